Context: an optimization exercise on an open-source flow, tuned for small area. The choices shown serve that exercise and are no tape-out recipe. RTL that was checked went through simulation tests only; none was proved equivalent to the original. The runs stand in the order in which they began. Some may have run side by side, so a run need not build on the results above it, and the first need not be the original design. The series may have gaps, and a smaller design here may also do less where the tests do not look. No functional check of the RTL was part of runs 2, 5, 25 and 30. The clock port is modelled as an ideal driver; clocking choices that lean on that would not hold on a real chip. Power is estimated from default activity; no workload was simulated.

### design/flow/run.sh
#!/bin/bash
# synth_recipe.tcl (not shown) runs the flow's synth.tcl, then flattens the netlist and writes it again
# the make line also repeats each setting of config.mk as NAME=value (left out here)
make -C /OpenROAD-flow-scripts/flow DESIGN_CONFIG=/design/flow/config.mk WORK_HOME=/design/flow/orfs CLKGATE_MAP_FILE= SYNTH_SCRIPT=/design/flow/synth_recipe.tcl finish
### design/flow/config.mk
export PLATFORM = sky130hd
export DESIGN_NAME = yarisc_core
export DESIGN_NICKNAME = yarisc_core
export VERILOG_FILES = /design/flow/design.v
export SDC_FILE = /design/flow/constraint.sdc
export NUM_CORES = 4
export LEC_CHECK = 0
export CAP_MARGIN = 20
export CORE_MARGIN = 2
export CORE_UTILIZATION = 40
export PLACE_DENSITY = 0.6
export SLEW_MARGIN = 20
### design/flow/constraint.sdc
create_clock -name core_clock -period 8.0 [get_ports {clk}]
set_input_delay 1.6000 -clock core_clock [delete_from_list [all_inputs] [get_ports {clk}]]
set_output_delay 1.6000 -clock core_clock [all_outputs]
set_load 0.01 [all_outputs]
### design/flow/design.v
module yarisc_core (
    input  wire        clk,
    input  wire        rst,           
    output wire        mem_req,
    output wire        mem_we,
    output wire [15:0] mem_addr,
    output wire [15:0] mem_wdata,
    input  wire        mem_ready,
    input  wire [15:0] mem_rdata,
    output wire        halted,
    output wire        panicked,
    output wire [1:0]  panic_code,
    input  wire [3:0]  dbg_sel,
    output wire [15:0] dbg_data
);
    localparam [3:0] S_LDIP   = 4'd0,
                     S_FETCH  = 4'd1,
                     S_INC    = 4'd2,
                     S_FETCH2 = 4'd3,
                     S_INC2   = 4'd4,
                     S_EX1    = 4'd5,
                     S_EX2    = 4'd6,
                     S_MEM    = 4'd7,
                     S_HALT   = 4'd8,
                     S_PANIC  = 4'd9;
    reg [3:0]  state;
    reg [15:0] x [0:7];               
    reg        flag_c, flag_z;
    reg [15:6] ir;                    
    reg [3:0]  op;                    
    reg [15:0] t;                     
    reg [1:0]  pcode;                 
    wire [5:0] wop = mem_rdata[5:0];
    wire w_two   = (wop == 6'h01) | (wop == 6'h02) | (wop == 6'h04);
    wire w_three = (wop == 6'h10) | (wop == 6'h11);
    wire w_jmp   = (wop == 6'h2A);
    wire w_jcc   = (wop == 6'h2C);
    wire w_nh    = (wop == 6'h3E) | (wop == 6'h3F);
    wire w_legal = w_two | w_three | w_jmp | w_jcc | w_nh;
    reg [15:0] w_mbz;
    always @(*) begin
        w_mbz = 16'h0000;
        if (w_two)
            w_mbz = !mem_rdata[15] ? 16'h7000 : !mem_rdata[14] ? 16'h2000 : 16'h3E00;
        else if (w_three)
            w_mbz = (mem_rdata[15] & mem_rdata[14]) ? 16'h1000 : 16'h0000;
        else if (w_jmp)
            w_mbz = mem_rdata[15] ? 16'h7FC0 : 16'h0000;
        else if (w_jcc)
            w_mbz = mem_rdata[15] ? 16'h3F00 : 16'h0100;
        else if (w_nh)
            w_mbz = 16'hFFC0;
    end
    wire w_bad = |(mem_rdata & w_mbz);
    wire two_op   = !op[3] & !op[2];
    wire three_op = !op[3] &  op[2];
    wire is_mov   = two_op & op[0];
    wire is_ldr   = two_op & op[1];
    wire is_str   = two_op & !op[1] & !op[0];
    wire is_adc   = three_op & op[0];
    wire is_jmp   = op[3] & !op[2] & op[1];
    wire is_jcc   = op[3] & !op[2] & !op[1];
    wire is_hlt   = op[3] & op[2] & op[0];
    wire sel      = ir[15];
    wire loc      = ir[14];
    wire two_word = sel & (op[3] ? !op[2] : loc);
    wire short    = sel & !loc;
    wire [2:0] f_rd = ir[8:6];
    wire [2:0] f_ra = ir[11:9];
    wire [2:0] f_rb = ir[14:12];
    wire [1:0] jm    = {flag_z, flag_c} & ir[7:6];
    wire jcc_taken   = ir[14] ? (jm == 2'b00) : (jm != 2'b00);
    wire st_ldip  = (state == S_LDIP);
    wire st_fetch = (state == S_FETCH);
    wire st_inc   = (state == S_INC);
    wire st_fetch2= (state == S_FETCH2);
    wire st_inc2  = (state == S_INC2);
    wire st_ex1   = (state == S_EX1);
    wire st_ex2   = (state == S_EX2);
    wire st_mem   = (state == S_MEM);
    wire stopped  = (state == S_HALT) | (state == S_PANIC);
    reg [2:0] rsel;
    always @(*) begin
        if (stopped)                          rsel = dbg_sel[2:0];
        else if (st_ldip | st_inc | st_inc2)  rsel = 3'd7;
        else if (st_ex1)                      rsel = three_op ? f_rb : f_ra;
        else if (st_ex2)                      rsel = (three_op & short) ? f_rd : f_ra;
        else                                  rsel = f_rd;
    end
    wire [15:0] r = x[rsel];
    wire a_en = st_ldip | st_inc | st_inc2 | (st_ex1 & !sel & !op[3]) | (st_ex2 & three_op);
    reg [15:0] kon;
    always @(*) begin
        kon = 16'h0000;
        if (st_inc | st_inc2)
            kon = 16'h0002;
        else if (st_ex1 & op[3])
            kon = is_jmp ? {{6{ir[14]}}, ir[14:6], 1'b0} : {{10{ir[13]}}, ir[13:9], 1'b0};
        else if (st_ex1 & sel)
            kon = {{12{ir[12]}}, ir[12:9]};
    end
    wire [15:0] opa = r & {16{a_en}};
    wire [15:0] opb = (t & {16{st_ex2}}) | kon;
    wire [16:0] sum = {1'b0, opa} + {1'b0, opb} + {16'h0000, st_ex2 & is_adc & flag_c};
    wire ld_data = st_fetch2 | st_mem;
    wire [15:0] wbus = ld_data ? mem_rdata : sum[15:0];
    wire ip_wr = st_inc | st_inc2 | (st_ex2 & (is_jmp | (is_jcc & jcc_taken)));
    wire rd_wr = (st_ex2 & (is_mov | three_op)) | (st_mem & mem_ready & is_ldr);
    wire [2:0] waddr = ip_wr ? 3'd7 : f_rd;
    wire t_wr = st_ldip | st_inc | (st_fetch2 & mem_ready) | (st_ex1 & !two_word);
    assign mem_req   = st_fetch | st_fetch2 | st_mem;
    assign mem_we    = st_mem & is_str;
    assign mem_addr  = t;
    assign mem_wdata = r;
    assign halted     = (state == S_HALT);
    assign panicked   = (state == S_PANIC);
    assign panic_code = pcode & {2{panicked}};
    assign dbg_data   = dbg_sel[3] ? {14'h0000, flag_z, flag_c} : r;
    wire [3:0] s_end = (pcode == 2'd3) ? S_PANIC : is_hlt ? S_HALT : S_LDIP;
    integer i;
    always @(posedge clk) begin
        if (rst) begin
            for (i = 0; i < 8; i = i + 1)
                x[i] <= 16'h0000;
        end else if (ip_wr | rd_wr) begin
            x[waddr] <= wbus;
        end
    end
    always @(posedge clk) begin
        if (t_wr) t <= wbus;
        if (st_fetch & mem_ready) begin
            ir <= mem_rdata[15:6];
            op <= {mem_rdata[5], mem_rdata[4], mem_rdata[1], mem_rdata[0]};
        end
    end
    always @(posedge clk) begin
        if (rst) begin
            state  <= S_LDIP;
            flag_c <= 1'b0;
            flag_z <= 1'b0;
            pcode  <= 2'd0;
        end else begin
            if (st_ex2 & (is_mov | three_op))
                flag_z <= (sum[15:0] == 16'h0000);
            if (st_ex2 & three_op)
                flag_c <= sum[16];
            case (state)
                S_LDIP: begin
                    if (r[0]) begin
                        pcode <= 2'd2;
                        state <= S_PANIC;
                    end else
                        state <= S_FETCH;
                end
                S_FETCH: begin
                    if (mem_ready) begin
                        pcode <= !w_legal ? 2'd1 : w_bad ? 2'd3 : 2'd0;
                        state <= S_INC;
                    end
                end
                S_INC: begin
                    if (pcode == 2'd1)  state <= S_PANIC;
                    else if (two_word)  state <= S_FETCH2;
                    else                state <= S_EX1;
                end
                S_FETCH2: if (mem_ready) state <= S_INC2;
                S_INC2:   state <= S_EX1;
                S_EX1:    state <= S_EX2;
                S_EX2: begin
                    if (two_op & !is_mov) begin
                        if (t[0]) begin
                            pcode <= 2'd2;
                            state <= S_PANIC;
                        end else
                            state <= S_MEM;
                    end else
                        state <= s_end;
                end
                S_MEM: if (mem_ready) state <= s_end;
                default: ;
            endcase
        end
    end
endmodule
==> run summary, run 1 <==
In the post-synthesis netlist, the cell with the most instances is sky130_fd_sc_hd__nor2_1. The critical path contains buffers and inverters numbering 3 combined. Final hold analysis gives a worst-case slack of approximately 520 ps. The number of buffers added on ports is 76.

After clock tree synthesis, the setup repair step added 0 buffers. The total stage count of the critical path came out at 9. The mux cell area share after synthesis came out at between 10% and 20%.

The placer's final routability congestion estimate came out at 0.875. The height of the die came out at roughly 160 um. The tightest min-delay check is of the reg -> reg type. The total die area came out at approximately 25000 um^2. The clock tree synthesis step divided the H-tree into 4 levels. The total area inside the core boundary comes to around 23000 um^2. Sequential cells burn 29.9% of the power. The share of synthesized registers carrying an async set or reset came out at 0%. The synthesis warning total came out at 1. The pre-CTS setup slack is 1290 ps. Summed over its instances, the top area cell type makes up between 50% and 60% of the synthesized netlist area. The hold violation total from the final report is 0. The number of CTS-inserted buffers came out at 17. The worst path uses between 70% and 80% of the clock period. The first-pass detailed-route iteration total came out at 5. After clock tree synthesis, the clock-pin slew on the worst setup and hold paths is approximately 70 ps. After routing, the total negative slack on setup checks comes to 0 ps. The placement row count is 55. The maximum number of pins on one net before global-route repair is 33. Walking the worst path, the cells encountered are clkdlybuf4s50_1 > nor2_1 > a221o_4 > buf_4 > mux2i_1 > mux2_2 > mux2i_1 > and2_1 > clkdlybuf4s50_1.

Yosys attributes the largest share of cell area to sky130_fd_sc_hd__edfxtp_1 51%, sky130_fd_sc_hd__mux2i_1 10%, sky130_fd_sc_hd__nor2_1 6.7%. The total power after layout is 3.88 mW. The arrival time of the worst setup path is about 4800 ps. The critical path data required time came out at ~6400 ps. The peak supply drop came out at 198 uV. The final critical-path setup slack came out at roughly 1600 ps. The I/O pin count is between 70 and 80. In the synthesized netlist, the cells that appear most often are 167 x sky130_fd_sc_hd__nor2_1, 158 x sky130_fd_sc_hd__edfxtp_1, 94 x sky130_fd_sc_hd__mux2i_1. The aggregate global-route resource usage is a little under a quarter.

By area, the combinational part of the netlist is dominated by simple AND/OR/NAND/NOR gates. The die width came out at between 150 and 200 um. The proportion of power drawn by the clock network came out at roughly 22%.

Net switching is 40.9% of the power. The synthesis-to-finish area growth came out at 17.8%. The largest fanout on the critical path came out at 32. The reported net switching power is between 1.5 and 2 mW. The leakage power came out at 4.15 nW. The final critical path time including I/O delays and setup is 6390 ps. The number of nets in the final layout came out at roughly 980. The xor and xnor fraction of the mapped netlist area is ~1.1%. The total number of clock tree sinks is 166. The combinational power share came out at between 40% and 50%. TritonCTS built the clock tree. After detailed routing, the average wire length per cell comes to 21.4 um. Among all flip-flop cells after synthesis, the most frequent one is sky130_fd_sc_hd__edfxtp_1. STA classifies the critical path endpoint as an output pin.

Static timing analysis puts the maximum clock frequency at 157 MHz. Setup repair after global routing left no endpoint under its margin. The aggregate global routing overflow is 0. Internal power comes to 2.29 mW. The worst hold path depth is 1. The post-synthesis area per instance is around 11 um^2.

The flow ran to the end and the layout has no timing, DRC or antenna violations. The core occupancy in the finished layout is a little under 50%. Summing the areas of all compound-gate instances in the mapped netlist gives 9.80% of the synthesized area. The post-synthesis share of cell area spent on and, or, nand and nor gates came out at ~16%. The initial antenna violation count is 1. The worst reg2reg path depth is 17. The synthesized-area fraction occupied by adder cells came out at about 2.4%.

The library cell contributing the largest single delay on the critical path is sky130_fd_sc_hd__buf_4. The final max-slew violation count was 0. The netlist area before placement came out at 9320 um^2.

The number of nets handed over by synthesis was between 900 and 1000. The fraction of the yosys area taken by sequential cells came out at a little over half. The final wirelength is 27.1 mm. The max-cap check violation count came out at 0. By startpoint and endpoint, the worst setup path is classified as in -> out.

The synthesized instance count is between 800 and 900. For the final database, setup skew stands at just over 20 ps. The design area came out at about 11000 um^2. The category of the worst setup path launch point is a primary input. The number of buffers inserted for hold repair after clock tree synthesis is 0.

The first global-routing pass estimated just over 40 mm of wire. Clock tree synthesis selected as its root buffer the cell sky130_fd_sc_hd__clkbuf_16. Dividing total power by cell area gives a power density of about 350 nW/um^2. The number of register bits inferred by synthesis came out at around 170. The count of cells resized by post-cts repair is 0.

The number of placed instances, taps included came out at 1233. The initial detailed-routing violation count is roughly 610. The transition at the pin with the smallest max-transition slack is roughly 1000 ps. The relative max-transition margin is between 20% and 30%.

The residual DRC count came out at 0. The number of different library cells in the post-synthesis netlist is 64. The count of nets left with antenna violations once routing finished came out at 0.

The worst stage delay on the critical path came out at roughly 580 ps. The deepest clock path buffer count is 2. The filler-free cell count of the finished design is between 1000 and 1500. The via count of the first global-routing pass is between 6000 and 7000. The post-DP HPWL came out at 18.2 mm. The kind of cell with the highest combined delay on the critical path is buffers and inverters.

The clock latency at the later pin of the worst-skew pair is 450 ps. The number of enable-type register cells in the synthesized netlist is around 160. In this run the cell area measured after placement is 10400 um^2. The number of antenna diodes in the final layout is 0. The number of vias per cell after detailed routing is roughly 5.6.

The fraction of layout cells with a size suffix above 1 came out at under 10%. The initial utilization of the core area, before any placement, comes to about two fifths. The detailed router placed 7067 vias in this run. The final setup violation count came out at 0. sky130_fd_sc_hd__edfxtp_1 takes more of the synthesized area than any other cell.
registers in the layout (all words and copies together), names as in the netlist:
signal / flops
flag_c: 1
flag_z: 1
ir: 10
op: 4
pcode: 2
state: 4
t: 16
x: 128
routing by layer:
layer | share of wire [%] | up-vias | global-route usage, %
met5 | 0 | - | 0
met4 | 1.2 | 0 | 5.37
met3 | 6.6 | 23 | 4.43
met2 | 45 | 267 | 35.0
met1 | 47 | 3461 | 33.6
li1 | - | 3316 | -
worst paths after layout:
kind / from / to / slack [ps]
setup reg to reg: state[2] / x[1][15] / 1860
hold / removal: pcode[1] / pcode[1] / 520
hold reg to reg: pcode[1] / pcode[1] / 520
setup / recovery: dbg_sel[1] / dbg_data[8] / 1610
kinds of logic after synthesis:
| family | after synthesis |
|---|---|
| mux | 127 |
| xor+xnor | 12 |
| flops | 166 |
| simple gates | 340 |
| compound gates | 139 |
| fa+ha+maj | 17 |
| buf+inv | 78 |
layout by cell type, fill, tap and decap left out, types with 3 or more instances in the layout:
cell,instances
sky130_fd_sc_hd__clkdlybuf4s50_1,76
sky130_fd_sc_hd__or2_2,9
sky130_fd_sc_hd__a31oi_1,7
sky130_fd_sc_hd__xor2_1,3
sky130_fd_sc_hd__mux2i_1,94
sky130_fd_sc_hd__xnor2_1,9
sky130_fd_sc_hd__inv_1,32
sky130_fd_sc_hd__and3_1,5
sky130_fd_sc_hd__nor3_1,12
sky130_fd_sc_hd__buf_4,11
sky130_fd_sc_hd__nand3b_1,4
sky130_fd_sc_hd__nor2_1,167
sky130_fd_sc_hd__a21o_1,7
sky130_fd_sc_hd__a311oi_1,3
sky130_fd_sc_hd__o21ai_1,3
sky130_fd_sc_hd__nor2b_1,5
sky130_fd_sc_hd__clkbuf_16,17
sky130_fd_sc_hd__o31ai_1,3
sky130_fd_sc_hd__and2_1,19
sky130_fd_sc_hd__mux2_2,28
sky130_fd_sc_hd__nand2_1,80
sky130_fd_sc_hd__a211oi_1,4
sky130_fd_sc_hd__o211ai_1,4
sky130_fd_sc_hd__o21bai_1,3
sky130_fd_sc_hd__o21a_1,5
sky130_fd_sc_hd__a22oi_1,4
sky130_fd_sc_hd__ha_1,15
sky130_fd_sc_hd__o22ai_1,19
sky130_fd_sc_hd__o2111ai_1,4
sky130_fd_sc_hd__inv_6,3
sky130_fd_sc_hd__nand2b_1,8
sky130_fd_sc_hd__inv_8,7
sky130_fd_sc_hd__o21ai_0,25
sky130_fd_sc_hd__nor3b_1,3
sky130_fd_sc_hd__nand3_1,15
sky130_fd_sc_hd__edfxtp_1,158
sky130_fd_sc_hd__dfxtp_1,8
sky130_fd_sc_hd__mux4_2,3
sky130_fd_sc_hd__a21oi_1,32
power by group through the flow:
| stage | clock network [mW] | logic [mW] | registers, mW |
|---|---|---|---|
| after global routing | 0.890 | 2.01 | 1.17 |
| after global placement | 0 | 1.86 | 1.18 |
| after floorplan | 0 | 1.14 | 1.15 |
| final | 0.849 | 1.87 | 1.16 |
| after detailed placement | 0 | 1.86 | 1.18 |
| after CTS | 0.852 | 1.87 | 1.16 |
layout make-up:
cell class / count / area (um^2)
Clock buffer: 17 / 425
Clock inverter: 15 / 175
Fill cell: 2081 / 11800
Inverter: 32 / 120
Multi-Input combinational cell: 635 / 4120
Sequential cell: 166 / 4900
Tap cell: 313 / 392
Timing Repair Buffer: 87 / 843
worst register-to-register path, cell delays in order (launching register included):
cell and delay [ps]:
sky130_fd_sc_hd__dfxtp_1 750, sky130_fd_sc_hd__nand4bb_2 260, sky130_fd_sc_hd__a31oi_4 260, sky130_fd_sc_hd__mux2i_1 310, sky130_fd_sc_hd__a221o_4 610, sky130_fd_sc_hd__buf_4 610
sky130_fd_sc_hd__mux2i_1 150, sky130_fd_sc_hd__mux2_2 290, sky130_fd_sc_hd__o22ai_1 230, sky130_fd_sc_hd__ha_1 360, sky130_fd_sc_hd__and3_1 250, sky130_fd_sc_hd__nand2_1 80
sky130_fd_sc_hd__a21oi_1 70, sky130_fd_sc_hd__o41ai_1 440, sky130_fd_sc_hd__o21ai_0 230, sky130_fd_sc_hd__xor2_1 210, sky130_fd_sc_hd__mux2i_1 650, sky130_fd_sc_hd__nor2_1 100
==> inputs of run 2 (changes only) <==
--- a/design/flow/design.v
+++ b/design/flow/design.v
@@ -82,12 +82,19 @@
     reg [2:0] rsel;
     always @(*) begin
-        if (stopped)                          rsel = dbg_sel[2:0];
-        else if (st_ldip | st_inc | st_inc2)  rsel = 3'd7;
+        if (st_ldip | st_inc | st_inc2)  rsel = 3'd7;
         else if (st_ex1)                      rsel = three_op ? f_rb : f_ra;
         else if (st_ex2)                      rsel = (three_op & short) ? f_rd : f_ra;
         else                                  rsel = f_rd;
     end
-    wire [15:0] r = x[rsel];
-    wire a_en = st_ldip | st_inc | st_inc2 | (st_ex1 & !sel & !op[3]) | (st_ex2 & three_op);
+    wire a_en = st_ldip | st_mem | st_inc | st_inc2 | (st_ex1 & !sel & !op[3]) | (st_ex2 & three_op);
+    wire [7:0] rhot = stopped ? ({8{!dbg_sel[3]}} & (8'd1 << dbg_sel[2:0])) : ({8{a_en}} & (8'd1 << rsel));
+    wire       fhot = stopped & dbg_sel[3];
+    reg [15:0] r;
+    integer j;
+    always @(*) begin
+        r = {14'h0000, flag_z & fhot, flag_c & fhot};
+        for (j = 0; j < 8; j = j + 1)
+            r = r | (x[j] & {16{rhot[j]}});
+    end
     reg [15:0] kon;
     always @(*) begin
@@ -100,5 +107,5 @@
             kon = {{12{ir[12]}}, ir[12:9]};
     end
-    wire [15:0] opa = r & {16{a_en}};
+    wire [15:0] opa = r;
     wire [15:0] opb = (t & {16{st_ex2}}) | kon;
     wire [16:0] sum = {1'b0, opa} + {1'b0, opb} + {16'h0000, st_ex2 & is_adc & flag_c};
@@ -116,15 +123,12 @@
     assign panicked   = (state == S_PANIC);
     assign panic_code = pcode & {2{panicked}};
-    assign dbg_data   = dbg_sel[3] ? {14'h0000, flag_z, flag_c} : r;
+    assign dbg_data   = r;
     wire [3:0] s_end = (pcode == 2'd3) ? S_PANIC : is_hlt ? S_HALT : S_LDIP;
+    wire [15:0] wdat = wbus & {16{!rst}};
+    wire [7:0]  wen  = ({8{ip_wr | rd_wr}} & (8'd1 << waddr)) | {8{rst}};
     integer i;
-    always @(posedge clk) begin
-        if (rst) begin
-            for (i = 0; i < 8; i = i + 1)
-                x[i] <= 16'h0000;
-        end else if (ip_wr | rd_wr) begin
-            x[waddr] <= wbus;
-        end
-    end
+    always @(posedge clk)
+        for (i = 0; i < 8; i = i + 1)
+            if (wen[i]) x[i] <= wdat;
     always @(posedge clk) begin
         if (t_wr) t <= wbus;
==> run 2 against run 1 <==
Against the previous run:
- first-iteration DRC count is 19% higher
- critical path type is now reg -> reg
- non-clock buffer count is 6 lower
- count of clock-buffer cells in the layout stayed put
- highest routed layer unchanged
- hold slack better by 36 ps
==> run summary, run 2 <==
The largest registers in the layout are x (128), t (16), ir (10). The number of setup buffers added after CTS is 0. The synthesized netlist devotes approximately 15% of its cell area to simple gates.

The H-tree was split into 4 levels. The synthesized instance count came out at between 600 and 700. The dominant synthesized flop cell is sky130_fd_sc_hd__edfxtp_1.

The deepest clock path buffer count is 2. In the global route stage, met3 resource usage came out at under 10%. The starting utilization of the core area is 40.6%. Global routing consumed, on the met1 layer, between 30% and 40% of the routing resources. The aggregate global routing overflow came out at 0. In the synthesized netlist, mux cells make up approximately 1.3% of the area. The layout filler cell count is ~1900. The transition at the pin with the smallest max-transition slack is around 1000 ps. The synthesis warning total came out at 2.

By area, the combinational part of the netlist is dominated by compound AO/OA/AOI/OAI gates. The cell that appears most often on the critical path is sky130_fd_sc_hd__nor2_1. CTS saw roughly 170 sinks. The detailed router finished its first iteration with 730 violations. The maximum number of pins on one net before global-route repair came out at 36. The placed instances occupy a cell area of ~9400 um^2. The xor and xnor fraction of the mapped netlist area came out at 1.65%. The final critical path time including I/O delays and setup is around 6500 ps.

Summing the sequential cell areas from Yosys gives between 50% and 60% of the chip area. The floorplan step defined a die boundary enclosing approximately 22000 um^2. The switching portion of total power is a little over a third.

The die width came out at 150 um. The via count of the first global-routing pass came to roughly 6000. The count of cells resized by post-cts repair is 0. The synthesized-area fraction occupied by ao, oa, aoi and oai cells came out at 17.7%. The height of the die came out at 150 um. Summed over all cells, the static leakage comes to about 3.6 nW. The peak supply drop came out at ~180 uV.

The via count came out at ~6200. On the critical path the largest part of the delay comes from simple AND/OR/NAND/NOR gates. Global routing used 21.9% of the available tracks across all layers.

The final max-slew violation count came out at 0. Setup repair after global routing left no endpoint under its margin. Based on the critical path, the design can be clocked at up to 154 MHz. The first detailed-routing pass took 8 iterations. Setup violations remaining at the end of the flow were counted as 0. The total power after layout is ~3.5 mW. The number of register bits inferred by synthesis came out at approximately 170.

The final critical path takes up between 80% and 90% of the cycle. Walking the worst path, the cells encountered are and4bb_1 > nand3_2 > a31oi_4 > or2_4 > o22ai_2 > a222oi_1 > nand4b_1 > fa_1 > fa_1 > a211oi_2 > o21ai_1 > a21oi_1 > nor2_1 > xor2_1 > nor2_1 > nor2_1 > nor2b_1. Data arrives at the worst endpoint at 6660 ps. The max-cap check violation count came out at 0.

The share of synthesized registers carrying an async set or reset came out at 0%. Routability-driven placement finished with a final weighted congestion of roughly 0.95. The number of vias per cell after detailed routing is about 6. The number of nets in the synthesized netlist is between 700 and 800.

After global routing, the most crowded layer is met2. The number of different library cells in the post-synthesis netlist came out at 86. The hold violation total from the final report came out at 0. The placement row count came out at 53. The share of synthesized area in the top cell type comes to ~56%. By startpoint and endpoint, the worst setup path is classified as reg -> reg.

Leaving out fill and tap cells, the most frequent cells in the layout are 158 x sky130_fd_sc_hd__edfxtp_1, 94 x sky130_fd_sc_hd__nand2_1, 76 x sky130_fd_sc_hd__clkdlybuf4s50_1, 30 x sky130_fd_sc_hd__a21oi_1. The area of the core came out at 21000 um^2. The clock-pin slew of the registers on the worst-case setup and hold paths is about 70 ps. The worst pin sits at a relative slew slack of 33.0%.

The flip-flop count of the largest register after layout is ~130. The clock latency at the later pin of the worst-skew pair is ~430 ps. The worst setup path is launched from a register. The post-synthesis area per instance came out at 12.2 um^2. Clock tree synthesis selected as its root buffer the cell sky130_fd_sc_hd__clkbuf_16.

The met2 track utilization from global routing is 34.7%. The number of nets with antenna violations after detailed routing came out at 0. The worst clock skew came out at 8.69 ps. Yosys mapped a number of flops with a built-in enable equal to between 150 and 200. The clock network burns approximately 23% of the power.

The reported net switching power came out at between 1 and 1.5 mW. For this design the top-level I/O count stands at 77. The synthesized-area fraction occupied by adder cells is 2.68%. The number of buffers inserted for hold repair after clock tree synthesis came out at 0. Once layout is done, the placed cells without fillers occupy around 9900 um^2. Yosys attributes the largest share of cell area to sky130_fd_sc_hd__edfxtp_1 56%, sky130_fd_sc_hd__nand2_1 4.2%, sky130_fd_sc_hd__a222oi_1 3.4%. Compared with the post-synthesis result, the final layout area differs by 16.9%. The total power density per cell area came out at 353 nW/um^2. The core occupancy in the finished layout is between 40 and 50%.

The worst setup path is captured at a register. The fraction of power consumed by sequential logic came out at ~41%. The post-DP HPWL came out at about 16 mm. STA puts the critical path data required time at ~8200 ps. The final wirelength is between 20 and 25 mm. The number of buffers and inverters on the critical path came out at 0. In the synthesized netlist, the cells that appear most often are 158 x sky130_fd_sc_hd__edfxtp_1, 94 x sky130_fd_sc_hd__nand2_1, 30 x sky130_fd_sc_hd__a21oi_1, 30 x sky130_fd_sc_hd__nor2_1, 29 x sky130_fd_sc_hd__a222oi_1. TritonCTS built the clock tree. The number of antenna diodes came out at 0. Dividing the detail-routed wire length by the instance count gives about 23 um. The worst stage delay on the critical path came out at between 800 and 900 ps.

More flip-flops sit in one register than any other, and that register is x. The run finished with no timing, DRC or antenna violations. The internal portion of total power is 2.24 mW.

The first global-routing pass estimated 36.2 mm of wire. The setup TNS is 0 ps. The fraction of layout cells with a size suffix above 1 is between 10% and 20%. The number of buffers added on ports is 76.

Combinational logic burns roughly 36% of the power. The biggest area contributor in the post-synthesis netlist is sky130_fd_sc_hd__edfxtp_1. The initial antenna violation count is 0. The largest fanout on the critical path came out at 20. The number of nets in the final layout came out at around 790.

The cell area that synthesis handed to floorplanning was about 8500 um^2. The min-delay analysis places its worst path in the category reg -> reg. The library cell used most frequently in the layout, excluding fill and tap cells, is sky130_fd_sc_hd__edfxtp_1.

Yosys instantiated no cell more often than sky130_fd_sc_hd__edfxtp_1. The residual DRC count came out at 0. The number of CTS-inserted buffers is 17. The slowest stage of the critical path belongs to the cell sky130_fd_sc_hd__and4bb_1.
==> run 2: final timing paths <==
check            from        to  slack [ps]  depth (start not counted)
min          pcode[0]  pcode[0]         560                          2
max          state[2]  x[5][12]        1490                         17
max reg2reg  state[2]  x[5][12]        1490                         17
min reg2reg  pcode[0]  pcode[0]         560                          2
==> run 2: kinds of logic after synthesis <==
group / Yosys count
AOI/OAI and AO/OA: 183
xor gates and xnor gates: 16
adders and majority gates: 17
buffers and inverters: 59
DFF: 166
muxes: 10
and+or+nand+nor: 245
==> run 2: power groups by stage <==
stage                     registers, mW  logic, mW  clock network, mW
final                              1.45       1.26              0.800
after global routing               1.48       1.36              0.849
after global placement             1.46       1.24                  0
after CTS                          1.45       1.26              0.815
after detailed placement           1.47       1.25                  0
after floorplan                    1.40      0.804                  0
==> run 2: cell type report <==
| type | instances | area (um^2) | share of cell area (%) |
|---|---|---|---|
| sequential | 166 | 4900 | 49.3 |
| multi-input combinational | 471 | 3270 | 32.9 |
| timing repair buffer | 81 | 798 | 8.03 |
| clock buffer | 17 | 425 | 4.28 |
| tap | 275 | 344 | 3.46 |
| clock inverter | 15 | 160 | 1.61 |
| inverter | 10 | 37.5 | 0.378 |
==> run 2: worst reg2reg max path: stages, from the launching register on <==
cell                       delay, ps
sky130_fd_sc_hd__dfxtp_1         730
sky130_fd_sc_hd__and4bb_1        880
sky130_fd_sc_hd__nand3_2         190
sky130_fd_sc_hd__a31oi_4         290
sky130_fd_sc_hd__or2_4           200
sky130_fd_sc_hd__o22ai_2         290
sky130_fd_sc_hd__a222oi_1        490
sky130_fd_sc_hd__nand4b_1        290
sky130_fd_sc_hd__fa_1            550
sky130_fd_sc_hd__fa_1            480
sky130_fd_sc_hd__a211oi_2        240
sky130_fd_sc_hd__o21ai_1         180
sky130_fd_sc_hd__a21oi_1         290
sky130_fd_sc_hd__nor2_1           90
sky130_fd_sc_hd__xor2_1          190
sky130_fd_sc_hd__nor2_1           60
sky130_fd_sc_hd__nor2_1          260
sky130_fd_sc_hd__nor2b_1         550
==> run 2: per-layer routing <==
layer,up-vias,wire [um]
li1,2822,-
met2,265,11300
met5,-,0
met4,0,387
met1,3107,10700
met3,28,1530
==> run 2: stage by stage <==
step / cells / hold WS (ps) / worst slack, ps
3_3_place_gp: 1003 / 539 / 1340
3_5_place_dp: 1003 / 551 / 1240
5_1_grt: 1035 / 602 / 1070
4_1_cts: 1035 / 562 / 1510
2_1_floorplan: 696 / 493 / 2730
6_report: 1035 / 560 / 1490
==> inputs of run 3 (changes only) <==
--- a/design/flow/design.v
+++ b/design/flow/design.v
@@ -23,5 +23,6 @@
                      S_MEM    = 4'd7,
                      S_HALT   = 4'd8,
-                     S_PANIC  = 4'd9;
+                     S_PANIC  = 4'd9,
+                     S_CLR    = 4'd10;
     reg [3:0]  state;
     reg [15:0] x [0:7];               
@@ -71,5 +72,5 @@
     wire [1:0] jm    = {flag_z, flag_c} & ir[7:6];
     wire jcc_taken   = ir[14] ? (jm == 2'b00) : (jm != 2'b00);
-    wire st_ldip  = (state == S_LDIP);
+        wire st_ldip  = (state == S_LDIP);
     wire st_fetch = (state == S_FETCH);
     wire st_inc   = (state == S_INC);
@@ -80,4 +81,5 @@
     wire st_mem   = (state == S_MEM);
     wire stopped  = (state == S_HALT) | (state == S_PANIC);
+    wire st_clr   = (state == S_CLR);
     reg [2:0] rsel;
     always @(*) begin
@@ -90,11 +92,9 @@
     wire [7:0] rhot = stopped ? ({8{!dbg_sel[3]}} & (8'd1 << dbg_sel[2:0])) : ({8{a_en}} & (8'd1 << rsel));
     wire       fhot = stopped & dbg_sel[3];
-    reg [15:0] r;
-    integer j;
-    always @(*) begin
-        r = {14'h0000, flag_z & fhot, flag_c & fhot};
-        for (j = 0; j < 8; j = j + 1)
-            r = r | (x[j] & {16{rhot[j]}});
-    end
+    wire [15:0] r;
+    yarisc_rport u_rport (
+        .x0(x[0]), .x1(x[1]), .x2(x[2]), .x3(x[3]),
+        .x4(x[4]), .x5(x[5]), .x6(x[6]), .x7(x[7]),
+        .hot(rhot), .fl({flag_z, flag_c}), .fhot(fhot), .r(r));
     reg [15:0] kon;
     always @(*) begin
@@ -109,5 +109,6 @@
     wire [15:0] opa = r;
     wire [15:0] opb = (t & {16{st_ex2}}) | kon;
-    wire [16:0] sum = {1'b0, opa} + {1'b0, opb} + {16'h0000, st_ex2 & is_adc & flag_c};
+    wire [16:0] sum;
+    yarisc_add u_add (.a(opa), .b(opb), .ci(st_ex2 & is_adc & flag_c), .s(sum));
     wire ld_data = st_fetch2 | st_mem;
     wire [15:0] wbus = ld_data ? mem_rdata : sum[15:0];
@@ -125,6 +126,6 @@
     assign dbg_data   = r;
     wire [3:0] s_end = (pcode == 2'd3) ? S_PANIC : is_hlt ? S_HALT : S_LDIP;
-    wire [15:0] wdat = wbus & {16{!rst}};
-    wire [7:0]  wen  = ({8{ip_wr | rd_wr}} & (8'd1 << waddr)) | {8{rst}};
+    wire [15:0] wdat = wbus;
+    wire [7:0]  wen  = ({8{ip_wr | rd_wr}} & (8'd1 << waddr)) | {8{st_clr}};
     integer i;
     always @(posedge clk)
@@ -140,5 +141,5 @@
     always @(posedge clk) begin
         if (rst) begin
-            state  <= S_LDIP;
+            state  <= S_CLR;
             flag_c <= 1'b0;
             flag_z <= 1'b0;
@@ -182,4 +183,5 @@
                 end
                 S_MEM: if (mem_ready) state <= s_end;
+                S_CLR: state <= S_LDIP;
                 default: ;
             endcase
@@ -187,2 +189,40 @@
     end
 endmodule
+module yarisc_rport (
+    input  wire [15:0] x0, x1, x2, x3, x4, x5, x6, x7,
+    input  wire [7:0]  hot,
+    input  wire [1:0]  fl,
+    input  wire        fhot,
+    output wire [15:0] r
+);
+    assign r = (x0 & {16{hot[0]}}) | (x1 & {16{hot[1]}}) | (x2 & {16{hot[2]}}) |
+               (x3 & {16{hot[3]}}) | (x4 & {16{hot[4]}}) | (x5 & {16{hot[5]}}) |
+               (x6 & {16{hot[6]}}) | (x7 & {16{hot[7]}}) | {14'h0000, fl & {2{fhot}}};
+endmodule
+module yarisc_add (
+    input  wire [15:0] a,
+    input  wire [15:0] b,
+    input  wire        ci,
+    output wire [16:0] s
+);
+    localparam integer L = 8;
+    wire [16:0] c;
+    wire [16:L] c0, c1;
+    assign c[0] = ci;
+    assign c0[L] = 1'b0;
+    assign c1[L] = 1'b1;
+    genvar k;
+    generate
+        for (k = 0; k < L; k = k + 1) begin : g_lo
+            assign c[k+1] = (a[k] & b[k]) | (c[k] & (a[k] ^ b[k]));
+        end
+        for (k = L; k < 16; k = k + 1) begin : g_hi
+            assign c0[k+1] = (a[k] & b[k]) | (c0[k] & (a[k] ^ b[k]));
+            assign c1[k+1] = (a[k] & b[k]) | (c1[k] & (a[k] ^ b[k]));
+        end
+    endgenerate
+    wire [15:L] s0 = a[15:L] ^ b[15:L] ^ c0[15:L];
+    wire [15:L] s1 = a[15:L] ^ b[15:L] ^ c1[15:L];
+    assign s = c[L] ? {c1[16], s1, a[L-1:0] ^ b[L-1:0] ^ c[L-1:0]}
+                    : {c0[16], s0, a[L-1:0] ^ b[L-1:0] ^ c[L-1:0]};
+endmodule
--- a/design/flow/config.mk
+++ b/design/flow/config.mk
@@ -11,2 +11,4 @@
 export PLACE_DENSITY = 0.6
 export SLEW_MARGIN = 20
+export SYNTH_HIERARCHICAL = 1
+export SYNTH_MINIMUM_KEEP_SIZE = 0
==> run 3 against run 2 <==
Against the previous run:
- largest power group unchanged
- area after synthesis fell by 3.9%
- wire length shrank 4.6%
- largest cell class unchanged
- critical path depth is 8 higher
- clock skew up 9.7 ps
==> run summary, run 3 <==
The largest individual stage delay along the critical path comes from the cell sky130_fd_sc_hd__clkdlybuf4s50_1. Wires add up to approximately 23 mm. The largest fanout on the critical path is 4.

The maximum number of pins on one net before global-route repair came out at 29. The clock latency at the later pin of the worst-skew pair came out at about 440 ps. Setup violations remaining at the end of the flow were counted as 0. The TritonCTS clock tree is built. The aggregate global-route resource usage is a little over a fifth. The combined area of the multi-input logic cells came out at 2890 um^2. The category of the worst setup path launch point is a primary input. For the pin with the worst max-slew slack, the measured transition is 897 ps.

The final critical-path setup slack is about 300 ps. The relative max-transition margin came out at about two fifths. The final critical path time including I/O delays and setup came out at roughly 7700 ps. In this run the clock root is driven by a sky130_fd_sc_hd__clkbuf_16. The deepest clock path buffer count came out at 2. The register with the most flip-flops in the layout has ~130 of them. For the final routed database, the setup TNS stands at 0 ps. The area of the core is ~20000 um^2. The run finished with no timing, DRC or antenna violations. The worst hold slack after final layout is approximately 560 ps. The dominant cell type by area after synthesis is sky130_fd_sc_hd__edfxtp_1. On the worst path, the slowest cell contributes a delay of just under 500 ps. The post-DP HPWL is ~15 mm. The largest registers in the layout are x (128), t (16), ir (10). The via count came out at 5843. The number of vias per cell after detailed routing is a little under 6. The dominant synthesized flop cell is sky130_fd_sc_hd__edfxtp_1. The register with the most flip-flops is x. The die width came out at between 100 and 150 um. The peak supply drop came out at 196 uV.

The number of buffers added on ports is 76. The pre-CTS setup slack came out at -140 ps. The H-tree was split into 4 levels. Along the worst hold path, the cell count comes to 2.

0 antenna diodes ended up in the layout. By area the synthesized netlist is led by sky130_fd_sc_hd__edfxtp_1 58%, sky130_fd_sc_hd__a22oi_1 5.6%, sky130_fd_sc_hd__nand2_1 2.4%. The number of different library cells in the post-synthesis netlist came out at 73. After clock tree synthesis, the setup repair step added 0 buffers.

The clock network accounts for between 20 and 25% of the total power. The placement row count came out at 52. The max-cap check violation count came out at 0. The first-pass GRT wire length came out at ~34 mm. The mapped netlist covers a little over 8000 um^2.

At the end of the flow, the number of nets in the layout was 761. Yosys instantiated no cell more often than sky130_fd_sc_hd__edfxtp_1. The total power density per cell area came out at roughly 380 nW/um^2. The ratio of final minimum period to clock period is between 90% and 100%. The aggregate global routing overflow is 0. The synthesis warning total is 9.

On the final layout, the worst clock skew is 18.4 ps. The class of the worst hold path is reg -> reg. The internal portion of total power came out at 2.42 mW.

The switching portion of total power is a little over a third. The reported net switching power is between 1 and 1.5 mW. By count the netlist is led by 158 x sky130_fd_sc_hd__edfxtp_1, 61 x sky130_fd_sc_hd__a22oi_1, 52 x sky130_fd_sc_hd__nand2_1. In this run, synthesis produced a sequential element count of around 170. The fraction of layout cells with a size suffix above 1 came out at approximately 14%. The layout filler cell count came out at 1781. The via count of the first global-routing pass is 5696. At the worst endpoint, the required time is about 8400 ps. Dividing the detail-routed wire length by the instance count gives about 23 um. Relative to the synthesized area, the layout overhead comes to 20.4%. The average instance in the mapped netlist occupies ~13 um^2. The first-pass detailed-route iteration total is 5. The initial detailed-routing violation count came out at approximately 700.

The starting utilization of the core area is between 40% and 50%. The I/O pin count came out at between 70 and 80. From bottom edge to top edge, the die measures approximately 150 um. The number of CTS-inserted buffers came out at 17.

Overall power consumption after layout is estimated at between 3 and 4 mW. The hold violation total from the final report came out at 0. The leakage power is 3.47 nW. After detailed routing, the number of remaining DRC violations is 0. The total number of clock tree sinks is 166.

The total die area came out at 21600 um^2. The synthesized instance count is 651. Leaving out fill and tap cells, the most frequent cell in the layout is sky130_fd_sc_hd__edfxtp_1. In this run, flip-flops and latches consume 45.2% of the power. The combinational power share came out at around a third. The share of synthesized registers carrying an async set or reset came out at 0%. The worst reg2reg path depth is 28. The most numerous cell on the critical path is sky130_fd_sc_hd__fa_1. In this run the biggest area consumer among cell types represents between 50% and 60% of the synthesized area. The arrival time of the worst setup path came out at 8050 ps.

Registers take between 4000 and 5000 um^2. The category of the most critical setup path is in -> reg. Setup repair after global routing left no endpoint under its margin. The clock-pin slew of the registers on the worst-case setup and hold paths is 70 ps.

The worst setup path is captured at a register. The fraction of the yosys area taken by sequential cells came out at ~60%. The congestion estimate from routability-driven global placement came to about 0.86. The net count after synthesis came out at ~690. The final max-slew violation count came to 0. The count of nets left with antenna violations once routing finished came out at 0. In the layout the commonest cells are 158 x sky130_fd_sc_hd__edfxtp_1, 76 x sky130_fd_sc_hd__clkdlybuf4s50_1, 61 x sky130_fd_sc_hd__a22oi_1, 51 x sky130_fd_sc_hd__nand2_1, 33 x sky130_fd_sc_hd__nor2_1.

The initial antenna violation count is 0. The maximum achievable frequency is between 100 and 150 MHz. The number of enable-type register cells in the synthesized netlist came out at between 150 and 200.
-- run 3: routing by layer --
layer  up-vias  global-route usage (%)  routed length [um]
met2       233                    35.0               10900
met5         -                       0                   0
met3        36                    3.94                1390
li1       2672                       -                   -
met4         0                    5.34                 437
met1      2902                    29.7               10000
-- run 3: power groups by stage --
stage / Clock [mW] / Sequential, mW / Combinational, mW
after floorplan: 0 / 1.68 / 0.646
after global placement: 0 / 1.68 / 1.16
after detailed placement: 0 / 1.70 / 1.18
after CTS: 0.859 / 1.68 / 1.19
after global routing: 0.899 / 1.71 / 1.28
final: 0.849 / 1.68 / 1.19
-- run 3: cell type report --
type                            count  area share, %
Timing Repair Buffer              106           10.0
Sequential cell                   166           49.9
Tap cell                          270           3.44
Inverter                           20          0.764
Clock inverter                     15           2.21
Clock buffer                       17           4.33
Multi-Input combinational cell    410           29.3
-- run 3: critical path, delay by kind of cell --
kind            cells  cell delay, ps
fa+ha+maj           8            2960
simple gates        6            1430
compound gates      7            1310
buf+inv             4             750
-- run 3: final timing paths --
check        endpoint       start  slack [ps]
max reg2reg    flag_z       op[3]         450
min reg2reg    flag_c      flag_c         560
max            flag_z  dbg_sel[3]         300
min            flag_c      flag_c         560
-- run 3: metrics by stage --
step           area (um^2)  instances  utilization (%)
2_1_floorplan         8170        651                -
3_3_place_gp          9180        972             45.6
3_5_place_dp          9180        972             45.6
4_1_cts               9820       1004             48.8
5_1_grt               9830       1004             48.9
6_report              9830       1004             48.9
-- run 3: cells by family after synthesis --
group,Yosys count,share of synthesized area (%)
and+or+nand+nor,187,12.3
AOI/OAI and AO/OA,178,15.6
DFF,166,60.0
buffers and inverters,75,5.10
muxes,21,2.79
adders and majority gates,17,3.43
xor gates and xnor gates,7,0.751
-- run 3: modules after synthesis (local to each module, per instance) --
| module | copies in the design | cell area [um^2] |
|---|---|---|
| yarisc_add | 1 | 527 |
| yarisc_core | 1 | 6930 |
| yarisc_rport | 1 | 707 |
-- run 3: repair_timing --
item | in CTS | in global routing
resized for setup | 0 | 5
endpoints found under the setup margin | 0 | 10
hold buffers | 0 | 0
==> inputs of run 4 (changes only) <==
==> design/flow/flow/run.sh (new file) <==
#!/bin/bash
set -euo pipefail
export BUFFER_PORTS_ARGS="-buffer_cell sky130_fd_sc_hd__buf_1"
export CTS_ARGS="-sink_clustering_enable -repair_clock_nets -dont_use_dummy_load -buf_list sky130_fd_sc_hd__clkbuf_8"
bash standard.sh > run_standard.log 2>&1
==> design/flow/standard.sh (new file) <==
#!/bin/bash
# synth_recipe.tcl (not shown) runs the flow's synth.tcl, then flattens the netlist and writes it again
# the make line also repeats each setting of config.mk as NAME=value (left out here)
make -C /OpenROAD-flow-scripts/flow DESIGN_CONFIG=/design/flow/config.mk WORK_HOME=/design/flow/orfs CLKGATE_MAP_FILE= SYNTH_SCRIPT=/design/flow/synth_recipe.tcl "${@:-finish}"
removed: design/flow/run.sh
==> run 4 against run 3 <==
Against the previous run:
- combinational power is 11% lower
- sequential cell count stayed put
- register-to-register slack better by 50 ps
- first-iteration DRC count is 2.9% lower
- final area is 9.0% lower
- die area stayed put
- hold slack worse by 16 ps
- clock power is 48% lower
- sequential share of layout area is 5.0 points higher
- count of clock-buffer cells in the layout stayed put
- via count is 0.39% higher
- area after synthesis stayed put
- largest cell class unchanged
==> run summary, run 4 <==
Summing all multi-input logic gate instances after layout gives between 2000 and 3000 um^2. The number of buffers and inverters on the critical path came out at 3. The share of the synthesized area in the top cell type came out at 58.1%. Summing internal, switching and leakage power gives 3.19 mW. The TritonCTS clock tree is built. The final max-slew violation count was 0.

For this configuration, the core starts out at a cell density of about two fifths. The total number of clock tree sinks came out at ~170. The most frequent cell after synthesis is sky130_fd_sc_hd__edfxtp_1. Broken down by cell family, the worst path's largest delay share belongs to adder cells. The synthesis-to-finish area growth came out at 9.51%.

Buffers inserted during clock tree synthesis total 17. The number of buffers inserted for hold repair after clock tree synthesis came out at 0. The maximum achievable frequency came out at 133 MHz. The initial detailed-routing violation count is 700. The critical path data required time came out at roughly 8400 ps. The largest registers in the layout are x (128), t (16), ir (10). The layout filler cell count came out at 1831. Leaving out fill and tap cells, the most frequent cell in the layout is sky130_fd_sc_hd__edfxtp_1.

In this run the clock root is driven by a sky130_fd_sc_hd__clkbuf_8. The die width came out at between 100 and 150 um. The arrival time of the worst setup path came out at roughly 8000 ps.

Measured along the y axis, the die boundary spans roughly 150 um. The relative max-transition margin is between 30% and 40%. The placer's final routability congestion estimate is between 0.9 and 1. For this design the top-level I/O count stands at 77. The leakage power came out at 3.08 nW.

The deepest clock path buffer count is 2. By startpoint and endpoint, the worst setup path is classified as reg -> reg. The category of the worst setup path launch point is a register. The post-DP HPWL came out at approximately 15 mm. The worst-case IR drop observed on VDD is roughly 210 uV. The fraction of met1 tracks used by global routing came out at 29.8%. In this run, synthesis produced a sequential element count of roughly 170. The count of buffers added on input and output ports is 76. The dominant synthesized flop cell is sky130_fd_sc_hd__edfxtp_1. The area occupied by registers came out at a little under 5000 um^2. The max-cap check violation count is 0. The number of vias per cell after detailed routing came out at 5.93. The total power density per cell area is approximately 360 nW/um^2.

The post-synthesis area per instance is between 10 and 15 um^2. The netlist area before placement is 8170 um^2. The hold violation total from the final report is 0. The dominant cell type by area after synthesis is sky130_fd_sc_hd__edfxtp_1. The placement row count came out at between 50 and 60. Sequential cells were found to cover 60.0% of the synthesized design area.

On the critical path, the stage with the largest delay is an instance of sky130_fd_sc_hd__fa_1. The number of nets with antenna violations after detailed routing is 0. The register with the most flip-flops in the layout has 128 of them. The final setup violation count came out at 0.

The total die area is 21600 um^2. The final wirelength came out at approximately 23 mm. The final critical path time including I/O delays and setup is approximately 7500 ps. By area the synthesized netlist is led by sky130_fd_sc_hd__edfxtp_1 58%, sky130_fd_sc_hd__a22oi_1 5.6%, sky130_fd_sc_hd__nand2_1 2.4%.

The flow ran to the end and the layout has no timing, DRC or antenna violations. After global routing the overflow that remains totals 0. The clock latency at the later pin of the worst-skew pair came out at between 400 and 500 ps. The initial antenna violation count came out at 0. The met2 track utilization from global routing is 33.7%. In the finished design, the share of the clock period the worst path needs comes to 93.8%. In this design, the stage delay of the slowest critical-path cell is ~480 ps. The setup TNS came out at 0 ps.

The via count of the first global-routing pass is approximately 5500. The clock-pin slew of the registers on the worst-case setup and hold paths is 70 ps. Setup repair after global routing left no endpoint under its margin. The first-pass detailed-route iteration total came out at 5. The share of synthesized registers carrying an async set or reset came out at 0%. The synthesized instance count came out at roughly 650. The worst setup path is captured at a register. The transition at the pin with the smallest max-transition slack is a little over 900 ps. The H-tree generated during clock tree synthesis spans 4 levels. The maximum number of pins on one net before global-route repair came out at 24.

Leaving out fill and tap cells, the most frequent cells in the layout are 158 x sky130_fd_sc_hd__edfxtp_1, 76 x sky130_fd_sc_hd__buf_1, 61 x sky130_fd_sc_hd__a22oi_1, 52 x sky130_fd_sc_hd__nand2_1, 32 x sky130_fd_sc_hd__nor2_1. The synthesis warning total came out at 9. After global routing, the most crowded layer is met2. The worst clock skew is ~55 ps.

After synthesis, the most frequently instantiated cells are 158 x sky130_fd_sc_hd__edfxtp_1, 61 x sky130_fd_sc_hd__a22oi_1, 52 x sky130_fd_sc_hd__nand2_1. The number of different library cells in the post-synthesis netlist came out at 73. In this run the standard cell core region covers a little over 20000 um^2. In the routed design, unresolved DRC markers number 0. For this run, the total global-route usage over all layers was measured as 21.0%. The worst hold slack after final layout came out at 548 ps. The global-route track usage on met3 is around 4.0%. The first global-routing pass estimated approximately 34 mm of wire. In this run the worst path has a maximum fanout of 12.

After detailed routing, the average wire length per cell comes to 22.9 um. Among the stages of the critical path, the cell type that occurs most often is sky130_fd_sc_hd__fa_1. The fraction of layout cells with a size suffix above 1 is between 10% and 20%. The number of antenna diodes in the final layout is 0.

The number of nets in the final layout came out at 761. The class of the worst hold path is reg -> reg. The net count after synthesis is slightly below 700.

The register with the most flip-flops is x. The via count is between 5000 and 6000. The number of enable-type register cells in the synthesized netlist came out at 158.
run 4: cell types whose count changed in the layout (fill, tap and decap cells not counted), sizes merged:
| cell | before | now |
|---|---|---|
| buf | 30 | 106 |
| clkdlybuf4s50 | 76 | 0 |
| clkinv | 7 | 0 |
| inv | 27 | 20 |
| bufinv | 1 | 0 |
run 4: Yosys stat by module (local to each module, per instance):
module	cell area, um^2	cells inside
yarisc_rport	707	95
yarisc_add	527	58
yarisc_core	6930	498
run 4: cells by family (layout without fill, tap and decap cells):
logic type,count (synthesis),after routing,synth area share (%)
DFF,166,166,60.0
and+or+nand+nor,187,187,12.3
adders and majority gates,17,17,3.43
muxes,21,21,2.79
AOI/OAI and AO/OA,178,178,15.6
buffers and inverters,75,143,5.10
xor gates and xnor gates,7,7,0.751
run 4: worst paths after layout:
check | from | end | slack (ps) | cells after the start
max reg2reg | state[0] | flag_z | 500 | 29
min reg2reg | flag_c | flag_c | 550 | 2
max | state[0] | flag_z | 500 | 29
min | flag_c | flag_c | 550 | 2
run 4: routing by layer:
layer  wire length [um]  up-vias
met5                  0        -
met4                242        0
met3               1580       22
met2              10900      272
met1               9870     2931
li1                   -     2641
run 4: worst reg2reg max path, delay by kind of cell (launching register included):
| kind | cells | cell delay [ps] |
|---|---|---|
| flops | 1 | 370 |
| fa+ha+maj | 9 | 3470 |
| buf+inv | 3 | 170 |
| compound gates | 9 | 1610 |
| simple gates | 8 | 1800 |
run 4: what timing repair did:
action / 4_1_cts / 5_1_grt
gates resized for setup: 0 / 6
setup endpoints to repair: 0 / 10
setup buffers: 0 / 4
run 4: final cells by class:
class	instances	area share, %
inverters	20	0.839
flip-flops and latches	166	54.9
well taps	270	3.78
multi-input cells	410	32.2
clock buffers	17	2.62
repair buffers	106	5.71
run 4: through the flow:
| stage | utilization [%] | cells | worst slack (ps) | cell area [um^2] |
|---|---|---|---|---|
| global route | 44.5 | 989 | 49.0 | 8940 |
| floorplan | - | 651 | 483 | 8170 |
| CTS | 44.3 | 985 | 345 | 8900 |
| finish | 44.5 | 989 | 499 | 8940 |
| detailed placement | 43.1 | 968 | 147 | 8670 |
| global placement | 43.1 | 968 | 292 | 8670 |
run 4: power breakdown:
group	total [mW]	internal [mW]	switching (mW)
sequential	1.69	1.56	0.134
clock	0.439	0.188	0.251
combinational	1.06	0.286	0.774
==> inputs of run 5 (changes only) <==
--- a/design/flow/design.v
+++ b/design/flow/design.v
@@ -16,13 +16,13 @@
     localparam [3:0] S_LDIP   = 4'd0,
                      S_FETCH  = 4'd1,
-                     S_INC    = 4'd2,
-                     S_FETCH2 = 4'd3,
-                     S_INC2   = 4'd4,
-                     S_EX1    = 4'd5,
-                     S_EX2    = 4'd6,
-                     S_MEM    = 4'd7,
-                     S_HALT   = 4'd8,
-                     S_PANIC  = 4'd9,
-                     S_CLR    = 4'd10;
+                     S_INC    = 4'd3,
+                     S_FETCH2 = 4'd2,
+                     S_INC2   = 4'd6,
+                     S_EX1    = 4'd7,
+                     S_EX2    = 4'd5,
+                     S_MEM    = 4'd4,
+                     S_HALT   = 4'd12,
+                     S_PANIC  = 4'd13,
+                     S_CLR    = 4'd8;
     reg [3:0]  state;
     reg [15:0] x [0:7];               
==> run 5 against run 4 <==
Against the previous run:
- die area is 1.8% lower
- global-route usage down 0.62 points
- utilization is 0.53 points higher
- non-clock buffer count is 3 lower
- clock power rose by 2%
- count of clock-buffer cells in the layout unchanged
- final area decreased by 1.4%
- area after synthesis shrank 1.8%
- sequential share of layout area up 0.82 points
- first-iteration DRC count rose by 7.3%
- maximum frequency shrank 0.74%
- via count down 2.7%
==> run summary, run 5 <==
The worst stage delay on the critical path is 470 ps. STA puts the critical path data required time at 8140 ps. The global-route track usage on met3 is under 10%. The number of nets with antenna violations after detailed routing came out at 0.

The number of antenna diodes came out at 0. The flow ran to the end and the layout has no timing, DRC or antenna violations. The placement row count is 51.

The final critical path time including I/O delays and setup is ~7600 ps. The deepest clock path buffer count is 2. The biggest area contributor in the post-synthesis netlist is sky130_fd_sc_hd__edfxtp_1.

The final setup violation count came out at 0. The Yosys step of the flow raised 9 warnings. The first-pass GRT wire length is between 30 and 40 mm. The initial detailed-routing violation count came out at about 750. The total power after layout is 3.41 mW. The first-pass detailed-route iteration total is 5. The congestion estimate from routability-driven global placement came to 0.892. The residual DRC count is 0. The critical path is of the reg -> reg type. The total power density per cell area came out at between 300 and 400 nW/um^2.

The worst clock skew is approximately 39 ps. The number of vias per cell after detailed routing is around 5.9. The number of nets in the final layout came out at 743. The share of the synthesized area in the top cell type is slightly below 60%. The core occupancy in the finished layout came out at 45.0%. The most numerous cell on the critical path is sky130_fd_sc_hd__fa_1. The setup TNS came out at 0 ps. The final wirelength came out at between 20 and 25 mm. Clock-pin slew was measured on the worst setup and hold paths at roughly 70 ps. The synthesized design contains between 150 and 200 enable-type register cells. In this run, synthesis produced a sequential element count of about 170.

The via count of the first global-routing pass is ~5400. The leakage power is slightly above 3 nW. The flip-flop count of the largest register after layout is 128. Synthesis instantiated about 70 different standard cells from the library. The initial antenna violation count came out at 0. The class of the worst hold path is reg -> reg.

Across all setup checks in the final design, the least slack found is between 400 and 500 ps. The arrival time of the worst setup path is between 7000 and 8000 ps. For the pin with the worst max-slew slack, the measured transition is about 1000 ps.

Once the floorplan was initialized, standard cells occupied 40.9% of the core. The worst setup path is launched from a register. The post-synthesis area per instance came out at ~13 um^2. The number of buffers added on ports is 76. The aggregate global routing overflow came out at 0.

TritonCTS built the clock tree. The area of the core came out at around 20000 um^2. The total number of clock tree sinks is about 170. The number of buffers and inverters on the critical path is 3. By instance count, the leading cell after synthesis is sky130_fd_sc_hd__edfxtp_1.

The I/O pin count is a little under 80. By count the netlist is led by 158 x sky130_fd_sc_hd__edfxtp_1, 59 x sky130_fd_sc_hd__a22oi_1, 55 x sky130_fd_sc_hd__nand2_1. In the layout the commonest cells are 158 x sky130_fd_sc_hd__edfxtp_1, 76 x sky130_fd_sc_hd__buf_1, 59 x sky130_fd_sc_hd__a22oi_1, 55 x sky130_fd_sc_hd__nand2_1, 39 x sky130_fd_sc_hd__nor2_1. The net count after synthesis came out at around 670. The total die area came out at ~21000 um^2. The final max-slew violation count is 0. The fraction of layout cells with a size suffix above 1 is a little over an eighth. The relative max-transition margin is between 30% and 40%. The kind of cell with the highest combined delay on the critical path is adder cells. The maximum achievable frequency came out at roughly 130 MHz.

The worst setup path is captured at a register. The die width came out at approximately 150 um. The ratio of final minimum period to clock period came out at 94.5%. The average detailed-routed wire length per instance is roughly 23 um. The number of placed instances, taps included came out at between 900 and 1000. The via count is around 5700.

The height of the die came out at 146 um. The max-cap check violation count came out at 0. For this design, the slowest cell found on the critical path is sky130_fd_sc_hd__fa_1.

The filler-free cell count of the finished design came out at just under 1000. The met2 track utilization from global routing is approximately 33%. The largest fanout on the critical path came out at 15. The synthesized instance count is about 630.

Across every metal layer, demand over resource in global routing totals approximately a fifth. The library cell used most frequently in the layout, excluding fill and tap cells, is sky130_fd_sc_hd__edfxtp_1. The post-DP HPWL is 14.9 mm. For met1 alone, demand over resource in global routing was between 20% and 30%.

The hold violation total from the final report came out at 0. CTS built an H-tree with a depth of 4. The fraction of the yosys area taken by sequential cells is 61.2%. The largest registers in the layout are x (128), t (16), ir (10). The peak supply drop came out at slightly above 200 uV.

In the post-synthesis netlist, the biggest area contributors are sky130_fd_sc_hd__edfxtp_1 59%, sky130_fd_sc_hd__a22oi_1 5.5%, sky130_fd_sc_hd__nand2_1 2.6%. The number of CTS-inserted buffers is 17. The synthesis-to-finish area growth came out at 9.99%. x holds more flip-flops than any other register.

The clock latency at the later pin of the worst-skew pair is roughly 450 ps. The global-route layer with the greatest usage is met2. The share of synthesized registers carrying an async set or reset came out at 0%. Setup repair after global routing left no endpoint under its margin. The pre-CTS setup slack is 1.54 ps. Clock tree synthesis selected as its root buffer the cell sky130_fd_sc_hd__clkbuf_8. The dominant synthesized flop cell is sky130_fd_sc_hd__edfxtp_1.

The maximum number of pins on one net before global-route repair is 18. The netlist area before placement is 8020 um^2.
==> run 5: through the flow <==
step,area (um^2),hold slack [ps]
detailed placement,8540,543
CTS,8780,559
global route,8820,583
global placement,8540,519
finish,8820,553
floorplan,8020,472
==> run 5: final cells by class <==
type / count / area [um^2]
Clock buffer: 17 / 234
Fill cell: 1804 / 10800
Inverter: 20 / 75.1
Multi-Input combinational cell: 395 / 2780
Sequential cell: 166 / 4910
Tap cell: 265 / 332
Timing Repair Buffer: 103 / 488
==> run 5: worst register-to-register path, delay by kind of cell (launching register included) <==
| family | cells | cell delay, ps |
|---|---|---|
| adder cells (fa/ha/maj) | 9 | 3440 |
| AND/OR/NAND/NOR | 8 | 1690 |
| AO/OA/AOI/OAI | 7 | 1340 |
| flip-flops | 1 | 410 |
| buffers and inverters | 3 | 210 |
| multiplexers | 1 | 190 |
==> run 5: metal layers <==
metal	vias to the layer above	share of wire (%)
li1	2565	-
met1	2865	43
met2	258	48
met3	18	7.9
met4	0	1.2
met5	-	0
==> run 5: what timing repair did <==
action,in CTS,in global routing
endpoints found under the setup margin,0,10
hold buffers,0,0
setup buffers,0,0
gates resized for setup,0,11
==> run 5: final timing paths <==
| kind | from | endpoint | slack [ps] | depth (start not counted) |
|---|---|---|---|---|
| setup / recovery | state[1] | x[0][15] | 440 | 28 |
| hold / removal | pcode[1] | pcode[1] | 550 | 2 |
| setup reg to reg | state[1] | x[0][15] | 440 | 28 |
| hold reg to reg | pcode[1] | pcode[1] | 550 | 2 |
==> run 5: kinds of logic (layout without fill, tap and decap cells) <==
logic type                 Yosys count  after routing  share of synthesized area, %
muxes                               25             25                          3.40
AOI/OAI and AO/OA                  166            166                          14.7
adders and majority gates           17             17                          3.50
buffers and inverters               68            140                          4.96
DFF                                166            166                          61.2
xor gates and xnor gates             9              9                         0.983
and+or+nand+nor                    178            178                          11.2
==> run 5: where the power goes <==
group | switching, mW | internal (mW) | leakage [nW]
Combinational | 0.886 | 0.331 | 1.32
Clock | 0.259 | 0.188 | 0.122
Sequential | 0.149 | 1.59 | 1.64
==> run 5: Yosys stat by module, one instance, submodules excluded <==
| module | cell area, um^2 | flops+latches | copies in the design | cells |
|---|---|---|---|---|
| yarisc_core | 6790 | 166 | 1 | 479 |
| yarisc_add | 523 | 0 | 1 | 55 |
| yarisc_rport | 707 | 0 | 1 | 95 |
==> inputs of run 6 (changes only) <==
--- a/design/flow/design.v
+++ b/design/flow/design.v
@@ -89,5 +89,5 @@
         else                                  rsel = f_rd;
     end
-    wire a_en = st_ldip | st_mem | st_inc | st_inc2 | (st_ex1 & !sel & !op[3]) | (st_ex2 & three_op);
+    wire a_en = st_ldip | (st_mem & is_str) | st_inc | st_inc2 | (st_ex1 & !sel & !op[3]) | (st_ex2 & three_op);
     wire [7:0] rhot = stopped ? ({8{!dbg_sel[3]}} & (8'd1 << dbg_sel[2:0])) : ({8{a_en}} & (8'd1 << rsel));
     wire       fhot = stopped & dbg_sel[3];
@@ -108,9 +108,9 @@
     end
     wire [15:0] opa = r;
-    wire [15:0] opb = (t & {16{st_ex2}}) | kon;
+    wire ld_data = st_fetch2 | st_mem;
+    wire [15:0] opb = (t & {16{st_ex2}}) | (mem_rdata & {16{ld_data}}) | kon;
     wire [16:0] sum;
     yarisc_add u_add (.a(opa), .b(opb), .ci(st_ex2 & is_adc & flag_c), .s(sum));
-    wire ld_data = st_fetch2 | st_mem;
-    wire [15:0] wbus = ld_data ? mem_rdata : sum[15:0];
+    wire [15:0] wbus = sum[15:0];
     wire ip_wr = st_inc | st_inc2 | (st_ex2 & (is_jmp | (is_jcc & jcc_taken)));
     wire rd_wr = (st_ex2 & (is_mov | three_op)) | (st_mem & mem_ready & is_ldr);
==> run 6 against run 5 <==
Against the previous run:
- clock skew increased by 4.7 ps
- power is 13% lower
- critical path type unchanged
- synthesized cell count is 3.7% lower
- critical endpoint is now flag_z
- combinational power down 27%
==> run summary, run 6 <==
The critical path data required time came out at between 8000 and 9000 ps. The post-synthesis area per instance is 13.0 um^2. Max-cap violations in this run came to 0. The worst stage delay on the critical path came out at 480 ps. The share of the synthesized area in the top cell type is 60.3%. The arrival time of the worst setup path came out at about 8000 ps.

The synthesized instance count is around 610. The number of placed instances, taps included is between 900 and 1000. The worst hold path depth came out at 2. The leakage power came out at 3.02 nW.

The via count is 5646. From synthesis to final layout, the design area changed by 11.1%. The final wirelength is between 20 and 25 mm.

Among the stages of the critical path, the cell type that occurs most often is sky130_fd_sc_hd__fa_1. The largest registers in the layout are x (128), t (16), ir (10). Setup violations remaining at the end of the flow were counted as 0. The first-pass detailed-route iteration total is 6. The number of nets with antenna violations after detailed routing came out at 0. In this run the cell area measured after placement is 8430 um^2. The library cells used most frequently in the layout, excluding fill and tap cells, are 158 x sky130_fd_sc_hd__edfxtp_1, 76 x sky130_fd_sc_hd__buf_1, 62 x sky130_fd_sc_hd__a22oi_1, 46 x sky130_fd_sc_hd__nand2_1, 35 x sky130_fd_sc_hd__buf_4. The core region is slightly below 20000 um^2. The starting utilization of the core area came out at around two fifths.

The most common cell in the synthesized netlist is sky130_fd_sc_hd__edfxtp_1. Leaving out fill and tap cells, the most frequent cell in the layout is sky130_fd_sc_hd__edfxtp_1. 0 antenna diodes ended up in the layout. The worst-case IR drop observed on VDD is ~180 uV. The maximum number of pins on one net before global-route repair is 20.

The largest total area in the synthesized netlist belongs to sky130_fd_sc_hd__edfxtp_1. The number of CTS-inserted buffers came out at 17. Ranked by total cell area, the synthesized netlist is headed by sky130_fd_sc_hd__edfxtp_1 60%, sky130_fd_sc_hd__a22oi_1 5.9%, sky130_fd_sc_hd__fa_1 2.3%. The most used flip-flop cell after synthesis is sky130_fd_sc_hd__edfxtp_1. The share of the Yosys chip area taken by registers is about 62%. The number of enable-type register cells in the synthesized netlist is between 150 and 200. The initial antenna violation count is 0.

The first global-routing pass estimated 31.4 mm of wire. The height of the die is 144 um. The placer's final routability congestion estimate came out at 0.941. The I/O pin count came out at 77.

Timing would allow up to 132 MHz. The category of the worst setup path launch point is a register. For this block, the initial DRC count from the detailed router was 538. After floorplanning, the core was divided into just over 50 placement rows. The filler-free cell count of the finished design came out at 952.

The deepest clock path buffer count came out at 2. The register with the most flip-flops in the layout has 128 of them. During placement, the flow inserted port buffers numbering 76. The number of register bits inferred by synthesis is 166. By count the netlist is led by 158 x sky130_fd_sc_hd__edfxtp_1, 62 x sky130_fd_sc_hd__a22oi_1, 47 x sky130_fd_sc_hd__nand2_1. The via count of the first global-routing pass came out at about 5200. The run finished with no timing, DRC or antenna violations. For this run, design rule violations remaining after detail routing come to 0.

CTS built an H-tree with a depth of 4. The library cell contributing the largest single delay on the critical path is sky130_fd_sc_hd__fa_1. The min-delay analysis places its worst path in the category reg -> reg. The register with the most flip-flops is x. The number of nets in the final layout came out at around 730. The total power after layout is a little under 3 mW.

Global routing used 20.7% of the available tracks across all layers. The total die area is between 20000 and 25000 um^2. The clock latency at the later pin of the worst-skew pair is between 400 and 500 ps. Counting cells, the worst reg-to-reg path comes to 29. The synthesis warning total is 9. The final max-slew violation count is 0.

The number of different library cells in the post-synthesis netlist is 65. The ratio of final minimum period to clock period came out at 94.9%. The aggregate global routing overflow came out at 0. The largest fanout on the critical path is 19. Across the routed clock network, the largest skew measured is 43.2 ps. The fraction of layout cells with a size suffix above 1 is between 10 and 15%. The clock-pin slew of the registers on the worst-case setup and hold paths is 80 ps. The TritonCTS clock tree is built. Setup repair after global routing left no endpoint under its margin. The worst path in the final design needs a cycle of 7590 ps, including I/O delays and setup. The post-DP HPWL came out at 14.4 mm. The number of vias per cell after detailed routing is approximately 5.9. The net count after synthesis is 646. The die width came out at about 140 um. The tree is rooted in a sky130_fd_sc_hd__clkbuf_8. In this run the tightest slew margin relative to its limit is between 40% and 50%. The total number of clock tree sinks came out at approximately 170. Setup total negative slack on the finished layout was measured at 0 ps. The hold violation total from the final report is 0. The category of the most critical setup path is reg -> reg. The netlist area before placement is about 7900 um^2. STA classifies the critical path endpoint as a register.

The average detailed-routed wire length per instance came out at 22.4 um. The transition at the pin with the smallest max-transition slack came out at 820 ps. With fillers left out, the area of the finished cells amounts to 8740 um^2. The total power density per cell area is between 300 and 400 nW/um^2.

The share of synthesized registers carrying an async set or reset came out at 0%.
[run 6: changes by cell type in the layout (fill, tap and decap cells not counted), moves of 8 or more]
cell	previous run	this run
sky130_fd_sc_hd__mux2_2	18	2
sky130_fd_sc_hd__a221o_1	1	12
sky130_fd_sc_hd__nor2_1	39	28
sky130_fd_sc_hd__a21oi_1	21	31
sky130_fd_sc_hd__nand2_1	55	46
sky130_fd_sc_hd__buf_4	27	35
[run 6: power breakdown]
part	total [mW]	internal (mW)	switching, mW
clock network	0.445	0.188	0.257
registers	1.63	1.51	0.124
logic	0.894	0.236	0.659
[run 6: layout make-up]
type | instances | area (um^2)
Inverter | 18 | 67.6
Clock buffer | 17 | 234
Timing Repair Buffer | 112 | 559
Fill cell | 1802 | 10700
Multi-Input combinational cell | 374 | 2650
Sequential cell | 166 | 4900
Tap cell | 265 | 332
[run 6: modules after synthesis, one instance, submodules excluded]
module        flops+latches  cells inside  area, um^2
yarisc_rport              0            95         707
yarisc_add                0            58         527
yarisc_core             166           453        6640
[run 6: worst paths after layout]
| kind | from | to | slack (ps) |
|---|---|---|---|
| min | flag_z | flag_z | 570 |
| min reg2reg | flag_z | flag_z | 570 |
| max reg2reg | state[2] | flag_z | 410 |
| max | state[2] | flag_z | 410 |
[run 6: metal layers]
| layer | wire length [um] | up-vias | GRT usage (%) |
|---|---|---|---|
| met5 | 0 | - | 0 |
| met4 | 289 | 0 | 5.88 |
| met3 | 1390 | 25 | 3.64 |
| met2 | 10400 | 272 | 33.4 |
| met1 | 9250 | 2812 | 29.1 |
| li1 | - | 2537 | - |
[run 6: what timing repair did]
action | 4_1_cts | 5_1_grt
setup endpoints to repair | 0 | 1
gates resized for setup | 0 | 10
hold buffers | 0 | 0
setup buffers | 0 | 5
[run 6: critical path: cells and delay by family (launching register included)]
| kind | cells | cell delay [ps] |
|---|---|---|
| mux | 1 | 360 |
| fa+ha+maj | 9 | 3460 |
| buf+inv | 4 | 380 |
| simple gates | 9 | 2010 |
| flops | 1 | 370 |
| compound gates | 6 | 930 |
[run 6: logic make-up after synthesis]
logic type | synth area share [%]
and+or+nand+nor | 10.3
muxes | 1.30
xor gates and xnor gates | 0.779
AOI/OAI and AO/OA | 16.7
DFF | 62.3
adders and majority gates | 3.56
buffers and inverters | 5.07
[run 6: per-stage QoR]
step	setup WS, ps	hold WS [ps]	utilization (%)
floorplan	381	470	-
global placement	280	528	43.4
detailed placement	22.0	554	43.4
CTS	164	564	44.6
global route	3.54	591	45.1
finish	407	567	45.1
==> inputs of run 7 (changes only) <==
==> design/flow/flow/run.sh (replaced) <==
#!/bin/bash
set -euo pipefail
export BUFFER_PORTS_ARGS="-buffer_cell sky130_fd_sc_hd__buf_1"
export CTS_ARGS="-sink_clustering_enable -repair_clock_nets -dont_use_dummy_load -buf_list sky130_fd_sc_hd__clkbuf_16 -sink_clustering_size 30 -sink_clustering_max_diameter 100"
bash standard.sh > run_standard.log 2>&1
==> run 7 against run 6 <==
Against the previous run:
- largest cell class unchanged
- wire length increased by 0.33%
- non-clock buffer count unchanged
- final area up 2.2%
- die area unchanged
- utilization rose by 0.99 points
- sequential share of layout area shrank 1.2 points
- area after synthesis stayed put
- final cell count unchanged
- still clean
- via count down 0.28%
- setup slack improved by 3.6 ps
- power grew 7.0%
- maximum frequency about the same
==> run summary, run 7 <==
The area of the core came out at around 19000 um^2. The placed cell area is roughly 8400 um^2. The library cells used most frequently in the layout, excluding fill and tap cells, are 158 x sky130_fd_sc_hd__edfxtp_1, 76 x sky130_fd_sc_hd__buf_1, 62 x sky130_fd_sc_hd__a22oi_1, 46 x sky130_fd_sc_hd__nand2_1, 35 x sky130_fd_sc_hd__buf_4. The worst setup path is of the reg -> reg kind. The max-cap check violation count came out at 0.

The synthesis warning total is 9. The initial antenna violation count is 0. The residual DRC count came out at 0. The flow ran to the end and the layout has no timing, DRC or antenna violations.

The total die area came out at around 21000 um^2. The worst setup path is captured at a register. Counting along the longest clock path gives a buffer depth of 2.

Once layout is done, the placed cells without fillers occupy a little under 9000 um^2. The height of the die is approximately 140 um. At the pin with the least slew margin, the transition time is 814 ps. Counting cells, the worst reg-to-reg path comes to 29. In the final layout, the registers with the most flip-flops are x (128), t (16), ir (10). The post-DP HPWL came out at between 10 and 15 mm. Buffers inserted during clock tree synthesis total 17. The number of buffers and inverters on the critical path came out at 4. The register with the most flip-flops in the final layout is x. The core occupancy in the finished layout is a little under half.

The pre-CTS setup slack came out at about 22 ps. sky130_fd_sc_hd__edfxtp_1 is the most common cell in the netlist. The leakage power is slightly above 3 nW. TritonCTS built the clock tree. By count the netlist is led by 158 x sky130_fd_sc_hd__edfxtp_1, 62 x sky130_fd_sc_hd__a22oi_1, 47 x sky130_fd_sc_hd__nand2_1.

The number of nets with antenna violations after detailed routing is 0. The arrival time of the worst setup path came out at a little under 8000 ps. 0 antenna diodes ended up in the layout. After detailed routing, the total wire length is between 20 and 25 mm.

The cell sitting at the root of the clock tree is a sky130_fd_sc_hd__clkbuf_16. The largest fanout on the critical path is 19. The I/O pin count is 77. By area the synthesized netlist is led by sky130_fd_sc_hd__edfxtp_1 60%, sky130_fd_sc_hd__a22oi_1 5.9%, sky130_fd_sc_hd__fa_1 2.3%. The dominant synthesized flop cell is sky130_fd_sc_hd__edfxtp_1.

The ratio of final minimum period to clock period came out at a little over nine tenths. The average detailed-routed wire length per instance came out at 22.5 um. The layout filler cell count is around 1800. The number of different library cells in the post-synthesis netlist came out at between 60 and 70. The worst stage delay on the critical path is between 400 and 500 ps. Leaving out fill and tap cells, the most frequent cell in the layout is sky130_fd_sc_hd__edfxtp_1. The H-tree depth reported by CTS is 4. The filler-free cell count of the finished design came out at 952.

The synthesized instance count is 606. The relative max-transition margin came out at 45.8%. The starting utilization of the core area came out at about two fifths.

The tightest min-delay check is of the reg -> reg type. The worst clock skew is 27.3 ps. The number of nets in the final layout is approximately 730. IR analysis of the VDD net gives a maximum drop of ~210 uV. A synthesized cell averages 13.0 um^2. The number of nets in the synthesized netlist is between 600 and 700. The maximum number of pins on one net before global-route repair is 20. The worst hold slack after final layout came out at about 570 ps.

In this design, the largest share of critical-path delay is due to adder cells. The floorplan has a little over 50 rows. The netlist area before placement came out at 7870 um^2. The hold violation total from the final report came out at 0. The number of vias per cell after detailed routing came out at a little under 6. The fraction of layout cells with a size suffix above 1 is 12.4%. Derived from the worst setup path, the maximum achievable clock frequency is 132 MHz. The total power density per cell area came out at 356 nW/um^2.

The aggregate global routing overflow came out at 0. The total power after layout came out at between 3 and 4 mW. The clock latency at the later pin of the worst-skew pair came out at around 430 ps. The synthesis-to-finish area growth came out at 13.5%. The first-pass GRT wire length came out at 31.5 mm. The most numerous cell on the critical path is sky130_fd_sc_hd__fa_1.

Of the post-synthesis cell area, the dominant cell type holds 60.3%. The die width came out at about 140 um. The final setup violation count is 0.

The number of placed instances, taps included, is 930. The first-pass detailed-route iteration total is 5. The clock drives between 150 and 200 sinks. The final critical-path setup slack came out at roughly 400 ps.

The placer's final routability congestion estimate came out at roughly 0.94. The clock-pin slew of the registers on the worst-case setup and hold paths is ~60 ps. The dominant cell type by area after synthesis is sky130_fd_sc_hd__edfxtp_1. The number of enable-type register cells in the synthesized netlist is 158. After synthesis, flip-flops and latches occupy roughly 62% of the total area. For the finished layout, the period the worst path requires is ~7600 ps.

For this design, the slowest cell found on the critical path is sky130_fd_sc_hd__fa_1. The share of synthesized registers carrying an async set or reset is 0%. The worst setup path is launched from a register. The aggregate global-route resource usage came out at 20.8%.

The number of buffers added on ports is 76. The via count came out at 5630. The total stage count of the critical path is 29. The setup TNS is 0 ps.

Setup repair after global routing left no endpoint under its margin. The flip-flop count of the largest register after layout is roughly 130. The worst hold path depth is 2. The initial detailed-routing violation count came out at approximately 600. The final max-slew violation count came out at 0. The number of register bits inferred by synthesis came out at between 150 and 200.

At the worst endpoint, the required time is about 8300 ps. The via count of the first global-routing pass came out at roughly 5200.
-- run 7: cell counts after synthesis --
Identical to the previous run, type by type.
-- run 7: path summary, 6_finish.rpt --
path,from,end,slack (ps)
hold reg to reg,flag_z,flag_z,570
setup reg to reg,state[2],flag_z,410
hold / removal,flag_z,flag_z,570
setup / recovery,state[2],flag_z,410
-- run 7: power breakdown --
| part | leakage [nW] | internal (mW) | switching, mW |
|---|---|---|---|
| Clock | 0.209 | 0.368 | 0.280 |
| Sequential | 1.66 | 1.51 | 0.124 |
| Combinational | 1.24 | 0.236 | 0.662 |
| Total | 3.11 | 2.11 | 1.07 |
-- run 7: cell type report --
type	count	area (um^2)	area share (%)
clock buffers	17	425	4.76
multi-input cells	374	2650	29.6
well taps	265	332	3.71
repair buffers	112	559	6.26
inverters	18	67.6	0.756
flip-flops and latches	166	4900	54.9
-- run 7: modules after synthesis (local to each module, per instance) --
module | flops+latches | copies in the design
yarisc_core | 166 | 1
yarisc_add | 0 | 1
yarisc_rport | 0 | 1
-- run 7: cell families (layout without fill, tap and decap cells) --
kind of cell	after synthesis	count (layout)	synth area share [%]
compound gates	183	183	16.7
xor+xnor	7	7	0.779
fa+ha+maj	17	17	3.56
buf+inv	66	147	5.07
flops	166	166	62.3
mux	10	10	1.30
simple gates	157	157	10.3
-- run 7: what timing repair did --
action / CTS / global route
setup buffers: 0 / 5
hold buffers: 0 / 0
resized for setup: 0 / 10
endpoints found under the setup margin: 0 / 1
-- run 7: per-layer routing --
layer / track usage (%) / vias up / wire (um)
li1: - / 2545 / -
met1: 29.4 / 2807 / 9160
met2: 33.5 / 256 / 10500
met3: 3.94 / 22 / 1490
met4: 5.26 / 0 / 224
met5: 0 / - / 0
-- run 7: worst register-to-register path, delay by kind of cell (launching register included) --
family / cells / cell delay, ps
muxes: 1 / 360
DFF: 1 / 360
and+or+nand+nor: 9 / 2020
adders and majority gates: 9 / 3470
buffers and inverters: 4 / 370
AOI/OAI and AO/OA: 6 / 920
==> inputs of run 8 (changes only) <==
==> design/flow/flow/run.sh (replaced) <==
#!/bin/bash
# The standard layout (standard.sh) with these changes:
#  - synthesis maps the logic with an area-oriented ABC script (flow/area.abc);
#    flip-flops, their names and cell types are those of the standard synthesis;
#  - port buffers use the smallest buffer (buf_1) instead of the resizer's default pick;
#  - clock tree synthesis without dummy loads, with clkbuf_8 buffers.
set -euo pipefail
here=$(pwd)
export FLOW_ABC_SCRIPT="$here/flow/area.abc"
export BUFFER_PORTS_ARGS="-buffer_cell sky130_fd_sc_hd__buf_1"
export CTS_ARGS="-sink_clustering_enable -repair_clock_nets -dont_use_dummy_load -buf_list sky130_fd_sc_hd__clkbuf_8"
sed "s#$here/synth_recipe.tcl#$here/flow/synth.tcl#" standard.sh > flow_standard.sh
grep -q "flow/synth.tcl" flow_standard.sh
bash flow_standard.sh > run_standard.log 2>&1
==> design/flow/flow/area.abc (new file) <==
strash
&get -n
&fraig -x
&put
scorr
dc2
strash
&get -n
&dch -f
&nf -R 1000
&put
topo
stime -c
buffer -c
upsize -c {D}
dnsize -c {D}
==> design/flow/flow/synth.tcl (new file) <==
# synth_recipe.tcl with one change: the combinational logic of every module but
# the adder is mapped with flow/area.abc (an area-oriented ABC script) in place
# of ORFS's abc_speed.script; the adder keeps ORFS's script.
proc synth {args} { yosys synth -nofsm -noshare {*}$args }
proc abc {args} {
  set i [lsearch -exact $args -script]
  if { $i < 0 } { return [yosys abc {*}$args] }
  yosys abc {*}$args yarisc_add
  lset args [expr { $i + 1 }] $::env(FLOW_ABC_SCRIPT)
  yosys abc {*}$args yarisc_core yarisc_rport
}
source $::env(SCRIPTS_DIR)/synth.tcl
# left out here: clear keep_hierarchy, flatten, clean up, hide names made inside functions, write 1_2_yosys.v
==> run 8 against run 7 <==
Against the previous run:
- still clean on timing, DRC and antenna
- combinational power is 64% higher
- sequential share of layout area up 2.4 points
- power grew 18%
- critical endpoint unchanged
==> run summary, run 8 <==
The first-pass detailed-route iteration total is 8. The library cell used as clock root buffer is sky130_fd_sc_hd__clkbuf_8. In the final layout, the registers with the most flip-flops are x (128), t (16), ir (10). Detailed placement ended at an HPWL of between 10 and 15 mm.

On the final layout, the worst clock skew is 41.2 ps. The fraction of the yosys area taken by sequential cells came out at around 63%. Counting the buffers created by CTS gives 17. In this run the static leakage power is between 2 and 3 nW. The final max-slew violation count is 0.

In the global route stage, met1 resource usage came out at between 20% and 30%. The max-cap check violation count is 0. At the end of routability-driven placement, the weighted congestion stood at just under 0.9. The most numerous cell on the critical path is sky130_fd_sc_hd__fa_1. For this run, global-route usage on met2 was measured as 34.5%. The flip-flop count of the largest register after layout is 128. More flip-flops sit in one register than any other, and that register is x. Counting every sink on the clock net gives approximately 170. The region available for standard cell placement spans about 19000 um^2.

In this run the deepest clock path goes through 2 buffers. The worst stage delay on the critical path came out at 480 ps. The library cell used most frequently in the layout, excluding fill and tap cells, is sky130_fd_sc_hd__edfxtp_1. The via count of the first global-routing pass came out at between 5000 and 6000. The residual DRC count came out at 0. The layout filler cell count is 1698. The tightest min-delay check is of the reg -> reg type. The setup TNS came out at 0 ps.

The ratio of final minimum period to clock period is 93.6%. The total power after layout is approximately 3.7 mW. The dominant cell type by area after synthesis is sky130_fd_sc_hd__edfxtp_1.

For the worst setup path, the data arrival time is about 8000 ps. Static timing analysis puts the maximum clock frequency at around 130 MHz. The height of the die came out at approximately 140 um. The Yosys step of the flow raised 9 warnings. The worst setup path is launched from a register. The number of nets in the final layout is between 700 and 800. The number of enable-type register cells in the synthesized netlist is 158.

The most frequent cell after synthesis is sky130_fd_sc_hd__edfxtp_1. The clock-pin slew of the registers on the worst-case setup and hold paths came out at 80 ps. The relative max-transition margin came out at 44.3%.

The placement row count is 50. The final setup violation count came out at 0. The H-tree depth reported by CTS came out at 4. The I/O pin count came out at 77. The number of antenna diodes in the final layout is 0.

In the final layout, flip-flops and latches occupy ~4900 um^2. The hold violation total from the final report came out at 0. The multi-input combinational cells in the finished layout cover a total of 2550 um^2. The worst setup path is captured at a register. The maximum number of pins on one net before global-route repair is 18. The detailed router finished its first iteration with ~680 violations. The initial antenna violation count came out at 0. The critical path data required time came out at roughly 8400 ps. The run finished with no timing, DRC or antenna violations. In this run the most used layer during global routing was met2. After synthesis, the cell types taking the most area are sky130_fd_sc_hd__edfxtp_1 61%, sky130_fd_sc_hd__a222oi_1 3.5%, sky130_fd_sc_hd__a22oi_1 2.7%.

The number of buffers added on ports is 76. The global-route track usage on met3 came out at under 10%. The commonest cells after synthesis are 158 x sky130_fd_sc_hd__edfxtp_1, 46 x sky130_fd_sc_hd__nand2_1, 39 x sky130_fd_sc_hd__nor2_1. In this run the cell area of the synthesized design comes to between 7000 and 8000 um^2.

VDD sags by at most 281 uV. The die width is between 100 and 150 um. The post-synthesis area per instance came out at roughly 13 um^2.

Counting every instance in the synthesized netlist gives ~580. The category of the most critical setup path is reg -> reg. The starting utilization of the core area is about two fifths. The synthesis-to-finish area growth came out at 10.7%.

Among all flip-flop cells after synthesis, the most frequent one is sky130_fd_sc_hd__edfxtp_1. The share of synthesized registers carrying an async set or reset is 0%. In the layout the commonest cells are 158 x sky130_fd_sc_hd__edfxtp_1, 76 x sky130_fd_sc_hd__buf_1, 46 x sky130_fd_sc_hd__nand2_1, 39 x sky130_fd_sc_hd__nor2_1, 28 x sky130_fd_sc_hd__a22oi_1.

The number of nets with antenna violations after detailed routing came out at 0. The aggregate global routing overflow came out at 0. The largest individual stage delay along the critical path comes from the cell sky130_fd_sc_hd__fa_1. The number of vias per cell after detailed routing came out at between 5 and 6. The share of the synthesized area in the top cell type is between 60% and 70%. The number of different library cells in the post-synthesis netlist came out at 77. Setup repair after global routing left no endpoint under its margin.

The largest fanout on the critical path is 15. The die covers approximately 20000 um^2. The fraction of layout cells with a size suffix above 1 is around an eighth.

The final layout contains routed wiring with a total length of about 21 mm. The average detailed-routed wire length per instance is 22.6 um. The total power density per cell area came out at approximately 440 nW/um^2. The net count after synthesis is between 600 and 700. The first-pass GRT wire length is 30.9 mm. The number of register bits inferred by synthesis is around 170.

The via count is approximately 5400. At the pin with the least slew margin, the transition time is ~830 ps. The aggregate global-route resource usage came out at about a fifth. The TritonCTS clock tree is built. For the worst-skew pair, the clock arrives at the later sink with an insertion delay of 450 ps. The final critical path time including I/O delays and setup came out at about 7500 ps.
run 8: what timing repair did:
action	in CTS	in global routing
setup endpoints to repair	0	1
resized for setup	0	2
setup buffers	0	1
hold buffers	0	0
run 8: power breakdown:
group	internal, mW	switching (mW)	total, mW
Sequential	1.69	0.151	1.84
Clock	0.188	0.249	0.437
Combinational	0.400	1.07	1.47
Total	2.28	1.47	3.74
run 8: cells by family after synthesis:
family,after synthesis,share of synthesized area [%]
buffers and inverters,53,4.04
adder cells (fa/ha/maj),17,3.62
AO/OA/AOI/OAI,158,15.8
multiplexers,7,0.922
XOR/XNOR,5,0.566
flip-flops,166,63.4
AND/OR/NAND/NOR,173,11.6
run 8: layer usage:
metal  wire length (um)  part of all wire, %  vias up
li1                   -                    -     2460
met1               9170                   44     2688
met2              10300                   49      205
met3               1140                  5.5       24
met4                245                  1.2        0
met5                  0                    0        -
run 8: critical path: cells and delay by family (launching register included):
family          cells  cell delay (ps)
compound gates      7             1480
buf+inv             4              380
simple gates        9             1670
flops               1              420
fa+ha+maj           8             3060
mux                 1              390
run 8: cell type report:
cell class | instances | area share, %
Tap cell | 260 | 3.80
Inverter | 16 | 0.701
Sequential cell | 166 | 57.3
Clock buffer | 17 | 2.73
Multi-Input combinational cell | 360 | 29.8
Timing Repair Buffer | 103 | 5.70
run 8: worst paths after layout:
kind                            startpoint  endpoint  slack, ps  cells after the start
worst max register to register    state[2]    flag_z        510                     29
worst min-delay path                flag_c    flag_c        500                      2
worst max-delay path              state[2]    flag_z        510                     29
worst min register to register      flag_c    flag_c        500                      2
run 8: Yosys stat by module, one instance, submodules excluded:
module	cells inside	flip-flops and latches	copies in the design
yarisc_add	58	0	1
yarisc_core	442	166	1
yarisc_rport	79	0	1
run 8: through the flow:
step                      std cells  util (%)  hold WS (ps)  setup WS (ps)  cell area [um^2]
after detailed placement        904      44.2           499            235              8320
after global routing            922      45.5           518           10.5              8560
after floorplan                 579         -           463            170              7740
final                           922      45.5           504            510              8560
after CTS                       921      45.4           506            396              8550
after global placement          904      44.2           505            383              8320
==> inputs of run 9 (changes only) <==
==> design/flow/flow/area.abc (replaced) <==
strash
&get -n
&fraig -x
&put
scorr
dc2
strash
&get -n
&dch -f
&nf -R 1000
&put
==> run 9 against run 8 <==
Against the previous run:
- final area fell by 1.2%
- utilization rose by 0.23 points
- hold slack improved by 3.2 ps
- critical path type unchanged
==> run summary, run 9 <==
The run finished with no timing, DRC or antenna violations. The net count after synthesis came out at 598. TritonCTS built the clock tree.

The critical path data required time came out at 8310 ps. The met2 track utilization from global routing came out at between 30% and 40%. The wire-length estimate of the detail-placed layout is 13.9 mm. Buffers added to address setup during post-CTS repair amount to 0. The clock latency at the later pin of the worst-skew pair is between 400 and 500 ps. The worst hold path depth came out at 2.

The worst reg2reg path depth is 30. The final layout contains routed wiring with a total length of 21.0 mm. The height of the die came out at between 100 and 150 um. The deepest clock path buffer count came out at 2. The number of enable-type register cells in the synthesized netlist came out at ~160. The number of buffers inserted for hold repair after clock tree synthesis is 0. The category of the most critical setup path is reg -> reg. Across every metal layer, demand over resource in global routing totals between 20% and 30%. The share of the synthesized area in the top cell type is 63.3%.

After global routing the overflow that remains totals 0. The residual DRC count came out at 0. The number of CTS-inserted buffers is 17. The post-synthesis area per instance came out at approximately 13 um^2.

For this design, the sink count on the clock tree is ~170. Cells fill 45.7% of the core in the end. The library cell used as clock root buffer is sky130_fd_sc_hd__clkbuf_8. The number of nets in the final layout is between 700 and 800. The maximum achievable frequency is 133 MHz.

Setup violations remaining at the end of the flow were counted as 0. The starting utilization of the core area came out at around two fifths. The initial detailed-routing violation count came out at 704. The worst setup path is launched from a register. The synthesis-to-finish area growth came out at 13.0%. The worst hold slack after final layout is 507 ps. The combinational power share came out at around two fifths. The transition at the pin with the smallest max-transition slack is 801 ps. The fraction of layout cells with a size suffix above 1 is roughly a tenth.

In the synthesized netlist the dominant register cell turns out to be sky130_fd_sc_hd__edfxtp_1. The area occupied by registers came out at about 4900 um^2. In this run the remaining antenna-violating nets after routing total 0. The kind of capture point of the worst setup path is a register.

The final critical path time including I/O delays and setup came out at between 7000 and 8000 ps. The number of register bits inferred by synthesis is around 170. The I/O pin count is 77.

The via count of the first global-routing pass came out at roughly 5200. The final max-slew violation count is 0. The max-cap check violation count is 0.

The maximum number of pins on one net before global-route repair came out at 18. The number of vias per cell after detailed routing came out at roughly 6.1. The share of synthesized registers carrying an async set or reset is 0%. The via count is 5522. The first-pass GRT wire length came out at ~31 mm. The total power density per cell area came out at 443 nW/um^2. In the layout the commonest cells are 158 x sky130_fd_sc_hd__edfxtp_1, 76 x sky130_fd_sc_hd__buf_1, 47 x sky130_fd_sc_hd__nand2_1, 39 x sky130_fd_sc_hd__nor2_1, 30 x sky130_fd_sc_hd__buf_4. Ranked by flip-flop count, first place goes to x.

The reported net switching power is between 1 and 1.5 mW. The netlist area before placement came out at roughly 7500 um^2. On the critical path, the stage with the largest delay is an instance of sky130_fd_sc_hd__dfxtp_1. The min-delay analysis places its worst path in the category reg -> reg. The worst stage delay on the critical path is roughly 490 ps. The area of the core is between 15000 and 20000 um^2. Of all nets on the critical path, the largest fanout is 8.

The first-pass detailed-route iteration total came out at 6. The proportion of power drawn by the clock network is about an eighth. The initial antenna violation count was 0.

The register with the most flip-flops in the layout has between 100 and 150 of them. Ranked by total cell area, the synthesized netlist is headed by sky130_fd_sc_hd__edfxtp_1 63%, sky130_fd_sc_hd__a222oi_1 3.6%, sky130_fd_sc_hd__a22oi_1 2.8%. The dominant cell type by area after synthesis is sky130_fd_sc_hd__edfxtp_1. The global-route track usage on met3 is just under 5%. Measured along the x axis, the die boundary spans 141 um. Summed over all failing endpoints, the final setup total negative slack is 0 ps. Routability-driven placement finished with a final weighted congestion of 0.928. After detailed routing, the average wire length per cell comes to 23.4 um. The fraction of met1 tracks used by global routing came out at between 20% and 30%. Summing all multi-input logic gate instances after layout gives approximately 2500 um^2.

The relative max-transition margin came out at 46.4%. The fraction of the yosys area taken by sequential cells is approximately 65%. Yosys printed 9 warnings. The library cell used most frequently in the layout, excluding fill and tap cells, is sky130_fd_sc_hd__edfxtp_1.

The fraction of power consumed by sequential logic came out at slightly below 50%. The internal portion of total power is about 2.3 mW. The leakage power is just under 3 nW. The number of buffers added on ports came out at 76. The hold violation total from the final report is 0. The most numerous cell type found on the critical path is sky130_fd_sc_hd__fa_1. Setup repair after global routing left no endpoint under its margin. The global-route layer with the greatest usage is met2.

The commonest cells after synthesis are 158 x sky130_fd_sc_hd__edfxtp_1, 47 x sky130_fd_sc_hd__nand2_1, 41 x sky130_fd_sc_hd__nor2_1. The largest registers in the layout are x (128), t (16), ir (10). The total die area came out at between 15000 and 20000 um^2. The H-tree depth reported by CTS is 4. The ratio of final minimum period to clock period came out at 94.1%. The clock-pin slew of the registers on the worst-case setup and hold paths came out at around 80 ps. The arrival time of the worst setup path is about 8000 ps. The count of cells resized by post-cts repair is 0. The switching portion of total power came out at just under 40%. The placement row count is 50. The peak supply drop is ~210 uV. The layout filler cell count came out at 1671. The number of different library cells in the post-synthesis netlist came out at 54. Yosys instantiated no cell more often than sky130_fd_sc_hd__edfxtp_1.

After technology mapping, the gate count stands at between 500 and 600. The worst clock skew came out at ~25 ps. The number of antenna diodes is 0.
-- run 9: cell types whose count changed after synthesis, sizes merged --
cell           before  now
clkdlybuf4s25       1    0
inv                16   11
buf                30   16
clkinv              0    5
clkbuf              6    0
-- run 9: worst max-delay path: cells and delay by family (launching register included) --
family | cells | cell delay (ps)
adder cells (fa/ha/maj) | 9 | 3380
AND/OR/NAND/NOR | 12 | 2040
buffers and inverters | 3 | 210
flip-flops | 1 | 490
AO/OA/AOI/OAI | 6 | 1300
-- run 9: through the flow --
step	power, mW	area, um^2	instances	setup slack, ps
after floorplan	2.68	7490	558	199
after global placement	3.28	8210	882	332
after detailed placement	3.33	8210	882	239
after CTS	3.77	8450	899	233
after global routing	3.94	8460	899	9.95
final	3.75	8460	899	472
-- run 9: cell type report --
type                            count  area share [%]
Clock buffer                       17            2.76
Sequential cell                   166            57.9
Inverter                           16           0.710
Timing Repair Buffer              106            6.03
Multi-Input combinational cell    360            29.1
Tap cell                          234            3.46
-- run 9: routing by layer --
metal | wire length, um | part of all wire [%] | vias up
met1 | 8990 | 43 | 2767
met5 | 0 | 0 | -
met3 | 1530 | 7.3 | 30
met4 | 399 | 1.9 | 0
met2 | 10100 | 48 | 263
li1 | - | - | 2462
-- run 9: path summary, 6_finish.rpt --
path / startpoint / end / slack, ps
max: state[3] / flag_z / 470
min: flag_c / flag_c / 510
max reg2reg: state[3] / flag_z / 470
min reg2reg: flag_c / flag_c / 510
-- run 9: per-module statistics from Yosys (local to each module, per instance) --
module	flip-flops and latches	area, um^2	times used
yarisc_add	0	527	1
yarisc_core	166	6420	1
yarisc_rport	0	544	1
-- run 9: kinds of logic (layout without fill, tap and decap cells) --
group / count (synthesis) / after routing / share of synthesized area [%]
compound gates: 158 / 158 / 15.7
flops: 166 / 166 / 65.5
mux: 7 / 7 / 0.952
buf+inv: 32 / 139 / 2.40
simple gates: 173 / 173 / 11.1
fa+ha+maj: 17 / 17 / 3.74
xor+xnor: 5 / 5 / 0.585
-- run 9: power groups by stage --
stage / clock network (mW) / logic [mW] / registers [mW]
floorplan: 0 / 0.835 / 1.85
global placement: 0 / 1.44 / 1.84
detailed placement: 0 / 1.47 / 1.86
CTS: 0.452 / 1.48 / 1.84
global route: 0.480 / 1.59 / 1.87
finish: 0.442 / 1.47 / 1.84
==> inputs of run 10 (changes only) <==
--- a/design/flow/config.mk
+++ b/design/flow/config.mk
@@ -6,9 +6,9 @@
 export NUM_CORES = 4
 export LEC_CHECK = 0
-export CAP_MARGIN = 20
+export CAP_MARGIN = 0
 export CORE_MARGIN = 2
 export CORE_UTILIZATION = 40
 export PLACE_DENSITY = 0.6
-export SLEW_MARGIN = 20
+export SLEW_MARGIN = 0
 export SYNTH_HIERARCHICAL = 1
 export SYNTH_MINIMUM_KEEP_SIZE = 0
==> run 10 against run 9 <==
Against the previous run:
- clock power about the same
- sequential share of layout area unchanged
- critical endpoint unchanged
- power unchanged
- non-clock buffer count unchanged
- sequential cell count unchanged
- still clean
- die area unchanged
- global-route usage unchanged
- wire length unchanged
- highest routed layer unchanged
- critical path depth unchanged
- combinational power about the same
- utilization unchanged
==> run summary, run 10 <==
The flow ran to the end and the layout has no timing, DRC or antenna violations. In this run the worst path has a maximum fanout of 8. The most used flip-flop cell after synthesis is sky130_fd_sc_hd__edfxtp_1.

Leaving out fill and tap cells, the most frequent cell in the layout is sky130_fd_sc_hd__edfxtp_1. For the pin with the worst max-slew slack, the measured transition is around 800 ps. The post-DP HPWL is between 10 and 15 mm. The clock-pin slew of the registers on the worst-case setup and hold paths came out at around 80 ps. The number of buffers inserted for hold repair after clock tree synthesis is 0. After floorplanning, the core was divided into 50 placement rows. The via count of the first global-routing pass came out at approximately 5200. TritonCTS built the clock tree. The initial antenna violation count is 0. The worst setup path is launched from a register.

The largest registers in the layout are x (128), t (16), ir (10). Summed over all failing endpoints, the final setup total negative slack is 0 ps. The library cell contributing the largest single delay on the critical path is sky130_fd_sc_hd__dfxtp_1.

Summed over all cells, the static leakage comes to roughly 2.9 nW. Yosys attributes the largest share of cell area to sky130_fd_sc_hd__edfxtp_1 63%, sky130_fd_sc_hd__a222oi_1 3.6%, sky130_fd_sc_hd__a22oi_1 2.8%. The final route contains approximately 5500 vias.

The filler-free cell count of the finished design is between 800 and 900. The net count after synthesis came out at about 600. The count of cells resized by post-cts repair came out at 0. The most numerous cell on the critical path is sky130_fd_sc_hd__fa_1. In this run the horizontal extent of the chip is between 100 and 150 um. The count of nets left with antenna violations once routing finished came out at 0. The portion of synthesized area spent on multiplexers is less than 1%. The deepest clock path buffer count is 2. The I/O pin count came out at slightly below 80. The post-synthesis area per instance is between 10 and 15 um^2.

In this run the power density over the cells is 443 nW/um^2. The setup path with the least slack is of type reg -> reg. The worst reg2reg path depth came out at 30. Summing the areas of all fa, ha and maj instances in the mapped netlist gives under 10% of the synthesized area.

The class of the worst hold path is reg -> reg. The critical path data required time came out at between 8000 and 9000 ps. The max-cap check violation count came out at 0.

The synthesized instance count is 558. The final critical path time including I/O delays and setup is about 7500 ps. Dividing the detail-routed wire length by the instance count gives around 23 um. The number of placed instances, taps included came out at between 800 and 900.

During placement, the flow inserted port buffers numbering 76. The share of the synthesized area in the top cell type is a little over three fifths. The hold violation total from the final report came out at 0. The peak supply drop is 211 uV. The clock latency at the later pin of the worst-skew pair is around 450 ps. In the finished design, the share of the clock period the worst path needs comes to between 90% and 100%.

The worst stage delay on the critical path came out at just under 500 ps. The starting utilization of the core area is about two fifths. The register with the most flip-flops is x. The share of synthesized registers carrying an async set or reset is 0%. The initial detailed-routing violation count is between 700 and 800. The clock tree synthesis step divided the H-tree into 4 levels. The placer's final routability congestion estimate is just over 0.9.

The number of antenna diodes is 0. The total die area is just under 20000 um^2. Synthesis instantiated 54 different standard cells from the library.

The final max-slew violation count is 0. The number of setup buffers added after CTS is 0. The area of the core is ~19000 um^2. The relative max-transition margin came out at approximately 46%. The final wirelength is ~21 mm. Summing every instance area after synthesis gives 7490 um^2. The fraction of layout cells with a size suffix above 1 is 9.32%.

The maximum achievable frequency is ~130 MHz. The total number of clock tree sinks came out at 166. After detailed routing, the number of remaining DRC violations is 0. For this run, the post-layout net count is 707.

The placed cell area came out at about 8200 um^2. Counting instances, the worst hold path has a depth of 2. The flip-flop count of the largest register after layout came out at 128.

The number of register bits inferred by synthesis is ~170. The final setup violation count came out at 0. Of all cell types, the one taking the most synthesized area is sky130_fd_sc_hd__edfxtp_1.

With fillers left out, the area of the finished cells amounts to roughly 8500 um^2. In this run the clock root is driven by a sky130_fd_sc_hd__clkbuf_8. Setup repair after global routing left no endpoint under its margin. The aggregate global routing overflow is 0. The layout filler cell count is around 1700.

The synthesized-area fraction occupied by ao, oa, aoi and oai cells came out at around 16%. The number of enable-type register cells in the synthesized netlist came out at around 160. After Yosys synthesis, and, or, nand and nor cells account for between 10% and 20% of the synthesized area.

The arrival time of the worst setup path came out at 7840 ps. The number of CTS-inserted buffers came out at 17. The first-pass GRT wire length came out at 31.4 mm. The combined area of the multi-input logic cells came out at around 2500 um^2. In the layout the commonest cells are 158 x sky130_fd_sc_hd__edfxtp_1, 76 x sky130_fd_sc_hd__buf_1, 47 x sky130_fd_sc_hd__nand2_1, 39 x sky130_fd_sc_hd__nor2_1, 30 x sky130_fd_sc_hd__buf_4. The fraction of the yosys area taken by sequential cells is between 60% and 70%.

By count the netlist is led by 158 x sky130_fd_sc_hd__edfxtp_1, 47 x sky130_fd_sc_hd__nand2_1, 41 x sky130_fd_sc_hd__nor2_1. The maximum number of pins on one net before global-route repair came out at 18. The xor and xnor fraction of the mapped netlist area is less than 1%.

The synthesis warning total is 9. The kind of capture point of the worst setup path is a register. The largest family of logic cells by synthesized area is compound AO/OA/AOI/OAI gates.

Dividing the detail-routed via count by the number of cells gives ~6.1. The worst clock skew is ~25 ps. The most common cell in the synthesized netlist is sky130_fd_sc_hd__edfxtp_1. The aggregate global-route resource usage came out at a little over a fifth. The area growth from synthesis to layout is 13.0%. The first-pass detailed-route iteration total came out at 6. The area occupied by registers is 4900 um^2. The height of the die is 141 um.
==> run 10: cell counts in the layout (fill, tap and decap cells not counted) <==
Identical to the previous run, type by type.
==> run 10: area by class of cell <==
type                            count  share of cell area (%)
Inverter                           16                   0.710
Clock buffer                       17                    2.76
Sequential cell                   166                    57.9
Multi-Input combinational cell    360                    29.1
Timing Repair Buffer              106                    6.03
Tap cell                          234                    3.46
==> run 10: critical path, delay by kind of cell (launching register included) <==
family          cells  cell delay (ps)
flops               1              490
buf+inv             3              210
fa+ha+maj           9             3380
simple gates       12             2040
compound gates      6             1300
==> run 10: path summary, 6_finish.rpt <==
kind,slack (ps),from,to
worst max-delay path,470,state[3],flag_z
worst min register to register,510,flag_c,flag_c
worst min-delay path,510,flag_c,flag_c
worst max register to register,470,state[3],flag_z
==> run 10: per-stage QoR <==
step           power [mW]  hold WS [ps]  setup WS, ps  util (%)
2_1_floorplan        2.68           456           199         -
3_3_place_gp         3.28           488           332      44.4
3_5_place_dp         3.33           491           239      44.4
4_1_cts              3.77           501           233      45.6
5_1_grt              3.94           527          9.95      45.7
6_report             3.75           507           472      45.7
==> run 10: logic make-up (layout without fill, tap and decap cells) <==
kind of cell,after synthesis,in the layout
flops,166,166
buf+inv,32,139
compound gates,158,158
simple gates,173,173
xor+xnor,5,5
mux,7,7
fa+ha+maj,17,17
==> run 10: where the power goes <==
group | leakage, nW | total [mW] | switching [mW] | internal (mW)
Combinational | 1.20 | 1.47 | 1.08 | 0.393
Clock | 0.122 | 0.442 | 0.254 | 0.188
Sequential | 1.62 | 1.84 | 0.150 | 1.69
==> run 10: modules after synthesis, one instance, submodules excluded <==
module	flops+latches	times used	cells	cell area [um^2]
yarisc_core	166	1	429	6420
yarisc_rport	0	1	71	544
yarisc_add	0	1	58	527
==> run 10: routing by layer <==
layer  global-route usage (%)  up-vias  routed length, um
met5                        0        -                  0
met4                     6.32        0                399
met3                     4.86       30               1530
met2                     34.4      263              10100
met1                     29.1     2767               8990
li1                         -     2462                  -
==> inputs of run 11 (changes only) <==
--- a/design/flow/design.v
+++ b/design/flow/design.v
@@ -33,25 +33,7 @@
     reg [1:0]  pcode;                 
     wire [5:0] wop = mem_rdata[5:0];
-    wire w_two   = (wop == 6'h01) | (wop == 6'h02) | (wop == 6'h04);
-    wire w_three = (wop == 6'h10) | (wop == 6'h11);
-    wire w_jmp   = (wop == 6'h2A);
-    wire w_jcc   = (wop == 6'h2C);
-    wire w_nh    = (wop == 6'h3E) | (wop == 6'h3F);
-    wire w_legal = w_two | w_three | w_jmp | w_jcc | w_nh;
-    reg [15:0] w_mbz;
-    always @(*) begin
-        w_mbz = 16'h0000;
-        if (w_two)
-            w_mbz = !mem_rdata[15] ? 16'h7000 : !mem_rdata[14] ? 16'h2000 : 16'h3E00;
-        else if (w_three)
-            w_mbz = (mem_rdata[15] & mem_rdata[14]) ? 16'h1000 : 16'h0000;
-        else if (w_jmp)
-            w_mbz = mem_rdata[15] ? 16'h7FC0 : 16'h0000;
-        else if (w_jcc)
-            w_mbz = mem_rdata[15] ? 16'h3F00 : 16'h0100;
-        else if (w_nh)
-            w_mbz = 16'hFFC0;
-    end
-    wire w_bad = |(mem_rdata & w_mbz);
+    wire w_legal = (wop == 6'h01) | (wop == 6'h02) | (wop == 6'h04) | (wop == 6'h10) |
+                   (wop == 6'h11) | (wop == 6'h2A) | (wop == 6'h2C) | (wop == 6'h3E) |
+                   (wop == 6'h3F);
     wire two_op   = !op[3] & !op[2];
     wire three_op = !op[3] &  op[2];
@@ -70,4 +52,10 @@
     wire [2:0] f_ra = ir[11:9];
     wire [2:0] f_rb = ir[14:12];
+    wire bad_bits =
+        (two_op   & (sel ? (loc ? |ir[13:9] : ir[13]) : |ir[14:12])) |
+        (three_op & sel & loc & ir[12]) |
+        (is_jmp   & sel & |ir[14:6]) |
+        (is_jcc   & (sel ? |ir[13:8] : ir[8])) |
+        (op[3] & op[2] & |ir[15:6]);
     wire [1:0] jm    = {flag_z, flag_c} & ir[7:6];
     wire jcc_taken   = ir[14] ? (jm == 2'b00) : (jm != 2'b00);
@@ -160,9 +148,10 @@
                 S_FETCH: begin
                     if (mem_ready) begin
-                        pcode <= !w_legal ? 2'd1 : w_bad ? 2'd3 : 2'd0;
+                        pcode <= {1'b0, !w_legal};
                         state <= S_INC;
                     end
                 end
                 S_INC: begin
+                    if (!pcode[0]) pcode <= {2{bad_bits}};
                     if (pcode == 2'd1)  state <= S_PANIC;
                     else if (two_word)  state <= S_FETCH2;
@@ -206,23 +195,26 @@
     output wire [16:0] s
 );
-    localparam integer L = 8;
-    wire [16:0] c;
-    wire [16:L] c0, c1;
-    assign c[0] = ci;
-    assign c0[L] = 1'b0;
-    assign c1[L] = 1'b1;
+    wire [8:0]  cl;
+    wire [8:0]  ch;
+    wire [7:0]  sl, th;
+    assign cl[0] = ci;
+    assign ch[0] = 1'b0;
     genvar k;
     generate
-        for (k = 0; k < L; k = k + 1) begin : g_lo
-            assign c[k+1] = (a[k] & b[k]) | (c[k] & (a[k] ^ b[k]));
-        end
-        for (k = L; k < 16; k = k + 1) begin : g_hi
-            assign c0[k+1] = (a[k] & b[k]) | (c0[k] & (a[k] ^ b[k]));
-            assign c1[k+1] = (a[k] & b[k]) | (c1[k] & (a[k] ^ b[k]));
+        for (k = 0; k < 8; k = k + 1) begin : g_byte
+            assign cl[k+1] = (a[k] & b[k]) | (cl[k] & (a[k] ^ b[k]));
+            assign sl[k]   = a[k] ^ b[k] ^ cl[k];
+            assign ch[k+1] = (a[k+8] & b[k+8]) | (ch[k] & (a[k+8] ^ b[k+8]));
+            assign th[k]   = a[k+8] ^ b[k+8] ^ ch[k];
         end
     endgenerate
-    wire [15:L] s0 = a[15:L] ^ b[15:L] ^ c0[15:L];
-    wire [15:L] s1 = a[15:L] ^ b[15:L] ^ c1[15:L];
-    assign s = c[L] ? {c1[16], s1, a[L-1:0] ^ b[L-1:0] ^ c[L-1:0]}
-                    : {c0[16], s0, a[L-1:0] ^ b[L-1:0] ^ c[L-1:0]};
+    wire [8:0] run;                   
+    assign run[0] = 1'b1;
+    generate
+        for (k = 0; k < 8; k = k + 1) begin : g_run
+            assign run[k+1] = run[k] & th[k];
+        end
+    endgenerate
+    wire [7:0] sh = th ^ ({8{cl[8]}} & run[7:0]);
+    assign s = {ch[8] | (cl[8] & run[8]), sh, sl};
 endmodule
==> design/flow/flow/synth.tcl (replaced) <==
# synth_recipe.tcl with one change: the combinational logic is mapped with
# flow/area.abc (an area-oriented ABC script) in place of ORFS's
# abc_speed.script.
proc synth {args} { yosys synth -nofsm -noshare {*}$args }
proc abc {args} {
  set i [lsearch -exact $args -script]
  if { $i >= 0 } { lset args [expr { $i + 1 }] $::env(FLOW_ABC_SCRIPT) }
  yosys abc {*}$args
}
source $::env(SCRIPTS_DIR)/synth.tcl
# left out here: clear keep_hierarchy, flatten, clean up, hide names made inside functions, write 1_2_yosys.v
--- a/design/flow/config.mk
+++ b/design/flow/config.mk
@@ -6,9 +6,11 @@
 export NUM_CORES = 4
 export LEC_CHECK = 0
-export CAP_MARGIN = 0
+export CAP_MARGIN = 20
 export CORE_MARGIN = 2
 export CORE_UTILIZATION = 40
+export GPL_ROUTABILITY_DRIVEN = 0
+export GPL_TIMING_DRIVEN = 0
 export PLACE_DENSITY = 0.6
-export SLEW_MARGIN = 0
+export SLEW_MARGIN = 20
 export SYNTH_HIERARCHICAL = 1
 export SYNTH_MINIMUM_KEEP_SIZE = 0
==> run 11 against run 10 <==
Against the previous run:
- hold slack gained 19 ps
- via count shrank 3.6%
- critical path depth shrank 1
- non-clock buffer count grew 5
- maximum frequency grew 0.40%
- synthesized cell count shrank 3.9%
- clock power shrank 1%
- count of clock-buffer cells in the layout is the same
- register-to-register slack gained 30 ps
- wire length shrank 0.96%
- first-iteration DRC count grew 26%
- clock skew grew 7.1 ps
- critical path type unchanged
- still clean on timing, DRC and antenna
==> run summary, run 11 <==
The flow ran to the end and the layout has no timing, DRC or antenna violations. The die width is 140 um. The number of vias per cell after detailed routing came out at a little over 6. In the final layout, the registers with the most flip-flops are x (128), t (16), ir (10). The number of placed instances, taps included is about 850.

In the post-synthesis netlist, the cell with the most instances is sky130_fd_sc_hd__edfxtp_1. Ranked by instance count, the synthesized netlist is headed by 158 x sky130_fd_sc_hd__edfxtp_1, 41 x sky130_fd_sc_hd__nand2_1, 31 x sky130_fd_sc_hd__nor2_1. The ratio of final minimum period to clock period came out at a little over nine tenths. Measured against its own limit, the worst slew margin works out to a little over a quarter.

The largest fanout on the critical path is 10. Clock tree synthesis found a total of 166 sinks. The critical path starts at op[3]. The register with the most flip-flops in the final layout is x. The share of the synthesized area in the top cell type came out at between 60% and 70%. The aggregate global-route resource usage is between 20% and 30%. The number of antenna diodes is 0. The number of enable-type register cells in the synthesized netlist came out at 158. The average detailed-routed wire length per instance came out at around 24 um. The routed design could run at a clock period as short as ~7500 ps.

The share of synthesized registers carrying an async set or reset is 0%. The first-pass GRT wire length is 31.2 mm. The startpoint identified for the worst register-to-register timing path is op[3]. Based on the critical path, the design can be clocked at up to ~130 MHz.

STA classifies the critical path startpoint as a register. The fraction of layout cells with a size suffix above 1 is a little over an eighth. Sorting the synthesized cells by area gives the leading types as sky130_fd_sc_hd__edfxtp_1 64%, sky130_fd_sc_hd__fa_1 4.1%, sky130_fd_sc_hd__a222oi_1 3.7%. The post-synthesis area per instance came out at 13.8 um^2. Yosys printed 9 warnings.

The leakage power came out at ~2.9 nW. The via count came out at about 5300. Counting stages on the worst path, the most repeated cell is sky130_fd_sc_hd__fa_1. The I/O pin count is between 70 and 80. The clock reaches the later pin of the worst-skew pair after about 460 ps. Once layout is complete, the cells apart from fillers number between 800 and 900. The endpoint identified for the worst register-to-register timing path is flag_z. The biggest area contributor in the post-synthesis netlist is sky130_fd_sc_hd__edfxtp_1. The transition at the pin with the smallest max-transition slack came out at 1100 ps. The worst reg2reg path depth came out at 29. The critical path is of the reg -> reg type.

The final max-slew violation count came out at 0. The H-tree depth reported by CTS came out at 4. In this run the remaining antenna-violating nets after routing total 0.

In this run the worst setup path terminates at flag_z. The total die area came out at slightly below 20000 um^2. The library cell used most frequently in the layout, excluding fill and tap cells, is sky130_fd_sc_hd__edfxtp_1. The largest single stage delay on the critical path is between 400 and 500 ps. For this run the aggregate overflow at the end of global routing stands at 0. The number of hold buffers added after CTS was 0. TritonCTS built the clock tree. The core occupancy in the finished layout is between 40% and 50%. The peak supply drop is ~200 uV.

The number of buffers added on ports came out at 76. The clock-pin slew of the registers on the worst-case setup and hold paths came out at ~90 ps. Clock skew on the completed layout was measured at approximately 32 ps. The final setup violation count came out at 0. The number of register bits inferred by synthesis came out at approximately 170. The worst hold slack after final layout is 526 ps.

The area of the core came out at about 18000 um^2. The floorplan step set the die height to approximately 140 um. The number of different library cells used by synthesis comes to 46. The initial detailed-routing violation count is 887. The residual DRC count is 0. The starting utilization of the core area came out at 41.0%. The first-pass detailed-route iteration total came out at 5.

For this run, the leading register cell type out of synthesis is sky130_fd_sc_hd__edfxtp_1. The tightest min-delay check is of the reg -> reg type. The clock passes through at most 2 buffers. The worst setup path is captured at a register. The post-DP HPWL is around 14 mm.

The flip-flop count of the largest register after layout came out at 128. The net count after synthesis is 576. The critical path data required time came out at about 8400 ps. In this run the power density over the cells is between 400 and 500 nW/um^2. The synthesis-to-finish area growth came out at 18.7%. The via count of the first global-routing pass came out at between 5000 and 6000. After synthesis, flip-flops and latches occupy about two thirds of the total area. The cell count after synthesis came out at roughly 540. The number of nets in the final layout is between 600 and 700. The worst register-to-register path has a setup slack of 500 ps. The max-cap check violation count is 0. The hold violation total from the final report is 0. The arrival time of the worst setup path came out at a little under 8000 ps. The library cell used as clock root buffer is sky130_fd_sc_hd__clkbuf_8.

The netlist area before placement is 7390 um^2. The number of CTS-inserted buffers is 17. The final wirelength came out at between 20 and 25 mm. Entering global routing, the biggest net connects 23 pins.

The largest individual stage delay along the critical path comes from the cell sky130_fd_sc_hd__fa_2. The start point of the worst hold path is flag_c. Leaving out fill and tap cells, the most frequent cells in the layout are 158 x sky130_fd_sc_hd__edfxtp_1, 76 x sky130_fd_sc_hd__buf_1, 39 x sky130_fd_sc_hd__nand2_1, 30 x sky130_fd_sc_hd__nor2_1, 27 x sky130_fd_sc_hd__a222oi_1. The initial antenna violation count came out at 0. The placement row count is slightly below 50.
-- run 11: modules after synthesis (local to each module, per instance) --
| module | area, um^2 | flip-flops and latches |
|---|---|---|
| yarisc_add | 499 | 0 |
| yarisc_core | 6350 | 166 |
| yarisc_rport | 544 | 0 |
-- run 11: power by group --
part           switching (mW)  internal, mW  total, mW
sequential              0.161          1.71       1.87
clock                   0.249         0.187      0.437
combinational            1.14         0.532       1.67
total                    1.55          2.43       3.98
-- run 11: area by class of cell --
type                            count  area [um^2]
Fill cell                        1630         9250
Clock buffer                       17          234
Timing Repair Buffer               95          543
Inverter                           25         93.8
Multi-Input combinational cell    329         2590
Buffer                             16          120
Sequential cell                   166         4910
Tap cell                          229          287
-- run 11: cells by family after synthesis --
logic type,Yosys count,share of synthesized area [%]
and+or+nand+nor,149,9.63
muxes,5,0.677
xor gates and xnor gates,9,1.07
AOI/OAI and AO/OA,149,15.0
DFF,166,66.3
buffers and inverters,41,2.89
adders and majority gates,17,4.40
-- run 11: worst min-delay path by stage --
stage                        end  slack [ps]  depth (start not counted)
final                     flag_c         530                          2
after global routing      flag_c         560                          2
after CTS                 flag_c         530                          2
after detailed placement  flag_c         520                          2
after global placement    flag_c         500                          2
after floorplan           flag_c         460                          2
-- run 11: repair_timing --
item                       4_1_cts  5_1_grt
setup buffers                    2        4
hold endpoints to repair         0        0
resized for setup               13       17
setup endpoints to repair       46       48
pin swaps                        1        6
-- run 11: per-layer routing --
metal  GRT usage [%]  vias up  part of all wire [%]
li1                -     2364                     -
met1            28.7     2654                    41
met2            34.5      263                    48
met3            6.09       40                   8.8
met4            7.95        0                   2.1
met5               0        -                     0
-- run 11: critical path, delay by kind of cell (launching register included) --
family / cells / cell delay (ps)
compound gates: 6 / 1160
xor+xnor: 1 / 160
fa+ha+maj: 8 / 2840
buf+inv: 2 / 270
flops: 1 / 430
simple gates: 12 / 2550
-- run 11: metrics by stage --
| step | power [mW] | worst slack [ps] | setup TNS (ps) | cell area [um^2] |
|---|---|---|---|---|
| final | 3.98 | 502 | 0 | 8780 |
| after global routing | 4.20 | -7.12 | -7.12 | 8780 |
| after CTS | 3.97 | 47.7 | 0 | 8690 |
| after detailed placement | 3.50 | -549 | -6160 | 8390 |
| after global placement | 3.29 | -2140 | -84760 | 7970 |
| after floorplan | 2.72 | 701 | 0 | 7390 |
==> inputs of run 12 (changes only) <==
--- a/design/flow/config.mk
+++ b/design/flow/config.mk
@@ -9,6 +9,4 @@
 export CORE_MARGIN = 2
 export CORE_UTILIZATION = 40
-export GPL_ROUTABILITY_DRIVEN = 0
-export GPL_TIMING_DRIVEN = 0
 export PLACE_DENSITY = 0.6
 export SLEW_MARGIN = 20
==> run 12 against run 11 <==
Against the previous run:
- still clean on timing, DRC and antenna
- setup slack better by 22 ps
- wire length rose by 3.3%
- combinational power down 13%
- area after synthesis unchanged
- power shrank 4.9%
- utilization fell by 2.6 points
- die area is the same
- sequential power about the same
- via count down 0.30%
- final area down 5.4%
- sequential cell count unchanged
- critical endpoint unchanged
- largest cell class unchanged
- largest power group unchanged
==> run summary, run 12 <==
The residual DRC count is 0. The number of cells on the worst reg-to-reg path is 27. The initial antenna violation count came out at 0. The number of register bits inferred by synthesis came out at 166. The met3 layer wire length in the routed design is ~1.8 mm. The number of enable-type register cells in the synthesized netlist is 158.

IR analysis of the VDD net gives a maximum drop of ~190 uV. Among cell families on the critical path, the largest total delay comes from adder cells. The number of CTS-inserted buffers came out at 17. The hold violation total from the final report is 0. For this design the ratio of total power to cell area is between 400 and 500 nW/um^2. For this block, wires on met1 add up to ~9 mm. In the synthesized netlist the async set-or-reset flop fraction comes to 0%. The synthesis-to-finish area growth is 12.3%. The final critical path time including I/O delays and setup came out at 7480 ps. The most frequent cell after synthesis is sky130_fd_sc_hd__edfxtp_1.

The flip-flop count of the largest register after layout is 128. In the synthesized netlist the dominant register cell turns out to be sky130_fd_sc_hd__edfxtp_1. TritonCTS built the clock tree. The worst register-to-register path begins at state[0]. The number of antenna diodes came out at 0. The category of the worst setup path launch point is a register.

The routed wire length on met2 is 10.1 mm. The first-pass detailed-route iteration total is 6. In the layout the commonest cells are 158 x sky130_fd_sc_hd__edfxtp_1, 76 x sky130_fd_sc_hd__buf_1, 41 x sky130_fd_sc_hd__nand2_1, 30 x sky130_fd_sc_hd__nor2_1, 27 x sky130_fd_sc_hd__a222oi_1. Yosys attributes the largest share of cell area to sky130_fd_sc_hd__edfxtp_1 64%, sky130_fd_sc_hd__fa_1 4.1%, sky130_fd_sc_hd__a222oi_1 3.7%.

The tree is rooted in a sky130_fd_sc_hd__clkbuf_8. The run finished with no timing, DRC or antenna violations. The tree built by TritonCTS fans out to roughly 170 sinks. The die width came out at 140 um. The library cell used most frequently in the layout, excluding fill and tap cells, is sky130_fd_sc_hd__edfxtp_1. The share of the synthesized area in the top cell type came out at ~64%. The deepest clock path buffer count came out at 2. The H-tree was split into 4 levels. The largest registers in the layout are x (128), t (16), ir (10). The first routing iteration left 788 violations.

The initial utilization of the core area, before any placement, comes to about two fifths. Clock-pin slew was measured on the worst setup and hold paths at 70 ps. The critical path data required time came out at 8350 ps. The I/O pin count is between 70 and 80.

In this run the worst hold path is classified as reg -> reg. The highest metal layer carrying signal wires in the routed design is met4. STA classifies the critical path endpoint as a register. The maximum number of pins on one net before global-route repair came out at 19. The worst hold slack after final layout came out at ~530 ps. The number of buffers added on ports is 76. After the last flow step, the layout net total stands at 676.

The leakage power came out at around 2.7 nW. The largest fanout on the critical path is 14. The routed layout has about 5300 vias. The number of buffers and inverters on the critical path is 1.

The most numerous cell on the critical path is sky130_fd_sc_hd__fa_1. The maximum achievable frequency is 134 MHz. The synthesized instance count came out at 536.

The placer's final routability congestion estimate is roughly 0.94. The max-cap check violation count came out at 0. The first-pass GRT wire length came out at approximately 32 mm. When the netlist entered floorplanning its net count stood at roughly 580. The ratio of final minimum period to clock period came out at 93.4%. The number of nets with antenna violations after detailed routing is 0. The setup TNS is 0 ps. On the final layout, the worst clock skew is just under 40 ps.

The number of setup buffers added after CTS is 0. The post-DP HPWL came out at 14.2 mm. After synthesis, the most frequently instantiated cells are 158 x sky130_fd_sc_hd__edfxtp_1, 41 x sky130_fd_sc_hd__nand2_1, 31 x sky130_fd_sc_hd__nor2_1.

The final max-slew violation count came out at 0. The design draws roughly 3.8 mW. The worst stage delay on the critical path is 600 ps. The fraction of layout cells with a size suffix above 1 is 7.57%. The transition at the pin with the smallest max-transition slack came out at roughly 1100 ps. The total stage count of the critical path came out at 27.

The post-synthesis area per instance came out at around 14 um^2. The netlist area before placement is 7390 um^2. At the later pin of the worst-skew pair, clock insertion delay measures approximately 470 ps.

Global routing finished with a remaining overflow of 0. The dominant cell type by area after synthesis is sky130_fd_sc_hd__edfxtp_1. The relative max-transition margin is 24.5%. The via count of the first global-routing pass came out at 5136. The number of vias per cell after detailed routing came out at roughly 6.1. The average detailed-routed wire length per instance came out at approximately 25 um.

Setup violations remaining at the end of the flow were counted as 0. The number of different library cells in the post-synthesis netlist is 46. The fraction of the yosys area taken by sequential cells is about two thirds.

The height of the die came out at 140 um. Along the worst hold path, the cell count comes to 2. The final layout contains routed wiring with a total length of 21.5 mm. The synthesis warning total is 9.

The most critical setup path has its startpoint at state[0]. The arrival time of the worst setup path came out at a little under 8000 ps. The area of the core is about 18000 um^2. The placement row count is between 40 and 50. The aggregate global-route resource usage is roughly 22%. The floorplan step defined a die boundary enclosing ~20000 um^2. The start point of the worst hold path is flag_c. The category of the most critical setup path is reg -> reg. The library cell contributing the largest single delay on the critical path is sky130_fd_sc_hd__dfxtp_1. The register with the most flip-flops is x.

Setup repair after global routing left no endpoint under its margin.
==> run 12: worst paths after layout <==
kind,slack (ps),endpoint
min reg2reg,530,flag_c
max reg2reg,520,flag_z
max,520,flag_z
min,530,flag_c
==> run 12: kinds of logic (layout without fill, tap and decap cells) <==
| family | after synthesis | after routing | synth area share (%) |
|---|---|---|---|
| AO/OA/AOI/OAI | 149 | 149 | 15.0 |
| XOR/XNOR | 9 | 9 | 1.07 |
| buffers and inverters | 41 | 139 | 2.89 |
| AND/OR/NAND/NOR | 149 | 149 | 9.63 |
| adder cells (fa/ha/maj) | 17 | 17 | 4.40 |
| multiplexers | 5 | 5 | 0.677 |
| flip-flops | 166 | 166 | 66.3 |
==> run 12: worst reg2reg max path, delay by kind of cell, from the launching register on <==
| family | cells | cell delay, ps |
|---|---|---|
| xor+xnor | 1 | 220 |
| simple gates | 11 | 2140 |
| buf+inv | 1 | 60 |
| compound gates | 5 | 1270 |
| mux | 1 | 240 |
| fa+ha+maj | 8 | 2840 |
| flops | 1 | 600 |
==> run 12: final cells by class <==
class	count	area (um^2)
clock buffer	17	234
fill	1654	9720
inverter	25	93.8
multi-input combinational	329	2340
sequential	166	4900
tap	229	287
timing repair buffer	97	443
==> run 12: Yosys stat by module (local to each module, per instance) <==
module | cell area (um^2) | times used | flops+latches
yarisc_core | 6350 | 1 | 166
yarisc_add | 499 | 1 | 0
yarisc_rport | 544 | 1 | 0
==> run 12: what timing repair did <==
action / in CTS / in global routing
resized for setup: 0 / 3
endpoints found under the setup margin: 0 / 1
hold buffers: 0 / 0
==> run 12: metrics by stage <==
| stage | util [%] | cell area [um^2] | worst slack, ps | instances |
|---|---|---|---|---|
| 2_1_floorplan | - | 7390 | 701 | 536 |
| 3_3_place_gp | 44.7 | 8060 | 836 | 846 |
| 3_5_place_dp | 44.7 | 8060 | 499 | 846 |
| 4_1_cts | 46.0 | 8290 | 436 | 863 |
| 5_1_grt | 46.1 | 8300 | 5.26 | 863 |
| 6_report | 46.1 | 8300 | 525 | 863 |
==> run 12: power by group <==
| group | switching (mW) | internal, mW |
|---|---|---|
| sequential | 0.167 | 1.71 |
| clock | 0.261 | 0.188 |
| combinational | 1.08 | 0.375 |
==> run 12: layer usage <==
metal | GRT usage [%] | vias up
met5 | 0 | -
met4 | 7.21 | 0
met3 | 5.57 | 32
met2 | 34.3 | 279
met1 | 30.6 | 2657
li1 | - | 2337
==> inputs of run 13 (changes only) <==
--- a/design/flow/flow/run.sh
+++ b/design/flow/flow/run.sh
@@ -9,5 +9,5 @@
 export FLOW_ABC_SCRIPT="$here/flow/area.abc"
 export BUFFER_PORTS_ARGS="-buffer_cell sky130_fd_sc_hd__buf_1"
-export CTS_ARGS="-sink_clustering_enable -repair_clock_nets -dont_use_dummy_load -buf_list sky130_fd_sc_hd__clkbuf_8"
+export CTS_ARGS="-repair_clock_nets -dont_use_dummy_load -buf_list sky130_fd_sc_hd__clkbuf_8"
 sed "s#$here/synth_recipe.tcl#$here/flow/synth.tcl#" standard.sh > flow_standard.sh
 grep -q "flow/synth.tcl" flow_standard.sh
==> run 13 against run 12 <==
Against the previous run:
- global-route usage did not move
- largest cell class unchanged
- combinational power barely moved
- critical path depth did not move
- still clean on timing, DRC and antenna
- clock power barely moved
==> run summary, run 13 <==
The via count of the first global-routing pass came out at ~5100. The final setup violation count came out at 0. The worst setup path is captured at a register. On the final layout, the worst clock skew is between 30 and 40 ps. The fraction of layout cells with a size suffix above 1 came out at 7.57%. The fraction of the yosys area taken by sequential cells is between 60% and 70%.

The first-pass detailed-route iteration total is 6. The synthesis-to-finish area growth is 12.3%. The worst hold path belongs to the class reg -> reg.

between 70 and 80 I/O pins were placed. The height of the die is roughly 140 um. The library cell used most frequently in the layout, excluding fill and tap cells, is sky130_fd_sc_hd__edfxtp_1. The netlist area before placement is around 7400 um^2. The initial antenna violation count came out at 0. The arrival time of the worst setup path came out at around 7800 ps. The number of vias per cell after detailed routing came out at roughly 6. The most frequent cell after synthesis is sky130_fd_sc_hd__edfxtp_1. The die width is about 140 um. The hold violation total from the final report is 0. The synthesized instance count is ~540. The via count came out at between 5000 and 6000. The number of buffers added on ports came out at 76. x holds more flip-flops than any other register. The initial detailed-routing violation count came out at around 800.

In this run, synthesis produced a sequential element count of approximately 170. The total die area came out at 19600 um^2. The worst setup path is of the reg -> reg kind. The largest fanout on the critical path came out at 14. Summing internal, switching and leakage power gives about 3.8 mW. The clock-pin slew of the registers on the worst-case setup and hold paths is around 70 ps.

The maximum number of pins on one net before global-route repair came out at 19. The final wirelength came out at 21.5 mm. For the finished layout, the period the worst path requires is 7480 ps. Once the floorplan was initialized, standard cells occupied about two fifths of the core. The tool flagged a number of max-cap violations equal to 0. The tree is rooted in a sky130_fd_sc_hd__clkbuf_8.

The category of the worst setup path launch point is a register. The total power density per cell area is ~460 nW/um^2. The flip-flop count of the largest register after layout is approximately 130.

Global routing consumed, over all layers together, roughly 22% of the routing resources. The peak supply drop came out at roughly 190 uV. The number of nets in the final layout is ~680. Of the post-synthesis cell area, the dominant cell type holds 64.2%. The count of nets left with antenna violations once routing finished came out at 0. The setup slack of the worst register-to-register path is between 500 and 600 ps. The clock latency at the later pin of the worst-skew pair is about 470 ps. The number of antenna diodes came out at 0. The deepest clock path buffer count came out at 2. The final max-slew violation count came to 0. The placer's final routability congestion estimate is 0.937. Hold repair after CTS inserted 0 buffers.

The setup TNS came out at 0 ps. TritonCTS built the clock tree. The ratio of final minimum period to clock period is approximately 93%. The net count after synthesis is 576. The total area inside the core boundary comes to around 18000 um^2. The leakage power came out at ~2.7 nW. The top cell types in the final layout, fill and taps aside, are 158 x sky130_fd_sc_hd__edfxtp_1, 76 x sky130_fd_sc_hd__buf_1, 41 x sky130_fd_sc_hd__nand2_1, 30 x sky130_fd_sc_hd__nor2_1, 27 x sky130_fd_sc_hd__a222oi_1.

In this run the number of H-tree levels came out at 4. The relative max-transition margin came out at roughly 25%. The aggregate global routing overflow is 0. The maximum achievable frequency came out at ~130 MHz. At the pin with the least slew margin, the transition time is ~1100 ps. The total number of clock tree sinks is 166. The residual DRC count is 0. The first-pass GRT wire length came out at ~32 mm. The flow ran to the end and the layout has no timing, DRC or antenna violations. Dividing the detail-routed wire length by the instance count gives between 20 and 25 um. The number of enable-type register cells in the synthesized netlist came out at between 150 and 200.

The share of synthesized registers carrying an async set or reset is 0%. The layout filler cell count is ~1700. The wire-length estimate of the detail-placed layout is 14.2 mm. By count the netlist is led by 158 x sky130_fd_sc_hd__edfxtp_1, 41 x sky130_fd_sc_hd__nand2_1, 31 x sky130_fd_sc_hd__nor2_1.

For this run, the number of Yosys warnings is 9. The dominant synthesized flop cell is sky130_fd_sc_hd__edfxtp_1. After synthesis, the netlist uses 46 different library cells. The number of CTS-inserted buffers is 17.

The placement row count is between 40 and 50. The synthesized design spends more area on one cell type than any other, namely sky130_fd_sc_hd__edfxtp_1. The critical path data required time came out at roughly 8400 ps. The average instance in the mapped netlist occupies between 10 and 15 um^2. Sorting the synthesized cells by area gives the leading types as sky130_fd_sc_hd__edfxtp_1 64%, sky130_fd_sc_hd__fa_1 4.1%, sky130_fd_sc_hd__a222oi_1 3.7%. The largest registers in the layout are x (128), t (16), ir (10).

Setup repair after global routing left no endpoint under its margin.
-- run 13: area by class of cell --
cell class                 instances  area, um^2  share of cell area [%]
timing repair buffer              97         443                    5.34
multi-input combinational        329        2340                    28.2
inverter                          25        93.8                    1.13
tap                              229         287                    3.45
clock buffer                      17         234                    2.82
sequential                       166        4900                    59.1
-- run 13: routing by layer --
layer  up-vias  track usage, %  share of wire [%]
li1       2337               -                  -
met5         -               0                  0
met4         0            7.21                1.7
met1      2657            30.6                 43
met2       279            34.3                 47
met3        32            5.57                8.5
-- run 13: logic make-up after synthesis --
family | after synthesis | share of synthesized area, %
AND/OR/NAND/NOR | 149 | 9.63
XOR/XNOR | 9 | 1.07
adder cells (fa/ha/maj) | 17 | 4.40
buffers and inverters | 41 | 2.89
multiplexers | 5 | 0.677
flip-flops | 166 | 66.3
AO/OA/AOI/OAI | 149 | 15.0
-- run 13: worst max-delay path: stages (launching register included) --
cell                       delay (ps)
sky130_fd_sc_hd__dfxtp_1          600
sky130_fd_sc_hd__nor2b_1          290
sky130_fd_sc_hd__nand2_1          160
sky130_fd_sc_hd__a21oi_1          370
sky130_fd_sc_hd__mux2i_1          240
sky130_fd_sc_hd__a22oi_1          110
sky130_fd_sc_hd__nor2_2           320
sky130_fd_sc_hd__o32ai_2          160
sky130_fd_sc_hd__a222oi_1         350
sky130_fd_sc_hd__nand3_1          320
sky130_fd_sc_hd__fa_1             530
sky130_fd_sc_hd__fa_1             390
sky130_fd_sc_hd__fa_1             390
sky130_fd_sc_hd__fa_1             390
sky130_fd_sc_hd__fa_1             390
sky130_fd_sc_hd__fa_1             370
sky130_fd_sc_hd__clkinv_1          60
sky130_fd_sc_hd__fa_1             180
sky130_fd_sc_hd__fa_1             200
sky130_fd_sc_hd__nor3b_1           80
sky130_fd_sc_hd__nor2b_1          150
sky130_fd_sc_hd__nor2b_1          150
sky130_fd_sc_hd__nor2b_1          170
sky130_fd_sc_hd__nand3_1          100
sky130_fd_sc_hd__xnor2_1          220
sky130_fd_sc_hd__nor4_1           250
sky130_fd_sc_hd__nand4_1          150
sky130_fd_sc_hd__a211oi_1         280
-- run 13: what timing repair did --
| action | in CTS | in global routing |
|---|---|---|
| setup endpoints to repair | 0 | 1 |
| gates resized for setup | 0 | 3 |
| setup buffers | 0 | 0 |
-- run 13: modules after synthesis, one instance, submodules excluded --
module        times used  flops+latches
yarisc_rport           1              0
yarisc_add             1              0
yarisc_core            1            166
-- run 13: final timing paths --
| check | startpoint | to | cells after the start |
|---|---|---|---|
| max | state[0] | flag_z | 27 |
| min | flag_c | flag_c | 2 |
| max reg2reg | state[0] | flag_z | 27 |
| min reg2reg | flag_c | flag_c | 2 |
-- run 13: report_power, final --
part / internal, mW / switching (mW) / leakage (nW)
logic: 0.375 / 1.08 / 0.981
registers: 1.71 / 0.167 / 1.62
clock network: 0.188 / 0.261 / 0.122
total: 2.27 / 1.51 / 2.72
-- run 13: per-stage QoR --
stage	instance area (um^2)	hold WS (ps)	cells	setup WS, ps	utilization (%)
floorplan	7390	456	536	701	-
global placement	8060	512	846	836	44.7
detailed placement	8060	519	846	499	44.7
CTS	8290	528	863	436	46.0
global route	8300	553	863	5.26	46.1
finish	8300	529	863	525	46.1
==> inputs of run 14 (changes only) <==
--- a/design/flow/flow/run.sh
+++ b/design/flow/flow/run.sh
@@ -9,5 +9,5 @@
 export FLOW_ABC_SCRIPT="$here/flow/area.abc"
 export BUFFER_PORTS_ARGS="-buffer_cell sky130_fd_sc_hd__buf_1"
-export CTS_ARGS="-repair_clock_nets -dont_use_dummy_load -buf_list sky130_fd_sc_hd__clkbuf_8"
+export CTS_ARGS="-sink_clustering_enable -repair_clock_nets -dont_use_dummy_load -buf_list \"sky130_fd_sc_hd__clkbuf_4 sky130_fd_sc_hd__clkbuf_8\""
 sed "s#$here/synth_recipe.tcl#$here/flow/synth.tcl#" standard.sh > flow_standard.sh
 grep -q "flow/synth.tcl" flow_standard.sh
==> run 14 against run 13 <==
Against the previous run:
- largest power group unchanged
- wire length unchanged
- sequential power hardly changed
- hold slack unchanged
- non-clock buffer count stayed put
- power did not move
- still clean
- sequential share of layout area unchanged
- global-route usage stayed put
- final area stayed put
- clock skew stayed put
- combinational power is essentially flat
==> run summary, run 14 <==
The run finished with no timing, DRC or antenna violations. TritonCTS built the clock tree. By area the synthesized netlist is led by sky130_fd_sc_hd__edfxtp_1 64%, sky130_fd_sc_hd__fa_1 4.1%, sky130_fd_sc_hd__a222oi_1 3.7%.

The fraction of layout cells with a size suffix above 1 came out at ~7.6%. The worst setup path is launched from a register. The hold violation total from the final report came to 0. The area of the core came out at approximately 18000 um^2. The placed cell area came out at around 8100 um^2. The number of buffers inserted for hold repair after clock tree synthesis is 0. The aggregate global-route resource usage is between 20 and 25%. The min-delay analysis places its worst path in the category reg -> reg. The ratio of final minimum period to clock period came out at around 93%. Counting flops per register, the top entry is x. The relative max-transition margin came out at 24.5%.

The peak supply drop came out at 190 uV. No sink is reached through more buffers than the 2 on the longest clock path. The number of register bits inferred by synthesis came out at roughly 170. The initial antenna violation count came out at 0.

The tree is rooted in a sky130_fd_sc_hd__clkbuf_8. The number of buffers added on ports came out at 76. The via count is between 5000 and 6000. Detailed placement ended at an HPWL of 14.2 mm. The area growth from synthesis to layout is 12.3%. The number of nets handed over by synthesis was roughly 580. The number of nets with antenna violations after detailed routing came out at 0.

After routing the design area is just over 8000 um^2. The dominant cell type by area after synthesis is sky130_fd_sc_hd__edfxtp_1. The clock net in this run drives a total of approximately 170 sinks.

After Yosys synthesis, XOR and XNOR cells account for roughly 1.1% of the synthesized area. The residual DRC count is 0. The starting utilization of the core area is approximately two fifths. Setup repair after global routing left no endpoint under its margin. The final setup violation count came out at 0.

Counting flops with a built-in enable in the synthesized netlist gives between 150 and 200. The first-pass GRT wire length is 31.8 mm. The I/O pin count came out at 77. The synthesis warning total came out at 9. By instance count, the leading cell after synthesis is sky130_fd_sc_hd__edfxtp_1.

STA classifies the critical path endpoint as a register. The leakage power came out at 2.72 nW. The largest fanout on the critical path is 14.

The maximum achievable frequency came out at approximately 130 MHz. The arrival time of the worst setup path is 7820 ps. The post-synthesis area per instance is about 14 um^2.

The critical path data required time is between 8000 and 9000 ps. The synthesized instance count is ~540. In the layout the commonest cells are 158 x sky130_fd_sc_hd__edfxtp_1, 76 x sky130_fd_sc_hd__buf_1, 41 x sky130_fd_sc_hd__nand2_1, 30 x sky130_fd_sc_hd__nor2_1, 27 x sky130_fd_sc_hd__a222oi_1. The smallest clock period supported by the final layout is computed as 7480 ps. The netlist area before placement is around 7400 um^2. Among all flip-flop cells after synthesis, the most frequent one is sky130_fd_sc_hd__edfxtp_1. The die width is between 100 and 150 um. Across the run, the number of max-cap violations was 0.

The synthesized netlist devotes around 15% of its cell area to compound gates. The H-tree depth reported by CTS is 4. Total power for the finished layout comes to 3.78 mW.

In this run the power density over the cells is ~460 nW/um^2. In the routed layout, each cell is associated on average with a via count of around 6.1. The via count of the first global-routing pass came out at about 5000. The maximum number of pins on one net before global-route repair came out at 19. The first-pass detailed-route iteration total is 6.

The worst clock skew came out at just under 40 ps. The final max-slew violation count is 0. The average detailed-routed wire length per instance came out at about 25 um. The commonest cells after synthesis are 158 x sky130_fd_sc_hd__edfxtp_1, 41 x sky130_fd_sc_hd__nand2_1, 31 x sky130_fd_sc_hd__nor2_1.

The aggregate global routing overflow came out at 0. The largest registers in the layout are x (128), t (16), ir (10). The floorplan has 49 rows. The clock-pin slew of the registers on the worst-case setup and hold paths came out at 70 ps.

The register with the most flip-flops in the layout has between 100 and 150 of them. The category of the most critical setup path is reg -> reg. After synthesis, the share of cell area in mux cells is 0.677%. The post-synthesis share of cell area spent on and, or, nand and nor gates came out at 9.63%. Leaving out fill and tap cells, the most frequent cell in the layout is sky130_fd_sc_hd__edfxtp_1.

At the later pin of the worst-skew pair, clock insertion delay measures between 400 and 500 ps. The final critical-path setup slack came out at 525 ps. Of the total synthesized cell area, the portion taken by full adders, half adders and majority gates is 4.40%. Routability-driven placement finished with a final weighted congestion of around 0.94. The height of the die is approximately 140 um. The number of different library cells in the post-synthesis netlist is 46. The transition at the pin with the smallest max-transition slack is around 1100 ps. The initial detailed-routing violation count is ~800. The total die area is 19600 um^2. The pre-CTS setup slack came out at ~500 ps.

The share of the synthesized area in the top cell type came out at approximately 64%. The fraction of the yosys area taken by sequential cells came out at 66.3%. The number of antenna diodes in the final layout is 0. The number of CTS-inserted buffers came out at 17. After synthesis, the largest family of logic cells by area is compound AO/OA/AOI/OAI gates.

The number of nets in the final layout is between 600 and 700. The setup TNS came out at 0 ps. The share of synthesized registers carrying an async set or reset is 0%. The final wirelength is 21.5 mm.
run 14: worst paths after layout:
path                               start     end  slack [ps]  depth (start not counted)
worst max register to register  state[0]  flag_z         520                         27
worst max-delay path            state[0]  flag_z         520                         27
worst min-delay path              flag_c  flag_c         530                          2
worst min register to register    flag_c  flag_c         530                          2
run 14: worst max-delay path, cell delays in order (launching register included):
cell and delay [ps]:
sky130_fd_sc_hd__dfxtp_1 600, sky130_fd_sc_hd__nor2b_1 290, sky130_fd_sc_hd__nand2_1 160, sky130_fd_sc_hd__a21oi_1 370, sky130_fd_sc_hd__mux2i_1 240, sky130_fd_sc_hd__a22oi_1 110
sky130_fd_sc_hd__nor2_2 320, sky130_fd_sc_hd__o32ai_2 160, sky130_fd_sc_hd__a222oi_1 350, sky130_fd_sc_hd__nand3_1 320, sky130_fd_sc_hd__fa_1 530, sky130_fd_sc_hd__fa_1 390
sky130_fd_sc_hd__fa_1 390, sky130_fd_sc_hd__fa_1 390, sky130_fd_sc_hd__fa_1 390, sky130_fd_sc_hd__fa_1 370, sky130_fd_sc_hd__clkinv_1 60, sky130_fd_sc_hd__fa_1 180
sky130_fd_sc_hd__fa_1 200, sky130_fd_sc_hd__nor3b_1 80, sky130_fd_sc_hd__nor2b_1 150, sky130_fd_sc_hd__nor2b_1 150, sky130_fd_sc_hd__nor2b_1 170, sky130_fd_sc_hd__nand3_1 100
sky130_fd_sc_hd__xnor2_1 220, sky130_fd_sc_hd__nor4_1 250, sky130_fd_sc_hd__nand4_1 150, sky130_fd_sc_hd__a211oi_1 280
run 14: area by class of cell:
type                    instances  area [um^2]
clock buffers                  17          234
fillers                      1654         9720
inverters                      25         93.8
multi-input cells             329         2340
flip-flops and latches        166         4900
well taps                     229          287
repair buffers                 97          443
run 14: metal layers:
| metal | share of wire, % | vias up | GRT usage (%) | wire length, um |
|---|---|---|---|---|
| li1 | - | 2337 | - | - |
| met1 | 43 | 2657 | 30.6 | 9250 |
| met2 | 47 | 279 | 34.3 | 10100 |
| met3 | 8.5 | 32 | 5.57 | 1820 |
| met4 | 1.7 | 0 | 7.21 | 370 |
| met5 | 0 | - | 0 | 0 |
run 14: power by group:
| group | internal [mW] | total, mW | switching (mW) | leakage [nW] |
|---|---|---|---|---|
| Sequential | 1.71 | 1.88 | 0.167 | 1.62 |
| Clock | 0.188 | 0.448 | 0.261 | 0.122 |
| Combinational | 0.375 | 1.46 | 1.08 | 0.981 |
| Total | 2.27 | 3.78 | 1.51 | 2.72 |
run 14: cells by family (layout without fill, tap and decap cells):
group                      count (synthesis)  after routing
DFF                                      166            166
AOI/OAI and AO/OA                        149            149
and+or+nand+nor                          149            149
buffers and inverters                     41            139
adders and majority gates                 17             17
xor gates and xnor gates                   9              9
muxes                                      5              5
run 14: Yosys stat by module, one instance, submodules excluded:
module | cells inside | times used
yarisc_rport | 71 | 1
yarisc_core | 416 | 1
yarisc_add | 49 | 1
run 14: timing repair:
| action | 4_1_cts | 5_1_grt |
|---|---|---|
| endpoints found under the setup margin | 0 | 1 |
| resized for setup | 0 | 3 |
| setup buffers | 0 | 0 |
| endpoints found under the hold margin | 0 | 0 |
run 14: through the flow:
stage | std cells | hold slack (ps) | util (%)
floorplan | 536 | 456 | -
global placement | 846 | 512 | 44.7
detailed placement | 846 | 519 | 44.7
CTS | 863 | 528 | 46.0
global route | 863 | 553 | 46.1
finish | 863 | 529 | 46.1
==> inputs of run 15 (changes only) <==
--- a/design/flow/flow/run.sh
+++ b/design/flow/flow/run.sh
@@ -9,5 +9,5 @@
 export FLOW_ABC_SCRIPT="$here/flow/area.abc"
 export BUFFER_PORTS_ARGS="-buffer_cell sky130_fd_sc_hd__buf_1"
-export CTS_ARGS="-sink_clustering_enable -repair_clock_nets -dont_use_dummy_load -buf_list \"sky130_fd_sc_hd__clkbuf_4 sky130_fd_sc_hd__clkbuf_8\""
+export CTS_ARGS="-sink_clustering_enable -repair_clock_nets -dont_use_dummy_load -buf_list sky130_fd_sc_hd__clkbuf_8 -sink_clustering_size 40 -sink_clustering_max_diameter 200"
 sed "s#$here/synth_recipe.tcl#$here/flow/synth.tcl#" standard.sh > flow_standard.sh
 grep -q "flow/synth.tcl" flow_standard.sh
==> run 15 against run 14 <==
Against the previous run:
- still clean
- hold slack stayed put
- die area stayed put
- utilization stayed put
- largest power group unchanged
- highest routed layer unchanged
==> run summary, run 15 <==
The register with the most flip-flops in the layout has 128 of them. For this run, global-route usage on met2 was measured as roughly 34%. The arrival time of the worst setup path came out at between 7000 and 8000 ps.

The H-tree depth reported by CTS came out at 4. The layer flagged by global routing as most heavily used is met2. The fraction of layout cells with a size suffix above 1 is between 7 and 8%.

The final max-slew violation count is 0. The placement row count came out at between 40 and 50. STA classifies the critical path startpoint as a register. Setup repair after global routing left no endpoint under its margin. The via count of the first global-routing pass is 5136.

The I/O pin count is 77. Wires add up to ~21 mm. In this run the critical register-to-register path is launched from state[0]. The net count of the finished layout is slightly below 700. The later pin in the worst-skew pair is clocked with a latency of about 470 ps. The clock network accounts for between 10% and 20% of the total power.

The largest registers in the layout are x (128), t (16), ir (10). The start point of the worst hold path is flag_c. Counting cells, the worst reg-to-reg path comes to 27. The initial detailed-routing violation count came out at 788. The peak supply drop came out at 190 uV. The count of cells resized by post-cts repair came out at 0. For hold timing, the worst endpoint is flag_c. For this run, design rule violations remaining after detail routing come to 0. The transition at the pin with the smallest max-transition slack is 1130 ps. The hold violation total from the final report is 0.

More flip-flops sit in one register than any other, and that register is x. The total die area came out at a little under 20000 um^2. After legalization and detailed placement, the total HPWL measured around 14 mm. The library cell used most frequently in the layout, excluding fill and tap cells, is sky130_fd_sc_hd__edfxtp_1.

The setup TNS came out at 0 ps. The final critical-path setup slack is around 520 ps. The area of the core came out at about 18000 um^2. The number of vias per cell after detailed routing is just over 6. The ratio of final minimum period to clock period came out at between 90% and 100%.

The category of the most critical setup path is reg -> reg. In this run the tightest slew margin relative to its limit is 24.5%. The global-route track usage on met3 is 5.57%. The fraction of met1 tracks used by global routing came out at 30.6%. The fraction of the yosys area taken by sequential cells is 66.3%.

Timing would allow up to ~130 MHz. Counting instances in the post-synthesis netlist gives the leading cell types as 158 x sky130_fd_sc_hd__edfxtp_1, 41 x sky130_fd_sc_hd__nand2_1, 31 x sky130_fd_sc_hd__nor2_1. The starting utilization of the core area is approximately two fifths. The maximum number of pins on one net before global-route repair is 19. The total number of clock tree sinks is 166.

During placement, the flow inserted port buffers numbering between 70 and 80. Summed over all nets, the switching power comes to ~1.5 mW. The worst register-to-register path has a setup slack of 520 ps. The aggregate global routing overflow is 0. The endpoint of the worst-slack reg-to-reg timing path is flag_z. By instance count, the leading cell after synthesis is sky130_fd_sc_hd__edfxtp_1. The floorplan step set the die height to ~140 um.

The net count after synthesis is about 580. The share of synthesized registers carrying an async set or reset is 0%. After detailed routing, the average wire length per cell comes to 24.9 um.

The synthesis-to-finish area growth came out at 12.3%. The critical path data required time is roughly 8400 ps. The final setup violation count came out at 0. The via count came out at roughly 5300. The initial antenna violation count is 0. TritonCTS built the clock tree. The clock passes through at most 2 buffers.

At the end of routability-driven placement, the weighted congestion stood at 0.937. Summing every instance area after synthesis gives approximately 7400 um^2. The number of nets with antenna violations after detailed routing came out at 0. In the synthesized netlist the dominant register cell turns out to be sky130_fd_sc_hd__edfxtp_1. The number of different library cells in the post-synthesis netlist is between 40 and 50.

In this run, the combinational gates consume approximately two fifths of the power. The aggregate global-route resource usage came out at between 20% and 30%. In this run the clock root is driven by a sky130_fd_sc_hd__clkbuf_8. Net switching is between 30% and 40% of the power. Across the run, the number of max-cap violations was 0. The first-pass GRT wire length came out at 31.8 mm. The final critical path time including I/O delays and setup is 7480 ps.

After synthesis the netlist holds a flip-flop and latch count of between 150 and 200. In the layout the commonest cells are 158 x sky130_fd_sc_hd__edfxtp_1, 76 x sky130_fd_sc_hd__buf_1, 41 x sky130_fd_sc_hd__nand2_1, 30 x sky130_fd_sc_hd__nor2_1, 27 x sky130_fd_sc_hd__a222oi_1. The number of enable-type register cells in the synthesized netlist came out at 158. The synthesized instance count is approximately 540. From left edge to right edge, the die measures 140 um. For this design the ratio of total power to cell area is approximately 460 nW/um^2.

The synthesis warning total is 9. The worst hold path depth came out at 2. Dividing the synthesized area by the synthesized cell count gives between 10 and 15 um^2.

The clock-pin slew of the registers on the worst-case setup and hold paths is roughly 70 ps. The share of the synthesized area in the top cell type came out at between 60 and 70%. The dominant cell type by area after synthesis is sky130_fd_sc_hd__edfxtp_1. The leakage power came out at approximately 2.7 nW. The run finished with no timing, DRC or antenna violations. The clock arrives with 39.2 ps of skew. After clock tree synthesis, the flow added hold-fix buffers numbering 0.

Sequential cells burn 49.6% of the power. The first-pass detailed-route iteration total is 6. The number of CTS-inserted buffers is 17. The class of the worst hold path is reg -> reg.

The worst setup path is captured at a register. The internal portion of total power came out at around 2.3 mW. After synthesis, the cell types taking the most area are sky130_fd_sc_hd__edfxtp_1 64%, sky130_fd_sc_hd__fa_1 4.1%, sky130_fd_sc_hd__a222oi_1 3.7%. The largest fanout on the critical path came out at 14. The pre-CTS setup slack came out at about 500 ps.

Once the clock tree was built, the setup fixing pass inserted 0 buffers. The number of antenna diodes came out at 0.
==> run 15: cell counts after synthesis <==
No cell type changed its count.
==> run 15: worst max-delay path by stage <==
stage | start | endpoint | slack (ps) | depth (start not counted)
after floorplan | dbg_sel[3] | flag_z | 700 | 22
after global placement | state[0] | flag_z | 840 | 26
after detailed placement | state[0] | flag_z | 500 | 26
after CTS | state[0] | flag_z | 440 | 26
after global routing | state[0] | flag_z | 5 | 27
final | state[0] | flag_z | 520 | 27
==> run 15: Yosys stat by module (local to each module, per instance) <==
module / cells / flip-flops and latches / times used
yarisc_core: 416 / 166 / 1
yarisc_rport: 71 / 0 / 1
yarisc_add: 49 / 0 / 1
==> run 15: kinds of logic after synthesis <==
logic type                 count (synthesis)  synth area share (%)
DFF                                      166                  66.3
adders and majority gates                 17                  4.40
muxes                                      5                 0.677
xor gates and xnor gates                   9                  1.07
AOI/OAI and AO/OA                        149                  15.0
and+or+nand+nor                          149                  9.63
buffers and inverters                     41                  2.89
==> run 15: cell type report <==
class	instances	area, um^2
clock buffer	17	234
fill	1654	9720
inverter	25	93.8
multi-input combinational	329	2340
sequential	166	4900
tap	229	287
timing repair buffer	97	443
==> run 15: routing by layer <==
| layer | part of all wire, % | routed length [um] |
|---|---|---|
| met3 | 8.5 | 1820 |
| met2 | 47 | 10100 |
| met4 | 1.7 | 370 |
| met1 | 43 | 9250 |
| met5 | 0 | 0 |
==> run 15: per-stage QoR <==
step                instances  power (mW)  utilization, %  hold WS [ps]  area, um^2
floorplan                 536        2.72               -           456        7390
global placement          846        3.31            44.7           512        8060
detailed placement        846        3.35            44.7           519        8060
CTS                       863        3.79            46.0           528        8290
global route              863        3.98            46.1           553        8300
finish                    863        3.78            46.1           529        8300
==> run 15: worst max-delay path: stages, from the launching register on <==
cell and delay, ps:
sky130_fd_sc_hd__dfxtp_1 600, sky130_fd_sc_hd__nor2b_1 290, sky130_fd_sc_hd__nand2_1 160, sky130_fd_sc_hd__a21oi_1 370, sky130_fd_sc_hd__mux2i_1 240, sky130_fd_sc_hd__a22oi_1 110
sky130_fd_sc_hd__nor2_2 320, sky130_fd_sc_hd__o32ai_2 160, sky130_fd_sc_hd__a222oi_1 350, sky130_fd_sc_hd__nand3_1 320, sky130_fd_sc_hd__fa_1 530, sky130_fd_sc_hd__fa_1 390
sky130_fd_sc_hd__fa_1 390, sky130_fd_sc_hd__fa_1 390, sky130_fd_sc_hd__fa_1 390, sky130_fd_sc_hd__fa_1 370, sky130_fd_sc_hd__clkinv_1 60, sky130_fd_sc_hd__fa_1 180
sky130_fd_sc_hd__fa_1 200, sky130_fd_sc_hd__nor3b_1 80, sky130_fd_sc_hd__nor2b_1 150, sky130_fd_sc_hd__nor2b_1 150, sky130_fd_sc_hd__nor2b_1 170, sky130_fd_sc_hd__nand3_1 100
sky130_fd_sc_hd__xnor2_1 220, sky130_fd_sc_hd__nor4_1 250, sky130_fd_sc_hd__nand4_1 150, sky130_fd_sc_hd__a211oi_1 280
==> run 15: power by group through the flow <==
stage               sequential (mW)  clock [mW]  combinational [mW]
detailed placement             1.89           0                1.46
global route                   1.91       0.489                1.58
CTS                            1.87       0.454                1.47
floorplan                      1.86           0               0.858
global placement               1.88           0                1.44
finish                         1.88       0.448                1.46
==> inputs of run 16 (changes only) <==
--- a/design/flow/flow/run.sh
+++ b/design/flow/flow/run.sh
@@ -9,5 +9,5 @@
 export FLOW_ABC_SCRIPT="$here/flow/area.abc"
 export BUFFER_PORTS_ARGS="-buffer_cell sky130_fd_sc_hd__buf_1"
-export CTS_ARGS="-sink_clustering_enable -repair_clock_nets -dont_use_dummy_load -buf_list sky130_fd_sc_hd__clkbuf_8 -sink_clustering_size 40 -sink_clustering_max_diameter 200"
+export CTS_ARGS="-sink_clustering_enable -repair_clock_nets -dont_use_dummy_load -buf_list sky130_fd_sc_hd__clkbuf_8 -sink_clustering_size 25 -sink_clustering_levels 1 -num_static_layers 1"
 sed "s#$here/synth_recipe.tcl#$here/flow/synth.tcl#" standard.sh > flow_standard.sh
 grep -q "flow/synth.tcl" flow_standard.sh
==> run 16 against run 15 <==
Against the previous run:
- still clean
- maximum frequency down 0.88%
- wire length decreased by 0.67%
- clock power is essentially flat
- via count up 0.47%
- non-clock buffer count stayed put
- first-iteration DRC count up 11%
- power about the same
- largest cell class unchanged
==> run summary, run 16 <==
The number of enable-type register cells in the synthesized netlist came out at between 150 and 200. By instance count, the leading cell after synthesis is sky130_fd_sc_hd__edfxtp_1. The category of the most critical setup path is reg -> reg. For this block, wires on met1 add up to 8.75 mm. The worst stage delay on the critical path came out at between 600 and 700 ps.

The via count is approximately 5300. The share of synthesized registers carrying an async set or reset is 0%. The height of the die is 140 um. The run finished with no timing, DRC or antenna violations. The core region is 18000 um^2. The H-tree depth reported by CTS is 4. The most critical setup path has its endpoint at flag_z.

The number of antenna diodes came out at 0. The cell that appears most often on the critical path is sky130_fd_sc_hd__fa_1. After technology mapping, the gate count stands at between 500 and 600. Signal routing reaches up to met5. The number of buffers inserted for hold repair after clock tree synthesis is 0. The placement row count is 49. The ratio of final minimum period to clock period is roughly 94%. Across the run, the number of max-cap violations was 0. The class of the worst hold path is reg -> reg. The net count after synthesis is between 500 and 600. The worst clock skew came out at between 30 and 40 ps.

The placer's final routability congestion estimate came out at 0.937. The category of the worst setup path launch point is a register. The met3 layer wire length in the routed design came out at approximately 2.1 mm.

The clock-pin slew of the registers on the worst-case setup and hold paths is approximately 70 ps. The number of different library cells in the post-synthesis netlist came out at 46. Along the worst hold path, the cell count comes to 2.

The cell sitting at the root of the clock tree is a sky130_fd_sc_hd__clkbuf_8. The post-route netlist has between 7 and 8% of its cells at a drive strength greater than 1. The total power after layout is about 3.8 mW.

The maximum achievable frequency came out at ~130 MHz. The relative max-transition margin came out at around 22%. The design area is between 8000 and 9000 um^2. In this run the critical register-to-register path is captured at flag_z. For this block, the initial DRC count from the detailed router was slightly below 900. The final max-slew violation count came to 0. The post-DP HPWL is about 14 mm.

The library cell used most frequently in the layout, excluding fill and tap cells, is sky130_fd_sc_hd__edfxtp_1. Summed over all layers, the routed wires come to roughly 21 mm. The hold violation total from the final report came to 0.

The number of vias per cell after detailed routing is about 6. The netlist area before placement came out at about 7400 um^2. The routed design uses 9.98 mm of met2 wire.

In the synthesized netlist the dominant register cell turns out to be sky130_fd_sc_hd__edfxtp_1. The total power density per cell area came out at 455 nW/um^2. Before CTS, the worst setup slack after placement is around 500 ps. Port buffering added 76 buffers. The core occupancy in the finished layout is approximately 46%. The flip-flop count of the largest register after layout came out at 128. The fraction of the yosys area taken by sequential cells is between 60% and 70%. The setup slack of the worst register-to-register path is between 400 and 500 ps. The worst reg2reg path depth came out at 26. After synthesis, the cell types taking the most area are sky130_fd_sc_hd__edfxtp_1 64%, sky130_fd_sc_hd__fa_1 4.1%, sky130_fd_sc_hd__a222oi_1 3.7%. x holds more flip-flops than any other register. For this design, the slowest cell found on the critical path is sky130_fd_sc_hd__dfxtp_1. The first global-routing pass estimated approximately 32 mm of wire. The number of nets with antenna violations after detailed routing is 0.

The die covers 19600 um^2. The TritonCTS clock tree is built. The aggregate global routing overflow came out at 0.

The number of register bits inferred by synthesis is between 150 and 200. The peak supply drop came out at about 190 uV. The first-pass detailed-route iteration total is 5.

The startpoint identified for the worst register-to-register timing path is state[0]. The critical path starts at state[0]. The deepest clock path buffer count is 2.

The initial antenna violation count is 0. The largest registers in the layout are x (128), t (16), ir (10). The synthesis warning total is 9. In this run the mean area of a mapped cell was roughly 14 um^2. Setup repair after global routing left no endpoint under its margin. Ranked by instance count, the synthesized netlist is headed by 158 x sky130_fd_sc_hd__edfxtp_1, 41 x sky130_fd_sc_hd__nand2_1, 31 x sky130_fd_sc_hd__nor2_1. The final critical-path setup slack came out at 458 ps. The library cells used most frequently in the layout, excluding fill and tap cells, are 158 x sky130_fd_sc_hd__edfxtp_1, 76 x sky130_fd_sc_hd__buf_1, 41 x sky130_fd_sc_hd__nand2_1, 30 x sky130_fd_sc_hd__nor2_1, 27 x sky130_fd_sc_hd__a222oi_1. Summed over all failing endpoints, the final setup total negative slack is 0 ps. The final critical path time including I/O delays and setup is between 7000 and 8000 ps. Of all cell types, the one taking the most synthesized area is sky130_fd_sc_hd__edfxtp_1. The placed cell area came out at 8060 um^2. The final setup violation count is 0. STA puts the critical path data arrival time at 7890 ps.

The residual DRC count came out at 0. The I/O pin count is 77. The share of the synthesized area in the top cell type came out at approximately 64%.

The number of nets in the final layout is a little under 700. The number of CTS-inserted buffers is 17. Dividing the detail-routed wire length by the instance count gives 24.7 um. The largest fanout on the critical path is 14.

The die width came out at 140 um. The starting utilization of the core area came out at between 40 and 50%. For the worst-skew pair, the clock arrives at the later sink with an insertion delay of ~460 ps.

The kind of capture point of the worst setup path is a register. The synthesis-to-finish area growth is 12.3%. The via count of the first global-routing pass is ~5100. In this run the static leakage power is 2.72 nW. The total number of clock tree sinks came out at roughly 170.

The aggregate global-route resource usage is between 20% and 30%. The maximum number of pins on one net before global-route repair is 19. The transition at the pin with the smallest max-transition slack is 1160 ps. Data on the critical path is required at its endpoint by about 8300 ps.
==> run 16: cell count changes in the layout (fill, tap and decap cells not counted) <==
cell	delta
sky130_fd_sc_hd__o21ai_1	-1
sky130_fd_sc_hd__o21ai_2	+1
==> run 16: Yosys stat by module (local to each module, per instance) <==
module        area (um^2)  flip-flops and latches  cells  copies in the design
yarisc_core          6350                     166    416                     1
yarisc_rport          544                       0     71                     1
yarisc_add            499                       0     49                     1
==> run 16: where the power goes <==
part | leakage (nW) | internal [mW] | total [mW] | switching [mW]
Sequential | 1.62 | 1.71 | 1.87 | 0.166
Combinational | 0.982 | 0.376 | 1.46 | 1.08
Clock | 0.122 | 0.188 | 0.448 | 0.260
==> run 16: worst min path at each step <==
stage | from | end | slack, ps
2_1_floorplan | flag_c | flag_c | 460
3_3_place_gp | flag_c | flag_c | 510
3_5_place_dp | flag_c | flag_c | 520
4_1_cts | flag_c | flag_c | 530
5_1_grt | flag_c | flag_c | 550
6_report | flag_c | flag_c | 530
==> run 16: metal layers <==
layer  vias up  GRT usage, %
met1      2631          30.5
li1       2340             -
met3        29          4.89
met4         2          7.89
met2       328          34.2
met5         -          2.01
==> run 16: area by class of cell <==
cell class,count,area [um^2]
multi-input combinational,329,2340
timing repair buffer,97,443
sequential,166,4900
fill,1643,9720
inverter,25,93.8
tap,229,287
clock buffer,17,234
==> run 16: logic make-up after synthesis <==
group           after synthesis  share of synthesized area [%]
xor+xnor                      9                           1.07
mux                           5                          0.677
simple gates                149                           9.63
fa+ha+maj                    17                           4.40
flops                       166                           66.3
buf+inv                      41                           2.89
compound gates              149                           15.0
==> run 16: metrics by stage <==
step / instances / hold slack, ps
final: 863 / 528
after global routing: 863 / 552
after CTS: 863 / 527
after detailed placement: 846 / 519
after global placement: 846 / 512
after floorplan: 536 / 456
==> run 16: timing repair <==
| action | in CTS | in global routing |
|---|---|---|
| setup buffers | 0 | 0 |
| setup endpoints to repair | 0 | 1 |
| resized for setup | 0 | 3 |
==> run 16: critical path: cells and delay by family (launching register included) <==
kind	cells	cell delay, ps
xor+xnor	1	250
simple gates	11	2390
buf+inv	1	60
compound gates	5	1270
fa+ha+maj	8	2830
flops	1	610
==> inputs of run 17 (changes only) <==
==> design/flow/flow/run.sh (replaced) <==
#!/bin/bash
# The standard layout (standard.sh) with these changes:
#  - synthesis maps the logic with an area-oriented ABC script (flow/area.abc);
#    flip-flops, their names and cell types are those of the standard synthesis;
#  - port buffers use the smallest buffer (buf_1) instead of the resizer's default pick;
#  - clock tree synthesis without dummy loads, with clkbuf_4 buffers; after it,
#    flow/post_cts.tcl gives clkbuf_8 to the root and to buffers whose
#    flip-flops would see a slow clock edge.
set -euo pipefail
here=$(pwd)
export FLOW_ABC_SCRIPT="$here/flow/area.abc"
export BUFFER_PORTS_ARGS="-buffer_cell sky130_fd_sc_hd__buf_1"
export CTS_ARGS="-sink_clustering_enable -repair_clock_nets -dont_use_dummy_load -buf_list sky130_fd_sc_hd__clkbuf_4"
export POST_CTS_TCL="$here/flow/post_cts.tcl"
sed "s#$here/synth_recipe.tcl#$here/flow/synth.tcl#" standard.sh > flow_standard.sh
grep -q "flow/synth.tcl" flow_standard.sh
bash flow_standard.sh > run_standard.log 2>&1
==> design/flow/flow/post_cts.tcl (new file) <==
# After CTS (clkbuf_4 tree): give clkbuf_8 to every clock buffer whose
# flip-flop clock pins would see a slow edge, and to the root buffer; then
# legalize the placement again.
estimate_parasitics -placement
proc clk_sink_slew { inst } {
  set opin [get_pins -of_objects $inst -filter "direction==output"]
  set net [get_nets -of_objects $opin]
  set mx 0
  foreach p [get_pins -of_objects $net -filter "direction==input"] {
    set s [get_property $p slew_max]
    if { $s > $mx } { set mx $s }
  }
  return $mx
}
for { set pass 0 } { $pass < 3 } { incr pass } {
  set changed 0
  foreach inst [get_cells -hier *] {
    if { [get_property $inst ref_name] ne "sky130_fd_sc_hd__clkbuf_4" } { continue }
    set name [get_full_name $inst]
    if { [string match clkbuf_0_* $name] || [clk_sink_slew $inst] > 0.095 } {
      puts "post_cts: $name -> clkbuf_8"
      replace_cell $inst sky130_fd_sc_hd__clkbuf_8
      incr changed
    }
  }
  if { $changed == 0 } { break }
  estimate_parasitics -placement
}
foreach inst [get_cells -hier *] {
  if { [string match *clkbuf* [get_property $inst ref_name]] } {
    puts "post_cts: [get_full_name $inst] [get_property $inst ref_name] [clk_sink_slew $inst]"
  }
}
detailed_placement
check_placement -verbose
==> run 17 against run 16 <==
Against the previous run:
- highest routed layer is now met4
- largest cell class unchanged
- sequential power is essentially flat
- critical path depth is the same
- combinational power is essentially flat
- global-route usage grew 0.059 points
- final cell count is the same
- critical endpoint unchanged
==> run summary, run 17 <==
The internal portion of total power is about 2.2 mW. The number of register bits inferred by synthesis is approximately 170. TritonCTS built the clock tree.

The relative max-transition margin came out at between 20% and 30%. Measured along the y axis, the die boundary spans roughly 140 um. The average detailed-routed wire length per instance is ~25 um.

The final critical path time including I/O delays and setup is ~7500 ps. The synthesis warning total came out at 9. The first-pass detailed-route iteration total came out at 5. The number of placed instances, taps included came out at approximately 850. sky130_fd_sc_hd__edfxtp_1 is the most common cell in the netlist. In this run the core area contains 49 standard-cell rows. The leading cell type in the layout, fill and taps excluded is sky130_fd_sc_hd__edfxtp_1. The starting utilization of the core area came out at approximately two fifths. After layout, the design draws a total of roughly 3.8 mW. Synthesis produced a netlist with a net count of roughly 580. The combinational power share is 38.9%. between 70 and 80 I/O pins were placed. The total power density per cell area came out at roughly 450 nW/um^2.

The run finished with no timing, DRC or antenna violations. Setup repair after global routing left no endpoint under its margin. The number of nets in the final layout came out at a little under 700.

The largest total area in the synthesized netlist belongs to sky130_fd_sc_hd__edfxtp_1. In the synthesized netlist, the number of instances is around 540. The number of different library cells in the post-synthesis netlist is 46. The final max-slew violation count is 0. The number of buffers added on ports is between 70 and 80. The critical path data required time came out at between 8000 and 9000 ps. The flip-flop count of the largest register after layout came out at 128. The netlist area before placement came out at 7390 um^2.

Summed over all failing endpoints, the final setup total negative slack is 0 ps. The leakage power came out at around 2.7 nW. The fraction of layout cells with a size suffix above 1 is ~7.6%.

The category of the worst setup path launch point is a register. The peak supply drop is ~190 uV. The filler-free cell count of the finished design is between 800 and 900. Across all layers, the routed design uses 5296 vias. Sorting the synthesized cells by area gives the leading types as sky130_fd_sc_hd__edfxtp_1 64%, sky130_fd_sc_hd__fa_1 4.1%, sky130_fd_sc_hd__a222oi_1 3.7%. The largest registers in the layout are x (128), t (16), ir (10). For this run the aggregate overflow at the end of global routing stands at 0. The post-DP HPWL came out at around 14 mm.

The worst setup path is captured at a register. In the synthesized netlist the dominant register cell turns out to be sky130_fd_sc_hd__edfxtp_1. The max-cap check violation count came out at 0.

The share of the synthesized area in the top cell type came out at between 60 and 70%. The number of vias per cell after detailed routing is a little over 6. The aggregate global-route resource usage came out at between 20 and 25%. The clock-pin slew of the registers on the worst-case setup and hold paths is roughly 90 ps.

In the layout the commonest cells are 158 x sky130_fd_sc_hd__edfxtp_1, 76 x sky130_fd_sc_hd__buf_1, 41 x sky130_fd_sc_hd__nand2_1, 30 x sky130_fd_sc_hd__nor2_1, 27 x sky130_fd_sc_hd__a222oi_1. The category of the most critical setup path is reg -> reg. The total die area came out at ~20000 um^2. The fraction of power consumed by sequential logic is around 50%. The switching portion of total power is around 40%. The initial antenna violation count came to 0. Measured on the finished design, the core utilization comes to roughly 46%.

By count the netlist is led by 158 x sky130_fd_sc_hd__edfxtp_1, 41 x sky130_fd_sc_hd__nand2_1, 31 x sky130_fd_sc_hd__nor2_1. The area of the core came out at roughly 18000 um^2. The largest fanout on the critical path is 14. The start of the worst register-to-register path is state[0]. The maximum number of pins on one net before global-route repair is 19.

The share of synthesized registers carrying an async set or reset came out at 0%. The fraction of the yosys area taken by sequential cells is between 60% and 70%. The proportion of power drawn by the clock network came out at between 10% and 20%. The most critical setup path has its startpoint at state[0]. The residual DRC count is 0.

The final setup violation count came out at 0. After layout, the worst path uses approximately 94% of the clock period. The transition at the pin with the smallest max-transition slack came out at around 1200 ps. On the final layout, the worst clock skew is 31.6 ps. The final layout contains routed wiring with a total length of around 21 mm. At the end of routability-driven placement, the weighted congestion stood at about 0.94. The post-synthesis area per instance came out at between 10 and 15 um^2. The via count of the first global-routing pass is just over 5000. x holds more flip-flops than any other register. The total number of clock tree sinks came out at between 150 and 200. Relative to the synthesized area, the layout overhead comes to 11.8%.

The number of antenna diodes in the final layout is 0. The min-delay analysis places its worst path in the category reg -> reg. The initial detailed-routing violation count is approximately 810. The reported net switching power is approximately 1.5 mW. In this run the most critical hold path is launched from flag_c. The worst hold slack after final layout is ~530 ps. The first global-routing pass estimated between 30 and 40 mm of wire. Timing would allow up to ~130 MHz. The arrival time of the worst setup path came out at around 7900 ps.

The die width is between 100 and 150 um. The number of nets with antenna violations after detailed routing is 0. The hold violation total from the final report is 0.

Counting flops with a built-in enable in the synthesized netlist gives about 160. The clock latency at the later pin of the worst-skew pair is between 400 and 500 ps.
==> run 17: cell count changes in the layout (fill, tap and decap cells not counted) <==
cell and change:
sky130_fd_sc_hd__clkbuf_4 +5, sky130_fd_sc_hd__clkbuf_8 -5, sky130_fd_sc_hd__o21ai_1 +1, sky130_fd_sc_hd__o21ai_2 -1
==> run 17: per-module statistics from Yosys (local to each module, per instance) <==
module	copies in the design	cell area, um^2	cells inside
yarisc_rport	1	544	71
yarisc_core	1	6350	416
yarisc_add	1	499	49
==> run 17: area by class of cell <==
class / instances / area [um^2]
multi-input combinational: 329 / 2340
inverter: 25 / 93.8
clock buffer: 17 / 203
timing repair buffer: 97 / 443
tap: 229 / 287
fill: 1649 / 9760
sequential: 166 / 4900
==> run 17: cells by family (layout without fill, tap and decap cells) <==
family | Yosys count | count (layout) | synth area share [%]
compound gates | 149 | 149 | 15.0
xor+xnor | 9 | 9 | 1.07
fa+ha+maj | 17 | 17 | 4.40
buf+inv | 41 | 139 | 2.89
flops | 166 | 166 | 66.3
mux | 5 | 5 | 0.677
simple gates | 149 | 149 | 9.63
==> run 17: worst max-delay path, stage by stage, from the launching register on <==
cell and delay [ps]:
sky130_fd_sc_hd__dfxtp_1 610, sky130_fd_sc_hd__nor2b_1 290, sky130_fd_sc_hd__nand2_1 160, sky130_fd_sc_hd__a21oi_1 380, sky130_fd_sc_hd__mux2i_1 240, sky130_fd_sc_hd__a22oi_1 110
sky130_fd_sc_hd__nor2_2 310, sky130_fd_sc_hd__o32ai_2 160, sky130_fd_sc_hd__a222oi_1 380, sky130_fd_sc_hd__nand3_1 340, sky130_fd_sc_hd__fa_1 530, sky130_fd_sc_hd__fa_1 390
sky130_fd_sc_hd__fa_1 400, sky130_fd_sc_hd__fa_1 390, sky130_fd_sc_hd__fa_1 390, sky130_fd_sc_hd__fa_1 370, sky130_fd_sc_hd__clkinv_1 60, sky130_fd_sc_hd__fa_1 180
sky130_fd_sc_hd__fa_1 200, sky130_fd_sc_hd__nor3b_1 80, sky130_fd_sc_hd__nor2b_1 150, sky130_fd_sc_hd__nor2b_1 150, sky130_fd_sc_hd__nor2b_1 170, sky130_fd_sc_hd__xor2_1 250
sky130_fd_sc_hd__nor4_1 330, sky130_fd_sc_hd__nand4_1 160, sky130_fd_sc_hd__a211oi_1 280
==> run 17: final timing paths <==
| kind | endpoint | slack [ps] | cells past startpoint |
|---|---|---|---|
| max | flag_z | 470 | 26 |
| min | flag_c | 530 | 2 |
| max reg2reg | flag_z | 470 | 26 |
| min reg2reg | flag_c | 530 | 2 |
==> run 17: metrics by stage <==
step	instance area, um^2	setup slack (ps)
after floorplan	7390	701
after global placement	8060	836
after detailed placement	8060	499
after global routing	8270	55.0
final	8270	474
==> run 17: power groups by stage <==
stage | clock network, mW | registers [mW] | logic [mW]
6_report | 0.417 | 1.87 | 1.46
5_1_grt | 0.459 | 1.91 | 1.58
3_5_place_dp | 0 | 1.89 | 1.46
3_3_place_gp | 0 | 1.88 | 1.44
2_1_floorplan | 0 | 1.86 | 0.858
==> run 17: routing by layer <==
layer | GRT usage (%) | share of wire (%) | vias to the layer above
met5 | 0 | 0 | -
met4 | 6.84 | 1.6 | 0
met3 | 5.33 | 8.6 | 30
met2 | 34.6 | 47 | 284
met1 | 30.8 | 43 | 2643
li1 | - | - | 2339
==> inputs of run 18 (changes only) <==
--- a/design/flow/flow/run.sh
+++ b/design/flow/flow/run.sh
@@ -5,5 +5,5 @@
 #  - port buffers use the smallest buffer (buf_1) instead of the resizer's default pick;
 #  - clock tree synthesis without dummy loads, with clkbuf_4 buffers; after it,
-#    flow/post_cts.tcl gives clkbuf_8 to the root and to buffers whose
+#    flow/post_cts.tcl gives clkbuf_16 to the root and clkbuf_8 to buffers whose
 #    flip-flops would see a slow clock edge.
 set -euo pipefail
--- a/design/flow/flow/post_cts.tcl
+++ b/design/flow/flow/post_cts.tcl
@@ -1,4 +1,4 @@
-# After CTS (clkbuf_4 tree): give clkbuf_8 to every clock buffer whose
-# flip-flop clock pins would see a slow edge, and to the root buffer; then
+# After CTS (clkbuf_4 tree): give clkbuf_16 to the root buffer and clkbuf_8 to
+# every clock buffer whose flip-flop clock pins would see a slow edge; then
 # legalize the placement again.
 estimate_parasitics -placement
@@ -13,4 +13,9 @@
   return $mx
 }
+foreach inst [get_cells -hier clkbuf_0_*] {
+  puts "post_cts: [get_full_name $inst] -> clkbuf_16"
+  replace_cell $inst sky130_fd_sc_hd__clkbuf_16
+}
+estimate_parasitics -placement
 for { set pass 0 } { $pass < 3 } { incr pass } {
   set changed 0
@@ -18,5 +23,5 @@
     if { [get_property $inst ref_name] ne "sky130_fd_sc_hd__clkbuf_4" } { continue }
     set name [get_full_name $inst]
-    if { [string match clkbuf_0_* $name] || [clk_sink_slew $inst] > 0.095 } {
+    if { [clk_sink_slew $inst] > 0.112 } {
       puts "post_cts: $name -> clkbuf_8"
       replace_cell $inst sky130_fd_sc_hd__clkbuf_8
==> run 18 against run 17 <==
Against the previous run:
- still clean on timing, DRC and antenna
- sequential share of layout area is 0.054 points higher
- clock power decreased by 1%
- count of clock-buffer cells in the layout is the same
- global-route usage decreased by 0.059 points
- via count is 0.62% higher
- critical endpoint unchanged
- largest power group unchanged
==> run summary, run 18 <==
The critical path data required time is a little over 8000 ps. The aggregate global-route resource usage is roughly 22%. The number of enable-type register cells in the synthesized netlist is roughly 160. IR analysis of the VDD net gives a maximum drop of about 190 uV. The starting utilization of the core area came out at approximately two fifths. The setup TNS is 0 ps. The die is about 140 um tall.

The proportion of power drawn by the clock network came out at approximately 11%. The total power after layout is about 3.7 mW. The kind of capture point of the worst setup path is a register. The first-pass detailed-route iteration total came out at 6. For this run, the register share of the synthesized area comes to between 60% and 70%. The fraction of power consumed by sequential logic came out at between 50% and 60%. The residual DRC count came out at 0. By count the netlist is led by 158 x sky130_fd_sc_hd__edfxtp_1, 41 x sky130_fd_sc_hd__nand2_1, 31 x sky130_fd_sc_hd__nor2_1. The die width came out at approximately 140 um.

Of the total power, combinational logic draws between 30 and 40%. The clock latency at the later pin of the worst-skew pair is roughly 380 ps. The analysis attributes to cell leakage a power of 2.71 nW.

Leaving out fill and tap cells, the most frequent cell in the layout is sky130_fd_sc_hd__edfxtp_1. The final max-slew violation count came out at 0. The die covers around 20000 um^2.

By instance count, the leading cell after synthesis is sky130_fd_sc_hd__edfxtp_1. The post-DP HPWL is between 10 and 15 mm. In this run the standard cell core region covers approximately 18000 um^2. After routing the design area is approximately 8300 um^2. The arrival time of the worst setup path is around 7800 ps. The internal portion of total power came out at 2.24 mW. The flip-flop count of the largest register after layout came out at 128.

The ratio of final minimum period to clock period is between 90% and 100%. The transition at the pin with the smallest max-transition slack came out at approximately 1200 ps. Across the routed clock network, the largest skew measured is roughly 26 ps. The final wirelength is approximately 21 mm. The number of nets with antenna violations after detailed routing came out at 0. The worst setup path is launched from a register. The share of the synthesized area in the top cell type is 64.2%. The flow ran to the end and the layout has no timing, DRC or antenna violations. The maximum achievable frequency is roughly 130 MHz. The max-cap check violation count is 0.

The largest registers in the layout are x (128), t (16), ir (10). Among all flip-flop cells after synthesis, the most frequent one is sky130_fd_sc_hd__edfxtp_1. The via count of the first global-routing pass is 5124. The number of vias per cell after detailed routing came out at 6.17. The placed cell area came out at 8060 um^2. The number of register bits inferred by synthesis came out at approximately 170. The share of synthesized registers carrying an async set or reset is 0%. The clock-pin slew of the registers on the worst-case setup and hold paths came out at 90 ps.

77 I/O pins were placed. The filler cells instantiated in the layout total between 1500 and 2000. The maximum number of pins on one net before global-route repair is 19. The net count after synthesis is approximately 580.

The net count of the finished layout is between 600 and 700. The placement row count is 49. The relative max-transition margin came out at 22.8%.

Setup repair after global routing left no endpoint under its margin. The core occupancy in the finished layout came out at between 40% and 50%. The reported net switching power is ~1.5 mW.

The hold violation total from the final report came to 0. In this run switching power makes up between 40% and 50% of total power. The largest fanout on the critical path came out at 14.

The tightest min-delay check is of the reg -> reg type. The initial detailed-routing violation count came out at a little over 700. The average detailed-routed wire length per instance came out at between 20 and 25 um.

The first-pass GRT wire length is approximately 32 mm. The total number of clock tree sinks came out at 166. Dividing the synthesized area by the synthesized cell count gives 13.8 um^2. The number of different library cells in the post-synthesis netlist is 46. The initial antenna violation count came to 0. After synthesis, the cell types taking the most area are sky130_fd_sc_hd__edfxtp_1 64%, sky130_fd_sc_hd__fa_1 4.1%, sky130_fd_sc_hd__a222oi_1 3.7%.

Of the cells placed in the final design, the portion with a size suffix greater than 1 is around 7.6%. For the finished layout, the period the worst path requires is roughly 7500 ps. TritonCTS built the clock tree. The number of antenna diodes came out at 0. The placer's final routability congestion estimate came out at 0.937. Input and output buffers added on the ports amount to 76.

In this run the power density over the cells is 453 nW/um^2. The synthesis warning total is 9. The top cell types in the final layout, fill and taps aside, are 158 x sky130_fd_sc_hd__edfxtp_1, 76 x sky130_fd_sc_hd__buf_1, 41 x sky130_fd_sc_hd__nand2_1, 30 x sky130_fd_sc_hd__nor2_1, 27 x sky130_fd_sc_hd__a222oi_1. By startpoint and endpoint, the worst setup path is classified as reg -> reg. The area growth from synthesis to layout is 11.7%. Setup violations remaining at the end of the flow were counted as 0. The register with the most flip-flops is x. The synthesized instance count is approximately 540. The via count is 5329. The aggregate global routing overflow came out at 0.

The dominant cell type by area after synthesis is sky130_fd_sc_hd__edfxtp_1. The netlist area before placement came out at about 7400 um^2.
==> run 18: power by group through the flow <==
stage	sequential [mW]	clock, mW	combinational [mW]
floorplan	1.86	0	0.858
global placement	1.88	0	1.44
detailed placement	1.89	0	1.46
global route	1.91	0.452	1.58
finish	1.87	0.411	1.46
==> run 18: worst paths after layout <==
| path | from | endpoint | slack, ps | depth (start not counted) |
|---|---|---|---|---|
| worst max-delay path | state[0] | flag_z | 500 | 26 |
| worst min-delay path | flag_c | flag_c | 530 | 2 |
| worst max register to register | state[0] | flag_z | 500 | 26 |
| worst min register to register | flag_c | flag_c | 530 | 2 |
==> run 18: cell families after synthesis <==
group	after synthesis	synth area share, %
AOI/OAI and AO/OA	149	15.0
adders and majority gates	17	4.40
xor gates and xnor gates	9	1.07
buffers and inverters	41	2.89
muxes	5	0.677
DFF	166	66.3
and+or+nand+nor	149	9.63
==> run 18: final cells by class <==
cell class	instances	area (um^2)	area share (%)
Multi-Input combinational cell	329	2340	28.3
Sequential cell	166	4900	59.4
Timing Repair Buffer	97	443	5.36
Clock buffer	17	195	2.36
Tap cell	229	287	3.47
Inverter	25	93.8	1.14
==> run 18: worst max-delay path, cell delays in order, from the launching register on <==
cell	delay, ps
sky130_fd_sc_hd__dfxtp_1	620
sky130_fd_sc_hd__nor2b_1	290
sky130_fd_sc_hd__nand2_1	160
sky130_fd_sc_hd__a21oi_1	370
sky130_fd_sc_hd__mux2i_1	240
sky130_fd_sc_hd__a22oi_1	110
sky130_fd_sc_hd__nor2_2	310
sky130_fd_sc_hd__o32ai_2	160
sky130_fd_sc_hd__a222oi_1	350
sky130_fd_sc_hd__nand3_1	320
sky130_fd_sc_hd__fa_1	530
sky130_fd_sc_hd__fa_1	390
sky130_fd_sc_hd__fa_1	390
sky130_fd_sc_hd__fa_1	390
sky130_fd_sc_hd__fa_1	390
sky130_fd_sc_hd__fa_1	370
sky130_fd_sc_hd__clkinv_1	60
sky130_fd_sc_hd__fa_1	180
sky130_fd_sc_hd__fa_1	200
sky130_fd_sc_hd__nor3b_1	80
sky130_fd_sc_hd__nor2b_1	150
sky130_fd_sc_hd__nor2b_1	150
sky130_fd_sc_hd__nor2b_1	170
sky130_fd_sc_hd__xor2_1	250
sky130_fd_sc_hd__nor4_1	320
sky130_fd_sc_hd__nand4_1	160
sky130_fd_sc_hd__a211oi_1	270
==> run 18: through the flow <==
| stage | instances | hold WS (ps) | setup WS (ps) |
|---|---|---|---|
| 6_report | 863 | 533 | 503 |
| 5_1_grt | 863 | 557 | 13.1 |
| 3_5_place_dp | 846 | 519 | 499 |
| 3_3_place_gp | 846 | 512 | 836 |
| 2_1_floorplan | 536 | 456 | 701 |
==> run 18: Yosys stat by module (local to each module, per instance) <==
module	times used	cells	flip-flops and latches	area, um^2
yarisc_rport	1	71	0	544
yarisc_add	1	49	0	499
yarisc_core	1	416	166	6350
==> run 18: routing by layer <==
| layer | vias up | routed length [um] | share of wire (%) | track usage [%] |
|---|---|---|---|---|
| met3 | 35 | 1970 | 9.2 | 5.26 |
| met2 | 286 | 10000 | 47 | 34.4 |
| met5 | - | 0 | 0 | 0 |
| met1 | 2666 | 9060 | 42 | 30.5 |
| li1 | 2342 | - | - | - |
| met4 | 0 | 433 | 2.0 | 7.58 |
==> inputs of run 19 (changes only) <==
--- a/design/flow/flow/post_cts.tcl
+++ b/design/flow/flow/post_cts.tcl
@@ -23,5 +23,5 @@
     if { [get_property $inst ref_name] ne "sky130_fd_sc_hd__clkbuf_4" } { continue }
     set name [get_full_name $inst]
-    if { [clk_sink_slew $inst] > 0.112 } {
+    if { [clk_sink_slew $inst] > 0.118 } {
       puts "post_cts: $name -> clkbuf_8"
       replace_cell $inst sky130_fd_sc_hd__clkbuf_8
==> run 19 against run 18 <==
Against the previous run:
- utilization is 0.10 points lower
- hold slack improved by 1.4 ps
- final cell count did not move
- sequential share of layout area grew 0.14 points
- highest routed layer unchanged
- final area fell by 0.23%
- clock skew rose by 11 ps
- largest cell class unchanged
- count of clock-buffer cells in the layout is the same
- sequential power hardly changed
- critical endpoint unchanged
- area after synthesis stayed put
- first-iteration DRC count grew 17%
- still clean on timing, DRC and antenna
- global-route usage is essentially flat
- critical path type unchanged
- clock power is 5.1% lower
==> run summary, run 19 <==
The combined area of the multi-input logic cells came out at 2340 um^2. Routability-driven placement finished with a final weighted congestion of 0.937. The hold violation total from the final report is 0.

The core occupancy in the finished layout came out at 45.7%. The synthesis-to-finish area growth is 11.5%. The number of buffers added on ports came out at 76. The peak supply drop is 191 uV.

The netlist area before placement is 7390 um^2. The via count came out at 5304. In this run the static leakage power is ~2.7 nW. The area of the core is between 15000 and 20000 um^2. After synthesis, the cell types taking the most area are sky130_fd_sc_hd__edfxtp_1 64%, sky130_fd_sc_hd__fa_1 4.1%, sky130_fd_sc_hd__a222oi_1 3.7%. The final wirelength is between 20 and 25 mm. In the synthesized netlist, the cells that appear most often are 158 x sky130_fd_sc_hd__edfxtp_1, 41 x sky130_fd_sc_hd__nand2_1, 31 x sky130_fd_sc_hd__nor2_1. The initial utilization of the core area, before any placement, comes to 41.0%. The critical path data required time is ~8300 ps.

The number of antenna diodes came out at 0. The number of placed instances, taps included came out at 846. For this run, the slowest stage of the critical path takes 620 ps. For the worst setup path, the data arrival time is slightly below 8000 ps.

The setup TNS came out at 0 ps. The initial antenna violation count is 0. Summing the sequential cell areas from Yosys gives 66.3% of the chip area. With fillers left out, the area of the finished cells amounts to 8240 um^2.

In this run the horizontal extent of the chip is around 140 um. The net count after synthesis is roughly 580. The max-cap check violation count is 0.

The post-DP HPWL is roughly 14 mm. Counting flops with a built-in enable in the synthesized netlist gives ~160. The fraction of layout cells with a size suffix above 1 came out at roughly 7.6%.

Setup repair after global routing left no endpoint under its margin. The via count of the first global-routing pass is 5139. The placed cell area came out at just over 8000 um^2. Leaving out fill and tap cells, the most frequent cells in the layout are 158 x sky130_fd_sc_hd__edfxtp_1, 76 x sky130_fd_sc_hd__buf_1, 41 x sky130_fd_sc_hd__nand2_1, 30 x sky130_fd_sc_hd__nor2_1, 27 x sky130_fd_sc_hd__a222oi_1. After synthesis, the netlist uses 46 different library cells. The final critical-path setup slack is just over 500 ps. The layout filler cell count came out at roughly 1700. The share of the synthesized area in the top cell type came out at ~64%. In the post-synthesis netlist, the cell with the most instances is sky130_fd_sc_hd__edfxtp_1.

The clock latency at the later pin of the worst-skew pair came out at 390 ps. The synthesized design spends more area on one cell type than any other, namely sky130_fd_sc_hd__edfxtp_1. The tightest min-delay check is of the reg -> reg type. The final max-slew violation count came out at 0. The first-pass detailed-route iteration total is 6. The setup path with the least slack is of type reg -> reg. The number of nets with antenna violations after detailed routing came out at 0. The flip-flop count of the largest register after layout came out at roughly 130.

The TritonCTS clock tree is built. The first routing iteration left roughly 830 violations. The residual DRC count came out at 0. The slowest stage of the critical path belongs to the cell sky130_fd_sc_hd__dfxtp_1. The transition at the pin with the smallest max-transition slack came out at ~1100 ps. Measured along the y axis, the die boundary spans approximately 140 um. STA classifies the critical path startpoint as a register. Before CTS, the worst setup slack after placement is around 500 ps. The filler-free cell count of the finished design is about 860. The relative max-transition margin came out at 25.1%. The aggregate global-route resource usage is 22.0%.

The I/O pin count is 77. For this run, the number of Yosys warnings is 9. In the synthesized netlist the dominant register cell turns out to be sky130_fd_sc_hd__edfxtp_1.

The area occupied by registers is just under 5000 um^2. The kind of capture point of the worst setup path is a register. The placement row count is just under 50. The total overflow left after global routing is 0. The synthesized instance count is 536. The leading cell type in the layout, fill and taps excluded is sky130_fd_sc_hd__edfxtp_1.

Dividing the detail-routed wire length by the instance count gives about 25 um. The flow ran to the end and the layout has no timing, DRC or antenna violations. The number of vias per cell after detailed routing came out at ~6.1. After synthesis, the share of flip-flops with an asynchronous set or reset is 0%. The worst reg2reg path depth came out at 26.

The total power density per cell area came out at between 400 and 500 nW/um^2. The largest registers in the layout are x (128), t (16), ir (10). The final critical path time including I/O delays and setup came out at 7480 ps. The cell that appears most often on the critical path is sky130_fd_sc_hd__fa_1. The final setup violation count came out at 0. The first-pass GRT wire length came out at 31.8 mm. The number of nets in the final layout came out at approximately 680.

After clock tree synthesis, the clock-pin slew on the worst setup and hold paths is ~90 ps. More flip-flops sit in one register than any other, and that register is x. The maximum achievable frequency came out at between 100 and 150 MHz. A synthesized cell averages 13.8 um^2. The number of register bits inferred by synthesis came out at between 150 and 200. The total die area is approximately 20000 um^2. The ratio of final minimum period to clock period came out at between 90% and 100%. Entering global routing, the biggest net connects 19 pins. The clock arrives with about 37 ps of skew. The largest fanout on the critical path came out at 14.

The worst hold path depth came out at 2. The total number of clock tree sinks is 166.
run 19: worst paths after layout:
kind	start	to	slack [ps]
setup / recovery	state[0]	flag_z	520
hold / removal	flag_c	flag_c	530
setup reg to reg	state[0]	flag_z	520
hold reg to reg	flag_c	flag_c	530
run 19: where the power goes:
group,internal [mW],switching (mW)
clock,0.143,0.247
combinational,0.375,1.08
sequential,1.71,0.166
run 19: final cells by class:
cell class / instances / share of cell area, %
Clock buffer: 17 / 2.14
Inverter: 25 / 1.14
Multi-Input combinational cell: 329 / 28.4
Sequential cell: 166 / 59.5
Tap cell: 229 / 3.48
Timing Repair Buffer: 97 / 5.37
run 19: metrics by stage:
step	hold slack (ps)	power (mW)
global placement	512	3.31
global route	557	3.93
detailed placement	519	3.35
floorplan	456	2.72
finish	535	3.72
run 19: critical path: cells and delay by family (launching register included):
family	cells	cell delay (ps)
compound gates	5	1260
xor+xnor	1	250
fa+ha+maj	8	2850
buf+inv	1	60
flops	1	620
mux	1	240
simple gates	10	2090
run 19: modules after synthesis (local to each module, per instance):
module        cell area (um^2)  cells inside
yarisc_rport               544            71
yarisc_core               6350           416
yarisc_add                 499            49
run 19: kinds of logic (layout without fill, tap and decap cells):
| group | Yosys count | after routing | synth area share [%] |
|---|---|---|---|
| fa+ha+maj | 17 | 17 | 4.40 |
| buf+inv | 41 | 139 | 2.89 |
| xor+xnor | 9 | 9 | 1.07 |
| simple gates | 149 | 149 | 9.63 |
| flops | 166 | 166 | 66.3 |
| mux | 5 | 5 | 0.677 |
| compound gates | 149 | 149 | 15.0 |
run 19: per-layer routing:
metal,wire [um],share of wire (%),GRT usage (%),up-vias
li1,-,-,-,2339
met1,8920,42,30.3,2640
met2,10100,47,34.4,296
met3,2050,9.6,5.47,29
met4,341,1.6,7.63,0
met5,0,0,0,-
==> inputs of run 20 (changes only) <==
--- a/design/flow/flow/run.sh
+++ b/design/flow/flow/run.sh
@@ -7,4 +7,5 @@
 #    flow/post_cts.tcl gives clkbuf_16 to the root and clkbuf_8 to buffers whose
 #    flip-flops would see a slow clock edge.
+#  - placement-stage repair buffers with buf_2 at most (flow/small_bufs.tcl).
 set -euo pipefail
 here=$(pwd)
@@ -13,4 +14,6 @@
 export CTS_ARGS="-sink_clustering_enable -repair_clock_nets -dont_use_dummy_load -buf_list sky130_fd_sc_hd__clkbuf_4"
 export POST_CTS_TCL="$here/flow/post_cts.tcl"
+export PRE_GLOBAL_PLACE_TCL="$here/flow/small_bufs.tcl"
+export PRE_RESIZE_TCL="$here/flow/small_bufs.tcl"
 sed "s#$here/synth_recipe.tcl#$here/flow/synth.tcl#" standard.sh > flow_standard.sh
 grep -q "flow/synth.tcl" flow_standard.sh
==> design/flow/flow/small_bufs.tcl (new file) <==
# Placement-stage repair: buffer high-fanout nets with buf_2 rather than
# buf_4 and larger buffers.
set_dont_use {sky130_fd_sc_hd__buf_4 sky130_fd_sc_hd__buf_6 sky130_fd_sc_hd__buf_8 sky130_fd_sc_hd__buf_12 sky130_fd_sc_hd__buf_16}
==> run 20 against run 19 <==
Against the previous run:
- sequential share of layout area down 0.61 points
- final area grew 1.1%
- global-route usage down 0.23 points
- sequential power about the same
- final cell count up 0.46%
- wire length is 1.1% lower
- first-iteration DRC count rose by 25%
- synthesized cell count unchanged
- clock skew is 0.62 ps higher
==> run summary, run 20 <==
The switching portion of total power is between 40% and 50%. The initial antenna violation count is 0. The setup TNS is 0 ps. Clock-pin slew was measured on the worst setup and hold paths at 100 ps. The post-DP HPWL came out at around 14 mm.

The register with the most flip-flops is x. Setup repair after global routing left no endpoint under its margin. For this run, the leading register cell type out of synthesis is sky130_fd_sc_hd__edfxtp_1.

The number of antenna diodes is 0. The final wirelength came out at between 20 and 25 mm. The height of the die came out at approximately 140 um. The clock latency at the later pin of the worst-skew pair is approximately 400 ps.

Leaving out fill and tap cells, the most frequent cell in the layout is sky130_fd_sc_hd__edfxtp_1. The starting utilization of the core area is around 41%. The most numerous cell on the critical path is sky130_fd_sc_hd__fa_1.

The total die area came out at just under 20000 um^2. Setup violations remaining at the end of the flow were counted as 0. The flow ran to the end and the layout has no timing, DRC or antenna violations.

The placed cell area came out at 8130 um^2. TritonCTS built the clock tree. The transition at the pin with the smallest max-transition slack is between 1000 and 1500 ps. Summed over all cells, the static leakage comes to roughly 2.8 nW.

In the post-synthesis netlist, the biggest area contributors are sky130_fd_sc_hd__edfxtp_1 64%, sky130_fd_sc_hd__fa_1 4.1%, sky130_fd_sc_hd__a222oi_1 3.7%. By count the netlist is led by 158 x sky130_fd_sc_hd__edfxtp_1, 41 x sky130_fd_sc_hd__nand2_1, 31 x sky130_fd_sc_hd__nor2_1. The synthesized instance count came out at 536. The cell family contributing the most delay on the critical path is adder cells. The internal portion of total power is around 2.2 mW. The final critical path time including I/O delays and setup came out at about 7500 ps. The number of nets in the final layout came out at a little under 700. The class of the worst hold path is reg -> reg. The placer's final routability congestion estimate is approximately 0.94. The top cell types in the final layout, fill and taps aside, are 158 x sky130_fd_sc_hd__edfxtp_1, 76 x sky130_fd_sc_hd__buf_1, 41 x sky130_fd_sc_hd__nand2_1, 30 x sky130_fd_sc_hd__nor2_1, 27 x sky130_fd_sc_hd__a222oi_1. The design area came out at ~8300 um^2. For this run, design rule violations remaining after detail routing come to 0.

In this run, the number of DRC markers left after iteration 0 of detailed routing was 1045. During placement, the flow inserted port buffers numbering 76. The register with the most flip-flops in the layout has around 130 of them. The number of buffers and inverters on the critical path is 1. The number of vias per cell after detailed routing is between 6 and 7. The final max-slew violation count came out at 0. The dominant cell type by area after synthesis is sky130_fd_sc_hd__edfxtp_1.

The critical path data required time came out at a little over 8000 ps. Of the post-synthesis cell area, the dominant cell type holds between 60% and 70%. Once detail routing completed, the nets flagged for antenna violations numbered 0. The number of different library cells in the post-synthesis netlist came out at 46. The worst clock skew came out at 37.8 ps.

The ratio of final minimum period to clock period came out at 93.8%. The hold violation total from the final report came to 0. The via count of the first global-routing pass is about 5200.

The peak supply drop is ~200 uV. Dividing the detail-routed wire length by the instance count gives around 24 um. The die width is 140 um. The layout filler cell count came out at 1647. After synthesis, the share of flip-flops with an asynchronous set or reset is 0%. The synthesis warning total came out at 9. In this run the standard cell core region covers between 15000 and 20000 um^2.

In this run the mean area of a mapped cell was approximately 14 um^2. The tool flagged a number of max-cap violations equal to 0. The category of the most critical setup path is reg -> reg. The number of register bits inferred by synthesis came out at roughly 170. The reported net switching power came out at 1.49 mW. The largest registers in the layout are x (128), t (16), ir (10). The netlist area before placement came out at 7390 um^2. The first-pass GRT wire length is 31.5 mm. The largest fanout on the critical path came out at 13. The fraction of layout cells with a size suffix above 1 is 5.80%. Combinational logic burns 39.0% of the power.

The arrival time of the worst setup path came out at 7790 ps. The aggregate global-route resource usage is between 20% and 30%. The library cell contributing the largest single delay on the critical path is sky130_fd_sc_hd__edfxtp_1. The relative max-transition margin came out at around 25%. After floorplanning, the core was divided into 49 placement rows. The clock net in this run drives a total of between 150 and 200 sinks. Summing the sequential cell areas from Yosys gives 66.3% of the chip area. The total power density per cell area is around 450 nW/um^2. The core occupancy in the finished layout is 46.2%.

The kind of capture point of the worst setup path is a register. During I/O placement, the number of pins put on the boundary was 77. The maximum number of pins on one net before global-route repair came out at 17. The synthesized design contains ~160 enable-type register cells. The first-pass detailed-route iteration total came out at 6. The via count is between 5000 and 6000. The aggregate global routing overflow came out at 0. The synthesis-to-finish area growth came out at 12.7%. The worst stage delay on the critical path came out at 580 ps. The most common cell in the synthesized netlist is sky130_fd_sc_hd__edfxtp_1. The proportion of power drawn by the clock network came out at approximately a tenth. The number of nets handed over by synthesis was approximately 580. The fraction of power consumed by sequential logic is roughly half.

STA classifies the critical path startpoint as a register. Derived from the worst setup path, the maximum achievable clock frequency is 133 MHz.
## run 20: cell families after synthesis
kind of cell | after synthesis | synth area share [%]
compound gates | 149 | 15.0
xor+xnor | 9 | 1.07
fa+ha+maj | 17 | 4.40
buf+inv | 41 | 2.89
flops | 166 | 66.3
mux | 5 | 0.677
simple gates | 149 | 9.63
## run 20: power by group through the flow
stage	clock network (mW)	registers (mW)	logic [mW]
global route	0.435	1.92	1.58
floorplan	0	1.86	0.858
finish	0.393	1.88	1.45
detailed placement	0	1.90	1.44
global placement	0	1.88	1.42
## run 20: worst reg2reg max path: stages (launching register included)
cell and delay, ps:
sky130_fd_sc_hd__edfxtp_1 580, sky130_fd_sc_hd__nand2b_1 300, sky130_fd_sc_hd__nor2_1 220, sky130_fd_sc_hd__a21oi_2 120
sky130_fd_sc_hd__o21ai_0 200, sky130_fd_sc_hd__a21oi_1 60, sky130_fd_sc_hd__or3_1 360, sky130_fd_sc_hd__nand2b_1 240
sky130_fd_sc_hd__o32ai_4 270, sky130_fd_sc_hd__a222oi_1 380, sky130_fd_sc_hd__nand3_2 240, sky130_fd_sc_hd__fa_1 510
sky130_fd_sc_hd__fa_1 410, sky130_fd_sc_hd__fa_1 390, sky130_fd_sc_hd__fa_1 390, sky130_fd_sc_hd__fa_1 390
sky130_fd_sc_hd__fa_1 380, sky130_fd_sc_hd__clkinv_1 70, sky130_fd_sc_hd__fa_1 180, sky130_fd_sc_hd__fa_1 200
sky130_fd_sc_hd__nor3b_1 80, sky130_fd_sc_hd__nor2b_1 150, sky130_fd_sc_hd__nor2b_1 150, sky130_fd_sc_hd__nor2b_1 170
sky130_fd_sc_hd__xor2_1 270, sky130_fd_sc_hd__nor4_2 310, sky130_fd_sc_hd__nand4_1 130, sky130_fd_sc_hd__a211oi_1 270
## run 20: final cells by class
cell class | instances | area, um^2 | area share, %
timing repair buffer | 101 | 505 | 6.07
tap | 229 | 287 | 3.44
clock buffer | 17 | 176 | 2.12
multi-input combinational | 329 | 2360 | 28.4
sequential | 166 | 4910 | 58.9
inverter | 25 | 93.8 | 1.13
## run 20: path summary, 6_finish.rpt
path,endpoint,depth (start not counted),slack [ps],from
max,flag_z,27,500,op[3]
min,flag_c,2,530,flag_c
max reg2reg,flag_z,27,500,op[3]
min reg2reg,flag_c,2,530,flag_c
## run 20: per-stage QoR
stage / hold slack (ps) / instances / power (mW) / worst slack [ps]
6_report: 533 / 867 / 3.73 / 497
3_3_place_gp: 516 / 850 / 3.30 / 620
3_5_place_dp: 521 / 850 / 3.34 / 267
2_1_floorplan: 456 / 536 / 2.72 / 701
5_1_grt: 560 / 867 / 3.94 / 42.4
## run 20: modules after synthesis (local to each module, per instance)
module | cells | flops+latches | cell area, um^2 | times used
yarisc_add | 49 | 0 | 499 | 1
yarisc_core | 416 | 166 | 6350 | 1
yarisc_rport | 71 | 0 | 544 | 1
## run 20: per-layer routing
layer  GRT usage, %  part of all wire [%]  up-vias
li1               -                     -     2354
met1           30.1                    40     2621
met2           33.8                    46      324
met3           5.37                    11       46
met4           7.95                   2.9        0
met5              0                     0        -
==> inputs of run 21 (changes only) <==
--- a/design/flow/flow/run.sh
+++ b/design/flow/flow/run.sh
@@ -7,5 +7,4 @@
 #    flow/post_cts.tcl gives clkbuf_16 to the root and clkbuf_8 to buffers whose
 #    flip-flops would see a slow clock edge.
-#  - placement-stage repair buffers with buf_2 at most (flow/small_bufs.tcl).
 set -euo pipefail
 here=$(pwd)
@@ -14,6 +13,4 @@
 export CTS_ARGS="-sink_clustering_enable -repair_clock_nets -dont_use_dummy_load -buf_list sky130_fd_sc_hd__clkbuf_4"
 export POST_CTS_TCL="$here/flow/post_cts.tcl"
-export PRE_GLOBAL_PLACE_TCL="$here/flow/small_bufs.tcl"
-export PRE_RESIZE_TCL="$here/flow/small_bufs.tcl"
 sed "s#$here/synth_recipe.tcl#$here/flow/synth.tcl#" standard.sh > flow_standard.sh
 grep -q "flow/synth.tcl" flow_standard.sh
--- a/design/flow/flow/post_cts.tcl
+++ b/design/flow/flow/post_cts.tcl
@@ -23,5 +23,5 @@
     if { [get_property $inst ref_name] ne "sky130_fd_sc_hd__clkbuf_4" } { continue }
     set name [get_full_name $inst]
-    if { [clk_sink_slew $inst] > 0.118 } {
+    if { [clk_sink_slew $inst] > 0.124 } {
       puts "post_cts: $name -> clkbuf_8"
       replace_cell $inst sky130_fd_sc_hd__clkbuf_8
removed: design/flow/flow/small_bufs.tcl
==> run 21 against run 20 <==
Against the previous run:
- synthesized cell count unchanged
- non-clock buffer count fell by 4
- utilization is 0.60 points lower
- clock skew decreased by 3.4 ps
- critical path depth fell by 1
- global-route usage up 0.23 points
- die area did not move
- area after synthesis stayed put
- count of clock-buffer cells in the layout is the same
- hold slack worse by 0.61 ps
- critical path type unchanged
- largest cell class unchanged
- largest power group unchanged
==> run summary, run 21 <==
The number of antenna diodes in the final layout is 0. The pre-CTS setup slack came out at between 400 and 500 ps. In this run the core area contains 49 standard-cell rows. The final max-slew violation count is 0. The biggest area contributor in the post-synthesis netlist is sky130_fd_sc_hd__edfxtp_1. Wires add up to 21.4 mm. For this run, the slowest stage of the critical path takes about 600 ps. The total area inside the core boundary comes to 18000 um^2. The met2 track utilization from global routing came out at roughly a third. Derived from the worst setup path, the maximum achievable clock frequency is between 100 and 150 MHz. The largest registers in the layout are x (128), t (16), ir (10). The total overflow left after global routing is 0. The placed cell area came out at ~8100 um^2. The worst hold path depth came out at 2. The total power density per cell area is ~450 nW/um^2. The starting utilization of the core area is between 40% and 50%. The number of nets with antenna violations after detailed routing is 0. The netlist area before placement is approximately 7400 um^2. For met1 alone, demand over resource in global routing was just over 30%. The hold violation total from the final report is 0. The total stage count of the critical path came out at 26. The via count of the first global-routing pass came out at between 5000 and 6000.

Among cell families on the critical path, the largest total delay comes from adder cells. The residual DRC count is 0. The top cell types in the final layout, fill and taps aside, are 158 x sky130_fd_sc_hd__edfxtp_1, 76 x sky130_fd_sc_hd__buf_1, 41 x sky130_fd_sc_hd__nand2_1, 30 x sky130_fd_sc_hd__nor2_1, 27 x sky130_fd_sc_hd__a222oi_1. The proportion of power drawn by the clock network came out at a little over 10%. By count the netlist is led by 158 x sky130_fd_sc_hd__edfxtp_1, 41 x sky130_fd_sc_hd__nand2_1, 31 x sky130_fd_sc_hd__nor2_1. The net count after synthesis came out at between 500 and 600. The fraction of power consumed by sequential logic came out at 50.6%. The number of buffers added on ports came out at 76. The setup TNS is 0 ps. The initial detailed-routing violation count came out at 877. STA classifies the critical path startpoint as a register. Global routing consumed, over all layers together, 22.0% of the routing resources. At the worst endpoint, the required time is 8270 ps. The most frequent cell after synthesis is sky130_fd_sc_hd__edfxtp_1. The number of nets in the final layout came out at slightly below 700. The flow ran to the end and the layout has no timing, DRC or antenna violations. Across the whole layout, storage elements account for ~4900 um^2. The number of vias per cell after detailed routing is 6.23. The leakage power is approximately 2.7 nW. Counting every sink on the clock net gives around 170.

The cell count after synthesis came out at 536. After synthesis the netlist holds a flip-flop and latch count of about 170. Setup repair after global routing left no endpoint under its margin. The initial antenna violation count came out at 0. The combinational power share is between 30% and 40%.

The flip-flop count of the largest register after layout is roughly 130. Among all stages on the critical path, the largest delay is contributed by sky130_fd_sc_hd__dfxtp_1. The worst clock skew came out at 34.4 ps.

The final setup violation count is 0. Of the post-synthesis cell area, the dominant cell type holds between 60 and 70%. The post-DP HPWL came out at ~14 mm. At the end of the flow the core is filled with cells to between 40% and 50%. The reported net switching power came out at approximately 1.5 mW. Entering global routing, the biggest net connects 19 pins. The clock latency at the later pin of the worst-skew pair came out at around 380 ps. Together, buffers and inverters on the worst path number 1. The max-cap check violation count is 0.

The die is around 140 um wide. The final critical-path setup slack came out at 467 ps. The final critical path time including I/O delays and setup is 7530 ps. After layout, the worst path uses between 90% and 100% of the clock period.

Yosys attributes the largest share of cell area to sky130_fd_sc_hd__edfxtp_1 64%, sky130_fd_sc_hd__fa_1 4.1%, sky130_fd_sc_hd__a222oi_1 3.7%. The relative max-transition margin came out at about a quarter. TritonCTS built the clock tree. The first-pass GRT wire length came out at approximately 32 mm. Ranked by flip-flop count, first place goes to x. The arrival time of the worst setup path came out at a little under 8000 ps. The switching portion of total power is between 40% and 50%. The fraction of the yosys area taken by sequential cells came out at about two thirds. The dominant synthesized flop cell is sky130_fd_sc_hd__edfxtp_1. The peak supply drop is 189 uV. The layout filler cell count is 1659. In this design, the critical path's most frequently occurring cell is sky130_fd_sc_hd__fa_1. The first-pass detailed-route iteration total came out at 6. The library cell used most frequently in the layout, excluding fill and tap cells, is sky130_fd_sc_hd__edfxtp_1. The fraction of layout cells with a size suffix above 1 came out at under 10%.

After global routing, the most crowded layer is met2. The design area came out at 8220 um^2. The critical path is of the reg -> reg type. The combined area of the multi-input logic cells is 2340 um^2. The post-synthesis area per instance came out at 13.8 um^2. The Yosys step of the flow raised 9 warnings. The placer's final routability congestion estimate is between 0.9 and 1.

The transition at the pin with the smallest max-transition slack is about 1100 ps. The I/O pin count came out at 77. The global-route track usage on met3 came out at under 10%. Dividing the detail-routed wire length by the instance count gives 24.8 um. The total die area is around 20000 um^2. The synthesis-to-finish area growth is 11.2%.

Counting flops with a built-in enable in the synthesized netlist gives 158. The worst setup path is captured at a register. The path class of the tightest hold or removal check is reg -> reg. The worst reg2reg path depth is 26. The largest fanout on the critical path is 14. The internal portion of the total power is approximately 2.2 mW.

The die is between 100 and 150 um tall. Counting flops with an async set or reset pin after synthesis yields a share of 0%. The clock-pin slew of the registers on the worst-case setup and hold paths is 90 ps. The via count came out at ~5400. The number of different library cells in the post-synthesis netlist came out at 46.
==> run 21: through the flow <==
| stage | total power, mW | hold slack (ps) | cells |
|---|---|---|---|
| floorplan | 2.72 | 456 | 536 |
| global placement | 3.31 | 512 | 846 |
| detailed placement | 3.35 | 519 | 846 |
| global route | 3.91 | 557 | 863 |
| finish | 3.70 | 532 | 863 |
==> run 21: worst paths after layout <==
check        startpoint      to  slack (ps)
max            state[0]  flag_z         470
max reg2reg    state[0]  flag_z         470
min              flag_c  flag_c         530
min reg2reg      flag_c  flag_c         530
==> run 21: cell type report <==
type                    instances  area share (%)
flip-flops and latches        166            59.6
multi-input cells             329            28.4
repair buffers                 97            5.39
clock buffers                  17            1.92
well taps                     229            3.48
inverters                      25            1.14
==> run 21: cells by family after synthesis <==
kind of cell | synth area share (%)
AO/OA/AOI/OAI | 15.0
XOR/XNOR | 1.07
adder cells (fa/ha/maj) | 4.40
buffers and inverters | 2.89
flip-flops | 66.3
multiplexers | 0.677
AND/OR/NAND/NOR | 9.63
==> run 21: routing by layer <==
metal,vias to the layer above,wire [um]
met5,-,0
met4,0,406
met3,35,1920
met2,300,9990
met1,2704,9120
li1,2335,-
==> run 21: power by group through the flow <==
stage               Clock [mW]  Combinational (mW)  Sequential (mW)
detailed placement           0                1.46             1.89
global route             0.415                1.58             1.91
floorplan                    0               0.858             1.86
global placement             0                1.44             1.88
finish                   0.373                1.46             1.87
==> run 21: worst min-delay path, cell delays in order, from the launching register on <==
cell and delay [ps]:
sky130_fd_sc_hd__dfxtp_1 360, sky130_fd_sc_hd__nand2_1 70, sky130_fd_sc_hd__a21oi_1 60
==> run 21: per-module statistics from Yosys, one instance, submodules excluded <==
module | copies in the design | flip-flops and latches | cell area [um^2] | cells
yarisc_rport | 1 | 0 | 544 | 71
yarisc_core | 1 | 166 | 6350 | 416
yarisc_add | 1 | 0 | 499 | 49
==> inputs of run 22 (changes only) <==
--- a/design/flow/flow/post_cts.tcl
+++ b/design/flow/flow/post_cts.tcl
@@ -23,5 +23,5 @@
     if { [get_property $inst ref_name] ne "sky130_fd_sc_hd__clkbuf_4" } { continue }
     set name [get_full_name $inst]
-    if { [clk_sink_slew $inst] > 0.124 } {
+    if { [clk_sink_slew $inst] > 0.118 } {
       puts "post_cts: $name -> clkbuf_8"
       replace_cell $inst sky130_fd_sc_hd__clkbuf_8
--- a/design/flow/config.mk
+++ b/design/flow/config.mk
@@ -8,6 +8,6 @@
 export CAP_MARGIN = 20
 export CORE_MARGIN = 2
-export CORE_UTILIZATION = 40
-export PLACE_DENSITY = 0.6
+export CORE_UTILIZATION = 55
+export PLACE_DENSITY = 0.75
 export SLEW_MARGIN = 20
 export SYNTH_HIERARCHICAL = 1
==> run 22 against run 21 <==
Against the previous run:
- synthesized cell count stayed put
- register-to-register slack worse by 40 ps
- sequential power hardly changed
- maximum frequency is 0.56% lower
- setup slack worse by 43 ps
- utilization is 16 points higher
- critical path type unchanged
==> run summary, run 22 <==
The run finished with no timing, DRC or antenna violations. The number of different library cells in the post-synthesis netlist came out at 46. The starting utilization of the core area came out at 56.1%.

Entering global routing, the biggest net connects 20 pins. The setup path with the least slack is of type reg -> reg. The leakage power came out at roughly 2.7 nW. The largest fanout on the critical path came out at 10. The first detailed-routing pass ran for 6 iterations.

For this design the ratio of total power to cell area is between 400 and 500 nW/um^2. The routed design has 19.7 mm of wire. The fraction of layout cells with a size suffix above 1 came out at roughly 7.6%. The kind of capture point of the worst setup path is a register. The initial detailed-routing violation count is between 700 and 800. After routing, the total negative slack on setup checks comes to 0 ps. Sorting the synthesized cells by how often they occur yields 158 x sky130_fd_sc_hd__edfxtp_1, 41 x sky130_fd_sc_hd__nand2_1, 31 x sky130_fd_sc_hd__nor2_1. The first-pass GRT wire length is around 30 mm. After synthesis, the cell types taking the most area are sky130_fd_sc_hd__edfxtp_1 64%, sky130_fd_sc_hd__fa_1 4.1%, sky130_fd_sc_hd__a222oi_1 3.7%. The dominant cell type by area after synthesis is sky130_fd_sc_hd__edfxtp_1. The final max-slew violation count came to 0.

The layer flagged by global routing as most heavily used is met2. The total number of clock tree sinks came out at roughly 170. The netlist area before placement came out at 7390 um^2.

The aggregate global routing overflow is 0. The most numerous cell type found on the critical path is sky130_fd_sc_hd__fa_1. The synthesis warning total came out at 9. The register with the most flip-flops in the layout has around 130 of them. For the final database, setup skew stands at 29.2 ps. The most frequent cell after synthesis is sky130_fd_sc_hd__edfxtp_1.

The tightest min-delay check is of the reg -> reg type. The peak supply drop came out at roughly 270 uV. The clock latency at the later pin of the worst-skew pair came out at roughly 380 ps.

The transition at the pin with the smallest max-transition slack came out at 1060 ps. In the layout the commonest cells are 158 x sky130_fd_sc_hd__edfxtp_1, 76 x sky130_fd_sc_hd__buf_1, 41 x sky130_fd_sc_hd__nand2_1, 30 x sky130_fd_sc_hd__nor2_1, 27 x sky130_fd_sc_hd__a222oi_1. At the end of routability-driven placement, the weighted congestion stood at between 0.9 and 1. During placement, the flow inserted port buffers numbering 76. The category of the worst setup path launch point is a register.

Setup repair after global routing left no endpoint under its margin. The I/O pin count came out at 77. The die width is ~120 um.

The core occupancy in the finished layout is between 60 and 70%. The number of nets in the final layout is 676. The hold violation total from the final report is 0.

The post-synthesis area per instance is about 14 um^2. Setup violations remaining at the end of the flow were counted as 0. The residual DRC count came out at 0. The ratio of final minimum period to clock period came out at a little over nine tenths. Measured along the y axis, the die boundary spans between 100 and 150 um. The fraction of met1 tracks used by global routing is about 40%. The largest registers in the layout are x (128), t (16), ir (10). The met2 track utilization from global routing is about 44%. The core region is around 13000 um^2. The initial antenna violation count is 0. The global-route track usage on met3 is approximately 6.9%. The via count of the first global-routing pass is between 5000 and 6000. The clock-pin slew of the registers on the worst-case setup and hold paths came out at around 100 ps.

Relative to the synthesized area, the layout overhead comes to 10.3%. More flip-flops sit in one register than any other, and that register is x. The share of synthesized registers carrying an async set or reset came out at 0%. Max-cap violations in this run came to 0. On the worst path, the slowest cell contributes a delay of approximately 510 ps. The fraction of the yosys area taken by sequential cells is 66.3%. TritonCTS built the clock tree. The relative max-transition margin is slightly below 30%. The number of antenna diodes came out at 0.

The share of the synthesized area in the top cell type came out at 64.2%. The leading cell type in the layout, fill and taps excluded is sky130_fd_sc_hd__edfxtp_1. The number of nets with antenna violations after detailed routing came out at 0. The synthesized instance count is around 540.

The post-DP HPWL came out at 13.2 mm. The number of enable-type register cells in the synthesized netlist came out at approximately 160. In the synthesized netlist the dominant register cell turns out to be sky130_fd_sc_hd__edfxtp_1. The via count came out at ~5300.

The total die area is 14400 um^2. The average detailed-routed wire length per instance is between 20 and 25 um. The number of vias per cell after detailed routing came out at approximately 6.6.

Data on the critical path arrives at its endpoint at between 7000 and 8000 ps. The aggregate global-route resource usage came out at between 20% and 30%. The net count after synthesis came out at between 500 and 600. The maximum achievable frequency came out at approximately 130 MHz. The library cell contributing the largest single delay on the critical path is sky130_fd_sc_hd__fa_1. The critical path data required time came out at 8280 ps. The final critical path time including I/O delays and setup is roughly 7600 ps. After synthesis the netlist holds a flip-flop and latch count of ~170.

The placement row count came out at 42.
run 22: cell counts after synthesis:
No cell type changed its count.
run 22: area by class of cell:
cell class | count | area (um^2)
inverters | 25 | 93.8
flip-flops and latches | 166 | 4910
repair buffers | 97 | 443
fillers | 1053 | 5040
multi-input cells | 329 | 2330
well taps | 176 | 220
clock buffers | 17 | 158
run 22: layer usage:
| metal | vias to the layer above | part of all wire [%] |
|---|---|---|
| met3 | 40 | 11 |
| met4 | 0 | 2.0 |
| met1 | 2600 | 39 |
| li1 | 2348 | - |
| met5 | - | 0 |
| met2 | 355 | 48 |
run 22: logic make-up (layout without fill, tap and decap cells):
group	count (synthesis)	count (layout)	share of synthesized area (%)
and+or+nand+nor	149	149	9.63
buffers and inverters	41	139	2.89
xor gates and xnor gates	9	9	1.07
muxes	5	5	0.677
adders and majority gates	17	17	4.40
DFF	166	166	66.3
AOI/OAI and AO/OA	149	149	15.0
run 22: modules after synthesis, one instance, submodules excluded:
module / cells inside / times used / flops+latches / area, um^2
yarisc_core: 416 / 1 / 166 / 6350
yarisc_add: 49 / 1 / 0 / 499
yarisc_rport: 71 / 1 / 0 / 544
run 22: worst paths after layout:
| check | slack [ps] | depth (start not counted) | startpoint | to |
|---|---|---|---|---|
| worst max-delay path | 420 | 28 | state[2] | flag_z |
| worst min register to register | 540 | 2 | flag_c | flag_c |
| worst min-delay path | 540 | 2 | flag_c | flag_c |
| worst max register to register | 420 | 28 | state[2] | flag_z |
run 22: metrics by stage:
step	hold slack [ps]	worst slack [ps]	total power, mW	cell area [um^2]	std cells
detailed placement	512	477	3.31	7990	793
floorplan	456	701	2.72	7390	536
finish	535	425	3.67	8150	810
global placement	507	910	3.26	7990	793
global route	554	11.8	3.86	8150	810
run 22: critical path, delay by kind of cell (launching register included):
family          cells  cell delay, ps
compound gates      6            1460
xor+xnor            1             230
fa+ha+maj           8            2810
buf+inv             1              60
flops               1             470
simple gates       12            2440
run 22: power by group:
part / switching, mW / internal [mW]
combinational: 1.05 / 0.381
sequential: 0.165 / 1.71
clock: 0.237 / 0.127
total: 1.46 / 2.21
==> inputs of run 23 (changes only) <==
--- a/design/flow/config.mk
+++ b/design/flow/config.mk
@@ -8,6 +8,6 @@
 export CAP_MARGIN = 20
 export CORE_MARGIN = 2
-export CORE_UTILIZATION = 55
-export PLACE_DENSITY = 0.75
+export CORE_UTILIZATION = 65
+export PLACE_DENSITY = 0.85
 export SLEW_MARGIN = 20
 export SYNTH_HIERARCHICAL = 1
==> run 23 against run 22 <==
Against the previous run:
- sequential share of layout area is 0.41 points higher
- sequential cell count unchanged
- highest routed layer unchanged
- final area shrank 0.71%
- largest power group unchanged
- die area fell by 15%
- synthesized cell count unchanged
==> run summary, run 23 <==
The repair_antennas step left the layout with diodes totalling 0. The height of the die came out at between 100 and 150 um. Leaving out fill and tap cells, the most frequent cell in the layout is sky130_fd_sc_hd__edfxtp_1.

The area growth from synthesis to layout is 9.49%. The cell count after synthesis came out at around 540. The synthesized design devotes to its leading area cell type between 60 and 70% of total area.

The final wirelength came out at 20.0 mm. Setup repair after global routing left no endpoint under its margin. Across all setup checks in the final design, the least slack found is 578 ps. The total die area is 12200 um^2. The aggregate global routing overflow came out at 0.

The TritonCTS clock tree is built. The kind of capture point of the worst setup path is a register. The run finished with no timing, DRC or antenna violations.

The filler-free cell count of the finished design is 770. The placer's final routability congestion estimate came out at ~0.95. After synthesis, the cell types taking the most area are sky130_fd_sc_hd__edfxtp_1 64%, sky130_fd_sc_hd__fa_1 4.1%, sky130_fd_sc_hd__a222oi_1 3.7%. The number of nets with antenna violations after detailed routing is 0. The post-synthesis share of cell area spent on and, or, nand and nor gates is between 9 and 10%. The area of the core is 11000 um^2. Synthesis inferred ~170 register bits. The mux cell area share after synthesis is 0.677%. The initial detailed-routing violation count is between 1000 and 1500. The largest total area in the synthesized netlist belongs to sky130_fd_sc_hd__edfxtp_1.

The via count of the first global-routing pass came out at ~5300. The fraction of the yosys area taken by sequential cells came out at 66.3%. The category of the worst setup path launch point is a register. The synthesis warning total came out at 9. In this run the worst path has a maximum fanout of 14. The most frequent cell after synthesis is sky130_fd_sc_hd__edfxtp_1. 77 I/O pins were placed.

Broken down by cell family, the worst path's largest delay share belongs to adder cells. The aggregate global-route resource usage is 33.2%. Among all flip-flop cells after synthesis, the most frequent one is sky130_fd_sc_hd__edfxtp_1. The most numerous cell on the critical path is sky130_fd_sc_hd__fa_1.

Among all stages on the critical path, the largest delay is contributed by sky130_fd_sc_hd__dfxtp_1. For this run, the slowest stage of the critical path takes slightly above 600 ps. Headroom to the max-slew limit came out at about a quarter. In the final layout, the registers with the most flip-flops are x (128), t (16), ir (10). The class of the worst hold path is reg -> reg. Summing the areas of all compound-gate instances in the mapped netlist gives between 10% and 20% of the synthesized area. The total power density per cell area is 457 nW/um^2. The leakage power came out at 2.68 nW. The number of different library cells in the post-synthesis netlist is 46. The maximum number of pins on one net before global-route repair is 18. The initial utilization of the core area, before any placement, comes to between 60% and 70%. The number of nets in the final layout came out at around 670. The mapped netlist covers ~7400 um^2.

The worst hold slack after final layout came out at ~580 ps. The final critical path time including I/O delays and setup came out at between 7000 and 8000 ps. The ratio of final minimum period to clock period came out at a little over 90%. Before CTS, the worst setup slack after placement is around 560 ps. Static timing analysis puts the maximum clock frequency at roughly 130 MHz. The final setup violation count is 0. The number of placed instances, taps included came out at approximately 750. The worst clock skew came out at 35.8 ps. The total number of clock tree sinks came out at 166. The number of enable-type register cells in the synthesized netlist is ~160. The first TritonRoute pass finished after 6 iterations. The layout filler cell count is 706.

The setup slack of the worst register-to-register path came out at 580 ps. The post-synthesis area per instance is roughly 14 um^2. The placement row count is 38. By area, the combinational part of the netlist is dominated by compound AO/OA/AOI/OAI gates. The synthesized-area fraction occupied by adder cells is 4.40%. The max-cap check violation count is 0. The number of buffers added on ports came out at 76.

The register with the most flip-flops in the layout has between 100 and 150 of them. The die width is 111 um. The net count after synthesis came out at 576. The average detailed-routed wire length per instance is 26.0 um. The hold violation total from the final report came out at 0.

After synthesis, the most frequently instantiated cells are 158 x sky130_fd_sc_hd__edfxtp_1, 41 x sky130_fd_sc_hd__nand2_1, 31 x sky130_fd_sc_hd__nor2_1. The clock latency at the later pin of the worst-skew pair came out at between 300 and 400 ps. The residual DRC count is 0. The register with the most flip-flops is x. The xor and xnor fraction of the mapped netlist area came out at approximately 1.1%. The clock-pin slew of the registers on the worst-case setup and hold paths is ~90 ps. The number of vias per cell after detailed routing is a little over 7.

Detailed placement ended at an HPWL of ~14 mm. IR analysis of the VDD net gives a maximum drop of roughly 290 uV. Across all layers, the routed design uses 5531 vias. The first-pass GRT wire length came out at about 30 mm. The setup TNS is 0 ps. The critical path data required time came out at roughly 8300 ps.

Of the cells placed in the final design, the portion with a size suffix greater than 1 is 6.83%. The arrival time of the worst setup path came out at 7680 ps. The number of buffers and inverters on the critical path came out at 1. The top cell types in the final layout, fill and taps aside, are 158 x sky130_fd_sc_hd__edfxtp_1, 76 x sky130_fd_sc_hd__buf_1, 41 x sky130_fd_sc_hd__nand2_1, 30 x sky130_fd_sc_hd__nor2_1, 27 x sky130_fd_sc_hd__a222oi_1. The initial antenna violation count was 0.

The category of the most critical setup path is reg -> reg. The final max-slew violation count is 0. The share of synthesized registers carrying an async set or reset is 0%. The transition at the pin with the smallest max-transition slack is between 1000 and 1500 ps.
==> run 23: cell types whose count changed in the layout (fill, tap and decap cells not counted), sizes merged <==
cell	before	now
buf	97	93
==> run 23: cell families after synthesis <==
family	count (synthesis)
flops	166
compound gates	149
simple gates	149
buf+inv	41
fa+ha+maj	17
xor+xnor	9
mux	5
==> run 23: per-stage QoR <==
stage / instance area [um^2] / power [mW] / utilization, %
floorplan: 7390 / 2.72 / -
finish: 8100 / 3.70 / 73.7
global route: 8100 / 3.86 / 73.7
detailed placement: 7920 / 3.30 / 72.1
global placement: 7920 / 3.23 / 72.1
==> run 23: worst paths after layout <==
kind                               start     end  cells after the start
worst min-delay path              flag_c  flag_c                      2
worst max register to register  state[0]  flag_z                     27
worst max-delay path            state[0]  flag_z                     27
worst min register to register    flag_c  flag_c                      2
==> run 23: worst min-delay path, delay by kind of cell (launching register included) <==
| family | cells | cell delay (ps) |
|---|---|---|
| AOI/OAI and AO/OA | 1 | 60 |
| DFF | 1 | 390 |
| and+or+nand+nor | 1 | 90 |
==> run 23: layout make-up <==
class	instances	area, um^2	share of cell area, %
sequential	166	4900	60.6
multi-input combinational	329	2330	28.8
timing repair buffer	93	413	5.10
clock buffer	17	176	2.18
tap	140	175	2.16
inverter	25	93.8	1.16
==> run 23: Yosys stat by module, one instance, submodules excluded <==
| module | area [um^2] | flops+latches | times used | cells inside |
|---|---|---|---|---|
| yarisc_add | 499 | 0 | 1 | 49 |
| yarisc_core | 6350 | 166 | 1 | 416 |
| yarisc_rport | 544 | 0 | 1 | 71 |
==> run 23: metal layers <==
| layer | routed length [um] | global-route usage (%) |
|---|---|---|
| met5 | 0 | 0 |
| met4 | 714 | 13.7 |
| met3 | 3020 | 7.55 |
| met2 | 9290 | 50.1 |
| met1 | 6990 | 47.6 |
==> run 23: where the power goes <==
| group | leakage, nW | internal (mW) | total (mW) | switching (mW) |
|---|---|---|---|---|
| Combinational | 0.959 | 0.362 | 1.42 | 1.06 |
| Sequential | 1.62 | 1.71 | 1.89 | 0.183 |
| Clock | 0.0989 | 0.143 | 0.387 | 0.243 |
==> inputs of run 24 (changes only) <==
--- a/design/flow/config.mk
+++ b/design/flow/config.mk
@@ -8,6 +8,6 @@
 export CAP_MARGIN = 20
 export CORE_MARGIN = 2
-export CORE_UTILIZATION = 65
-export PLACE_DENSITY = 0.85
+export CORE_UTILIZATION = 75
+export PLACE_DENSITY = 0.92
 export SLEW_MARGIN = 20
 export SYNTH_HIERARCHICAL = 1
==> run 24 against run 23 <==
Against the previous run:
- final area grew 0.17%
- final cell count decreased by 0.65%
- area after synthesis did not move
- register-to-register slack got worse by 280 ps
- critical path depth grew 1
- combinational power rose by 4%
- non-clock buffer count grew 2
- sequential cell count unchanged
- global-route usage rose by 7.1 points
- power grew 0.66%
==> run summary, run 24 <==
The flow ran to the end and the layout has no timing, DRC or antenna violations. The total power after layout is around 3.7 mW. In the synthesized netlist the async set-or-reset flop fraction comes to 0%. For this run, the top clock speed supported by timing is 130 MHz. The final setup violation count came out at 0. The flip-flop count of the largest register after layout came out at around 130. The hold violation total from the final report is 0. The I/O pin count came out at 77. The largest fanout on the critical path is 13.

The via count of the first global-routing pass came to between 5000 and 6000. Global routing consumed, on the met1 layer, a little under three fifths of the routing resources. The core occupancy in the finished layout is 83.7%. The number of nets with antenna violations after detailed routing came out at 0. The pre-CTS setup slack is around 210 ps. The post-DP HPWL is between 10 and 15 mm. The region available for standard cell placement spans slightly below 10000 um^2. The first global-routing pass estimated about 30 mm of wire.

The number of vias per cell after detailed routing is between 7 and 8. The number of register bits inferred by synthesis came out at 166. Compared with the post-synthesis result, the final layout area differs by 9.68%. The total number of clock tree sinks is 166. The aggregate global-route resource usage is between 40 and 50%. Among the stages of the critical path, the cell type that occurs most often is sky130_fd_sc_hd__fa_1.

For the pin with the worst max-slew slack, the measured transition is between 1000 and 1500 ps. The worst reg2reg path depth is 28. The critical path data required time is 8260 ps. The clock-pin slew of the registers on the worst-case setup and hold paths came out at around 100 ps. The category of the worst setup path launch point is a register. The library cell contributing the largest single delay on the critical path is sky130_fd_sc_hd__edfxtp_1. The dominant synthesized flop cell is sky130_fd_sc_hd__edfxtp_1. TritonCTS built the clock tree. The critical path starts at op[3]. The average detailed-routed wire length per instance came out at between 20 and 30 um. Following the worst setup path forward leads to its endpoint at flag_z. The final max-slew violation count is 0. The leakage power came out at 2.69 nW. The die is between 100 and 150 um tall. The tightest hold path in the finished design has a slack of between 500 and 600 ps.

The final critical-path setup slack is approximately 300 ps. Summing over every cut layer, the via total after detailed routing is around 5700. The number of antenna diodes is 0. The initial antenna violation count is 0. The setup path with the least slack is of type reg -> reg. The tightest min-delay check is of the reg -> reg type. Power spread over the standard cell area amounts to between 400 and 500 nW/um^2. The placement row count came out at 36. The net count after synthesis is approximately 580.

The arrival time of the worst setup path is around 8000 ps. The worst clock skew came out at between 30 and 40 ps. Yosys attributes the largest share of cell area to sky130_fd_sc_hd__edfxtp_1 64%, sky130_fd_sc_hd__fa_1 4.1%, sky130_fd_sc_hd__a222oi_1 3.7%. The tool flagged a number of max-cap violations equal to 0. In this run the critical register-to-register path is captured at flag_z. The peak supply drop came out at around 340 uV. In the post-synthesis netlist, the cell with the most instances is sky130_fd_sc_hd__edfxtp_1. The synthesized instance count is ~540.

In the layout the commonest cells are 158 x sky130_fd_sc_hd__edfxtp_1, 76 x sky130_fd_sc_hd__buf_1, 41 x sky130_fd_sc_hd__nand2_1, 30 x sky130_fd_sc_hd__nor2_1, 27 x sky130_fd_sc_hd__a222oi_1. The share of the synthesized area in the top cell type is 64.2%. The worst stage delay on the critical path is between 500 and 600 ps.

The maximum number of pins on one net before global-route repair is 23. The residual DRC count is 0. The die width is slightly above 100 um. The final wirelength is 20.3 mm.

The dominant cell type by area after synthesis is sky130_fd_sc_hd__edfxtp_1. The initial utilization of the core area, before any placement, comes to 76.4%. The setup check on the worst reg-to-reg path leaves a slack of around 300 ps. Subtracting the final worst setup slack from the clock period gives 7700 ps. After global routing, the most crowded layer is met2.

After synthesis, the most frequently instantiated cells are 158 x sky130_fd_sc_hd__edfxtp_1, 41 x sky130_fd_sc_hd__nand2_1, 31 x sky130_fd_sc_hd__nor2_1. The first-pass detailed-route iteration total came out at 9. The fraction of layout cells with a size suffix above 1 is 8.23%.

The netlist area before placement came out at about 7400 um^2. The global-route track usage on met3 is between 10% and 20%. x holds more flip-flops than any other register. The number of enable-type register cells in the synthesized netlist came out at roughly 160. The post-synthesis area per instance came out at about 14 um^2.

The fraction of the yosys area taken by sequential cells is 66.3%. The number of nets in the final layout came out at approximately 670. In the final layout, the registers with the most flip-flops are x (128), t (16), ir (10). The number of different library cells in the post-synthesis netlist is between 40 and 50. The leading cell type in the layout, fill and taps excluded is sky130_fd_sc_hd__edfxtp_1.

The number of buffers added on ports came out at between 70 and 80. The total overflow left after global routing is 0. STA classifies the critical path endpoint as a register. The worst register-to-register path begins at op[3]. The initial detailed-routing violation count is a little under 1000.

Dividing the final minimum period by the clock period gives between 90% and 100%. For this run, the number of Yosys warnings is 9. The placer's final routability congestion estimate came out at 1.07. The relative max-transition margin is 23.3%. The total die area came out at between 10000 and 15000 um^2. Global routing consumed, on the met2 layer, slightly above 60% of the routing resources. The clock latency at the later pin of the worst-skew pair is between 300 and 400 ps.
-- run 24: cell counts after synthesis --
No cell type changed its count.
-- run 24: how the worst min path moves through the flow --
stage / from / endpoint / slack [ps] / cells after the start
2_1_floorplan: flag_c / flag_c / 460 / 2
3_3_place_gp: flag_c / flag_c / 520 / 2
3_5_place_dp: flag_c / flag_c / 520 / 2
5_1_grt: flag_c / flag_c / 590 / 2
6_report: flag_c / flag_c / 560 / 2
-- run 24: logic make-up after synthesis --
| kind of cell | Yosys count | synth area share (%) |
|---|---|---|
| flip-flops | 166 | 66.3 |
| AO/OA/AOI/OAI | 149 | 15.0 |
| AND/OR/NAND/NOR | 149 | 9.63 |
| buffers and inverters | 41 | 2.89 |
| adder cells (fa/ha/maj) | 17 | 4.40 |
| XOR/XNOR | 9 | 1.07 |
| multiplexers | 5 | 0.677 |
-- run 24: through the flow --
step	setup TNS (ps)	cell area [um^2]	cells
finish	0	8110	765
global route	-94.8	8110	765
detailed placement	0	7920	748
global placement	0	7920	748
floorplan	0	7390	536
-- run 24: per-module statistics from Yosys (local to each module, per instance) --
| module | cells inside | flip-flops and latches | copies in the design | area [um^2] |
|---|---|---|---|---|
| yarisc_core | 416 | 166 | 1 | 6350 |
| yarisc_rport | 71 | 0 | 1 | 544 |
| yarisc_add | 49 | 0 | 1 | 499 |
-- run 24: final cells by class --
type,count,area [um^2]
clock buffers,17,158
inverters,25,93.8
flip-flops and latches,166,4910
well taps,133,166
repair buffers,95,428
multi-input cells,329,2360
fillers,490,1570
-- run 24: per-layer routing --
metal  wire length [um]  part of all wire, %
met2               9400                   46
met5                  0                    0
met3               3290                   16
met1               6800                   34
met4                781                  3.9
-- run 24: power breakdown --
part | leakage, nW | switching, mW | internal, mW
registers | 1.62 | 0.182 | 1.71
logic | 0.978 | 1.09 | 0.381
clock network | 0.0911 | 0.237 | 0.127
-- run 24: worst max-delay path, delay by kind of cell (launching register included) --
family	cells	cell delay [ps]
xor+xnor	1	240
compound gates	6	1400
flops	1	570
buf+inv	1	70
fa+ha+maj	8	2890
simple gates	12	2480
==> inputs of run 25 (changes only) <==
--- a/design/flow/design.v
+++ b/design/flow/design.v
@@ -15,14 +15,14 @@
 );
     localparam [3:0] S_LDIP   = 4'd0,
-                     S_FETCH  = 4'd1,
-                     S_INC    = 4'd3,
-                     S_FETCH2 = 4'd2,
-                     S_INC2   = 4'd6,
+                     S_FETCH  = 4'd4,
+                     S_INC    = 4'd5,
+                     S_FETCH2 = 4'd1,
+                     S_INC2   = 4'd3,
                      S_EX1    = 4'd7,
-                     S_EX2    = 4'd5,
-                     S_MEM    = 4'd4,
-                     S_HALT   = 4'd12,
-                     S_PANIC  = 4'd13,
-                     S_CLR    = 4'd8;
+                     S_EX2    = 4'd6,
+                     S_MEM    = 4'd2,
+                     S_HALT   = 4'd8,
+                     S_PANIC  = 4'd12,
+                     S_CLR    = 4'd10;
     reg [3:0]  state;
     reg [15:0] x [0:7];               
--- a/design/flow/config.mk
+++ b/design/flow/config.mk
@@ -8,6 +8,6 @@
 export CAP_MARGIN = 20
 export CORE_MARGIN = 2
-export CORE_UTILIZATION = 75
-export PLACE_DENSITY = 0.92
+export CORE_UTILIZATION = 65
+export PLACE_DENSITY = 0.85
 export SLEW_MARGIN = 20
 export SYNTH_HIERARCHICAL = 1
==> run 25 against run 24 <==
Against the previous run:
- power down 16%
- combinational power down 29%
- highest routed layer unchanged
- hold slack better by 15 ps
- still clean
- largest cell class unchanged
- clock power up 3%
==> run summary, run 25 <==
The synthesis-to-finish area growth came out at 10.4%. The peak supply drop came out at 247 uV. The via count of the first global-routing pass is between 5000 and 6000. STA classifies the critical path startpoint as a register. After synthesis, flip-flops and latches occupy 66.8% of the total area. The share of the synthesized area in the top cell type is 64.7%. The most numerous cell on the critical path is sky130_fd_sc_hd__fa_1. Yosys printed 9 warnings. The post-synthesis area per instance is around 14 um^2.

In the routed design, unresolved DRC markers number 0. The netlist area before placement is roughly 7300 um^2. The area occupied by registers is 4900 um^2. Timing would allow up to around 130 MHz. The final wirelength came out at 20.1 mm. The largest registers in the layout are x (128), t (16), ir (10).

Global routing consumed, over all layers together, a little over a third of the routing resources. The maximum number of pins on one net before global-route repair came out at 18. The count of buffers added on input and output ports is 76.

The height of the die came out at 110 um. The placer's final routability congestion estimate is 0.983. The average detailed-routed wire length per instance came out at ~26 um. Detailed routing inserted a total of 5450 vias. The transition at the pin with the smallest max-transition slack is approximately 1200 ps. The number of register bits inferred by synthesis is approximately 170.

Adding up every negative setup slack in the final design gives 0 ps. After floorplanning, the core was divided into 38 placement rows. The synthesized instance count came out at approximately 530. The placed cell area came out at 7880 um^2.

The run finished with no timing, DRC or antenna violations. The die width came out at approximately 110 um. The register with the most flip-flops is x. In this run the worst hold path is classified as reg -> reg.

By count the netlist is led by 158 x sky130_fd_sc_hd__edfxtp_1, 44 x sky130_fd_sc_hd__nand2_1, 34 x sky130_fd_sc_hd__nor2_1. Along the worst path, the maximum fanout reaches 10. The total die area is 12200 um^2. Setup violations remaining at the end of the flow were counted as 0. The global-route track usage on met3 is a little under a tenth. The area of the core came out at approximately 11000 um^2. The pre-CTS setup slack is 309 ps.

The relative max-transition margin is between 10% and 20%. Counting every sink on the clock net gives approximately 170. The first-pass GRT wire length came out at 30.3 mm. The number of placed instances, taps included came out at between 700 and 800. The critical path is of the reg -> reg type. The aggregate global routing overflow is 0. The kind of capture point of the worst setup path is a register. On the final layout, the worst hold slack is between 500 and 600 ps.

The post-DP HPWL came out at about 14 mm. The final max-slew violation count is 0. The first-pass detailed-route iteration total is 12. The core occupancy in the finished layout is between 70% and 80%.

Once layout is done, the placed cells without fillers occupy 8100 um^2. The total power density per cell area came out at roughly 390 nW/um^2. Subtracting the final worst setup slack from the clock period gives 7480 ps. The number of vias per cell after detailed routing is a little over 7. Between clock sinks in the finished design, the worst skew comes to ~35 ps. The combined area of the multi-input logic cells came out at 2300 um^2. The leakage power is 2.74 nW. The number of enable-type register cells in the synthesized netlist came out at 158. The TritonCTS clock tree is built. The fraction of met1 tracks used by global routing came out at between 40% and 50%. The total power after layout is between 3 and 4 mW.

The most used flip-flop cell after synthesis is sky130_fd_sc_hd__edfxtp_1. The top cell types in the final layout, fill and taps aside, are 158 x sky130_fd_sc_hd__edfxtp_1, 76 x sky130_fd_sc_hd__buf_1, 44 x sky130_fd_sc_hd__nand2_1, 33 x sky130_fd_sc_hd__nor2_1, 27 x sky130_fd_sc_hd__a222oi_1. Fill cells in the final layout number between 700 and 800. Among all cell types in the netlist, the one instantiated most often is sky130_fd_sc_hd__edfxtp_1. The clock-pin slew of the registers on the worst-case setup and hold paths is about 90 ps. The global-route layer with the greatest usage is met2. The flip-flop count of the largest register after layout came out at 128. The share of synthesized registers carrying an async set or reset is 0%. The library cell used most frequently in the layout, excluding fill and tap cells, is sky130_fd_sc_hd__edfxtp_1. The initial antenna violation count came to 0.

Max-cap violations in this run came to 0. The worst stage delay on the critical path is slightly below 500 ps. The number of nets in the final layout is 670. The hold violation total from the final report was 0.

Of all cell types, the one taking the most synthesized area is sky130_fd_sc_hd__edfxtp_1. Of the cells placed in the final design, the portion with a size suffix greater than 1 is a little under 9%. The net count after synthesis came out at about 570. 77 I/O pins were placed. Of the available clock period, the critical path in the final layout requires about 93%. Once detail routing completed, the nets flagged for antenna violations numbered 0. The final critical-path setup slack came out at roughly 520 ps. STA puts the critical path data required time at approximately 8300 ps.

The library cell contributing the largest single delay on the critical path is sky130_fd_sc_hd__fa_1. The initial utilization of the core area, before any placement, comes to about two thirds. The arrival time of the worst setup path came out at roughly 8000 ps. The met2 track utilization from global routing is 54.1%. The initial detailed-routing violation count came out at approximately 930. The number of different library cells in the post-synthesis netlist came out at 45. The clock latency at the later pin of the worst-skew pair is 390 ps. The number of antenna diodes came out at 0. Yosys attributes the largest share of cell area to sky130_fd_sc_hd__edfxtp_1 65%, sky130_fd_sc_hd__fa_1 4.1%, sky130_fd_sc_hd__a222oi_1 3.7%. For this run, the number of standard cells in the final layout without fillers is between 700 and 800.
run 25: cell count changes after synthesis, moves of 3 or more:
cell,delta
sky130_fd_sc_hd__a211oi_1,-6
sky130_fd_sc_hd__a31oi_1,+5
sky130_fd_sc_hd__and3_1,+3
sky130_fd_sc_hd__nand2_1,+3
sky130_fd_sc_hd__nand3_1,-3
sky130_fd_sc_hd__nor2_1,+3
sky130_fd_sc_hd__nor3_1,-3
sky130_fd_sc_hd__o21a_1,-3
sky130_fd_sc_hd__o21ai_0,-3
run 25: final cells by class:
type                       count  area share (%)
tap                          140            2.16
clock buffer                  17            2.02
inverter                      25            1.16
timing repair buffer          99            5.65
sequential                   166            60.5
multi-input combinational    321            28.5
run 25: Yosys stat by module (local to each module, per instance):
module | cells | flops+latches
yarisc_add | 49 | 0
yarisc_core | 408 | 166
yarisc_rport | 71 | 0
run 25: routing by layer:
metal | vias up | part of all wire (%)
li1 | 2313 | -
met1 | 2589 | 35
met2 | 470 | 48
met3 | 78 | 14
met4 | 0 | 4.1
met5 | - | 0
run 25: logic make-up after synthesis:
logic type	synth area share, %
buffers and inverters	2.92
XOR/XNOR	1.07
AO/OA/AOI/OAI	14.4
AND/OR/NAND/NOR	9.51
adder cells (fa/ha/maj)	4.43
multiplexers	0.835
flip-flops	66.8
run 25: final timing paths:
check | start | end | slack (ps) | cells past startpoint
setup reg to reg | state[2] | flag_z | 520 | 30
setup / recovery | state[2] | flag_z | 520 | 30
hold reg to reg | pcode[0] | pcode[0] | 570 | 2
hold / removal | pcode[0] | pcode[0] | 570 | 2
run 25: worst max-delay path: cells and delay by family (launching register included):
kind	cells	cell delay, ps
adders and majority gates	8	2910
xor gates and xnor gates	1	160
buffers and inverters	2	280
and+or+nand+nor	13	2240
AOI/OAI and AO/OA	5	1140
muxes	1	220
DFF	1	430
run 25: report_power, final:
part	switching (mW)	internal (mW)
Combinational	0.762	0.280
Clock	0.243	0.132
Sequential	0.139	1.59
Total	1.14	2.00
==> inputs of run 26 (changes only) <==
--- a/design/flow/design.v
+++ b/design/flow/design.v
@@ -15,14 +15,14 @@
 );
     localparam [3:0] S_LDIP   = 4'd0,
-                     S_FETCH  = 4'd4,
-                     S_INC    = 4'd5,
-                     S_FETCH2 = 4'd1,
-                     S_INC2   = 4'd3,
+                     S_FETCH  = 4'd1,
+                     S_INC    = 4'd3,
+                     S_FETCH2 = 4'd2,
+                     S_INC2   = 4'd6,
                      S_EX1    = 4'd7,
-                     S_EX2    = 4'd6,
-                     S_MEM    = 4'd2,
-                     S_HALT   = 4'd8,
-                     S_PANIC  = 4'd12,
-                     S_CLR    = 4'd10;
+                     S_EX2    = 4'd5,
+                     S_MEM    = 4'd4,
+                     S_HALT   = 4'd12,
+                     S_PANIC  = 4'd13,
+                     S_CLR    = 4'd8;
     reg [3:0]  state;
     reg [15:0] x [0:7];               
--- a/design/flow/config.mk
+++ b/design/flow/config.mk
@@ -7,4 +7,6 @@
 export LEC_CHECK = 0
 export CAP_MARGIN = 20
+export CELL_PAD_IN_SITES_DETAIL_PLACEMENT = 0
+export CELL_PAD_IN_SITES_GLOBAL_PLACEMENT = 0
 export CORE_MARGIN = 2
 export CORE_UTILIZATION = 65
==> run 26 against run 25 <==
Against the previous run:
- utilization is 0.35 points lower
- maximum frequency increased by 0.74%
- clock skew increased by 0.71 ps
- largest power group unchanged
- combinational power grew 37%
- clock power increased by 3%
- wire length fell by 0.38%
==> run summary, run 26 <==
After detailed routing, the average wire length per cell comes to 26.0 um. The global-route track usage on met3 came out at 7.55%. In the post-synthesis netlist, the cell with the most instances is sky130_fd_sc_hd__edfxtp_1.

The ratio of final minimum period to clock period came out at 92.8%. Counting flops per register, the top entry is x. The final critical-path setup slack is 578 ps. The final wirelength is about 20 mm.

The max-cap check violation count is 0. The synthesized instance count is around 540. The fraction of the yosys area taken by sequential cells came out at between 60% and 70%. After filler insertion, the fill cell instance count of the layout stands at 706.

The number of vias per cell after detailed routing is ~7.2. In the final layout, the registers with the most flip-flops are x (128), t (16), ir (10). The final setup violation count is 0. The starting utilization of the core area is between 60% and 70%. The via count is between 5000 and 6000. The library cell contributing the largest single delay on the critical path is sky130_fd_sc_hd__dfxtp_1. Setup repair after global routing left no endpoint under its margin.

The final critical path time including I/O delays and setup is between 7000 and 8000 ps. The share of synthesized registers carrying an async set or reset came out at 0%. The hold violation total from the final report came out at 0. The peak supply drop came out at 294 uV. Sorting the synthesized cells by how often they occur yields 158 x sky130_fd_sc_hd__edfxtp_1, 41 x sky130_fd_sc_hd__nand2_1, 31 x sky130_fd_sc_hd__nor2_1. The fraction of met1 tracks used by global routing came out at a little under half.

After synthesis the netlist holds a flip-flop and latch count of 166. The total number of clock tree sinks came out at about 170. The post-DP HPWL came out at 13.6 mm. The first-pass GRT wire length is slightly above 30 mm.

The maximum number of pins on one net before global-route repair is 18. The post-synthesis area per instance is 13.8 um^2. The die width is about 110 um. On the worst path, the slowest cell contributes a delay of between 600 and 700 ps. Data on the critical path is required at its endpoint by roughly 8300 ps.

The class of the worst hold path is reg -> reg. The fraction of layout cells with a size suffix above 1 is 6.83%. The area of the core is 11000 um^2. The relative max-transition margin is around 25%. The aggregate global routing overflow came out at 0.

The netlist area before placement is between 7000 and 8000 um^2. Of all nets on the critical path, the largest fanout is 14. Dividing total power by cell area gives a power density of around 460 nW/um^2. The final max-slew violation count came to 0. In the layout the commonest cells are 158 x sky130_fd_sc_hd__edfxtp_1, 76 x sky130_fd_sc_hd__buf_1, 41 x sky130_fd_sc_hd__nand2_1, 30 x sky130_fd_sc_hd__nor2_1, 27 x sky130_fd_sc_hd__a222oi_1. The number of antenna diodes is 0. The clock latency at the later pin of the worst-skew pair came out at between 300 and 400 ps.

The floorplan step defined a die boundary enclosing 12200 um^2. TritonCTS built the clock tree. The core occupancy in the finished layout is between 70% and 80%. Yosys mapped the design onto 46 distinct sky130hd cell types. The critical path is of the reg -> reg type.

The net count after synthesis came out at between 500 and 600. The initial antenna violation count came to 0. The setup TNS came out at 0 ps. The initial detailed-routing violation count is roughly 1100. The height of the die is ~110 um. The aggregate global-route resource usage is about a third. The number of nets with antenna violations after detailed routing came out at 0. The pre-CTS setup slack came out at roughly 560 ps. In this run the biggest area consumer among cell types represents approximately 64% of the synthesized area.

Clock-pin slew was measured on the worst setup and hold paths at around 90 ps. The arrival time of the worst setup path came out at between 7000 and 8000 ps. The maximum achievable frequency came out at 135 MHz. The number of buffers added on ports came out at 76. Leaving out fill and tap cells, the most frequent cell in the layout is sky130_fd_sc_hd__edfxtp_1. The category of the worst setup path launch point is a register. The most used flip-flop cell after synthesis is sky130_fd_sc_hd__edfxtp_1. The total power after layout is around 3.7 mW.

The transition at the pin with the smallest max-transition slack is about 1100 ps. The residual DRC count came out at 0. In this run the core area contains 38 standard-cell rows. The first-pass detailed-route iteration total came out at 6.

sky130_fd_sc_hd__edfxtp_1 takes more of the synthesized area than any other cell. The via count of the first global-routing pass is 5303. The worst clock skew is roughly 36 ps. The flip-flop count of the largest register after layout is 128. The kind of capture point of the worst setup path is a register. The flow ran to the end and the layout has no timing, DRC or antenna violations. By area the synthesized netlist is led by sky130_fd_sc_hd__edfxtp_1 64%, sky130_fd_sc_hd__fa_1 4.1%, sky130_fd_sc_hd__a222oi_1 3.7%. The number of enable-type register cells in the synthesized netlist is roughly 160.

The global-route layer with the greatest usage is met2. Relative to the synthesized area, the layout overhead comes to 9.49%. The placer's final routability congestion estimate is between 0.9 and 1. The I/O pin count is a little under 80. The number of nets in the final layout came out at approximately 670. The met2 track utilization from global routing is around 50%. The leakage power is approximately 2.7 nW. By instance count, the cell type seen most on the critical path is sky130_fd_sc_hd__fa_1. For this run, the number of Yosys warnings is 9.
## run 26: changes by cell type after synthesis, sizes merged, moves of 3 or more
cell and delta:
a211oi +6, nor3 +3, nand3 +3, o21a +3, nand2 -3, a31oi -5
and3 -3, nor2 -3, o21ai +3
## run 26: logic make-up after synthesis
kind of cell | share of synthesized area (%)
flops | 66.3
compound gates | 15.0
simple gates | 9.63
buf+inv | 2.89
fa+ha+maj | 4.40
xor+xnor | 1.07
mux | 0.677
## run 26: path summary, 6_finish.rpt
| kind | from | to | slack, ps | depth (start not counted) |
|---|---|---|---|---|
| worst max-delay path | state[0] | flag_z | 580 | 27 |
| worst max register to register | state[0] | flag_z | 580 | 27 |
| worst min register to register | flag_c | flag_c | 580 | 2 |
| worst min-delay path | flag_c | flag_c | 580 | 2 |
## run 26: worst max-delay path: cells and delay by family, from the launching register on
| kind | cells | cell delay (ps) |
|---|---|---|
| fa+ha+maj | 8 | 2820 |
| simple gates | 11 | 2090 |
| compound gates | 5 | 1290 |
| flops | 1 | 610 |
| mux | 1 | 240 |
| xor+xnor | 1 | 230 |
| buf+inv | 1 | 70 |
## run 26: layer usage
metal / vias to the layer above / part of all wire (%)
li1: 2338 / -
met1: 2611 / 35
met2: 513 / 46
met3: 69 / 15
met4: 0 / 3.6
met5: - / 0
## run 26: area by class of cell
| type | count | area (um^2) | share of cell area, % |
|---|---|---|---|
| flip-flops and latches | 166 | 4900 | 60.6 |
| multi-input cells | 329 | 2330 | 28.8 |
| inverters | 25 | 93.8 | 1.16 |
| clock buffers | 17 | 176 | 2.18 |
| well taps | 140 | 175 | 2.16 |
| repair buffers | 93 | 413 | 5.10 |
## run 26: report_power, final
group	switching (mW)	total [mW]	internal, mW
sequential	0.183	1.89	1.71
clock	0.243	0.387	0.143
combinational	1.06	1.42	0.362
## run 26: per-stage QoR
| step | hold WS, ps | instance area (um^2) | std cells |
|---|---|---|---|
| after global routing | 581 | 8100 | 770 |
| final | 576 | 8100 | 770 |
| after detailed placement | 543 | 7920 | 753 |
| after floorplan | 456 | 7390 | 536 |
| after global placement | 518 | 7920 | 753 |
## run 26: modules after synthesis (local to each module, per instance)
| module | cells | area, um^2 | flip-flops and latches | copies in the design |
|---|---|---|---|---|
| yarisc_rport | 71 | 544 | 0 | 1 |
| yarisc_core | 416 | 6350 | 166 | 1 |
| yarisc_add | 49 | 499 | 0 | 1 |
==> inputs of run 27 (changes only) <==
--- a/design/flow/flow/post_cts.tcl
+++ b/design/flow/flow/post_cts.tcl
@@ -23,5 +23,5 @@
     if { [get_property $inst ref_name] ne "sky130_fd_sc_hd__clkbuf_4" } { continue }
     set name [get_full_name $inst]
-    if { [clk_sink_slew $inst] > 0.118 } {
+    if { [clk_sink_slew $inst] > 0.124 } {
       puts "post_cts: $name -> clkbuf_8"
       replace_cell $inst sky130_fd_sc_hd__clkbuf_8
--- a/design/flow/config.mk
+++ b/design/flow/config.mk
@@ -7,6 +7,4 @@
 export LEC_CHECK = 0
 export CAP_MARGIN = 20
-export CELL_PAD_IN_SITES_DETAIL_PLACEMENT = 0
-export CELL_PAD_IN_SITES_GLOBAL_PLACEMENT = 0
 export CORE_MARGIN = 2
 export CORE_UTILIZATION = 65
==> run 27 against run 26 <==
Against the previous run:
- setup slack got worse by 18 ps
- still clean on timing, DRC and antenna
- sequential power about the same
- power is 0.33% lower
- synthesized cell count did not move
- die area is the same
- maximum frequency is 0.24% lower
- highest routed layer unchanged
==> run summary, run 27 <==
The net count after synthesis is between 500 and 600. The relative max-transition margin is between 20 and 25%. The height of the die is 111 um.

TritonCTS built the clock tree. The number of buffers added on ports came out at 76. After synthesis, the share of cell area in mux cells is 0.677%. The aggregate global-route resource usage is around 33%. The dominant synthesized flop cell is sky130_fd_sc_hd__edfxtp_1. The ratio of final minimum period to clock period came out at ~93%. The total power density per cell area is 456 nW/um^2. The number of register bits inferred by synthesis came out at about 170. The largest registers in the layout are x (128), t (16), ir (10). In this run, the combinational gates consume 38.6% of the power. The synthesized instance count came out at 536.

The share of synthesized registers carrying an async set or reset is 0%. The pre-CTS setup slack came out at 562 ps. The netlist area before placement is between 7000 and 8000 um^2. The number of antenna diodes came out at 0. Internal power comes to 2.20 mW. Summing the areas of all compound-gate instances in the mapped netlist gives between 10% and 20% of the synthesized area. The largest individual stage delay along the critical path comes from the cell sky130_fd_sc_hd__dfxtp_1.

After synthesis, the mean cell area works out to about 14 um^2. In the final layout, the multi-input gates occupy around 2300 um^2. The starting utilization of the core area is slightly below 70%. The post-synthesis share of cell area spent on and, or, nand and nor gates came out at 9.63%. The floorplan step defined a die boundary enclosing around 12000 um^2.

After detailed routing, the average wire length per cell comes to roughly 26 um. The fraction of the yosys area taken by sequential cells came out at approximately 66%. Once layout is complete, the utilization of the core stands at between 70% and 80%. The synthesis-to-finish area growth is 9.32%. The via count of the first global-routing pass came to 5296. The number of nets with antenna violations after detailed routing came out at 0. The floorplan has 38 rows. The class of the worst hold path is reg -> reg. After Yosys synthesis, full adders, half adders and majority gates account for between 4 and 5% of the synthesized area. The xor and xnor fraction of the mapped netlist area came out at under 10%. The max-cap check violation count is 0. For this design the top-level I/O count stands at a little under 80.

The register with the most flip-flops is x. The maximum number of pins on one net before global-route repair is 18. Wires add up to between 20 and 25 mm.

The share of the synthesized area in the top cell type is approximately 64%. Registers take about 4900 um^2. The synthesized netlist contains 46 unique library cells. The fraction of power consumed by sequential logic came out at between 50% and 60%.

The final max-slew violation count came out at 0. STA classifies the critical path startpoint as a register. The number of nets in the final layout is 672.

The flip-flop count of the largest register after layout came out at roughly 130. The peak supply drop is 297 uV. The arrival time of the worst setup path came out at approximately 7700 ps. The category of the most critical setup path is reg -> reg. The aggregate global routing overflow is 0. The worst stage delay on the critical path came out at 610 ps. The library cell used most frequently in the layout, excluding fill and tap cells, is sky130_fd_sc_hd__edfxtp_1. The synthesis warning total came out at 9. The area of the core came out at between 10000 and 15000 um^2. The setup TNS came out at 0 ps. The most frequent cell after synthesis is sky130_fd_sc_hd__edfxtp_1. The final setup violation count came out at 0. The initial antenna violation count is 0. The hold violation total from the final report is 0.

The critical path data required time is just over 8000 ps. The via count is 5480. The reported net switching power came out at approximately 1.5 mW. The largest family of logic cells by synthesized area is compound AO/OA/AOI/OAI gates.

The initial detailed-routing violation count is a little over 1000. The first global-routing pass estimated slightly above 30 mm of wire. The cell that appears most often on the critical path is sky130_fd_sc_hd__fa_1. The worst clock skew came out at 44.8 ps. The transition at the pin with the smallest max-transition slack came out at about 1100 ps.

The fraction of layout cells with a size suffix above 1 came out at between 6 and 7%. After clock tree synthesis, the clock-pin slew on the worst setup and hold paths is roughly 100 ps. The layout filler cell count came out at 709. The leakage power is between 2 and 3 nW.

sky130_fd_sc_hd__edfxtp_1 takes more of the synthesized area than any other cell. The first-pass detailed-route iteration total is 6. For this run, the top clock speed supported by timing is 134 MHz.

At the end of routability-driven placement, the weighted congestion stood at around 0.95. Setup repair after global routing left no endpoint under its margin. Clock tree synthesis found a total of roughly 170 sinks. The flow ran to the end and the layout has no timing, DRC or antenna violations. Clock latency on the worst-skew pair, taken at its later pin, is 380 ps. The number of buffers and inverters on the critical path is 1. The final critical path time including I/O delays and setup is around 7400 ps.

The post-DP HPWL came out at ~14 mm. Among cell families on the critical path, the largest total delay comes from adder cells. In the layout the commonest cells are 158 x sky130_fd_sc_hd__edfxtp_1, 76 x sky130_fd_sc_hd__buf_1, 41 x sky130_fd_sc_hd__nand2_1, 30 x sky130_fd_sc_hd__nor2_1, 27 x sky130_fd_sc_hd__a222oi_1.

The residual DRC count came out at 0. The die width came out at 111 um. The largest fanout on the critical path came out at 14. The worst setup path is captured at a register. The commonest cells after synthesis are 158 x sky130_fd_sc_hd__edfxtp_1, 41 x sky130_fd_sc_hd__nand2_1, 31 x sky130_fd_sc_hd__nor2_1.

The number of vias per cell after detailed routing came out at between 7 and 8. The number of enable-type register cells in the synthesized netlist came out at between 150 and 200. By area the synthesized netlist is led by sky130_fd_sc_hd__edfxtp_1 64%, sky130_fd_sc_hd__fa_1 4.1%, sky130_fd_sc_hd__a222oi_1 3.7%. Across all setup checks in the final design, the least slack found is about 560 ps. The proportion of power drawn by the clock network is between 10% and 20%.

The switching portion of total power came out at between 40% and 50%.
-- run 27: cell counts after synthesis --
No cell type changed its count.
-- run 27: layout make-up --
cell class              instances  share of cell area, %
inverters                      25                   1.16
multi-input cells             329                   28.9
clock buffers                  17                   2.03
flip-flops and latches        166                   60.7
well taps                     140                   2.17
repair buffers                 93                   5.11
-- run 27: power by group through the flow --
stage | Sequential (mW) | Clock (mW) | Combinational (mW)
floorplan | 1.86 | 0 | 0.858
detailed placement | 1.90 | 0 | 1.40
finish | 1.89 | 0.374 | 1.42
global route | 1.92 | 0.409 | 1.52
global placement | 1.87 | 0 | 1.36
-- run 27: worst reg2reg max path, cell delays in order (launching register included) --
cell and delay, ps:
sky130_fd_sc_hd__dfxtp_1 610, sky130_fd_sc_hd__nor2b_1 290, sky130_fd_sc_hd__nand2_1 160, sky130_fd_sc_hd__a21oi_1 350, sky130_fd_sc_hd__mux2i_1 240, sky130_fd_sc_hd__a22oi_1 110
sky130_fd_sc_hd__nor2_2 290, sky130_fd_sc_hd__o32ai_2 160, sky130_fd_sc_hd__a222oi_1 430, sky130_fd_sc_hd__nand3_1 320, sky130_fd_sc_hd__fa_1 520, sky130_fd_sc_hd__fa_1 390
sky130_fd_sc_hd__fa_1 390, sky130_fd_sc_hd__fa_1 390, sky130_fd_sc_hd__fa_1 390, sky130_fd_sc_hd__fa_1 390, sky130_fd_sc_hd__clkinv_1 70, sky130_fd_sc_hd__fa_1 170
sky130_fd_sc_hd__fa_1 200, sky130_fd_sc_hd__nor3b_1 70, sky130_fd_sc_hd__nor2b_1 150, sky130_fd_sc_hd__nor2b_1 150, sky130_fd_sc_hd__nor2b_1 180, sky130_fd_sc_hd__nand2_1 110
sky130_fd_sc_hd__xnor2_1 230, sky130_fd_sc_hd__nor4_1 250, sky130_fd_sc_hd__nand4_1 120, sky130_fd_sc_hd__a211oi_1 250
-- run 27: cells by family after synthesis --
family | Yosys count
xor+xnor | 9
flops | 166
simple gates | 149
mux | 5
fa+ha+maj | 17
buf+inv | 41
compound gates | 149
-- run 27: through the flow --
stage                     total power [mW]  instance area [um^2]  std cells  hold WS, ps
final                                 3.69                  8080        770          580
after floorplan                       2.72                  7390        536          456
after detailed placement              3.30                  7920        753          543
after global placement                3.23                  7920        753          518
after global routing                  3.85                  8080        770          581
-- run 27: final timing paths --
path	from	end	slack (ps)	cells past startpoint
worst min-delay path	flag_c	flag_c	580	2
worst max-delay path	state[0]	flag_z	560	27
worst min register to register	flag_c	flag_c	580	2
worst max register to register	state[0]	flag_z	560	27
-- run 27: per-module statistics from Yosys (local to each module, per instance) --
module | cell area, um^2 | times used | cells inside | flops+latches
yarisc_rport | 544 | 1 | 71 | 0
yarisc_core | 6350 | 1 | 416 | 166
yarisc_add | 499 | 1 | 49 | 0
-- run 27: metal layers --
| layer | track usage [%] | vias to the layer above | share of wire, % |
|---|---|---|---|
| met5 | 0 | - | 0 |
| met3 | 7.38 | 60 | 15 |
| met4 | 13.9 | 0 | 3.3 |
| met1 | 47.4 | 2590 | 35 |
| met2 | 50.0 | 496 | 47 |
| li1 | - | 2334 | - |
==> inputs of run 28 (changes only) <==
--- a/design/flow/design.v
+++ b/design/flow/design.v
@@ -23,5 +23,8 @@
                      S_MEM    = 4'd4,
                      S_HALT   = 4'd12,
-                     S_PANIC  = 4'd13,
+                     S_PAN1   = 4'd13,      
+                     S_PAN2   = 4'd14,      
+                     S_PAN3   = 4'd15,      
+                     S_INCI   = 4'd11,      
                      S_CLR    = 4'd8;
     reg [3:0]  state;
@@ -31,5 +34,5 @@
     reg [3:0]  op;                    
     reg [15:0] t;                     
-    reg [1:0]  pcode;                 
+    reg        badp;                  
     wire [5:0] wop = mem_rdata[5:0];
     wire w_legal = (wop == 6'h01) | (wop == 6'h02) | (wop == 6'h04) | (wop == 6'h10) |
@@ -62,5 +65,5 @@
         wire st_ldip  = (state == S_LDIP);
     wire st_fetch = (state == S_FETCH);
-    wire st_inc   = (state == S_INC);
+    wire st_inc   = (state == S_INC) | (state == S_INCI);
     wire st_fetch2= (state == S_FETCH2);
     wire st_inc2  = (state == S_INC2);
@@ -68,5 +71,5 @@
     wire st_ex2   = (state == S_EX2);
     wire st_mem   = (state == S_MEM);
-    wire stopped  = (state == S_HALT) | (state == S_PANIC);
+    wire stopped  = (state == S_HALT) | panicked;
     wire st_clr   = (state == S_CLR);
     reg [2:0] rsel;
@@ -110,8 +113,8 @@
     assign mem_wdata = r;
     assign halted     = (state == S_HALT);
-    assign panicked   = (state == S_PANIC);
-    assign panic_code = pcode & {2{panicked}};
+    assign panicked   = (state == S_PAN1) | (state == S_PAN2) | (state == S_PAN3);
+    assign panic_code = {(state == S_PAN2) | (state == S_PAN3), (state == S_PAN1) | (state == S_PAN3)};
     assign dbg_data   = r;
-    wire [3:0] s_end = (pcode == 2'd3) ? S_PANIC : is_hlt ? S_HALT : S_LDIP;
+    wire [3:0] s_end = badp ? S_PAN3 : is_hlt ? S_HALT : S_LDIP;
     wire [15:0] wdat = wbus;
     wire [7:0]  wen  = ({8{ip_wr | rd_wr}} & (8'd1 << waddr)) | {8{st_clr}};
@@ -121,4 +124,5 @@
             if (wen[i]) x[i] <= wdat;
     always @(posedge clk) begin
+        if (state == S_INC) badp <= bad_bits;
         if (t_wr) t <= wbus;
         if (st_fetch & mem_ready) begin
@@ -132,5 +136,4 @@
             flag_c <= 1'b0;
             flag_z <= 1'b0;
-            pcode  <= 2'd0;
         end else begin
             if (st_ex2 & (is_mov | three_op))
@@ -140,21 +143,17 @@
             case (state)
                 S_LDIP: begin
-                    if (r[0]) begin
-                        pcode <= 2'd2;
-                        state <= S_PANIC;
-                    end else
+                    if (r[0])
+                        state <= S_PAN2;
+                    else
                         state <= S_FETCH;
                 end
                 S_FETCH: begin
-                    if (mem_ready) begin
-                        pcode <= {1'b0, !w_legal};
-                        state <= S_INC;
-                    end
-                end
+                    if (mem_ready)
+                        state <= w_legal ? S_INC : S_INCI;
+                end
+                S_INCI: state <= S_PAN1;
                 S_INC: begin
-                    if (!pcode[0]) pcode <= {2{bad_bits}};
-                    if (pcode == 2'd1)  state <= S_PANIC;
-                    else if (two_word)  state <= S_FETCH2;
-                    else                state <= S_EX1;
+                    if (two_word) state <= S_FETCH2;
+                    else          state <= S_EX1;
                 end
                 S_FETCH2: if (mem_ready) state <= S_INC2;
@@ -163,8 +162,7 @@
                 S_EX2: begin
                     if (two_op & !is_mov) begin
-                        if (t[0]) begin
-                            pcode <= 2'd2;
-                            state <= S_PANIC;
-                        end else
+                        if (t[0])
+                            state <= S_PAN2;
+                        else
                             state <= S_MEM;
                     end else
==> run 28 against run 27 <==
Against the previous run:
- highest routed layer unchanged
- largest cell class unchanged
- area after synthesis fell by 0.95%
- sequential share of layout area increased by 0.20 points
- clock power is 3% lower
- hold slack lost 25 ps
==> run summary, run 28 <==
The flow ran to the end and the layout has no timing, DRC or antenna violations. The average detailed-routed wire length per instance is between 20 and 30 um. The Yosys step of the flow raised 9 warnings. In this run the worst hold path is classified as reg -> reg. The post-DP HPWL is about 13 mm. The initial antenna violation count is 0. By area the synthesized netlist is led by sky130_fd_sc_hd__edfxtp_1 65%, sky130_fd_sc_hd__a222oi_1 4.5%, sky130_fd_sc_hd__fa_1 4.1%. The I/O pin count is 77. TritonCTS built the clock tree. The flip-flop count of the largest register after layout is around 130.

The number of antenna diodes in the final layout is 0. The relative max-transition margin is between 10% and 20%. The transition at the pin with the smallest max-transition slack is about 1200 ps. The critical path data required time is between 8000 and 9000 ps. The total number of clock tree sinks came out at around 170. The clock-pin slew of the registers on the worst-case setup and hold paths is 110 ps. The number of enable-type register cells in the synthesized netlist is around 160. The max-cap check violation count is 0. The layout filler cell count is approximately 710. The area of the core is 10900 um^2.

The aggregate global routing overflow came out at 0. The worst hold path terminates at flag_c. The share of synthesized registers carrying an async set or reset came out at 0%. The total power density per cell area came out at about 390 nW/um^2. The net count after synthesis came out at 563. Setup violations remaining at the end of the flow were counted as 0.

The residual DRC count is 0. The worst stage delay on the critical path came out at roughly 510 ps. The register with the most flip-flops in the final layout is x. The start of the worst register-to-register path is state[0]. After detailed routing, the total wire length is 19.6 mm. IR analysis of the VDD net gives a maximum drop of 224 uV.

Sequential cells were found to cover around two thirds of the synthesized design area. Summing all multi-input logic gate instances after layout gives 2280 um^2. By count the netlist is led by 159 x sky130_fd_sc_hd__edfxtp_1, 41 x sky130_fd_sc_hd__nand2_1, 33 x sky130_fd_sc_hd__a222oi_1.

The count of nets left with antenna violations once routing finished came out at 0. The pre-CTS setup slack came out at roughly 340 ps. The floorplan step set the die height to 110 um. Of all nets on the critical path, the largest fanout is 10. The final critical path time including I/O delays and setup is about 7600 ps. The leakage power came out at roughly 2.7 nW. The worst hold path depth came out at 2.

The library cell used most frequently in the layout, excluding fill and tap cells, is sky130_fd_sc_hd__edfxtp_1. The number of register bits inferred by synthesis is 165. In the final layout, flip-flops and latches occupy approximately 4900 um^2. The die width is 110 um. The initial detailed-routing violation count came out at 883. The worst reg2reg path depth came out at 28. The post-synthesis area per instance came out at roughly 14 um^2. The setup slack of the worst register-to-register path is around 430 ps. The worst clock skew is around 37 ps.

In the post-synthesis netlist, the cell with the most instances is sky130_fd_sc_hd__edfxtp_1. The category of the most critical setup path is reg -> reg. For this run, the total global-route usage over all layers was measured as approximately 34%. The congestion estimate from routability-driven global placement came to just over 1. Once the floorplan was initialized, standard cells occupied between 60% and 70% of the core. By instance count, the cell type seen most on the critical path is sky130_fd_sc_hd__fa_1. The first global-routing pass estimated a little under 30 mm of wire. The hold violation total from the final report came to 0.

The synthesized instance count is 523. The clock latency at the later pin of the worst-skew pair came out at about 380 ps. The worst hold slack after final layout is 556 ps. The ratio of final minimum period to clock period came out at 94.6%. The die covers ~12000 um^2. The number of nets in the final layout came out at between 600 and 700. Port buffering added 76 buffers. The netlist area before placement is ~7300 um^2. The category of the worst setup path launch point is a register.

The library cells used most frequently in the layout, excluding fill and tap cells, are 159 x sky130_fd_sc_hd__edfxtp_1, 76 x sky130_fd_sc_hd__buf_1, 41 x sky130_fd_sc_hd__nand2_1, 33 x sky130_fd_sc_hd__a222oi_1, 31 x sky130_fd_sc_hd__a22oi_1. The library cell contributing the largest single delay on the critical path is sky130_fd_sc_hd__or3_1. The maximum achievable frequency is around 130 MHz. The area growth from synthesis to layout is 9.81%. The final max-slew violation count is 0. In the final layout, the registers with the most flip-flops are x (128), t (16), ir (10). The first-pass detailed-route iteration total is 7. The number of different library cells in the post-synthesis netlist came out at 46. For this run, the leading register cell type out of synthesis is sky130_fd_sc_hd__edfxtp_1.

Data arrives at the worst endpoint at about 8000 ps. After layout, the worst setup slack is about 430 ps. The largest total area in the synthesized netlist belongs to sky130_fd_sc_hd__edfxtp_1. The via count of the first global-routing pass came out at 5090. Cells with a size suffix above 1 make up roughly 7.7% of the layout. The detailed router placed 5539 vias in this run. The start point of the worst hold path is flag_c. Summed over its instances, the top area cell type makes up 65.2% of the synthesized netlist area. The number of vias per cell after detailed routing is roughly 7.3.

STA classifies the critical path endpoint as a register. The worst register-to-register path ends at flag_z. The initialized floorplan defines 38 standard-cell rows. Entering global routing, the biggest net connects 19 pins.
==> run 28: power by group <==
group          total (mW)  internal (mW)  switching (mW)
clock               0.363          0.127           0.236
sequential           1.74           1.58           0.154
combinational        1.05          0.268           0.781
==> run 28: layer usage <==
layer  routed length (um)  track usage (%)  vias up  part of all wire (%)
li1                     -                -     2319                     -
met1                 6920             46.0     2649                    35
met2                 8980             51.6      478                    46
met3                 2820             11.2       93                    14
met4                  891             14.0        0                   4.5
met5                    0                0        -                     0
==> run 28: stage by stage <==
| step | setup TNS [ps] | std cells | utilization [%] | power [mW] | instance area (um^2) |
|---|---|---|---|---|---|
| detailed placement | 0 | 744 | 71.9 | 2.77 | 7860 |
| floorplan | 0 | 523 | - | 2.33 | 7320 |
| global route | -5.81 | 761 | 73.5 | 3.28 | 8040 |
| finish | 0 | 761 | 73.5 | 3.15 | 8040 |
| global placement | 0 | 744 | 71.9 | 2.70 | 7860 |
==> run 28: how the worst max path moves through the flow <==
stage | endpoint | startpoint | cells past startpoint | slack [ps]
floorplan | flag_z | dbg_sel[3] | 23 | 640
global placement | flag_z | state[2] | 28 | 850
detailed placement | flag_z | state[2] | 27 | 340
global route | flag_z | state[0] | 28 | -6
finish | flag_z | state[0] | 28 | 430
==> run 28: cells by family after synthesis <==
logic type | synth area share, %
and+or+nand+nor | 9.81
buffers and inverters | 2.87
AOI/OAI and AO/OA | 14.4
xor gates and xnor gates | 0.957
DFF | 66.8
muxes | 0.700
adders and majority gates | 4.44
==> run 28: area by class of cell <==
type                            count  share of cell area [%]
Multi-Input combinational cell    318                    28.4
Timing Repair Buffer               97                    5.51
Sequential cell                   165                    60.9
Inverter                           24                    1.12
Clock buffer                       17                    1.96
Tap cell                          140                    2.18
==> run 28: critical path, delay by kind of cell, from the launching register on <==
family,cells,cell delay (ps)
adder cells (fa/ha/maj),8,2820
AND/OR/NAND/NOR,11,2300
AO/OA/AOI/OAI,5,1170
flip-flops,1,480
buffers and inverters,2,290
multiplexers,1,230
XOR/XNOR,1,170
==> run 28: modules after synthesis (local to each module, per instance) <==
module | area (um^2) | copies in the design | flops+latches | cells
yarisc_core | 6280 | 1 | 165 | 403
yarisc_rport | 544 | 1 | 0 | 71
yarisc_add | 499 | 1 | 0 | 49
==> inputs of run 29 (changes only) <==
--- a/design/flow/flow/post_cts.tcl
+++ b/design/flow/flow/post_cts.tcl
@@ -23,5 +23,5 @@
     if { [get_property $inst ref_name] ne "sky130_fd_sc_hd__clkbuf_4" } { continue }
     set name [get_full_name $inst]
-    if { [clk_sink_slew $inst] > 0.124 } {
+    if { [clk_sink_slew $inst] > 0.118 } {
       puts "post_cts: $name -> clkbuf_8"
       replace_cell $inst sky130_fd_sc_hd__clkbuf_8
==> run 29 against run 28 <==
Against the previous run:
- still clean
- final cell count unchanged
- count of clock-buffer cells in the layout stayed put
- synthesized cell count stayed put
- first-iteration DRC count shrank 2.5%
- via count fell by 0.65%
- area after synthesis did not move
- global-route usage is essentially flat
- critical path depth unchanged
- final area about the same
- sequential power about the same
- setup slack lost 56 ps
- highest routed layer unchanged
==> run summary, run 29 <==
The total number of clock tree sinks is 165. The synthesized-area fraction occupied by ao, oa, aoi and oai cells came out at 14.4%. Dividing the detail-routed via count by the number of cells gives 7.23. The ratio of final minimum period to clock period is approximately 95%.

The slowest stage of the critical path is the sky130_fd_sc_hd__or3_1 cell. The post-synthesis area per instance is between 10 and 15 um^2. The fraction of the yosys area taken by sequential cells is between 60% and 70%. Entering global routing, the biggest net connects 19 pins.

In this run the critical register-to-register path is captured at flag_z. The first-pass detailed-route iteration total came out at 8. After floorplanning, the core was divided into 38 placement rows. After detailed routing, the number of remaining DRC violations is 0. The number of antenna diodes came out at 0. The mux cell area share after synthesis is less than 1%. The transition at the pin with the smallest max-transition slack is around 1200 ps.

Summing all flip-flop and latch instances after layout gives ~4900 um^2. For this run, the number of standard cells in the final layout without fillers is ~760. The final critical path time including I/O delays and setup came out at approximately 7600 ps. The final layout contains routed wiring with a total length of just under 20 mm. After legalization and detailed placement, the total HPWL measured ~13 mm. For this run the aggregate overflow at the end of global routing stands at 0.

The largest registers in the layout are x (128), t (16), ir (10). Between clock sinks in the finished design, the worst skew comes to 33.3 ps. The number of nets in the final layout came out at about 660. The synthesized instance count came out at around 520.

The number of placed instances, taps included is 744. The die width is approximately 110 um. Once detail routing completed, the nets flagged for antenna violations numbered 0. The core occupancy in the finished layout came out at about three quarters.

The routed wire length on met2 came out at just over 9 mm. The synthesis warning total came out at 9. By count the netlist is led by 159 x sky130_fd_sc_hd__edfxtp_1, 41 x sky130_fd_sc_hd__nand2_1, 33 x sky130_fd_sc_hd__a222oi_1.

The first-pass GRT wire length came out at 29.1 mm. The largest fanout on the critical path came out at 10. The dominant cell type by area after synthesis is sky130_fd_sc_hd__edfxtp_1.

The net count after synthesis came out at about 560. The floorplan step defined a die boundary enclosing about 12000 um^2. The category of the worst setup path launch point is a register.

The met3 layer wire length in the routed design is 2.87 mm. The relative max-transition margin came out at 18.9%. between 70 and 80 I/O pins were placed. In the final layout, the multi-input gates occupy 2280 um^2. The share of the synthesized area in the top cell type is between 60% and 70%. Among all cell types in the netlist, the one instantiated most often is sky130_fd_sc_hd__edfxtp_1. The leading cell type in the layout, fill and taps excluded is sky130_fd_sc_hd__edfxtp_1. The timing endpoint of the critical path is flag_z. Cells with a size suffix above 1 make up roughly 7.7% of the layout. The final setup violation count is 0.

The library cells used most frequently in the layout, excluding fill and tap cells, are 159 x sky130_fd_sc_hd__edfxtp_1, 76 x sky130_fd_sc_hd__buf_1, 41 x sky130_fd_sc_hd__nand2_1, 33 x sky130_fd_sc_hd__a222oi_1, 31 x sky130_fd_sc_hd__a22oi_1. Static timing analysis puts the maximum clock frequency at between 100 and 150 MHz. The netlist area before placement is approximately 7300 um^2. The arrival time of the worst setup path came out at a little under 8000 ps. x holds more flip-flops than any other register. The share of synthesized registers carrying an async set or reset came out at 0%.

The start point of the worst hold path is flag_c. The critical path is of the reg -> reg type. The TritonCTS clock tree is built. The hold violation total from the final report is 0. By area, the combinational part of the netlist is dominated by compound AO/OA/AOI/OAI gates. Once the floorplan was initialized, standard cells occupied between 60 and 70% of the core.

The worst-case IR drop observed on VDD is 225 uV. The area of the core came out at roughly 11000 um^2. By area the synthesized netlist is led by sky130_fd_sc_hd__edfxtp_1 65%, sky130_fd_sc_hd__a222oi_1 4.5%, sky130_fd_sc_hd__fa_1 4.1%. The congestion estimate from routability-driven global placement came to around 1. The synthesized netlist devotes 9.81% of its cell area to simple gates. The flow ran to the end and the layout has no timing, DRC or antenna violations. The setup slack of the worst register-to-register path is 370 ps.

The synthesized-area fraction occupied by adder cells is ~4.4%. OpenSTA, run right after detailed placement, puts the worst setup slack at ~340 ps. The total power density per cell area is 391 nW/um^2. The initial antenna violation count came out at 0. The max-cap check violation count is 0. The dominant synthesized flop cell is sky130_fd_sc_hd__edfxtp_1. The clock-pin slew of the registers on the worst-case setup and hold paths came out at about 110 ps. The aggregate global-route resource usage is about a third. The flip-flop count of the largest register after layout came out at 128. The height of the die is approximately 110 um. The synthesis-to-finish area growth is 9.89%.

The worst stage delay on the critical path is 520 ps. The leakage power came out at roughly 2.7 nW. For the final routed database, the setup TNS stands at 0 ps. The worst setup path is captured at a register. Setup slack on the critical path of the routed design comes to between 300 and 400 ps.

For the worst-skew pair, the clock arrives at the later sink with an insertion delay of between 300 and 400 ps. The most critical setup path has its startpoint at state[0]. Counting stages on the worst path, the most repeated cell is sky130_fd_sc_hd__fa_1. Dividing the detail-routed wire length by the instance count gives approximately 26 um. The number of register bits inferred by synthesis came out at roughly 170. Summing the areas of all xor and xnor instances in the mapped netlist gives less than 1% of the synthesized area.

The length of routed wiring on met1 is between 6 and 7 mm. The final max-slew violation count came out at 0. The number of enable-type register cells in the synthesized netlist is 159. The start of the worst register-to-register path is state[0]. The layout filler cell count is around 710. The class of the worst hold path is reg -> reg.

The via count of the first global-routing pass is 5090. The via count is about 5500. The number of buffers added on ports is 76. The total power after layout came out at about 3.2 mW. For the worst flop-to-flop path, the logic depth is 28. The initial detailed-routing violation count is 861. The number of different library cells in the post-synthesis netlist is 46. In this run the top signal layer used is met4.

The critical path data required time is around 8300 ps.
[run 29: kinds of logic (layout without fill, tap and decap cells)]
family | count (synthesis) | count (layout)
buf+inv | 40 | 138
compound gates | 141 | 141
mux | 5 | 5
xor+xnor | 8 | 8
fa+ha+maj | 17 | 17
flops | 165 | 165
simple gates | 147 | 147
[run 29: worst min-delay path by stage]
stage / slack [ps] / cells past startpoint / endpoint
3_3_place_gp: 530 / 2 / flag_c
6_report: 550 / 2 / flag_c
5_1_grt: 590 / 2 / flag_c
2_1_floorplan: 470 / 2 / flag_c
3_5_place_dp: 520 / 2 / flag_c
[run 29: worst max-delay path: cells and delay by family (launching register included)]
kind | cells | cell delay (ps)
xor+xnor | 1 | 170
flops | 1 | 490
simple gates | 11 | 2330
mux | 1 | 230
compound gates | 5 | 1180
fa+ha+maj | 8 | 2830
buf+inv | 2 | 290
[run 29: Yosys stat by module (local to each module, per instance)]
module / area (um^2) / cells inside
yarisc_core: 6280 / 403
yarisc_rport: 544 / 71
yarisc_add: 499 / 49
[run 29: where the power goes]
group,total (mW),internal (mW),switching [mW]
registers,1.73,1.58,0.152
clock network,0.369,0.133,0.236
logic,1.05,0.268,0.780
[run 29: cell type report]
class | instances | share of cell area, %
inverters | 24 | 1.12
clock buffers | 17 | 2.04
well taps | 140 | 2.18
flip-flops and latches | 165 | 60.8
multi-input cells | 318 | 28.3
repair buffers | 97 | 5.50
[run 29: per-layer routing]
| layer | vias up | track usage, % |
|---|---|---|
| met5 | - | 0 |
| met4 | 0 | 14.0 |
| met3 | 76 | 11.1 |
| met2 | 514 | 51.6 |
| met1 | 2594 | 46.0 |
| li1 | 2319 | - |
[run 29: per-stage QoR]
stage / hold slack (ps) / cell area, um^2
after floorplan: 468 / 7320
after global routing: 586 / 8050
after global placement: 529 / 7860
final: 554 / 8050
after detailed placement: 518 / 7860
==> inputs of run 30 (changes only) <==
--- a/design/flow/design.v
+++ b/design/flow/design.v
@@ -134,10 +134,8 @@
         if (rst) begin
             state  <= S_CLR;
-            flag_c <= 1'b0;
-            flag_z <= 1'b0;
         end else begin
-            if (st_ex2 & (is_mov | three_op))
-                flag_z <= (sum[15:0] == 16'h0000);
-            if (st_ex2 & three_op)
+            if ((st_ex2 & (is_mov | three_op)) | st_clr)
+                flag_z <= !st_clr & (sum[15:0] == 16'h0000);
+            if ((st_ex2 & three_op) | st_clr)
                 flag_c <= sum[16];
             case (state)
==> run 30 against run 29 <==
Against the previous run:
- setup slack improved by 54 ps
- utilization increased by 0.080 points
- via count increased by 0.45%
- power increased by 1.6%
- count of clock-buffer cells in the layout unchanged
- synthesized cell count increased by 0.57%
- die area increased by 0.25%
- register-to-register slack improved by 50 ps
- critical endpoint is now flag_z
- maximum frequency increased by 0.71%
- sequential share of layout area increased by 0.17 points
==> run summary, run 30 <==
The flow ran to the end and the layout has no timing, DRC or antenna violations. The setup slack of the worst register-to-register path is between 400 and 500 ps. During synthesis, Yosys emitted a total of 9 warnings. Cells with a size suffix above 1 make up 7.40% of the layout. Along the worst path, the maximum fanout reaches 16. The congestion estimate from routability-driven global placement came to between 0.9 and 1. The dominant synthesized flop cell is sky130_fd_sc_hd__edfxtp_1.

After detailed routing, the number of vias per cell comes to between 7 and 8. The die is approximately 110 um wide. The hold violation total from the final report is 0. Cells fill between 70% and 80% of the core in the end. The repair_antennas step left the layout with diodes totalling 0. The worst stage delay on the critical path came out at ~530 ps.

The worst register-to-register path ends at flag_z. The synthesis-to-finish area growth is 9.73%. The kind of capture point of the worst setup path is a register. The clock latency at the later pin of the worst-skew pair came out at 370 ps. The final wirelength is between 15 and 20 mm.

After clock tree synthesis, the clock-pin slew on the worst setup and hold paths is about 90 ps. The number of nets with antenna violations after detailed routing is 0. The arrival time of the worst setup path came out at 7780 ps. The worst hold slack after final layout came out at about 670 ps. By startpoint and endpoint, the worst setup path is classified as reg -> reg. The number of different library cells in the post-synthesis netlist is 49. The first global-routing pass estimated between 20 and 30 mm of wire. The setup TNS came out at 0 ps.

The dominant cell type by area after synthesis is sky130_fd_sc_hd__edfxtp_1. For this run, the top clock speed supported by timing is approximately 130 MHz. Global routing finished with a remaining overflow of 0. The total number of clock tree sinks came out at 165. The post-DP HPWL came out at about 12 mm. The via count of the first global-routing pass came out at ~5200. The library cell contributing the largest single delay on the critical path is sky130_fd_sc_hd__fa_1. The start of the worst register-to-register path is state[2]. In this run the biggest area consumer among cell types represents between 60% and 70% of the synthesized area.

The initial antenna violation count came out at 0. The number of buffers added on ports is between 70 and 80. The final max-slew violation count was 0.

The number of enable-type register cells in the synthesized netlist came out at roughly 160. Summing all non-filler instances in the final layout gives an area of between 8000 and 9000 um^2. The final setup violation count is 0. The final critical path time including I/O delays and setup came out at around 7600 ps. Leaving out fill and tap cells, the most frequent cells in the layout are 161 x sky130_fd_sc_hd__edfxtp_1, 76 x sky130_fd_sc_hd__buf_1, 44 x sky130_fd_sc_hd__nand2_1, 31 x sky130_fd_sc_hd__a222oi_1, 30 x sky130_fd_sc_hd__a22oi_1. The worst hold path terminates at state[0]. The synthesized instance count came out at ~530. Summed over all cells, the static leakage comes to 2.71 nW. The most numerous cell type found on the critical path is sky130_fd_sc_hd__fa_1. The first-pass detailed-route iteration total came out at 8. The placed cell area is a little under 8000 um^2.

Power spread over the standard cell area amounts to between 300 and 400 nW/um^2. In this run the standard cell core region covers ~11000 um^2. The flip-flop count of the largest register after layout is 128. The relative max-transition margin is 31.3%. After synthesis the cells add up to between 7000 and 8000 um^2. The aggregate global-route resource usage is between 30% and 40%. The total die area is between 10000 and 15000 um^2. The startpoint identified for the worst hold timing path is state[0].

The share of synthesized registers carrying an async set or reset is 0%. Leaving out fill and tap cells, the most frequent cell in the layout is sky130_fd_sc_hd__edfxtp_1. The peak supply drop is between 200 and 250 uV. The commonest cells after synthesis are 161 x sky130_fd_sc_hd__edfxtp_1, 44 x sky130_fd_sc_hd__nand2_1, 31 x sky130_fd_sc_hd__a222oi_1. Yosys instantiated no cell more often than sky130_fd_sc_hd__edfxtp_1.

STA puts the critical path data required time at between 8000 and 9000 ps. Ranked by total cell area, the synthesized netlist is headed by sky130_fd_sc_hd__edfxtp_1 66%, sky130_fd_sc_hd__a222oi_1 4.2%, sky130_fd_sc_hd__fa_1 4.1%. The net count after synthesis came out at about 570.

The via count came out at between 5000 and 6000. The ratio of final minimum period to clock period is 94.7%. The max-cap check violation count came out at 0. Setup repair after global routing left no endpoint under its margin. The starting utilization of the core area is about two thirds. The height of the die came out at around 110 um. The average instance in the mapped netlist occupies between 10 and 15 um^2. The placement row count came out at 38. The class of the worst hold path is reg -> reg.

The largest registers in the layout are x (128), t (16), ir (10). The worst clock skew is 36.2 ps. The initial detailed-routing violation count came out at roughly 840. More flip-flops sit in one register than any other, and that register is x. The number of nets in the final layout is about 660.

TritonCTS built the clock tree. The average detailed-routed wire length per instance is 25.4 um. The total power after layout came out at 3.20 mW. The fraction of the yosys area taken by sequential cells came out at 66.9%. The most critical setup path has its startpoint at state[2]. The category of the worst setup path launch point is a register. The residual DRC count came out at 0. The transition at the pin with the smallest max-transition slack is 1030 ps. The worst reg2reg path depth came out at 29. The worst hold path depth came out at 2. The I/O pin count came out at 77. Synthesis inferred roughly 170 register bits. Entering global routing, the biggest net connects 21 pins.
run 30: power breakdown:
group / switching [mW] / internal (mW) / total [mW]
registers: 0.152 / 1.60 / 1.75
logic: 0.806 / 0.273 / 1.08
clock network: 0.234 / 0.138 / 0.372
run 30: critical path, delay by kind of cell, from the launching register on:
| family | cells | cell delay (ps) |
|---|---|---|
| xor+xnor | 1 | 220 |
| simple gates | 13 | 2710 |
| compound gates | 5 | 1090 |
| fa+ha+maj | 8 | 2840 |
| buf+inv | 2 | 250 |
| flops | 1 | 320 |
run 30: logic make-up after synthesis:
family	share of synthesized area (%)
flip-flops	66.9
AND/OR/NAND/NOR	10.2
AO/OA/AOI/OAI	14.2
buffers and inverters	2.96
adder cells (fa/ha/maj)	4.43
XOR/XNOR	0.954
multiplexers	0.273
run 30: Yosys stat by module, one instance, submodules excluded:
module | times used | flops+latches | cells inside
yarisc_add | 1 | 0 | 49
yarisc_core | 1 | 165 | 406
yarisc_rport | 1 | 0 | 71
run 30: worst max path at each step:
stage / depth (start not counted) / slack [ps] / end
6_report: 29 / 430 / flag_z
5_1_grt: 29 / 20 / flag_z
3_5_place_dp: 28 / 320 / flag_z
2_1_floorplan: 27 / 510 / flag_z
3_3_place_gp: 28 / 750 / flag_z
run 30: cell type report:
class / instances / area [um^2]
Clock buffer: 17 / 170
Fill cell: 690 / 2880
Inverter: 26 / 97.6
Multi-Input combinational cell: 319 / 2270
Sequential cell: 165 / 4910
Tap cell: 140 / 175
Timing Repair Buffer: 95 / 428
run 30: through the flow:
stage,instances,worst slack [ps]
after floorplan,526,508
after global placement,745,751
after detailed placement,745,324
final,762,427
after global routing,762,23.2
run 30: metal layers:
metal  track usage, %  wire length (um)
met1             47.5              6920
met2             50.3              8880
met3             9.47              2890
met4             14.1               652
met5                0                 0

==> afterwards: timing with drivers on the ports <==
No port has a modelled driver above. Below, the same layouts with a new extraction and two added sets of constraints. Step 1 (the two cells are an assumption about what drives the block):
set clk [get_ports {clk}]
set_driving_cell -lib_cell sky130_fd_sc_hd__clkbuf_16 $clk
set_driving_cell -lib_cell sky130_fd_sc_hd__buf_2 [delete_from_list [all_inputs] $clk]
Step 2, shift: input delay + t, output delay - t, t = (earliest + latest rising clock arrival at the registers) / 2. This alone moves slack from input paths to output paths. a / b / c = ideal ports / drivers / drivers and shift; a / b = the first two.
| run | t (ns) | slack for setup (ns) | latest minus earliest clock arrival (ns) |
|---|---|---|---|
| run 1 | 0.484 | 1.610 / 1.582 / 1.327 | 0.020 / 0.020 |
| run 2 | 0.473 | 1.487 / 1.487 / 1.149 | 0.009 / 0.009 |
| run 3 | 0.471 | 0.301 / 0.312 / -0.159 | 0.019 / 0.018 |
| run 4 | 0.483 | 0.499 / 0.499 / 0.129 | 0.056 / 0.055 |
| run 5 | 0.473 | 0.443 / 0.443 / 0.032 | 0.038 / 0.039 |
| run 6 | 0.476 | 0.407 / 0.407 / 0.104 | 0.043 / 0.043 |
| run 7 | 0.454 | 0.411 / 0.411 / 0.102 | 0.027 / 0.027 |
| run 8 | 0.460 | 0.510 / 0.510 / 0.220 | 0.041 / 0.041 |
| run 9 | 0.472 | 0.472 / 0.472 / 0.224 | 0.025 / 0.025 |
| run 10 | 0.472 | 0.472 / 0.472 / 0.224 | 0.025 / 0.025 |
| run 11 | 0.486 | 0.502 / 0.502 / 0.155 | 0.033 / 0.032 |
| run 12 | 0.489 | 0.525 / 0.525 / 0.525 | 0.039 / 0.040 |
| run 13 | 0.489 | 0.525 / 0.525 / 0.525 | 0.039 / 0.040 |
| run 14 | 0.489 | 0.525 / 0.525 / 0.525 | 0.039 / 0.040 |
| run 15 | 0.489 | 0.525 / 0.525 / 0.525 | 0.039 / 0.040 |
| run 16 | 0.486 | 0.458 / 0.458 / 0.458 | 0.032 / 0.032 |
| run 17 | 0.478 | 0.474 / 0.474 / 0.474 | 0.031 / 0.032 |
| run 18 | 0.410 | 0.503 / 0.503 / 0.503 | 0.026 / 0.027 |
| run 19 | 0.414 | 0.520 / 0.520 / 0.520 | 0.038 / 0.038 |
| run 20 | 0.409 | 0.497 / 0.497 / 0.497 | 0.038 / 0.038 |
| run 21 | 0.413 | 0.467 / 0.467 / 0.467 | 0.035 / 0.034 |
| run 22 | 0.406 | 0.425 / 0.425 / 0.425 | 0.029 / 0.029 |
| run 23 | 0.391 | 0.578 / 0.578 / 0.578 | 0.036 / 0.036 |
| run 24 | 0.393 | 0.296 / 0.296 / 0.241 | 0.032 / 0.032 |
| run 25 | 0.410 | 0.524 / 0.524 / 0.507 | 0.036 / 0.035 |
| run 26 | 0.391 | 0.578 / 0.578 / 0.578 | 0.036 / 0.036 |
| run 27 | 0.394 | 0.560 / 0.560 / 0.560 | 0.045 / 0.044 |
| run 28 | 0.398 | 0.430 / 0.430 / 0.430 | 0.037 / 0.037 |
| run 29 | 0.397 | 0.374 / 0.374 / 0.374 | 0.034 / 0.033 |
| run 30 | 0.390 | 0.427 / 0.428 / 0.428 | 0.036 / 0.036 |
Met with ideal ports but missed after step 2: setup timing in run 3. The setup slack of run 3, which loses most, moves by +0.011 ns with the drivers and by -0.460 ns with both steps.
